From an optimization exercise on the open Yosys and OpenROAD flow, aimed at small area, a short achievable clock period and few clock cycles; shortcuts taken in it are not production practice.
RTL that was checked went through simulation tests only; none was proved equivalent to the original.
Order is by start time. A run may have started before the one above it ended, and the first run may already hold edits.
The series may have gaps, and a smaller design here may also do less where the tests do not look.
Function not checked in runs 12, 14, 15 and 45: the RTL went through the layout flow alone.
The flow treats the clock pin as an ideal source. Dropping or thinning the clock tree relies on that and would not hold on a real chip.
Power and IR drop assume default switching activity.

===== flow/design.v =====
module hcid_inv (
    input  wire [7:0] c,
    output reg  [4:0] v
);
    always @* begin
        case (c)
            "A": v = 5'd0;   "B": v = 5'd1;   "C": v = 5'd2;   "D": v = 5'd3;
            "E": v = 5'd4;   "F": v = 5'd5;   "G": v = 5'd6;   "H": v = 5'd7;
            "I": v = 5'd8;   "J": v = 5'd9;   "K": v = 5'd10;  "M": v = 5'd11;
            "N": v = 5'd12;  "O": v = 5'd13;  "P": v = 5'd14;  "Q": v = 5'd15;
            "R": v = 5'd16;  "S": v = 5'd17;  "T": v = 5'd18;  "U": v = 5'd19;
            "V": v = 5'd20;  "W": v = 5'd21;  "X": v = 5'd22;  "Y": v = 5'd23;
            "Z": v = 5'd24;  "3": v = 5'd25;  "4": v = 5'd26;  "5": v = 5'd27;
            "6": v = 5'd28;  "7": v = 5'd29;  "8": v = 5'd30;  "9": v = 5'd31;
            default: v = 5'd0;
        endcase
    end
endmodule
module hcid_tlcorr (
    input  wire [7:0] c,
    output reg  [7:0] corr,     
    output wire [4:0] sym,      
    output wire       letter,   
    output wire       upper,    
    output reg        era       
);
    wire is_up  = (c >= 8'd65) && (c <= 8'd90);
    wire is_lo  = (c >= 8'd97) && (c <= 8'd122);
    wire is_dig = (c >= 8'd51) && (c <= 8'd57);
    always @* begin
        era = 1'b0;
        if (c == 8'd48)                                  corr = 8'd79;   
        else if (c == 8'd49 || c == 8'd108 || c == 8'd76) corr = 8'd73;   
        else if (c == 8'd50)                             corr = 8'd90;   
        else if (is_up || is_lo || is_dig)               corr = c;
        else begin
            corr = 8'd65;                                                
            era  = 1'b1;
        end
    end
    assign upper  = (corr >= 8'd65) && (corr <= 8'd90);
    assign letter = upper || ((corr >= 8'd97) && (corr <= 8'd122));
    wire [7:0] canon = (corr >= 8'd97 && corr <= 8'd122) ? corr - 8'd32 : corr;
    hcid_inv u_inv (.c(canon), .v(sym));
endmodule
module hcid_capdec (
    input  wire [14:0] letter,
    input  wire [14:0] upper,
    input  wire [14:0] era,
    output reg  [7:0]  value,
    output reg         ok
);
    integer   i;
    reg [3:0] n;
    always @* begin
        n     = 4'd0;
        value = 8'd0;
        for (i = 0; i < 15; i = i + 1) begin
            if (letter[i] && n < 4'd8) begin
                value = {value[6:0], upper[i]};
                n     = n + 4'd1;
            end
        end
        ok = (n == 4'd8) && !(|era);
    end
endmodule
module hcid_decoder (
    input  wire         clk,
    input  wire         rst,
    input  wire         in_valid,
    output wire         in_ready,
    input  wire [7:0]   in_char,
    output wire         out_valid,
    input  wire         out_ready,
    output reg  [23:0]  out_prefix,      
    output reg  [319:0] out_cw,          
    output reg  [39:0]  out_bera,        
    output reg  [5:0]   out_count,       
    output reg          out_case_lost,   
    output reg          out_eof          
);
    localparam NCHAR = 63;
    localparam PLEN  = 3;    
    localparam SKIP  = 3;    
    localparam KB    = 36;   
    localparam L     = 40;   
    localparam S_LOAD = 2'd0;
    localparam S_CALC = 2'd1;
    localparam S_OUT  = 2'd2;
    reg [1:0]   state;
    reg [5:0]   idx;
    reg [503:0] text;        
    assign in_ready  = (state == S_LOAD);
    assign out_valid = (state == S_OUT);
    always @(posedge clk) begin
        if (rst) begin
            state <= S_LOAD;
            idx   <= 6'd0;
        end else begin
            case (state)
                S_LOAD: if (in_valid) begin
                    text[8*idx +: 8] <= in_char;
                    if (idx == NCHAR - 1) begin
                        idx   <= 6'd0;
                        state <= S_CALC;
                    end else begin
                        idx <= idx + 6'd1;
                    end
                end
                S_CALC: state <= S_OUT;
                S_OUT:  if (out_ready) state <= S_LOAD;
                default: state <= S_LOAD;
            endcase
        end
    end
    wire [NCHAR-1:0] letter, upper, cera;
    wire [5*NCHAR-1:0] syms;     
    genvar gi;
    generate
        for (gi = 0; gi < NCHAR; gi = gi + 1) begin : g_char
            wire [7:0] corr;
            hcid_tlcorr u_tl (
                .c      (text[8*gi +: 8]),
                .corr   (corr),
                .sym    (syms[5*gi +: 5]),
                .letter (letter[gi]),
                .upper  (upper[gi]),
                .era    (cera[gi])
            );
        end
    endgenerate
    wire [31:0] cap_val;
    wire [3:0]  cap_ok;
    generate
        for (gi = 0; gi < 4; gi = gi + 1) begin : g_seg
            hcid_capdec u_cd (
                .letter (letter[SKIP + 15*gi +: 15]),
                .upper  (upper [SKIP + 15*gi +: 15]),
                .era    (cera  [SKIP + 15*gi +: 15]),
                .value  (cap_val[8*gi +: 8]),
                .ok     (cap_ok[gi])
            );
        end
    endgenerate
    reg       all_zero, all_ones, case_lost;
    reg [3:0] cap_era;
    integer   g;
    always @* begin
        all_zero = 1'b1;
        all_ones = 1'b1;
        for (g = 0; g < 4; g = g + 1) begin
            if (cap_ok[g]) begin
                if (cap_val[8*g +: 8] != 8'h00) all_zero = 1'b0;
                if (cap_val[8*g +: 8] != 8'hFF) all_ones = 1'b0;
            end
        end
        case_lost = all_zero || all_ones;
        for (g = 0; g < 4; g = g + 1)
            cap_era[g] = case_lost || !cap_ok[g];
    end
    reg [314:0] stream;      
    integer     i;
    always @* begin
        for (i = 0; i < NCHAR; i = i + 1)
            stream[314 - 5*i -: 5] = syms[5*i +: 5];
    end
    wire [7:0] full [0:38];
    generate
        for (gi = 0; gi < 39; gi = gi + 1) begin : g_full
            assign full[gi] = stream[314 - 8*gi -: 8];
        end
    endgenerate
    wire eof = |stream[2:0];
    reg [L-1:0] bera;
    integer     b0, b1, j, k;
    always @* begin
        bera = {L{1'b0}};
        b0   = 0;
        b1   = 0;
        for (k = 0; k < 4; k = k + 1)
            if (cap_era[k]) bera[KB + k] = 1'b1;
        for (j = SKIP; j < NCHAR; j = j + 1) begin
            b0 = (5*j) / 8 - PLEN;
            b1 = (5*j + 4) / 8 - PLEN;
            if (cera[j]) begin
                if (b0 >= 0 && b0 < L) bera[b0] = 1'b1;
                if (b1 >= 0 && b1 < L) bera[b1] = 1'b1;
            end
        end
    end
    reg [319:0] cw;
    reg [5:0]   count;
    integer     b;
    always @* begin
        for (b = 0; b < KB; b = b + 1)
            cw[8*b +: 8] = bera[b] ? 8'h00 : full[PLEN + b];
        for (b = KB; b < L; b = b + 1)
            cw[8*b +: 8] = bera[b] ? 8'h00 : cap_val[8*(b-KB) +: 8];
        count = 6'd0;
        for (b = 0; b < L; b = b + 1)
            count = count + {5'd0, bera[b]};
    end
    always @(posedge clk) begin
        if (state == S_CALC) begin
            out_prefix    <= {full[2], full[1], full[0]};
            out_cw        <= cw;
            out_bera      <= bera;
            out_count     <= count;
            out_case_lost <= case_lost;
            out_eof       <= eof;
        end
    end
endmodule

===== flow/run.sh =====
#!/bin/bash
# synth_recipe.tcl (not shown) runs the flow's synth.tcl, then flattens the netlist and writes it again
# the make line also repeats each setting of config.mk as NAME=value (left out here)
make -C /OpenROAD-flow-scripts/flow DESIGN_CONFIG=/design/flow/config.mk WORK_HOME=/design/flow/orfs CLKGATE_MAP_FILE= SYNTH_SCRIPT=/design/flow/synth_recipe.tcl finish

===== flow/config.mk =====
export PLATFORM = sky130hd
export DESIGN_NAME = hcid_decoder
export DESIGN_NICKNAME = hcid_decoder
export VERILOG_FILES = /design/flow/design.v
export SDC_FILE = /design/flow/constraint.sdc
export NUM_CORES = 4
export LEC_CHECK = 0
export CAP_MARGIN = 20
export CORE_MARGIN = 2
export CORE_UTILIZATION = 40
export SLEW_MARGIN = 20

===== flow/constraint.sdc =====
create_clock -name core_clock -period 18.0 [get_ports {clk}]
set_input_delay 3.6000 -clock core_clock [delete_from_list [all_inputs] [get_ports {clk}]]
set_output_delay 3.6000 -clock core_clock [all_outputs]
set_load 0.01 [all_outputs]

==> results by group, run 1 <==
Setup path
  • Slowest library cell on the worst path: or4b_2
  • Critical path type: flop to flop
  • Crit path largest cell delay: about 0.61 ns
  • Register-to-register setup slack: about 0.74 ns
  • FF-to-FF Start: text[267]$_DFFE_PP_
  • Critical-path maximum fanout: 12
  • Setup crit end kind: flop
  • Worst Reg2Reg Path Length in Cells: 70
  • Crit path buffers/inverters: 10
  • R2r endpoint: out_count[5]$_DFFE_PN_
  • Most common cell on crit path: ha_1
  • Crit start category: flop
  • Top Family by Delay on Critical Path: adder cells
  • Critical path arrival: ~18 ns
  • WP data required: 18.56 ns

Flow run
  • Max capacitance violation total: 0

Global route
  • Met2 usage: around two fifths
  • GR Util met1: 33.4%
  • Gr busiest metal: met2
  • Vias in the first global route: around 84000
  • Remaining global-route overflow: 0
  • M3 GR Usage: under 10%
  • Initial antenna violation count: 17
  • Global-route wire length before repair: approximately 480000 um
  • GR Util All Layers: 24.5%
  • Largest net degree at the start of global routing: between 150 and 200

Power and ir drop
  • Leakage: between 40 and 50 nW
  • Pwr/cell area: approximately 120 nW/um^2
  • Sequential share of power: 18.9%
  • VDD IR max: ~0.28 mV
  • Clock power share: about a fifth
  • P_sw: approximately 5.7 mW
  • Cell-internal power: 7.11 mW
  • Switching share of power: 44.5%
  • Combinational power share: between 60% and 70%

Clocking
  • Num CTS Buffers: roughly 120
  • Clock Pin Slew Worst Setup and Hold Paths: about 0.06 ns
  • Clk sinks: roughly 900
  • Clock Path Buffers: 3
  • Root buffer cell: clkbuf_16
  • H-tree level count: 3
  • CTS tree: done
  • Clock latency on the worst-skew pair: roughly 0.80 ns

Cells and area
  • Share of cells above drive strength 1: 10.9%
  • Synth-to-layout area growth: 13.4%
  • Final Core Density: 45.5%
  • Final nets: 12600

Routing
  • Initial DRC count: approximately 9000
  • Via count: 90900
  • Vias/cell: approximately 6
  • DR pass1 iterations: 7
  • Routed Antenna Nets: 0
  • Residual DRC: 0
  • Total wire length: 316000 um
  • Routed len/inst: about 21 um

Floorplan
  • Core area: 237000 sq um
  • Starting Density: 40.2%
  • Die Ht: approximately 490 um
  • Row cnt: around 180
  • Die area: roughly 240000 sq um
  • Num ports: 406
  • Die Wd: just under 500 um

Run status
  • Status: no timing/DRC/antenna violations

Min path
  • Cells on Worst Hold Path: 2
  • Hold Crit Endpoint: idx[5]$_SDFFE_PP0P_
  • Worst Hold Class: flop to flop
  • Critical hold path startpoint: idx[5]$_SDFFE_PP0P_

Timing
  • Hold WS: around 0.55 ns
  • Final Setup Violations: 0
  • Min Tclk post-route: 17.26 ns
  • Final Hold Viols: 0
  • Max Fclk: roughly 58 MHz
  • Final Slew Violations: 0
  • Slew @ Worst Pin: approximately 1.2 ns
  • Period utilisation layout: a little over nine tenths
  • Layout Skew: ~0.048 ns
  • Slew Limit Headroom: a little under a fifth

Logic synthesis
  • Mapped Avg Cell Area: 8.37 sq um
  • FF+latch count, synth: between 900 and 1000
  • Yosys cell types: 130
  • Area contributors post-synth: edfxtp_1 28%, ha_1 12%, mux2_2 6.2%
  • Number of synthesized flops with an enable pin: around 900
  • Yosys top cell by area: edfxtp_1
  • Top cell type's share of synthesized area: approximately 28%
  • Post-Syn Nets: between 10000 and 15000
  • Synth Cell Area: between 90000 and 100000 sq um
  • Syn Inst Count: about 11000
  • Ys async rst share: 0%
  • Register area share after synthesis: roughly 28%
  • Main synth FF type: edfxtp_1
  • Synth warn: 4

Placed design
  • GP Congestion: 0.982
  • HPWL Detailed: roughly 230000 um
  • IO Port Bufs: between 400 and 500
## final cells by class
type / instances / area (sq um)
antenna: 4 / 10.0
clock buffer: 130 / 3060
clock inverter: 95 / 1020
fill: 22800 / 129000
inverter: 616 / 2310
multi-input combinational: 9343 / 64600
sequential: 904 / 27100
tap: 3167 / 3960
timing repair buffer: 673 / 6100
## power groups by stage
stage | Combinational [mW] | Sequential, mW | Clock [mW]
floorplan | 5.89 | 2.44 | 0
global placement | 7.12 | 2.46 | 0
detailed placement | 7.33 | 2.46 | 0
CTS | 7.37 | 2.41 | 2.59
global route | 8.62 | 2.42 | 2.66
finish | 7.87 | 2.42 | 2.52
## cell families after synthesis
logic type	after synthesis	share of synthesized area [%]
DFF	904	28.4
AOI/OAI and AO/OA	3513	24.2
xor gates and xnor gates	163	1.80
and+or+nand+nor	4037	20.6
adders and majority gates	908	12.2
muxes	722	8.26
buffers and inverters	1143	4.57
## worst register-to-register path, delay by kind of cell (launching register included)
family / cells / cell delay (ns)
adders and majority gates: 17 / 6.18
AOI/OAI and AO/OA: 18 / 3.95
and+or+nand+nor: 19 / 3.93
buffers and inverters: 10 / 1.06
muxes: 3 / 0.89
xor gates and xnor gates: 3 / 0.54
DFF: 1 / 0.45
## layout by cell type, fill, tap and decap left out, drive strengths merged, types with 273 or more instances in the layout
cell type	instances
nor2	1087
edfxtp	896
inv	620
buf	273
clkdlybuf4s50	397
o21ai	633
nand2	1129
nand3	312
a21oi	1079
ha	877
mux2	523
nor3	356
## worst max-delay path by stage
stage | from | to | depth (start not counted)
6_report | text[267]$_DFFE_PP_ | out_count[5]$_DFFE_PN_ | 70
5_1_grt | text[267]$_DFFE_PP_ | out_count[5]$_DFFE_PN_ | 70
4_1_cts | text[264]$_DFFE_PP_ | out_count[5]$_DFFE_PN_ | 68
3_5_place_dp | text[264]$_DFFE_PP_ | out_count[5]$_DFFE_PN_ | 68
3_3_place_gp | text[264]$_DFFE_PP_ | out_count[5]$_DFFE_PN_ | 68
2_1_floorplan | text[155]$_DFFE_PP_ | out_count[5]$_DFFE_PN_ | 71
## registers in the layout, summed over array words and instances (netlist names)
register / cells
out_case_lost: 1
out_cw: 320
out_bera: 40
out_eof: 1
out_count: 6
out_prefix: 24
text: 504
idx: 6
state: 2
## cells in the mapped netlist, drive strengths merged (80+ instances only)
cell type	n
nand2	1129
nor2	1087
a21oi	1079
edfxtp	896
ha	877
o21ai	633
inv	604
mux2	523
clkbuf	478
nor3	356
nand3	312
mux2i	199
a211oi	187
a31oi	154
o22ai	151
and2	144
a21o	138
nand2b	138
o211ai	130
xnor2	120
nor2b	115
nand4	110
or3	110
and3	95
o21a	87
a22oi	80
## routing by layer
metal,routed length [um],up-vias,part of all wire [%]
li1,-,43300,-
met1,139000,43800,44
met2,144000,3394,46
met3,20600,496,6.5
met4,11900,2,3.8
met5,7,-,0.0022
## metrics by stage
stage | instances | area [sq um] | setup WS [ns] | power, mW | setup TNS (ns)
after floorplan | 11400 | 95400 | 0.496 | 8.33 | 0
after global placement | 14600 | 103000 | 0.263 | 9.57 | 0
after detailed placement | 14600 | 103000 | -0.0862 | 9.79 | -0.0862
after CTS | 14900 | 107000 | 0.00173 | 12.4 | 0
after global routing | 14900 | 108000 | -0.0703 | 13.7 | -0.0703
final | 14900 | 108000 | 0.744 | 12.8 | 0
## repair_timing
item / 4_1_cts / 5_1_grt
gates resized for setup: 1 / 87
hold buffers: 0 / 0
hold endpoints to repair: 0 / 0
setup buffers: 1 / 64
endpoints found under the setup margin: 1 / 6
pin swaps: 1 / 11
Testbench counts, summed over its fixed seeds: cycles 78,008.
==> inputs of run 2 (changes only) <==
==> flow/design.v (replaced) <==
module hcid_tlcorr (
    input  wire [7:0] c,
    output reg  [7:0] t
);
    always @* begin
        case (c)
            8'd48: t = 8'b01101101;
            8'd49: t = 8'b01101000;
            8'd50: t = 8'b01111000;
            8'd51: t = 8'b00011001;
            8'd52: t = 8'b00011010;
            8'd53: t = 8'b00011011;
            8'd54: t = 8'b00011100;
            8'd55: t = 8'b00011101;
            8'd56: t = 8'b00011110;
            8'd57: t = 8'b00011111;
            8'd65: t = 8'b01100000;
            8'd66: t = 8'b01100001;
            8'd67: t = 8'b01100010;
            8'd68: t = 8'b01100011;
            8'd69: t = 8'b01100100;
            8'd70: t = 8'b01100101;
            8'd71: t = 8'b01100110;
            8'd72: t = 8'b01100111;
            8'd73: t = 8'b01101000;
            8'd74: t = 8'b01101001;
            8'd75: t = 8'b01101010;
            8'd76: t = 8'b01101000;
            8'd77: t = 8'b01101011;
            8'd78: t = 8'b01101100;
            8'd79: t = 8'b01101101;
            8'd80: t = 8'b01101110;
            8'd81: t = 8'b01101111;
            8'd82: t = 8'b01110000;
            8'd83: t = 8'b01110001;
            8'd84: t = 8'b01110010;
            8'd85: t = 8'b01110011;
            8'd86: t = 8'b01110100;
            8'd87: t = 8'b01110101;
            8'd88: t = 8'b01110110;
            8'd89: t = 8'b01110111;
            8'd90: t = 8'b01111000;
            8'd97: t = 8'b00100000;
            8'd98: t = 8'b00100001;
            8'd99: t = 8'b00100010;
            8'd100: t = 8'b00100011;
            8'd101: t = 8'b00100100;
            8'd102: t = 8'b00100101;
            8'd103: t = 8'b00100110;
            8'd104: t = 8'b00100111;
            8'd105: t = 8'b00101000;
            8'd106: t = 8'b00101001;
            8'd107: t = 8'b00101010;
            8'd108: t = 8'b01101000;
            8'd109: t = 8'b00101011;
            8'd110: t = 8'b00101100;
            8'd111: t = 8'b00101101;
            8'd112: t = 8'b00101110;
            8'd113: t = 8'b00101111;
            8'd114: t = 8'b00110000;
            8'd115: t = 8'b00110001;
            8'd116: t = 8'b00110010;
            8'd117: t = 8'b00110011;
            8'd118: t = 8'b00110100;
            8'd119: t = 8'b00110101;
            8'd120: t = 8'b00110110;
            8'd121: t = 8'b00110111;
            8'd122: t = 8'b00111000;
            default: t = 8'b11100000;
        endcase
    end
endmodule
module hcid_decoder (
    input  wire         clk,
    input  wire         rst,
    input  wire         in_valid,
    output wire         in_ready,
    input  wire [7:0]   in_char,
    output wire         out_valid,
    input  wire         out_ready,
    output wire [23:0]  out_prefix,      
    output wire [319:0] out_cw,          
    output wire [39:0]  out_bera,        
    output reg  [5:0]   out_count,       
    output reg          out_case_lost,   
    output reg          out_eof          
);
    reg  [7:0] a_c;          
    reg        a_v;
    reg  [5:0] idx;          
    reg        ov;           
    reg        rdy;          
    assign in_ready  = rdy;
    assign out_valid = ov;
    wire consume = a_v && !(ov && idx != 6'd0);
    wire accept  = in_valid && rdy;
    wire last    = (idx == 6'd62);
    wire a_v_n  = accept || (a_v && !consume);
    wire [5:0] idx_n = consume ? (last ? 6'd0 : idx + 6'd1) : idx;
    wire ov_n   = (ov && !out_ready) || (consume && last);
    always @(posedge clk) begin
        if (accept) a_c <= in_char;
        if (rst) begin
            a_v <= 1'b0;
            idx <= 6'd0;
            ov  <= 1'b0;
            rdy <= 1'b1;
        end else begin
            a_v <= a_v_n;
            idx <= idx_n;
            ov  <= ov_n;
            rdy <= !(a_v_n && ov_n && idx_n != 6'd0);
        end
    end
    wire [7:0] t;
    hcid_tlcorr u_tl (.c(a_c), .t(t));
    wire [4:0] sym    = t[4:0];
    wire       letter = t[5];
    wire       upper  = t[6];
    wire       era    = t[7];
    reg  [6:0] w;
    reg        mk;           
    wire [2:0] lb   = {idx[2:0], 2'b00} + idx[2:0];
    wire       emit = (lb >= 3'd3);
    wire [11:0] win = {w, sym};
    reg  [7:0] byte_n;
    always @* begin
        case (lb)
            3'd3:    byte_n = win[7:0];
            3'd4:    byte_n = win[8:1];
            3'd5:    byte_n = win[9:2];
            3'd6:    byte_n = win[10:3];
            default: byte_n = win[11:4];
        endcase
    end
    wire mk_in  = (lb != 3'd0) && mk;
    wire mk_b   = mk_in || era;              
    wire cw_b   = (idx >= 6'd5);             
    always @(posedge clk) begin
        if (consume) begin
            w  <= win[6:0];
            mk <= emit ? (lb != 3'd3 && era) : mk_b;
        end
    end
    reg [311:0] fb;          
    reg [35:0]  be;
    always @(posedge clk) begin
        if (consume && emit)
            fb <= {(cw_b && mk_b) ? 8'h00 : byte_n, fb[311:8]};
        if (consume && emit && cw_b)
            be <= {mk_b, be[35:1]};
    end
    reg  [3:0] n;            
    reg        se;           
    reg  [31:0] cap;         
    reg  [3:0] cbe;          
    wire seg_start = (idx == 6'd3) || (idx == 6'd18) || (idx == 6'd33) || (idx == 6'd48);
    wire seg_end   = (idx == 6'd17) || (idx == 6'd32) || (idx == 6'd47) || last;
    wire [1:0] seg = (idx >= 6'd48) ? 2'd3 : (idx >= 6'd33) ? 2'd2 : (idx >= 6'd18) ? 2'd1 : 2'd0;
    wire in_seg    = (idx >= 6'd3);
    wire [3:0] n_in  = seg_start ? 4'd0 : n;
    wire       se_in = seg_start ? 1'b0 : se;
    wire       take  = letter && !n_in[3];
    wire [3:0] n_out = n_in + {3'd0, take};
    wire       se_out = se_in || era;
    wire       ok_out = n_out[3] && !se_out;
    wire [7:0] cap3  = take ? {cap[30:24], upper} : cap[31:24];
    wire [3:0] okv   = {ok_out, ~cbe[2:0]};
    wire [7:0] capv [0:3];
    assign capv[0] = cap[7:0];
    assign capv[1] = cap[15:8];
    assign capv[2] = cap[23:16];
    assign capv[3] = cap3;
    reg  all_zero, all_ones;
    integer g;
    always @* begin
        all_zero = 1'b1;
        all_ones = 1'b1;
        for (g = 0; g < 4; g = g + 1)
            if (okv[g]) begin
                if (capv[g] != 8'h00) all_zero = 1'b0;
                if (capv[g] != 8'hFF) all_ones = 1'b0;
            end
    end
    wire       lost  = all_zero || all_ones;
    wire [3:0] cbe_f = {4{lost}} | ~okv | {3'b000, era};    
    wire [2:0] ncap  = {2'b00, cbe_f[0]} + {2'b00, cbe_f[1]} + {2'b00, cbe_f[2]} + {2'b00, cbe_f[3]};
    always @(posedge clk) begin
        if (consume && in_seg) begin
            n  <= n_out;
            se <= se_out;
        end
        for (g = 0; g < 4; g = g + 1) begin
            if (consume && last) begin
                if (cbe_f[g]) cap[8*g +: 8] <= 8'h00;
                else if (g == 3) cap[8*g +: 8] <= cap3;
            end else if (consume && in_seg && seg == g && take)
                cap[8*g +: 8] <= {cap[8*g +: 7], upper};
        end
        if (consume && seg_end) begin
            if (last) cbe <= cbe_f;
            else cbe[seg] <= !ok_out;
        end
    end
    always @(posedge clk) begin
        if (consume) begin
            if (idx == 6'd1)
                out_count <= 6'd0;
            else if (last)
                out_count <= out_count + {5'd0, mk_b} + {3'd0, ncap};
            else if (emit && cw_b && mk_b)
                out_count <= out_count + 6'd1;
            if (last) begin
                out_case_lost <= lost;
                out_eof       <= |sym[2:0];
            end
        end
    end
    assign out_prefix = fb[23:0];
    assign out_cw     = {cap, fb[311:24]};
    assign out_bera   = {cbe, be};
endmodule
==> results by group, run 2 <==
Logic synthesis
  • Most frequent cell after synthesis: edfxtp_1
  • Syn Inst Count: roughly 820
  • Mapped Avg Cell Area: 18.6 sq um
  • Top cell type's share of synthesized area: about four fifths
  • Area contributors post-synth: edfxtp_1 81%, dfxtp_1 2.2%, ha_1 1.6%
  • Synth Cell Area: roughly 15000 sq um
  • FF+latch count, synth: 430
  • Yosys cell types: 63
  • Post-Syn Nets: around 860
  • Register area share after synthesis: around 83%
  • Yosys top cell by area: edfxtp_1
  • Main synth FF type: edfxtp_1
  • List of most frequent post-synthesis cells: 413 x edfxtp_1, 37 x nor2_1, 36 x nand2_1, 30 x and2_1, 26 x a21oi_1
  • Synth warn: 2
  • Number of synthesized flops with an enable pin: a little over 400
  • Ys async rst share: 0%

Placed design
  • IO Port Bufs: just over 400
  • GP Congestion: about 0.83
  • HPWL Detailed: approximately 26000 um
  • Placed cells: around 1700
  • Dpl ws: roughly 12 ns

Clocking
  • Num CTS Buffers: 45
  • Clock Path Buffers: 3
  • Post_cts resized: 0
  • Hold buffers post-CTS: 0
  • Clock latency on the worst-skew pair: between 0.5 and 0.6 ns
  • CTS tree: done
  • Root buffer cell: clkbuf_16
  • Clock Pin Slew Worst Setup and Hold Paths: ~0.06 ns
  • Clk sinks: 430
  • H-tree level count: 2
  • Post-CTS Setup Bufs: 0

Routing
  • Routed len/inst: about 21 um
  • Initial DRC count: about 660
  • Routed Antenna Nets: 0
  • Vias/cell: 4.98
  • DR pass1 iterations: 6
  • Residual DRC: 0
  • Total wire length: 37400 um
  • Via count: ~9000

Cells and area
  • Biggest regs: fb (312), be (36), cap (32)
  • Max FFs per register: approximately 310
  • Share of cells above drive strength 1: between 7 and 8%
  • Commonest cells after routing, fill and taps aside: 413 x edfxtp_1, 405 x clkdlybuf4s50_1, 46 x clkbuf_16
  • Filler cells: around 3000
  • FF/Latch Area: roughly 13000 sq um
  • Diode count: 0
  • Reg with most FFs: fb
  • Layout Cells excl Fill: 1800
  • Final nets: 1291
  • Most common cell after layout, fill and taps aside: edfxtp_1
  • Footprint of the multi-input gates: between 2000 and 2500 sq um
  • Synth-to-layout area growth: 39.5%

Floorplan
  • Die area: around 40000 sq um
  • Die Ht: between 150 and 200 um
  • Row cnt: a little over 70
  • Die Wd: ~200 um
  • Core area: approximately 38000 sq um
  • Starting Density: roughly 41%
  • Num ports: slightly above 400

Global route
  • Initial antenna violation count: 0
  • Remaining global-route overflow: 0
  • Largest net degree at the start of global routing: between 200 and 250
  • Vias in the first global route: between 8000 and 9000
  • GR Util All Layers: 17.9%
  • Global-route wire length before repair: ~53000 um

Setup path
  • Crit path buffers/inverters: 2
  • CP startpoint: in_valid
  • Critical path arrival: between 6 and 7 ns
  • R2r endpoint: out_count[4]$_SDFFCE_PP0P_
  • Setup crit end kind: flop
  • Register-to-register setup slack: 12.49 ns
  • Critical path type: input pin to flop
  • Top Family by Delay on Critical Path: buffers and inverters
  • Cells along the critical path: clkdlybuf4s50_1 > nand2_2 > mux2i_1 > inv_1 > xnor2_1 > a221oi_1 > o221ai_1 > nand2_1
  • WP data required: around 19 ns
  • Critical-path maximum fanout: 11
  • FF-to-FF Start: idx[0]$_SDFF_PP0_
  • Crit path largest cell delay: 0.65 ns
  • Slowest library cell on the worst path: mux2i_1
  • Number of cells on the critical path: 8
  • Crit start category: input pin
  • Worst Reg2Reg Path Length in Cells: 26

Power and ir drop
  • VDD IR max: around 0.075 mV
  • Leakage: ~7 nW
  • Design Power: 2.06 mW
  • Pwr/cell area: 96.8 nW/um^2

Timing
  • Slew @ Worst Pin: ~1.1 ns
  • Min Tclk post-route: 5.57 ns
  • Slew Limit Headroom: around 26%
  • Setup TNS: 0 ns
  • Max Fclk: roughly 180 MHz
  • Final Hold Viols: 0
  • Layout Skew: ~0.017 ns
  • Final Slew Violations: 0
  • Final Setup Violations: 0
  • RSZ-0062 raised after global routing: no
  • Fin worst setup slack: roughly 12 ns
  • Period utilisation layout: between 30% and 40%

Run status
  • Status: no timing/DRC/antenna violations

Min path
  • Worst Hold Class: flop to flop

Flow run
  • Max capacitance violation total: 0
==> run 2: cell count changes in the layout (fill, tap and decap cells not counted), sizes merged, moves of 150 or more <==
cell	previous run	this run
nor2	1087	37
a21oi	1079	27
nand2	1129	38
o21ai	633	26
mux2	523	5
ha	877	19
edfxtp	896	413
a211oi	187	4
buf	273	4
mux2i	199	6
nor3	356	17
nand3	312	10
inv	620	24
o22ai	151	1
==> run 2: cell type report <==
| type | count | area share, % |
|---|---|---|
| flip-flops and latches | 430 | 59.8 |
| repair buffers | 409 | 19.3 |
| multi-input cells | 346 | 11.0 |
| clock buffers | 57 | 5.59 |
| well taps | 511 | 3.00 |
| clock inverters | 22 | 0.827 |
| inverters | 25 | 0.499 |
==> run 2: metal layers <==
metal,up-vias,share of wire [%],track usage [%]
met1,4449,40,22.6
met5,-,0,0
met2,381,48,28.8
met3,59,9.9,6.77
met4,0,2.2,5.60
li1,4067,-,-
==> run 2: worst min path at each step <==
| stage | startpoint | cells after the start | end | slack (ns) |
|---|---|---|---|---|
| after global placement | fb[183]$_DFFE_PP_ | 0 | fb[175]$_DFFE_PP_ | 0.43 |
| after CTS | fb[85]$_DFFE_PP_ | 0 | fb[77]$_DFFE_PP_ | 0.45 |
| after floorplan | a_v$_SDFF_PP0_ | 2 | a_v$_SDFF_PP0_ | 0.49 |
| after global routing | fb[55]$_DFFE_PP_ | 0 | fb[47]$_DFFE_PP_ | 0.45 |
| final | fb[189]$_DFFE_PP_ | 0 | fb[181]$_DFFE_PP_ | 0.44 |
| after detailed placement | fb[189]$_DFFE_PP_ | 0 | fb[181]$_DFFE_PP_ | 0.43 |
==> run 2: metrics by stage <==
step / util, % / hold slack (ns) / cell area [sq um]
after floorplan: - / 0.485 / 15300
after global placement: 52.9 / 0.428 / 19900
after detailed placement: 52.9 / 0.431 / 19900
after CTS: 56.5 / 0.445 / 21300
after global routing: 56.6 / 0.455 / 21300
final: 56.6 / 0.443 / 21300
==> run 2: power by group <==
group	switching (mW)	internal (mW)
Clock	0.375	0.497
Combinational	0.0428	0.0334
Sequential	0.00916	1.11
Total	0.427	1.64
==> run 2: cell families after synthesis <==
logic type	count (synthesis)	synth area share, %
flops	430	83.4
simple gates	181	6.49
compound gates	122	5.49
buf+inv	46	1.33
fa+ha+maj	22	1.95
mux	11	0.786
xor+xnor	10	0.573
Testbench counts for the RTL of run 2, summed over its fixed seeds: cycles 75,624.
==> inputs of run 3 (changes only) <==
--- a/flow/design.v
+++ b/flow/design.v
@@ -109,7 +109,7 @@
             a_v <= a_v_n;
             idx <= idx_n;
             ov  <= ov_n;
-            rdy <= !(a_v_n && ov_n && idx_n != 6'd0);
+            rdy <= !(ov_n && idx_n != 6'd0);
         end
     end
     wire [7:0] t;
==> flow/flow/run.sh (new file) <==
#!/bin/bash
# Own layout flow: the standard ORFS flow, with the port buffers that
# global placement inserts made from sky130_fd_sc_hd__buf_1 instead of the
# cell buffer_ports picks by itself. Everything else is the standard flow.
set -euo pipefail
export BUFFER_PORTS_ARGS="-buffer_cell sky130_fd_sc_hd__buf_1"
bash standard.sh BUFFER_PORTS_ARGS="$BUFFER_PORTS_ARGS" finish > orfs_flow.log 2>&1
==> flow/standard.sh (new file) <==
#!/bin/bash
# synth_recipe.tcl (not shown) runs the flow's synth.tcl, then flattens the netlist and writes it again
# the make line also repeats each setting of config.mk as NAME=value (left out here)
make -C /OpenROAD-flow-scripts/flow DESIGN_CONFIG=/design/flow/config.mk WORK_HOME=/design/flow/orfs CLKGATE_MAP_FILE= SYNTH_SCRIPT=/design/flow/synth_recipe.tcl "${@:-finish}"
removed: flow/run.sh
==> results by group, run 3 <==
Run status
  • Status: no timing/DRC/antenna violations

Global route
  • Global-route wire length before repair: between 40000 and 50000 um
  • GR Util All Layers: between 10% and 20%
  • Remaining global-route overflow: 0
  • Largest net degree at the start of global routing: between 200 and 250
  • GR Util met1: about a fifth
  • Met2 usage: a little over a quarter
  • Initial antenna violation count: 0
  • Vias in the first global route: between 8000 and 9000
  • Gr busiest metal: met2
  • M3 GR Usage: 5.03%

Logic synthesis
  • Synth warn: 2
  • Area contributors post-synth: edfxtp_1 81%, dfxtp_1 2.2%, ha_1 1.6%
  • List of most frequent post-synthesis cells: 413 x edfxtp_1, 40 x nand2_1, 39 x nor2_1, 30 x and2_1
  • Yosys cell types: 63
  • Most frequent cell after synthesis: edfxtp_1
  • Synth Cell Area: 15200 sq um
  • Mapped Avg Cell Area: 18.6 sq um
  • Post-Syn Nets: 853
  • Number of synthesized flops with an enable pin: 413
  • Ys async rst share: 0%
  • FF+latch count, synth: 430
  • Main synth FF type: edfxtp_1
  • Top cell type's share of synthesized area: between 80% and 90%
  • Register area share after synthesis: 83.6%
  • Syn Inst Count: ~820
  • Yosys top cell by area: edfxtp_1

Clocking
  • Clk sinks: 430
  • Clock latency on the worst-skew pair: between 0.5 and 0.6 ns
  • Post_cts resized: 0
  • Num CTS Buffers: 45
  • CTS tree: done
  • Clock Path Buffers: 3
  • H-tree level count: 2
  • Clock Pin Slew Worst Setup and Hold Paths: about 0.06 ns
  • Hold buffers post-CTS: 0
  • Post-CTS Setup Bufs: 0
  • Root buffer cell: clkbuf_16

Floorplan
  • Die Ht: 199 um
  • Starting Density: between 40 and 50%
  • Row cnt: between 70 and 80
  • Die area: 39700 sq um
  • Num ports: 406
  • Die Wd: 199 um
  • Core area: 37600 sq um

Cells and area
  • Final Core Density: 50.0%
  • Reg with most FFs: fb
  • Share of cells above drive strength 1: approximately 7.3%
  • Synth-to-layout area growth: 23.3%
  • Max FFs per register: 312
  • Biggest regs: fb (312), be (36), cap (32)
  • Commonest cells after routing, fill and taps aside: 413 x edfxtp_1, 405 x buf_1, 47 x clkbuf_16
  • Final nets: approximately 1300
  • Layout Cells excl Fill: roughly 1800
  • Diode count: 0
  • Most common cell after layout, fill and taps aside: edfxtp_1

Timing
  • Period utilisation layout: ~30%
  • Max Fclk: around 180 MHz
  • Layout Skew: 0.0137 ns
  • Final Hold Viols: 0
  • Min Tclk post-route: about 5.5 ns
  • Slew Limit Headroom: 25.8%
  • Final Setup Violations: 0
  • Setup TNS: 0 ns
  • Slew @ Worst Pin: 1.10 ns
  • Final Slew Violations: 0
  • RSZ-0062 raised after global routing: no

Power and ir drop
  • Leakage: approximately 6.0 nW
  • VDD IR max: roughly 0.07 mV
  • Combinational power share: under 10%
  • P_sw: 0.422 mW
  • Switching share of power: just over 20%
  • Cell-internal power: 1.62 mW
  • Pwr/cell area: 109 nW/um^2
  • Sequential share of power: a little over half
  • Clock power share: a little over two fifths

Setup path
  • WP data required: ~18 ns
  • Crit start category: flop
  • Critical path type: flop to flop
  • Setup crit end kind: flop
  • Critical path arrival: 5.76 ns
  • Critical-path maximum fanout: 12

Routing
  • Routed len/inst: 19.3 um
  • Routed Antenna Nets: 0
  • Initial DRC count: around 540
  • Vias/cell: about 5
  • Residual DRC: 0
  • Via count: a little under 9000
  • DR pass1 iterations: 5
  • Total wire length: ~35000 um

Placed design
  • HPWL Detailed: approximately 24000 um
  • GP Congestion: approximately 0.84
  • Placed cells: around 1700
  • IO Port Bufs: between 400 and 500

Min path
  • Worst Hold Class: flop to flop

Flow run
  • Max capacitance violation total: 0
run 3: cell types whose count changed in the layout (fill, tap and decap cells not counted), sizes merged, moves of 2 or more:
cell,change
nand2,+2
a31oi,-2
buf,+406
nor2,+2
or3,-2
a22oi,+2
clkdlybuf4s50,-405
a21oi,-2
inv,+2
run 3: final cells by class:
class	count	area [sq um]
sequential	430	12700
timing repair buffer	410	1590
fill	3211	18800
inverter	25	93.8
clock buffer	58	1240
multi-input combinational	345	2340
clock inverter	23	145
tap	511	639
run 3: worst paths after layout:
check                               end  slack (ns)  cells past startpoint         startpoint
max          out_count[4]$_SDFFCE_PP0P_       12.55                     26  idx[0]$_SDFF_PP0_
min reg2reg           fb[100]$_DFFE_PP_        0.45                      0  fb[108]$_DFFE_PP_
max reg2reg  out_count[4]$_SDFFCE_PP0P_       12.55                     26  idx[0]$_SDFF_PP0_
min                   fb[100]$_DFFE_PP_        0.45                      0  fb[108]$_DFFE_PP_
run 3: critical path, cell delays in order, from the launching register on:
cell and delay (ns):
dfxtp_1 0.57, inv_1 0.14, ha_1 0.33, mux2_2 0.31, o21ai_2 0.18, nand2b_2 0.22
and2_1 0.15, ha_1 0.16, nand3_1 0.08, xnor2_1 0.23, o211ai_1 0.13, o21ai_0 0.16
o211ai_4 0.17, nand2b_4 0.18, fa_1 0.47, inv_1 0.05, fa_1 0.42, inv_1 0.06
ha_1 0.15, inv_1 0.05, fa_1 0.41, inv_1 0.08, a21oi_1 0.06, o21ai_0 0.14
nand2_1 0.09, xor2_1 0.13, nor2_1 0.05
run 3: metal layers:
metal	vias to the layer above	routed length, um
met5	-	0
met4	0	996
met3	65	3340
met2	393	16700
met1	4394	13800
li1	4055	-
run 3: cells by family (layout without fill, tap and decap cells):
group | count (synthesis) | in the layout | synth area share (%)
DFF | 430 | 430 | 83.6
xor gates and xnor gates | 10 | 10 | 0.575
buffers and inverters | 44 | 516 | 1.14
and+or+nand+nor | 184 | 184 | 6.63
AOI/OAI and AO/OA | 118 | 118 | 5.34
muxes | 11 | 11 | 0.763
adders and majority gates | 22 | 22 | 1.95
run 3: power groups by stage:
| stage | combinational (mW) | clock, mW | sequential, mW |
|---|---|---|---|
| after floorplan | 0.0357 | 0 | 1.15 |
| after global routing | 0.0682 | 0.931 | 1.12 |
| after detailed placement | 0.0609 | 0 | 1.14 |
| after CTS | 0.0611 | 0.897 | 1.11 |
| final | 0.0617 | 0.870 | 1.11 |
| after global placement | 0.0600 | 0 | 1.14 |
run 3: stage by stage:
step	total power, mW	hold WS [ns]	cell area (sq um)	worst slack (ns)
final	2.05	0.446	18800	12.55
after global placement	1.20	0.426	17400	12.24
after floorplan	1.18	0.437	15200	2.80
after CTS	2.07	0.445	18800	12.53
after detailed placement	1.20	0.431	17400	12.17
after global routing	2.12	0.448	18800	12.09
Testbench counts for the RTL of run 3, summed over its fixed seeds: cycles 75,624.
==> inputs of run 4 (changes only) <==
==> flow/run.sh (new file) <==
#!/bin/bash
# synth_recipe.tcl (not shown) runs the flow's synth.tcl, then flattens the netlist and writes it again
# the make line also repeats each setting of config.mk as NAME=value (left out here)
make -C /OpenROAD-flow-scripts/flow DESIGN_CONFIG=/design/flow/config.mk WORK_HOME=/design/flow/orfs CLKGATE_MAP_FILE= SYNTH_SCRIPT=/design/flow/synth_recipe.tcl finish
removed: flow/flow/run.sh
removed: flow/standard.sh
==> results by group, run 4 <==
Clocking
  • H-tree level count: 2
  • Hold buffers post-CTS: 0
  • CTS tree: done
  • Post_cts resized: 0
  • Clock Path Buffers: 3
  • Clock latency on the worst-skew pair: ~0.57 ns
  • Root buffer cell: clkbuf_16
  • Post-CTS Setup Bufs: 0
  • Clock Pin Slew Worst Setup and Hold Paths: about 0.050 ns
  • Clk sinks: 430
  • Num CTS Buffers: 47

Timing
  • Slew Limit Headroom: 33.2%
  • Max Fclk: about 170 MHz
  • Slew @ Worst Pin: ~0.98 ns
  • Fin worst setup slack: 12.26 ns
  • RSZ-0062 raised after global routing: no
  • Final Hold Viols: 0
  • Period utilisation layout: between 30% and 40%
  • Final Slew Violations: 0
  • Min Tclk post-route: 5.74 ns
  • Setup TNS: 0 ns
  • Final Setup Violations: 0
  • Layout Skew: ~0.015 ns

Routing
  • Routed Antenna Nets: 0
  • Total wire length: around 37000 um
  • Vias/cell: between 4 and 5
  • DR pass1 iterations: 4
  • Via count: between 8000 and 9000
  • Initial DRC count: roughly 540
  • Residual DRC: 0
  • Routed len/inst: a little over 20 um

Cells and area
  • Commonest cells after routing, fill and taps aside: 413 x edfxtp_1, 405 x clkdlybuf4s50_1, 48 x clkbuf_16
  • Layout Cells excl Fill: roughly 1800
  • Final nets: about 1300
  • Most common cell after layout, fill and taps aside: edfxtp_1
  • Synth-to-layout area growth: 40.5%
  • Max FFs per register: between 300 and 400
  • Filler cells: around 3000
  • Reg with most FFs: fb
  • Share of cells above drive strength 1: about 7.4%
  • Biggest regs: fb (312), be (36), cap (32)
  • Diode count: 0
  • Footprint of the multi-input gates: between 2000 and 2500 sq um
  • FF/Latch Area: between 10000 and 15000 sq um

Floorplan
  • Die area: between 30000 and 40000 sq um
  • Starting Density: between 40 and 50%
  • Core area: about 38000 sq um
  • Die Ht: 199 um
  • Row cnt: 71
  • Num ports: around 410
  • Die Wd: between 150 and 200 um

Setup path
  • WP data required: around 19 ns
  • Critical path arrival: between 6 and 7 ns
  • Critical path type: input pin to flop
  • CP startpoint: in_valid
  • Worst Reg2Reg Path Length in Cells: 26
  • R2r endpoint: out_count[4]$_SDFFCE_PP0P_
  • Setup crit end kind: flop
  • Critical-path maximum fanout: 11
  • FF-to-FF Start: idx[0]$_SDFF_PP0_
  • Register-to-register setup slack: between 10 and 15 ns
  • Crit start category: input pin

Logic synthesis
  • Yosys cell types: 63
  • Main synth FF type: edfxtp_1
  • Yosys top cell by area: edfxtp_1
  • List of most frequent post-synthesis cells: 413 x edfxtp_1, 40 x nand2_1, 39 x nor2_1, 30 x and2_1
  • Synth warn: 2
  • Register area share after synthesis: a little over four fifths
  • Ys async rst share: 0%
  • Most frequent cell after synthesis: edfxtp_1
  • Number of synthesized flops with an enable pin: approximately 410
  • Mapped Avg Cell Area: about 19 sq um
  • Area contributors post-synth: edfxtp_1 81%, dfxtp_1 2.2%, ha_1 1.6%
  • Top cell type's share of synthesized area: about four fifths
  • FF+latch count, synth: 430
  • Syn Inst Count: about 820
  • Synth Cell Area: roughly 15000 sq um
  • Post-Syn Nets: around 850

Placed design
  • HPWL Detailed: ~26000 um
  • GP Congestion: about 0.8
  • Placed cells: 1719
  • IO Port Bufs: slightly above 400
  • Dpl ws: ~12 ns

Min path
  • Worst Hold Class: flop to flop
  • Critical hold path startpoint: fb[14]$_DFFE_PP_

Power and ir drop
  • Pwr/cell area: 98.2 nW/um^2
  • Leakage: roughly 7.2 nW
  • VDD IR max: 0.0702 mV

Global route
  • Largest net degree at the start of global routing: ~220
  • GR Util All Layers: between 10% and 20%
  • Vias in the first global route: 8594
  • Global-route wire length before repair: about 54000 um
  • Initial antenna violation count: 0
  • Remaining global-route overflow: 0

Run status
  • Status: no timing/DRC/antenna violations

Flow run
  • Max capacitance violation total: 0
-- run 4: cell counts after synthesis --
No cell type changed its count.
-- run 4: metrics by stage --
step	hold WS [ns]	power [mW]	utilization [%]	area (sq um)
after floorplan	0.437	1.18	-	15200
final	0.444	2.10	57.0	21400
after global placement	0.429	1.21	53.0	19900
after global routing	0.453	2.17	57.0	21400
after CTS	0.444	2.13	56.8	21400
after detailed placement	0.431	1.21	53.0	19900
-- run 4: area by class of cell --
| cell class | instances | share of cell area [%] |
|---|---|---|
| Clock buffer | 57 | 5.81 |
| Clock inverter | 23 | 0.964 |
| Inverter | 25 | 0.438 |
| Multi-Input combinational cell | 345 | 10.9 |
| Sequential cell | 430 | 59.5 |
| Tap cell | 511 | 2.99 |
| Timing Repair Buffer | 411 | 19.4 |
-- run 4: worst min path at each step --
| stage | to | cells after the start |
|---|---|---|
| floorplan | a_v$_SDFF_PP0_ | 2 |
| global placement | fb[117]$_DFFE_PP_ | 0 |
| detailed placement | fb[192]$_DFFE_PP_ | 0 |
| CTS | fb[168]$_DFFE_PP_ | 0 |
| global route | fb[210]$_DFFE_PP_ | 0 |
| finish | fb[6]$_DFFE_PP_ | 0 |
-- run 4: layer usage --
layer	vias to the layer above	GRT usage [%]	routed length, um
met5	-	0	0
met2	351	29.5	17900
li1	4066	-	-
met4	0	7.16	1020
met3	62	7.00	3900
met1	4367	21.7	14400
-- run 4: where the power goes --
| part | switching (mW) | internal [mW] |
|---|---|---|
| Clock | 0.377 | 0.533 |
| Combinational | 0.0431 | 0.0337 |
| Sequential | 0.00917 | 1.11 |
-- run 4: worst max-delay path: stages --
cell             delay [ns]
clkdlybuf4s50_1        0.40
nand2_1                0.41
mux2i_1                0.64
inv_1                  0.35
xnor2_1                0.23
a221oi_1               0.35
o221ai_1               0.18
nand2_1                0.08
-- run 4: kinds of logic after synthesis --
group | share of synthesized area [%]
AOI/OAI and AO/OA | 5.34
DFF | 83.6
xor gates and xnor gates | 0.575
and+or+nand+nor | 6.63
adders and majority gates | 1.95
buffers and inverters | 1.14
muxes | 0.763
==> inputs of run 5 (changes only) <==
==> flow/design.v (replaced) <==
module hcid_tlcorr (
    input  wire [7:0] c,
    output wire [7:0] t
);
    assign t[0] =
        (c == 8'd48) |
        (c == 8'd51) |
        (c == 8'd53) |
        (c == 8'd55) |
        (c == 8'd57) |
        (c == 8'd66) |
        (c == 8'd68) |
        (c == 8'd70) |
        (c == 8'd72) |
        (c == 8'd74) |
        (c == 8'd77) |
        (c == 8'd79) |
        (c == 8'd81) |
        (c == 8'd83) |
        (c == 8'd85) |
        (c == 8'd87) |
        (c == 8'd89) |
        (c == 8'd98) |
        (c == 8'd100) |
        (c == 8'd102) |
        (c == 8'd104) |
        (c == 8'd106) |
        (c == 8'd109) |
        (c == 8'd111) |
        (c == 8'd113) |
        (c == 8'd115) |
        (c == 8'd117) |
        (c == 8'd119) |
        (c == 8'd121);
    assign t[1] =
        (c == 8'd52) |
        (c == 8'd53) |
        (c == 8'd56) |
        (c == 8'd57) |
        (c == 8'd67) |
        (c == 8'd68) |
        (c == 8'd71) |
        (c == 8'd72) |
        (c == 8'd75) |
        (c == 8'd77) |
        (c == 8'd80) |
        (c == 8'd81) |
        (c == 8'd84) |
        (c == 8'd85) |
        (c == 8'd88) |
        (c == 8'd89) |
        (c == 8'd99) |
        (c == 8'd100) |
        (c == 8'd103) |
        (c == 8'd104) |
        (c == 8'd107) |
        (c == 8'd109) |
        (c == 8'd112) |
        (c == 8'd113) |
        (c == 8'd116) |
        (c == 8'd117) |
        (c == 8'd120) |
        (c == 8'd121);
    assign t[2] =
        (c == 8'd48) |
        (c == 8'd54) |
        (c == 8'd55) |
        (c == 8'd56) |
        (c == 8'd57) |
        (c == 8'd69) |
        (c == 8'd70) |
        (c == 8'd71) |
        (c == 8'd72) |
        (c == 8'd78) |
        (c == 8'd79) |
        (c == 8'd80) |
        (c == 8'd81) |
        (c == 8'd86) |
        (c == 8'd87) |
        (c == 8'd88) |
        (c == 8'd89) |
        (c == 8'd101) |
        (c == 8'd102) |
        (c == 8'd103) |
        (c == 8'd104) |
        (c == 8'd110) |
        (c == 8'd111) |
        (c == 8'd112) |
        (c == 8'd113) |
        (c == 8'd118) |
        (c == 8'd119) |
        (c == 8'd120) |
        (c == 8'd121);
    assign t[3] =
        (c == 8'd48) |
        (c == 8'd49) |
        (c == 8'd50) |
        (c == 8'd51) |
        (c == 8'd52) |
        (c == 8'd53) |
        (c == 8'd54) |
        (c == 8'd55) |
        (c == 8'd56) |
        (c == 8'd57) |
        (c == 8'd73) |
        (c == 8'd74) |
        (c == 8'd75) |
        (c == 8'd76) |
        (c == 8'd77) |
        (c == 8'd78) |
        (c == 8'd79) |
        (c == 8'd80) |
        (c == 8'd81) |
        (c == 8'd90) |
        (c == 8'd105) |
        (c == 8'd106) |
        (c == 8'd107) |
        (c == 8'd108) |
        (c == 8'd109) |
        (c == 8'd110) |
        (c == 8'd111) |
        (c == 8'd112) |
        (c == 8'd113) |
        (c == 8'd122);
    assign t[4] =
        (c == 8'd50) |
        (c == 8'd51) |
        (c == 8'd52) |
        (c == 8'd53) |
        (c == 8'd54) |
        (c == 8'd55) |
        (c == 8'd56) |
        (c == 8'd57) |
        (c == 8'd82) |
        (c == 8'd83) |
        (c == 8'd84) |
        (c == 8'd85) |
        (c == 8'd86) |
        (c == 8'd87) |
        (c == 8'd88) |
        (c == 8'd89) |
        (c == 8'd90) |
        (c == 8'd114) |
        (c == 8'd115) |
        (c == 8'd116) |
        (c == 8'd117) |
        (c == 8'd118) |
        (c == 8'd119) |
        (c == 8'd120) |
        (c == 8'd121) |
        (c == 8'd122);
    assign t[5] = !(
          (c == 8'd51) |
          (c == 8'd52) |
          (c == 8'd53) |
          (c == 8'd54) |
          (c == 8'd55) |
          (c == 8'd56) |
          (c == 8'd57));
    assign t[6] = !(
          (c == 8'd51) |
          (c == 8'd52) |
          (c == 8'd53) |
          (c == 8'd54) |
          (c == 8'd55) |
          (c == 8'd56) |
          (c == 8'd57) |
          (c == 8'd97) |
          (c == 8'd98) |
          (c == 8'd99) |
          (c == 8'd100) |
          (c == 8'd101) |
          (c == 8'd102) |
          (c == 8'd103) |
          (c == 8'd104) |
          (c == 8'd105) |
          (c == 8'd106) |
          (c == 8'd107) |
          (c == 8'd109) |
          (c == 8'd110) |
          (c == 8'd111) |
          (c == 8'd112) |
          (c == 8'd113) |
          (c == 8'd114) |
          (c == 8'd115) |
          (c == 8'd116) |
          (c == 8'd117) |
          (c == 8'd118) |
          (c == 8'd119) |
          (c == 8'd120) |
          (c == 8'd121) |
          (c == 8'd122));
    assign t[7] = !(
          (c == 8'd48) |
          (c == 8'd49) |
          (c == 8'd50) |
          (c == 8'd51) |
          (c == 8'd52) |
          (c == 8'd53) |
          (c == 8'd54) |
          (c == 8'd55) |
          (c == 8'd56) |
          (c == 8'd57) |
          (c == 8'd65) |
          (c == 8'd66) |
          (c == 8'd67) |
          (c == 8'd68) |
          (c == 8'd69) |
          (c == 8'd70) |
          (c == 8'd71) |
          (c == 8'd72) |
          (c == 8'd73) |
          (c == 8'd74) |
          (c == 8'd75) |
          (c == 8'd76) |
          (c == 8'd77) |
          (c == 8'd78) |
          (c == 8'd79) |
          (c == 8'd80) |
          (c == 8'd81) |
          (c == 8'd82) |
          (c == 8'd83) |
          (c == 8'd84) |
          (c == 8'd85) |
          (c == 8'd86) |
          (c == 8'd87) |
          (c == 8'd88) |
          (c == 8'd89) |
          (c == 8'd90) |
          (c == 8'd97) |
          (c == 8'd98) |
          (c == 8'd99) |
          (c == 8'd100) |
          (c == 8'd101) |
          (c == 8'd102) |
          (c == 8'd103) |
          (c == 8'd104) |
          (c == 8'd105) |
          (c == 8'd106) |
          (c == 8'd107) |
          (c == 8'd108) |
          (c == 8'd109) |
          (c == 8'd110) |
          (c == 8'd111) |
          (c == 8'd112) |
          (c == 8'd113) |
          (c == 8'd114) |
          (c == 8'd115) |
          (c == 8'd116) |
          (c == 8'd117) |
          (c == 8'd118) |
          (c == 8'd119) |
          (c == 8'd120) |
          (c == 8'd121) |
          (c == 8'd122));
endmodule
module hcid_decoder (
    input  wire         clk,
    input  wire         rst,
    input  wire         in_valid,
    output wire         in_ready,
    input  wire [7:0]   in_char,
    output wire         out_valid,
    input  wire         out_ready,
    output wire [23:0]  out_prefix,      
    output wire [319:0] out_cw,          
    output wire [39:0]  out_bera,        
    output reg  [5:0]   out_count,       
    output reg          out_case_lost,   
    output reg          out_eof          
);
    wire [7:0] t_in;
    hcid_tlcorr u_tl (.c(in_char), .t(t_in));
    reg  [7:0] a_t;          
    reg        a_v;
    reg  [5:0] idx;          
    reg        ov;           
    reg        rdy;          
    assign in_ready  = rdy;
    assign out_valid = ov;
    wire [4:0] sym    = a_t[4:0];
    wire       letter = a_t[5];
    wire       upper  = a_t[6];
    wire       era    = a_t[7];
    wire consume = a_v && !(ov && idx != 6'd0);
    wire accept  = in_valid && rdy;
    wire last    = (idx == 6'd62);
    wire [5:0] idx_n = consume ? (last ? 6'd0 : idx + 6'd1) : idx;
    wire ov_n   = (ov && !out_ready) || (consume && last);
    always @(posedge clk) begin
        if (accept) a_t <= t_in;
        if (rst) begin
            a_v <= 1'b0;
            idx <= 6'd0;
            ov  <= 1'b0;
            rdy <= 1'b1;
        end else begin
            a_v <= accept || (a_v && !consume);
            idx <= idx_n;
            ov  <= ov_n;
            rdy <= !(ov_n && idx_n != 6'd0);
        end
    end
    reg  [6:0] w;
    reg        mk;           
    wire [2:0] lb   = {idx[2] ^ idx[0], idx[1], idx[0]};
    wire       emit = lb[2] | (lb[1] & lb[0]);
    wire [11:0] win = {w, sym};
    reg  [7:0] byte_n;
    always @* begin
        case (lb)
            3'd3:    byte_n = win[7:0];
            3'd4:    byte_n = win[8:1];
            3'd5:    byte_n = win[9:2];
            3'd6:    byte_n = win[10:3];
            default: byte_n = win[11:4];
        endcase
    end
    wire mk_in  = (lb != 3'd0) && mk;
    wire mk_b   = mk_in || era;              
    wire cw_b   = (idx >= 6'd5);             
    always @(posedge clk) begin
        if (consume) begin
            w  <= win[6:0];
            mk <= emit ? (lb != 3'd3 && era) : mk_b;
        end
    end
    reg [311:0] fb;          
    reg [35:0]  be;
    always @(posedge clk) begin
        if (consume && emit)
            fb <= {(cw_b && mk_b) ? 8'h00 : byte_n, fb[311:8]};
        if (consume && emit && cw_b)
            be <= {mk_b, be[35:1]};
    end
    reg  [3:0]  n;           
    reg         se;          
    reg  [31:0] cap;         
    reg  [3:0]  cbe;         
    wire seg_start = (idx == 6'd3) || (idx == 6'd18) || (idx == 6'd33) || (idx == 6'd48);
    wire seg_end   = (idx == 6'd17) || (idx == 6'd32) || (idx == 6'd47) || last;
    wire [1:0] seg = (idx >= 6'd48) ? 2'd3 : (idx >= 6'd33) ? 2'd2 : (idx >= 6'd18) ? 2'd1 : 2'd0;
    wire in_seg    = (idx >= 6'd3);
    wire [3:0] n_in   = seg_start ? 4'd0 : n;
    wire       se_in  = seg_start ? 1'b0 : se;
    wire       take   = letter && !n_in[3];
    wire       se_out = se_in || era;
    wire       ok_out = (n_in[3] || (n_in[2:0] == 3'd7 && letter)) && !se_out;
    wire z7 = (cap[30:24] == 7'h00);
    wire o7 = (cap[30:24] == 7'h7F);
    wire z3 = take ? (z7 && !upper) : (z7 && !cap[31]);
    wire o3 = take ? (o7 && upper)  : (o7 && cap[31]);
    wire [3:0] okv = {ok_out, ~cbe[2:0]};
    wire [3:0] zv  = {z3, cap[23:16] == 8'h00, cap[15:8] == 8'h00, cap[7:0] == 8'h00};
    wire [3:0] ov1 = {o3, cap[23:16] == 8'hFF, cap[15:8] == 8'hFF, cap[7:0] == 8'hFF};
    wire       lost  = (&(zv | ~okv)) || (&(ov1 | ~okv));
    wire [3:0] cbe_f = {4{lost}} | ~okv | {3'b000, era};    
    integer g;
    always @(posedge clk) begin
        if (consume && in_seg) begin
            n  <= n_in + {3'd0, take};
            se <= se_out;
        end
        for (g = 0; g < 4; g = g + 1) begin
            if (consume && last) begin
                if (cbe_f[g]) cap[8*g +: 8] <= 8'h00;
                else if (g == 3 && take) cap[8*g +: 8] <= {cap[8*g +: 7], upper};
            end else if (consume && in_seg && seg == g && take)
                cap[8*g +: 8] <= {cap[8*g +: 7], upper};
        end
        if (consume && seg_end) begin
            if (last) cbe <= cbe_f;
            else cbe[seg] <= !ok_out;
        end
    end
    wire [2:0] ncap = {2'b00, cbe_f[0]} + {2'b00, cbe_f[1]} + {2'b00, cbe_f[2]} + {2'b00, cbe_f[3]};
    always @(posedge clk) begin
        if (consume) begin
            if (idx == 6'd1)
                out_count <= 6'd0;
            else if (last)
                out_count <= out_count + {5'd0, mk_b} + {3'd0, ncap};
            else if (emit && cw_b && mk_b)
                out_count <= out_count + 6'd1;
            if (last) begin
                out_case_lost <= lost;
                out_eof       <= |sym[2:0];
            end
        end
    end
    assign out_prefix = fb[23:0];
    assign out_cw     = {cap, fb[311:24]};
    assign out_bera   = {cbe, be};
endmodule
==> flow/flow/run.sh (new file) <==
#!/bin/bash
# Own layout flow: the standard ORFS flow, with the port buffers that
# global placement inserts made from sky130_fd_sc_hd__buf_1 instead of the
# cell buffer_ports picks by itself. Everything else is the standard flow.
set -euo pipefail
export BUFFER_PORTS_ARGS="-buffer_cell sky130_fd_sc_hd__buf_1"
bash standard.sh BUFFER_PORTS_ARGS="$BUFFER_PORTS_ARGS" finish > orfs_flow.log 2>&1
==> flow/standard.sh (new file) <==
#!/bin/bash
# synth_recipe.tcl (not shown) runs the flow's synth.tcl, then flattens the netlist and writes it again
# the make line also repeats each setting of config.mk as NAME=value (left out here)
make -C /OpenROAD-flow-scripts/flow DESIGN_CONFIG=/design/flow/config.mk WORK_HOME=/design/flow/orfs CLKGATE_MAP_FILE= SYNTH_SCRIPT=/design/flow/synth_recipe.tcl "${@:-finish}"
removed: flow/run.sh
==> results by group, run 5 <==
Logic synthesis
  • Mapped Avg Cell Area: about 18 sq um
  • Yosys top cell by area: edfxtp_1
  • Most frequent cell after synthesis: edfxtp_1
  • Synth Cell Area: roughly 15000 sq um
  • Syn Inst Count: 818
  • Area contributors post-synth: edfxtp_1 83%, a21oi_1 2.1%, nor2_1 1.3%
  • Yosys cell types: 62
  • List of most frequent post-synthesis cells: 413 x edfxtp_1, 62 x a21oi_1, 53 x nor2_1, 33 x nand2_1, 26 x and2_1
  • Post-Syn Nets: around 840
  • Number of synthesized flops with an enable pin: about 410
  • FF+latch count, synth: approximately 420
  • Top cell type's share of synthesized area: a little over 80%
  • Synth warn: 1
  • Main synth FF type: edfxtp_1
  • Ys async rst share: 0%
  • Register area share after synthesis: between 80% and 90%

Timing
  • Period utilisation layout: between 20% and 30%
  • Setup TNS: 0 ns
  • Hold WS: 0.442 ns
  • Layout Skew: about 0.015 ns
  • Max Fclk: a little under 200 MHz
  • Final Slew Violations: 0
  • RSZ-0062 raised after global routing: no
  • Final Setup Violations: 0
  • Final Hold Viols: 0
  • Slew @ Worst Pin: approximately 0.9 ns
  • Slew Limit Headroom: 39.5%
  • Min Tclk post-route: just over 5 ns

Floorplan
  • Num ports: a little over 400
  • Starting Density: about two fifths
  • Row cnt: 70
  • Die Ht: just under 200 um
  • Core area: roughly 37000 sq um
  • Die area: 38900 sq um
  • Die Wd: approximately 200 um

Cells and area
  • Footprint of the multi-input gates: 2210 sq um
  • Share of cells above drive strength 1: under 10%
  • Layout Cells excl Fill: 1747
  • FF/Latch Area: around 13000 sq um
  • Max FFs per register: 312
  • Final Core Density: between 50% and 60%
  • Final nets: between 1000 and 1500
  • Filler cells: just over 3000
  • Diode count: 0
  • Most common cell after layout, fill and taps aside: edfxtp_1
  • Reg with most FFs: fb
  • Commonest cells after routing, fill and taps aside: 413 x edfxtp_1, 405 x buf_1, 62 x a21oi_1
  • Synth-to-layout area growth: 23.0%
  • Biggest regs: fb (312), be (36), cap (32)
  • Finished Cell Area: roughly 18000 sq um

Setup path
  • R2r endpoint: out_count[4]$_SDFFCE_PP0P_
  • Most common cell on crit path: fa_1
  • Crit path buffers/inverters: 1
  • Worst Reg2Reg Path Length in Cells: 16
  • Crit start category: flop
  • Critical path type: flop to flop
  • Top Family by Delay on Critical Path: adder cells
  • Crit path to: out_count[4]$_SDFFCE_PP0P_
  • Cells along the critical path: ha_1 > nand2b_1 > a2111o_1 > a21bo_1 > and4b_4 > nor3_4 > nand2b_1 > fa_1 > fa_1 > ha_1 > inv_1 > fa_1 > nor2b_1 > o311ai_0 > xor2_1 > nor2_1
  • Number of cells on the critical path: 16
  • Register-to-register setup slack: between 10 and 15 ns
  • Slowest library cell on the worst path: ha_1
  • CP startpoint: idx[0]$_SDFF_PP0_
  • Critical path arrival: roughly 5.5 ns
  • Critical-path maximum fanout: 18
  • Crit path largest cell delay: 0.66 ns
  • WP data required: 18.29 ns
  • FF-to-FF Start: idx[0]$_SDFF_PP0_
  • Setup crit end kind: flop

Routing
  • Routed len/inst: around 20 um
  • Routed Antenna Nets: 0
  • Via count: ~9000
  • Vias/cell: 5.08
  • Initial DRC count: ~490
  • Residual DRC: 0
  • Total wire length: 35500 um
  • DR pass1 iterations: 5

Power and ir drop
  • VDD IR max: roughly 0.068 mV
  • Leakage: slightly below 6 nW
  • Pwr/cell area: 109 nW/um^2

Min path
  • Cells on Worst Hold Path: 0
  • Worst Hold Class: flop to flop

Global route
  • Global-route wire length before repair: approximately 52000 um
  • Vias in the first global route: 8528
  • Initial antenna violation count: 1
  • Remaining global-route overflow: 0
  • Largest net degree at the start of global routing: slightly above 90
  • GR Util All Layers: 17.4%

Clocking
  • Clock Path Buffers: 3
  • Clock latency on the worst-skew pair: about 0.56 ns
  • H-tree level count: 2
  • Clock Pin Slew Worst Setup and Hold Paths: about 0.060 ns
  • Post-CTS Setup Bufs: 0
  • Clk sinks: 422
  • Root buffer cell: clkbuf_16
  • Hold buffers post-CTS: 0
  • CTS tree: done
  • Num CTS Buffers: 44
  • Post_cts resized: 0

Flow run
  • Max capacitance violation total: 0

Placed design
  • Area post-placement: around 17000 sq um
  • IO Port Bufs: approximately 400
  • GP Congestion: ~0.8
  • HPWL Detailed: between 20000 and 30000 um
  • Placed cells: around 1700

Run status
  • Status: no timing/DRC/antenna violations
[run 5: changes by cell type in the layout (fill, tap and decap cells not counted), moves of 8 or more]
cell	before	now
buf_1	0	405
dfxtp_1	17	9
a22o_1	10	0
ha_1	19	11
a222oi_1	0	8
a22oi_1	18	2
a21oi_1	24	62
nor2_1	38	52
clkdlybuf4s50_1	405	0
[run 5: logic make-up (layout without fill, tap and decap cells)]
logic type | Yosys count | after routing | synth area share, %
AO/OA/AOI/OAI | 129 | 129 | 5.68
flip-flops | 422 | 422 | 84.2
multiplexers | 4 | 4 | 0.360
adder cells (fa/ha/maj) | 14 | 14 | 1.32
buffers and inverters | 44 | 505 | 1.12
XOR/XNOR | 11 | 11 | 0.645
AND/OR/NAND/NOR | 194 | 194 | 6.70
[run 5: report_power, final]
group	internal [mW]	leakage, nW	switching (mW)	total, mW
Clock	0.501	0.671	0.356	0.858
Sequential	1.09	3.81	0.00929	1.09
Combinational	0.0158	1.34	0.0383	0.0540
Total	1.60	5.82	0.404	2.01
[run 5: worst min path at each step]
stage	start	endpoint	slack, ns
4_1_cts	fb[156]$_DFFE_PP_	fb[148]$_DFFE_PP_	0.44
2_1_floorplan	a_t[0]$_DFFE_PP_	w[0]$_DFFE_PP_	0.44
3_3_place_gp	fb[129]$_DFFE_PP_	fb[121]$_DFFE_PP_	0.43
3_5_place_dp	fb[285]$_DFFE_PP_	fb[277]$_DFFE_PP_	0.43
6_report	fb[211]$_DFFE_PP_	fb[203]$_DFFE_PP_	0.44
5_1_grt	fb[156]$_DFFE_PP_	fb[148]$_DFFE_PP_	0.44
[run 5: metal layers]
metal  routed length (um)  part of all wire, %  vias up  GRT usage [%]
met4                 1140                  3.2        0           7.77
li1                     -                    -     4049              -
met2                16900                   47      406           28.0
met3                 3300                  9.3       68           5.29
met1                14200                   40     4360           21.8
met5                    0                    0        -              0
[run 5: through the flow]
step	total power, mW	setup slack, ns
detailed placement	1.17	12.33
global route	2.07	12.48
finish	2.01	12.83
floorplan	1.15	2.58
CTS	2.03	12.82
global placement	1.17	12.32
[run 5: area by class of cell]
type / count / area share, %
well taps: 468 / 3.19
multi-input cells: 352 / 12.0
repair buffers: 411 / 8.56
flip-flops and latches: 422 / 68.5
clock inverters: 19 / 0.824
clock buffers: 57 / 6.59
inverters: 18 / 0.368
Testbench counts for the RTL of run 5, summed over its fixed seeds: cycles 75,624.
==> inputs of run 6 (changes only) <==
--- a/flow/config.mk
+++ b/flow/config.mk
@@ -5,6 +5,7 @@
 export SDC_FILE = /design/flow/constraint.sdc
 export NUM_CORES = 4
 export LEC_CHECK = 0
+export ABC_AREA = 1
 export CAP_MARGIN = 20
 export CORE_MARGIN = 2
 export CORE_UTILIZATION = 40
==> results by group, run 6 <==
Timing
  • Slew @ Worst Pin: ~0.97 ns
  • Layout Skew: around 0.016 ns
  • Final Hold Viols: 0
  • Setup TNS: 0 ns
  • Final Setup Violations: 0
  • Period utilisation layout: between 20% and 30%
  • RSZ-0062 raised after global routing: no
  • Hold WS: 0.435 ns
  • Final Slew Violations: 0
  • Max Fclk: just over 200 MHz
  • Slew Limit Headroom: roughly a third
  • Min Tclk post-route: 4.96 ns

Cells and area
  • Filler cells: about 3300
  • Synth-to-layout area growth: 25.0%
  • Most common cell after layout, fill and taps aside: edfxtp_1
  • Biggest regs: fb (312), be (36), cap (32)
  • Reg with most FFs: fb
  • Commonest cells after routing, fill and taps aside: 413 x edfxtp_1, 405 x buf_1, 125 x inv_1
  • Final nets: about 1400
  • Share of cells above drive strength 1: ~8.5%
  • Diode count: 0
  • Max FFs per register: 312

Logic synthesis
  • Yosys top cell by area: edfxtp_1
  • Top cell type's share of synthesized area: 81.5%
  • Area contributors post-synth: edfxtp_1 81%, inv_1 3.1%, nand2_1 2.5%
  • Post-Syn Nets: 961
  • List of most frequent post-synthesis cells: 413 x edfxtp_1, 125 x inv_1, 103 x nand2_1, 49 x nor2_1, 31 x a21oi_1
  • Synth warn: 1
  • Number of synthesized flops with an enable pin: between 400 and 500
  • Ys async rst share: 0%
  • Synth Cell Area: about 15000 sq um
  • Syn Inst Count: between 900 and 1000
  • Register area share after synthesis: 82.7%
  • FF+latch count, synth: about 420
  • Yosys cell types: 47
  • Most frequent cell after synthesis: edfxtp_1
  • Main synth FF type: edfxtp_1
  • Mapped Avg Cell Area: 16.3 sq um

Clocking
  • Num CTS Buffers: 45
  • Hold buffers post-CTS: 0
  • Clock Pin Slew Worst Setup and Hold Paths: about 0.060 ns
  • Clock Path Buffers: 3
  • Clk sinks: roughly 420
  • Post-CTS Setup Bufs: 0
  • Post_cts resized: 0
  • Root buffer cell: clkbuf_16
  • CTS tree: done
  • Clock latency on the worst-skew pair: ~0.57 ns
  • H-tree level count: 2

Setup path
  • Setup crit end kind: flop
  • Critical path type: input pin to flop
  • Critical path arrival: 5.27 ns
  • Crit start category: input pin
  • WP data required: roughly 18 ns
  • Critical-path maximum fanout: 6

Global route
  • Remaining global-route overflow: 0
  • Initial antenna violation count: 1
  • Vias in the first global route: around 8900
  • Global-route wire length before repair: between 50000 and 60000 um
  • Largest net degree at the start of global routing: 90
  • GR Util All Layers: between 10% and 20%

Routing
  • Vias/cell: slightly below 5
  • DR pass1 iterations: 5
  • Routed len/inst: 19.1 um
  • Routed Antenna Nets: 0
  • Via count: 9330
  • Residual DRC: 0
  • Total wire length: ~37000 um
  • Initial DRC count: 550

Placed design
  • HPWL Detailed: ~27000 um
  • IO Port Bufs: between 400 and 500
  • GP Congestion: about 0.82

Floorplan
  • Num ports: between 400 and 500
  • Die Ht: roughly 200 um
  • Die Wd: 199 um
  • Starting Density: a little over 40%
  • Die area: 39600 sq um
  • Row cnt: about 70
  • Core area: 37600 sq um

Run status
  • Status: no timing/DRC/antenna violations

Flow run
  • Max capacitance violation total: 0

Min path
  • Worst Hold Class: flop to flop

Power and ir drop
  • Pwr/cell area: 113 nW/um^2
  • Leakage: about 6.6 nW
  • VDD IR max: about 0.063 mV
==> run 6: cell count changes in the layout (fill, tap and decap cells not counted), sizes merged, moves of 9 or more <==
cell,before,now
nand3,14,31
nor2b,15,0
nand2,33,113
and2,26,2
a21oi,62,40
bufinv,2,11
inv,20,136
o21ai,15,30
==> run 6: critical path: stages <==
cell and delay [ns]:
buf_1 0.09, inv_1 0.04, nor2_1 0.24, inv_1 0.09, nor3_1 0.62, inv_1 0.13, o21ai_0 0.19, a22oi_1 0.12
nand3_1 0.10, nor4_1 0.05
==> run 6: final timing paths <==
kind / startpoint / to / slack, ns / depth (start not counted)
setup reg to reg: idx[1]$_SDFF_PP0_ / fb[203]$_DFFE_PP_ / 13.41 / 9
setup / recovery: in_char[6] / a_t[7]$_DFFE_PP_ / 13.04 / 10
hold reg to reg: fb[201]$_DFFE_PP_ / fb[193]$_DFFE_PP_ / 0.43 / 0
hold / removal: fb[201]$_DFFE_PP_ / fb[193]$_DFFE_PP_ / 0.43 / 0
==> run 6: cell families after synthesis <==
logic type,share of synthesized area [%]
adder cells (fa/ha/maj),1.30
AND/OR/NAND/NOR,7.83
buffers and inverters,3.52
flip-flops,82.7
AO/OA/AOI/OAI,4.51
XOR/XNOR,0.173
==> run 6: area by class of cell <==
type	count	area [sq um]	area share, %
clock buffers	49	1140	6.00
repair buffers	410	1560	8.21
clock inverters	35	494	2.60
multi-input cells	373	2110	11.1
flip-flops and latches	422	12600	66.1
inverters	132	495	2.60
well taps	511	639	3.36
==> run 6: power by group <==
| group | switching, mW | internal [mW] |
|---|---|---|
| Clock | 0.388 | 0.621 |
| Combinational | 0.0386 | 0.0138 |
| Sequential | 0.00881 | 1.09 |
| Total | 0.435 | 1.72 |
==> run 6: metal layers <==
layer	track usage [%]	vias up	share of wire [%]
met3	5.03	66	8.3
met2	28.9	372	49
met1	21.9	4569	40
met5	0	-	0
met4	7.16	0	3.1
li1	-	4323	-
==> run 6: through the flow <==
stage | cell area, sq um | power, mW | setup slack [ns] | std cells | util, %
CTS | 19000 | 2.18 | 13.10 | 1932 | 50.6
detailed placement | 17400 | 1.17 | 12.50 | 1848 | 46.3
floorplan | 15200 | 1.15 | 3.00 | 935 | -
global route | 19000 | 2.22 | 12.87 | 1932 | 50.6
global placement | 17400 | 1.17 | 12.49 | 1848 | 46.3
finish | 19000 | 2.16 | 13.04 | 1932 | 50.6
==> inputs of run 7 (changes only) <==
--- a/flow/config.mk
+++ b/flow/config.mk
@@ -5,7 +5,7 @@
 export SDC_FILE = /design/flow/constraint.sdc
 export NUM_CORES = 4
 export LEC_CHECK = 0
-export ABC_AREA = 1
+export ABC_CLOCK_PERIOD_IN_PS = 2500
 export CAP_MARGIN = 20
 export CORE_MARGIN = 2
 export CORE_UTILIZATION = 40
==> results by group, run 7 <==
Min path
  • Cells on Worst Hold Path: 0
  • Worst Hold Class: flop to flop
  • Critical hold path startpoint: fb[211]$_DFFE_PP_
  • Hold Crit Endpoint: fb[203]$_DFFE_PP_

Power and ir drop
  • Design Power: ~2 mW
  • Leakage: around 5.8 nW
  • VDD IR max: slightly below 0.07 mV
  • Pwr/cell area: about 110 nW/um^2

Logic synthesis
  • Area contributors post-synth: edfxtp_1 83%, a21oi_1 2.1%, nor2_1 1.3%
  • Number of synthesized flops with an enable pin: about 410
  • Yosys cell types: 62
  • Yosys top cell by area: edfxtp_1
  • Post-Syn Nets: around 840
  • FF+latch count, synth: around 420
  • Main synth FF type: edfxtp_1
  • Register area share after synthesis: 84.2%
  • Synth warn: 1
  • List of most frequent post-synthesis cells: 413 x edfxtp_1, 62 x a21oi_1, 53 x nor2_1, 33 x nand2_1, 26 x and2_1
  • Syn Inst Count: roughly 820
  • Synth Cell Area: approximately 15000 sq um
  • Top cell type's share of synthesized area: 83.0%
  • Ys async rst share: 0%
  • Most frequent cell after synthesis: edfxtp_1
  • Mapped Avg Cell Area: ~18 sq um

Setup path
  • Slowest library cell on the worst path: ha_1
  • Setup crit end kind: flop
  • Critical path type: flop to flop
  • Critical-path maximum fanout: 18
  • Most common cell on crit path: fa_1
  • Cells along the critical path: ha_1 > nand2b_1 > a2111o_1 > a21bo_1 > and4b_4 > nor3_4 > nand2b_1 > fa_1 > fa_1 > ha_1 > inv_1 > fa_1 > nor2b_1 > o311ai_0 > xor2_1 > nor2_1
  • R2r endpoint: out_count[4]$_SDFFCE_PP0P_
  • Critical path arrival: between 5 and 6 ns
  • Crit start category: flop
  • WP data required: about 18 ns
  • Crit path largest cell delay: roughly 0.66 ns
  • FF-to-FF Start: idx[0]$_SDFF_PP0_
  • Worst Reg2Reg Path Length in Cells: 16
  • Register-to-register setup slack: 12.83 ns

Flow run
  • Max capacitance violation total: 0

Routing
  • Initial DRC count: roughly 490
  • Residual DRC: 0
  • Via count: 8883
  • Total wire length: between 30000 and 40000 um
  • Vias/cell: a little over 5
  • DR pass1 iterations: 5
  • Routed Antenna Nets: 0
  • Routed len/inst: ~20 um

Timing
  • Period utilisation layout: ~29%
  • RSZ-0062 raised after global routing: no
  • Final Hold Viols: 0
  • Setup TNS: 0 ns
  • Fin worst setup slack: approximately 13 ns
  • Slew Limit Headroom: between 30% and 40%
  • Final Setup Violations: 0
  • Layout Skew: approximately 0.015 ns
  • Max Fclk: just under 200 MHz
  • Final Slew Violations: 0
  • Slew @ Worst Pin: 0.903 ns
  • Min Tclk post-route: between 5 and 6 ns

Cells and area
  • Most common cell after layout, fill and taps aside: edfxtp_1
  • Share of cells above drive strength 1: 6.41%
  • Commonest cells after routing, fill and taps aside: 413 x edfxtp_1, 405 x buf_1, 62 x a21oi_1
  • Synth-to-layout area growth: 23.0%
  • Reg with most FFs: fb
  • Filler cells: approximately 3100
  • FF/Latch Area: about 13000 sq um
  • Biggest regs: fb (312), be (36), cap (32)
  • Final nets: around 1300
  • Footprint of the multi-input gates: between 2000 and 2500 sq um
  • Diode count: 0
  • Max FFs per register: 312

Clocking
  • Num CTS Buffers: 44
  • Post_cts resized: 0
  • Clock Pin Slew Worst Setup and Hold Paths: 0.06 ns
  • Hold buffers post-CTS: 0
  • CTS tree: done
  • Clock latency on the worst-skew pair: approximately 0.56 ns
  • Post-CTS Setup Bufs: 0
  • Root buffer cell: clkbuf_16
  • Clock Path Buffers: 3
  • Clk sinks: approximately 420
  • H-tree level count: 2

Global route
  • GR Util All Layers: 17.4%
  • Remaining global-route overflow: 0
  • Vias in the first global route: 8528
  • Initial antenna violation count: 1
  • Global-route wire length before repair: between 50000 and 60000 um
  • Largest net degree at the start of global routing: 93

Run status
  • Status: no timing/DRC/antenna violations

Floorplan
  • Num ports: approximately 410
  • Die area: a little under 40000 sq um
  • Die Ht: 197 um
  • Row cnt: 70
  • Core area: approximately 37000 sq um
  • Starting Density: 40.7%
  • Die Wd: approximately 200 um

Placed design
  • HPWL Detailed: approximately 25000 um
  • GP Congestion: 0.801
  • IO Port Bufs: roughly 400
  • Dpl ws: about 12 ns
[run 7: worst max path at each step]
stage,start,to,slack (ns),depth (start not counted)
final,idx[0]$_SDFF_PP0_,out_count[4]$_SDFFCE_PP0P_,12.83,16
after global routing,idx[0]$_SDFF_PP0_,out_count[4]$_SDFFCE_PP0P_,12.48,16
after CTS,idx[0]$_SDFF_PP0_,out_count[4]$_SDFFCE_PP0P_,12.82,16
after detailed placement,in_char[2],a_t[3]$_DFFE_PP_,12.33,7
after global placement,in_char[2],a_t[3]$_DFFE_PP_,12.32,7
after floorplan,idx[4]$_SDFF_PP0_,fb[0]$_DFFE_PP_,2.58,6
[run 7: layout make-up]
class                      count  area share, %
sequential                   422           68.5
timing repair buffer         411           8.56
multi-input combinational    352           12.0
inverter                      18          0.368
clock buffer                  57           6.59
tap                          468           3.19
clock inverter                19          0.824
[run 7: kinds of logic after synthesis]
| kind of cell | share of synthesized area, % |
|---|---|
| flip-flops | 84.2 |
| AND/OR/NAND/NOR | 6.70 |
| AO/OA/AOI/OAI | 5.68 |
| buffers and inverters | 1.12 |
| adder cells (fa/ha/maj) | 1.32 |
| XOR/XNOR | 0.645 |
| multiplexers | 0.360 |
[run 7: through the flow]
stage	cell area, sq um	utilization, %	hold slack [ns]	instances
after floorplan	14900	-	0.441	818
after global placement	17000	46.4	0.426	1671
after detailed placement	17000	46.4	0.430	1671
after CTS	18400	50.1	0.437	1747
after global routing	18400	50.1	0.444	1747
final	18400	50.1	0.442	1747
[run 7: metal layers]
metal	routed length [um]	vias up	part of all wire [%]	track usage, %
li1	-	4049	-	-
met1	14200	4360	40	21.8
met2	16900	406	47	28.0
met3	3300	68	9.3	5.29
met4	1140	0	3.2	7.77
met5	0	-	0	0
[run 7: where the power goes]
part	internal [mW]	switching [mW]
Combinational	0.0158	0.0383
Sequential	1.09	0.00929
Clock	0.501	0.356
[run 7: critical path: cells and delay by family (launching register included)]
kind	cells	cell delay, ns
AO/OA/AOI/OAI	3	0.87
adder cells (fa/ha/maj)	5	2.18
XOR/XNOR	1	0.18
buffers and inverters	1	0.06
flip-flops	1	0.54
AND/OR/NAND/NOR	6	1.07
==> inputs of run 8 (changes only) <==
--- a/flow/design.v
+++ b/flow/design.v
@@ -269,15 +269,15 @@
     output reg          out_case_lost,   
     output reg          out_eof          
 );
-    wire [7:0] t_in;
-    hcid_tlcorr u_tl (.c(in_char), .t(t_in));
-    reg  [7:0] a_t;          
+    reg  [7:0] a_c;          
     reg        a_v;
     reg  [5:0] idx;          
     reg        ov;           
     reg        rdy;          
     assign in_ready  = rdy;
     assign out_valid = ov;
+    wire [7:0] a_t;          
+    hcid_tlcorr u_tl (.c(a_c), .t(a_t));
     wire [4:0] sym    = a_t[4:0];
     wire       letter = a_t[5];
     wire       upper  = a_t[6];
@@ -288,7 +288,7 @@
     wire [5:0] idx_n = consume ? (last ? 6'd0 : idx + 6'd1) : idx;
     wire ov_n   = (ov && !out_ready) || (consume && last);
     always @(posedge clk) begin
-        if (accept) a_t <= t_in;
+        if (accept) a_c <= in_char;
         if (rst) begin
             a_v <= 1'b0;
             idx <= 6'd0;
@@ -373,15 +373,21 @@
             else cbe[seg] <= !ok_out;
         end
     end
-    wire [2:0] ncap = {2'b00, cbe_f[0]} + {2'b00, cbe_f[1]} + {2'b00, cbe_f[2]} + {2'b00, cbe_f[3]};
+    wire       inc_b = emit && cw_b && mk_b;
+    wire       inc_s = seg_end && !ok_out;
+    wire [1:0] inc   = {inc_b && inc_s, inc_b ^ inc_s};
+    wire [2:0] k_lost = 3'd1 + {2'b00, ~cbe[0]} + {2'b00, ~cbe[1]} + {2'b00, ~cbe[2]};
+    wire [6:0] s_lost = {out_count, mk_b} + {3'b000, k_lost, mk_b};
+    wire [1:0] k_kept = {1'b0, era && !cbe[0]} + {1'b0, !ok_out};
+    wire [6:0] s_kept = {out_count, mk_b} + {4'b0000, k_kept, mk_b};
     always @(posedge clk) begin
         if (consume) begin
             if (idx == 6'd1)
                 out_count <= 6'd0;
             else if (last)
-                out_count <= out_count + {5'd0, mk_b} + {3'd0, ncap};
-            else if (emit && cw_b && mk_b)
-                out_count <= out_count + 6'd1;
+                out_count <= lost ? s_lost[6:1] : s_kept[6:1];
+            else
+                out_count <= out_count + {4'd0, inc};
             if (last) begin
                 out_case_lost <= lost;
                 out_eof       <= |sym[2:0];
--- a/flow/config.mk
+++ b/flow/config.mk
@@ -5,7 +5,6 @@
 export SDC_FILE = /design/flow/constraint.sdc
 export NUM_CORES = 4
 export LEC_CHECK = 0
-export ABC_CLOCK_PERIOD_IN_PS = 2500
 export CAP_MARGIN = 20
 export CORE_MARGIN = 2
 export CORE_UTILIZATION = 40
==> results by group, run 8 <==
Run status
  • Status: no timing/DRC/antenna violations

Logic synthesis
  • Yosys top cell by area: edfxtp_1
  • List of most frequent post-synthesis cells: 413 x edfxtp_1, 40 x nand2_1, 39 x nor2_1, 38 x and2_1, 36 x a21oi_1
  • Synth Cell Area: between 15000 and 20000 sq um
  • Number of synthesized flops with an enable pin: 413
  • Area contributors post-synth: edfxtp_1 81%, and2_1 1.6%, ha_1 1.2%
  • Synth warn: 1
  • Main synth FF type: edfxtp_1
  • FF+latch count, synth: approximately 420
  • Post-Syn Nets: around 880
  • Top cell type's share of synthesized area: 81.1%
  • Register area share after synthesis: between 80 and 90%
  • Yosys cell types: 77
  • Ys async rst share: 0%
  • Mapped Avg Cell Area: 18.0 sq um
  • Syn Inst Count: 850
  • Most frequent cell after synthesis: edfxtp_1

Global route
  • Remaining global-route overflow: 0
  • Vias in the first global route: roughly 8600
  • Largest net degree at the start of global routing: roughly 140
  • Initial antenna violation count: 0
  • GR Util All Layers: ~18%
  • Global-route wire length before repair: 52500 um

Clocking
  • Post-CTS Setup Bufs: 0
  • Clock Pin Slew Worst Setup and Hold Paths: 0.06 ns
  • CTS tree: done
  • Post_cts resized: 0
  • Clk sinks: around 420
  • Hold buffers post-CTS: 0
  • Clock latency on the worst-skew pair: between 0.5 and 0.6 ns
  • H-tree level count: 2
  • Root buffer cell: clkbuf_16
  • Clock Path Buffers: 3
  • Num CTS Buffers: between 40 and 50

Min path
  • Hold Crit Endpoint: fb[218]$_DFFE_PP_
  • Cells on Worst Hold Path: 0
  • Worst Hold Class: flop to flop
  • Critical hold path startpoint: fb[226]$_DFFE_PP_

Cells and area
  • Synth-to-layout area growth: 23.7%
  • Biggest regs: fb (312), be (36), cap (32)
  • Finished Cell Area: approximately 19000 sq um
  • Commonest cells after routing, fill and taps aside: 413 x edfxtp_1, 405 x buf_1, 45 x clkbuf_16
  • Final nets: approximately 1300
  • Reg with most FFs: fb
  • Max FFs per register: 312
  • Share of cells above drive strength 1: under 10%
  • Diode count: 0
  • Layout Cells excl Fill: around 1800
  • Most common cell after layout, fill and taps aside: edfxtp_1

Setup path
  • Crit path buffers/inverters: 1
  • Critical-path maximum fanout: 8
  • Crit start category: flop
  • Critical path type: flop to output pin
  • Crit path largest cell delay: 0.55 ns
  • Register-to-register setup slack: roughly 14 ns
  • Slowest library cell on the worst path: edfxtp_1
  • WP data required: ~14 ns
  • Cells along the critical path: buf_1
  • Number of cells on the critical path: 1
  • R2r endpoint: out_count[4]$_SDFFCE_PN0P_
  • FF-to-FF Start: a_c[2]$_DFFE_PP_
  • Setup crit end kind: output pin
  • Critical path arrival: 1.31 ns
  • Top Family by Delay on Critical Path: flip-flops
  • Worst Reg2Reg Path Length in Cells: 16

Power and ir drop
  • VDD IR max: 0.0657 mV
  • Leakage: 6.00 nW
  • Pwr/cell area: approximately 110 nW/um^2
  • Design Power: ~2.1 mW

Routing
  • Routed Antenna Nets: 0
  • Initial DRC count: ~800
  • WL met2: 18600 um
  • Max layer used: met4
  • Routed len/inst: roughly 20 um
  • M1 WL: around 14000 um
  • Residual DRC: 0
  • DR pass1 iterations: 5
  • Met3 wire length: approximately 3300 um
  • Via count: a little over 9000
  • Total wire length: about 37000 um
  • Vias/cell: 5.03

Placed design
  • Placed cells: between 1500 and 2000
  • GP Congestion: approximately 0.9
  • Area post-placement: 17400 sq um
  • HPWL Detailed: ~27000 um
  • IO Port Bufs: between 400 and 500

Floorplan
  • Starting Density: around two fifths
  • Die Wd: 199 um
  • Num ports: slightly above 400
  • Core area: 37700 sq um
  • Row cnt: 71
  • Die area: between 30000 and 40000 sq um
  • Die Ht: between 150 and 200 um

Timing
  • Final Setup Violations: 0
  • Min Tclk post-route: slightly below 5 ns
  • Layout Skew: 0.0157 ns
  • Setup TNS: 0 ns
  • Final Hold Viols: 0
  • Max Fclk: 204 MHz
  • Slew Limit Headroom: about a quarter
  • Period utilisation layout: a little over a quarter
  • Final Slew Violations: 0
  • Slew @ Worst Pin: ~1.1 ns
  • RSZ-0062 raised after global routing: no

Flow run
  • Max capacitance violation total: 0
run 8: changes by cell type after synthesis, sizes merged, moves of 4 or more:
cell,before,now
nand2b,8,16
nand2,33,41
a222oi,8,1
clkbuf,23,16
nor2,53,40
and2,26,38
o21ai,15,23
buf,3,11
ha,11,15
a22oi,2,8
a21oi,62,38
run 8: cell families after synthesis:
kind of cell             after synthesis  share of synthesized area, %
flip-flops                           422                          82.3
AND/OR/NAND/NOR                      211                          7.42
AO/OA/AOI/OAI                        140                          6.62
buffers and inverters                 46                          1.23
adder cells (fa/ha/maj)               17                          1.49
XOR/XNOR                              11                         0.630
multiplexers                           3                         0.287
run 8: report_power, final:
part / internal [mW] / switching (mW) / leakage [nW]
clock: 0.551 / 0.382 / 0.726
combinational: 0.0186 / 0.0385 / 1.46
sequential: 1.09 / 0.0135 / 3.82
run 8: worst max path at each step:
stage / start / end / slack, ns
CTS: fb[13]$_DFFE_PP_ / out_prefix[13] / 13.03
detailed placement: in_valid / a_c[4]$_DFFE_PP_ / 13.61
global placement: in_valid / a_c[4]$_DFFE_PP_ / 13.63
finish: cbe[0]$_DFFE_PP_ / out_bera[36] / 13.09
global route: cbe[0]$_DFFE_PP_ / out_bera[36] / 13.01
floorplan: idx[2]$_SDFF_PP0_ / be[0]$_DFFE_PP_ / 1.35
run 8: area by class of cell:
class	instances	area (sq um)
Fill cell	3275	18800
Sequential cell	422	12600
Multi-Input combinational cell	382	2520
Timing Repair Buffer	411	1580
Clock buffer	51	1150
Tap cell	511	639
Clock inverter	30	364
Inverter	19	71.3
run 8: routing by layer:
layer,track usage (%),up-vias
met3,4.96,52
met1,21.6,4552
met2,30.0,399
met4,5.95,0
met5,0,-
li1,-,4189
run 8: through the flow:
| stage | setup slack, ns | hold WS, ns | utilization [%] |
|---|---|---|---|
| 5_1_grt | 13.01 | 0.447 | 50.2 |
| 6_report | 13.09 | 0.435 | 50.2 |
| 3_3_place_gp | 13.63 | 0.427 | 46.2 |
| 4_1_cts | 13.03 | 0.434 | 50.2 |
| 3_5_place_dp | 13.61 | 0.431 | 46.2 |
| 2_1_floorplan | 1.35 | 0.458 | - |
Testbench counts for the RTL of run 8, summed over its fixed seeds: cycles 75,624.
==> inputs of run 9 (changes only) <==
--- a/flow/config.mk
+++ b/flow/config.mk
@@ -8,4 +8,7 @@
 export CAP_MARGIN = 20
 export CORE_MARGIN = 2
 export CORE_UTILIZATION = 40
+export CTS_BUF_LIST = sky130_fd_sc_hd__clkbuf_8
+export CTS_CLUSTER_DIAMETER = 55
+export CTS_CLUSTER_SIZE = 16
 export SLEW_MARGIN = 20
==> results by group, run 9 <==
Run status
  • Status: no timing/DRC/antenna violations

Logic synthesis
  • Yosys top cell by area: edfxtp_1
  • Main synth FF type: edfxtp_1
  • Number of synthesized flops with an enable pin: 413
  • FF+latch count, synth: between 400 and 500
  • Top cell type's share of synthesized area: ~81%
  • Most frequent cell after synthesis: edfxtp_1
  • Ys async rst share: 0%
  • Yosys cell types: between 70 and 80
  • Synth warn: 1
  • Area contributors post-synth: edfxtp_1 81%, and2_1 1.6%, ha_1 1.2%
  • Register area share after synthesis: between 80 and 90%
  • List of most frequent post-synthesis cells: 413 x edfxtp_1, 40 x nand2_1, 39 x nor2_1, 38 x and2_1, 36 x a21oi_1
  • Post-Syn Nets: 879
  • Mapped Avg Cell Area: 18.0 sq um
  • Synth Cell Area: between 15000 and 20000 sq um
  • Syn Inst Count: between 800 and 900

Cells and area
  • Final nets: roughly 1300
  • Commonest cells after routing, fill and taps aside: 413 x edfxtp_1, 405 x buf_1, 40 x nand2_1
  • Final Core Density: 48.2%
  • Filler cells: between 3000 and 4000
  • Diode count: 0
  • Reg with most FFs: fb
  • Synth-to-layout area growth: 18.8%
  • Share of cells above drive strength 1: 6.48%
  • Most common cell after layout, fill and taps aside: edfxtp_1
  • Max FFs per register: around 310
  • Biggest regs: fb (312), be (36), cap (32)

Routing
  • Routed len/inst: 20.4 um
  • Routed Antenna Nets: 0
  • Via count: 9159
  • Initial DRC count: 814
  • Vias/cell: about 5.1
  • Residual DRC: 0
  • Total wire length: ~37000 um
  • DR pass1 iterations: 5

Clocking
  • H-tree level count: 2
  • Hold buffers post-CTS: 0
  • Post_cts resized: 0
  • CTS tree: done
  • Clock Path Buffers: 3
  • Clock latency on the worst-skew pair: just over 0.6 ns
  • Clock Pin Slew Worst Setup and Hold Paths: roughly 0.090 ns
  • Post-CTS Setup Bufs: 0
  • Num CTS Buffers: 38
  • Clk sinks: 422
  • Root buffer cell: clkbuf_8

Floorplan
  • Row cnt: just over 70
  • Core area: roughly 38000 sq um
  • Starting Density: about two fifths
  • Die Wd: about 200 um
  • Die area: 39800 sq um
  • Die Ht: ~200 um
  • Num ports: slightly above 400

Timing
  • Min Tclk post-route: 4.95 ns
  • Layout Skew: between 0.02 and 0.025 ns
  • Slew @ Worst Pin: 1.10 ns
  • Final Setup Violations: 0
  • Setup TNS: 0 ns
  • RSZ-0062 raised after global routing: no
  • Final Hold Viols: 0
  • Period utilisation layout: roughly 28%
  • Max Fclk: about 200 MHz
  • Slew Limit Headroom: between 20% and 30%
  • Final Slew Violations: 0

Setup path
  • WP data required: 14.40 ns
  • Top Family by Delay on Critical Path: flip-flops
  • Crit path buffers/inverters: 1
  • Register-to-register setup slack: around 14 ns
  • Cells along the critical path: buf_1
  • Critical path type: flop to output pin
  • FF-to-FF Start: a_c[2]$_DFFE_PP_
  • Worst Reg2Reg Path Length in Cells: 16
  • Critical path arrival: ~1.4 ns
  • Number of cells on the critical path: 1
  • Crit path to: out_prefix[13]
  • Critical-path maximum fanout: 2
  • Slowest library cell on the worst path: edfxtp_1
  • Crit start category: flop
  • CP startpoint: fb[13]$_DFFE_PP_
  • R2r endpoint: out_count[4]$_SDFFCE_PN0P_
  • Setup crit end kind: output pin
  • Crit path largest cell delay: ~0.53 ns

Power and ir drop
  • Pwr/cell area: approximately 95 nW/um^2
  • Leakage: 5.67 nW
  • VDD IR max: between 0.05 and 0.06 mV

Min path
  • Worst Hold Class: flop to flop
  • Critical hold path startpoint: fb[235]$_DFFE_PP_

Global route
  • Largest net degree at the start of global routing: between 100 and 150
  • Vias in the first global route: between 8000 and 9000
  • Remaining global-route overflow: 0
  • GR Util All Layers: 17.6%
  • Global-route wire length before repair: ~52000 um
  • Initial antenna violation count: 0

Placed design
  • HPWL Detailed: 26500 um
  • GP Congestion: slightly above 0.9
  • IO Port Bufs: around 410

Flow run
  • Max capacitance violation total: 0
## run 9: worst min path at each step
stage                             end  slack (ns)  cells past startpoint
floorplan              a_v$_SDFF_PP0_        0.46                      2
global placement    fb[231]$_DFFE_PP_        0.43                      0
detailed placement  fb[221]$_DFFE_PP_        0.43                      0
CTS                 fb[138]$_DFFE_PP_        0.45                      0
global route        fb[106]$_DFFE_PP_        0.46                      0
finish              fb[227]$_DFFE_PP_        0.45                      0
## run 9: cell families (layout without fill, tap and decap cells)
| family | after synthesis | after routing | share of synthesized area (%) |
|---|---|---|---|
| DFF | 422 | 422 | 82.3 |
| adders and majority gates | 17 | 17 | 1.49 |
| and+or+nand+nor | 211 | 211 | 7.42 |
| xor gates and xnor gates | 11 | 11 | 0.630 |
| AOI/OAI and AO/OA | 140 | 140 | 6.62 |
| buffers and inverters | 46 | 493 | 1.23 |
| muxes | 3 | 3 | 0.287 |
## run 9: cell type report
type / count / area (sq um) / share of cell area, %
clock buffers: 39 / 537 / 2.96
clock inverters: 24 / 223 / 1.23
inverters: 19 / 71.3 / 0.393
multi-input cells: 382 / 2520 / 13.9
flip-flops and latches: 422 / 12600 / 69.3
well taps: 511 / 639 / 3.52
repair buffers: 411 / 1580 / 8.71
## run 9: through the flow
step	instances	hold WS (ns)	worst slack [ns]	instance area, sq um	total power [mW]
floorplan	850	0.458	1.35	15300	1.16
global route	1808	0.461	12.94	18200	1.80
detailed placement	1745	0.431	13.61	17400	1.18
finish	1808	0.447	13.05	18200	1.73
CTS	1808	0.450	12.96	18200	1.76
global placement	1745	0.427	13.63	17400	1.18
## run 9: report_power, final
group          internal [mW]  total [mW]  switching (mW)
logic                 0.0186      0.0571          0.0384
clock network          0.242       0.577           0.335
registers               1.08        1.10          0.0135
total                   1.35        1.73           0.386
## run 9: layer usage
metal | global-route usage, % | part of all wire, %
met1 | 21.7 | 39
met2 | 29.8 | 50
met3 | 5.81 | 9.2
met4 | 4.61 | 1.8
met5 | 0 | 0
==> inputs of run 10 (changes only) <==
--- a/flow/config.mk
+++ b/flow/config.mk
@@ -7,7 +7,7 @@
 export LEC_CHECK = 0
 export CAP_MARGIN = 20
 export CORE_MARGIN = 2
-export CORE_UTILIZATION = 40
+export CORE_UTILIZATION = 60
 export CTS_BUF_LIST = sky130_fd_sc_hd__clkbuf_8
 export CTS_CLUSTER_DIAMETER = 55
 export CTS_CLUSTER_SIZE = 16
==> results by group, run 10 <==
Clocking
  • H-tree level count: 2
  • Root buffer cell: clkbuf_8
  • Clock latency on the worst-skew pair: approximately 0.55 ns
  • Clock Pin Slew Worst Setup and Hold Paths: between 0.1 and 0.15 ns
  • Hold buffers post-CTS: 0
  • Num CTS Buffers: 35
  • Post-CTS Setup Bufs: 0
  • Post_cts resized: 0
  • Clock Path Buffers: 3
  • Clk sinks: approximately 420
  • CTS tree: done

Setup path
  • WP data required: 14.40 ns
  • Crit path buffers/inverters: 1
  • Crit start category: flop
  • Setup crit end kind: output pin
  • Crit path largest cell delay: roughly 0.58 ns
  • Critical path arrival: 1.32 ns
  • Slowest library cell on the worst path: edfxtp_1
  • Cells along the critical path: buf_1
  • Critical path type: flop to output pin
  • Critical-path maximum fanout: 8
  • Top Family by Delay on Critical Path: flip-flops
  • Register-to-register setup slack: ~13 ns

Placed design
  • Placed cells: ~1600
  • IO Port Bufs: approximately 410
  • GP Congestion: around 0.88
  • HPWL Detailed: between 20000 and 30000 um

Timing
  • Final Slew Violations: 0
  • Slew Limit Headroom: approximately a third
  • Period utilisation layout: between 20% and 30%
  • Max Fclk: 203 MHz
  • Slew @ Worst Pin: 0.985 ns
  • RSZ-0062 raised after global routing: no
  • Hold WS: ~0.45 ns
  • Layout Skew: ~0.031 ns
  • Final Setup Violations: 0
  • Setup TNS: 0 ns
  • Min Tclk post-route: just under 5 ns
  • Final Hold Viols: 0

Cells and area
  • Filler cells: 1749
  • Max FFs per register: about 310
  • Share of cells above drive strength 1: 5.14%
  • Diode count: 0
  • Commonest cells after routing, fill and taps aside: 413 x edfxtp_1, 405 x buf_1, 40 x nand2_1
  • Biggest regs: fb (312), be (36), cap (32)
  • Layout Cells excl Fill: 1614
  • Most common cell after layout, fill and taps aside: edfxtp_1
  • Reg with most FFs: fb
  • Final nets: 1298
  • Synth-to-layout area growth: 16.4%

Routing
  • Via count: ~9000
  • Residual DRC: 0
  • Total wire length: 34900 um
  • DR pass1 iterations: 5
  • Initial DRC count: 753
  • Routed Antenna Nets: 0
  • Vias/cell: ~5.6
  • Routed len/inst: approximately 22 um

Logic synthesis
  • Yosys top cell by area: edfxtp_1
  • Post-Syn Nets: between 800 and 900
  • Most frequent cell after synthesis: edfxtp_1
  • Syn Inst Count: 850
  • Synth warn: 1
  • FF+latch count, synth: roughly 420
  • Ys async rst share: 0%
  • Register area share after synthesis: 82.3%
  • Area contributors post-synth: edfxtp_1 81%, and2_1 1.6%, ha_1 1.2%
  • Number of synthesized flops with an enable pin: slightly above 400
  • Top cell type's share of synthesized area: between 80% and 90%
  • Yosys cell types: 77
  • Mapped Avg Cell Area: between 15 and 20 sq um
  • Synth Cell Area: approximately 15000 sq um
  • Main synth FF type: edfxtp_1
  • List of most frequent post-synthesis cells: 413 x edfxtp_1, 40 x nand2_1, 39 x nor2_1, 38 x and2_1, 36 x a21oi_1

Global route
  • Remaining global-route overflow: 0
  • Largest net degree at the start of global routing: 233
  • Initial antenna violation count: 0
  • Vias in the first global route: 8299
  • GR Util All Layers: approximately a quarter
  • Global-route wire length before repair: about 49000 um

Floorplan
  • Num ports: ~400
  • Row cnt: between 50 and 60
  • Core area: 25100 sq um
  • Die Ht: 164 um
  • Die Wd: 164 um
  • Starting Density: between 60% and 70%
  • Die area: approximately 27000 sq um

Min path
  • Worst Hold Class: flop to flop

Power and ir drop
  • VDD IR max: just under 0.07 mV
  • Design Power: around 1.7 mW
  • Pwr/cell area: between 90 and 100 nW/um^2
  • Leakage: around 5.6 nW

Flow run
  • Max capacitance violation total: 0

Run status
  • Status: no timing/DRC/antenna violations
## run 10: cell counts after synthesis
No cell type changed its count.
## run 10: stage by stage
step / util [%] / area [sq um] / setup WS [ns]
final: 70.8 / 17800 / 13.08
after global routing: 70.8 / 17800 / 13.04
after CTS: 70.7 / 17800 / 13.06
after detailed placement: 68.3 / 17100 / 13.51
after global placement: 68.3 / 17100 / 13.57
after floorplan: - / 15300 / 1.35
## run 10: cells by family (layout without fill, tap and decap cells)
family	after synthesis	after routing	share of synthesized area [%]
AO/OA/AOI/OAI	140	140	6.62
XOR/XNOR	11	11	0.630
adder cells (fa/ha/maj)	17	17	1.49
buffers and inverters	46	480	1.23
flip-flops	422	422	82.3
multiplexers	3	3	0.287
AND/OR/NAND/NOR	211	211	7.42
## run 10: final timing paths
path                           endpoint  depth (start not counted)              start
hold reg to reg       fb[282]$_DFFE_PP_                          0  fb[290]$_DFFE_PP_
setup / recovery           out_bera[36]                          1   cbe[0]$_DFFE_PP_
setup reg to reg  cap[19]$_SDFFCE_PP0P_                          9  idx[0]$_SDFF_PP0_
hold / removal        fb[282]$_DFFE_PP_                          0  fb[290]$_DFFE_PP_
## run 10: layout make-up
class / instances / area (sq um) / share of cell area, %
multi-input combinational: 382 / 2520 / 14.2
timing repair buffer: 409 / 1580 / 8.90
sequential: 422 / 12600 / 70.7
clock inverter: 17 / 138 / 0.774
tap: 330 / 413 / 2.32
inverter: 19 / 71.3 / 0.401
clock buffer: 35 / 482 / 2.71
## run 10: layer usage
layer / up-vias / track usage, % / wire [um]
met5: - / 0 / 0
met4: 0 / 7.89 / 1050
met3: 61 / 6.98 / 3360
met2: 435 / 40.4 / 16900
met1: 4423 / 32.6 / 13600
li1: 4135 / - / -
## run 10: where the power goes
group | total, mW | internal, mW | switching, mW
clock network | 0.502 | 0.202 | 0.300
logic | 0.0578 | 0.0187 | 0.0390
registers | 1.10 | 1.08 | 0.0125
## run 10: worst register-to-register path: cells and delay by family (launching register included)
family / cells / cell delay [ns]
flip-flops: 1 / 0.57
adder cells (fa/ha/maj): 1 / 0.33
AND/OR/NAND/NOR: 3 / 1.52
AO/OA/AOI/OAI: 2 / 0.64
buffers and inverters: 3 / 1.21
==> inputs of run 11 (changes only) <==
--- a/flow/config.mk
+++ b/flow/config.mk
@@ -7,7 +7,7 @@
 export LEC_CHECK = 0
 export CAP_MARGIN = 20
 export CORE_MARGIN = 2
-export CORE_UTILIZATION = 60
+export CORE_UTILIZATION = 75
 export CTS_BUF_LIST = sky130_fd_sc_hd__clkbuf_8
 export CTS_CLUSTER_DIAMETER = 55
 export CTS_CLUSTER_SIZE = 16
==> results by group, run 11 <==
Power and ir drop
  • Clock power share: between 30% and 40%
  • Leakage: roughly 5.6 nW
  • Switching share of power: 21.6%
  • P_sw: 0.361 mW
  • Cell-internal power: around 1.3 mW
  • Sequential share of power: 65.8%
  • VDD IR max: around 0.07 mV
  • Combinational power share: 3.6%
  • Pwr/cell area: 94.4 nW/um^2

Timing
  • RSZ-0062 raised after global routing: no
  • Final Hold Viols: 0
  • Layout Skew: approximately 0.028 ns
  • Period utilisation layout: 27.7%
  • Final Setup Violations: 0
  • Min Tclk post-route: between 4 and 5 ns
  • Final Slew Violations: 0
  • Max Fclk: between 200 and 250 MHz
  • Slew Limit Headroom: approximately 36%
  • Slew @ Worst Pin: 0.965 ns
  • Setup TNS: 0 ns

Flow run
  • Max capacitance violation total: 0

Floorplan
  • Core area: 20100 sq um
  • Row cnt: 52
  • Die area: ~22000 sq um
  • Num ports: about 400
  • Starting Density: around three quarters
  • Die Ht: approximately 150 um
  • Die Wd: about 150 um

Global route
  • GR Util All Layers: 37.8%
  • M3 GR Usage: a little over 9%
  • Remaining global-route overflow: 0
  • Global-route wire length before repair: ~60000 um
  • Gr busiest metal: met2
  • Initial antenna violation count: 0
  • Met2 usage: about 63%
  • Vias in the first global route: between 9000 and 10000
  • Largest net degree at the start of global routing: ~170
  • GR Util met1: 49.7%

Cells and area
  • Reg with most FFs: fb
  • Finished Cell Area: between 15000 and 20000 sq um
  • Max FFs per register: roughly 310
  • Share of cells above drive strength 1: slightly above 5%
  • Biggest regs: fb (312), be (36), cap (32)
  • Footprint of the multi-input gates: 2530 sq um
  • Most common cell after layout, fill and taps aside: edfxtp_1
  • Filler cells: between 800 and 900
  • Commonest cells after routing, fill and taps aside: 413 x edfxtp_1, 405 x buf_1, 40 x nand2_1
  • Diode count: 0
  • Synth-to-layout area growth: 15.8%
  • Final nets: between 1000 and 1500
  • FF/Latch Area: ~13000 sq um

Routing
  • Residual DRC: 0
  • Total wire length: between 40000 and 50000 um
  • DR pass1 iterations: 6
  • Vias/cell: roughly 6.4
  • Routed Antenna Nets: 0
  • Via count: 9927
  • Initial DRC count: ~1200
  • Routed len/inst: 26.5 um

Setup path
  • CP startpoint: out_count[3]$_SDFFCE_PN0P_
  • Critical-path maximum fanout: 6
  • Critical path type: flop to output pin
  • R2r endpoint: cap[13]$_SDFFCE_PP0P_
  • Worst Reg2Reg Path Length in Cells: 9
  • Crit path buffers/inverters: 1
  • Crit path to: out_count[3]
  • WP data required: 14.40 ns
  • Critical path arrival: approximately 1.4 ns
  • FF-to-FF Start: idx[0]$_SDFF_PP0_
  • Crit path largest cell delay: between 0.4 and 0.5 ns
  • Crit start category: flop
  • Slowest library cell on the worst path: edfxtp_1
  • Register-to-register setup slack: ~13 ns
  • Setup crit end kind: output pin
  • Cells along the critical path: buf_1
  • Number of cells on the critical path: 1
  • Top Family by Delay on Critical Path: flip-flops

Logic synthesis
  • Yosys top cell by area: edfxtp_1
  • Main synth FF type: edfxtp_1
  • Area contributors post-synth: edfxtp_1 81%, and2_1 1.6%, ha_1 1.2%
  • Simple-gate area share of the yosys netlist: approximately 7.4%
  • Most frequent cell after synthesis: edfxtp_1
  • Mapped Avg Cell Area: 18.0 sq um
  • Synth warn: 1
  • Number of synthesized flops with an enable pin: 413
  • Compound-Gate Fraction of Synth Area: under 10%
  • Mux share of post-synthesis cell area: less than 1%
  • Synthesized-area fraction occupied by adder cells: 1.49%
  • Synth Cell Area: around 15000 sq um
  • Register area share after synthesis: between 80% and 90%
  • Top cell type's share of synthesized area: between 80% and 90%
  • Ys async rst share: 0%
  • List of most frequent post-synthesis cells: 413 x edfxtp_1, 40 x nand2_1, 39 x nor2_1, 38 x and2_1, 36 x a21oi_1
  • Syn Inst Count: 850
  • Post-Syn Nets: 879
  • Yosys cell types: 77
  • Largest family of logic cells by synthesized area: simple AND/OR/NAND/NOR gates
  • FF+latch count, synth: between 400 and 500
  • Post-synthesis xor/xnor area fraction: less than 1%

Clocking
  • Post-CTS Setup Bufs: 0
  • Root buffer cell: clkbuf_8
  • Clock Path Buffers: 3
  • Clk sinks: about 420
  • Hold buffers post-CTS: 0
  • H-tree level count: 2
  • Post_cts resized: 0
  • Clock Pin Slew Worst Setup and Hold Paths: 0.10 ns
  • Num CTS Buffers: 34
  • Clock latency on the worst-skew pair: ~0.57 ns
  • CTS tree: done

Placed design
  • GP Congestion: ~0.9
  • IO Port Bufs: 405
  • Area post-placement: 17100 sq um
  • HPWL Detailed: between 20000 and 30000 um

Min path
  • Cells on Worst Hold Path: 0
  • Worst Hold Class: flop to flop

Run status
  • Status: no timing/DRC/antenna violations
run 11: cell counts after synthesis:
No cell type changed its count.
run 11: worst min path at each step:
stage	end	slack, ns	start
floorplan	a_v$_SDFF_PP0_	0.46	a_v$_SDFF_PP0_
global placement	fb[141]$_DFFE_PP_	0.43	fb[149]$_DFFE_PP_
detailed placement	fb[135]$_DFFE_PP_	0.43	fb[143]$_DFFE_PP_
CTS	fb[234]$_DFFE_PP_	0.45	fb[242]$_DFFE_PP_
global route	fb[249]$_DFFE_PP_	0.46	fb[257]$_DFFE_PP_
finish	fb[216]$_DFFE_PP_	0.45	fb[224]$_DFFE_PP_
run 11: area by class of cell:
| cell class | instances | area share, % |
|---|---|---|
| flip-flops and latches | 422 | 71.1 |
| repair buffers | 409 | 8.83 |
| clock buffers | 37 | 2.88 |
| inverters | 19 | 0.403 |
| clock inverters | 12 | 0.566 |
| well taps | 270 | 1.91 |
| multi-input cells | 382 | 14.3 |
run 11: through the flow:
step                      power (mW)  hold slack, ns  utilization (%)  cells  setup slack, ns
after CTS                       1.67           0.451             88.0   1551            13.05
final                           1.67           0.449             88.0   1551            13.02
after floorplan                 1.16           0.458                -    850             1.35
after global placement          1.17           0.428             84.9   1502            13.56
after global routing            1.71           0.457             88.0   1551            12.96
after detailed placement        1.18           0.432             84.9   1502            13.46
run 11: power groups by stage:
stage                     logic [mW]  clock network (mW)  registers (mW)
after floorplan               0.0348                   0            1.13
after global placement        0.0558                   0            1.12
after detailed placement      0.0577                   0            1.12
after CTS                     0.0584               0.512            1.10
after global routing          0.0641               0.544            1.10
final                         0.0599               0.512            1.10
run 11: cells by family after synthesis:
family	Yosys count
DFF	422
and+or+nand+nor	211
AOI/OAI and AO/OA	140
buffers and inverters	46
adders and majority gates	17
xor gates and xnor gates	11
muxes	3
run 11: routing by layer:
layer | up-vias | share of wire (%)
li1 | 4136 | -
met1 | 4851 | 34
met2 | 815 | 50
met3 | 125 | 12
met4 | 0 | 4.7
met5 | - | 0
==> inputs of run 12 (changes only) <==
--- a/flow/design.v
+++ b/flow/design.v
@@ -327,11 +327,13 @@
     end
     reg [311:0] fb;          
     reg [35:0]  be;
+    wire fb_sh = consume && emit;
+    wire be_sh = fb_sh && cw_b;
+    wire [311:0] fb_in = {(cw_b && mk_b) ? 8'h00 : byte_n, fb[311:8]};
+    wire [35:0]  be_in = {mk_b, be[35:1]};
     always @(posedge clk) begin
-        if (consume && emit)
-            fb <= {(cw_b && mk_b) ? 8'h00 : byte_n, fb[311:8]};
-        if (consume && emit && cw_b)
-            be <= {mk_b, be[35:1]};
+        fb <= (fb_in & {312{fb_sh}}) | (fb & {312{!fb_sh}});
+        be <= (be_in & {36{be_sh}}) | (be & {36{!be_sh}});
     end
     reg  [3:0]  n;           
     reg         se;          
--- a/flow/config.mk
+++ b/flow/config.mk
@@ -7,8 +7,5 @@
 export LEC_CHECK = 0
 export CAP_MARGIN = 20
 export CORE_MARGIN = 2
-export CORE_UTILIZATION = 75
-export CTS_BUF_LIST = sky130_fd_sc_hd__clkbuf_8
-export CTS_CLUSTER_DIAMETER = 55
-export CTS_CLUSTER_SIZE = 16
+export CORE_UTILIZATION = 40
 export SLEW_MARGIN = 20
==> results by group, run 12 <==
Logic synthesis
  • Ys async rst share: 0%
  • Number of synthesized flops with an enable pin: 413
  • Yosys cell types: a little under 80
  • Synth Cell Area: 15300 sq um
  • Main synth FF type: edfxtp_1
  • Syn Inst Count: 850
  • List of most frequent post-synthesis cells: 413 x edfxtp_1, 39 x nor2_1, 35 x inv_1, 30 x a21oi_1, 30 x and2_1
  • FF+latch count, synth: 422
  • Most frequent cell after synthesis: edfxtp_1
  • Post-Syn Nets: 880
  • Mapped Avg Cell Area: between 15 and 20 sq um
  • Synth warn: 1
  • Yosys top cell by area: edfxtp_1
  • Area contributors post-synth: edfxtp_1 81%, ha_1 1.3%, and2_1 1.2%
  • Register area share after synthesis: between 80% and 90%
  • Top cell type's share of synthesized area: about four fifths

Routing
  • Total wire length: 35600 um
  • Routed Antenna Nets: 0
  • Vias/cell: ~5
  • Residual DRC: 0
  • Initial DRC count: 683
  • Routed len/inst: between 15 and 20 um
  • DR pass1 iterations: 6
  • Via count: around 9100

Power and ir drop
  • VDD IR max: 0.0696 mV
  • Leakage: between 6 and 7 nW
  • Pwr/cell area: about 110 nW/um^2

Global route
  • Remaining global-route overflow: 0
  • GR Util All Layers: 16.7%
  • Vias in the first global route: 8641
  • Global-route wire length before repair: approximately 51000 um
  • Initial antenna violation count: 0
  • Largest net degree at the start of global routing: 80

Clocking
  • Clk sinks: around 420
  • Num CTS Buffers: 44
  • H-tree level count: 2
  • Root buffer cell: clkbuf_16
  • Post_cts resized: 0
  • Hold buffers post-CTS: 0
  • Clock latency on the worst-skew pair: a little under 0.6 ns
  • Clock Pin Slew Worst Setup and Hold Paths: around 0.060 ns
  • Post-CTS Setup Bufs: 0
  • CTS tree: done
  • Clock Path Buffers: 3

Setup path
  • Critical path type: flop to flop
  • Critical-path maximum fanout: between 70 and 80
  • Crit start category: flop
  • Critical path arrival: roughly 5.8 ns
  • Slowest library cell on the worst path: buf_4
  • WP data required: approximately 18 ns
  • Crit path largest cell delay: a little over 0.8 ns
  • Most common cell on crit path: buf_4
  • Cells along the critical path: inv_1 > ha_1 > or3b_1 > o31ai_1 > nand2_1 > nor2_4 > buf_4 > buf_4 > buf_4
  • Setup crit end kind: flop

Placed design
  • GP Congestion: between 0.8 and 0.9
  • Area post-placement: 17400 sq um
  • IO Port Bufs: 405
  • HPWL Detailed: about 25000 um

Timing
  • RSZ-0062 raised after global routing: no
  • Setup TNS: 0 ns
  • Max Fclk: ~180 MHz
  • Final Slew Violations: 0
  • Period utilisation layout: about a third
  • Min Tclk post-route: 5.65 ns
  • Final Setup Violations: 0
  • Slew @ Worst Pin: 1.05 ns
  • Slew Limit Headroom: 30.0%
  • Final Hold Viols: 0
  • Layout Skew: 0.0258 ns

Floorplan
  • Num ports: around 410
  • Core area: between 30000 and 40000 sq um
  • Die Ht: about 200 um
  • Starting Density: about two fifths
  • Die Wd: around 200 um
  • Row cnt: 71
  • Die area: between 30000 and 40000 sq um

Flow run
  • Max capacitance violation total: 0

Cells and area
  • Finished Cell Area: approximately 19000 sq um
  • Final nets: between 1000 and 1500
  • Most common cell after layout, fill and taps aside: edfxtp_1
  • Diode count: 0
  • Synth-to-layout area growth: 22.9%
  • Final Core Density: between 40% and 50%
  • Share of cells above drive strength 1: under 10%
  • Commonest cells after routing, fill and taps aside: 413 x edfxtp_1, 405 x buf_1, 45 x clkbuf_16

Min path
  • Worst Hold Class: flop to flop

Run status
  • Status: no timing/DRC/antenna violations
==> run 12: cell types whose count changed in the layout (fill, tap and decap cells not counted), sizes merged, moves of 5 or more <==
cell / previous run / this run
a31oi: 6 / 12
inv: 26 / 42
nand2b: 16 / 4
and2: 38 / 30
clkinv: 3 / 14
a21boi: 2 / 7
nor2b: 13 / 8
clkbuf: 37 / 53
nand2: 41 / 25
a21oi: 38 / 30
nor3: 9 / 19
==> run 12: layout make-up <==
type	instances	area, sq um
clock buffers	53	1170
flip-flops and latches	422	12600
multi-input cells	362	2430
fillers	3191	18900
inverters	38	145
clock inverters	27	273
repair buffers	410	1560
well taps	511	639
==> run 12: worst paths after layout <==
check | from | to | slack [ns] | depth (start not counted)
worst max-delay path | idx[0]$_SDFF_PP0_ | flop | 12.35 | 9
worst min-delay path | flop | flop | 0.44 | 0
worst max register to register | idx[0]$_SDFF_PP0_ | flop | 12.35 | 9
worst min register to register | flop | flop | 0.44 | 0
==> run 12: through the flow <==
stage / power (mW) / setup slack, ns / std cells / hold slack, ns
6_report: 2.06 / 12.35 / 1823 / 0.439
3_3_place_gp: 1.17 / 12.52 / 1743 / 0.425
3_5_place_dp: 1.17 / 12.28 / 1743 / 0.430
4_1_cts: 2.08 / 12.31 / 1823 / 0.441
5_1_grt: 2.12 / 11.86 / 1823 / 0.449
2_1_floorplan: 1.16 / 2.34 / 850 / 0.470
==> run 12: report_power, final <==
group	internal, mW	switching (mW)	leakage, nW
logic	0.0173	0.0375	1.56
clock network	0.535	0.371	0.691
registers	1.09	0.0125	3.82
==> run 12: layer usage <==
metal	GRT usage [%]	share of wire, %
met5	0	0
met4	8.23	3.9
met3	5.20	9.7
met2	26.9	47
met1	20.5	39
==> run 12: kinds of logic after synthesis <==
kind of cell	Yosys count	synth area share (%)
flops	422	82.3
simple gates	184	6.60
compound gates	142	6.42
buf+inv	66	1.91
fa+ha+maj	18	1.57
xor+xnor	12	0.688
mux	6	0.516
==> run 12: worst max-delay path, delay by kind of cell (launching register included) <==
kind | cells | cell delay (ns)
adder cells (fa/ha/maj) | 1 | 0.29
buffers and inverters | 4 | 2.53
flip-flops | 1 | 0.41
AND/OR/NAND/NOR | 3 | 1.57
AO/OA/AOI/OAI | 1 | 0.32
==> inputs of run 13 (changes only) <==
==> flow/design.v (replaced) <==
module hcid_tlcorr (
    input  wire [7:0] c,
    output wire [7:0] t
);
    wire [4:0] k    = c[4:0];
    wire [3:0] d    = c[3:0];
    wire lr   = (c[7:6] == 2'b01) && (k != 5'd0) && (k <= 5'd26);   
    wire lo   = lr && c[5];                                           
    wire dig  = (c[7:4] == 4'b0011) && (d <= 4'd9);                   
    wire is_l = (k == 5'd12);                                         
    wire d39  = dig && (d >= 4'd3);
    wire era    = !(lr || dig);
    wire letter = !d39;
    wire upper  = letter && !(lo && !is_l);
    wire [4:0] sl  = is_l ? 5'd8 : (k < 5'd12) ? k - 5'd1 : k - 5'd2;
    wire [4:0] sd  = (d == 4'd0) ? 5'd13 : (d == 4'd1) ? 5'd8 : (d == 4'd2) ? 5'd24 : {1'b0, d} + 5'd22;
    wire [4:0] sym = lr ? sl : dig ? sd : 5'd0;
    assign t = {era, upper, letter, sym};
endmodule
module hcid_decoder (
    input  wire         clk,
    input  wire         rst,
    input  wire         in_valid,
    output wire         in_ready,
    input  wire [7:0]   in_char,
    output wire         out_valid,
    input  wire         out_ready,
    output wire [23:0]  out_prefix,      
    output wire [319:0] out_cw,          
    output wire [39:0]  out_bera,        
    output reg  [5:0]   out_count,       
    output reg          out_case_lost,   
    output reg          out_eof          
);
    reg  [7:0] a_c;          
    reg        a_v;
    reg  [5:0] idx;          
    reg        ov;           
    reg        rdy;          
    assign in_ready  = rdy;
    assign out_valid = ov;
    wire [7:0] a_t;          
    hcid_tlcorr u_tl (.c(a_c), .t(a_t));
    wire [4:0] sym    = a_t[4:0];
    wire       letter = a_t[5];
    wire       upper  = a_t[6];
    wire       era    = a_t[7];
    wire consume = a_v && !(ov && idx != 6'd0);
    wire accept  = in_valid && rdy;
    wire last    = (idx == 6'd62);
    wire [5:0] idx_n = consume ? (last ? 6'd0 : idx + 6'd1) : idx;
    wire ov_n   = (ov && !out_ready) || (consume && last);
    always @(posedge clk) begin
        if (accept) a_c <= in_char;
        if (rst) begin
            a_v <= 1'b0;
            idx <= 6'd0;
            ov  <= 1'b0;
            rdy <= 1'b1;
        end else begin
            a_v <= accept || (a_v && !consume);
            idx <= idx_n;
            ov  <= ov_n;
            rdy <= !(ov_n && idx_n != 6'd0);
        end
    end
    reg  [6:0] w;
    reg        mk;           
    wire [2:0] lb   = {idx[2] ^ idx[0], idx[1], idx[0]};
    wire       emit = lb[2] | (lb[1] & lb[0]);
    wire [11:0] win = {w, sym};
    reg  [7:0] byte_n;
    always @* begin
        case (lb)
            3'd3:    byte_n = win[7:0];
            3'd4:    byte_n = win[8:1];
            3'd5:    byte_n = win[9:2];
            3'd6:    byte_n = win[10:3];
            default: byte_n = win[11:4];
        endcase
    end
    wire mk_in  = (lb != 3'd0) && mk;
    wire mk_b   = mk_in || era;              
    wire cw_b   = (idx >= 6'd5);             
    always @(posedge clk) begin
        if (consume) begin
            w  <= win[6:0];
            mk <= emit ? (lb != 3'd3 && era) : mk_b;
        end
    end
    reg [311:0] fb;          
    reg [35:0]  be;
    always @(posedge clk) begin
        if (consume && emit)
            fb <= {(cw_b && mk_b) ? 8'h00 : byte_n, fb[311:8]};
        if (consume && emit && cw_b)
            be <= {mk_b, be[35:1]};
    end
    reg  [3:0]  n;           
    reg         se;          
    reg  [31:0] cap;         
    reg  [3:0]  cbe;         
    wire seg_start = (idx == 6'd3) || (idx == 6'd18) || (idx == 6'd33) || (idx == 6'd48);
    wire seg_end   = (idx == 6'd17) || (idx == 6'd32) || (idx == 6'd47) || last;
    wire [1:0] seg = (idx >= 6'd48) ? 2'd3 : (idx >= 6'd33) ? 2'd2 : (idx >= 6'd18) ? 2'd1 : 2'd0;
    wire in_seg    = (idx >= 6'd3);
    wire [3:0] n_in   = seg_start ? 4'd0 : n;
    wire       se_in  = seg_start ? 1'b0 : se;
    wire       take   = letter && !n_in[3];
    wire       se_out = se_in || era;
    wire       ok_out = (n_in[3] || (n_in[2:0] == 3'd7 && letter)) && !se_out;
    wire z7 = (cap[30:24] == 7'h00);
    wire o7 = (cap[30:24] == 7'h7F);
    wire z3 = take ? (z7 && !upper) : (z7 && !cap[31]);
    wire o3 = take ? (o7 && upper)  : (o7 && cap[31]);
    wire [3:0] okv = {ok_out, ~cbe[2:0]};
    wire [3:0] zv  = {z3, cap[23:16] == 8'h00, cap[15:8] == 8'h00, cap[7:0] == 8'h00};
    wire [3:0] ov1 = {o3, cap[23:16] == 8'hFF, cap[15:8] == 8'hFF, cap[7:0] == 8'hFF};
    wire       lost  = (&(zv | ~okv)) || (&(ov1 | ~okv));
    wire [3:0] cbe_f = {4{lost}} | ~okv | {3'b000, era};    
    integer g;
    always @(posedge clk) begin
        if (consume && in_seg) begin
            n  <= n_in + {3'd0, take};
            se <= se_out;
        end
        for (g = 0; g < 4; g = g + 1) begin
            if (consume && last) begin
                if (cbe_f[g]) cap[8*g +: 8] <= 8'h00;
                else if (g == 3 && take) cap[8*g +: 8] <= {cap[8*g +: 7], upper};
            end else if (consume && in_seg && seg == g && take)
                cap[8*g +: 8] <= {cap[8*g +: 7], upper};
        end
        if (consume && seg_end) begin
            if (last) cbe <= cbe_f;
            else cbe[seg] <= !ok_out;
        end
    end
    wire       inc_b = emit && cw_b && mk_b;
    wire       inc_s = seg_end && !ok_out;
    wire [1:0] inc   = {inc_b && inc_s, inc_b ^ inc_s};
    wire [2:0] k_lost = 3'd1 + {2'b00, ~cbe[0]} + {2'b00, ~cbe[1]} + {2'b00, ~cbe[2]};
    wire [6:0] s_lost = {out_count, mk_b} + {3'b000, k_lost, mk_b};
    wire [1:0] k_kept = {1'b0, era && !cbe[0]} + {1'b0, !ok_out};
    wire [6:0] s_kept = {out_count, mk_b} + {4'b0000, k_kept, mk_b};
    always @(posedge clk) begin
        if (consume) begin
            if (idx == 6'd1)
                out_count <= 6'd0;
            else if (last)
                out_count <= lost ? s_lost[6:1] : s_kept[6:1];
            else
                out_count <= out_count + {4'd0, inc};
            if (last) begin
                out_case_lost <= lost;
                out_eof       <= |sym[2:0];
            end
        end
    end
    assign out_prefix = fb[23:0];
    assign out_cw     = {cap, fb[311:24]};
    assign out_bera   = {cbe, be};
endmodule
--- a/flow/config.mk
+++ b/flow/config.mk
@@ -7,5 +7,8 @@
 export LEC_CHECK = 0
 export CAP_MARGIN = 20
 export CORE_MARGIN = 2
-export CORE_UTILIZATION = 40
+export CORE_UTILIZATION = 60
+export CTS_BUF_LIST = sky130_fd_sc_hd__clkbuf_8
+export CTS_CLUSTER_DIAMETER = 55
+export CTS_CLUSTER_SIZE = 16
 export SLEW_MARGIN = 20
==> results by group, run 13 <==
Run status
  • Status: no timing/DRC/antenna violations

Logic synthesis
  • Yosys top cell by area: edfxtp_1
  • Register area share after synthesis: 83.3%
  • Synthesized-area fraction occupied by adder cells: under 10%
  • Synth Cell Area: between 15000 and 20000 sq um
  • Number of synthesized flops with an enable pin: 413
  • Ys async rst share: 0%
  • Mux share of post-synthesis cell area: less than 1%
  • Most frequent cell after synthesis: edfxtp_1
  • Mapped Avg Cell Area: between 15 and 20 sq um
  • Post-synthesis xor/xnor area fraction: less than 1%
  • List of most frequent post-synthesis cells: 413 x edfxtp_1, 38 x nor2b_1, 36 x nand2_1, 32 x nor2_1, 27 x a21oi_1
  • Top cell type's share of synthesized area: ~82%
  • Compound-Gate Fraction of Synth Area: about 5.4%
  • Main synth FF type: edfxtp_1
  • Syn Inst Count: roughly 800
  • Simple-gate area share of the yosys netlist: under 10%
  • Synth warn: 1
  • Yosys cell types: 71
  • FF+latch count, synth: 422
  • Post-Syn Nets: between 800 and 900
  • Area contributors post-synth: edfxtp_1 82%, ha_1 1.9%, nor2b_1 1.6%
  • Largest family of logic cells by synthesized area: simple AND/OR/NAND/NOR gates

Timing
  • Hold WS: around 0.44 ns
  • Setup TNS: 0 ns
  • RSZ-0062 raised after global routing: no
  • Slew @ Worst Pin: 1.04 ns
  • Period utilisation layout: between 20% and 30%
  • Final Hold Viols: 0
  • Min Tclk post-route: between 4 and 5 ns
  • Final Slew Violations: 0
  • Layout Skew: 0.0179 ns
  • Final Setup Violations: 0
  • Slew Limit Headroom: roughly 31%
  • Max Fclk: slightly above 200 MHz

Setup path
  • Cells along the critical path: buf_1
  • Critical path arrival: approximately 1.3 ns
  • Top Family by Delay on Critical Path: flip-flops
  • Slowest library cell on the worst path: edfxtp_1
  • Critical path type: flop to output pin
  • WP data required: approximately 14 ns
  • FF-to-FF Start: a_c[2]$_DFFE_PP_
  • Register-to-register setup slack: 13.56 ns
  • Worst Reg2Reg Path Length in Cells: 16
  • Critical-path maximum fanout: 4
  • Number of cells on the critical path: 1
  • Setup crit end kind: output pin
  • R2r endpoint: out_count[4]$_SDFFCE_PN0P_
  • Crit start category: flop
  • Crit path buffers/inverters: 1
  • Crit path largest cell delay: 0.48 ns

Placed design
  • IO Port Bufs: ~410
  • Area post-placement: around 17000 sq um
  • Placed cells: around 1500
  • HPWL Detailed: about 24000 um
  • GP Congestion: around 0.84

Global route
  • Global-route wire length before repair: ~48000 um
  • GR Util All Layers: 24.4%
  • Largest net degree at the start of global routing: between 200 and 250
  • Initial antenna violation count: 0
  • Vias in the first global route: about 8000
  • Remaining global-route overflow: 0

Flow run
  • Max capacitance violation total: 0

Cells and area
  • FF/Latch Area: 12600 sq um
  • Share of cells above drive strength 1: ~6.2%
  • Max FFs per register: between 300 and 400
  • Filler cells: 1680
  • Final nets: ~1300
  • Diode count: 0
  • Synth-to-layout area growth: 17.3%
  • Layout Cells excl Fill: about 1600
  • Most common cell after layout, fill and taps aside: edfxtp_1
  • Biggest regs: fb (312), be (36), cap (32)
  • Finished Cell Area: 17700 sq um
  • Commonest cells after routing, fill and taps aside: 413 x edfxtp_1, 405 x buf_1, 38 x nor2b_1, 38 x clkbuf_8, 36 x nand2_1
  • Final Core Density: roughly 70%
  • Footprint of the multi-input gates: approximately 2300 sq um
  • Reg with most FFs: fb

Min path
  • Critical hold path startpoint: fb[110]$_DFFE_PP_
  • Cells on Worst Hold Path: 0
  • Worst Hold Class: flop to flop
  • Hold Crit Endpoint: fb[102]$_DFFE_PP_

Clocking
  • Num CTS Buffers: 36
  • H-tree level count: 2
  • Clk sinks: about 420
  • Hold buffers post-CTS: 0
  • Root buffer cell: clkbuf_8
  • CTS tree: done
  • Post_cts resized: 0
  • Post-CTS Setup Bufs: 0
  • Clock latency on the worst-skew pair: between 0.5 and 0.6 ns
  • Clock Path Buffers: 3
  • Clock Pin Slew Worst Setup and Hold Paths: about 0.10 ns

Floorplan
  • Die Wd: approximately 160 um
  • Die Ht: 163 um
  • Num ports: between 400 and 500
  • Core area: 25000 sq um
  • Starting Density: between 60% and 70%
  • Row cnt: between 50 and 60
  • Die area: between 20000 and 30000 sq um

Power and ir drop
  • Cell-internal power: between 1 and 1.5 mW
  • Leakage: 5.74 nW
  • Sequential share of power: between 60 and 70%
  • Pwr/cell area: between 100 and 150 nW/um^2
  • VDD IR max: 0.0787 mV
  • Clock power share: 31.1%
  • Switching share of power: about 22%
  • Combinational power share: about 6%
  • P_sw: ~0.41 mW

Routing
  • Residual DRC: 0
  • Initial DRC count: ~890
  • Total wire length: roughly 34000 um
  • DR pass1 iterations: 5
  • Routed len/inst: 21.6 um
  • Vias/cell: 5.53
  • Via count: 8715
  • Routed Antenna Nets: 0
## run 13: per-layer routing
metal | track usage (%) | wire length, um | vias to the layer above
met5 | 0 | 0 | -
met4 | 5.83 | 696 | 0
met3 | 7.21 | 3410 | 45
met2 | 40.2 | 16700 | 420
met1 | 32.7 | 13200 | 4287
li1 | - | - | 3963
## run 13: how the worst max path moves through the flow
stage                     slack (ns)          endpoint                       start
after floorplan                 2.71   fb[0]$_DFFE_PP_           idx[3]$_SDFF_PP0_
after global placement         13.60  a_c[5]$_DFFE_PP_                    in_valid
after detailed placement       13.59  a_c[2]$_DFFE_PP_                    in_valid
after CTS                      13.09      out_count[0]  out_count[0]$_SDFFCE_PN0P_
after global routing           13.07      out_count[0]  out_count[0]$_SDFFCE_PN0P_
final                          13.13      out_count[0]  out_count[0]$_SDFFCE_PN0P_
## run 13: final cells by class
cell class                 instances  area share, %
inverter                          19          0.403
multi-input combinational        340           13.2
tap                              330           2.33
clock inverter                    16           1.20
clock buffer                      38           2.95
sequential                       422           71.0
timing repair buffer             410           8.86
## run 13: per-stage QoR
stage	setup slack, ns	power, mW
after floorplan	2.71	1.24
after global placement	13.60	1.27
after detailed placement	13.59	1.27
after CTS	13.09	1.83
after global routing	13.07	1.88
final	13.13	1.82
## run 13: cells by family after synthesis
| family | Yosys count |
|---|---|
| buffers and inverters | 41 |
| xor gates and xnor gates | 11 |
| AOI/OAI and AO/OA | 114 |
| adders and majority gates | 25 |
| and+or+nand+nor | 184 |
| DFF | 422 |
| muxes | 6 |
## run 13: power groups by stage
stage	clock network, mW	registers [mW]	logic, mW
floorplan	0	1.19	0.0490
global placement	0	1.16	0.108
detailed placement	0	1.16	0.108
CTS	0.579	1.14	0.108
global route	0.611	1.15	0.117
finish	0.565	1.14	0.108
Testbench counts for the RTL of run 13, summed over its fixed seeds: cycles 75,624.
==> inputs of run 14 (changes only) <==
--- a/flow/design.v
+++ b/flow/design.v
@@ -137,20 +137,15 @@
         end
     end
     wire       inc_b = emit && cw_b && mk_b;
-    wire       inc_s = seg_end && !ok_out;
-    wire [1:0] inc   = {inc_b && inc_s, inc_b ^ inc_s};
-    wire [2:0] k_lost = 3'd1 + {2'b00, ~cbe[0]} + {2'b00, ~cbe[1]} + {2'b00, ~cbe[2]};
-    wire [6:0] s_lost = {out_count, mk_b} + {3'b000, k_lost, mk_b};
-    wire [1:0] k_kept = {1'b0, era && !cbe[0]} + {1'b0, !ok_out};
-    wire [6:0] s_kept = {out_count, mk_b} + {4'b0000, k_kept, mk_b};
+    wire [2:0] npc   = {2'b00, ~okv[0] | era} + {2'b00, ~okv[1]} + {2'b00, ~okv[2]} + {2'b00, ~okv[3]};
+    wire [2:0] ncap  = !last ? 3'd0 : lost ? 3'd4 : npc;
+    wire [6:0] csum  = {out_count, inc_b} + {3'b000, ncap, inc_b};
     always @(posedge clk) begin
         if (consume) begin
             if (idx == 6'd1)
                 out_count <= 6'd0;
-            else if (last)
-                out_count <= lost ? s_lost[6:1] : s_kept[6:1];
             else
-                out_count <= out_count + {4'd0, inc};
+                out_count <= csum[6:1];
             if (last) begin
                 out_case_lost <= lost;
                 out_eof       <= |sym[2:0];
--- a/flow/config.mk
+++ b/flow/config.mk
@@ -6,6 +6,7 @@
 export NUM_CORES = 4
 export LEC_CHECK = 0
 export CAP_MARGIN = 20
+export CORE_ASPECT_RATIO = 0.25
 export CORE_MARGIN = 2
 export CORE_UTILIZATION = 60
 export CTS_BUF_LIST = sky130_fd_sc_hd__clkbuf_8
==> results by group, run 14 <==
Clocking
  • Post-CTS Setup Bufs: 0
  • Num CTS Buffers: 30
  • Clock latency on the worst-skew pair: 0.65 ns
  • Clk sinks: 422
  • Clock Pin Slew Worst Setup and Hold Paths: about 0.12 ns
  • H-tree level count: 1
  • Hold buffers post-CTS: 0
  • Root buffer cell: clkbuf_8
  • Post_cts resized: 0
  • Clock Path Buffers: 3
  • CTS tree: done

Logic synthesis
  • Post-synthesis xor/xnor area fraction: less than 1%
  • FF+latch count, synth: between 400 and 500
  • Main synth FF type: edfxtp_1
  • Simple-gate area share of the yosys netlist: 6.18%
  • Mapped Avg Cell Area: between 15 and 20 sq um
  • List of most frequent post-synthesis cells: 413 x edfxtp_1, 34 x nand2_1, 33 x and2_1, 30 x nor2_1, 23 x a21oi_1
  • Ys async rst share: 0%
  • Syn Inst Count: ~800
  • Area contributors post-synth: edfxtp_1 83%, ha_1 1.6%, and2_1 1.4%
  • Yosys top cell by area: edfxtp_1
  • Compound-Gate Fraction of Synth Area: just over 6%
  • Mux share of post-synthesis cell area: 0.134%
  • Synthesized-area fraction occupied by adder cells: approximately 1.9%
  • Yosys cell types: 76
  • Register area share after synthesis: 84.0%
  • Top cell type's share of synthesized area: between 80% and 90%
  • Synth Cell Area: ~15000 sq um
  • Largest family of logic cells by synthesized area: simple AND/OR/NAND/NOR gates
  • Synth warn: 1
  • Post-Syn Nets: 815
  • Most frequent cell after synthesis: edfxtp_1
  • Number of synthesized flops with an enable pin: around 410

Timing
  • Period utilisation layout: 27.8%
  • RSZ-0062 raised after global routing: no
  • Slew @ Worst Pin: 1.01 ns
  • Setup TNS: 0 ns
  • Max Fclk: around 200 MHz
  • Final Setup Violations: 0
  • Final Hold Viols: 0
  • Final Slew Violations: 0
  • Hold WS: between 0.4 and 0.5 ns
  • Slew Limit Headroom: 32.7%
  • Fin worst setup slack: between 10 and 15 ns
  • Min Tclk post-route: between 4 and 5 ns
  • Layout Skew: 0.0445 ns

Routing
  • Initial DRC count: approximately 700
  • Routed Antenna Nets: 0
  • Residual DRC: 0
  • Via count: 8286
  • Vias/cell: ~5.4
  • DR pass1 iterations: 5
  • Total wire length: approximately 30000 um
  • Routed len/inst: between 15 and 20 um

Setup path
  • Cells along the critical path: buf_1
  • Top Family by Delay on Critical Path: flip-flops
  • Slowest library cell on the worst path: edfxtp_1
  • Setup crit end kind: output pin
  • Crit path largest cell delay: ~0.54 ns
  • Crit path buffers/inverters: 1
  • Critical path type: flop to output pin
  • Critical path arrival: 1.40 ns
  • WP data required: 14.40 ns
  • Crit start category: flop
  • Critical-path maximum fanout: 7

Floorplan
  • Core area: ~24000 sq um
  • Die area: approximately 27000 sq um
  • Row cnt: 28
  • Num ports: 406
  • Starting Density: a little over 60%
  • Die Wd: around 320 um
  • Die Ht: between 80 and 90 um

Power and ir drop
  • Leakage: between 5 and 6 nW
  • Design Power: 1.58 mW
  • VDD IR max: between 0.05 and 0.06 mV
  • Pwr/cell area: about 91 nW/um^2

Cells and area
  • Share of cells above drive strength 1: approximately 5.1%
  • Reg with most FFs: fb
  • Commonest cells after routing, fill and taps aside: 413 x edfxtp_1, 405 x buf_1, 34 x nand2_1
  • Layout Cells excl Fill: about 1500
  • Synth-to-layout area growth: 15.7%
  • Final nets: 1239
  • Diode count: 0
  • Biggest regs: fb (312), be (36), cap (32)
  • Most common cell after layout, fill and taps aside: edfxtp_1
  • Max FFs per register: between 300 and 400

Global route
  • Vias in the first global route: 7799
  • Initial antenna violation count: 0
  • GR Util All Layers: about 22%
  • Remaining global-route overflow: 0
  • Global-route wire length before repair: between 40000 and 50000 um
  • Largest net degree at the start of global routing: 87

Placed design
  • Placed cells: ~1500
  • IO Port Bufs: 405
  • HPWL Detailed: roughly 21000 um
  • Dpl ws: ~13 ns
  • GP Congestion: a little under 0.9

Run status
  • Status: no timing/DRC/antenna violations

Flow run
  • Max capacitance violation total: 0

Min path
  • Worst Hold Class: flop to flop
## run 14: final cells by class
class / count / area [sq um]
timing repair buffer: 411 / 1570
fill: 1587 / 6710
multi-input combinational: 320 / 2210
inverter: 21 / 78.8
clock inverter: 11 / 61.3
clock buffer: 30 / 413
sequential: 422 / 12600
tap: 330 / 413
## run 14: layer usage
layer / up-vias / GRT usage, % / routed length [um]
li1: 3891 / - / -
met4: 0 / 3.03 / 302
met3: 23 / 5.80 / 1850
met5: - / 0 / 0
met2: 229 / 39.9 / 15700
met1: 4143 / 27.5 / 11800
## run 14: path summary, 6_finish.rpt
kind                    start                    endpoint  slack (ns)  cells after the start
max          cbe[1]$_DFFE_PP_                out_bera[37]       13.00                      1
min reg2reg  be[17]$_DFFE_PP_            be[16]$_DFFE_PP_        0.44                      0
min          be[17]$_DFFE_PP_            be[16]$_DFFE_PP_        0.44                      0
max reg2reg  a_c[1]$_DFFE_PP_  out_count[4]$_SDFFCE_PN0P_       13.39                     17
## run 14: cells by family after synthesis
logic type | Yosys count
muxes | 2
adders and majority gates | 21
and+or+nand+nor | 167
xor gates and xnor gates | 8
DFF | 422
buffers and inverters | 40
AOI/OAI and AO/OA | 122
## run 14: report_power, final
part	switching [mW]	internal (mW)	leakage [nW]
Combinational	0.0345	0.0143	1.35
Clock	0.288	0.155	0.277
Sequential	0.00860	1.08	3.82
## run 14: metrics by stage
| step | util (%) | area (sq um) |
|---|---|---|
| floorplan | - | 15000 |
| global placement | 70.1 | 16900 |
| detailed placement | 70.1 | 16900 |
| CTS | 72.1 | 17300 |
| global route | 72.1 | 17300 |
| finish | 72.1 | 17300 |
==> inputs of run 15 (changes only) <==
--- a/flow/config.mk
+++ b/flow/config.mk
@@ -6,7 +6,7 @@
 export NUM_CORES = 4
 export LEC_CHECK = 0
 export CAP_MARGIN = 20
-export CORE_ASPECT_RATIO = 0.25
+export CORE_ASPECT_RATIO = 0.5
 export CORE_MARGIN = 2
 export CORE_UTILIZATION = 60
 export CTS_BUF_LIST = sky130_fd_sc_hd__clkbuf_8
==> results by group, run 15 <==
Run status
  • Status: no timing/DRC/antenna violations

Logic synthesis
  • Syn Inst Count: ~800
  • Most frequent cell after synthesis: edfxtp_1
  • FF+latch count, synth: 422
  • Synth Cell Area: approximately 15000 sq um
  • Yosys cell types: 76
  • Top cell type's share of synthesized area: a little over 80%
  • Post-Syn Nets: ~820
  • Main synth FF type: edfxtp_1
  • Mapped Avg Cell Area: ~19 sq um
  • Synth warn: 1
  • List of most frequent post-synthesis cells: 413 x edfxtp_1, 34 x nand2_1, 33 x and2_1, 30 x nor2_1, 23 x a21oi_1
  • Number of synthesized flops with an enable pin: about 410
  • Register area share after synthesis: a little over four fifths
  • Yosys top cell by area: edfxtp_1
  • Area contributors post-synth: edfxtp_1 83%, ha_1 1.6%, and2_1 1.4%
  • Ys async rst share: 0%

Routing
  • Routed len/inst: about 21 um
  • Initial DRC count: roughly 720
  • Routed Antenna Nets: 0
  • Residual DRC: 0
  • Total wire length: 33100 um
  • Via count: 8526
  • Vias/cell: about 5.5
  • DR pass1 iterations: 5

Setup path
  • Setup crit end kind: output pin
  • Critical path type: flop to output pin
  • Critical path arrival: 1.35 ns
  • Crit path buffers/inverters: 1
  • Slowest library cell on the worst path: edfxtp_1
  • WP data required: ~14 ns
  • Crit start category: flop
  • Worst Reg2Reg Path Length in Cells: 17
  • Crit path largest cell delay: between 0.5 and 0.6 ns
  • Top Family by Delay on Critical Path: flip-flops
  • Critical-path maximum fanout: 7
  • Number of cells on the critical path: 1
  • Cells along the critical path: buf_1

Power and ir drop
  • Leakage: around 5.4 nW
  • VDD IR max: 0.0508 mV
  • Cell-internal power: approximately 1.3 mW
  • P_sw: about 0.33 mW
  • Switching share of power: 20.7%
  • Combinational power share: 3.1%
  • Sequential share of power: between 60% and 70%
  • Clock power share: roughly 28%
  • Pwr/cell area: between 90 and 100 nW/um^2

Clocking
  • Post-CTS Setup Bufs: 0
  • CTS tree: done
  • Clock Pin Slew Worst Setup and Hold Paths: about 0.10 ns
  • Clk sinks: between 400 and 500
  • Hold buffers post-CTS: 0
  • Clock latency on the worst-skew pair: between 0.6 and 0.7 ns
  • Num CTS Buffers: 30
  • Post_cts resized: 0
  • Clock Path Buffers: 3
  • H-tree level count: 1
  • Root buffer cell: clkbuf_8

Cells and area
  • Synth-to-layout area growth: 16.1%
  • Final nets: between 1000 and 1500
  • Final Core Density: about 72%
  • Share of cells above drive strength 1: about 5%
  • Max FFs per register: 312
  • Commonest cells after routing, fill and taps aside: 413 x edfxtp_1, 405 x buf_1, 34 x nand2_1
  • Most common cell after layout, fill and taps aside: edfxtp_1
  • Reg with most FFs: fb
  • Biggest regs: fb (312), be (36), cap (32)
  • Diode count: 0

Timing
  • Slew Limit Headroom: just under 30%
  • Slew @ Worst Pin: between 1 and 1.5 ns
  • Final Slew Violations: 0
  • Final Hold Viols: 0
  • Min Tclk post-route: between 4 and 5 ns
  • RSZ-0062 raised after global routing: no
  • Max Fclk: 202 MHz
  • Final Setup Violations: 0
  • Hold WS: 0.448 ns
  • Layout Skew: around 0.026 ns
  • Setup TNS: 0 ns
  • Period utilisation layout: around 27%

Flow run
  • Max capacitance violation total: 0

Global route
  • Initial antenna violation count: 0
  • Largest net degree at the start of global routing: approximately 220
  • Global-route wire length before repair: approximately 47000 um
  • GR Util All Layers: 23.9%
  • Remaining global-route overflow: 0
  • Vias in the first global route: 7851

Floorplan
  • Num ports: roughly 400
  • Starting Density: approximately three fifths
  • Die Wd: ~230 um
  • Core area: 24200 sq um
  • Die Ht: 116 um
  • Row cnt: 40
  • Die area: roughly 26000 sq um

Placed design
  • GP Congestion: between 0.9 and 1
  • IO Port Bufs: around 400
  • HPWL Detailed: approximately 24000 um

Min path
  • Cells on Worst Hold Path: 0
  • Worst Hold Class: flop to flop
==> run 15: cell counts after synthesis <==
Identical to the previous run, type by type.
==> run 15: logic make-up after synthesis <==
logic type,Yosys count,synth area share (%)
xor+xnor,8,0.468
simple gates,167,6.18
fa+ha+maj,21,1.86
compound gates,122,6.07
flops,422,84.0
buf+inv,40,1.26
mux,2,0.134
==> run 15: cell type report <==
class / count / area (sq um)
repair buffers: 409 / 1580
well taps: 336 / 420
multi-input cells: 320 / 2210
flip-flops and latches: 422 / 12600
clock buffers: 30 / 413
clock inverters: 11 / 85.1
fillers: 1616 / 6850
inverters: 21 / 78.8
==> run 15: stage by stage <==
stage               area, sq um  total power [mW]  instances  worst slack (ns)
finish                    17400              1.60       1549             13.05
global route              17400              1.65       1549             13.00
CTS                       17300              1.61       1548             13.03
detailed placement        16800              1.17       1507             13.43
global placement          16800              1.16       1507             13.64
floorplan                 15000              1.15        782              2.70
==> run 15: path summary, 6_finish.rpt <==
path                     start                    endpoint  slack, ns
max           cbe[1]$_DFFE_PP_                out_bera[37]      13.05
min          fb[198]$_DFFE_PP_           fb[190]$_DFFE_PP_       0.45
max reg2reg  idx[0]$_SDFF_PP0_  out_count[4]$_SDFFCE_PN0P_      13.41
min reg2reg  fb[198]$_DFFE_PP_           fb[190]$_DFFE_PP_       0.45
==> run 15: power by group through the flow <==
stage                     clock (mW)  sequential (mW)  combinational, mW
after floorplan                    0             1.13             0.0263
after global placement             0             1.11             0.0492
after detailed placement           0             1.12             0.0494
after CTS                      0.462             1.09             0.0495
after global routing           0.497             1.10             0.0545
final                          0.454             1.09             0.0498
==> run 15: layer usage <==
metal  track usage (%)  routed length (um)  vias to the layer above
li1                  -                   -                     3893
met1              30.8               12800                     4282
met2              41.7               17000                      300
met3              5.98                2640                       51
met4              5.58                 678                        0
met5                 0                   0                        -
==> inputs of run 16 (changes only) <==
--- a/flow/design.v
+++ b/flow/design.v
@@ -64,35 +64,33 @@
             rdy <= !(ov_n && idx_n != 6'd0);
         end
     end
-    reg  [6:0] w;
-    reg        mk;           
-    wire [2:0] lb   = {idx[2] ^ idx[0], idx[1], idx[0]};
-    wire       emit = lb[2] | (lb[1] & lb[0]);
-    wire [11:0] win = {w, sym};
-    reg  [7:0] byte_n;
+    reg  [309:0] st;
+    reg  [4:0]   p;
+    reg  [1:0]   t2;
+    reg          mk;         
+    reg  [35:0]  be;         
+    wire [2:0] lb    = {idx[2] ^ idx[0], idx[1], idx[0]};
+    wire       emit  = lb[2] | (lb[1] & lb[0]);
+    wire       mk_in = (lb != 3'd0) && mk;
+    wire       mk_b  = mk_in || era;         
+    wire       cw_b  = (idx >= 6'd5);        
+    wire       zap   = emit && cw_b && mk_b;
+    reg  [11:0] wmask;       
+    integer j;
     always @* begin
-        case (lb)
-            3'd3:    byte_n = win[7:0];
-            3'd4:    byte_n = win[8:1];
-            3'd5:    byte_n = win[9:2];
-            3'd6:    byte_n = win[10:3];
-            default: byte_n = win[11:4];
-        endcase
+        for (j = 0; j < 12; j = j + 1)
+            wmask[j] = zap && (j + 3 >= lb) && (j <= lb + 4);
     end
-    wire mk_in  = (lb != 3'd0) && mk;
-    wire mk_b   = mk_in || era;              
-    wire cw_b   = (idx >= 6'd5);             
+    wire [11:0] win = {st[1:0], p, sym} & ~wmask;
     always @(posedge clk) begin
         if (consume) begin
-            w  <= win[6:0];
+            p  <= win[4:0];
             mk <= emit ? (lb != 3'd3 && era) : mk_b;
         end
-    end
-    reg [311:0] fb;          
-    reg [35:0]  be;
-    always @(posedge clk) begin
-        if (consume && emit)
-            fb <= {(cw_b && mk_b) ? 8'h00 : byte_n, fb[311:8]};
+        if (consume && idx != 6'd0)
+            st <= {st[304:2], win[11:5]};
+        if (consume && last)
+            t2 <= win[4:3];
         if (consume && emit && cw_b)
             be <= {mk_b, be[35:1]};
     end
@@ -152,7 +150,17 @@
             end
         end
     end
-    assign out_prefix = fb[23:0];
-    assign out_cw     = {cap, fb[311:24]};
+    wire [311:0] full = {st, t2};
+    genvar gj;
+    generate
+        for (gj = 0; gj < 39; gj = gj + 1) begin : g_full
+            if (gj < 3) begin : g_p
+                assign out_prefix[8*gj +: 8] = full[311 - 8*gj -: 8];
+            end else begin : g_c
+                assign out_cw[8*(gj-3) +: 8] = full[311 - 8*gj -: 8];
+            end
+        end
+    endgenerate
+    assign out_cw[319:288] = cap;
     assign out_bera   = {cbe, be};
 endmodule
--- a/flow/config.mk
+++ b/flow/config.mk
@@ -6,7 +6,6 @@
 export NUM_CORES = 4
 export LEC_CHECK = 0
 export CAP_MARGIN = 20
-export CORE_ASPECT_RATIO = 0.5
 export CORE_MARGIN = 2
 export CORE_UTILIZATION = 60
 export CTS_BUF_LIST = sky130_fd_sc_hd__clkbuf_8
==> results by group, run 16 <==
Run status
  • Status: no timing/DRC/antenna violations

Logic synthesis
  • Synthesized-area fraction occupied by adder cells: 2.07%
  • Syn Inst Count: about 760
  • Area contributors post-synth: edfxtp_1 84%, ha_1 1.8%, and2_1 1.2%
  • Largest family of logic cells by synthesized area: simple AND/OR/NAND/NOR gates
  • Simple-gate area share of the yosys netlist: 6.49%
  • Yosys cell types: 63
  • Mapped Avg Cell Area: 19.3 sq um
  • Register area share after synthesis: a little under nine tenths
  • FF+latch count, synth: between 400 and 500
  • Main synth FF type: edfxtp_1
  • Most frequent cell after synthesis: edfxtp_1
  • Synth Cell Area: ~15000 sq um
  • List of most frequent post-synthesis cells: 411 x edfxtp_1, 32 x a21oi_1, 31 x nor2_1, 29 x and2_1, 26 x nand2_1
  • Synth warn: 1
  • Top cell type's share of synthesized area: a little over four fifths
  • Number of synthesized flops with an enable pin: 411
  • Post-synthesis xor/xnor area fraction: less than 1%
  • Ys async rst share: 0%
  • Post-Syn Nets: 794
  • Compound-Gate Fraction of Synth Area: between 4 and 5%
  • Mux share of post-synthesis cell area: 0.222%
  • Yosys top cell by area: edfxtp_1

Min path
  • Cells on Worst Hold Path: 0
  • Worst Hold Class: flop to flop

Setup path
  • Crit start category: flop
  • Setup crit end kind: output pin
  • Worst Reg2Reg Path Length in Cells: 17
  • Cells along the critical path: buf_1
  • Critical path arrival: 1.35 ns
  • Critical path type: flop to output pin
  • Crit path buffers/inverters: 1
  • Crit path largest cell delay: 0.50 ns
  • Slowest library cell on the worst path: edfxtp_1
  • Top Family by Delay on Critical Path: flip-flops
  • WP data required: approximately 14 ns
  • Critical-path maximum fanout: 6
  • Number of cells on the critical path: 1

Clocking
  • Clock Pin Slew Worst Setup and Hold Paths: roughly 0.1 ns
  • CTS tree: done
  • Post-CTS Setup Bufs: 0
  • Root buffer cell: clkbuf_8
  • Clock Path Buffers: 3
  • Num CTS Buffers: 31
  • Hold buffers post-CTS: 0
  • Post_cts resized: 0
  • Clock latency on the worst-skew pair: around 0.60 ns
  • Clk sinks: 420
  • H-tree level count: 1

Power and ir drop
  • Leakage: just over 5 nW
  • VDD IR max: between 0.06 and 0.07 mV
  • Pwr/cell area: about 93 nW/um^2

Global route
  • GR Util All Layers: roughly 22%
  • Largest net degree at the start of global routing: 84
  • Global-route wire length before repair: between 40000 and 50000 um
  • Vias in the first global route: 7540
  • Remaining global-route overflow: 0
  • Initial antenna violation count: 0

Cells and area
  • Share of cells above drive strength 1: 4.47%
  • Most common cell after layout, fill and taps aside: edfxtp_1
  • Filler cells: 1741
  • Reg with most FFs: st
  • Diode count: 0
  • Synth-to-layout area growth: 16.9%
  • Max FFs per register: 310
  • Commonest cells after routing, fill and taps aside: 411 x edfxtp_1, 405 x buf_1, 36 x inv_1
  • Biggest regs: st (310), be (36), cap (32)
  • Final nets: around 1200

Routing
  • Total wire length: just under 30000 um
  • Residual DRC: 0
  • DR pass1 iterations: 5
  • Routed Antenna Nets: 0
  • Initial DRC count: 730
  • Vias/cell: 5.33
  • Via count: just over 8000
  • Routed len/inst: a little under 20 um

Timing
  • Slew Limit Headroom: around a third
  • Hold WS: about 0.45 ns
  • Final Setup Violations: 0
  • Period utilisation layout: 27.5%
  • Slew @ Worst Pin: between 1 and 1.5 ns
  • Setup TNS: 0 ns
  • Final Hold Viols: 0
  • Max Fclk: 202 MHz
  • Layout Skew: around 0.025 ns
  • Min Tclk post-route: just under 5 ns
  • Final Slew Violations: 0
  • RSZ-0062 raised after global routing: no

Floorplan
  • Row cnt: 57
  • Die Ht: between 150 and 200 um
  • Die area: between 20000 and 30000 sq um
  • Core area: 24200 sq um
  • Num ports: around 410
  • Starting Density: around three fifths
  • Die Wd: between 150 and 200 um

Placed design
  • IO Port Bufs: between 400 and 500
  • GP Congestion: a little under 0.9
  • HPWL Detailed: roughly 21000 um

Flow run
  • Max capacitance violation total: 0
==> run 16: cell types whose count changed after synthesis, moves of 4 or more <==
cell	before	now
a21boi_2	7	0
and2_1	33	29
a31oi_1	9	3
nor2b_1	5	17
nand2_1	34	26
nand3_1	5	11
clkbuf_1	7	12
a22oi_1	11	3
o21ai_0	22	17
a21oi_1	23	32
==> run 16: worst paths after layout <==
check               startpoint                    endpoint  slack, ns
max           cbe[0]$_DFFE_PP_                out_bera[36]      13.05
min          st[189]$_DFFE_PP_           st[194]$_DFFE_PP_       0.45
max reg2reg  idx[1]$_SDFF_PP0_  out_count[5]$_SDFFCE_PN0P_      13.33
min reg2reg  st[189]$_DFFE_PP_           st[194]$_DFFE_PP_       0.45
==> run 16: report_power, final <==
part           switching (mW)  total (mW)  internal (mW)
registers             0.00799        1.09           1.08
logic                  0.0317      0.0440         0.0123
clock network           0.285       0.457          0.172
==> run 16: routing by layer <==
layer	GRT usage [%]	up-vias	wire (um)
li1	-	3790	-
met1	30.9	4022	12400
met2	36.8	324	14500
met3	5.27	38	2380
met4	4.59	0	459
met5	0	-	0
==> run 16: kinds of logic after synthesis <==
| kind of cell | Yosys count |
|---|---|
| flops | 420 |
| fa+ha+maj | 23 |
| xor+xnor | 8 |
| buf+inv | 34 |
| simple gates | 173 |
| mux | 2 |
| compound gates | 99 |
==> run 16: layout make-up <==
type	instances	area, sq um	share of cell area (%)
well taps	324	405	2.37
inverters	18	67.6	0.394
repair buffers	409	1550	9.05
clock inverters	24	108	0.628
clock buffers	33	454	2.65
multi-input cells	305	2030	11.8
flip-flops and latches	420	12500	73.1
==> run 16: metrics by stage <==
stage / utilization, % / total power, mW / std cells / setup slack [ns] / cell area, sq um
global route: 70.9 / 1.64 / 1533 / 12.97 / 17100
CTS: 70.9 / 1.60 / 1533 / 12.99 / 17100
finish: 70.9 / 1.59 / 1533 / 13.05 / 17100
detailed placement: 68.6 / 1.15 / 1476 / 13.35 / 16600
floorplan: - / 1.15 / 759 / 0.532 / 14700
global placement: 68.6 / 1.15 / 1476 / 13.48 / 16600
Testbench counts for the RTL of run 16, summed over its fixed seeds: cycles 75,624.
==> inputs of run 17 (changes only) <==
--- a/flow/config.mk
+++ b/flow/config.mk
@@ -8,7 +8,7 @@
 export CAP_MARGIN = 20
 export CORE_MARGIN = 2
 export CORE_UTILIZATION = 60
-export CTS_BUF_LIST = sky130_fd_sc_hd__clkbuf_8
-export CTS_CLUSTER_DIAMETER = 55
-export CTS_CLUSTER_SIZE = 16
+export CTS_BUF_LIST = sky130_fd_sc_hd__clkbuf_16
+export CTS_CLUSTER_DIAMETER = 50
+export CTS_CLUSTER_SIZE = 30
 export SLEW_MARGIN = 20
==> results by group, run 17 <==
Setup path
  • Critical-path maximum fanout: 6
  • Critical path type: flop to output pin
  • Crit path largest cell delay: about 0.50 ns
  • Top Family by Delay on Critical Path: flip-flops
  • Crit start category: flop
  • Crit path buffers/inverters: 1
  • Critical path arrival: 1.27 ns
  • Setup crit end kind: output pin
  • Cells along the critical path: buf_1
  • Slowest library cell on the worst path: edfxtp_1
  • WP data required: 14.40 ns

Logic synthesis
  • Synth Cell Area: ~15000 sq um
  • Yosys top cell by area: edfxtp_1
  • Synth warn: 1
  • Register area share after synthesis: between 80% and 90%
  • Ys async rst share: 0%
  • Top cell type's share of synthesized area: 84.2%
  • Most frequent cell after synthesis: edfxtp_1
  • FF+latch count, synth: 420
  • Yosys cell types: 63
  • Syn Inst Count: roughly 760
  • Mapped Avg Cell Area: ~19 sq um
  • Number of synthesized flops with an enable pin: 411
  • Area contributors post-synth: edfxtp_1 84%, ha_1 1.8%, and2_1 1.2%
  • Post-Syn Nets: 794
  • List of most frequent post-synthesis cells: 411 x edfxtp_1, 32 x a21oi_1, 31 x nor2_1, 29 x and2_1, 26 x nand2_1
  • Main synth FF type: edfxtp_1

Routing
  • Initial DRC count: about 700
  • Routed len/inst: between 15 and 20 um
  • Total wire length: approximately 30000 um
  • Vias/cell: around 5.4
  • DR pass1 iterations: 5
  • Residual DRC: 0
  • Via count: 8253
  • Routed Antenna Nets: 0

Cells and area
  • Final nets: ~1200
  • Finished Cell Area: between 15000 and 20000 sq um
  • Diode count: 0
  • Commonest cells after routing, fill and taps aside: 411 x edfxtp_1, 405 x buf_1, 37 x clkbuf_16
  • Final Core Density: 73.5%
  • Biggest regs: st (310), be (36), cap (32)
  • Most common cell after layout, fill and taps aside: edfxtp_1
  • Reg with most FFs: st
  • Max FFs per register: a little over 300
  • Filler cells: about 1600
  • Synth-to-layout area growth: 21.2%
  • Share of cells above drive strength 1: 6.26%

Global route
  • M3 GR Usage: approximately 5.6%
  • Initial antenna violation count: 0
  • Remaining global-route overflow: 0
  • Gr busiest metal: met2
  • Largest net degree at the start of global routing: 84
  • Global-route wire length before repair: 44200 um
  • Met2 usage: between 30% and 40%
  • GR Util All Layers: 22.6%
  • Vias in the first global route: approximately 7600
  • GR Util met1: just over 30%

Floorplan
  • Die area: ~26000 sq um
  • Die Ht: between 150 and 200 um
  • Num ports: 406
  • Starting Density: 60.6%
  • Die Wd: 160 um
  • Core area: around 24000 sq um
  • Row cnt: 57

Clocking
  • H-tree level count: 2
  • Num CTS Buffers: 35
  • Clk sinks: 420
  • Clock Pin Slew Worst Setup and Hold Paths: 0.08 ns
  • Post_cts resized: 0
  • Post-CTS Setup Bufs: 0
  • CTS tree: done
  • Hold buffers post-CTS: 0
  • Clock Path Buffers: 3
  • Clock latency on the worst-skew pair: between 0.5 and 0.6 ns
  • Root buffer cell: clkbuf_16

Min path
  • Worst Hold Class: flop to flop

Timing
  • Slew @ Worst Pin: 1.01 ns
  • RSZ-0062 raised after global routing: no
  • Setup TNS: 0 ns
  • Final Setup Violations: 0
  • Layout Skew: 0.0193 ns
  • Final Slew Violations: 0
  • Final Hold Viols: 0
  • Min Tclk post-route: about 5 ns
  • Slew Limit Headroom: between 30% and 40%
  • Max Fclk: about 210 MHz
  • Period utilisation layout: a little over a quarter

Placed design
  • GP Congestion: 0.876
  • IO Port Bufs: slightly above 400
  • Area post-placement: between 15000 and 20000 sq um
  • HPWL Detailed: between 20000 and 25000 um

Power and ir drop
  • VDD IR max: approximately 0.10 mV
  • Leakage: about 5.4 nW
  • Pwr/cell area: between 100 and 150 nW/um^2

Flow run
  • Max capacitance violation total: 0

Run status
  • Status: no timing/DRC/antenna violations
## run 17: cell counts after synthesis
Identical to the previous run, type by type.
## run 17: final timing paths
| check | from | endpoint | slack (ns) | cells past startpoint |
|---|---|---|---|---|
| hold reg to reg | st[104]$_DFFE_PP_ | st[109]$_DFFE_PP_ | 0.44 | 0 |
| setup / recovery | cbe[0]$_DFFE_PP_ | out_bera[36] | 13.13 | 1 |
| hold / removal | st[104]$_DFFE_PP_ | st[109]$_DFFE_PP_ | 0.44 | 0 |
| setup reg to reg | idx[0]$_SDFF_PP0_ | out_count[5]$_SDFFCE_PN0P_ | 13.31 | 17 |
## run 17: where the power goes
group | internal [mW] | switching (mW) | leakage (nW)
Sequential | 1.08 | 0.00805 | 3.56
Clock | 0.419 | 0.354 | 0.577
Combinational | 0.0123 | 0.0317 | 1.28
Total | 1.51 | 0.394 | 5.41
## run 17: layout make-up
class | instances | area, sq um | share of cell area [%]
inverter | 18 | 67.6 | 0.380
sequential | 420 | 12500 | 70.4
multi-input combinational | 305 | 2030 | 11.4
timing repair buffer | 409 | 1550 | 8.72
clock inverter | 25 | 279 | 1.57
clock buffer | 37 | 926 | 5.21
tap | 324 | 405 | 2.28
## run 17: per-stage QoR
step	hold WS (ns)	instances	power [mW]	setup WS, ns
2_1_floorplan	0.471	759	1.15	0.532
3_3_place_gp	0.427	1476	1.15	13.48
3_5_place_dp	0.429	1476	1.15	13.35
4_1_cts	0.445	1538	1.92	13.11
5_1_grt	0.441	1538	1.96	13.00
6_report	0.442	1538	1.90	13.13
## run 17: cells by family after synthesis
family | share of synthesized area (%)
DFF | 85.4
buffers and inverters | 0.896
adders and majority gates | 2.07
and+or+nand+nor | 6.49
muxes | 0.222
AOI/OAI and AO/OA | 4.45
xor gates and xnor gates | 0.478
## run 17: metal layers
layer / up-vias / share of wire, %
met2: 341 / 49
met5: - / 0
met3: 37 / 7.8
met1: 4061 / 41
li1: 3814 / -
met4: 0 / 1.7
==> inputs of run 18 (changes only) <==
==> flow/flow/run.sh (replaced) <==
#!/bin/bash
# Own layout flow: the standard ORFS flow, with the port buffers that
# global placement inserts made from sky130_fd_sc_hd__buf_1 instead of the
# cell buffer_ports picks by itself, and timing repair asked to keep a
# setup slack of at least 13.2 ns at the design's clock period.
set -euo pipefail
export BUFFER_PORTS_ARGS="-buffer_cell sky130_fd_sc_hd__buf_1"
export SETUP_SLACK_MARGIN=13.2
bash standard.sh BUFFER_PORTS_ARGS="$BUFFER_PORTS_ARGS" SETUP_SLACK_MARGIN=$SETUP_SLACK_MARGIN finish > orfs_flow.log 2>&1
--- a/flow/config.mk
+++ b/flow/config.mk
@@ -8,7 +8,7 @@
 export CAP_MARGIN = 20
 export CORE_MARGIN = 2
 export CORE_UTILIZATION = 60
-export CTS_BUF_LIST = sky130_fd_sc_hd__clkbuf_16
-export CTS_CLUSTER_DIAMETER = 50
-export CTS_CLUSTER_SIZE = 30
+export CTS_BUF_LIST = sky130_fd_sc_hd__clkbuf_8
+export CTS_CLUSTER_DIAMETER = 55
+export CTS_CLUSTER_SIZE = 16
 export SLEW_MARGIN = 20
==> results by group, run 18 <==
Timing
  • Min Tclk post-route: between 4 and 5 ns
  • Slew @ Worst Pin: approximately 0.97 ns
  • Layout Skew: between 0.02 and 0.03 ns
  • Final Setup Violations: 0
  • Setup TNS: 0 ns
  • Max Fclk: roughly 210 MHz
  • Fin worst setup slack: ~13 ns
  • Period utilisation layout: 26.6%
  • Final Slew Violations: 0
  • Final Hold Viols: 0
  • Slew Limit Headroom: 35.1%
  • RSZ-0062 raised after global routing: yes

Floorplan
  • Num ports: just over 400
  • Starting Density: around 61%
  • Die Wd: roughly 160 um
  • Row cnt: 57
  • Die Ht: ~160 um
  • Core area: about 24000 sq um
  • Die area: roughly 26000 sq um

Run status
  • Status: no timing/DRC/antenna violations

Setup path
  • Slowest library cell on the worst path: edfxtp_1
  • Register-to-register setup slack: approximately 14 ns
  • R2r endpoint: out_count[5]$_SDFFCE_PN0P_
  • FF-to-FF Start: idx[4]$_SDFF_PP0_
  • Setup crit end kind: output pin
  • CP startpoint: cbe[0]$_DFFE_PP_
  • Crit path buffers/inverters: 1
  • Cells along the critical path: buf_6
  • Top Family by Delay on Critical Path: flip-flops
  • WP data required: between 10 and 15 ns
  • Worst Reg2Reg Path Length in Cells: 15
  • Crit start category: flop
  • Critical path arrival: around 1.2 ns
  • Critical path type: flop to output pin
  • Critical-path maximum fanout: 4
  • Crit path largest cell delay: between 0.4 and 0.5 ns

Logic synthesis
  • Synthesized-area fraction occupied by adder cells: between 2 and 2.5%
  • Post-synthesis xor/xnor area fraction: less than 1%
  • Synth warn: 1
  • Ys async rst share: 0%
  • Largest family of logic cells by synthesized area: simple AND/OR/NAND/NOR gates
  • Area contributors post-synth: edfxtp_1 84%, ha_1 1.8%, and2_1 1.2%
  • Register area share after synthesis: 85.4%
  • Yosys top cell by area: edfxtp_1
  • Compound-Gate Fraction of Synth Area: 4.45%
  • Mux share of post-synthesis cell area: less than 1%
  • Synth Cell Area: about 15000 sq um
  • Number of synthesized flops with an enable pin: between 400 and 500
  • Mapped Avg Cell Area: ~19 sq um
  • Yosys cell types: 63
  • Post-Syn Nets: roughly 800
  • FF+latch count, synth: 420
  • Syn Inst Count: roughly 760
  • List of most frequent post-synthesis cells: 411 x edfxtp_1, 32 x a21oi_1, 31 x nor2_1, 29 x and2_1, 26 x nand2_1
  • Most frequent cell after synthesis: edfxtp_1
  • Main synth FF type: edfxtp_1
  • Simple-gate area share of the yosys netlist: roughly 6.5%
  • Top cell type's share of synthesized area: a little over four fifths

Power and ir drop
  • Clock power share: between 30% and 40%
  • Design Power: approximately 1.6 mW
  • Pwr/cell area: between 90 and 100 nW/um^2
  • Cell-internal power: 1.30 mW
  • Switching share of power: ~20%
  • VDD IR max: between 0.06 and 0.07 mV
  • Sequential share of power: about two thirds
  • P_sw: between 0.3 and 0.4 mW
  • Leakage: around 5.4 nW
  • Combinational power share: 2.8%

Global route
  • Largest net degree at the start of global routing: between 90 and 100
  • Initial antenna violation count: 0
  • Vias in the first global route: slightly below 8000
  • Remaining global-route overflow: 0
  • Global-route wire length before repair: approximately 44000 um
  • GR Util All Layers: 22.5%

Clocking
  • Root buffer cell: clkbuf_8
  • Hold buffers post-CTS: 0
  • Clock Path Buffers: 3
  • Num CTS Buffers: 34
  • CTS tree: done
  • Clock Pin Slew Worst Setup and Hold Paths: 0.09 ns
  • Clk sinks: between 400 and 500
  • Clock latency on the worst-skew pair: around 0.54 ns
  • H-tree level count: 2

Cells and area
  • Biggest regs: st (310), be (36), cap (32)
  • Share of cells above drive strength 1: 9.78%
  • Synth-to-layout area growth: 19.5%
  • Max FFs per register: a little over 300
  • Reg with most FFs: st
  • Final nets: between 1000 and 1500
  • Diode count: 0
  • Filler cells: between 1500 and 2000
  • Most common cell after layout, fill and taps aside: edfxtp_1
  • Commonest cells after routing, fill and taps aside: 411 x edfxtp_1, 387 x buf_1, 39 x buf_4

Routing
  • DR pass1 iterations: 5
  • Initial DRC count: ~860
  • Routed Antenna Nets: 0
  • Residual DRC: 0
  • Routed len/inst: around 19 um
  • Total wire length: around 30000 um
  • Via count: 8446
  • Vias/cell: between 5 and 6

Placed design
  • HPWL Detailed: ~21000 um
  • Dpl ws: between 10 and 15 ns
  • GP Congestion: between 0.8 and 0.9
  • IO Port Bufs: around 410

Flow run
  • Max capacitance violation total: 0

Min path
  • Cells on Worst Hold Path: 0
  • Worst Hold Class: flop to flop
  • Critical hold path startpoint: st[104]$_DFFE_PP_
  • Hold Crit Endpoint: st[109]$_DFFE_PP_
[run 18: routing by layer]
metal,global-route usage (%),vias up,wire [um]
met1,31.6,4177,12300
met5,0,-,0
met4,5.90,0,568
li1,-,3864,-
met2,36.5,363,15000
met3,5.27,42,2420
[run 18: logic make-up (layout without fill, tap and decap cells)]
kind of cell | count (synthesis) | in the layout
adder cells (fa/ha/maj) | 23 | 23
XOR/XNOR | 8 | 8
multiplexers | 2 | 2
AND/OR/NAND/NOR | 173 | 173
flip-flops | 420 | 420
buffers and inverters | 34 | 512
AO/OA/AOI/OAI | 99 | 99
[run 18: per-stage QoR]
step                utilization (%)  instance area (sq um)  instances  hold slack, ns
floorplan                         -                  14700        759           0.471
global placement               68.7                  16600       1476           0.429
detailed placement             68.7                  16600       1476           0.429
CTS                            71.4                  17300       1531           0.448
global route                   72.5                  17500       1561           0.458
finish                         72.5                  17500       1561           0.440
[run 18: worst max path at each step]
stage                            endpoint  slack, ns  cells past startpoint
6_report                     out_bera[36]      13.20                      1
2_1_floorplan             st[0]$_DFFE_PP_      11.25                      6
3_5_place_dp   out_count[5]$_SDFFCE_PN0P_      13.42                     17
3_3_place_gp   out_count[5]$_SDFFCE_PN0P_      13.55                     17
5_1_grt                      out_bera[36]      13.16                      1
4_1_cts                      out_bera[36]      13.12                      1
[run 18: area by class of cell]
class                           instances  area [sq um]  share of cell area (%)
Multi-Input combinational cell        305          2070                    11.8
Clock inverter                         12          92.6                   0.528
Clock buffer                           37           509                    2.91
Tap cell                              324           405                    2.31
Inverter                               18          67.6                   0.386
Timing Repair Buffer                  445          1860                    10.6
Sequential cell                       420         12500                    71.5
[run 18: power by group through the flow]
stage / combinational, mW / clock (mW) / sequential (mW)
6_report: 0.0457 / 0.491 / 1.09
5_1_grt: 0.0502 / 0.543 / 1.09
4_1_cts: 0.0450 / 0.505 / 1.09
3_5_place_dp: 0.0448 / 0 / 1.11
3_3_place_gp: 0.0447 / 0 / 1.11
2_1_floorplan: 0.0238 / 0 / 1.12
[run 18: what timing repair did]
action	4_1_cts	5_1_grt
endpoints found under the setup margin	13	29
gates cloned	0	0
pin swaps	0	2
gates resized for setup	9	17
setup buffers	6	30
[run 18: worst reg2reg max path: cells and delay by family, from the launching register on]
family | cells | cell delay, ns
AO/OA/AOI/OAI | 1 | 0.14
XOR/XNOR | 1 | 0.16
adder cells (fa/ha/maj) | 4 | 1.24
buffers and inverters | 1 | 0.11
flip-flops | 1 | 0.79
multiplexers | 1 | 0.61
AND/OR/NAND/NOR | 7 | 1.17
==> inputs of run 19 (changes only) <==
==> flow/flow/run.sh (replaced) <==
#!/bin/bash
# Own layout flow: the standard ORFS flow, with the port buffers that
# global placement inserts made from sky130_fd_sc_hd__buf_1 instead of the
# cell buffer_ports picks by itself, and timing repair asked to keep a
# setup slack of at least 13.4 ns at the design's clock period.
set -euo pipefail
export BUFFER_PORTS_ARGS="-buffer_cell sky130_fd_sc_hd__buf_1"
export SETUP_SLACK_MARGIN=13.4
bash standard.sh BUFFER_PORTS_ARGS="$BUFFER_PORTS_ARGS" SETUP_SLACK_MARGIN=$SETUP_SLACK_MARGIN finish > orfs_flow.log 2>&1
==> results by group, run 19 <==
Setup path
  • Cells along the critical path: buf_6
  • Critical path type: flop to output pin
  • Crit path buffers/inverters: 1
  • Setup crit end kind: output pin
  • Critical-path maximum fanout: 4
  • WP data required: roughly 14 ns
  • Slowest library cell on the worst path: edfxtp_1
  • Crit path largest cell delay: roughly 0.48 ns
  • Top Family by Delay on Critical Path: flip-flops
  • Critical path arrival: around 1.2 ns
  • Crit start category: flop

Power and ir drop
  • Switching share of power: about a fifth
  • Sequential share of power: between 60% and 70%
  • Pwr/cell area: around 81 nW/um^2
  • P_sw: between 0.3 and 0.4 mW
  • Combinational power share: 3.7%
  • Design Power: between 1.5 and 2 mW
  • Clock power share: between 30% and 40%
  • Leakage: 7.81 nW
  • Cell-internal power: about 1.3 mW
  • VDD IR max: between 0.06 and 0.07 mV

Timing
  • Final Slew Violations: 0
  • Period utilisation layout: a little over a quarter
  • Max Fclk: about 210 MHz
  • Setup TNS: 0 ns
  • Layout Skew: just over 0.03 ns
  • Final Setup Violations: 0
  • Slew Limit Headroom: approximately a third
  • Slew @ Worst Pin: roughly 1 ns
  • Final Hold Viols: 0
  • RSZ-0062 raised after global routing: yes
  • Min Tclk post-route: 4.78 ns
  • Hold WS: 0.448 ns

Logic synthesis
  • FF+latch count, synth: 420
  • Register area share after synthesis: between 80 and 90%
  • Syn Inst Count: about 760
  • Ys async rst share: 0%
  • Synth warn: 1
  • List of most frequent post-synthesis cells: 411 x edfxtp_1, 32 x a21oi_1, 31 x nor2_1, 29 x and2_1, 26 x nand2_1
  • Yosys top cell by area: edfxtp_1
  • Synth Cell Area: roughly 15000 sq um
  • Number of synthesized flops with an enable pin: 411
  • Top cell type's share of synthesized area: approximately 84%
  • Post-Syn Nets: roughly 790
  • Area contributors post-synth: edfxtp_1 84%, ha_1 1.8%, and2_1 1.2%
  • Main synth FF type: edfxtp_1
  • Mapped Avg Cell Area: around 19 sq um
  • Yosys cell types: 63
  • Most frequent cell after synthesis: edfxtp_1

Cells and area
  • Most common cell after layout, fill and taps aside: edfxtp_1
  • Max FFs per register: 310
  • Reg with most FFs: st
  • Biggest regs: st (310), be (36), cap (32)
  • Share of cells above drive strength 1: around half
  • Final Core Density: between 80% and 90%
  • Diode count: 0
  • Finished Cell Area: ~20000 sq um
  • Final nets: 1558
  • Commonest cells after routing, fill and taps aside: 411 x edfxtp_1, 338 x buf_4, 235 x clkbuf_2
  • Synth-to-layout area growth: 39.4%

Global route
  • GR Util All Layers: between 20% and 30%
  • Largest net degree at the start of global routing: between 90 and 100
  • Remaining global-route overflow: 0
  • Global-route wire length before repair: just under 50000 um
  • Initial antenna violation count: 0
  • Vias in the first global route: about 9000

Clocking
  • CTS tree: done
  • Clk sinks: 420
  • H-tree level count: 2
  • Root buffer cell: clkbuf_8
  • Clock Pin Slew Worst Setup and Hold Paths: around 0.090 ns
  • Clock latency on the worst-skew pair: around 0.54 ns
  • Hold buffers post-CTS: 0
  • Num CTS Buffers: 34
  • Clock Path Buffers: 3

Routing
  • Via count: around 9900
  • DR pass1 iterations: 5
  • Total wire length: between 30000 and 40000 um
  • Initial DRC count: between 1000 and 1500
  • Routed len/inst: a little over 20 um
  • Residual DRC: 0
  • Routed Antenna Nets: 0
  • Vias/cell: around 5.3

Flow run
  • Max capacitance violation total: 0

Placed design
  • GP Congestion: ~0.87
  • IO Port Bufs: 405
  • HPWL Detailed: roughly 21000 um
  • Area post-placement: approximately 17000 sq um

Floorplan
  • Num ports: ~410
  • Die area: 25700 sq um
  • Core area: roughly 24000 sq um
  • Die Wd: roughly 160 um
  • Row cnt: between 50 and 60
  • Die Ht: between 150 and 200 um
  • Starting Density: 60.6%

Min path
  • Worst Hold Class: flop to flop

Run status
  • Status: no timing/DRC/antenna violations
-- run 19: cell counts after synthesis --
Identical to the previous run, type by type.
-- run 19: cell families (layout without fill, tap and decap cells) --
| family | after synthesis | count (layout) | share of synthesized area, % |
|---|---|---|---|
| xor+xnor | 8 | 8 | 0.478 |
| buf+inv | 34 | 811 | 0.896 |
| simple gates | 173 | 173 | 6.49 |
| mux | 2 | 2 | 0.222 |
| fa+ha+maj | 23 | 23 | 2.07 |
| compound gates | 99 | 99 | 4.45 |
| flops | 420 | 420 | 85.4 |
-- run 19: area by class of cell --
class | instances | area (sq um)
repair buffers | 744 | 4760
multi-input cells | 305 | 2070
clock buffers | 37 | 509
flip-flops and latches | 420 | 12500
well taps | 324 | 405
clock inverters | 12 | 92.6
fillers | 1164 | 3740
inverters | 18 | 67.6
-- run 19: path summary, 6_finish.rpt --
kind         depth (start not counted)  slack (ns)            startpoint                    endpoint
min                                  0        0.45      st[94]$_DFFE_PP_            st[99]$_DFFE_PP_
min reg2reg                          0        0.45      st[94]$_DFFE_PP_            st[99]$_DFFE_PP_
max reg2reg                         17       13.59     idx[0]$_SDFF_PP0_  out_count[5]$_SDFFCE_PN0P_
max                                  1       13.22  cap[8]$_SDFFCE_PP0P_                 out_cw[296]
-- run 19: per-stage QoR --
stage | setup slack, ns | instances
after floorplan | 11.25 | 759
after global placement | 13.55 | 1476
after detailed placement | 13.42 | 1476
after CTS | 13.22 | 1722
after global routing | 13.19 | 1860
final | 13.22 | 1860
-- run 19: metal layers --
layer	up-vias	track usage (%)	wire [um]
met5	-	0	0
met3	71	5.84	3050
li1	4462	-	-
met1	4902	33.1	14500
met4	0	7.70	1080
met2	450	40.8	19800
-- run 19: repair_timing --
item | CTS | global route
endpoints found under the setup margin | 394 | 398
gates resized for setup | 147 | 275
setup buffers | 197 | 138
pin swaps | 0 | 2
cloned | 0 | 0
-- run 19: power groups by stage --
| stage | logic, mW | registers (mW) | clock network (mW) |
|---|---|---|---|
| after floorplan | 0.0238 | 1.12 | 0 |
| final | 0.0606 | 1.09 | 0.503 |
| after global placement | 0.0447 | 1.11 | 0 |
| after global routing | 0.0655 | 1.09 | 0.548 |
| after CTS | 0.0528 | 1.09 | 0.505 |
| after detailed placement | 0.0448 | 1.11 | 0 |
==> inputs of run 20 (changes only) <==
--- a/flow/design.v
+++ b/flow/design.v
@@ -98,6 +98,9 @@
     reg         se;          
     reg  [31:0] cap;         
     reg  [3:0]  cbe;         
+    reg  [2:0]  okr;         
+    reg         zs, os;      
+    reg         gz, go;      
     wire seg_start = (idx == 6'd3) || (idx == 6'd18) || (idx == 6'd33) || (idx == 6'd48);
     wire seg_end   = (idx == 6'd17) || (idx == 6'd32) || (idx == 6'd47) || last;
     wire [1:0] seg = (idx >= 6'd48) ? 2'd3 : (idx >= 6'd33) ? 2'd2 : (idx >= 6'd18) ? 2'd1 : 2'd0;
@@ -107,20 +110,25 @@
     wire       take   = letter && !n_in[3];
     wire       se_out = se_in || era;
     wire       ok_out = (n_in[3] || (n_in[2:0] == 3'd7 && letter)) && !se_out;
-    wire z7 = (cap[30:24] == 7'h00);
-    wire o7 = (cap[30:24] == 7'h7F);
-    wire z3 = take ? (z7 && !upper) : (z7 && !cap[31]);
-    wire o3 = take ? (o7 && upper)  : (o7 && cap[31]);
-    wire [3:0] okv = {ok_out, ~cbe[2:0]};
-    wire [3:0] zv  = {z3, cap[23:16] == 8'h00, cap[15:8] == 8'h00, cap[7:0] == 8'h00};
-    wire [3:0] ov1 = {o3, cap[23:16] == 8'hFF, cap[15:8] == 8'hFF, cap[7:0] == 8'hFF};
-    wire       lost  = (&(zv | ~okv)) || (&(ov1 | ~okv));
+    wire       zs_out = (seg_start || zs) && !(take && upper);
+    wire       os_out = (seg_start || os) && !(take && !upper);
+    wire [3:0] okv    = {ok_out, okr};
+    wire       lost   = (gz && (zs_out || !ok_out)) || (go && (os_out || !ok_out));
     wire [3:0] cbe_f = {4{lost}} | ~okv | {3'b000, era};    
     integer g;
     always @(posedge clk) begin
         if (consume && in_seg) begin
             n  <= n_in + {3'd0, take};
             se <= se_out;
+            zs <= zs_out;
+            os <= os_out;
+        end
+        if (consume && idx == 6'd3) begin
+            gz <= 1'b1;
+            go <= 1'b1;
+        end else if (consume && seg_end && !last && ok_out) begin
+            gz <= gz && zs_out;
+            go <= go && os_out;
         end
         for (g = 0; g < 4; g = g + 1) begin
             if (consume && last) begin
@@ -129,10 +137,10 @@
             end else if (consume && in_seg && seg == g && take)
                 cap[8*g +: 8] <= {cap[8*g +: 7], upper};
         end
-        if (consume && seg_end) begin
-            if (last) cbe <= cbe_f;
-            else cbe[seg] <= !ok_out;
-        end
+        if (consume && seg_end && !last)
+            okr[seg] <= ok_out;
+        if (consume && last)
+            cbe <= cbe_f;
     end
     wire       inc_b = emit && cw_b && mk_b;
     wire [2:0] npc   = {2'b00, ~okv[0] | era} + {2'b00, ~okv[1]} + {2'b00, ~okv[2]} + {2'b00, ~okv[3]};
==> flow/flow/run.sh (replaced) <==
#!/bin/bash
# Own layout flow: the standard ORFS flow, with the port buffers that
# global placement inserts made from sky130_fd_sc_hd__buf_1 instead of the
# cell buffer_ports picks by itself. Everything else is the standard flow.
set -euo pipefail
export BUFFER_PORTS_ARGS="-buffer_cell sky130_fd_sc_hd__buf_1"
bash standard.sh BUFFER_PORTS_ARGS="$BUFFER_PORTS_ARGS" finish > orfs_flow.log 2>&1
==> results by group, run 20 <==
Logic synthesis
  • Syn Inst Count: 740
  • Number of synthesized flops with an enable pin: between 400 and 500
  • Yosys cell types: between 50 and 60
  • Register area share after synthesis: between 80% and 90%
  • Mapped Avg Cell Area: 19.9 sq um
  • Ys async rst share: 0%
  • Area contributors post-synth: edfxtp_1 85%, ha_1 1.9%, and2_1 1.5%
  • Top cell type's share of synthesized area: a little over four fifths
  • Synth warn: 1
  • Main synth FF type: edfxtp_1
  • List of most frequent post-synthesis cells: 416 x edfxtp_1, 36 x and2_1, 33 x nand2_1, 27 x nor2_1, 22 x ha_1
  • Post-Syn Nets: 776
  • Most frequent cell after synthesis: edfxtp_1
  • Synth Cell Area: roughly 15000 sq um
  • FF+latch count, synth: approximately 430
  • Yosys top cell by area: edfxtp_1

Routing
  • Residual DRC: 0
  • Vias/cell: 5.34
  • Routed Antenna Nets: 0
  • Total wire length: 31400 um
  • Via count: a little over 8000
  • Routed len/inst: 20.7 um
  • Initial DRC count: just over 700
  • DR pass1 iterations: 7

Clocking
  • H-tree level count: 2
  • Hold buffers post-CTS: 0
  • Clock latency on the worst-skew pair: between 0.5 and 0.6 ns
  • Root buffer cell: clkbuf_8
  • Num CTS Buffers: 35
  • Post-CTS Setup Bufs: 0
  • Post_cts resized: 0
  • Clk sinks: about 430
  • Clock Pin Slew Worst Setup and Hold Paths: approximately 0.090 ns
  • CTS tree: done
  • Clock Path Buffers: 3

Floorplan
  • Starting Density: 60.8%
  • Core area: 24200 sq um
  • Die Wd: 161 um
  • Row cnt: 57
  • Num ports: 406
  • Die area: 25800 sq um
  • Die Ht: 161 um

Setup path
  • Cells along the critical path: buf_1
  • Slowest library cell on the worst path: edfxtp_1
  • Setup crit end kind: output pin
  • Critical path type: flop to output pin
  • Crit path buffers/inverters: 1
  • Crit start category: flop
  • FF-to-FF Start: idx[0]$_SDFF_PP0_
  • Critical path arrival: roughly 1.3 ns
  • Worst Reg2Reg Path Length in Cells: 18
  • Crit path largest cell delay: between 0.4 and 0.5 ns
  • WP data required: 14.40 ns
  • Critical-path maximum fanout: 6
  • Number of cells on the critical path: 1
  • Top Family by Delay on Critical Path: flip-flops
  • CP startpoint: out_count[4]$_SDFFCE_PN0P_

Timing
  • Min Tclk post-route: roughly 4.9 ns
  • Setup TNS: 0 ns
  • Hold WS: 0.435 ns
  • Final Hold Viols: 0
  • Final Slew Violations: 0
  • Layout Skew: 0.0390 ns
  • RSZ-0062 raised after global routing: no
  • Max Fclk: between 200 and 250 MHz
  • Slew @ Worst Pin: 0.858 ns
  • Period utilisation layout: a little over a quarter
  • Slew Limit Headroom: 42.4%
  • Final Setup Violations: 0

Power and ir drop
  • Switching share of power: about a fifth
  • Leakage: approximately 5.3 nW
  • Pwr/cell area: approximately 97 nW/um^2
  • P_sw: about 0.34 mW
  • Sequential share of power: 65.8%
  • Cell-internal power: ~1.3 mW
  • Clock power share: a little under a third
  • VDD IR max: between 0.1 and 0.15 mV
  • Combinational power share: approximately 3.0%

Cells and area
  • Finished Cell Area: between 15000 and 20000 sq um
  • Commonest cells after routing, fill and taps aside: 416 x edfxtp_1, 405 x buf_1, 36 x and2_1, 36 x clkbuf_8, 33 x nand2_1
  • Layout Cells excl Fill: approximately 1500
  • Share of cells above drive strength 1: under 10%
  • Synth-to-layout area growth: 17.8%
  • Most common cell after layout, fill and taps aside: edfxtp_1
  • Max FFs per register: 310
  • Biggest regs: st (310), be (36), cap (32)
  • Reg with most FFs: st
  • Final nets: ~1200
  • Diode count: 0

Global route
  • Largest net degree at the start of global routing: around 220
  • GR Util All Layers: between 20% and 30%
  • Met2 usage: between 30% and 40%
  • M3 GR Usage: 6.04%
  • GR Util met1: between 30 and 40%
  • Vias in the first global route: 7504
  • Gr busiest metal: met2
  • Remaining global-route overflow: 0
  • Initial antenna violation count: 0
  • Global-route wire length before repair: between 40000 and 50000 um

Placed design
  • GP Congestion: between 0.8 and 0.9
  • IO Port Bufs: between 400 and 500
  • Area post-placement: around 17000 sq um
  • HPWL Detailed: ~23000 um
  • Placed cells: 1461

Min path
  • Worst Hold Class: flop to flop
  • Cells on Worst Hold Path: 0
  • Critical hold path startpoint: st[15]$_DFFE_PP_

Flow run
  • Max capacitance violation total: 0

Run status
  • Status: no timing/DRC/antenna violations
## run 20: cell count changes in the layout (fill, tap and decap cells not counted), moves of 12 or more
cell	delta
buf_6	-40
nor2b_1	-12
buf_4	-334
clkbuf_2	-235
buf_2	-78
buf_1	+353
## run 20: kinds of logic (layout without fill, tap and decap cells)
| group | Yosys count | after routing | synth area share (%) |
|---|---|---|---|
| buf+inv | 36 | 490 | 1.07 |
| compound gates | 95 | 95 | 4.61 |
| simple gates | 148 | 148 | 5.35 |
| fa+ha+maj | 24 | 24 | 2.14 |
| flops | 427 | 427 | 86.2 |
| mux | 4 | 4 | 0.280 |
| xor+xnor | 6 | 6 | 0.356 |
## run 20: power by group through the flow
| stage | logic [mW] | clock network (mW) | registers [mW] |
|---|---|---|---|
| detailed placement | 0.0502 | 0 | 1.13 |
| floorplan | 0.0274 | 0 | 1.14 |
| finish | 0.0507 | 0.525 | 1.11 |
| CTS | 0.0502 | 0.542 | 1.11 |
| global placement | 0.0499 | 0 | 1.13 |
| global route | 0.0556 | 0.575 | 1.11 |
## run 20: routing by layer
layer / vias up / wire (um) / share of wire (%)
met5: - / 0 / 0
met3: 56 / 2870 / 9.1
li1: 3703 / - / -
met4: 0 / 945 / 3.0
met2: 353 / 15600 / 50
met1: 3994 / 12100 / 38
## run 20: path summary, 6_finish.rpt
check | end | slack [ns]
worst max register to register | out_count[5]$_SDFFCE_PN0P_ | 13.61
worst min register to register | st[20]$_DFFE_PP_ | 0.43
worst min-delay path | st[20]$_DFFE_PP_ | 0.43
worst max-delay path | out_count[4] | 13.13
## run 20: through the flow
stage          power (mW)  utilization, %  worst slack (ns)
2_1_floorplan        1.17               -             0.655
3_3_place_gp         1.18            68.8             13.66
3_5_place_dp         1.18            68.8             13.65
4_1_cts              1.70            71.5             13.11
5_1_grt              1.74            71.6             13.07
6_report             1.68            71.6             13.13
## run 20: cell type report
type | instances | area [sq um]
Clock buffer | 36 | 495
Clock inverter | 20 | 166
Fill cell | 1672 | 6880
Inverter | 22 | 85.1
Multi-Input combinational cell | 277 | 1890
Sequential cell | 427 | 12700
Tap cell | 324 | 405
Timing Repair Buffer | 412 | 1610
Testbench counts for the RTL of run 20, summed over its fixed seeds: cycles 75,624.
==> inputs of run 21 (changes only) <==
==> flow/flow/run.sh (replaced) <==
#!/bin/bash
# Own layout flow: the standard ORFS flow, with the port buffers that
# global placement inserts made from sky130_fd_sc_hd__buf_1 instead of the
# cell buffer_ports picks by itself, and clock tree synthesis options of
# our own. Everything else is the standard flow.
set -euo pipefail
export BUFFER_PORTS_ARGS="-buffer_cell sky130_fd_sc_hd__buf_1"
export CTS_ARGS="-sink_clustering_enable -repair_clock_nets -sink_clustering_size 30 -sink_clustering_max_diameter 100 -buf_list sky130_fd_sc_hd__clkbuf_16 -dont_use_dummy_load"
bash standard.sh BUFFER_PORTS_ARGS="$BUFFER_PORTS_ARGS" CTS_ARGS="$CTS_ARGS" finish > orfs_flow.log 2>&1
==> results by group, run 21 <==
Run status
  • Status: no timing/DRC/antenna violations

Flow run
  • Max capacitance violation total: 0

Setup path
  • CP startpoint: out_count[4]$_SDFFCE_PN0P_
  • Crit start category: flop
  • Critical path type: flop to output pin
  • Critical-path maximum fanout: 6
  • WP data required: about 14 ns
  • Crit path largest cell delay: around 0.47 ns
  • Slowest library cell on the worst path: edfxtp_1
  • FF-to-FF Start: idx[1]$_SDFF_PP0_
  • Crit path buffers/inverters: 1
  • Setup crit end kind: output pin
  • Cells along the critical path: buf_1
  • Top Family by Delay on Critical Path: flip-flops
  • Critical path arrival: between 1 and 1.5 ns

Logic synthesis
  • Most frequent cell after synthesis: edfxtp_1
  • Mapped Avg Cell Area: ~20 sq um
  • Ys async rst share: 0%
  • Mux share of post-synthesis cell area: less than 1%
  • Main synth FF type: edfxtp_1
  • Top cell type's share of synthesized area: between 80% and 90%
  • FF+latch count, synth: around 430
  • List of most frequent post-synthesis cells: 416 x edfxtp_1, 36 x and2_1, 33 x nand2_1, 27 x nor2_1, 22 x ha_1
  • Register area share after synthesis: a little under nine tenths
  • Post-Syn Nets: between 700 and 800
  • Syn Inst Count: 740
  • Largest family of logic cells by synthesized area: simple AND/OR/NAND/NOR gates
  • Yosys top cell by area: edfxtp_1
  • Number of synthesized flops with an enable pin: around 420
  • Area contributors post-synth: edfxtp_1 85%, ha_1 1.9%, and2_1 1.5%
  • Compound-Gate Fraction of Synth Area: 4.61%
  • Synthesized-area fraction occupied by adder cells: about 2.1%
  • Post-synthesis xor/xnor area fraction: less than 1%
  • Synth warn: 1
  • Simple-gate area share of the yosys netlist: between 5 and 6%
  • Synth Cell Area: ~15000 sq um
  • Yosys cell types: just under 60

Cells and area
  • Finished Cell Area: between 15000 and 20000 sq um
  • Most common cell after layout, fill and taps aside: edfxtp_1
  • Commonest cells after routing, fill and taps aside: 416 x edfxtp_1, 405 x buf_1, 36 x and2_1
  • Max FFs per register: 310
  • Footprint of the multi-input gates: 1890 sq um
  • Reg with most FFs: st
  • Share of cells above drive strength 1: about 3.9%
  • Final nets: ~1200
  • Synth-to-layout area growth: 16.3%
  • Filler cells: approximately 1700
  • FF/Latch Area: about 13000 sq um
  • Diode count: 0
  • Biggest regs: st (310), be (36), cap (32)

Floorplan
  • Die Wd: between 150 and 200 um
  • Die Ht: roughly 160 um
  • Num ports: a little over 400
  • Row cnt: between 50 and 60
  • Starting Density: 60.8%
  • Die area: 25800 sq um
  • Core area: 24200 sq um

Clocking
  • Clock Pin Slew Worst Setup and Hold Paths: 0.10 ns
  • Num CTS Buffers: 18
  • CTS tree: done
  • Post-CTS Setup Bufs: 0
  • Clock latency on the worst-skew pair: around 0.52 ns
  • Clk sinks: 427
  • Clock Path Buffers: 3
  • Root buffer cell: clkbuf_16
  • H-tree level count: 1
  • Hold buffers post-CTS: 0
  • Post_cts resized: 0

Placed design
  • HPWL Detailed: between 20000 and 25000 um
  • IO Port Bufs: 405
  • GP Congestion: between 0.8 and 0.9
  • Area post-placement: between 15000 and 20000 sq um

Timing
  • Max Fclk: between 200 and 250 MHz
  • Slew @ Worst Pin: approximately 0.84 ns
  • Setup TNS: 0 ns
  • Final Hold Viols: 0
  • Final Setup Violations: 0
  • Slew Limit Headroom: 43.5%
  • Layout Skew: between 0.05 and 0.06 ns
  • RSZ-0062 raised after global routing: no
  • Min Tclk post-route: between 4 and 5 ns
  • Period utilisation layout: between 20% and 30%
  • Final Slew Violations: 0

Routing
  • Via count: 8012
  • Routed len/inst: 21.0 um
  • Residual DRC: 0
  • Routed Antenna Nets: 0
  • Total wire length: roughly 31000 um
  • Vias/cell: around 5.4
  • DR pass1 iterations: 5
  • Initial DRC count: between 800 and 900

Global route
  • GR Util met1: between 20 and 30%
  • Met2 usage: between 30% and 40%
  • M3 GR Usage: 5.63%
  • Remaining global-route overflow: 0
  • Global-route wire length before repair: 44900 um
  • Largest net degree at the start of global routing: between 200 and 250
  • Initial antenna violation count: 0
  • GR Util All Layers: a little under a quarter
  • Gr busiest metal: met2
  • Vias in the first global route: approximately 7400

Power and ir drop
  • VDD IR max: between 0.08 and 0.09 mV
  • Design Power: 1.60 mW
  • Pwr/cell area: around 93 nW/um^2
  • Leakage: approximately 5.2 nW

Min path
  • Critical hold path startpoint: st[101]$_DFFE_PP_
  • Worst Hold Class: flop to flop
run 21: cell families (layout without fill, tap and decap cells):
logic type / count (synthesis) / in the layout
DFF: 427 / 427
xor gates and xnor gates: 6 / 6
muxes: 4 / 4
adders and majority gates: 24 / 24
and+or+nand+nor: 148 / 148
AOI/OAI and AO/OA: 95 / 95
buffers and inverters: 36 / 452
run 21: through the flow:
step	cells	utilization, %	setup slack (ns)	hold slack (ns)
after floorplan	740	-	0.655	0.465
final	1480	70.7	13.16	0.382
after global placement	1461	68.8	13.66	0.428
after global routing	1480	70.7	13.10	0.390
after detailed placement	1461	68.8	13.65	0.431
after CTS	1479	70.6	13.15	0.385
run 21: area by class of cell:
type                            count  share of cell area (%)
Inverter                           22                   0.496
Tap cell                          324                    2.36
Multi-Input combinational cell    277                    11.0
Timing Repair Buffer              412                    9.38
Clock buffer                       18                    2.63
Sequential cell                   427                    74.1
run 21: power breakdown:
part / total (mW) / leakage [nW] / switching, mW / internal [mW]
clock network: 0.446 / 0.222 / 0.265 / 0.181
logic: 0.0505 / 1.36 / 0.0354 / 0.0151
registers: 1.11 / 3.62 / 0.00920 / 1.10
total: 1.60 / 5.20 / 0.309 / 1.29
run 21: per-layer routing:
metal / share of wire (%) / up-vias
li1: - / 3649
met1: 38 / 3985
met2: 50 / 329
met3: 8.4 / 49
met4: 3.1 / 0
met5: 0 / -
run 21: path summary, 6_finish.rpt:
path	to	slack [ns]	cells after the start
setup reg to reg	out_count[5]$_SDFFCE_PN0P_	13.62	18
setup / recovery	out_count[4]	13.16	1
hold reg to reg	st[106]$_DFFE_PP_	0.38	0
hold / removal	st[106]$_DFFE_PP_	0.38	0
==> inputs of run 22 (changes only) <==
==> flow/flow/run.sh (replaced) <==
#!/bin/bash
set -euo pipefail
export BUFFER_PORTS_ARGS="-buffer_cell sky130_fd_sc_hd__buf_1"
export CTS_ARGS="-sink_clustering_enable -repair_clock_nets -sink_clustering_size 30 -sink_clustering_max_diameter 100 -buf_list sky130_fd_sc_hd__clkbuf_16 -dont_use_dummy_load"
export SETUP_SLACK_MARGIN=13.2
bash standard.sh BUFFER_PORTS_ARGS="$BUFFER_PORTS_ARGS" CTS_ARGS="$CTS_ARGS" SETUP_SLACK_MARGIN="$SETUP_SLACK_MARGIN" finish > orfs_flow.log 2>&1
==> results by group, run 22 <==
Logic synthesis
  • FF+latch count, synth: 427
  • Area contributors post-synth: edfxtp_1 85%, ha_1 1.9%, and2_1 1.5%
  • Register area share after synthesis: between 80% and 90%
  • Synth Cell Area: around 15000 sq um
  • List of most frequent post-synthesis cells: 416 x edfxtp_1, 36 x and2_1, 33 x nand2_1, 27 x nor2_1, 22 x ha_1
  • Yosys cell types: 59
  • Yosys top cell by area: edfxtp_1
  • Top cell type's share of synthesized area: a little over four fifths
  • Main synth FF type: edfxtp_1
  • Ys async rst share: 0%
  • Mapped Avg Cell Area: 19.9 sq um
  • Most frequent cell after synthesis: edfxtp_1
  • Post-Syn Nets: around 780
  • Synth warn: 1
  • Syn Inst Count: 740
  • Number of synthesized flops with an enable pin: about 420

Cells and area
  • Reg with most FFs: st
  • Final Core Density: 70.7%
  • Final nets: roughly 1200
  • Footprint of the multi-input gates: 1900 sq um
  • Diode count: 0
  • Most common cell after layout, fill and taps aside: edfxtp_1
  • Synth-to-layout area growth: 16.3%
  • Commonest cells after routing, fill and taps aside: 416 x edfxtp_1, 401 x buf_1, 36 x and2_1
  • Filler cells: about 1600
  • Max FFs per register: 310
  • Biggest regs: st (310), be (36), cap (32)
  • Share of cells above drive strength 1: roughly 4.5%
  • FF/Latch Area: about 13000 sq um

Global route
  • GR Util All Layers: 22.7%
  • Largest net degree at the start of global routing: a little under 200
  • Vias in the first global route: approximately 7300
  • Global-route wire length before repair: roughly 44000 um
  • Initial antenna violation count: 0
  • Remaining global-route overflow: 0

Timing
  • Final Slew Violations: 0
  • Final Hold Viols: 0
  • Period utilisation layout: 26.4%
  • Max Fclk: 211 MHz
  • Fin worst setup slack: approximately 13 ns
  • Setup TNS: 0 ns
  • Layout Skew: about 0.066 ns
  • Slew Limit Headroom: between 30% and 40%
  • Hold WS: between 0.3 and 0.4 ns
  • Slew @ Worst Pin: roughly 1.0 ns
  • RSZ-0062 raised after global routing: no
  • Final Setup Violations: 0
  • Min Tclk post-route: approximately 4.8 ns

Clocking
  • Root buffer cell: clkbuf_16
  • Hold buffers post-CTS: 0
  • Clock Pin Slew Worst Setup and Hold Paths: 0.11 ns
  • Clk sinks: about 430
  • Num CTS Buffers: 18
  • CTS tree: done
  • Clock latency on the worst-skew pair: approximately 0.52 ns
  • H-tree level count: 1
  • Clock Path Buffers: 3

Placed design
  • GP Congestion: around 0.87
  • Dpl ws: 13.41 ns
  • HPWL Detailed: about 22000 um
  • IO Port Bufs: about 410

Power and ir drop
  • P_sw: approximately 0.31 mW
  • Design Power: about 1.6 mW
  • Pwr/cell area: roughly 93 nW/um^2
  • Combinational power share: ~3.2%
  • Cell-internal power: 1.29 mW
  • Clock power share: 27.9%
  • VDD IR max: 0.0978 mV
  • Sequential share of power: 69.0%
  • Switching share of power: 19.3%
  • Leakage: around 5.2 nW

Floorplan
  • Die Wd: ~160 um
  • Die area: about 26000 sq um
  • Core area: between 20000 and 25000 sq um
  • Num ports: a little over 400
  • Die Ht: 161 um
  • Row cnt: between 50 and 60
  • Starting Density: between 60% and 70%

Setup path
  • Critical-path maximum fanout: 3
  • Top Family by Delay on Critical Path: flip-flops
  • Critical path arrival: between 1 and 1.5 ns
  • Register-to-register setup slack: approximately 14 ns
  • Crit start category: flop
  • Crit path buffers/inverters: 1
  • Setup crit end kind: output pin
  • Crit path largest cell delay: around 0.39 ns
  • Critical path type: flop to output pin
  • WP data required: between 10 and 15 ns
  • Slowest library cell on the worst path: edfxtp_1
  • Cells along the critical path: buf_1

Routing
  • Initial DRC count: roughly 870
  • Residual DRC: 0
  • Routed len/inst: about 21 um
  • Total wire length: ~30000 um
  • Vias/cell: roughly 5.4
  • DR pass1 iterations: 7
  • Routed Antenna Nets: 0
  • Via count: 7967

Run status
  • Status: no timing/DRC/antenna violations

Min path
  • Worst Hold Class: flop to flop

Flow run
  • Max capacitance violation total: 0
run 22: cell counts after synthesis:
Identical to the previous run, type by type.
run 22: final timing paths:
kind | cells past startpoint | start | endpoint
worst max-delay path | 1 | out_count[0]$_SDFFCE_PN0P_ | out_count[0]
worst min-delay path | 0 | st[66]$_DFFE_PP_ | st[71]$_DFFE_PP_
worst max register to register | 6 | idx[4]$_SDFF_PP0_ | st[259]$_DFFE_PP_
worst min register to register | 0 | st[66]$_DFFE_PP_ | st[71]$_DFFE_PP_
run 22: layout make-up:
class,instances,share of cell area [%]
repair buffers,413,9.34
flip-flops and latches,427,74.1
clock buffers,18,2.63
well taps,324,2.36
inverters,22,0.496
multi-input cells,277,11.1
run 22: power groups by stage:
stage	clock, mW	sequential, mW	combinational (mW)
3_5_place_dp	0	1.13	0.0501
5_1_grt	0.487	1.11	0.0556
4_1_cts	0.460	1.11	0.0507
2_1_floorplan	0	1.13	0.0280
3_3_place_gp	0	1.13	0.0499
6_report	0.446	1.11	0.0505
run 22: cells by family (layout without fill, tap and decap cells):
group / after synthesis / after routing / synth area share (%)
simple gates: 148 / 148 / 5.35
xor+xnor: 6 / 6 / 0.356
buf+inv: 36 / 453 / 1.07
fa+ha+maj: 24 / 24 / 2.14
mux: 4 / 4 / 0.280
compound gates: 95 / 95 / 4.61
flops: 427 / 427 / 86.2
run 22: what timing repair did:
item	in CTS	in global routing
setup buffers	2	0
resized for setup	1	4
endpoints found under the setup margin	2	201
run 22: per-layer routing:
metal / global-route usage, % / routed length [um] / share of wire (%) / vias up
met5: 0 / 0 / 0 / -
met4: 7.10 / 924 / 3.0 / 0
met3: 5.99 / 2540 / 8.3 / 48
met2: 38.0 / 15200 / 50 / 327
met1: 29.7 / 12000 / 39 / 3931
li1: - / - / - / 3661
run 22: metrics by stage:
stage / cell area, sq um / cells
global placement: 16700 / 1461
global route: 17200 / 1481
CTS: 17100 / 1481
finish: 17200 / 1481
floorplan: 14800 / 740
detailed placement: 16700 / 1461
run 22: worst register-to-register path, stage by stage (launching register included):
cell and delay [ns]:
dfxtp_1 0.50, nor4_4 0.54, nand2_1 0.17, a21bo_1 0.38, a21oi_4 0.81, buf_6 0.68
buf_12 0.71
==> inputs of run 23 (changes only) <==
==> flow/config.mk (replaced) <==
export PLATFORM = sky130hd
export DESIGN_NAME = hcid_decoder
export DESIGN_NICKNAME = hcid_decoder
export VERILOG_FILES = /design/flow/design.v
export SDC_FILE = /design/flow/constraint.sdc
export NUM_CORES = 4
export LEC_CHECK = 0
export ABC_AREA = 1
export CAP_MARGIN = 20
export CORE_MARGIN = 2
export CORE_UTILIZATION = 60
export SLEW_MARGIN = 20
==> results by group, run 23 <==
Logic synthesis
  • Yosys top cell by area: edfxtp_1
  • Most frequent cell after synthesis: edfxtp_1
  • Synth warn: 1
  • Area contributors post-synth: edfxtp_1 84%, inv_1 2.4%, nand2_1 2.3%
  • Mapped Avg Cell Area: between 15 and 20 sq um
  • Number of synthesized flops with an enable pin: around 420
  • Post-Syn Nets: just under 900
  • Ys async rst share: 0%
  • Top cell type's share of synthesized area: 83.7%
  • Yosys cell types: 39
  • Syn Inst Count: approximately 840
  • Register area share after synthesis: a little under nine tenths
  • Main synth FF type: edfxtp_1
  • FF+latch count, synth: 427
  • List of most frequent post-synthesis cells: 416 x edfxtp_1, 94 x inv_1, 92 x nand2_1, 39 x nor2_1, 29 x nand3_1
  • Synth Cell Area: 14900 sq um

Setup path
  • Critical-path maximum fanout: 2
  • Critical path type: flop to output pin
  • Worst Reg2Reg Path Length in Cells: 21
  • Cells along the critical path: buf_1
  • Crit path largest cell delay: roughly 0.37 ns
  • Register-to-register setup slack: roughly 14 ns
  • Top Family by Delay on Critical Path: flip-flops
  • Slowest library cell on the worst path: edfxtp_1
  • Crit start category: flop
  • FF-to-FF Start: a_c[0]$_DFFE_PP_
  • Crit path buffers/inverters: 1
  • Setup crit end kind: output pin
  • WP data required: roughly 14 ns
  • Critical path arrival: 1.19 ns
  • R2r endpoint: out_count[2]$_SDFFCE_PN0P_

Flow run
  • Max capacitance violation total: 0

Cells and area
  • Diode count: 0
  • Filler cells: between 1500 and 2000
  • Commonest cells after routing, fill and taps aside: 416 x edfxtp_1, 402 x buf_1, 91 x inv_1
  • Max FFs per register: 310
  • Biggest regs: st (310), be (36), cap (32)
  • Final nets: 1305
  • Most common cell after layout, fill and taps aside: edfxtp_1
  • Synth-to-layout area growth: 16.8%
  • Share of cells above drive strength 1: approximately 7.4%
  • FF/Latch Area: about 13000 sq um
  • Footprint of the multi-input gates: 1780 sq um
  • Reg with most FFs: st
  • Final Core Density: a little under three quarters

Global route
  • Remaining global-route overflow: 0
  • GR Util met1: 31.9%
  • GR Util All Layers: around 24%
  • Global-route wire length before repair: ~47000 um
  • M3 GR Usage: under 10%
  • Largest net degree at the start of global routing: around 220
  • Vias in the first global route: between 7000 and 8000
  • Met2 usage: between 40 and 50%
  • Gr busiest metal: met2
  • Initial antenna violation count: 1

Timing
  • Final Setup Violations: 0
  • Slew Limit Headroom: around 29%
  • Layout Skew: roughly 0.08 ns
  • Min Tclk post-route: between 4 and 5 ns
  • Final Slew Violations: 0
  • Final Hold Viols: 0
  • Slew @ Worst Pin: around 1.1 ns
  • Max Fclk: 209 MHz
  • Period utilisation layout: roughly a quarter
  • RSZ-0062 raised after global routing: no
  • Setup TNS: 0 ns

Floorplan
  • Num ports: approximately 400
  • Core area: around 24000 sq um
  • Die Ht: around 160 um
  • Starting Density: between 60% and 70%
  • Die Wd: about 160 um
  • Die area: ~26000 sq um
  • Row cnt: 57

Clocking
  • Root buffer cell: clkbuf_16
  • Num CTS Buffers: 18
  • H-tree level count: 1
  • Clk sinks: approximately 430
  • CTS tree: done
  • Clock Path Buffers: 3
  • Clock latency on the worst-skew pair: about 0.53 ns
  • Hold buffers post-CTS: 0
  • Clock Pin Slew Worst Setup and Hold Paths: about 0.1 ns

Run status
  • Status: no timing/DRC/antenna violations

Min path
  • Worst Hold Class: flop to flop
  • Cells on Worst Hold Path: 0
  • Critical hold path startpoint: st[39]$_DFFE_PP_
  • Hold Crit Endpoint: st[44]$_DFFE_PP_

Routing
  • Vias/cell: around 5.2
  • Total wire length: between 30000 and 40000 um
  • Initial DRC count: 730
  • Routed len/inst: 20.9 um
  • Residual DRC: 0
  • Routed Antenna Nets: 0
  • DR pass1 iterations: 6
  • Via count: between 8000 and 9000

Placed design
  • IO Port Bufs: 405
  • HPWL Detailed: 24500 um
  • GP Congestion: 0.899

Power and ir drop
  • Pwr/cell area: between 90 and 100 nW/um^2
  • VDD IR max: between 0.07 and 0.08 mV
  • Leakage: about 6 nW
==> run 23: cell count changes in the layout (fill, tap and decap cells not counted), moves of 6 or more <==
| cell | delta |
|---|---|
| a21oi_2 | +8 |
| and2_1 | -36 |
| and3_1 | -8 |
| inv_1 | +72 |
| inv_2 | +12 |
| nand2_1 | +57 |
| nand2_2 | +7 |
| nand2b_1 | -6 |
| nand3_1 | +15 |
| nand3_2 | +6 |
| nor2_1 | +11 |
| o21a_1 | -8 |
==> run 23: cell type report <==
class	instances	area share (%)
Sequential cell	427	73.0
Multi-Input combinational cell	296	10.2
Timing Repair Buffer	418	9.56
Clock buffer	18	2.58
Inverter	108	2.38
Tap cell	324	2.33
==> run 23: where the power goes <==
group	switching [mW]	total (mW)	leakage, nW	internal [mW]
Combinational	0.0384	0.0530	1.90	0.0147
Sequential	0.00983	1.11	3.86	1.10
Clock	0.264	0.445	0.222	0.181
==> run 23: timing repair <==
| item | CTS | global route |
|---|---|---|
| resized for setup | 0 | 3 |
| setup buffers | 1 | 7 |
| setup endpoints to repair | 1 | 8 |
| pin swaps | 0 | 0 |
==> run 23: stage by stage <==
stage               hold slack, ns  cell area, sq um  instances  power [mW]  setup WS, ns
floorplan                    0.469             15000        839        1.16         11.66
detailed placement           0.431             16900       1563        1.18         13.69
global placement             0.428             16900       1563        1.18         13.71
global route                 0.402             17400       1591        1.66         13.20
finish                       0.404             17400       1591        1.61         13.21
CTS                          0.400             17300       1582        1.62         13.20
==> run 23: logic make-up after synthesis <==
kind of cell               count (synthesis)  share of synthesized area, %
buffers and inverters                    116                          3.04
DFF                                      427                          85.2
and+or+nand+nor                          202                          6.66
adders and majority gates                 24                          2.11
xor gates and xnor gates                   5                         0.294
AOI/OAI and AO/OA                         65                          2.68
==> run 23: worst max path at each step <==
stage | startpoint | endpoint | slack, ns | cells after the start
2_1_floorplan | idx[1]$_SDFF_PP0_ | st[0]$_DFFE_PP_ | 11.66 | 9
3_3_place_gp | in_valid | a_c[0]$_DFFE_PP_ | 13.71 | 3
3_5_place_dp | in_valid | a_c[1]$_DFFE_PP_ | 13.69 | 3
4_1_cts | be[15]$_DFFE_PP_ | out_bera[15] | 13.20 | 1
5_1_grt | be[15]$_DFFE_PP_ | out_bera[15] | 13.20 | 1
6_report | st[72]$_DFFE_PP_ | out_cw[210] | 13.21 | 1
==> run 23: routing by layer <==
| layer | routed length [um] | up-vias |
|---|---|---|
| met5 | 8 | - |
| met4 | 1040 | 2 |
| met3 | 2540 | 47 |
| met2 | 16800 | 325 |
| met1 | 12800 | 4065 |
| li1 | - | 3844 |
==> inputs of run 24 (changes only) <==
--- a/flow/config.mk
+++ b/flow/config.mk
@@ -5,8 +5,7 @@
 export SDC_FILE = /design/flow/constraint.sdc
 export NUM_CORES = 4
 export LEC_CHECK = 0
-export ABC_AREA = 1
 export CAP_MARGIN = 20
 export CORE_MARGIN = 2
-export CORE_UTILIZATION = 60
+export CORE_UTILIZATION = 70
 export SLEW_MARGIN = 20
==> results by group, run 24 <==
Clocking
  • Clock latency on the worst-skew pair: 0.54 ns
  • H-tree level count: 1
  • Num CTS Buffers: 18
  • Root buffer cell: clkbuf_16
  • Clock Path Buffers: 3
  • Clock Pin Slew Worst Setup and Hold Paths: about 0.10 ns
  • Hold buffers post-CTS: 0
  • CTS tree: done
  • Clk sinks: ~430

Setup path
  • Critical path arrival: ~1.2 ns
  • Cells along the critical path: buf_1
  • Slowest library cell on the worst path: edfxtp_1
  • Setup crit end kind: output pin
  • Critical-path maximum fanout: 2
  • Critical path type: flop to output pin
  • WP data required: around 14 ns
  • Crit path largest cell delay: 0.49 ns
  • Crit path buffers/inverters: 1
  • Top Family by Delay on Critical Path: flip-flops
  • Crit start category: flop

Timing
  • Min Tclk post-route: about 4.8 ns
  • Final Hold Viols: 0
  • Period utilisation layout: approximately a quarter
  • Setup TNS: 0 ns
  • Hold WS: approximately 0.4 ns
  • Slew Limit Headroom: about a quarter
  • Max Fclk: around 210 MHz
  • Final Slew Violations: 0
  • Layout Skew: about 0.057 ns
  • RSZ-0062 raised after global routing: no
  • Final Setup Violations: 0
  • Slew @ Worst Pin: 1.09 ns

Logic synthesis
  • Register area share after synthesis: ~86%
  • Post-Syn Nets: 776
  • Area contributors post-synth: edfxtp_1 85%, ha_1 1.9%, and2_1 1.5%
  • Top cell type's share of synthesized area: between 80% and 90%
  • Synth Cell Area: 14700 sq um
  • Most frequent cell after synthesis: edfxtp_1
  • Yosys cell types: 59
  • Mapped Avg Cell Area: around 20 sq um
  • FF+latch count, synth: 427
  • Main synth FF type: edfxtp_1
  • List of most frequent post-synthesis cells: 416 x edfxtp_1, 36 x and2_1, 33 x nand2_1, 27 x nor2_1, 22 x ha_1
  • Number of synthesized flops with an enable pin: approximately 420
  • Yosys top cell by area: edfxtp_1
  • Syn Inst Count: 740
  • Ys async rst share: 0%
  • Synth warn: 1

Flow run
  • Max capacitance violation total: 0

Power and ir drop
  • Leakage: ~5.2 nW
  • VDD IR max: 0.0948 mV
  • Pwr/cell area: ~94 nW/um^2
  • Design Power: about 1.6 mW

Cells and area
  • Commonest cells after routing, fill and taps aside: 416 x edfxtp_1, 397 x buf_1, 36 x and2_1
  • Max FFs per register: 310
  • Reg with most FFs: st
  • Final nets: roughly 1200
  • Biggest regs: st (310), be (36), cap (32)
  • Synth-to-layout area growth: 16.0%
  • Final Core Density: between 80% and 90%
  • Diode count: 0
  • Share of cells above drive strength 1: roughly 5.3%
  • Most common cell after layout, fill and taps aside: edfxtp_1

Routing
  • Routed len/inst: roughly 24 um
  • DR pass1 iterations: 6
  • Total wire length: 35000 um
  • Routed Antenna Nets: 0
  • Residual DRC: 0
  • Via count: about 8400
  • Initial DRC count: 828
  • Vias/cell: just under 6

Placed design
  • IO Port Bufs: roughly 410
  • GP Congestion: about 0.85
  • HPWL Detailed: about 24000 um

Global route
  • GR Util All Layers: 30.8%
  • Initial antenna violation count: 0
  • Global-route wire length before repair: slightly above 50000 um
  • Remaining global-route overflow: 0
  • Vias in the first global route: around 7700
  • Largest net degree at the start of global routing: 175

Floorplan
  • Row cnt: 53
  • Die Wd: ~150 um
  • Die Ht: roughly 150 um
  • Num ports: 406
  • Core area: between 20000 and 25000 sq um
  • Starting Density: 70.8%
  • Die area: about 22000 sq um

Run status
  • Status: no timing/DRC/antenna violations

Min path
  • Worst Hold Class: flop to flop
==> run 24: cell types whose count changed in the layout (fill, tap and decap cells not counted), sizes merged, moves of 5 or more <==
cell	before	now
a21oi	30	22
nand3	37	14
or2	7	0
and2	0	36
nand2b	0	6
nor2b	0	5
nand2	97	33
o21a	1	9
inv	106	22
buf	415	410
nor2	44	28
and3	0	8
==> run 24: metrics by stage <==
stage | cells | setup slack (ns) | instance area [sq um]
2_1_floorplan | 740 | 11.19 | 14800
3_3_place_gp | 1411 | 13.67 | 16600
3_5_place_dp | 1411 | 13.66 | 16600
4_1_cts | 1431 | 13.20 | 17100
5_1_grt | 1434 | 13.19 | 17100
6_report | 1434 | 13.20 | 17100
==> run 24: layout make-up <==
type	count	area, sq um
multi-input cells	277	1900
clock buffers	18	450
repair buffers	415	1620
inverters	22	85.1
fillers	1050	3710
well taps	275	344
flip-flops and latches	427	12700
==> run 24: worst reg2reg max path, cell delays in order (launching register included) <==
cell	delay, ns
edfxtp_1	0.51
inv_2	0.16
ha_1	0.24
inv_1	0.09
a41oi_2	0.29
a21o_4	0.22
and3_1	0.30
inv_4	0.08
fa_1	0.46
ha_1	0.19
ha_1	0.27
and3_1	0.15
ha_1	0.35
nor2b_1	0.22
o21ai_0	0.10
nand2b_1	0.13
nand3_1	0.14
xor2_1	0.24
nor2_1	0.07
==> run 24: logic make-up (layout without fill, tap and decap cells) <==
logic type | after synthesis | count (layout) | share of synthesized area (%)
adders and majority gates | 24 | 24 | 2.14
AOI/OAI and AO/OA | 95 | 95 | 4.61
and+or+nand+nor | 148 | 148 | 5.35
muxes | 4 | 4 | 0.280
buffers and inverters | 36 | 455 | 1.07
xor gates and xnor gates | 6 | 6 | 0.356
DFF | 427 | 427 | 86.2
==> run 24: worst paths after layout <==
| check | slack (ns) | startpoint | cells after the start | end |
|---|---|---|---|---|
| worst min-delay path | 0.41 | st[171]$_DFFE_PP_ | 0 | st[176]$_DFFE_PP_ |
| worst min register to register | 0.41 | st[171]$_DFFE_PP_ | 0 | st[176]$_DFFE_PP_ |
| worst max-delay path | 13.20 | st[1]$_DFFE_PP_ | 1 | out_cw[283] |
| worst max register to register | 13.56 | a_c[1]$_DFFE_PP_ | 18 | out_count[5]$_SDFFCE_PN0P_ |
==> run 24: timing repair <==
action	in CTS	in global routing
setup buffers	2	3
gates resized for setup	3	8
endpoints found under the setup margin	5	8
==> run 24: per-layer routing <==
layer	vias to the layer above	share of wire (%)	global-route usage (%)
li1	3663	-	-
met1	4194	37	40.8
met2	475	51	52.7
met3	73	8.5	6.09
met4	0	3.6	9.57
met5	-	0	0
==> run 24: report_power, final <==
group          switching [mW]  internal [mW]
clock network           0.269          0.181
registers             0.00988           1.10
logic                  0.0372         0.0155
total                   0.316           1.29
==> inputs of run 25 (changes only) <==
==> flow/flow/run.sh (replaced) <==
#!/bin/bash
set -euo pipefail
export BUFFER_PORTS_ARGS="-buffer_cell sky130_fd_sc_hd__buf_1"
export CTS_ARGS="-sink_clustering_enable -repair_clock_nets -sink_clustering_size 28 -sink_clustering_max_diameter 90 -root_buf sky130_fd_sc_hd__clkbuf_16 -buf_list sky130_fd_sc_hd__clkbuf_16 -dont_use_dummy_load"
export SETUP_SLACK_MARGIN=13.2
bash standard.sh BUFFER_PORTS_ARGS="$BUFFER_PORTS_ARGS" CTS_ARGS="$CTS_ARGS" SETUP_SLACK_MARGIN="$SETUP_SLACK_MARGIN" finish > orfs_flow.log 2>&1
--- a/flow/config.mk
+++ b/flow/config.mk
@@ -7,5 +7,5 @@
 export LEC_CHECK = 0
 export CAP_MARGIN = 20
 export CORE_MARGIN = 2
-export CORE_UTILIZATION = 70
+export CORE_UTILIZATION = 60
 export SLEW_MARGIN = 20
==> results by group, run 25 <==
Clocking
  • CTS tree: done
  • Clock Path Buffers: 3
  • Clock Pin Slew Worst Setup and Hold Paths: ~0.10 ns
  • Root buffer cell: clkbuf_16
  • H-tree level count: 1
  • Num CTS Buffers: 19
  • Clk sinks: approximately 430
  • Hold buffers post-CTS: 0
  • Clock latency on the worst-skew pair: 0.53 ns

Floorplan
  • Num ports: 406
  • Die Ht: 161 um
  • Die Wd: between 150 and 200 um
  • Row cnt: between 50 and 60
  • Core area: between 20000 and 25000 sq um
  • Die area: roughly 26000 sq um
  • Starting Density: approximately three fifths

Power and ir drop
  • P_sw: 0.313 mW
  • Cell-internal power: about 1.3 mW
  • VDD IR max: 0.0812 mV
  • Design Power: about 1.6 mW
  • Leakage: approximately 5.2 nW
  • Sequential share of power: between 60% and 70%
  • Pwr/cell area: approximately 94 nW/um^2
  • Combinational power share: about 3.1%
  • Clock power share: around 28%
  • Switching share of power: approximately a fifth

Timing
  • Max Fclk: roughly 210 MHz
  • Final Setup Violations: 0
  • RSZ-0062 raised after global routing: no
  • Final Slew Violations: 0
  • Final Hold Viols: 0
  • Layout Skew: approximately 0.055 ns
  • Slew Limit Headroom: 34.8%
  • Slew @ Worst Pin: 0.976 ns
  • Setup TNS: 0 ns
  • Fin worst setup slack: 13.24 ns
  • Min Tclk post-route: approximately 4.8 ns
  • Period utilisation layout: approximately a quarter

Routing
  • Routed Antenna Nets: 0
  • Routed len/inst: ~21 um
  • Vias/cell: around 5.4
  • Via count: around 8000
  • Total wire length: 30900 um
  • Residual DRC: 0
  • Initial DRC count: between 700 and 800
  • DR pass1 iterations: 7

Flow run
  • Max capacitance violation total: 0

Setup path
  • Crit start category: flop
  • Critical-path maximum fanout: 3
  • Register-to-register setup slack: between 10 and 15 ns
  • Number of cells on the critical path: 1
  • Critical path type: flop to output pin
  • Worst Reg2Reg Path Length in Cells: 6
  • FF-to-FF Start: idx[4]$_SDFF_PP0_
  • Cells along the critical path: buf_1
  • Setup crit end kind: output pin
  • WP data required: roughly 14 ns
  • Critical path arrival: 1.16 ns
  • R2r endpoint: st[58]$_DFFE_PP_
  • Crit path buffers/inverters: 1
  • Crit path largest cell delay: around 0.39 ns
  • Slowest library cell on the worst path: edfxtp_1
  • Top Family by Delay on Critical Path: flip-flops

Run status
  • Status: no timing/DRC/antenna violations

Logic synthesis
  • Most frequent cell after synthesis: edfxtp_1
  • Yosys cell types: 59
  • Yosys top cell by area: edfxtp_1
  • Area contributors post-synth: edfxtp_1 85%, ha_1 1.9%, and2_1 1.5%
  • Syn Inst Count: 740
  • FF+latch count, synth: between 400 and 500
  • Mapped Avg Cell Area: 19.9 sq um
  • List of most frequent post-synthesis cells: 416 x edfxtp_1, 36 x and2_1, 33 x nand2_1, 27 x nor2_1, 22 x ha_1
  • Main synth FF type: edfxtp_1
  • Synth Cell Area: ~15000 sq um
  • Register area share after synthesis: between 80% and 90%
  • Synth warn: 1
  • Number of synthesized flops with an enable pin: between 400 and 500
  • Post-Syn Nets: a little under 800
  • Ys async rst share: 0%
  • Top cell type's share of synthesized area: a little over four fifths

Cells and area
  • Filler cells: between 1500 and 2000
  • Most common cell after layout, fill and taps aside: edfxtp_1
  • Reg with most FFs: st
  • Footprint of the multi-input gates: 1900 sq um
  • Finished Cell Area: ~17000 sq um
  • Diode count: 0
  • Commonest cells after routing, fill and taps aside: 416 x edfxtp_1, 401 x buf_1, 36 x and2_1
  • Max FFs per register: a little over 300
  • Layout Cells excl Fill: ~1500
  • Final nets: around 1200
  • Share of cells above drive strength 1: 4.58%
  • Synth-to-layout area growth: 16.5%
  • Biggest regs: st (310), be (36), cap (32)
  • FF/Latch Area: 12700 sq um

Global route
  • Vias in the first global route: a little over 7000
  • GR Util All Layers: a little under a quarter
  • Largest net degree at the start of global routing: 199
  • Initial antenna violation count: 0
  • Remaining global-route overflow: 0
  • Global-route wire length before repair: roughly 45000 um

Placed design
  • HPWL Detailed: between 20000 and 25000 um
  • Area post-placement: ~17000 sq um
  • GP Congestion: just under 0.9
  • IO Port Bufs: between 400 and 500
  • Dpl ws: around 13 ns
  • Placed cells: roughly 1500

Min path
  • Cells on Worst Hold Path: 0
  • Worst Hold Class: flop to flop
  • Hold Crit Endpoint: st[71]$_DFFE_PP_
  • Critical hold path startpoint: st[66]$_DFFE_PP_
[run 25: changes by cell type in the layout (fill, tap and decap cells not counted), sizes merged]
cell | before | now
clkbuf | 23 | 22
[run 25: layout make-up]
type | count | share of cell area (%)
Timing Repair Buffer | 413 | 9.32
Tap cell | 324 | 2.36
Multi-Input combinational cell | 277 | 11.0
Inverter | 22 | 0.495
Clock buffer | 19 | 2.77
Sequential cell | 427 | 74.0
[run 25: repair_timing]
item	in CTS	in global routing
setup buffers	2	0
gates resized for setup	1	4
gates cloned	0	0
setup endpoints to repair	2	201
[run 25: per-layer routing]
| metal | track usage (%) | vias to the layer above | part of all wire, % |
|---|---|---|---|
| met1 | 29.7 | 3942 | 39 |
| met2 | 38.3 | 336 | 50 |
| met3 | 5.84 | 57 | 8.3 |
| li1 | - | 3666 | - |
| met5 | 0 | - | 0 |
| met4 | 7.79 | 0 | 3.3 |
[run 25: how the worst max path moves through the flow]
| stage | from | endpoint | slack (ns) |
|---|---|---|---|
| finish | out_count[0]$_SDFFCE_PN0P_ | out_count[0] | 13.24 |
| global placement | idx[4]$_SDFF_PP0_ | st[308]$_DFFE_PP_ | 13.49 |
| detailed placement | idx[4]$_SDFF_PP0_ | st[193]$_DFFE_PP_ | 13.41 |
| floorplan | idx[2]$_SDFF_PP0_ | st[0]$_DFFE_PP_ | 11.19 |
| CTS | st[84]$_DFFE_PP_ | out_cw[206] | 13.21 |
| global route | st[237]$_DFFE_PP_ | out_cw[55] | 13.20 |
[run 25: cell families (layout without fill, tap and decap cells)]
kind of cell               count (synthesis)  after routing  share of synthesized area, %
AOI/OAI and AO/OA                         95             95                          4.61
xor gates and xnor gates                   6              6                         0.356
adders and majority gates                 24             24                          2.14
buffers and inverters                     36            454                          1.07
DFF                                      427            427                          86.2
muxes                                      4              4                         0.280
and+or+nand+nor                          148            148                          5.35
[run 25: stage by stage]
stage	hold slack, ns	utilization (%)
finish	0.422	70.8
CTS	0.418	70.8
floorplan	0.465	-
global placement	0.429	68.8
global route	0.423	70.8
detailed placement	0.429	68.8
[run 25: power groups by stage]
| stage | clock network [mW] | logic (mW) | registers (mW) |
|---|---|---|---|
| 4_1_cts | 0.473 | 0.0507 | 1.11 |
| 3_3_place_gp | 0 | 0.0499 | 1.13 |
| 5_1_grt | 0.501 | 0.0556 | 1.11 |
| 6_report | 0.459 | 0.0505 | 1.11 |
| 3_5_place_dp | 0 | 0.0501 | 1.13 |
| 2_1_floorplan | 0 | 0.0280 | 1.13 |
==> inputs of run 26 (changes only) <==
==> flow/flow/run.sh (replaced) <==
#!/bin/bash
set -euo pipefail
export BUFFER_PORTS_ARGS="-buffer_cell sky130_fd_sc_hd__buf_1"
export CTS_ARGS="-sink_clustering_enable -repair_clock_nets -sink_clustering_size 30 -sink_clustering_max_diameter 100 -buf_list sky130_fd_sc_hd__clkbuf_16 -dont_use_dummy_load"
export SETUP_SLACK_MARGIN=13.25
bash standard.sh BUFFER_PORTS_ARGS="$BUFFER_PORTS_ARGS" CTS_ARGS="$CTS_ARGS" SETUP_SLACK_MARGIN="$SETUP_SLACK_MARGIN" finish > orfs_flow.log 2>&1
==> results by group, run 26 <==
Setup path
  • Slowest library cell on the worst path: edfxtp_1
  • Register-to-register setup slack: approximately 14 ns
  • Setup crit end kind: output pin
  • Crit path buffers/inverters: 1
  • Crit start category: flop
  • R2r endpoint: st[179]$_DFFE_PP_
  • Top Family by Delay on Critical Path: flip-flops
  • Cells along the critical path: clkbuf_2
  • Critical-path maximum fanout: 2
  • Critical path type: flop to output pin
  • FF-to-FF Start: idx[4]$_SDFF_PP0_
  • Critical path arrival: around 1.1 ns
  • Crit path largest cell delay: about 0.46 ns
  • WP data required: roughly 14 ns
  • Worst Reg2Reg Path Length in Cells: 6

Routing
  • Residual DRC: 0
  • Initial DRC count: a little over 800
  • Total wire length: ~31000 um
  • Routed len/inst: approximately 20 um
  • Vias/cell: about 5.3
  • Via count: between 8000 and 9000
  • DR pass1 iterations: 5
  • Routed Antenna Nets: 0

Floorplan
  • Die Wd: about 160 um
  • Die Ht: between 150 and 200 um
  • Starting Density: 60.8%
  • Core area: between 20000 and 25000 sq um
  • Die area: approximately 26000 sq um
  • Num ports: 406
  • Row cnt: 57

Logic synthesis
  • FF+latch count, synth: about 430
  • Number of synthesized flops with an enable pin: between 400 and 500
  • Ys async rst share: 0%
  • Area contributors post-synth: edfxtp_1 85%, ha_1 1.9%, and2_1 1.5%
  • Register area share after synthesis: a little under nine tenths
  • Syn Inst Count: 740
  • Synth Cell Area: around 15000 sq um
  • Mapped Avg Cell Area: around 20 sq um
  • List of most frequent post-synthesis cells: 416 x edfxtp_1, 36 x and2_1, 33 x nand2_1, 27 x nor2_1, 22 x ha_1
  • Post-Syn Nets: 776
  • Top cell type's share of synthesized area: between 80% and 90%
  • Synth warn: 1
  • Yosys cell types: 59
  • Most frequent cell after synthesis: edfxtp_1
  • Yosys top cell by area: edfxtp_1
  • Main synth FF type: edfxtp_1

Global route
  • Global-route wire length before repair: about 44000 um
  • GR Util All Layers: 22.7%
  • Remaining global-route overflow: 0
  • Vias in the first global route: ~7300
  • Largest net degree at the start of global routing: around 200
  • Initial antenna violation count: 0

Timing
  • Final Setup Violations: 0
  • Min Tclk post-route: approximately 4.7 ns
  • Layout Skew: approximately 0.066 ns
  • Slew @ Worst Pin: around 1 ns
  • Hold WS: roughly 0.39 ns
  • Fin worst setup slack: around 13 ns
  • Max Fclk: 211 MHz
  • RSZ-0062 raised after global routing: yes
  • Period utilisation layout: a little over a quarter
  • Slew Limit Headroom: 33.1%
  • Setup TNS: 0 ns
  • Final Slew Violations: 0
  • Final Hold Viols: 0

Cells and area
  • Final nets: between 1000 and 1500
  • Layout Cells excl Fill: 1522
  • Synth-to-layout area growth: 18.9%
  • Diode count: 0
  • Most common cell after layout, fill and taps aside: edfxtp_1
  • Finished Cell Area: 17500 sq um
  • Final Core Density: 72.3%
  • Filler cells: ~1600
  • Share of cells above drive strength 1: 10.9%
  • Commonest cells after routing, fill and taps aside: 416 x edfxtp_1, 365 x buf_1, 47 x buf_4
  • Reg with most FFs: st
  • Max FFs per register: between 300 and 400
  • Biggest regs: st (310), be (36), cap (32)

Clocking
  • Clk sinks: between 400 and 500
  • CTS tree: done
  • H-tree level count: 1
  • Hold buffers post-CTS: 0
  • Clock Pin Slew Worst Setup and Hold Paths: ~0.11 ns
  • Num CTS Buffers: 18
  • Root buffer cell: clkbuf_16
  • Clock Path Buffers: 3
  • Clock latency on the worst-skew pair: 0.52 ns

Run status
  • Status: no timing/DRC/antenna violations

Placed design
  • Area post-placement: approximately 17000 sq um
  • GP Congestion: just under 0.9
  • HPWL Detailed: between 20000 and 25000 um
  • IO Port Bufs: ~400
  • Dpl ws: between 10 and 15 ns
  • Placed cells: between 1000 and 1500

Min path
  • Worst Hold Class: flop to flop
  • Hold Crit Endpoint: st[71]$_DFFE_PP_
  • Critical hold path startpoint: st[66]$_DFFE_PP_
  • Cells on Worst Hold Path: 0

Power and ir drop
  • Design Power: about 1.6 mW
  • Pwr/cell area: ~90 nW/um^2
  • VDD IR max: between 0.09 and 0.1 mV
  • Leakage: roughly 5.5 nW

Flow run
  • Max capacitance violation total: 0
==> run 26: repair_timing <==
action,4_1_cts,5_1_grt
setup buffers,6,37
gates resized for setup,9,47
cloned,0,0
endpoints found under the setup margin,12,260
==> run 26: kinds of logic (layout without fill, tap and decap cells) <==
kind of cell / after synthesis / count (layout) / synth area share, %
flip-flops: 427 / 427 / 86.2
AND/OR/NAND/NOR: 148 / 148 / 5.35
AO/OA/AOI/OAI: 95 / 95 / 4.61
buffers and inverters: 36 / 494 / 1.07
adder cells (fa/ha/maj): 24 / 24 / 2.14
XOR/XNOR: 6 / 6 / 0.356
multiplexers: 4 / 4 / 0.280
==> run 26: layer usage <==
layer	routed length, um	track usage (%)
met1	12100	29.8
met2	15400	38.0
met3	2670	5.99
met4	964	7.10
met5	0	0
==> run 26: worst max path at each step <==
stage / slack, ns / to / cells after the start / from
final: 13.27 / out_cw[272] / 1 / st[6]$_DFFE_PP_
after CTS: 13.25 / out_cw[283] / 1 / st[1]$_DFFE_PP_
after floorplan: 11.19 / st[0]$_DFFE_PP_ / 6 / idx[2]$_SDFF_PP0_
after detailed placement: 13.41 / st[193]$_DFFE_PP_ / 6 / idx[4]$_SDFF_PP0_
after global placement: 13.49 / st[308]$_DFFE_PP_ / 6 / idx[4]$_SDFF_PP0_
after global routing: 13.22 / out_cw[272] / 1 / st[6]$_DFFE_PP_
==> run 26: power breakdown <==
group	internal, mW	switching [mW]	leakage [nW]	total (mW)
sequential	1.10	0.00877	3.62	1.11
combinational	0.0174	0.0361	1.67	0.0535
clock	0.181	0.265	0.222	0.446
total	1.29	0.310	5.51	1.61
==> run 26: cell type report <==
class | instances | area, sq um | area share (%)
Sequential cell | 427 | 12700 | 72.5
Inverter | 22 | 85.1 | 0.485
Clock buffer | 18 | 450 | 2.57
Tap cell | 324 | 405 | 2.31
Timing Repair Buffer | 454 | 1990 | 11.3
Multi-Input combinational cell | 277 | 1900 | 10.8
==> inputs of run 27 (changes only) <==
==> flow/flow/run.sh (replaced) <==
#!/bin/bash
set -euo pipefail
export BUFFER_PORTS_ARGS="-buffer_cell sky130_fd_sc_hd__buf_1"
export CTS_ARGS="-sink_clustering_enable -repair_clock_nets -sink_clustering_size 30 -sink_clustering_max_diameter 100 -buf_list sky130_fd_sc_hd__clkbuf_16 -dont_use_dummy_load"
export SETUP_SLACK_MARGIN=13.3
bash standard.sh BUFFER_PORTS_ARGS="$BUFFER_PORTS_ARGS" CTS_ARGS="$CTS_ARGS" SETUP_SLACK_MARGIN="$SETUP_SLACK_MARGIN" finish > orfs_flow.log 2>&1
==> results by group, run 27 <==
Cells and area
  • Share of cells above drive strength 1: approximately two fifths
  • Commonest cells after routing, fill and taps aside: 416 x edfxtp_1, 218 x buf_4, 183 x clkbuf_2
  • Diode count: 0
  • Max FFs per register: 310
  • Layout Cells excl Fill: between 1500 and 2000
  • Synth-to-layout area growth: 31.6%
  • Reg with most FFs: st
  • Final nets: around 1400
  • Biggest regs: st (310), be (36), cap (32)
  • Most common cell after layout, fill and taps aside: edfxtp_1

Logic synthesis
  • Register area share after synthesis: about 86%
  • Ys async rst share: 0%
  • Most frequent cell after synthesis: edfxtp_1
  • List of most frequent post-synthesis cells: 416 x edfxtp_1, 36 x and2_1, 33 x nand2_1, 27 x nor2_1, 22 x ha_1
  • FF+latch count, synth: ~430
  • Yosys top cell by area: edfxtp_1
  • Area contributors post-synth: edfxtp_1 85%, ha_1 1.9%, and2_1 1.5%
  • Mapped Avg Cell Area: roughly 20 sq um
  • Synth warn: 1
  • Synth Cell Area: between 10000 and 15000 sq um
  • Syn Inst Count: 740
  • Main synth FF type: edfxtp_1
  • Post-Syn Nets: 776
  • Top cell type's share of synthesized area: about 85%
  • Yosys cell types: 59
  • Number of synthesized flops with an enable pin: approximately 420

Timing
  • Final Hold Viols: 0
  • RSZ-0062 raised after global routing: yes
  • Layout Skew: 0.0729 ns
  • Period utilisation layout: 26.4%
  • Slew @ Worst Pin: 0.978 ns
  • Slew Limit Headroom: about a third
  • Min Tclk post-route: 4.75 ns
  • Max Fclk: 210 MHz
  • Hold WS: between 0.3 and 0.4 ns
  • Final Setup Violations: 0
  • Setup TNS: 0 ns
  • Final Slew Violations: 0

Routing
  • Routed Antenna Nets: 0
  • Residual DRC: 0
  • DR pass1 iterations: 5
  • Vias/cell: 5.28
  • Via count: slightly below 9000
  • Routed len/inst: between 20 and 25 um
  • Total wire length: ~36000 um
  • Initial DRC count: ~760

Power and ir drop
  • Sequential share of power: around 70%
  • Leakage: about 7.1 nW
  • Switching share of power: about a fifth
  • Clock power share: approximately 28%
  • Cell-internal power: between 1 and 1.5 mW
  • Pwr/cell area: roughly 84 nW/um^2
  • VDD IR max: ~0.11 mV
  • Combinational power share: under 10%
  • P_sw: 0.319 mW

Setup path
  • Crit start category: flop
  • Critical path arrival: roughly 1.2 ns
  • WP data required: roughly 14 ns
  • Slowest library cell on the worst path: edfxtp_1
  • Cells along the critical path: clkbuf_2
  • Crit path largest cell delay: 0.46 ns
  • Crit path buffers/inverters: 1
  • Setup crit end kind: output pin
  • Critical-path maximum fanout: 2
  • Critical path type: flop to output pin
  • Top Family by Delay on Critical Path: flip-flops

Floorplan
  • Starting Density: between 60% and 70%
  • Die area: 25800 sq um
  • Num ports: 406
  • Die Wd: about 160 um
  • Die Ht: around 160 um
  • Row cnt: 57
  • Core area: approximately 24000 sq um

Clocking
  • Clock Pin Slew Worst Setup and Hold Paths: 0.11 ns
  • Clock Path Buffers: 3
  • Num CTS Buffers: 18
  • H-tree level count: 1
  • Clock latency on the worst-skew pair: about 0.53 ns
  • Root buffer cell: clkbuf_16
  • Clk sinks: roughly 430
  • CTS tree: done

Run status
  • Status: no timing/DRC/antenna violations

Global route
  • Remaining global-route overflow: 0
  • Largest net degree at the start of global routing: approximately 200
  • GR Util All Layers: 23.4%
  • Vias in the first global route: roughly 7600
  • Initial antenna violation count: 0
  • Global-route wire length before repair: about 46000 um

Placed design
  • IO Port Bufs: approximately 400
  • HPWL Detailed: ~22000 um
  • GP Congestion: 0.867
  • Placed cells: 1461

Min path
  • Worst Hold Class: flop to flop

Flow run
  • Max capacitance violation total: 0
[run 27: changes by cell type in the layout (fill, tap and decap cells not counted), sizes merged]
cell / previous run / this run
clkbuf: 45 / 201
buf: 427 / 442
a21oi: 22 / 23
[run 27: layer usage]
metal / global-route usage, % / wire (um) / up-vias
met4: 6.74 / 1410 / 0
li1: - / - / 4081
met5: 0 / 0 / -
met2: 39.7 / 18200 / 371
met1: 30.2 / 13100 / 4428
met3: 6.30 / 2720 / 68
[run 27: repair_timing]
action                     in CTS  in global routing
resized for setup             111                271
hold buffers                    0                  0
pin swaps                       0                  0
setup endpoints to repair     150                527
setup buffers                  82                132
cloned                          0                  1
[run 27: final timing paths]
path | startpoint | end | slack [ns] | cells past startpoint
setup / recovery | be[20]$_DFFE_PP_ | out_bera[20] | 13.25 | 1
setup reg to reg | idx[1]$_SDFF_PP0_ | out_count[5]$_SDFFCE_PN0P_ | 13.68 | 18
hold reg to reg | st[66]$_DFFE_PP_ | st[71]$_DFFE_PP_ | 0.39 | 0
hold / removal | st[66]$_DFFE_PP_ | st[71]$_DFFE_PP_ | 0.39 | 0
[run 27: layout make-up]
class / count / area [sq um]
Timing Repair Buffer: 625 / 3850
Inverter: 22 / 85.1
Multi-Input combinational cell: 278 / 1900
Fill cell: 1299 / 4840
Clock buffer: 18 / 450
Tap cell: 324 / 405
Sequential cell: 427 / 12700
[run 27: power groups by stage]
stage                     Sequential, mW  Combinational (mW)  Clock (mW)
after global placement              1.13              0.0499           0
after global routing                1.11              0.0688       0.491
after detailed placement            1.13              0.0501           0
final                               1.11              0.0634       0.452
after floorplan                     1.13              0.0280           0
after CTS                           1.11              0.0558       0.460
[run 27: logic make-up after synthesis]
kind of cell	count (synthesis)	synth area share [%]
AOI/OAI and AO/OA	95	4.61
xor gates and xnor gates	6	0.356
adders and majority gates	24	2.14
buffers and inverters	36	1.07
DFF	427	86.2
muxes	4	0.280
and+or+nand+nor	148	5.35
[run 27: worst register-to-register path: cells and delay by family (launching register included)]
kind	cells	cell delay, ns
adders and majority gates	5	1.52
and+or+nand+nor	7	1.09
DFF	1	0.66
buffers and inverters	2	0.26
AOI/OAI and AO/OA	2	0.26
xor gates and xnor gates	1	0.15
muxes	1	0.14
[run 27: per-stage QoR]
stage                     setup slack [ns]  utilization, %  total power [mW]  cell area, sq um
after floorplan                      11.19               -              1.16             14800
after global placement               13.49            68.8              1.18             16700
after detailed placement             13.41            68.8              1.18             16700
after CTS                            13.26            74.0              1.62             17900
after global routing                 13.21            80.0              1.67             19400
final                                13.25            80.0              1.62             19400
==> inputs of run 28 (changes only) <==
==> flow/flow/run.sh (replaced) <==
#!/bin/bash
set -euo pipefail
export BUFFER_PORTS_ARGS="-buffer_cell sky130_fd_sc_hd__buf_1"
export CTS_ARGS="-sink_clustering_enable -repair_clock_nets -sink_clustering_size 30 -sink_clustering_max_diameter 100 -buf_list sky130_fd_sc_hd__clkbuf_16 -dont_use_dummy_load"
export SETUP_SLACK_MARGIN=13.2
bash standard.sh BUFFER_PORTS_ARGS="$BUFFER_PORTS_ARGS" CTS_ARGS="$CTS_ARGS" SETUP_SLACK_MARGIN="$SETUP_SLACK_MARGIN" finish > orfs_flow.log 2>&1
--- a/flow/config.mk
+++ b/flow/config.mk
@@ -8,4 +8,5 @@
 export CAP_MARGIN = 20
 export CORE_MARGIN = 2
 export CORE_UTILIZATION = 60
+export PLACE_DENSITY = 0.8
 export SLEW_MARGIN = 20
==> results by group, run 28 <==
Run status
  • Status: no timing/DRC/antenna violations

Logic synthesis
  • Top cell type's share of synthesized area: between 80% and 90%
  • Yosys cell types: 59
  • FF+latch count, synth: 427
  • List of most frequent post-synthesis cells: 416 x edfxtp_1, 36 x and2_1, 33 x nand2_1, 27 x nor2_1, 22 x ha_1
  • Main synth FF type: edfxtp_1
  • Most frequent cell after synthesis: edfxtp_1
  • Post-Syn Nets: about 780
  • Area contributors post-synth: edfxtp_1 85%, ha_1 1.9%, and2_1 1.5%
  • Mapped Avg Cell Area: about 20 sq um
  • Syn Inst Count: 740
  • Yosys top cell by area: edfxtp_1
  • Synth Cell Area: approximately 15000 sq um
  • Ys async rst share: 0%
  • Register area share after synthesis: 86.2%
  • Number of synthesized flops with an enable pin: ~420
  • Synth warn: 1

Setup path
  • Crit start category: flop
  • Crit path buffers/inverters: 1
  • Critical path type: flop to output pin
  • Crit path largest cell delay: around 0.46 ns
  • Register-to-register setup slack: roughly 14 ns
  • Top Family by Delay on Critical Path: flip-flops
  • Setup crit end kind: output pin
  • Cells along the critical path: buf_1
  • Critical path arrival: 1.16 ns
  • Slowest library cell on the worst path: edfxtp_1
  • WP data required: between 10 and 15 ns
  • Critical-path maximum fanout: 2

Clocking
  • Clk sinks: 427
  • Clock Path Buffers: 3
  • H-tree level count: 1
  • Clock Pin Slew Worst Setup and Hold Paths: about 0.11 ns
  • Clock latency on the worst-skew pair: between 0.5 and 0.6 ns
  • Num CTS Buffers: 18
  • Hold buffers post-CTS: 0
  • CTS tree: done
  • Root buffer cell: clkbuf_16

Timing
  • Slew @ Worst Pin: 0.895 ns
  • Final Hold Viols: 0
  • RSZ-0062 raised after global routing: no
  • Period utilisation layout: roughly a quarter
  • Setup TNS: 0 ns
  • Final Setup Violations: 0
  • Slew Limit Headroom: 40.4%
  • Min Tclk post-route: roughly 4.8 ns
  • Max Fclk: between 200 and 250 MHz
  • Layout Skew: approximately 0.046 ns
  • Final Slew Violations: 0

Cells and area
  • Diode count: 0
  • Synth-to-layout area growth: 16.9%
  • Reg with most FFs: st
  • Filler cells: between 1500 and 2000
  • Max FFs per register: 310
  • Final Core Density: 71.1%
  • Share of cells above drive strength 1: 4.81%
  • Final nets: roughly 1200
  • Footprint of the multi-input gates: around 1900 sq um
  • FF/Latch Area: between 10000 and 15000 sq um
  • Most common cell after layout, fill and taps aside: edfxtp_1
  • Commonest cells after routing, fill and taps aside: 416 x edfxtp_1, 404 x buf_1, 36 x and2_1
  • Biggest regs: st (310), be (36), cap (32)

Min path
  • Worst Hold Class: flop to flop

Flow run
  • Max capacitance violation total: 0

Routing
  • Via count: 8235
  • Routed len/inst: about 21 um
  • Residual DRC: 0
  • Routed Antenna Nets: 0
  • WL met2: 16100 um
  • Total wire length: 31900 um
  • Met3 wire length: roughly 2800 um
  • Initial DRC count: slightly below 900
  • DR pass1 iterations: 5
  • Max layer used: met4
  • M1 WL: 12200 um
  • Vias/cell: 5.53

Power and ir drop
  • VDD IR max: 0.0834 mV
  • P_sw: 0.306 mW
  • Cell-internal power: 1.29 mW
  • Leakage: between 5 and 6 nW
  • Sequential share of power: 69.2%
  • Design Power: around 1.6 mW
  • Combinational power share: 3.3%
  • Pwr/cell area: 92.8 nW/um^2
  • Switching share of power: between 10% and 20%
  • Clock power share: 27.6%

Floorplan
  • Die Ht: 161 um
  • Row cnt: 57
  • Num ports: about 410
  • Die area: between 20000 and 30000 sq um
  • Core area: around 24000 sq um
  • Starting Density: about three fifths
  • Die Wd: 161 um

Placed design
  • HPWL Detailed: 23000 um
  • GP Congestion: just under 0.9
  • IO Port Bufs: 405

Global route
  • Remaining global-route overflow: 0
  • Vias in the first global route: roughly 7600
  • GR Util All Layers: a little under a quarter
  • Initial antenna violation count: 0
  • Global-route wire length before repair: between 40000 and 50000 um
  • Largest net degree at the start of global routing: roughly 220
run 28: cell counts after synthesis:
Identical to the previous run, type by type.
run 28: routing by layer:
layer / up-vias / GRT usage (%)
met5: - / 0
met4: 0 / 5.97
met3: 45 / 5.11
met2: 405 / 40.1
met1: 4119 / 32.4
li1: 3666 / -
run 28: kinds of logic (layout without fill, tap and decap cells):
| group | after synthesis | after routing | share of synthesized area (%) |
|---|---|---|---|
| AND/OR/NAND/NOR | 148 | 148 | 5.35 |
| XOR/XNOR | 6 | 6 | 0.356 |
| buffers and inverters | 36 | 460 | 1.07 |
| multiplexers | 4 | 4 | 0.280 |
| AO/OA/AOI/OAI | 95 | 95 | 4.61 |
| adder cells (fa/ha/maj) | 24 | 24 | 2.14 |
| flip-flops | 427 | 427 | 86.2 |
run 28: layout make-up:
cell class,instances,share of cell area [%]
Multi-Input combinational cell,277,11.0
Inverter,22,0.494
Clock buffer,18,2.61
Sequential cell,427,73.8
Tap cell,324,2.35
Timing Repair Buffer,420,9.78
run 28: timing repair:
| item | in CTS | in global routing |
|---|---|---|
| resized for setup | 1 | 2 |
| endpoints found under the setup margin | 2 | 5 |
| setup buffers | 1 | 6 |
run 28: stage by stage:
step / cell area (sq um) / worst slack (ns) / instances / hold slack [ns]
after floorplan: 14800 / 11.19 / 740 / 0.465
after global placement: 16700 / 13.67 / 1461 / 0.428
after detailed placement: 16700 / 13.64 / 1461 / 0.430
after CTS: 17100 / 13.20 / 1480 / 0.418
after global routing: 17200 / 13.20 / 1488 / 0.416
final: 17200 / 13.24 / 1488 / 0.416
run 28: final timing paths:
kind                                 to              start  cells after the start
min                   st[140]$_DFFE_PP_  st[135]$_DFFE_PP_                      0
max reg2reg  out_count[5]$_SDFFCE_PN0P_  idx[1]$_SDFF_PP0_                     18
max                         out_cw[228]   st[58]$_DFFE_PP_                      1
min reg2reg           st[140]$_DFFE_PP_  st[135]$_DFFE_PP_                      0
run 28: power groups by stage:
stage / clock, mW / sequential (mW) / combinational, mW
finish: 0.441 / 1.11 / 0.0521
global route: 0.483 / 1.11 / 0.0569
CTS: 0.453 / 1.11 / 0.0500
detailed placement: 0 / 1.13 / 0.0500
global placement: 0 / 1.13 / 0.0487
floorplan: 0 / 1.13 / 0.0280
==> inputs of run 29 (changes only) <==
--- a/flow/config.mk
+++ b/flow/config.mk
@@ -8,5 +8,5 @@
 export CAP_MARGIN = 20
 export CORE_MARGIN = 2
 export CORE_UTILIZATION = 60
-export PLACE_DENSITY = 0.8
+export PLACE_DENSITY = 0.4
 export SLEW_MARGIN = 20
==> results by group, run 29 <==
Clocking
  • Clock Path Buffers: 3
  • CTS tree: done
  • Root buffer cell: clkbuf_16
  • Clock latency on the worst-skew pair: between 0.5 and 0.6 ns
  • Clk sinks: 427
  • Clock Pin Slew Worst Setup and Hold Paths: roughly 0.11 ns
  • Num CTS Buffers: 18
  • H-tree level count: 1
  • Hold buffers post-CTS: 0

Setup path
  • Slowest library cell on the worst path: edfxtp_1
  • Setup crit end kind: output pin
  • Crit path buffers/inverters: 1
  • Crit start category: flop
  • Critical-path maximum fanout: 3
  • Critical path type: flop to output pin
  • Crit path largest cell delay: 0.39 ns
  • Number of cells on the critical path: 1
  • CP startpoint: out_count[0]$_SDFFCE_PN0P_
  • Cells along the critical path: buf_1
  • Worst Reg2Reg Path Length in Cells: 6
  • Top Family by Delay on Critical Path: flip-flops
  • Critical path arrival: around 1.2 ns
  • WP data required: between 10 and 15 ns
  • FF-to-FF Start: idx[4]$_SDFF_PP0_

Routing
  • Total wire length: 30600 um
  • Vias/cell: around 5.4
  • DR pass1 iterations: 7
  • Initial DRC count: roughly 870
  • Residual DRC: 0
  • Via count: between 7000 and 8000
  • Routed Antenna Nets: 0
  • Routed len/inst: approximately 21 um

Floorplan
  • Num ports: 406
  • Starting Density: between 60 and 70%
  • Die Ht: roughly 160 um
  • Core area: between 20000 and 25000 sq um
  • Die Wd: ~160 um
  • Row cnt: 57
  • Die area: roughly 26000 sq um

Logic synthesis
  • List of most frequent post-synthesis cells: 416 x edfxtp_1, 36 x and2_1, 33 x nand2_1, 27 x nor2_1, 22 x ha_1
  • Most frequent cell after synthesis: edfxtp_1
  • Number of synthesized flops with an enable pin: 416
  • Register area share after synthesis: a little under nine tenths
  • Synth warn: 1
  • Syn Inst Count: between 700 and 800
  • Area contributors post-synth: edfxtp_1 85%, ha_1 1.9%, and2_1 1.5%
  • Yosys cell types: 59
  • FF+latch count, synth: 427
  • Synth Cell Area: roughly 15000 sq um
  • Mapped Avg Cell Area: about 20 sq um
  • Ys async rst share: 0%
  • Main synth FF type: edfxtp_1
  • Top cell type's share of synthesized area: between 80% and 90%
  • Yosys top cell by area: edfxtp_1
  • Post-Syn Nets: slightly below 800

Cells and area
  • Max FFs per register: a little over 300
  • Commonest cells after routing, fill and taps aside: 416 x edfxtp_1, 401 x buf_1, 36 x and2_1
  • Reg with most FFs: st
  • Layout Cells excl Fill: 1481
  • Synth-to-layout area growth: 16.3%
  • Most common cell after layout, fill and taps aside: edfxtp_1
  • Diode count: 0
  • Filler cells: around 1600
  • Final nets: ~1200
  • Biggest regs: st (310), be (36), cap (32)
  • Share of cells above drive strength 1: between 4 and 5%

Timing
  • Slew @ Worst Pin: ~1.0 ns
  • Final Setup Violations: 0
  • Period utilisation layout: 26.4%
  • Final Hold Viols: 0
  • Final Slew Violations: 0
  • Max Fclk: between 200 and 250 MHz
  • RSZ-0062 raised after global routing: no
  • Min Tclk post-route: between 4 and 5 ns
  • Setup TNS: 0 ns
  • Slew Limit Headroom: a little under a third
  • Layout Skew: between 0.06 and 0.07 ns
  • Hold WS: between 0.3 and 0.4 ns

Placed design
  • GP Congestion: a little under 0.9
  • Placed cells: ~1500
  • IO Port Bufs: 405
  • HPWL Detailed: ~22000 um

Power and ir drop
  • Leakage: 5.21 nW
  • Pwr/cell area: 93.4 nW/um^2
  • VDD IR max: 0.0978 mV
  • Design Power: 1.60 mW

Global route
  • Remaining global-route overflow: 0
  • Largest net degree at the start of global routing: between 150 and 200
  • GR Util All Layers: around 23%
  • Initial antenna violation count: 0
  • Vias in the first global route: 7261
  • Global-route wire length before repair: 44300 um

Min path
  • Critical hold path startpoint: st[66]$_DFFE_PP_
  • Cells on Worst Hold Path: 0
  • Worst Hold Class: flop to flop

Flow run
  • Max capacitance violation total: 0

Run status
  • Status: no timing/DRC/antenna violations
-- run 29: final cells by class --
class                   count  area, sq um  share of cell area [%]
well taps                 324          405                    2.36
multi-input cells         277         1900                    11.1
repair buffers            413         1600                    9.34
flip-flops and latches    427        12700                    74.1
clock buffers              18          450                    2.63
inverters                  22         85.1                   0.496
-- run 29: worst paths after layout --
kind / endpoint / slack (ns)
hold reg to reg: st[71]$_DFFE_PP_ / 0.39
setup / recovery: out_count[0] / 13.25
setup reg to reg: st[259]$_DFFE_PP_ / 13.61
hold / removal: st[71]$_DFFE_PP_ / 0.39
-- run 29: stage by stage --
step,setup WS [ns],area (sq um),utilization [%]
final,13.25,17200,70.7
after global placement,13.49,16700,68.8
after CTS,13.23,17100,70.7
after floorplan,11.19,14800,-
after global routing,13.20,17200,70.7
after detailed placement,13.41,16700,68.8
-- run 29: report_power, final --
group,internal [mW],switching [mW]
Clock,0.181,0.265
Combinational,0.0151,0.0354
Sequential,1.10,0.00887
-- run 29: per-layer routing --
| layer | track usage, % | wire length, um |
|---|---|---|
| met1 | 29.7 | 12000 |
| met4 | 7.10 | 924 |
| met5 | 0 | 0 |
| met3 | 5.99 | 2540 |
| met2 | 38.0 | 15200 |
-- run 29: what timing repair did --
action                                 in CTS  in global routing
setup endpoints to repair                   2                201
gates resized for setup                     1                  4
endpoints found under the hold margin       0                  0
setup buffers                               2                  0
pin swaps                                   0                  0
-- run 29: logic make-up (layout without fill, tap and decap cells) --
kind of cell             Yosys count  in the layout  synth area share, %
XOR/XNOR                           6              6                0.356
flip-flops                       427            427                 86.2
multiplexers                       4              4                0.280
adder cells (fa/ha/maj)           24             24                 2.14
AND/OR/NAND/NOR                  148            148                 5.35
buffers and inverters             36            453                 1.07
AO/OA/AOI/OAI                     95             95                 4.61
==> inputs of run 30 (changes only) <==
==> flow/flow/run.sh (replaced) <==
#!/bin/bash
set -euo pipefail
export BUFFER_PORTS_ARGS="-buffer_cell sky130_fd_sc_hd__buf_1"
export CTS_ARGS="-sink_clustering_enable -repair_clock_nets -sink_clustering_size 30 -sink_clustering_max_diameter 100 -buf_list sky130_fd_sc_hd__clkbuf_16 -dont_use_dummy_load -sink_clustering_levels 1"
export SETUP_SLACK_MARGIN=13.2
bash standard.sh BUFFER_PORTS_ARGS="$BUFFER_PORTS_ARGS" CTS_ARGS="$CTS_ARGS" SETUP_SLACK_MARGIN="$SETUP_SLACK_MARGIN" finish > orfs_flow.log 2>&1
--- a/flow/config.mk
+++ b/flow/config.mk
@@ -8,5 +8,4 @@
 export CAP_MARGIN = 20
 export CORE_MARGIN = 2
 export CORE_UTILIZATION = 60
-export PLACE_DENSITY = 0.4
 export SLEW_MARGIN = 20
==> results by group, run 30 <==
Logic synthesis
  • Synth warn: 1
  • Top cell type's share of synthesized area: 84.7%
  • Yosys cell types: between 50 and 60
  • Area contributors post-synth: edfxtp_1 85%, ha_1 1.9%, and2_1 1.5%
  • Synth Cell Area: around 15000 sq um
  • Main synth FF type: edfxtp_1
  • List of most frequent post-synthesis cells: 416 x edfxtp_1, 36 x and2_1, 33 x nand2_1, 27 x nor2_1, 22 x ha_1
  • Syn Inst Count: between 700 and 800
  • Most frequent cell after synthesis: edfxtp_1
  • Yosys top cell by area: edfxtp_1
  • Mapped Avg Cell Area: roughly 20 sq um
  • Post-Syn Nets: between 700 and 800
  • Ys async rst share: 0%
  • Number of synthesized flops with an enable pin: roughly 420
  • FF+latch count, synth: roughly 430
  • Register area share after synthesis: between 80% and 90%

Power and ir drop
  • VDD IR max: around 0.098 mV
  • Cell-internal power: 1.29 mW
  • Pwr/cell area: slightly above 90 nW/um^2
  • Leakage: around 5.2 nW
  • Clock power share: ~28%
  • Switching share of power: roughly a fifth
  • Combinational power share: between 3 and 4%
  • Sequential share of power: between 60% and 70%
  • P_sw: between 0.3 and 0.4 mW

Routing
  • Routed Antenna Nets: 0
  • Total wire length: between 30000 and 40000 um
  • Vias/cell: between 5 and 6
  • Via count: about 8000
  • Routed len/inst: around 21 um
  • Initial DRC count: roughly 870
  • DR pass1 iterations: 7
  • Residual DRC: 0

Clocking
  • Clock Pin Slew Worst Setup and Hold Paths: ~0.11 ns
  • Clock latency on the worst-skew pair: ~0.52 ns
  • Root buffer cell: clkbuf_16
  • Clk sinks: between 400 and 500
  • H-tree level count: 1
  • Clock Path Buffers: 3
  • Num CTS Buffers: 18
  • CTS tree: done

Setup path
  • Crit path buffers/inverters: 1
  • Critical path arrival: ~1.2 ns
  • Critical path type: flop to output pin
  • Setup crit end kind: output pin
  • Slowest library cell on the worst path: edfxtp_1
  • Register-to-register setup slack: around 14 ns
  • Crit path largest cell delay: about 0.39 ns
  • Top Family by Delay on Critical Path: flip-flops
  • WP data required: around 14 ns
  • Crit start category: flop
  • Cells along the critical path: buf_1
  • Critical-path maximum fanout: 3

Cells and area
  • Synth-to-layout area growth: 16.3%
  • Finished Cell Area: approximately 17000 sq um
  • Share of cells above drive strength 1: 4.49%
  • Max FFs per register: 310
  • Diode count: 0
  • Final nets: about 1200
  • Most common cell after layout, fill and taps aside: edfxtp_1
  • Biggest regs: st (310), be (36), cap (32)
  • Layout Cells excl Fill: ~1500
  • Commonest cells after routing, fill and taps aside: 416 x edfxtp_1, 401 x buf_1, 36 x and2_1
  • Reg with most FFs: st

Floorplan
  • Die Ht: approximately 160 um
  • Starting Density: 60.8%
  • Die Wd: approximately 160 um
  • Core area: approximately 24000 sq um
  • Die area: around 26000 sq um
  • Row cnt: between 50 and 60
  • Num ports: roughly 410

Global route
  • Global-route wire length before repair: 44300 um
  • Initial antenna violation count: 0
  • GR Util All Layers: 22.7%
  • Remaining global-route overflow: 0
  • Largest net degree at the start of global routing: between 150 and 200
  • Vias in the first global route: between 7000 and 8000

Placed design
  • Placed cells: between 1000 and 1500
  • Area post-placement: 16700 sq um
  • IO Port Bufs: a little over 400
  • GP Congestion: approximately 0.87
  • HPWL Detailed: about 22000 um

Run status
  • Status: no timing/DRC/antenna violations

Timing
  • Slew Limit Headroom: between 30 and 40%
  • Period utilisation layout: 26.4%
  • Max Fclk: approximately 210 MHz
  • Final Slew Violations: 0
  • Min Tclk post-route: 4.75 ns
  • Setup TNS: 0 ns
  • Final Hold Viols: 0
  • Layout Skew: approximately 0.066 ns
  • RSZ-0062 raised after global routing: no
  • Final Setup Violations: 0
  • Slew @ Worst Pin: 1.04 ns

Flow run
  • Max capacitance violation total: 0

Min path
  • Worst Hold Class: flop to flop
run 30: power groups by stage:
| stage | Clock [mW] | Combinational (mW) | Sequential, mW |
|---|---|---|---|
| after CTS | 0.460 | 0.0507 | 1.11 |
| final | 0.446 | 0.0505 | 1.11 |
| after floorplan | 0 | 0.0280 | 1.13 |
| after global routing | 0.487 | 0.0556 | 1.11 |
| after global placement | 0 | 0.0499 | 1.13 |
| after detailed placement | 0 | 0.0501 | 1.13 |
run 30: cell type report:
cell class              count  area (sq um)
well taps                 324           405
multi-input cells         277          1900
fillers                  1639          7100
repair buffers            413          1600
flip-flops and latches    427         12700
clock buffers              18           450
inverters                  22          85.1
run 30: worst paths after layout:
check                                                start                 to  cells after the start
worst max-delay path            out_count[0]$_SDFFCE_PN0P_       out_count[0]                      1
worst min-delay path                      st[66]$_DFFE_PP_   st[71]$_DFFE_PP_                      0
worst max register to register           idx[4]$_SDFF_PP0_  st[259]$_DFFE_PP_                      6
worst min register to register            st[66]$_DFFE_PP_   st[71]$_DFFE_PP_                      0
run 30: metal layers:
layer  part of all wire (%)  up-vias  global-route usage (%)
met5                      0        -                       0
met3                    8.3       48                    5.99
li1                       -     3661                       -
met2                     50      327                    38.0
met4                    3.0        0                    7.10
met1                     39     3931                    29.7
run 30: logic make-up (layout without fill, tap and decap cells):
logic type	count (synthesis)	after routing	synth area share, %
adder cells (fa/ha/maj)	24	24	2.14
multiplexers	4	4	0.280
buffers and inverters	36	453	1.07
flip-flops	427	427	86.2
AND/OR/NAND/NOR	148	148	5.35
XOR/XNOR	6	6	0.356
AO/OA/AOI/OAI	95	95	4.61
run 30: repair_timing:
| action | 4_1_cts | 5_1_grt |
|---|---|---|
| setup buffers | 2 | 0 |
| endpoints found under the setup margin | 2 | 201 |
| hold buffers | 0 | 0 |
| gates resized for setup | 1 | 4 |
run 30: metrics by stage:
step                utilization, %  hold WS (ns)  power (mW)  worst slack (ns)
global route                  70.7         0.395        1.65             13.20
floorplan                        -         0.465        1.16             11.19
detailed placement            68.8         0.429        1.18             13.41
CTS                           70.7         0.391        1.62             13.23
global placement              68.8         0.429        1.18             13.49
finish                        70.7         0.389        1.60             13.25
==> inputs of run 31 (changes only) <==
==> flow/flow/run.sh (replaced) <==
#!/bin/bash
set -euo pipefail
export BUFFER_PORTS_ARGS="-buffer_cell sky130_fd_sc_hd__buf_1"
export CTS_ARGS="-sink_clustering_enable -repair_clock_nets -sink_clustering_size 30 -sink_clustering_max_diameter 100 -buf_list sky130_fd_sc_hd__clkbuf_16 -dont_use_dummy_load -num_static_layers 1"
export SETUP_SLACK_MARGIN=13.2
bash standard.sh BUFFER_PORTS_ARGS="$BUFFER_PORTS_ARGS" CTS_ARGS="$CTS_ARGS" SETUP_SLACK_MARGIN="$SETUP_SLACK_MARGIN" finish > orfs_flow.log 2>&1
==> results by group, run 31 <==
Floorplan
  • Row cnt: 57
  • Die Ht: 161 um
  • Die area: approximately 26000 sq um
  • Core area: around 24000 sq um
  • Starting Density: around three fifths
  • Die Wd: approximately 160 um
  • Num ports: 406

Logic synthesis
  • Number of synthesized flops with an enable pin: 416
  • List of most frequent post-synthesis cells: 416 x edfxtp_1, 36 x and2_1, 33 x nand2_1, 27 x nor2_1, 22 x ha_1
  • Synth warn: 1
  • Synth Cell Area: about 15000 sq um
  • Post-Syn Nets: between 700 and 800
  • FF+latch count, synth: approximately 430
  • Most frequent cell after synthesis: edfxtp_1
  • Area contributors post-synth: edfxtp_1 85%, ha_1 1.9%, and2_1 1.5%
  • Register area share after synthesis: between 80% and 90%
  • Main synth FF type: edfxtp_1
  • Top cell type's share of synthesized area: a little over four fifths
  • Yosys top cell by area: edfxtp_1
  • Ys async rst share: 0%
  • Yosys cell types: between 50 and 60
  • Syn Inst Count: 740
  • Mapped Avg Cell Area: 19.9 sq um

Timing
  • Setup TNS: 0 ns
  • Final Hold Viols: 0
  • Hold WS: approximately 0.39 ns
  • Slew @ Worst Pin: 1.04 ns
  • Period utilisation layout: 26.4%
  • Max Fclk: around 210 MHz
  • Min Tclk post-route: 4.75 ns
  • Final Slew Violations: 0
  • Final Setup Violations: 0
  • Layout Skew: around 0.066 ns
  • Slew Limit Headroom: a little under a third
  • RSZ-0062 raised after global routing: no

Global route
  • Initial antenna violation count: 0
  • Vias in the first global route: slightly above 7000
  • Remaining global-route overflow: 0
  • GR Util All Layers: a little under a quarter
  • Global-route wire length before repair: around 44000 um
  • Largest net degree at the start of global routing: between 150 and 200

Clocking
  • Clock Path Buffers: 3
  • Clk sinks: approximately 430
  • Clock latency on the worst-skew pair: roughly 0.52 ns
  • Clock Pin Slew Worst Setup and Hold Paths: approximately 0.11 ns
  • H-tree level count: 1
  • Hold buffers post-CTS: 0
  • Root buffer cell: clkbuf_16
  • Num CTS Buffers: 18
  • CTS tree: done

Min path
  • Critical hold path startpoint: st[66]$_DFFE_PP_
  • Worst Hold Class: flop to flop

Placed design
  • GP Congestion: 0.867
  • Area post-placement: approximately 17000 sq um
  • Placed cells: between 1000 and 1500
  • IO Port Bufs: just over 400
  • HPWL Detailed: about 22000 um

Power and ir drop
  • Pwr/cell area: around 93 nW/um^2
  • Leakage: around 5.2 nW
  • Design Power: 1.60 mW
  • VDD IR max: about 0.098 mV

Setup path
  • Register-to-register setup slack: approximately 14 ns
  • Crit start category: flop
  • Slowest library cell on the worst path: edfxtp_1
  • CP startpoint: out_count[0]$_SDFFCE_PN0P_
  • FF-to-FF Start: idx[4]$_SDFF_PP0_
  • Critical-path maximum fanout: 3
  • Crit path buffers/inverters: 1
  • Setup crit end kind: output pin
  • Critical path arrival: approximately 1.2 ns
  • Top Family by Delay on Critical Path: flip-flops
  • WP data required: 14.40 ns
  • Cells along the critical path: buf_1
  • Critical path type: flop to output pin
  • Crit path largest cell delay: roughly 0.39 ns

Routing
  • Residual DRC: 0
  • Routed Antenna Nets: 0
  • Initial DRC count: around 870
  • DR pass1 iterations: 7
  • Routed len/inst: around 21 um
  • Total wire length: 30600 um
  • Via count: roughly 8000
  • Vias/cell: 5.38

Cells and area
  • Finished Cell Area: about 17000 sq um
  • Most common cell after layout, fill and taps aside: edfxtp_1
  • Synth-to-layout area growth: 16.3%
  • Max FFs per register: 310
  • Commonest cells after routing, fill and taps aside: 416 x edfxtp_1, 401 x buf_1, 36 x and2_1
  • Share of cells above drive strength 1: under 10%
  • Diode count: 0
  • Reg with most FFs: st
  • Layout Cells excl Fill: 1481
  • Final nets: 1195
  • Biggest regs: st (310), be (36), cap (32)

Flow run
  • Max capacitance violation total: 0

Run status
  • Status: no timing/DRC/antenna violations
[run 31: cell counts in the layout (fill, tap and decap cells not counted)]
No cell type changed its count.
[run 31: timing repair]
item,CTS,global route
setup buffers,2,0
endpoints found under the setup margin,2,201
resized for setup,1,4
cloned,0,0
[run 31: cell families (layout without fill, tap and decap cells)]
| logic type | after synthesis | in the layout | share of synthesized area [%] |
|---|---|---|---|
| flops | 427 | 427 | 86.2 |
| simple gates | 148 | 148 | 5.35 |
| compound gates | 95 | 95 | 4.61 |
| buf+inv | 36 | 453 | 1.07 |
| fa+ha+maj | 24 | 24 | 2.14 |
| xor+xnor | 6 | 6 | 0.356 |
| mux | 4 | 4 | 0.280 |
[run 31: layer usage]
| metal | up-vias | routed length, um | GRT usage, % |
|---|---|---|---|
| met1 | 3931 | 12000 | 29.7 |
| met5 | - | 0 | 0 |
| met2 | 330 | 15200 | 38.0 |
| met4 | 0 | 930 | 7.10 |
| li1 | 3661 | - | - |
| met3 | 49 | 2540 | 5.99 |
[run 31: final cells by class]
type	count	area, sq um
inverter	22	85.1
multi-input combinational	277	1900
timing repair buffer	413	1600
tap	324	405
fill	1637	7100
clock buffer	18	450
sequential	427	12700
[run 31: final timing paths]
| kind | end | cells after the start |
|---|---|---|
| setup / recovery | out_count[0] | 1 |
| hold / removal | st[71]$_DFFE_PP_ | 0 |
| setup reg to reg | st[259]$_DFFE_PP_ | 6 |
| hold reg to reg | st[71]$_DFFE_PP_ | 0 |
[run 31: stage by stage]
step | setup WS, ns | util (%)
global placement | 13.49 | 68.8
CTS | 13.23 | 70.7
global route | 13.20 | 70.7
finish | 13.25 | 70.7
detailed placement | 13.41 | 68.8
floorplan | 11.19 | -
[run 31: worst register-to-register path, stage by stage, from the launching register on]
cell	delay [ns]
dfxtp_1	0.50
nor4_4	0.54
nand2_1	0.17
a21bo_1	0.38
a21oi_4	0.81
buf_6	0.68
buf_12	0.71
[run 31: power by group]
group	total [mW]	internal (mW)	switching, mW
Sequential	1.11	1.10	0.00887
Combinational	0.0505	0.0151	0.0354
Clock	0.446	0.181	0.265
==> inputs of run 32 (changes only) <==
==> flow/flow/run.sh (replaced) <==
#!/bin/bash
# Own layout flow: the standard ORFS flow (standard.sh, unchanged
# synthesis, floorplan, power grid, placement, routing), with three
# changes to how the layout is made:
#  - the port buffers that global placement inserts on every input and
#    output are sky130_fd_sc_hd__buf_1 instead of the cell buffer_ports
#    picks by itself (a 10 um2 delay buffer);
#  - clock tree synthesis clusters up to 30 flip-flops per clkbuf_16 leaf
#    buffer and inserts no dummy loads;
set -euo pipefail
export BUFFER_PORTS_ARGS="-buffer_cell sky130_fd_sc_hd__buf_1"
export CTS_ARGS="-sink_clustering_enable -repair_clock_nets -sink_clustering_size 30 -sink_clustering_max_diameter 100 -buf_list sky130_fd_sc_hd__clkbuf_16 -dont_use_dummy_load"
export SETUP_SLACK_MARGIN=13.2
bash standard.sh BUFFER_PORTS_ARGS="$BUFFER_PORTS_ARGS" CTS_ARGS="$CTS_ARGS" SETUP_SLACK_MARGIN="$SETUP_SLACK_MARGIN" finish > orfs_flow.log 2>&1
==> results by group, run 32 <==
Run status
  • Status: no timing/DRC/antenna violations

Power and ir drop
  • Leakage: between 5 and 6 nW
  • Clock power share: around 28%
  • Combinational power share: roughly 3.2%
  • P_sw: 0.310 mW
  • Switching share of power: 19.3%
  • Sequential share of power: slightly below 70%
  • VDD IR max: about 0.098 mV
  • Cell-internal power: around 1.3 mW
  • Pwr/cell area: between 90 and 100 nW/um^2

Logic synthesis
  • FF+latch count, synth: approximately 430
  • Main synth FF type: edfxtp_1
  • Ys async rst share: 0%
  • Yosys cell types: between 50 and 60
  • Synth Cell Area: roughly 15000 sq um
  • Synth warn: 1
  • Register area share after synthesis: a little under nine tenths
  • Post-Syn Nets: about 780
  • Syn Inst Count: 740
  • Top cell type's share of synthesized area: 84.7%
  • Area contributors post-synth: edfxtp_1 85%, ha_1 1.9%, and2_1 1.5%
  • Number of synthesized flops with an enable pin: around 420
  • Yosys top cell by area: edfxtp_1
  • List of most frequent post-synthesis cells: 416 x edfxtp_1, 36 x and2_1, 33 x nand2_1, 27 x nor2_1, 22 x ha_1
  • Mapped Avg Cell Area: 19.9 sq um
  • Most frequent cell after synthesis: edfxtp_1

Cells and area
  • Commonest cells after routing, fill and taps aside: 416 x edfxtp_1, 401 x buf_1, 36 x and2_1
  • Synth-to-layout area growth: 16.3%
  • Filler cells: ~1600
  • Diode count: 0
  • Reg with most FFs: st
  • Most common cell after layout, fill and taps aside: edfxtp_1
  • Final nets: approximately 1200
  • Share of cells above drive strength 1: between 4 and 5%
  • Final Core Density: between 70 and 80%
  • Max FFs per register: 310
  • Biggest regs: st (310), be (36), cap (32)

Floorplan
  • Die Wd: 161 um
  • Die Ht: about 160 um
  • Starting Density: approximately 60%
  • Num ports: roughly 410
  • Core area: about 24000 sq um
  • Die area: approximately 26000 sq um
  • Row cnt: 57

Clocking
  • Clock latency on the worst-skew pair: between 0.5 and 0.6 ns
  • Num CTS Buffers: 18
  • H-tree level count: 1
  • Clock Pin Slew Worst Setup and Hold Paths: ~0.11 ns
  • CTS tree: done
  • Clock Path Buffers: 3
  • Root buffer cell: clkbuf_16
  • Clk sinks: roughly 430
  • Hold buffers post-CTS: 0

Global route
  • Global-route wire length before repair: approximately 44000 um
  • Vias in the first global route: 7261
  • GR Util All Layers: ~23%
  • Remaining global-route overflow: 0
  • Largest net degree at the start of global routing: roughly 200
  • Initial antenna violation count: 0

Setup path
  • Cells along the critical path: buf_1
  • Slowest library cell on the worst path: edfxtp_1
  • Critical path type: flop to output pin
  • Crit start category: flop
  • FF-to-FF Start: idx[4]$_SDFF_PP0_
  • Setup crit end kind: output pin
  • CP startpoint: out_count[0]$_SDFFCE_PN0P_
  • Top Family by Delay on Critical Path: flip-flops
  • Crit path buffers/inverters: 1
  • Critical-path maximum fanout: 3
  • WP data required: between 10 and 15 ns
  • Crit path largest cell delay: approximately 0.39 ns
  • Critical path arrival: about 1.2 ns

Timing
  • Final Hold Viols: 0
  • Final Setup Violations: 0
  • Period utilisation layout: roughly a quarter
  • Slew @ Worst Pin: 1.04 ns
  • Layout Skew: 0.0659 ns
  • Setup TNS: 0 ns
  • Max Fclk: around 210 MHz
  • Min Tclk post-route: 4.75 ns
  • Slew Limit Headroom: ~30%
  • Final Slew Violations: 0
  • RSZ-0062 raised after global routing: no

Routing
  • Routed Antenna Nets: 0
  • Initial DRC count: between 800 and 900
  • Vias/cell: 5.38
  • Residual DRC: 0
  • DR pass1 iterations: 7
  • Total wire length: between 30000 and 40000 um
  • Routed len/inst: 20.7 um
  • Via count: roughly 8000

Placed design
  • IO Port Bufs: 405
  • GP Congestion: slightly below 0.9
  • HPWL Detailed: ~22000 um

Min path
  • Critical hold path startpoint: st[66]$_DFFE_PP_
  • Worst Hold Class: flop to flop

Flow run
  • Max capacitance violation total: 0
==> run 32: worst paths after layout <==
kind,end,slack [ns],cells past startpoint
worst max-delay path,out_count[0],13.25,1
worst min-delay path,st[71]$_DFFE_PP_,0.39,0
worst max register to register,st[259]$_DFFE_PP_,13.61,6
worst min register to register,st[71]$_DFFE_PP_,0.39,0
==> run 32: cell type report <==
type                       instances  area (sq um)  share of cell area, %
inverter                          22          85.1                  0.496
timing repair buffer             413          1600                   9.34
sequential                       427         12700                   74.1
multi-input combinational        277          1900                   11.1
tap                              324           405                   2.36
clock buffer                      18           450                   2.63
==> run 32: logic make-up after synthesis <==
kind of cell | after synthesis | synth area share (%)
mux | 4 | 0.280
simple gates | 148 | 5.35
buf+inv | 36 | 1.07
xor+xnor | 6 | 0.356
flops | 427 | 86.2
fa+ha+maj | 24 | 2.14
compound gates | 95 | 4.61
==> run 32: stage by stage <==
| stage | setup WS, ns | hold slack [ns] | cell area (sq um) | instances | power (mW) |
|---|---|---|---|---|---|
| after CTS | 13.23 | 0.391 | 17100 | 1481 | 1.62 |
| final | 13.25 | 0.389 | 17200 | 1481 | 1.60 |
| after global placement | 13.49 | 0.429 | 16700 | 1461 | 1.18 |
| after global routing | 13.20 | 0.395 | 17200 | 1481 | 1.65 |
| after floorplan | 11.19 | 0.465 | 14800 | 740 | 1.16 |
| after detailed placement | 13.41 | 0.429 | 16700 | 1461 | 1.18 |
==> run 32: timing repair <==
action / 4_1_cts / 5_1_grt
setup buffers: 2 / 0
resized for setup: 1 / 4
setup endpoints to repair: 2 / 201
cloned: 0 / 0
==> run 32: metal layers <==
metal,vias up,global-route usage [%],routed length (um)
li1,3661,-,-
met1,3931,29.7,12000
met2,327,38.0,15200
met3,48,5.99,2540
met4,0,7.10,924
met5,-,0,0
==> run 32: power groups by stage <==
stage	clock network, mW	registers, mW	logic (mW)
finish	0.446	1.11	0.0505
global route	0.487	1.11	0.0556
CTS	0.460	1.11	0.0507
detailed placement	0	1.13	0.0501
global placement	0	1.13	0.0499
floorplan	0	1.13	0.0280
==> inputs of run 33 (changes only) <==
--- a/flow/config.mk
+++ b/flow/config.mk
@@ -7,5 +7,5 @@
 export LEC_CHECK = 0
 export CAP_MARGIN = 20
 export CORE_MARGIN = 2
-export CORE_UTILIZATION = 60
+export CORE_UTILIZATION = 55
 export SLEW_MARGIN = 20
==> results by group, run 33 <==
Run status
  • Status: no timing/DRC/antenna violations

Setup path
  • Crit start category: flop
  • Slowest library cell on the worst path: edfxtp_1
  • Cells along the critical path: clkbuf_2
  • Top Family by Delay on Critical Path: flip-flops
  • Critical path type: flop to output pin
  • Crit path buffers/inverters: 1
  • Setup crit end kind: output pin
  • WP data required: between 10 and 15 ns
  • Crit path largest cell delay: 0.49 ns
  • Critical-path maximum fanout: 2
  • Critical path arrival: roughly 1.2 ns

Cells and area
  • Commonest cells after routing, fill and taps aside: 416 x edfxtp_1, 400 x buf_1, 36 x and2_1
  • Final nets: approximately 1200
  • Filler cells: 1929
  • Share of cells above drive strength 1: 4.33%
  • Max FFs per register: 310
  • Layout Cells excl Fill: 1489
  • Finished Cell Area: approximately 17000 sq um
  • Reg with most FFs: st
  • Biggest regs: st (310), be (36), cap (32)
  • Synth-to-layout area growth: 16.2%
  • Footprint of the multi-input gates: 1900 sq um
  • Diode count: 0
  • Most common cell after layout, fill and taps aside: edfxtp_1
  • FF/Latch Area: about 13000 sq um

Logic synthesis
  • Post-Syn Nets: ~780
  • Register area share after synthesis: around 86%
  • Yosys top cell by area: edfxtp_1
  • Top cell type's share of synthesized area: a little over four fifths
  • List of most frequent post-synthesis cells: 416 x edfxtp_1, 36 x and2_1, 33 x nand2_1, 27 x nor2_1, 22 x ha_1
  • Ys async rst share: 0%
  • Yosys cell types: a little under 60
  • Mapped Avg Cell Area: 19.9 sq um
  • Number of synthesized flops with an enable pin: around 420
  • Main synth FF type: edfxtp_1
  • Syn Inst Count: 740
  • Most frequent cell after synthesis: edfxtp_1
  • Synth warn: 1
  • FF+latch count, synth: about 430
  • Area contributors post-synth: edfxtp_1 85%, ha_1 1.9%, and2_1 1.5%
  • Synth Cell Area: 14700 sq um

Routing
  • Initial DRC count: a little over 800
  • Via count: around 8000
  • Vias/cell: around 5.4
  • Residual DRC: 0
  • Routed len/inst: around 21 um
  • DR pass1 iterations: 5
  • Total wire length: between 30000 and 40000 um
  • Routed Antenna Nets: 0

Timing
  • Slew Limit Headroom: ~30%
  • Final Setup Violations: 0
  • Final Hold Viols: 0
  • Setup TNS: 0 ns
  • RSZ-0062 raised after global routing: yes
  • Max Fclk: roughly 210 MHz
  • Layout Skew: roughly 0.032 ns
  • Fin worst setup slack: ~13 ns
  • Min Tclk post-route: ~4.8 ns
  • Final Slew Violations: 0
  • Period utilisation layout: a little over a quarter
  • Slew @ Worst Pin: 1.05 ns

Placed design
  • Dpl ws: 13.64 ns
  • Placed cells: 1469
  • Area post-placement: between 15000 and 20000 sq um
  • IO Port Bufs: 405
  • HPWL Detailed: around 23000 um
  • GP Congestion: 0.845

Floorplan
  • Num ports: 406
  • Die Ht: approximately 170 um
  • Row cnt: 59
  • Starting Density: a little under three fifths
  • Core area: roughly 26000 sq um
  • Die Wd: 168 um
  • Die area: ~28000 sq um

Clocking
  • Clock Pin Slew Worst Setup and Hold Paths: ~0.11 ns
  • Clock Path Buffers: 3
  • Clk sinks: 427
  • Root buffer cell: clkbuf_16
  • Clock latency on the worst-skew pair: between 0.5 and 0.6 ns
  • H-tree level count: 1
  • CTS tree: done
  • Num CTS Buffers: 18

Flow run
  • Max capacitance violation total: 0

Global route
  • Remaining global-route overflow: 0
  • GR Util All Layers: between 20% and 30%
  • Global-route wire length before repair: 46600 um
  • Initial antenna violation count: 0
  • Largest net degree at the start of global routing: approximately 200
  • Vias in the first global route: about 7300

Min path
  • Worst Hold Class: flop to flop

Power and ir drop
  • VDD IR max: approximately 0.075 mV
  • Pwr/cell area: between 90 and 100 nW/um^2
  • Design Power: 1.60 mW
  • Leakage: between 5 and 6 nW
==> run 33: cell counts after synthesis <==
No cell type changed its count.
==> run 33: power by group <==
group | total, mW | switching (mW) | internal, mW
Combinational | 0.0508 | 0.0358 | 0.0151
Clock | 0.449 | 0.267 | 0.181
Sequential | 1.11 | 0.00884 | 1.10
==> run 33: routing by layer <==
metal	routed length [um]	share of wire [%]	vias up	global-route usage [%]
li1	-	-	3654	-
met5	0	0	-	0
met2	15600	49	312	35.2
met1	12700	40	4013	30.3
met3	2490	7.8	52	5.51
met4	1030	3.2	0	6.58
==> run 33: area by class of cell <==
type                    count  share of cell area, %
multi-input cells         277                   11.1
clock buffers              18                   2.63
well taps                 335                   2.45
inverters                  22                  0.496
flip-flops and latches    427                   74.2
repair buffers            410                   9.20
==> run 33: cell families after synthesis <==
logic type / after synthesis / synth area share (%)
AOI/OAI and AO/OA: 95 / 4.61
xor gates and xnor gates: 6 / 0.356
adders and majority gates: 24 / 2.14
buffers and inverters: 36 / 1.07
DFF: 427 / 86.2
muxes: 4 / 0.280
and+or+nand+nor: 148 / 5.35
==> run 33: worst paths after layout <==
path                                         from                    endpoint  slack (ns)  depth (start not counted)
worst max-delay path              st[1]$_DFFE_PP_                 out_cw[283]       13.21                          1
worst min register to register  st[151]$_DFFE_PP_           st[156]$_DFFE_PP_        0.42                          0
worst min-delay path            st[151]$_DFFE_PP_           st[156]$_DFFE_PP_        0.42                          0
worst max register to register   a_c[2]$_DFFE_PP_  out_count[5]$_SDFFCE_PN0P_       13.65                         18
==> run 33: through the flow <==
step | hold slack [ns] | utilization, %
6_report | 0.419 | 65.4
5_1_grt | 0.432 | 65.4
4_1_cts | 0.420 | 65.4
3_5_place_dp | 0.430 | 63.6
3_3_place_gp | 0.429 | 63.6
2_1_floorplan | 0.465 | -
==> run 33: repair_timing <==
item / 4_1_cts / 5_1_grt
pin swaps: 0 / 0
setup buffers: 2 / 0
endpoints found under the setup margin: 3 / 4
cloned: 0 / 0
gates resized for setup: 2 / 3
hold buffers: 0 / 0
==> inputs of run 34 (changes only) <==
--- a/flow/flow/run.sh
+++ b/flow/flow/run.sh
@@ -7,8 +7,11 @@
 #    picks by itself (a 10 um2 delay buffer);
 #  - clock tree synthesis clusters up to 30 flip-flops per clkbuf_16 leaf
 #    buffer and inserts no dummy loads;
+#  - after clock tree synthesis, flow/flat_clock.tcl takes out the tree's
+#    middle level, so the leaf clock buffers hang directly off the root;
 set -euo pipefail
 export BUFFER_PORTS_ARGS="-buffer_cell sky130_fd_sc_hd__buf_1"
 export CTS_ARGS="-sink_clustering_enable -repair_clock_nets -sink_clustering_size 30 -sink_clustering_max_diameter 100 -buf_list sky130_fd_sc_hd__clkbuf_16 -dont_use_dummy_load"
 export SETUP_SLACK_MARGIN=13.2
-bash standard.sh BUFFER_PORTS_ARGS="$BUFFER_PORTS_ARGS" CTS_ARGS="$CTS_ARGS" SETUP_SLACK_MARGIN="$SETUP_SLACK_MARGIN" finish > orfs_flow.log 2>&1
+export POST_CTS_TCL="$PWD/flow/flat_clock.tcl"
+bash standard.sh BUFFER_PORTS_ARGS="$BUFFER_PORTS_ARGS" CTS_ARGS="$CTS_ARGS" SETUP_SLACK_MARGIN="$SETUP_SLACK_MARGIN" POST_CTS_TCL="$POST_CTS_TCL" finish > orfs_flow.log 2>&1
==> flow/flow/flat_clock.tcl (new file) <==
# POST_CTS hook: take out the clock tree's middle level. Every clock buffer
# driven by the root buffer hands its loads to the root buffer's net and is
# removed, so the leaf buffers hang directly off the root: one buffer less
# between the clock port and every flip-flop (the same for all of them).
set block [ord::get_db_block]
set clk_net [$block findNet clk]
set root ""
foreach it [$clk_net getITerms] {
  if {[$it isInputSignal] || [[$it getMTerm] getName] eq "A"} {
    set root [$it getInst]
  }
}
if {$root eq ""} { error "flat_clock: no root clock buffer" }
set root_net [[$root findITerm X] getNet]
puts "flat_clock: root [$root getName] drives [$root_net getName]"
set removed 0
foreach it [$root_net getITerms] {
  set inst [$it getInst]
  if {$inst eq $root} continue
  set master [[$inst getMaster] getName]
  if {![string match "sky130_fd_sc_hd__clkbuf_*" $master]} continue
  set onet [[$inst findITerm X] getNet]
  foreach lt [$onet getITerms] {
    if {[$lt getInst] eq $inst} continue
    $lt disconnect
    $lt connect $root_net
  }
  $it disconnect
  [$inst findITerm X] disconnect
  odb::dbInst_destroy $inst
  odb::dbNet_destroy $onet
  incr removed
}
puts "flat_clock: removed $removed middle-level clock buffers"
estimate_parasitics -placement
report_clock_skew
--- a/flow/config.mk
+++ b/flow/config.mk
@@ -7,5 +7,5 @@
 export LEC_CHECK = 0
 export CAP_MARGIN = 20
 export CORE_MARGIN = 2
-export CORE_UTILIZATION = 55
+export CORE_UTILIZATION = 60
 export SLEW_MARGIN = 20
==> results by group, run 34 <==
Run status
  • Status: no timing/DRC/antenna violations

Setup path
  • Crit path buffers/inverters: 1
  • Crit path largest cell delay: 0.37 ns
  • Cells along the critical path: buf_1
  • Critical path arrival: approximately 1.1 ns
  • Critical path type: flop to output pin
  • Top Family by Delay on Critical Path: flip-flops
  • Critical-path maximum fanout: 2
  • Slowest library cell on the worst path: edfxtp_1
  • WP data required: around 14 ns
  • Crit start category: flop
  • Setup crit end kind: output pin

Logic synthesis
  • Largest family of logic cells by synthesized area: simple AND/OR/NAND/NOR gates
  • Main synth FF type: edfxtp_1
  • Area contributors post-synth: edfxtp_1 85%, ha_1 1.9%, and2_1 1.5%
  • Mux share of post-synthesis cell area: less than 1%
  • Most frequent cell after synthesis: edfxtp_1
  • Synth Cell Area: 14700 sq um
  • Register area share after synthesis: 86.2%
  • Ys async rst share: 0%
  • Number of synthesized flops with an enable pin: around 420
  • Post-synthesis xor/xnor area fraction: 0.356%
  • Syn Inst Count: 740
  • FF+latch count, synth: around 430
  • Compound-Gate Fraction of Synth Area: 4.61%
  • Post-Syn Nets: 776
  • Yosys cell types: 59
  • Yosys top cell by area: edfxtp_1
  • Synth warn: 1
  • List of most frequent post-synthesis cells: 416 x edfxtp_1, 36 x and2_1, 33 x nand2_1, 27 x nor2_1, 22 x ha_1
  • Synthesized-area fraction occupied by adder cells: between 2 and 2.5%
  • Simple-gate area share of the yosys netlist: between 5 and 6%
  • Top cell type's share of synthesized area: between 80 and 90%
  • Mapped Avg Cell Area: between 15 and 20 sq um

Power and ir drop
  • VDD IR max: 0.0975 mV
  • Pwr/cell area: about 92 nW/um^2
  • Design Power: 1.58 mW
  • Leakage: a little over 5 nW

Cells and area
  • Diode count: 0
  • Most common cell after layout, fill and taps aside: edfxtp_1
  • Final nets: between 1000 and 1500
  • Share of cells above drive strength 1: 4.07%
  • Synth-to-layout area growth: 15.9%
  • Biggest regs: st (310), be (36), cap (32)
  • Max FFs per register: 310
  • Commonest cells after routing, fill and taps aside: 416 x edfxtp_1, 404 x buf_1, 36 x and2_1
  • Reg with most FFs: st
  • Layout Cells excl Fill: approximately 1500

Min path
  • Worst Hold Class: flop to flop

Clocking
  • Clk sinks: ~430
  • Clock latency on the worst-skew pair: 0.49 ns
  • Clock Pin Slew Worst Setup and Hold Paths: 0.11 ns

Timing
  • Slew @ Worst Pin: 0.979 ns
  • Final Slew Violations: 0
  • Slew Limit Headroom: roughly 35%
  • Min Tclk post-route: 4.72 ns
  • Setup TNS: 0 ns
  • Final Hold Viols: 0
  • Final Setup Violations: 0
  • Period utilisation layout: between 20% and 30%
  • RSZ-0062 raised after global routing: no
  • Layout Skew: roughly 0.063 ns
  • Max Fclk: about 210 MHz

Global route
  • Remaining global-route overflow: 0
  • Initial antenna violation count: 0
  • Global-route wire length before repair: ~44000 um
  • GR Util All Layers: roughly a quarter
  • Vias in the first global route: 7260
  • Largest net degree at the start of global routing: 199

Placed design
  • HPWL Detailed: ~22000 um
  • Placed cells: about 1500
  • GP Congestion: slightly below 0.9
  • IO Port Bufs: 405

Floorplan
  • Die area: about 26000 sq um
  • Starting Density: 60.8%
  • Core area: between 20000 and 25000 sq um
  • Row cnt: 57
  • Die Wd: 161 um
  • Die Ht: approximately 160 um
  • Num ports: around 410

Routing
  • Residual DRC: 0
  • Routed Antenna Nets: 0
  • Vias/cell: 5.40
  • Total wire length: ~31000 um
  • DR pass1 iterations: 6
  • Via count: between 7000 and 8000
  • Routed len/inst: 20.8 um
  • Initial DRC count: just over 900

Flow run
  • Max capacitance violation total: 0
-- run 34: cells by family after synthesis --
logic type                 Yosys count
muxes                                4
and+or+nand+nor                    148
AOI/OAI and AO/OA                   95
xor gates and xnor gates             6
adders and majority gates           24
DFF                                427
buffers and inverters               36
-- run 34: final cells by class --
type	count	area (sq um)
Sequential cell	427	12700
Clock buffer	16	400
Multi-Input combinational cell	277	1900
Inverter	22	85.1
Tap cell	324	405
Timing Repair Buffer	413	1600
Fill cell	1644	7150
-- run 34: power breakdown --
group	leakage (nW)	internal, mW	switching (mW)
registers	3.62	1.10	0.00893
logic	1.36	0.0150	0.0354
clock network	0.197	0.159	0.260
-- run 34: path summary, 6_finish.rpt --
| kind | from | to | slack, ns | cells after the start |
|---|---|---|---|---|
| setup / recovery | st[84]$_DFFE_PP_ | out_cw[206] | 13.28 | 1 |
| hold / removal | st[66]$_DFFE_PP_ | st[71]$_DFFE_PP_ | 0.39 | 0 |
| setup reg to reg | a_c[2]$_DFFE_PP_ | out_count[5]$_SDFFCE_PN0P_ | 13.71 | 18 |
| hold reg to reg | st[66]$_DFFE_PP_ | st[71]$_DFFE_PP_ | 0.39 | 0 |
-- run 34: through the flow --
stage | hold slack (ns) | setup WS, ns | instance area [sq um] | utilization (%)
finish | 0.389 | 13.28 | 17100 | 70.5
global route | 0.394 | 13.22 | 17100 | 70.5
detailed placement | 0.429 | 13.41 | 16700 | 68.8
global placement | 0.429 | 13.49 | 16700 | 68.8
floorplan | 0.465 | 11.19 | 14800 | -
-- run 34: metal layers --
layer	share of wire [%]	up-vias	track usage, %
li1	-	3658	-
met4	2.7	0	8.40
met5	0	-	0
met3	8.4	42	8.52
met1	39	3954	29.7
met2	50	330	38.0
==> inputs of run 35 (changes only) <==
--- a/flow/flow/flat_clock.tcl
+++ b/flow/flow/flat_clock.tcl
@@ -1,14 +1,14 @@
-# POST_CTS hook: take out the clock tree's middle level. Every clock buffer
+# POST_CTS hook: reshape the clock tree into two levels. Every clock buffer
 # driven by the root buffer hands its loads to the root buffer's net and is
-# removed, so the leaf buffers hang directly off the root: one buffer less
-# between the clock port and every flip-flop (the same for all of them).
+# removed, so the leaf buffers hang directly off the root; then the leaf
+# buffers are split by position into two halves and the second half gets a
+# root buffer of its own, also driven by the clock port (2 port loads).
+# Every flip-flop sees the same two buffers between it and the clock port.
 set block [ord::get_db_block]
 set clk_net [$block findNet clk]
 set root ""
 foreach it [$clk_net getITerms] {
-  if {[$it isInputSignal] || [[$it getMTerm] getName] eq "A"} {
-    set root [$it getInst]
-  }
+  if {[[$it getMTerm] getName] eq "A"} { set root [$it getInst] }
 }
 if {$root eq ""} { error "flat_clock: no root clock buffer" }
 set root_net [[$root findITerm X] getNet]
@@ -32,5 +32,43 @@
   incr removed
 }
 puts "flat_clock: removed $removed middle-level clock buffers"
+
+# split the leaves into two halves by x
+set loads {}
+foreach it [$root_net getITerms] {
+  if {[$it getInst] eq $root} continue
+  set loc [[$it getInst] getLocation]
+  lappend loads [list [lindex $loc 0] [lindex $loc 1] $it]
+}
+set loads [lsort -integer -index 0 $loads]
+set n [llength $loads]
+set half [expr {$n / 2}]
+set g1 [lrange $loads 0 [expr {$half - 1}]]
+set g2 [lrange $loads $half end]
+proc centroid {g} {
+  set sx 0; set sy 0
+  foreach e $g { set sx [expr {$sx + [lindex $e 0]}]; set sy [expr {$sy + [lindex $e 1]}] }
+  return [list [expr {$sx / [llength $g]}] [expr {$sy / [llength $g]}]]
+}
+set master [$root getMaster]
+set root2 [odb::dbInst_create $block $master "clkbuf_0b_clk"]
+set net2 [odb::dbNet_create $block "clknet_0b_clk"]
+$net2 setSigType CLOCK
+[$root2 findITerm A] connect $clk_net
+[$root2 findITerm X] connect $net2
+foreach e $g2 {
+  set it [lindex $e 2]
+  $it disconnect
+  $it connect $net2
+}
+set c1 [centroid $g1]
+set c2 [centroid $g2]
+$root setLocation [lindex $c1 0] [lindex $c1 1]
+$root2 setLocation [lindex $c2 0] [lindex $c2 1]
+$root2 setPlacementStatus PLACED
+$root setPlacementStatus PLACED
+puts "flat_clock: [llength $g1] leaves on [$root getName], [llength $g2] on [$root2 getName]"
+detailed_placement
+check_placement -verbose
 estimate_parasitics -placement
 report_clock_skew
==> results by group, run 35 <==
Placed design
  • Placed cells: 1461
  • HPWL Detailed: 22400 um
  • Dpl ws: roughly 13 ns
  • GP Congestion: around 0.87
  • IO Port Bufs: 405

Logic synthesis
  • Top cell type's share of synthesized area: 84.7%
  • Mapped Avg Cell Area: between 15 and 20 sq um
  • Register area share after synthesis: a little under nine tenths
  • Synthesized-area fraction occupied by adder cells: between 2 and 2.5%
  • Synth warn: 1
  • Yosys top cell by area: edfxtp_1
  • Most frequent cell after synthesis: edfxtp_1
  • Ys async rst share: 0%
  • Synth Cell Area: about 15000 sq um
  • Post-synthesis xor/xnor area fraction: less than 1%
  • Post-Syn Nets: between 700 and 800
  • List of most frequent post-synthesis cells: 416 x edfxtp_1, 36 x and2_1, 33 x nand2_1, 27 x nor2_1, 22 x ha_1
  • FF+latch count, synth: 427
  • Compound-Gate Fraction of Synth Area: under 10%
  • Mux share of post-synthesis cell area: less than 1%
  • Simple-gate area share of the yosys netlist: roughly 5.3%
  • Yosys cell types: 59
  • Number of synthesized flops with an enable pin: about 420
  • Syn Inst Count: between 700 and 800
  • Largest family of logic cells by synthesized area: simple AND/OR/NAND/NOR gates
  • Area contributors post-synth: edfxtp_1 85%, ha_1 1.9%, and2_1 1.5%
  • Main synth FF type: edfxtp_1

Clocking
  • Clock latency on the worst-skew pair: 0.38 ns
  • Clk sinks: between 400 and 500
  • Clock Pin Slew Worst Setup and Hold Paths: between 0.1 and 0.15 ns

Floorplan
  • Row cnt: 57
  • Die Wd: 161 um
  • Num ports: ~400
  • Starting Density: 60.8%
  • Core area: approximately 24000 sq um
  • Die Ht: 161 um
  • Die area: about 26000 sq um

Power and ir drop
  • P_sw: between 0.3 and 0.4 mW
  • Leakage: a little over 5 nW
  • Pwr/cell area: 92.7 nW/um^2
  • Clock power share: between 20% and 30%
  • Design Power: 1.59 mW
  • VDD IR max: around 0.098 mV
  • Combinational power share: ~3.2%
  • Cell-internal power: about 1.3 mW
  • Sequential share of power: between 60% and 70%
  • Switching share of power: between 10% and 20%

Setup path
  • Cells along the critical path: buf_1
  • Slowest library cell on the worst path: edfxtp_1
  • Critical path arrival: 1.02 ns
  • Worst Reg2Reg Path Length in Cells: 6
  • WP data required: roughly 14 ns
  • Crit start category: flop
  • Crit path largest cell delay: approximately 0.36 ns
  • Critical path type: flop to output pin
  • CP startpoint: st[89]$_DFFE_PP_
  • FF-to-FF Start: idx[4]$_SDFF_PP0_
  • Top Family by Delay on Critical Path: flip-flops
  • R2r endpoint: st[33]$_DFFE_PP_
  • Crit path buffers/inverters: 1
  • Critical-path maximum fanout: 2
  • Setup crit end kind: output pin
  • Register-to-register setup slack: approximately 14 ns

Flow run
  • Max capacitance violation total: 0

Routing
  • Met3 wire length: between 2000 and 3000 um
  • Initial DRC count: approximately 830
  • Total wire length: 30700 um
  • Routed Antenna Nets: 0
  • Max layer used: met4
  • Routed len/inst: between 20 and 25 um
  • Via count: approximately 8000
  • DR pass1 iterations: 5
  • Residual DRC: 0
  • Vias/cell: 5.40
  • M1 WL: 11900 um
  • WL met2: ~15000 um

Global route
  • Global-route wire length before repair: around 44000 um
  • Initial antenna violation count: 0
  • GR Util All Layers: between 20% and 30%
  • Vias in the first global route: around 7200
  • Remaining global-route overflow: 0
  • Largest net degree at the start of global routing: ~200

Timing
  • Layout Skew: approximately 0.064 ns
  • RSZ-0062 raised after global routing: no
  • Min Tclk post-route: between 4 and 5 ns
  • Max Fclk: around 220 MHz
  • Period utilisation layout: 25.7%
  • Hold WS: between 0.3 and 0.4 ns
  • Slew Limit Headroom: around 25%
  • Fin worst setup slack: between 10 and 15 ns
  • Setup TNS: 0 ns
  • Final Setup Violations: 0
  • Slew @ Worst Pin: 1.13 ns
  • Final Hold Viols: 0
  • Final Slew Violations: 0

Cells and area
  • Diode count: 0
  • Footprint of the multi-input gates: about 1900 sq um
  • Share of cells above drive strength 1: between 4 and 5%
  • Final nets: approximately 1200
  • FF/Latch Area: ~13000 sq um
  • Filler cells: about 1600
  • Commonest cells after routing, fill and taps aside: 416 x edfxtp_1, 404 x buf_1, 36 x and2_1
  • Layout Cells excl Fill: 1480
  • Most common cell after layout, fill and taps aside: edfxtp_1
  • Synth-to-layout area growth: 16.1%
  • Reg with most FFs: st
  • Max FFs per register: 310
  • Biggest regs: st (310), be (36), cap (32)

Run status
  • Status: no timing/DRC/antenna violations

Min path
  • Critical hold path startpoint: st[66]$_DFFE_PP_
  • Cells on Worst Hold Path: 0
  • Hold Crit Endpoint: st[71]$_DFFE_PP_
  • Worst Hold Class: flop to flop
## run 35: per-stage QoR
stage,utilization [%],cell area (sq um)
after floorplan,-,14800
after global placement,68.8,16700
after detailed placement,68.8,16700
after global routing,70.6,17100
final,70.6,17100
## run 35: layout make-up, clock buffers not listed
| cell class | count | share of cell area [%] |
|---|---|---|
| multi-input cells | 277 | 11.1 |
| repair buffers | 413 | 9.33 |
| plain buffers | 1 | 0.146 |
| inverters | 22 | 0.497 |
| well taps | 324 | 2.37 |
| flip-flops and latches | 427 | 74.2 |
## run 35: worst max path at each step
| stage | end | cells past startpoint | slack, ns |
|---|---|---|---|
| floorplan | st[0]$_DFFE_PP_ | 6 | 11.19 |
| global placement | st[308]$_DFFE_PP_ | 6 | 13.49 |
| detailed placement | st[193]$_DFFE_PP_ | 6 | 13.41 |
| global route | st[294]$_DFFE_PP_ | 6 | 13.26 |
| finish | out_cw[195] | 1 | 13.38 |
## run 35: logic make-up (layout without fill, tap and decap cells)
group | after synthesis | in the layout
DFF | 427 | 427
AOI/OAI and AO/OA | 95 | 95
xor gates and xnor gates | 6 | 6
and+or+nand+nor | 148 | 148
adders and majority gates | 24 | 24
buffers and inverters | 36 | 452
muxes | 4 | 4
## run 35: metal layers
layer	vias up	track usage (%)
met5	-	0
met4	0	8.24
met3	44	6.64
met2	335	38.0
met1	3959	29.7
li1	3659	-
## run 35: power by group through the flow
stage | Combinational, mW | Clock [mW] | Sequential, mW
6_report | 0.0504 | 0.432 | 1.11
5_1_grt | 0.0556 | 0.471 | 1.11
3_5_place_dp | 0.0501 | 0 | 1.13
3_3_place_gp | 0.0499 | 0 | 1.13
2_1_floorplan | 0.0280 | 0 | 1.13
==> inputs of run 36 (changes only) <==
==> flow/flow/flat_clock.tcl (replaced) <==
# POST_CTS hook: reshape the clock tree into two levels. Every clock buffer
# driven by the root buffer hands its loads to the root buffer's net and is
# removed, so the leaf buffers hang directly off the root; then the leaf
# buffers are split by position into four groups and each group gets a root
# buffer of its own, all driven by the clock port (4 port loads).
# Every flip-flop sees the same two buffers between it and the clock port.
set block [ord::get_db_block]
set clk_net [$block findNet clk]
set root ""
foreach it [$clk_net getITerms] {
  if {[[$it getMTerm] getName] eq "A"} { set root [$it getInst] }
}
if {$root eq ""} { error "flat_clock: no root clock buffer" }
set root_net [[$root findITerm X] getNet]
puts "flat_clock: root [$root getName] drives [$root_net getName]"
set removed 0
foreach it [$root_net getITerms] {
  set inst [$it getInst]
  if {$inst eq $root} continue
  set master [[$inst getMaster] getName]
  if {![string match "sky130_fd_sc_hd__clkbuf_*" $master]} continue
  set onet [[$inst findITerm X] getNet]
  foreach lt [$onet getITerms] {
    if {[$lt getInst] eq $inst} continue
    $lt disconnect
    $lt connect $root_net
  }
  $it disconnect
  [$inst findITerm X] disconnect
  odb::dbInst_destroy $inst
  odb::dbNet_destroy $onet
  incr removed
}
puts "flat_clock: removed $removed middle-level clock buffers"

# split the leaves into four groups: halves by x, then each half by y
set loads {}
foreach it [$root_net getITerms] {
  if {[$it getInst] eq $root} continue
  set loc [[$it getInst] getLocation]
  lappend loads [list [lindex $loc 0] [lindex $loc 1] $it]
}
proc halves {g idx} {
  set g [lsort -integer -index $idx $g]
  set h [expr {[llength $g] / 2}]
  return [list [lrange $g 0 [expr {$h - 1}]] [lrange $g $h end]]
}
proc centroid {g} {
  set sx 0; set sy 0
  foreach e $g { set sx [expr {$sx + [lindex $e 0]}]; set sy [expr {$sy + [lindex $e 1]}] }
  return [list [expr {$sx / [llength $g]}] [expr {$sy / [llength $g]}]]
}
set groups {}
foreach hx [halves $loads 0] {
  foreach hy [halves $hx 1] { lappend groups $hy }
}
set master [$root getMaster]
set k 0
foreach g $groups {
  if {$k == 0} {
    set buf $root
  } else {
    set buf [odb::dbInst_create $block $master "clkbuf_0_${k}_clk"]
    set net [odb::dbNet_create $block "clknet_0_${k}_clk"]
    $net setSigType CLOCK
    [$buf findITerm A] connect $clk_net
    [$buf findITerm X] connect $net
    foreach e $g {
      set it [lindex $e 2]
      $it disconnect
      $it connect $net
    }
  }
  set c [centroid $g]
  $buf setLocation [lindex $c 0] [lindex $c 1]
  $buf setPlacementStatus PLACED
  puts "flat_clock: [llength $g] leaves on [$buf getName]"
  incr k
}
detailed_placement
check_placement -verbose
estimate_parasitics -placement
report_clock_skew
==> results by group, run 36 <==
Cells and area
  • Finished Cell Area: roughly 17000 sq um
  • Max FFs per register: between 300 and 400
  • Commonest cells after routing, fill and taps aside: 416 x edfxtp_1, 404 x buf_1, 36 x and2_1
  • Biggest regs: st (310), be (36), cap (32)
  • Final nets: between 1000 and 1500
  • Filler cells: between 1500 and 2000
  • Reg with most FFs: st
  • Synth-to-layout area growth: 16.5%
  • Share of cells above drive strength 1: between 4 and 5%
  • Diode count: 0
  • Most common cell after layout, fill and taps aside: edfxtp_1

Logic synthesis
  • Area contributors post-synth: edfxtp_1 85%, ha_1 1.9%, and2_1 1.5%
  • Synth Cell Area: 14700 sq um
  • FF+latch count, synth: 427
  • Yosys cell types: a little under 60
  • Register area share after synthesis: between 80% and 90%
  • Mapped Avg Cell Area: between 15 and 20 sq um
  • Syn Inst Count: 740
  • Yosys top cell by area: edfxtp_1
  • Ys async rst share: 0%
  • Top cell type's share of synthesized area: around 85%
  • Number of synthesized flops with an enable pin: approximately 420
  • Synth warn: 1
  • Main synth FF type: edfxtp_1
  • Post-Syn Nets: around 780
  • Most frequent cell after synthesis: edfxtp_1
  • List of most frequent post-synthesis cells: 416 x edfxtp_1, 36 x and2_1, 33 x nand2_1, 27 x nor2_1, 22 x ha_1

Min path
  • Worst Hold Class: flop to flop
  • Cells on Worst Hold Path: 0
  • Critical hold path startpoint: st[66]$_DFFE_PP_

Run status
  • Status: no timing/DRC/antenna violations

Setup path
  • Crit path largest cell delay: 0.36 ns
  • CP startpoint: st[89]$_DFFE_PP_
  • Top Family by Delay on Critical Path: flip-flops
  • R2r endpoint: st[208]$_DFFE_PP_
  • Cells along the critical path: buf_1
  • Critical path type: flop to output pin
  • FF-to-FF Start: idx[4]$_SDFF_PP0_
  • Slowest library cell on the worst path: edfxtp_1
  • Critical-path maximum fanout: 2
  • Crit path buffers/inverters: 1
  • Worst Reg2Reg Path Length in Cells: 6
  • Setup crit end kind: output pin
  • Register-to-register setup slack: about 14 ns
  • Number of cells on the critical path: 1
  • Crit path to: out_cw[195]
  • Crit start category: flop
  • WP data required: approximately 14 ns
  • Critical path arrival: slightly below 1 ns

Power and ir drop
  • Leakage: 5.21 nW
  • Pwr/cell area: just over 90 nW/um^2
  • VDD IR max: approximately 0.098 mV

Timing
  • Max Fclk: roughly 220 MHz
  • Layout Skew: around 0.086 ns
  • Final Hold Viols: 0
  • RSZ-0062 raised after global routing: no
  • Min Tclk post-route: around 4.6 ns
  • Final Setup Violations: 0
  • Fin worst setup slack: roughly 13 ns
  • Setup TNS: 0 ns
  • Period utilisation layout: 25.4%
  • Final Slew Violations: 0
  • Slew @ Worst Pin: approximately 1.0 ns
  • Slew Limit Headroom: 32.4%

Routing
  • DR pass1 iterations: 5
  • Via count: 7991
  • Routed Antenna Nets: 0
  • Vias/cell: between 5 and 6
  • Initial DRC count: ~810
  • Routed len/inst: 20.8 um
  • Residual DRC: 0
  • Total wire length: 30800 um

Global route
  • Largest net degree at the start of global routing: roughly 200
  • Global-route wire length before repair: approximately 44000 um
  • Initial antenna violation count: 0
  • Remaining global-route overflow: 0
  • GR Util All Layers: ~23%
  • Vias in the first global route: ~7300

Clocking
  • Clock Pin Slew Worst Setup and Hold Paths: roughly 0.11 ns
  • Clock latency on the worst-skew pair: roughly 0.34 ns
  • Clk sinks: around 430

Floorplan
  • Core area: around 24000 sq um
  • Die Ht: ~160 um
  • Num ports: about 410
  • Die area: 25800 sq um
  • Row cnt: 57
  • Die Wd: roughly 160 um
  • Starting Density: between 60% and 70%

Placed design
  • Area post-placement: roughly 17000 sq um
  • Dpl ws: around 13 ns
  • IO Port Bufs: a little over 400
  • HPWL Detailed: around 22000 um
  • GP Congestion: 0.867

Flow run
  • Max capacitance violation total: 0
-- run 36: cell count changes in the layout (fill, tap and decap cells not counted), sizes merged --
| cell | delta |
|---|---|
| clkbuf | +2 |
-- run 36: power breakdown --
part / total [mW] / leakage (nW) / internal [mW] / switching, mW
Clock: 0.451 / 0.234 / 0.192 / 0.259
Combinational: 0.0505 / 1.36 / 0.0150 / 0.0354
Sequential: 1.11 / 3.62 / 1.10 / 0.00892
Total: 1.61 / 5.21 / 1.30 / 0.303
-- run 36: worst min path at each step --
| stage | endpoint | slack (ns) |
|---|---|---|
| after floorplan | gz$_SDFFE_PP1P_ | 0.46 |
| after global placement | st[309]$_DFFE_PP_ | 0.43 |
| after detailed placement | st[38]$_DFFE_PP_ | 0.43 |
| after global routing | st[71]$_DFFE_PP_ | 0.39 |
| final | st[71]$_DFFE_PP_ | 0.39 |
-- run 36: cells by family (layout without fill, tap and decap cells) --
family	count (synthesis)	count (layout)	synth area share, %
AOI/OAI and AO/OA	95	95	4.61
muxes	4	4	0.280
and+or+nand+nor	148	148	5.35
adders and majority gates	24	24	2.14
DFF	427	427	86.2
xor gates and xnor gates	6	6	0.356
buffers and inverters	36	454	1.07
-- run 36: final cells by class, clock buffers not listed --
type	count	area, sq um	share of cell area (%)
sequential	427	12700	74.0
multi-input combinational	277	1900	11.0
timing repair buffer	413	1600	9.30
tap	324	405	2.36
inverter	22	85.1	0.495
buffer	3	75.1	0.437
-- run 36: metrics by stage --
stage                     power, mW  instances  hold WS [ns]  util (%)
after floorplan                1.16        740         0.465         -
after detailed placement       1.18       1461         0.429      68.8
final                          1.61       1482         0.387      70.8
after global routing           1.65       1482         0.394      70.8
after global placement         1.18       1461         0.429      68.8
-- run 36: metal layers --
metal / part of all wire (%) / track usage, % / vias to the layer above
met4: 3.1 / 8.12 / 0
met5: 0 / 0 / -
met3: 8.1 / 6.46 / 51
met2: 50 / 38.1 / 334
li1: - / - / 3663
met1: 39 / 29.7 / 3943
==> inputs of run 37 (changes only) <==
--- a/flow/design.v
+++ b/flow/design.v
@@ -37,6 +37,7 @@
     reg  [5:0] idx;          
     reg        ov;           
     reg        rdy;          
+    reg        st_sh;        
     assign in_ready  = rdy;
     assign out_valid = ov;
     wire [7:0] a_t;          
@@ -63,6 +64,7 @@
             ov  <= ov_n;
             rdy <= !(ov_n && idx_n != 6'd0);
         end
+        st_sh <= !rst && (accept || (a_v && !consume)) && idx_n != 6'd0 && !ov_n;
     end
     reg  [309:0] st;
     reg  [4:0]   p;
@@ -87,7 +89,7 @@
             p  <= win[4:0];
             mk <= emit ? (lb != 3'd3 && era) : mk_b;
         end
-        if (consume && idx != 6'd0)
+        if (st_sh)
             st <= {st[304:2], win[11:5]};
         if (consume && last)
             t2 <= win[4:3];
==> results by group, run 37 <==
Flow run
  • Max capacitance violation total: 0

Routing
  • Initial DRC count: 808
  • Total wire length: 31600 um
  • Vias/cell: roughly 5.4
  • DR pass1 iterations: 5
  • Routed Antenna Nets: 0
  • Residual DRC: 0
  • Routed len/inst: 21.3 um
  • Via count: 7971

Logic synthesis
  • Yosys cell types: between 50 and 60
  • Register area share after synthesis: between 80% and 90%
  • Number of synthesized flops with an enable pin: about 420
  • Mapped Avg Cell Area: 19.8 sq um
  • Post-Syn Nets: between 700 and 800
  • Area contributors post-synth: edfxtp_1 85%, ha_1 1.9%, dfxtp_1 1.6%
  • Ys async rst share: 0%
  • Simple-gate area share of the yosys netlist: roughly 5.4%
  • Synth Cell Area: 14800 sq um
  • Syn Inst Count: between 700 and 800
  • Top cell type's share of synthesized area: between 80% and 90%
  • Mux share of post-synthesis cell area: less than 1%
  • Post-synthesis xor/xnor area fraction: less than 1%
  • Synth warn: 1
  • Compound-Gate Fraction of Synth Area: 4.32%
  • Most frequent cell after synthesis: edfxtp_1
  • Largest family of logic cells by synthesized area: simple AND/OR/NAND/NOR gates
  • FF+latch count, synth: roughly 430
  • Main synth FF type: edfxtp_1
  • List of most frequent post-synthesis cells: 416 x edfxtp_1, 35 x and2_1, 31 x nand2_1, 28 x nor2_1, 25 x a21oi_1
  • Yosys top cell by area: edfxtp_1
  • Synthesized-area fraction occupied by adder cells: around 2.1%

Cells and area
  • Reg with most FFs: st
  • Max FFs per register: 310
  • Synth-to-layout area growth: 16.1%
  • Biggest regs: st (310), be (36), cap (32)
  • Diode count: 0
  • Most common cell after layout, fill and taps aside: edfxtp_1
  • Filler cells: between 1500 and 2000
  • Share of cells above drive strength 1: around 3.7%
  • Final nets: ~1200
  • Commonest cells after routing, fill and taps aside: 416 x edfxtp_1, 404 x buf_1, 35 x and2_1

Setup path
  • FF-to-FF Start: a_c[1]$_DFFE_PP_
  • Critical-path maximum fanout: 6
  • Crit path largest cell delay: 0.45 ns
  • Register-to-register setup slack: roughly 14 ns
  • Worst Reg2Reg Path Length in Cells: 16
  • Cells along the critical path: buf_1
  • Crit start category: flop
  • Critical path type: flop to output pin
  • Setup crit end kind: output pin
  • R2r endpoint: out_count[4]$_SDFFCE_PN0P_
  • Slowest library cell on the worst path: edfxtp_1
  • WP data required: 14.40 ns
  • Top Family by Delay on Critical Path: flip-flops
  • Crit path buffers/inverters: 1
  • Critical path arrival: approximately 1.0 ns

Timing
  • Slew @ Worst Pin: roughly 1 ns
  • Max Fclk: 216 MHz
  • Setup TNS: 0 ns
  • Final Slew Violations: 0
  • RSZ-0062 raised after global routing: no
  • Hold WS: around 0.4 ns
  • Layout Skew: 0.0726 ns
  • Slew Limit Headroom: 33.8%
  • Period utilisation layout: roughly 26%
  • Min Tclk post-route: between 4 and 5 ns
  • Fin worst setup slack: roughly 13 ns
  • Final Setup Violations: 0
  • Final Hold Viols: 0

Min path
  • Cells on Worst Hold Path: 0
  • Critical hold path startpoint: st[79]$_DFFE_PP_
  • Hold Crit Endpoint: st[84]$_DFFE_PP_
  • Worst Hold Class: flop to flop

Floorplan
  • Core area: approximately 24000 sq um
  • Num ports: 406
  • Die Ht: 161 um
  • Die area: about 26000 sq um
  • Row cnt: between 50 and 60
  • Starting Density: between 60 and 70%
  • Die Wd: 161 um

Global route
  • Global-route wire length before repair: between 40000 and 50000 um
  • Remaining global-route overflow: 0
  • Largest net degree at the start of global routing: ~190
  • Vias in the first global route: just over 7000
  • Initial antenna violation count: 0
  • GR Util All Layers: a little under a quarter

Placed design
  • IO Port Bufs: 405
  • Dpl ws: 13.46 ns
  • GP Congestion: 0.860
  • HPWL Detailed: ~23000 um

Power and ir drop
  • Cell-internal power: 1.32 mW
  • P_sw: between 0.3 and 0.4 mW
  • Sequential share of power: between 60% and 70%
  • VDD IR max: just over 0.08 mV
  • Pwr/cell area: between 90 and 100 nW/um^2
  • Combinational power share: between 3 and 4%
  • Clock power share: around 28%
  • Leakage: 5.23 nW
  • Switching share of power: 19.6%

Clocking
  • Clk sinks: approximately 430
  • Clock Pin Slew Worst Setup and Hold Paths: 0.11 ns
  • Clock latency on the worst-skew pair: ~0.34 ns

Run status
  • Status: no timing/DRC/antenna violations
==> run 37: changes by cell type in the layout (fill, tap and decap cells not counted), moves of 4 or more <==
cell / delta
o21a_1: -4
o21ai_0: +4
a2bb2oi_1: -4
a22oi_1: +4
a21oi_1: +5
nand3b_1: -4
==> run 37: per-layer routing <==
metal  track usage, %  vias to the layer above  wire [um]
met1             31.7                     3914      12400
met5                0                        -          0
met2             38.8                      341      15700
met3             6.59                       56       2630
li1                 -                     3660          -
met4             7.14                        0        876
==> run 37: through the flow <==
stage	util [%]	area, sq um	power (mW)	std cells
floorplan	-	14800	1.18	747
global placement	68.7	16700	1.21	1464
detailed placement	68.7	16700	1.21	1464
global route	70.7	17200	1.69	1484
finish	70.7	17200	1.64	1484
==> run 37: worst reg2reg max path, cell delays in order (launching register included) <==
cell and delay [ns]:
edfxtp_1 0.49, inv_1 0.23, ha_1 0.30, o21bai_4 0.11, a21oi_4 0.25, o21bai_2 0.24, and3_1 0.34, inv_2 0.09
fa_1 0.46, ha_1 0.19, ha_1 0.26, and3_1 0.15, ha_1 0.33, a21o_1 0.21, a22oi_1 0.26, mux2i_1 0.22
nor3_1 0.06
==> run 37: worst max-delay path by stage <==
stage / start / end / depth (start not counted)
finish: out_count[4]$_SDFFCE_PN0P_ / out_count[4] / 1
global route: a_c[2]$_DFFE_PP_ / out_count[5]$_SDFFCE_PN0P_ / 16
detailed placement: a_c[2]$_DFFE_PP_ / out_count[4]$_SDFFCE_PN0P_ / 16
global placement: in_valid / st_sh$_DFF_P_ / 5
floorplan: st_sh$_DFF_P_ / st[0]$_DFFE_PP_ / 0
==> run 37: area by class of cell, clock buffers not listed <==
class	instances	area [sq um]	share of cell area (%)
repair buffers	409	1560	9.12
well taps	324	405	2.36
multi-input cells	283	1890	11.0
inverters	21	78.8	0.460
plain buffers	3	75.1	0.438
flip-flops and latches	428	12700	74.3
==> run 37: kinds of logic after synthesis <==
family                   Yosys count
XOR/XNOR                           9
adder cells (fa/ha/maj)           24
multiplexers                       5
flip-flops                       428
AO/OA/AOI/OAI                     93
buffers and inverters             36
AND/OR/NAND/NOR                  152
==> run 37: power groups by stage <==
stage | sequential (mW) | combinational (mW) | clock (mW)
after floorplan | 1.16 | 0.0209 | 0
after global placement | 1.15 | 0.0602 | 0
after detailed placement | 1.15 | 0.0600 | 0
after global routing | 1.13 | 0.0656 | 0.496
final | 1.12 | 0.0603 | 0.454
Testbench counts for the RTL of run 37, summed over its fixed seeds: cycles 75,624.
==> inputs of run 38 (changes only) <==
--- a/flow/flow/run.sh
+++ b/flow/flow/run.sh
@@ -12,6 +12,6 @@
 set -euo pipefail
 export BUFFER_PORTS_ARGS="-buffer_cell sky130_fd_sc_hd__buf_1"
 export CTS_ARGS="-sink_clustering_enable -repair_clock_nets -sink_clustering_size 30 -sink_clustering_max_diameter 100 -buf_list sky130_fd_sc_hd__clkbuf_16 -dont_use_dummy_load"
-export SETUP_SLACK_MARGIN=13.2
+export SETUP_SLACK_MARGIN=13.45
 export POST_CTS_TCL="$PWD/flow/flat_clock.tcl"
 bash standard.sh BUFFER_PORTS_ARGS="$BUFFER_PORTS_ARGS" CTS_ARGS="$CTS_ARGS" SETUP_SLACK_MARGIN="$SETUP_SLACK_MARGIN" POST_CTS_TCL="$POST_CTS_TCL" finish > orfs_flow.log 2>&1
==> results by group, run 38 <==
Run status
  • Status: no timing/DRC/antenna violations

Setup path
  • Top Family by Delay on Critical Path: flip-flops
  • Critical path arrival: 0.98 ns
  • WP data required: roughly 14 ns
  • Cells along the critical path: buf_2
  • Crit start category: flop
  • R2r endpoint: out_count[4]$_SDFFCE_PN0P_
  • Critical-path maximum fanout: 2
  • Slowest library cell on the worst path: edfxtp_1
  • Worst Reg2Reg Path Length in Cells: 16
  • Critical path type: flop to output pin
  • Crit path largest cell delay: 0.46 ns
  • Register-to-register setup slack: between 10 and 15 ns
  • Setup crit end kind: output pin
  • Crit path buffers/inverters: 1
  • FF-to-FF Start: a_c[1]$_DFFE_PP_

Floorplan
  • Die Ht: 161 um
  • Die area: around 26000 sq um
  • Die Wd: about 160 um
  • Core area: 24200 sq um
  • Num ports: roughly 410
  • Row cnt: 57
  • Starting Density: approximately 61%

Global route
  • Global-route wire length before repair: ~50000 um
  • Initial antenna violation count: 0
  • GR Util All Layers: between 20% and 30%
  • Remaining global-route overflow: 0
  • Largest net degree at the start of global routing: between 150 and 200
  • Vias in the first global route: 8394

Logic synthesis
  • Yosys top cell by area: edfxtp_1
  • FF+latch count, synth: about 430
  • Most frequent cell after synthesis: edfxtp_1
  • Mapped Avg Cell Area: 19.8 sq um
  • Register area share after synthesis: 86.2%
  • Synth Cell Area: around 15000 sq um
  • Yosys cell types: between 50 and 60
  • Ys async rst share: 0%
  • Syn Inst Count: 747
  • Number of synthesized flops with an enable pin: 416
  • Area contributors post-synth: edfxtp_1 85%, ha_1 1.9%, dfxtp_1 1.6%
  • Main synth FF type: edfxtp_1
  • Post-Syn Nets: roughly 780
  • Synth warn: 1
  • List of most frequent post-synthesis cells: 416 x edfxtp_1, 35 x and2_1, 31 x nand2_1, 28 x nor2_1, 25 x a21oi_1
  • Top cell type's share of synthesized area: approximately 85%

Min path
  • Critical hold path startpoint: st[69]$_DFFE_PP_
  • Hold Crit Endpoint: st[74]$_DFFE_PP_
  • Cells on Worst Hold Path: 0
  • Worst Hold Class: flop to flop

Cells and area
  • Final Core Density: 79.3%
  • Layout Cells excl Fill: about 1700
  • Filler cells: about 1300
  • Diode count: 0
  • Final nets: 1419
  • Reg with most FFs: st
  • Share of cells above drive strength 1: 32.1%
  • Most common cell after layout, fill and taps aside: edfxtp_1
  • Max FFs per register: 310
  • Commonest cells after routing, fill and taps aside: 416 x edfxtp_1, 235 x buf_1, 224 x buf_4
  • Synth-to-layout area growth: 30.3%
  • Biggest regs: st (310), be (36), cap (32)

Timing
  • Final Slew Violations: 0
  • Layout Skew: between 0.07 and 0.08 ns
  • Final Hold Viols: 0
  • RSZ-0062 raised after global routing: yes
  • Max Fclk: 218 MHz
  • Slew @ Worst Pin: just over 1 ns
  • Period utilisation layout: about 25%
  • Setup TNS: 0 ns
  • Final Setup Violations: 0
  • Min Tclk post-route: roughly 4.6 ns
  • Slew Limit Headroom: between 30% and 40%

Routing
  • DR pass1 iterations: 5
  • Initial DRC count: approximately 800
  • Vias/cell: around 5.3
  • Via count: roughly 9000
  • Total wire length: between 30000 and 40000 um
  • Routed Antenna Nets: 0
  • Routed len/inst: approximately 21 um
  • Residual DRC: 0

Placed design
  • IO Port Bufs: around 410
  • Placed cells: approximately 1500
  • HPWL Detailed: 23000 um
  • GP Congestion: between 0.8 and 0.9

Clocking
  • Clock latency on the worst-skew pair: roughly 0.34 ns
  • Clock Pin Slew Worst Setup and Hold Paths: 0.12 ns
  • Clk sinks: approximately 430

Power and ir drop
  • Leakage: 6.78 nW
  • Pwr/cell area: around 87 nW/um^2
  • VDD IR max: around 0.09 mV

Flow run
  • Max capacitance violation total: 0
## run 38: cell counts after synthesis
Identical to the previous run, type by type.
## run 38: cells by family (layout without fill, tap and decap cells)
kind of cell / count (synthesis) / in the layout / share of synthesized area [%]
compound gates: 93 / 93 / 4.32
xor+xnor: 9 / 9 / 0.534
fa+ha+maj: 24 / 24 / 2.14
buf+inv: 36 / 670 / 1.06
flops: 428 / 428 / 86.2
mux: 5 / 5 / 0.364
simple gates: 152 / 152 / 5.36
## run 38: worst max path at each step
stage                 startpoint                         end  slack [ns]  cells past startpoint
5_1_grt          st[5]$_DFFE_PP_                 out_cw[287]       13.40                      1
2_1_floorplan      st_sh$_DFF_P_             st[0]$_DFFE_PP_       13.57                      0
3_3_place_gp            in_valid               st_sh$_DFF_P_       13.57                      5
6_report       st[178]$_DFFE_PP_                 out_cw[108]       13.42                      1
3_5_place_dp    a_c[2]$_DFFE_PP_  out_count[4]$_SDFFCE_PN0P_       13.46                     16
## run 38: routing by layer
metal / vias up / global-route usage (%) / wire length [um]
li1: 4100 / - / -
met3: 86 / 7.00 / 3020
met1: 4450 / 32.6 / 13500
met2: 401 / 43.9 / 18600
met5: - / 0 / 0
met4: 0 / 10.4 / 1350
## run 38: through the flow
stage	instance area [sq um]	hold slack [ns]	setup slack (ns)	power, mW
final	19200	0.397	13.42	1.67
after global routing	19200	0.414	13.40	1.72
after detailed placement	16700	0.431	13.46	1.21
after global placement	16700	0.426	13.57	1.21
after floorplan	14800	0.468	13.57	1.18
## run 38: power breakdown
part           switching, mW  internal, mW
combinational         0.0495        0.0319
sequential            0.0149          1.11
clock                  0.270         0.192
total                  0.335          1.33
## run 38: final cells by class, clock buffers not listed
cell class	count	area (sq um)	area share [%]
multi-input cells	283	1920	9.98
inverters	21	78.8	0.410
flip-flops and latches	428	12700	66.2
well taps	324	405	2.11
repair buffers	630	3620	18.8
plain buffers	3	75.1	0.390
==> inputs of run 39 (changes only) <==
--- a/flow/flow/run.sh
+++ b/flow/flow/run.sh
@@ -12,6 +12,6 @@
 set -euo pipefail
 export BUFFER_PORTS_ARGS="-buffer_cell sky130_fd_sc_hd__buf_1"
 export CTS_ARGS="-sink_clustering_enable -repair_clock_nets -sink_clustering_size 30 -sink_clustering_max_diameter 100 -buf_list sky130_fd_sc_hd__clkbuf_16 -dont_use_dummy_load"
-export SETUP_SLACK_MARGIN=13.45
+export SETUP_SLACK_MARGIN=13.5
 export POST_CTS_TCL="$PWD/flow/flat_clock.tcl"
 bash standard.sh BUFFER_PORTS_ARGS="$BUFFER_PORTS_ARGS" CTS_ARGS="$CTS_ARGS" SETUP_SLACK_MARGIN="$SETUP_SLACK_MARGIN" POST_CTS_TCL="$POST_CTS_TCL" finish > orfs_flow.log 2>&1
==> results by group, run 39 <==
Global route
  • M3 GR Usage: 7.00%
  • Largest net degree at the start of global routing: about 190
  • GR Util met1: between 30 and 40%
  • Gr busiest metal: met2
  • Global-route wire length before repair: 50100 um
  • GR Util All Layers: approximately a quarter
  • Initial antenna violation count: 0
  • Vias in the first global route: approximately 8400
  • Remaining global-route overflow: 0
  • Met2 usage: between 40 and 50%

Routing
  • Initial DRC count: between 1000 and 1500
  • Via count: around 10000
  • DR pass1 iterations: 5
  • Vias/cell: roughly 5.4
  • Total wire length: ~42000 um
  • Residual DRC: 0
  • Routed len/inst: between 20 and 25 um
  • Routed Antenna Nets: 0

Setup path
  • Crit path largest cell delay: around 0.48 ns
  • Crit start category: flop
  • Critical path arrival: a little over 1 ns
  • WP data required: around 14 ns
  • Top Family by Delay on Critical Path: flip-flops
  • Critical-path maximum fanout: 2
  • Critical path type: flop to output pin
  • Setup crit end kind: output pin
  • Slowest library cell on the worst path: edfxtp_1
  • Crit path buffers/inverters: 1
  • Register-to-register setup slack: roughly 14 ns
  • Cells along the critical path: clkbuf_2

Cells and area
  • Diode count: 0
  • Final nets: 1519
  • Layout Cells excl Fill: 1805
  • Biggest regs: st (310), be (36), cap (32)
  • Filler cells: ~1100
  • Most common cell after layout, fill and taps aside: edfxtp_1
  • Reg with most FFs: st
  • Finished Cell Area: 20500 sq um
  • Max FFs per register: slightly above 300
  • Share of cells above drive strength 1: about 47%
  • Final Core Density: roughly 84%
  • Synth-to-layout area growth: 38.5%
  • Commonest cells after routing, fill and taps aside: 416 x edfxtp_1, 324 x buf_4, 167 x clkbuf_2

Min path
  • Worst Hold Class: flop to flop

Placed design
  • Area post-placement: ~17000 sq um
  • IO Port Bufs: slightly above 400
  • Dpl ws: 13.46 ns
  • Placed cells: between 1000 and 1500
  • HPWL Detailed: approximately 23000 um
  • GP Congestion: 0.860

Timing
  • Period utilisation layout: between 20% and 30%
  • Max Fclk: 217 MHz
  • RSZ-0062 raised after global routing: yes
  • Final Slew Violations: 0
  • Slew Limit Headroom: 34.6%
  • Slew @ Worst Pin: approximately 1 ns
  • Layout Skew: between 0.07 and 0.08 ns
  • Final Hold Viols: 0
  • Final Setup Violations: 0
  • Min Tclk post-route: approximately 4.6 ns
  • Fin worst setup slack: between 10 and 15 ns
  • Setup TNS: 0 ns

Logic synthesis
  • Top cell type's share of synthesized area: 84.6%
  • Mux share of post-synthesis cell area: less than 1%
  • Simple-gate area share of the yosys netlist: about 5.4%
  • Area contributors post-synth: edfxtp_1 85%, ha_1 1.9%, dfxtp_1 1.6%
  • Post-synthesis xor/xnor area fraction: less than 1%
  • Most frequent cell after synthesis: edfxtp_1
  • Synth Cell Area: between 10000 and 15000 sq um
  • Yosys cell types: between 50 and 60
  • Synth warn: 1
  • Ys async rst share: 0%
  • Yosys top cell by area: edfxtp_1
  • Post-Syn Nets: 783
  • Mapped Avg Cell Area: about 20 sq um
  • List of most frequent post-synthesis cells: 416 x edfxtp_1, 35 x and2_1, 31 x nand2_1, 28 x nor2_1, 25 x a21oi_1
  • Largest family of logic cells by synthesized area: simple AND/OR/NAND/NOR gates
  • Synthesized-area fraction occupied by adder cells: under 10%
  • Main synth FF type: edfxtp_1
  • Register area share after synthesis: between 80% and 90%
  • FF+latch count, synth: roughly 430
  • Syn Inst Count: about 750
  • Number of synthesized flops with an enable pin: between 400 and 500
  • Compound-Gate Fraction of Synth Area: 4.32%

Clocking
  • Clock Pin Slew Worst Setup and Hold Paths: 0.12 ns
  • Clk sinks: 428
  • Clock latency on the worst-skew pair: about 0.34 ns

Floorplan
  • Die Ht: 161 um
  • Row cnt: 57
  • Die area: between 20000 and 30000 sq um
  • Starting Density: between 60% and 70%
  • Die Wd: ~160 um
  • Core area: around 24000 sq um
  • Num ports: a little over 400

Power and ir drop
  • VDD IR max: approximately 0.11 mV
  • Pwr/cell area: between 80 and 90 nW/um^2
  • Leakage: ~8 nW

Flow run
  • Max capacitance violation total: 0

Run status
  • Status: no timing/DRC/antenna violations
## run 39: cell type report, clock buffers not listed
class / count / area, sq um / share of cell area, %
buffer: 3 / 75.1 / 0.367
inverter: 21 / 78.8 / 0.385
multi-input combinational: 283 / 1930 / 9.45
sequential: 428 / 12700 / 62.3
tap: 324 / 405 / 1.98
timing repair buffer: 730 / 4820 / 23.6
## run 39: cells by family (layout without fill, tap and decap cells)
group	after synthesis	in the layout
flops	428	428
mux	5	5
xor+xnor	9	9
simple gates	152	152
fa+ha+maj	24	24
buf+inv	36	770
compound gates	93	93
## run 39: path summary, 6_finish.rpt
check,from,end,cells past startpoint
max,st[121]$_DFFE_PP_,out_cw[163],1
min,st[69]$_DFFE_PP_,st[74]$_DFFE_PP_,0
max reg2reg,a_c[1]$_DFFE_PP_,out_count[5]$_SDFFCE_PN0P_,18
min reg2reg,st[69]$_DFFE_PP_,st[74]$_DFFE_PP_,0
## run 39: power by group
group	switching (mW)	leakage (nW)	total [mW]	internal (mW)
clock	0.273	0.234	0.466	0.193
combinational	0.0532	3.88	0.0935	0.0403
sequential	0.0168	3.66	1.13	1.11
total	0.343	7.78	1.69	1.34
## run 39: routing by layer
layer | up-vias | share of wire [%]
li1 | 4303 | -
met1 | 4889 | 36
met2 | 526 | 51
met3 | 104 | 9.1
met4 | 0 | 4.1
met5 | - | 0
## run 39: through the flow
step	hold slack [ns]	power, mW
2_1_floorplan	0.468	1.18
3_3_place_gp	0.426	1.21
3_5_place_dp	0.431	1.21
5_1_grt	0.414	1.73
6_report	0.390	1.69
==> inputs of run 40 (changes only) <==
==> flow/flow/run.sh (replaced) <==
#!/bin/bash
# Own layout flow: the standard ORFS flow (standard.sh, unchanged
# synthesis, floorplan, power grid, placement, routing), with three
# changes to how the layout is made:
#  - the port buffers that global placement inserts on every input and
#    output are sky130_fd_sc_hd__buf_1 instead of the cell buffer_ports
#    picks by itself (a 10 um2 delay buffer);
#  - clock tree synthesis clusters up to 30 flip-flops per clkbuf_16 leaf
#    buffer and inserts no dummy loads;
set -euo pipefail
export BUFFER_PORTS_ARGS="-buffer_cell sky130_fd_sc_hd__buf_1"
export CTS_ARGS="-sink_clustering_enable -repair_clock_nets -sink_clustering_size 30 -sink_clustering_max_diameter 100 -buf_list sky130_fd_sc_hd__clkbuf_16 -dont_use_dummy_load"
export POST_CTS_TCL="$PWD/flow/flat_clock.tcl"
bash standard.sh BUFFER_PORTS_ARGS="$BUFFER_PORTS_ARGS" CTS_ARGS="$CTS_ARGS" POST_CTS_TCL="$POST_CTS_TCL" finish > orfs_flow.log 2>&1
==> results by group, run 40 <==
Global route
  • Largest net degree at the start of global routing: 88
  • Vias in the first global route: approximately 7300
  • GR Util All Layers: approximately a quarter
  • Global-route wire length before repair: ~45000 um
  • Remaining global-route overflow: 0
  • Initial antenna violation count: 0

Setup path
  • Critical path type: flop to output pin
  • Crit path buffers/inverters: 1
  • Critical-path maximum fanout: 6
  • Cells along the critical path: buf_1
  • FF-to-FF Start: a_c[1]$_DFFE_PP_
  • Top Family by Delay on Critical Path: flip-flops
  • Critical path arrival: 1.05 ns
  • WP data required: around 14 ns
  • Crit path largest cell delay: 0.49 ns
  • CP startpoint: out_count[3]$_SDFFCE_PN0P_
  • Setup crit end kind: output pin
  • Slowest library cell on the worst path: edfxtp_1
  • Crit start category: flop

Timing
  • Setup TNS: 0 ns
  • Max Fclk: between 200 and 250 MHz
  • Period utilisation layout: about a quarter
  • Slew @ Worst Pin: 1.04 ns
  • RSZ-0062 raised after global routing: no
  • Final Hold Viols: 0
  • Final Setup Violations: 0
  • Min Tclk post-route: 4.65 ns
  • Layout Skew: 0.0862 ns
  • Final Slew Violations: 0
  • Slew Limit Headroom: approximately 30%

Clocking
  • Clock latency on the worst-skew pair: about 0.34 ns
  • Clk sinks: 428
  • Clock Pin Slew Worst Setup and Hold Paths: around 0.11 ns

Routing
  • Initial DRC count: around 940
  • Via count: 8052
  • DR pass1 iterations: 6
  • Total wire length: 31500 um
  • Routed Antenna Nets: 0
  • Vias/cell: approximately 5.4
  • Residual DRC: 0
  • Routed len/inst: ~21 um

Placed design
  • IO Port Bufs: 405
  • Placed cells: about 1500
  • HPWL Detailed: around 23000 um
  • GP Congestion: 0.867

Logic synthesis
  • Synth Cell Area: approximately 15000 sq um
  • Top cell type's share of synthesized area: ~85%
  • Number of synthesized flops with an enable pin: between 400 and 500
  • Synth warn: 1
  • FF+latch count, synth: about 430
  • List of most frequent post-synthesis cells: 416 x edfxtp_1, 35 x and2_1, 31 x nand2_1, 28 x nor2_1, 25 x a21oi_1
  • Yosys cell types: just under 60
  • Ys async rst share: 0%
  • Area contributors post-synth: edfxtp_1 85%, ha_1 1.9%, dfxtp_1 1.6%
  • Syn Inst Count: approximately 750
  • Register area share after synthesis: 86.2%
  • Yosys top cell by area: edfxtp_1
  • Post-Syn Nets: 783
  • Most frequent cell after synthesis: edfxtp_1
  • Mapped Avg Cell Area: ~20 sq um
  • Main synth FF type: edfxtp_1

Cells and area
  • Biggest regs: st (310), be (36), cap (32)
  • Share of cells above drive strength 1: roughly 3.4%
  • Final nets: approximately 1200
  • Layout Cells excl Fill: between 1000 and 1500
  • Reg with most FFs: st
  • Synth-to-layout area growth: 16.0%
  • Footprint of the multi-input gates: 1880 sq um
  • Max FFs per register: 310
  • Most common cell after layout, fill and taps aside: edfxtp_1
  • Commonest cells after routing, fill and taps aside: 416 x edfxtp_1, 405 x buf_1, 35 x and2_1
  • Diode count: 0
  • FF/Latch Area: approximately 13000 sq um
  • Filler cells: about 1700

Floorplan
  • Num ports: approximately 410
  • Die Ht: between 150 and 200 um
  • Row cnt: between 50 and 60
  • Die area: ~26000 sq um
  • Die Wd: 161 um
  • Core area: roughly 24000 sq um
  • Starting Density: approximately 60%

Power and ir drop
  • Design Power: around 1.6 mW
  • VDD IR max: between 0.08 and 0.09 mV
  • Leakage: between 5 and 6 nW
  • Pwr/cell area: around 95 nW/um^2

Min path
  • Worst Hold Class: flop to flop
  • Critical hold path startpoint: st[12]$_DFFE_PP_

Flow run
  • Max capacitance violation total: 0

Run status
  • Status: no timing/DRC/antenna violations
-- run 40: cell counts after synthesis --
No cell type changed its count.
-- run 40: area by class of cell, clock buffers not listed --
cell class,count,share of cell area [%]
buffer,3,0.438
inverter,21,0.460
multi-input combinational,283,11.0
sequential,428,74.4
tap,324,2.37
timing repair buffer,409,9.05
-- run 40: per-stage QoR --
stage | hold slack [ns] | setup WS (ns) | util (%) | area (sq um)
final | 0.368 | 13.35 | 70.6 | 17100
after global placement | 0.426 | 13.58 | 68.7 | 16600
after floorplan | 0.468 | 10.23 | - | 14800
after detailed placement | 0.430 | 13.43 | 68.7 | 16600
after global routing | 0.371 | 13.15 | 70.6 | 17100
-- run 40: cells by family after synthesis --
family | synth area share (%)
flops | 86.2
compound gates | 4.32
mux | 0.364
simple gates | 5.36
buf+inv | 1.06
xor+xnor | 0.534
fa+ha+maj | 2.14
-- run 40: final timing paths --
path | endpoint | slack [ns] | depth (start not counted)
max | out_count[3] | 13.35 | 1
max reg2reg | out_count[4]$_SDFFCE_PN0P_ | 13.44 | 16
min reg2reg | st[17]$_DFFE_PP_ | 0.37 | 0
min | st[17]$_DFFE_PP_ | 0.37 | 0
-- run 40: layer usage --
metal  GRT usage, %  vias to the layer above  routed length, um
met1           31.0                     3993              12300
met4           9.42                        0               1130
met2           38.2                      341              15400
li1               -                     3661                  -
met5              0                        -                  0
met3           5.84                       57               2670
-- run 40: power breakdown --
part,internal [mW],total (mW),switching (mW)
logic,0.0157,0.0587,0.0430
clock network,0.192,0.451,0.259
registers,1.11,1.13,0.0154
total,1.32,1.64,0.318
==> inputs of run 41 (changes only) <==
--- a/flow/flow/run.sh
+++ b/flow/flow/run.sh
@@ -9,6 +9,6 @@
 #    buffer and inserts no dummy loads;
 set -euo pipefail
 export BUFFER_PORTS_ARGS="-buffer_cell sky130_fd_sc_hd__buf_1"
-export CTS_ARGS="-sink_clustering_enable -repair_clock_nets -sink_clustering_size 30 -sink_clustering_max_diameter 100 -buf_list sky130_fd_sc_hd__clkbuf_16 -dont_use_dummy_load"
+export CTS_ARGS="-sink_clustering_enable -repair_clock_nets -sink_clustering_size 22 -sink_clustering_max_diameter 80 -buf_list sky130_fd_sc_hd__clkbuf_16 -dont_use_dummy_load"
 export POST_CTS_TCL="$PWD/flow/flat_clock.tcl"
 bash standard.sh BUFFER_PORTS_ARGS="$BUFFER_PORTS_ARGS" CTS_ARGS="$CTS_ARGS" POST_CTS_TCL="$POST_CTS_TCL" finish > orfs_flow.log 2>&1
==> results by group, run 41 <==
Run status
  • Status: no timing/DRC/antenna violations

Min path
  • Critical hold path startpoint: st[6]$_DFFE_PP_
  • Worst Hold Class: flop to flop
  • Cells on Worst Hold Path: 0

Setup path
  • Crit path largest cell delay: 0.47 ns
  • WP data required: 14.40 ns
  • Register-to-register setup slack: approximately 13 ns
  • Top Family by Delay on Critical Path: flip-flops
  • FF-to-FF Start: a_c[1]$_DFFE_PP_
  • Setup crit end kind: output pin
  • Critical path arrival: between 1 and 1.5 ns
  • Cells along the critical path: buf_1
  • Critical path type: flop to output pin
  • Crit start category: flop
  • Worst Reg2Reg Path Length in Cells: 16
  • Crit path buffers/inverters: 1
  • Critical-path maximum fanout: 6
  • CP startpoint: out_count[3]$_SDFFCE_PN0P_
  • Slowest library cell on the worst path: edfxtp_1
  • Number of cells on the critical path: 1

Global route
  • Global-route wire length before repair: between 40000 and 50000 um
  • Remaining global-route overflow: 0
  • GR Util All Layers: 23.9%
  • Vias in the first global route: 7368
  • Initial antenna violation count: 0
  • Largest net degree at the start of global routing: between 80 and 90

Logic synthesis
  • List of most frequent post-synthesis cells: 416 x edfxtp_1, 35 x and2_1, 31 x nand2_1, 28 x nor2_1, 25 x a21oi_1
  • Number of synthesized flops with an enable pin: around 420
  • FF+latch count, synth: ~430
  • Main synth FF type: edfxtp_1
  • Synth Cell Area: ~15000 sq um
  • Ys async rst share: 0%
  • Top cell type's share of synthesized area: between 80% and 90%
  • Mapped Avg Cell Area: 19.8 sq um
  • Synth warn: 1
  • Simple-gate area share of the yosys netlist: 5.36%
  • Syn Inst Count: about 750
  • Yosys top cell by area: edfxtp_1
  • Compound-Gate Fraction of Synth Area: under 10%
  • Register area share after synthesis: about 86%
  • Mux share of post-synthesis cell area: less than 1%
  • Area contributors post-synth: edfxtp_1 85%, ha_1 1.9%, dfxtp_1 1.6%
  • Yosys cell types: between 50 and 60
  • Most frequent cell after synthesis: edfxtp_1
  • Post-synthesis xor/xnor area fraction: less than 1%
  • Largest family of logic cells by synthesized area: simple AND/OR/NAND/NOR gates
  • Synthesized-area fraction occupied by adder cells: approximately 2.1%
  • Post-Syn Nets: a little under 800

Cells and area
  • Max FFs per register: 310
  • Commonest cells after routing, fill and taps aside: 416 x edfxtp_1, 405 x buf_1, 35 x and2_1
  • Filler cells: between 1500 and 2000
  • Final nets: about 1200
  • Final Core Density: between 70% and 80%
  • Most common cell after layout, fill and taps aside: edfxtp_1
  • Reg with most FFs: st
  • Synth-to-layout area growth: 16.8%
  • Diode count: 0
  • Biggest regs: st (310), be (36), cap (32)
  • Share of cells above drive strength 1: roughly 3.9%

Timing
  • Final Slew Violations: 0
  • Final Hold Viols: 0
  • Slew @ Worst Pin: approximately 1.1 ns
  • Setup TNS: 0 ns
  • Max Fclk: 216 MHz
  • RSZ-0062 raised after global routing: no
  • Slew Limit Headroom: approximately 30%
  • Fin worst setup slack: approximately 13 ns
  • Hold WS: ~0.43 ns
  • Min Tclk post-route: about 4.6 ns
  • Layout Skew: between 0.015 and 0.02 ns
  • Period utilisation layout: between 20% and 30%
  • Final Setup Violations: 0

Floorplan
  • Starting Density: 60.9%
  • Die Ht: roughly 160 um
  • Die Wd: about 160 um
  • Num ports: slightly above 400
  • Row cnt: between 50 and 60
  • Core area: 24200 sq um
  • Die area: around 26000 sq um

Flow run
  • Max capacitance violation total: 0

Power and ir drop
  • Pwr/cell area: approximately 98 nW/um^2
  • VDD IR max: approximately 0.073 mV
  • Leakage: approximately 5.3 nW

Routing
  • Total wire length: 31800 um
  • Routed len/inst: ~21 um
  • Via count: 8087
  • DR pass1 iterations: 5
  • Vias/cell: 5.43
  • Routed Antenna Nets: 0
  • Initial DRC count: approximately 720
  • Residual DRC: 0

Placed design
  • GP Congestion: a little under 0.9
  • HPWL Detailed: 23200 um
  • Dpl ws: around 13 ns
  • IO Port Bufs: around 400

Clocking
  • Clock latency on the worst-skew pair: approximately 0.32 ns
  • Clock Pin Slew Worst Setup and Hold Paths: around 0.080 ns
  • Clk sinks: 428
## run 41: cell counts after synthesis
No cell type changed its count.
## run 41: final timing paths
| check | endpoint |
|---|---|
| setup / recovery | out_count[3] |
| setup reg to reg | out_count[4]$_SDFFCE_PN0P_ |
| hold reg to reg | st[11]$_DFFE_PP_ |
| hold / removal | st[11]$_DFFE_PP_ |
## run 41: metrics by stage
step                total power [mW]  cell area (sq um)  instances
finish                          1.69              17200       1489
global route                    1.75              17200       1489
detailed placement              1.21              16600       1465
global placement                1.21              16600       1465
floorplan                       1.19              14800        747
## run 41: worst register-to-register path: cells and delay by family, from the launching register on
kind / cells / cell delay (ns)
AND/OR/NAND/NOR: 3 / 0.51
multiplexers: 1 / 0.22
flip-flops: 1 / 0.49
buffers and inverters: 2 / 0.33
adder cells (fa/ha/maj): 5 / 1.49
AO/OA/AOI/OAI: 5 / 1.27
## run 41: where the power goes
group / internal (mW) / switching (mW) / leakage (nW)
Sequential: 1.11 / 0.0155 / 3.66
Combinational: 0.0157 / 0.0430 / 1.33
Clock: 0.239 / 0.271 / 0.296
## run 41: kinds of logic after synthesis
family,after synthesis
and+or+nand+nor,152
adders and majority gates,24
xor gates and xnor gates,9
muxes,5
DFF,428
buffers and inverters,36
AOI/OAI and AO/OA,93
## run 41: area by class of cell, clock buffers not listed
class / count / area, sq um / area share, %
sequential: 428 / 12700 / 73.8
multi-input combinational: 283 / 1880 / 10.9
timing repair buffer: 409 / 1550 / 8.99
tap: 324 / 405 / 2.35
inverter: 21 / 78.8 / 0.457
buffer: 3 / 75.1 / 0.435
## run 41: metal layers
layer / GRT usage [%] / vias up / wire (um)
met5: 0 / - / 0
met4: 7.75 / 0 / 984
met3: 7.72 / 52 / 2830
met2: 39.0 / 346 / 15700
met1: 31.1 / 4008 / 12300
li1: - / 3681 / -
==> inputs of run 42 (changes only) <==
--- a/flow/design.v
+++ b/flow/design.v
@@ -37,7 +37,6 @@
     reg  [5:0] idx;          
     reg        ov;           
     reg        rdy;          
-    reg        st_sh;        
     assign in_ready  = rdy;
     assign out_valid = ov;
     wire [7:0] a_t;          
@@ -64,7 +63,6 @@
             ov  <= ov_n;
             rdy <= !(ov_n && idx_n != 6'd0);
         end
-        st_sh <= !rst && (accept || (a_v && !consume)) && idx_n != 6'd0 && !ov_n;
     end
     reg  [309:0] st;
     reg  [4:0]   p;
@@ -89,7 +87,7 @@
             p  <= win[4:0];
             mk <= emit ? (lb != 3'd3 && era) : mk_b;
         end
-        if (st_sh)
+        if (consume && idx != 6'd0)
             st <= {st[304:2], win[11:5]};
         if (consume && last)
             t2 <= win[4:3];
==> flow/flow/run.sh (replaced) <==
#!/bin/bash
# Own layout flow: the standard ORFS flow (standard.sh, unchanged
# synthesis, floorplan, power grid, placement, routing), with three
# changes to how the layout is made:
#  - the port buffers that global placement inserts on every input and
#    output are sky130_fd_sc_hd__buf_1 instead of the cell buffer_ports
#    picks by itself (a 10 um2 delay buffer);
#  - clock tree synthesis clusters up to 30 flip-flops per clkbuf_16 leaf
#    buffer and inserts no dummy loads;
#  - after clock tree synthesis, flow/flat_clock.tcl takes out the tree's
#    middle level and splits the leaf clock buffers by position over four
#    root buffers driven by the clock port, so every flip-flop gets its
#    clock through two buffers (a root and a leaf);
set -euo pipefail
export BUFFER_PORTS_ARGS="-buffer_cell sky130_fd_sc_hd__buf_1"
export CTS_ARGS="-sink_clustering_enable -repair_clock_nets -sink_clustering_size 30 -sink_clustering_max_diameter 100 -buf_list sky130_fd_sc_hd__clkbuf_16 -dont_use_dummy_load"
export SETUP_SLACK_MARGIN=13.2
export POST_CTS_TCL="$PWD/flow/flat_clock.tcl"
bash standard.sh BUFFER_PORTS_ARGS="$BUFFER_PORTS_ARGS" CTS_ARGS="$CTS_ARGS" SETUP_SLACK_MARGIN="$SETUP_SLACK_MARGIN" POST_CTS_TCL="$POST_CTS_TCL" finish > orfs_flow.log 2>&1
==> results by group, run 42 <==
Run status
  • Status: no timing/DRC/antenna violations

Routing
  • Total wire length: 30800 um
  • Initial DRC count: between 800 and 900
  • Routed len/inst: just over 20 um
  • Routed Antenna Nets: 0
  • Vias/cell: about 5.4
  • Residual DRC: 0
  • DR pass1 iterations: 5
  • Via count: 7991

Floorplan
  • Num ports: 406
  • Die Wd: 161 um
  • Row cnt: 57
  • Die area: 25800 sq um
  • Die Ht: approximately 160 um
  • Core area: about 24000 sq um
  • Starting Density: 60.8%

Power and ir drop
  • Leakage: between 5 and 6 nW
  • VDD IR max: roughly 0.098 mV
  • Design Power: roughly 1.6 mW
  • Pwr/cell area: roughly 94 nW/um^2

Logic synthesis
  • Yosys top cell by area: edfxtp_1
  • Ys async rst share: 0%
  • Mapped Avg Cell Area: 19.9 sq um
  • Post-Syn Nets: between 700 and 800
  • Area contributors post-synth: edfxtp_1 85%, ha_1 1.9%, and2_1 1.5%
  • Synth warn: 1
  • Synth Cell Area: between 10000 and 15000 sq um
  • Yosys cell types: just under 60
  • Number of synthesized flops with an enable pin: approximately 420
  • Top cell type's share of synthesized area: between 80% and 90%
  • FF+latch count, synth: approximately 430
  • Syn Inst Count: 740
  • Register area share after synthesis: 86.2%
  • List of most frequent post-synthesis cells: 416 x edfxtp_1, 36 x and2_1, 33 x nand2_1, 27 x nor2_1, 22 x ha_1
  • Main synth FF type: edfxtp_1
  • Most frequent cell after synthesis: edfxtp_1

Cells and area
  • Commonest cells after routing, fill and taps aside: 416 x edfxtp_1, 404 x buf_1, 36 x and2_1
  • Diode count: 0
  • Share of cells above drive strength 1: 4.32%
  • Synth-to-layout area growth: 16.5%
  • Max FFs per register: just over 300
  • Final nets: 1196
  • Layout Cells excl Fill: 1482
  • Reg with most FFs: st
  • Most common cell after layout, fill and taps aside: edfxtp_1
  • Biggest regs: st (310), be (36), cap (32)
  • Filler cells: approximately 1600

Setup path
  • Setup crit end kind: output pin
  • Critical path type: flop to output pin
  • Slowest library cell on the worst path: edfxtp_1
  • Critical path arrival: between 0.9 and 1 ns
  • Crit path buffers/inverters: 1
  • Crit start category: flop
  • WP data required: around 14 ns
  • Crit path largest cell delay: roughly 0.36 ns
  • Cells along the critical path: buf_1
  • Critical-path maximum fanout: 2
  • Top Family by Delay on Critical Path: flip-flops

Timing
  • Final Slew Violations: 0
  • Period utilisation layout: between 20% and 30%
  • RSZ-0062 raised after global routing: no
  • Max Fclk: between 200 and 250 MHz
  • Slew Limit Headroom: between 30% and 40%
  • Final Setup Violations: 0
  • Final Hold Viols: 0
  • Min Tclk post-route: 4.57 ns
  • Layout Skew: about 0.086 ns
  • Setup TNS: 0 ns
  • Slew @ Worst Pin: ~1.0 ns

Global route
  • Remaining global-route overflow: 0
  • Initial antenna violation count: 0
  • GR Util All Layers: a little under a quarter
  • Vias in the first global route: 7269
  • Largest net degree at the start of global routing: 199
  • Global-route wire length before repair: 44300 um

Flow run
  • Max capacitance violation total: 0

Clocking
  • Clk sinks: approximately 430
  • Clock Pin Slew Worst Setup and Hold Paths: around 0.11 ns
  • Clock latency on the worst-skew pair: 0.34 ns

Placed design
  • Placed cells: 1461
  • GP Congestion: around 0.87
  • HPWL Detailed: roughly 22000 um
  • IO Port Bufs: slightly above 400

Min path
  • Worst Hold Class: flop to flop
==> run 42: cell types whose count changed in the layout (fill, tap and decap cells not counted), moves of 4 or more <==
cell / previous run / this run
clkbuf_16: 24 / 19
nand3b_1: 0 / 4
a21oi_1: 25 / 20
o21a_1: 5 / 9
o21ai_0: 22 / 18
a2bb2oi_1: 0 / 4
a22oi_1: 7 / 3
==> run 42: area by class of cell, clock buffers not listed <==
type	count	area, sq um	area share, %
buffer	3	75.1	0.437
inverter	22	85.1	0.495
multi-input combinational	277	1900	11.0
sequential	427	12700	74.0
tap	324	405	2.36
timing repair buffer	413	1600	9.30
==> run 42: report_power, final <==
part / switching [mW] / total (mW) / internal (mW)
clock network: 0.259 / 0.451 / 0.192
registers: 0.00892 / 1.11 / 1.10
logic: 0.0354 / 0.0505 / 0.0150
==> run 42: cells by family after synthesis <==
kind of cell	share of synthesized area (%)
AOI/OAI and AO/OA	4.61
adders and majority gates	2.14
xor gates and xnor gates	0.356
buffers and inverters	1.07
DFF	86.2
muxes	0.280
and+or+nand+nor	5.35
==> run 42: final timing paths <==
check / start / endpoint / slack, ns / cells past startpoint
worst max-delay path: st[89]$_DFFE_PP_ / out_cw[195] / 13.43 / 1
worst min-delay path: st[66]$_DFFE_PP_ / st[71]$_DFFE_PP_ / 0.39 / 0
worst max register to register: idx[4]$_SDFF_PP0_ / st[208]$_DFFE_PP_ / 13.67 / 6
worst min register to register: st[66]$_DFFE_PP_ / st[71]$_DFFE_PP_ / 0.39 / 0
==> run 42: stage by stage <==
stage,instance area (sq um),utilization (%),setup WS [ns],hold WS [ns]
5_1_grt,17200,70.8,13.26,0.394
2_1_floorplan,14800,-,11.19,0.465
3_5_place_dp,16700,68.8,13.41,0.429
6_report,17200,70.8,13.43,0.387
3_3_place_gp,16700,68.8,13.49,0.429
==> run 42: layer usage <==
| metal | wire (um) | GRT usage (%) |
|---|---|---|
| met5 | 0 | 0 |
| met4 | 948 | 8.12 |
| met3 | 2490 | 6.46 |
| met2 | 15300 | 38.1 |
| met1 | 12000 | 29.7 |
Testbench counts for the RTL of run 42, summed over its fixed seeds: cycles 75,624.
==> inputs of run 43 (changes only) <==
--- a/flow/flow/run.sh
+++ b/flow/flow/run.sh
@@ -12,7 +12,7 @@
 #    root buffers driven by the clock port, so every flip-flop gets its
 #    clock through two buffers (a root and a leaf);
 set -euo pipefail
-export BUFFER_PORTS_ARGS="-buffer_cell sky130_fd_sc_hd__buf_1"
+export BUFFER_PORTS_ARGS="-buffer_cell sky130_fd_sc_hd__clkbuf_1"
 export CTS_ARGS="-sink_clustering_enable -repair_clock_nets -sink_clustering_size 30 -sink_clustering_max_diameter 100 -buf_list sky130_fd_sc_hd__clkbuf_16 -dont_use_dummy_load"
 export SETUP_SLACK_MARGIN=13.2
 export POST_CTS_TCL="$PWD/flow/flat_clock.tcl"
==> results by group, run 43 <==
Routing
  • Via count: about 8000
  • Residual DRC: 0
  • Routed Antenna Nets: 0
  • Total wire length: 31000 um
  • Initial DRC count: roughly 850
  • Routed len/inst: around 21 um
  • Vias/cell: 5.40
  • DR pass1 iterations: 5

Setup path
  • Crit start category: flop
  • Critical path arrival: a little under 1 ns
  • Critical-path maximum fanout: 3
  • Cells along the critical path: clkbuf_1
  • Setup crit end kind: output pin
  • Crit path largest cell delay: 0.42 ns
  • Critical path type: flop to output pin
  • Top Family by Delay on Critical Path: flip-flops
  • Crit path buffers/inverters: 1
  • Slowest library cell on the worst path: edfxtp_1
  • WP data required: roughly 14 ns

Flow run
  • Max capacitance violation total: 0

Cells and area
  • Synth-to-layout area growth: 16.4%
  • Diode count: 0
  • Finished Cell Area: roughly 17000 sq um
  • Max FFs per register: 310
  • Final nets: between 1000 and 1500
  • Most common cell after layout, fill and taps aside: edfxtp_1
  • Layout Cells excl Fill: about 1500
  • Commonest cells after routing, fill and taps aside: 416 x edfxtp_1, 403 x clkbuf_1, 36 x and2_1
  • Share of cells above drive strength 1: roughly 4.4%
  • Reg with most FFs: st
  • Biggest regs: st (310), be (36), cap (32)

Logic synthesis
  • Post-Syn Nets: 776
  • Yosys cell types: 59
  • Syn Inst Count: 740
  • Synth Cell Area: around 15000 sq um
  • Area contributors post-synth: edfxtp_1 85%, ha_1 1.9%, and2_1 1.5%
  • Synth warn: 1
  • Ys async rst share: 0%
  • Top cell type's share of synthesized area: around 85%
  • Number of synthesized flops with an enable pin: about 420
  • Register area share after synthesis: a little under nine tenths
  • Mapped Avg Cell Area: between 15 and 20 sq um
  • Most frequent cell after synthesis: edfxtp_1
  • FF+latch count, synth: between 400 and 500
  • Main synth FF type: edfxtp_1
  • Yosys top cell by area: edfxtp_1
  • List of most frequent post-synthesis cells: 416 x edfxtp_1, 36 x and2_1, 33 x nand2_1, 27 x nor2_1, 22 x ha_1

Timing
  • Fin worst setup slack: between 10 and 15 ns
  • Final Setup Violations: 0
  • Final Hold Viols: 0
  • Max Fclk: between 200 and 250 MHz
  • Period utilisation layout: 25.5%
  • Min Tclk post-route: between 4 and 5 ns
  • Layout Skew: ~0.08 ns
  • Slew Limit Headroom: roughly a third
  • Setup TNS: 0 ns
  • Slew @ Worst Pin: around 1 ns
  • Final Slew Violations: 0
  • RSZ-0062 raised after global routing: no

Power and ir drop
  • Leakage: ~5.2 nW
  • VDD IR max: between 0.09 and 0.1 mV
  • Pwr/cell area: about 94 nW/um^2

Floorplan
  • Row cnt: between 50 and 60
  • Die Ht: approximately 160 um
  • Starting Density: 60.8%
  • Core area: roughly 24000 sq um
  • Die area: about 26000 sq um
  • Die Wd: between 150 and 200 um
  • Num ports: about 410

Global route
  • Global-route wire length before repair: 44900 um
  • Remaining global-route overflow: 0
  • Initial antenna violation count: 0
  • GR Util All Layers: ~23%
  • Gr busiest metal: met2
  • GR Util met1: a little under a third
  • M3 GR Usage: under 10%
  • Met2 usage: a little under two fifths
  • Vias in the first global route: about 7300
  • Largest net degree at the start of global routing: 190

Placed design
  • HPWL Detailed: between 20000 and 25000 um
  • IO Port Bufs: ~410
  • Dpl ws: 13.66 ns
  • Placed cells: 1461
  • GP Congestion: 0.858
  • Area post-placement: around 17000 sq um

Run status
  • Status: no timing/DRC/antenna violations

Clocking
  • Clock Pin Slew Worst Setup and Hold Paths: approximately 0.11 ns
  • Clk sinks: approximately 430
  • Clock latency on the worst-skew pair: roughly 0.34 ns

Min path
  • Worst Hold Class: flop to flop
## run 43: cell counts after synthesis
No cell type changed its count.
## run 43: worst paths after layout
kind | cells after the start | start | slack [ns] | endpoint
worst max-delay path | 1 | out_count[0]$_SDFFCE_PN0P_ | 13.41 | out_count[0]
worst min-delay path | 0 | st[75]$_DFFE_PP_ | 0.39 | st[80]$_DFFE_PP_
worst max register to register | 18 | idx[0]$_SDFF_PP0_ | 13.68 | out_count[5]$_SDFFCE_PN0P_
worst min register to register | 0 | st[75]$_DFFE_PP_ | 0.39 | st[80]$_DFFE_PP_
## run 43: stage by stage
step / hold WS [ns] / total power [mW] / util [%]
after global placement: 0.430 / 1.18 / 68.8
after global routing: 0.388 / 1.66 / 70.8
final: 0.388 / 1.61 / 70.8
after detailed placement: 0.430 / 1.18 / 68.8
after floorplan: 0.465 / 1.16 / -
## run 43: final cells by class, clock buffers not listed
cell class	count	area, sq um
multi-input combinational	277	1900
buffer	3	75.1
timing repair buffer	413	1600
tap	324	405
fill	1658	7080
inverter	22	85.1
sequential	427	12700
## run 43: cell families (layout without fill, tap and decap cells)
| group | Yosys count | in the layout | synth area share, % |
|---|---|---|---|
| DFF | 427 | 427 | 86.2 |
| and+or+nand+nor | 148 | 148 | 5.35 |
| AOI/OAI and AO/OA | 95 | 95 | 4.61 |
| buffers and inverters | 36 | 454 | 1.07 |
| adders and majority gates | 24 | 24 | 2.14 |
| xor gates and xnor gates | 6 | 6 | 0.356 |
| muxes | 4 | 4 | 0.280 |
## run 43: report_power, final
group          leakage, nW  switching, mW  total [mW]  internal, mW
registers             3.62        0.00880        1.11          1.10
clock network        0.234          0.258       0.450         0.192
logic                 1.36         0.0355      0.0506        0.0151
## run 43: per-layer routing
| metal | vias up | wire length (um) |
|---|---|---|
| li1 | 3657 | - |
| met1 | 3988 | 12400 |
| met4 | 0 | 722 |
| met3 | 42 | 2470 |
| met2 | 317 | 15400 |
| met5 | - | 0 |
==> inputs of run 44 (changes only) <==
--- a/flow/flow/run.sh
+++ b/flow/flow/run.sh
@@ -12,7 +12,7 @@
 #    root buffers driven by the clock port, so every flip-flop gets its
 #    clock through two buffers (a root and a leaf);
 set -euo pipefail
-export BUFFER_PORTS_ARGS="-buffer_cell sky130_fd_sc_hd__clkbuf_1"
+export BUFFER_PORTS_ARGS="-buffer_cell sky130_fd_sc_hd__buf_2"
 export CTS_ARGS="-sink_clustering_enable -repair_clock_nets -sink_clustering_size 30 -sink_clustering_max_diameter 100 -buf_list sky130_fd_sc_hd__clkbuf_16 -dont_use_dummy_load"
 export SETUP_SLACK_MARGIN=13.2
 export POST_CTS_TCL="$PWD/flow/flat_clock.tcl"
==> results by group, run 44 <==
Run status
  • Status: no timing/DRC/antenna violations

Routing
  • Vias/cell: between 5 and 6
  • Via count: between 7000 and 8000
  • Residual DRC: 0
  • Routed len/inst: between 20 and 25 um
  • Total wire length: approximately 31000 um
  • Initial DRC count: between 800 and 900
  • DR pass1 iterations: 4
  • Routed Antenna Nets: 0

Floorplan
  • Num ports: ~400
  • Die Wd: between 150 and 200 um
  • Die Ht: between 150 and 200 um
  • Core area: around 24000 sq um
  • Row cnt: between 50 and 60
  • Die area: between 20000 and 30000 sq um
  • Starting Density: 60.8%

Global route
  • Remaining global-route overflow: 0
  • Initial antenna violation count: 0
  • Global-route wire length before repair: around 45000 um
  • Largest net degree at the start of global routing: just under 200
  • Vias in the first global route: about 7200
  • GR Util All Layers: a little under a quarter

Setup path
  • Number of cells on the critical path: 1
  • CP startpoint: out_count[4]$_SDFFCE_PN0P_
  • Top Family by Delay on Critical Path: flip-flops
  • Setup crit end kind: output pin
  • Crit start category: flop
  • FF-to-FF Start: idx[4]$_SDFF_PP0_
  • WP data required: between 10 and 15 ns
  • R2r endpoint: st[309]$_DFFE_PP_
  • Crit path to: out_count[4]
  • Critical-path maximum fanout: 6
  • Critical path type: flop to output pin
  • Slowest library cell on the worst path: edfxtp_1
  • Register-to-register setup slack: between 10 and 15 ns
  • Crit path largest cell delay: approximately 0.48 ns
  • Critical path arrival: between 1 and 1.5 ns
  • Worst Reg2Reg Path Length in Cells: 7
  • Cells along the critical path: buf_2
  • Crit path buffers/inverters: 1

Logic synthesis
  • Post-synthesis xor/xnor area fraction: 0.356%
  • Synth warn: 1
  • Register area share after synthesis: between 80 and 90%
  • Synth Cell Area: around 15000 sq um
  • Most frequent cell after synthesis: edfxtp_1
  • Compound-Gate Fraction of Synth Area: about 4.6%
  • Simple-gate area share of the yosys netlist: about 5.3%
  • Mapped Avg Cell Area: 19.9 sq um
  • Yosys cell types: 59
  • Post-Syn Nets: roughly 780
  • Top cell type's share of synthesized area: 84.7%
  • List of most frequent post-synthesis cells: 416 x edfxtp_1, 36 x and2_1, 33 x nand2_1, 27 x nor2_1, 22 x ha_1
  • Area contributors post-synth: edfxtp_1 85%, ha_1 1.9%, and2_1 1.5%
  • Ys async rst share: 0%
  • Yosys top cell by area: edfxtp_1
  • Number of synthesized flops with an enable pin: ~420
  • Main synth FF type: edfxtp_1
  • Mux share of post-synthesis cell area: less than 1%
  • Synthesized-area fraction occupied by adder cells: ~2.1%
  • Syn Inst Count: between 700 and 800
  • FF+latch count, synth: ~430
  • Largest family of logic cells by synthesized area: simple AND/OR/NAND/NOR gates

Cells and area
  • Commonest cells after routing, fill and taps aside: 416 x edfxtp_1, 405 x buf_2, 36 x and2_1
  • Diode count: 0
  • Reg with most FFs: st
  • Share of cells above drive strength 1: between 30% and 40%
  • Max FFs per register: 310
  • Biggest regs: st (310), be (36), cap (32)
  • Filler cells: roughly 1600
  • Final nets: ~1200
  • Most common cell after layout, fill and taps aside: edfxtp_1
  • Synth-to-layout area growth: 19.9%

Placed design
  • GP Congestion: between 0.8 and 0.9
  • IO Port Bufs: 405
  • HPWL Detailed: ~22000 um
  • Dpl ws: between 10 and 15 ns

Clocking
  • Clk sinks: between 400 and 500
  • Clock latency on the worst-skew pair: about 0.34 ns
  • Clock Pin Slew Worst Setup and Hold Paths: approximately 0.11 ns

Timing
  • Layout Skew: 0.0940 ns
  • Period utilisation layout: 25.6%
  • Hold WS: 0.385 ns
  • Min Tclk post-route: roughly 4.6 ns
  • Max Fclk: around 220 MHz
  • RSZ-0062 raised after global routing: no
  • Final Slew Violations: 0
  • Final Hold Viols: 0
  • Final Setup Violations: 0
  • Slew Limit Headroom: around 29%
  • Setup TNS: 0 ns
  • Fin worst setup slack: about 13 ns
  • Slew @ Worst Pin: 1.06 ns

Power and ir drop
  • Pwr/cell area: approximately 90 nW/um^2
  • Leakage: slightly above 6 nW
  • VDD IR max: between 0.08 and 0.09 mV

Min path
  • Worst Hold Class: flop to flop

Flow run
  • Max capacitance violation total: 0
## run 44: cell types whose count changed in the layout (fill, tap and decap cells not counted)
cell | previous run | this run
buf_2 | 0 | 405
clkbuf_1 | 403 | 0
clkbuf_2 | 2 | 0
## run 44: final cells by class, clock buffers not listed
type,count,area (sq um),share of cell area [%]
sequential,427,12700,71.9
tap,324,405,2.29
multi-input combinational,277,1900,10.7
buffer,3,75.1,0.425
timing repair buffer,413,2100,11.9
inverter,22,85.1,0.481
## run 44: worst min-delay path by stage
stage,start,to,slack [ns],cells past startpoint
finish,st[121]$_DFFE_PP_,st[126]$_DFFE_PP_,0.38,0
global route,st[121]$_DFFE_PP_,st[126]$_DFFE_PP_,0.39,0
detailed placement,st[203]$_DFFE_PP_,st[208]$_DFFE_PP_,0.43,0
global placement,st[267]$_DFFE_PP_,st[272]$_DFFE_PP_,0.43,0
floorplan,gz$_SDFFE_PP1P_,gz$_SDFFE_PP1P_,0.46,2
## run 44: logic make-up (layout without fill, tap and decap cells)
| group | count (synthesis) | in the layout |
|---|---|---|
| adders and majority gates | 24 | 24 |
| DFF | 427 | 427 |
| and+or+nand+nor | 148 | 148 |
| xor gates and xnor gates | 6 | 6 |
| muxes | 4 | 4 |
| AOI/OAI and AO/OA | 95 | 95 |
| buffers and inverters | 36 | 454 |
## run 44: metal layers
layer  global-route usage, %  part of all wire (%)
met1                    29.5                    39
met2                    39.5                    51
met3                    6.22                   7.9
met4                    7.51                   2.4
met5                       0                     0
## run 44: where the power goes
group	total [mW]	switching, mW	internal, mW	leakage (nW)
clock	0.450	0.258	0.192	0.234
sequential	1.11	0.00866	1.10	3.62
combinational	0.0531	0.0352	0.0179	2.35
total	1.61	0.302	1.31	6.20
## run 44: worst register-to-register path: cells and delay by family, from the launching register on
family,cells,cell delay (ns)
AND/OR/NAND/NOR,2,0.72
buffers and inverters,3,2.04
flip-flops,1,0.50
AO/OA/AOI/OAI,2,0.61
## run 44: per-stage QoR
stage          total power [mW]  std cells  util [%]  instance area [sq um]
2_1_floorplan              1.16        740         -                  14800
3_3_place_gp               1.18       1462      70.9                  17200
3_5_place_dp               1.18       1462      70.9                  17200
5_1_grt                    1.66       1482      72.9                  17700
6_report                   1.61       1482      72.9                  17700
==> inputs of run 45 (changes only) <==
--- a/flow/design.v
+++ b/flow/design.v
@@ -95,7 +95,6 @@
             be <= {mk_b, be[35:1]};
     end
     reg  [3:0]  n;           
-    reg         se;          
     reg  [31:0] cap;         
     reg  [3:0]  cbe;         
     reg  [2:0]  okr;         
@@ -106,10 +105,8 @@
     wire [1:0] seg = (idx >= 6'd48) ? 2'd3 : (idx >= 6'd33) ? 2'd2 : (idx >= 6'd18) ? 2'd1 : 2'd0;
     wire in_seg    = (idx >= 6'd3);
     wire [3:0] n_in   = seg_start ? 4'd0 : n;
-    wire       se_in  = seg_start ? 1'b0 : se;
     wire       take   = letter && !n_in[3];
-    wire       se_out = se_in || era;
-    wire       ok_out = (n_in[3] || (n_in[2:0] == 3'd7 && letter)) && !se_out;
+    wire       ok_out = (n_in == 4'd8 || (n_in == 4'd7 && letter)) && !era;
     wire       zs_out = (seg_start || zs) && !(take && upper);
     wire       os_out = (seg_start || os) && !(take && !upper);
     wire [3:0] okv    = {ok_out, okr};
@@ -118,8 +115,7 @@
     integer g;
     always @(posedge clk) begin
         if (consume && in_seg) begin
-            n  <= n_in + {3'd0, take};
-            se <= se_out;
+            n  <= era ? 4'd15 : n_in + {3'd0, take};
             zs <= zs_out;
             os <= os_out;
         end
--- a/flow/flow/run.sh
+++ b/flow/flow/run.sh
@@ -12,7 +12,7 @@
 #    root buffers driven by the clock port, so every flip-flop gets its
 #    clock through two buffers (a root and a leaf);
 set -euo pipefail
-export BUFFER_PORTS_ARGS="-buffer_cell sky130_fd_sc_hd__buf_2"
+export BUFFER_PORTS_ARGS="-buffer_cell sky130_fd_sc_hd__buf_1"
 export CTS_ARGS="-sink_clustering_enable -repair_clock_nets -sink_clustering_size 30 -sink_clustering_max_diameter 100 -buf_list sky130_fd_sc_hd__clkbuf_16 -dont_use_dummy_load"
 export SETUP_SLACK_MARGIN=13.2
 export POST_CTS_TCL="$PWD/flow/flat_clock.tcl"
==> results by group, run 45 <==
Power and ir drop
  • P_sw: between 0.3 and 0.4 mW
  • Combinational power share: about 6.8%
  • Switching share of power: a little over a fifth
  • Pwr/cell area: 99.6 nW/um^2
  • VDD IR max: 0.0732 mV
  • Clock power share: 26.2%
  • Leakage: around 5.2 nW
  • Cell-internal power: ~1.4 mW
  • Sequential share of power: around two thirds

Clocking
  • Clk sinks: 426
  • Clock Pin Slew Worst Setup and Hold Paths: ~0.11 ns
  • Clock latency on the worst-skew pair: roughly 0.34 ns

Setup path
  • Cells along the critical path: buf_1
  • Crit path largest cell delay: around 0.48 ns
  • Setup crit end kind: output pin
  • WP data required: ~14 ns
  • Crit start category: flop
  • Critical path arrival: 1.00 ns
  • Top Family by Delay on Critical Path: flip-flops
  • Critical path type: flop to output pin
  • CP startpoint: out_count[0]$_SDFFCE_PN0P_
  • Slowest library cell on the worst path: edfxtp_1
  • Crit path buffers/inverters: 1
  • Critical-path maximum fanout: 3
  • FF-to-FF Start: a_c[1]$_DFFE_PP_

Cells and area
  • Share of cells above drive strength 1: under 10%
  • Footprint of the multi-input gates: about 2100 sq um
  • Biggest regs: st (310), be (36), cap (32)
  • Final Core Density: a little under three quarters
  • Diode count: 0
  • Max FFs per register: 310
  • Reg with most FFs: st
  • Most common cell after layout, fill and taps aside: edfxtp_1
  • Synth-to-layout area growth: 16.4%
  • FF/Latch Area: 12700 sq um
  • Commonest cells after routing, fill and taps aside: 415 x edfxtp_1, 404 x buf_1, 36 x nand2_1
  • Final nets: approximately 1200
  • Filler cells: 1650

Placed design
  • HPWL Detailed: roughly 24000 um
  • GP Congestion: 0.899
  • IO Port Bufs: roughly 400

Floorplan
  • Die Wd: about 160 um
  • Starting Density: between 60% and 70%
  • Num ports: approximately 410
  • Row cnt: 57
  • Die area: roughly 26000 sq um
  • Core area: around 24000 sq um
  • Die Ht: roughly 160 um

Timing
  • Hold WS: 0.412 ns
  • Final Slew Violations: 0
  • Slew Limit Headroom: 27.8%
  • Setup TNS: 0 ns
  • Max Fclk: 217 MHz
  • Min Tclk post-route: around 4.6 ns
  • Final Setup Violations: 0
  • Layout Skew: 0.0881 ns
  • Slew @ Worst Pin: approximately 1.1 ns
  • Period utilisation layout: about a quarter
  • RSZ-0062 raised after global routing: no
  • Final Hold Viols: 0

Logic synthesis
  • Yosys cell types: 64
  • List of most frequent post-synthesis cells: 415 x edfxtp_1, 36 x nand2_1, 32 x and2_1, 27 x a21oi_1, 24 x o21ai_0
  • Main synth FF type: edfxtp_1
  • Area contributors post-synth: edfxtp_1 84%, ha_1 1.9%, dfxtp_1 1.5%
  • Ys async rst share: 0%
  • Top cell type's share of synthesized area: 83.8%
  • Number of synthesized flops with an enable pin: about 420
  • Syn Inst Count: roughly 770
  • Register area share after synthesis: between 80% and 90%
  • Synth Cell Area: between 10000 and 15000 sq um
  • Mapped Avg Cell Area: a little under 20 sq um
  • FF+latch count, synth: 426
  • Post-Syn Nets: 801
  • Yosys top cell by area: edfxtp_1
  • Synth warn: 1
  • Most frequent cell after synthesis: edfxtp_1

Global route
  • Global-route wire length before repair: around 48000 um
  • Vias in the first global route: approximately 7600
  • Initial antenna violation count: 0
  • Largest net degree at the start of global routing: about 230
  • Remaining global-route overflow: 0
  • GR Util All Layers: between 20% and 30%

Routing
  • DR pass1 iterations: 6
  • Vias/cell: approximately 5.6
  • Residual DRC: 0
  • Via count: 8318
  • Routed len/inst: about 22 um
  • Total wire length: 33300 um
  • Routed Antenna Nets: 0
  • Initial DRC count: approximately 800

Run status
  • Status: no timing/DRC/antenna violations

Min path
  • Worst Hold Class: flop to flop
  • Critical hold path startpoint: be[31]$_DFFE_PP_

Flow run
  • Max capacitance violation total: 0
-- run 45: power groups by stage --
stage          Combinational [mW]  Sequential (mW)  Clock (mW)
2_1_floorplan              0.0568             1.19           0
3_3_place_gp                0.116             1.18           0
3_5_place_dp                0.116             1.18           0
5_1_grt                     0.126             1.16       0.497
6_report                    0.117             1.15       0.452
-- run 45: worst paths after layout --
| check | endpoint | slack (ns) | cells after the start |
|---|---|---|---|
| max reg2reg | out_count[5]$_SDFFCE_PN0P_ | 13.54 | 18 |
| max | out_count[0] | 13.40 | 1 |
| min reg2reg | be[30]$_DFFE_PP_ | 0.41 | 0 |
| min | be[30]$_DFFE_PP_ | 0.41 | 0 |
-- run 45: logic make-up after synthesis --
kind of cell | share of synthesized area, %
buf+inv | 1.16
simple gates | 6.11
mux | 0.151
flops | 85.2
compound gates | 4.81
xor+xnor | 0.412
fa+ha+maj | 2.12
-- run 45: final cells by class, clock buffers not listed --
cell class | count | area share, %
inverter | 20 | 0.491
buffer | 3 | 0.434
timing repair buffer | 410 | 9.19
tap | 324 | 2.34
multi-input combinational | 299 | 12.0
sequential | 426 | 73.3
-- run 45: per-layer routing --
metal	global-route usage, %	share of wire, %	vias up
met5	0	0	-
met4	9.29	3.5	0
met3	5.57	7.9	54
met2	41.7	51	355
met1	32.0	38	4168
li1	-	-	3741
-- run 45: through the flow --
step / cell area [sq um] / cells / power (mW) / setup WS (ns)
final: 17300 / 1498 / 1.72 / 13.40
after global placement: 16800 / 1477 / 1.29 / 13.56
after floorplan: 15000 / 765 / 1.25 / 11.35
after detailed placement: 16800 / 1477 / 1.29 / 13.48
after global routing: 17300 / 1498 / 1.78 / 13.22

[re-timing with driven ports]
No port has a modelled driver above. Below, the same layouts with a new extraction and two added sets of constraints.
Step 1, drivers: a clkbuf_16 drives clk and a buf_2 each remaining input, both assumed.
Step 2 times the ports against the registers' clock, not the clock port: input delays grow and output delays shrink by t, the midpoint of the rising clock arrivals with the driver on.
Three values: no drivers, after step 1, after step 2; two values: the first two.
run	t, ns	setup WS [ns]	worst hold slack (ns)	worst setup path after step 2
run 1	0.870	0.744 / 0.744 / 0.744	0.546 / 0.546 / 0.546	register to register
run 2	0.609	12.435 / 12.463 / 11.854	0.443 / 0.443 / 0.443	input to register
run 3	0.605	12.547 / 12.547 / 12.088	0.446 / 0.446 / 0.446	input to register
run 4	0.611	12.264 / 12.289 / 11.679	0.444 / 0.444 / 0.444	input to register
run 5	0.603	12.832 / 12.832 / 12.301	0.442 / 0.442 / 0.442	input to register
run 6	0.611	13.040 / 13.064 / 12.453	0.435 / 0.435 / 0.435	input to register
run 7	0.603	12.832 / 12.832 / 12.301	0.442 / 0.442 / 0.442	input to register
run 8	0.619	13.089 / 13.041 / 13.609	0.435 / 0.435 / 0.435	input to register
run 9	0.643	13.047 / 13.003 / 13.621	0.447 / 0.447 / 0.447	input to register
run 10	0.569	13.083 / 13.043 / 13.463	0.450 / 0.450 / 0.450	register to register
run 11	0.602	13.016 / 12.972 / 13.170	0.449 / 0.449 / 0.449	register to register
run 12	0.610	12.355 / 12.355 / 12.355	0.439 / 0.439 / 0.439	register to register
run 13	0.577	13.132 / 13.091 / 13.562	0.440 / 0.440 / 0.440	register to register
run 14	0.684	13.001 / 12.949 / 13.393	0.436 / 0.436 / 0.436	register to register
run 15	0.670	13.053 / 13.008 / 13.407	0.448 / 0.448 / 0.448	register to register
run 16	0.631	13.051 / 13.006 / 13.329	0.449 / 0.449 / 0.449	register to register
run 17	0.560	13.129 / 13.080 / 13.310	0.442 / 0.442 / 0.442	register to register
run 18	0.573	13.203 / 13.159 / 13.512	0.440 / 0.440 / 0.440	register to register
run 19	0.573	13.224 / 13.179 / 13.587	0.448 / 0.448 / 0.448	register to register
run 20	0.578	13.127 / 13.079 / 13.614	0.435 / 0.435 / 0.435	register to register
run 21	0.541	13.164 / 13.114 / 13.622	0.382 / 0.382 / 0.382	register to register
run 22	0.538	13.249 / 13.199 / 13.614	0.389 / 0.389 / 0.389	register to register
run 23	0.544	13.211 / 13.161 / 13.646	0.404 / 0.404 / 0.404	input to register
run 24	0.557	13.198 / 13.149 / 13.558	0.407 / 0.407 / 0.407	register to register
run 25	0.549	13.244 / 13.196 / 13.619	0.422 / 0.422 / 0.422	input to register
run 26	0.537	13.267 / 13.217 / 13.649	0.386 / 0.386 / 0.386	register to register
run 27	0.543	13.248 / 13.197 / 13.653	0.388 / 0.388 / 0.388	input to register
run 28	0.547	13.240 / 13.194 / 13.632	0.416 / 0.416 / 0.416	input to register
run 29	0.538	13.249 / 13.199 / 13.614	0.389 / 0.389 / 0.389	register to register
run 30	0.538	13.249 / 13.199 / 13.614	0.389 / 0.389 / 0.389	register to register
run 31	0.539	13.249 / 13.199 / 13.615	0.389 / 0.389 / 0.389	register to register
run 32	0.538	13.249 / 13.199 / 13.614	0.389 / 0.389 / 0.389	register to register
run 33	0.553	13.215 / 13.165 / 13.636	0.419 / 0.419 / 0.419	input to register
run 34	0.504	13.283 / 13.235 / 13.660	0.389 / 0.389 / 0.389	input to register
run 35	0.417	13.377 / 13.312 / 13.579	0.386 / 0.386 / 0.386	register to register
run 36	0.400	13.435 / 13.333 / 13.670	0.387 / 0.387 / 0.387	input to register
run 37	0.408	13.378 / 13.275 / 13.535	0.389 / 0.389 / 0.389	register to register
run 38	0.406	13.418 / 13.317 / 13.551	0.397 / 0.397 / 0.397	input to register
run 39	0.411	13.390 / 13.285 / 13.549	0.390 / 0.390 / 0.390	input to register
run 40	0.402	13.346 / 13.243 / 13.442	0.368 / 0.368 / 0.368	register to register
run 41	0.418	13.363 / 13.260 / 13.442	0.434 / 0.434 / 0.434	register to register
run 42	0.400	13.435 / 13.333 / 13.670	0.387 / 0.387 / 0.387	input to register
run 43	0.398	13.410 / 13.309 / 13.679	0.388 / 0.388 / 0.388	register to register
run 44	0.400	13.391 / 13.289 / 13.512	0.385 / 0.385 / 0.385	register to register
run 45	0.401	13.396 / 13.294 / 13.536	0.412 / 0.412 / 0.412	register to register
After both steps setup and hold are still met in every run listed. For run 6, which loses most, drivers alone change the setup slack by +0.024 ns; drivers and shift together by -0.587 ns.
